Source: an optimization exercise on an open RTL-to-GDS flow (aim: small area, a short achievable clock period and few clock cycles per item). Production flows keep margins and buffers that such runs may drop.
Where RTL was checked, it was by simulation tests only, not by an equivalence proof against the original.
The runs stand in the order in which they began. Some may have run side by side, so a run need not build on the results above it, and the first need not be the original design.
Not every run is shown, and edits may drop behaviour that the tests do not exercise.
No functional check of the RTL was part of runs 3 to 7, 10, 11 and 17 to 19.
Power is estimated from default activity; no workload was simulated.

**design/flow/run.sh**
```bash
#!/bin/bash
# synth_recipe.tcl (not shown) runs the flow's synth.tcl, then flattens the netlist and writes it again
# the make line also repeats each setting of config.mk as NAME=value (left out here)
make -C /OpenROAD-flow-scripts/flow DESIGN_CONFIG=/design/flow/config.mk WORK_HOME=/design/flow/orfs CLKGATE_MAP_FILE= SYNTH_SCRIPT=/design/flow/synth_recipe.tcl finish
```
**design/flow/config.mk**
```make
export PLATFORM = sky130hd
export DESIGN_NAME = chi_bf
export DESIGN_NICKNAME = chi_bf
export VERILOG_FILES = /design/flow/design.v
export SDC_FILE = /design/flow/constraint.sdc
export NUM_CORES = 4
export LEC_CHECK = 0
export CAP_MARGIN = 20
export CORE_MARGIN = 2
export CORE_UTILIZATION = 30
export SLEW_MARGIN = 20
```
**design/flow/constraint.sdc**
```tcl
create_clock -name core_clock -period 12.0 [get_ports {clk}]
set_input_delay 2.4000 -clock core_clock [delete_from_list [all_inputs] [get_ports {clk}]]
set_output_delay 2.4000 -clock core_clock [all_outputs]
set_load 0.01 [all_outputs]
```
**design/flow/design.v**
```verilog
module chi_bf (
    input  wire         clk,
    input  wire         rst,           
    input  wire         cmd_valid,
    output wire         cmd_ready,
    input  wire         cmd_setup,     
    input  wire         cmd_dec,       
    input  wire [447:0] cmd_key,       
    input  wire [5:0]   cmd_keylen,    
    input  wire [63:0]  cmd_block,     
    output reg          out_valid,
    output reg  [63:0]  out_block,
    output wire [31:0]  sb_raddr,      
    input  wire [127:0] sb_rdata,      
    output wire         sb_init,       
    output wire         sb_we,
    output wire [1:0]   sb_wtab,
    output wire [6:0]   sb_widx,       
    output wire [63:0]  sb_wdata       
);
    localparam [2:0] S_IDLE  = 3'd0,
                     S_KEYX  = 3'd1,
                     S_RNDA  = 3'd2,
                     S_RNDB  = 3'd3,
                     S_FINAL = 3'd4;
    function [31:0] p_init;
        input [4:0] i;
        begin
            case (i)
                5'd0:  p_init = 32'h243F6A88;
                5'd1:  p_init = 32'h85A308D3;
                5'd2:  p_init = 32'h13198A2E;
                5'd3:  p_init = 32'h03707344;
                5'd4:  p_init = 32'hA4093822;
                5'd5:  p_init = 32'h299F31D0;
                5'd6:  p_init = 32'h082EFA98;
                5'd7:  p_init = 32'hEC4E6C89;
                5'd8:  p_init = 32'h452821E6;
                5'd9:  p_init = 32'h38D01377;
                5'd10: p_init = 32'hBE5466CF;
                5'd11: p_init = 32'h34E90C6C;
                5'd12: p_init = 32'hC0AC29B7;
                5'd13: p_init = 32'hC97C50DD;
                5'd14: p_init = 32'h3F84D5B5;
                5'd15: p_init = 32'hB5470917;
                5'd16: p_init = 32'h9216D5D9;
                default: p_init = 32'h8979FB1B;
            endcase
        end
    endfunction
    reg [2:0]   state;
    reg [575:0] p;           
    reg [447:0] key;
    reg [5:0]   keylen;
    reg [5:0]   kp;          
    reg [4:0]   kidx;        
    reg [31:0]  l, r;
    reg [3:0]   rnd;
    reg         dec;
    reg         sched;       
    reg [9:0]   ks_cnt;      
    assign cmd_ready = (state == S_IDLE);
    wire [5:0] k0 = kp;
    wire [5:0] k1 = (k0 + 6'd1 == keylen) ? 6'd0 : k0 + 6'd1;
    wire [5:0] k2 = (k1 + 6'd1 == keylen) ? 6'd0 : k1 + 6'd1;
    wire [5:0] k3 = (k2 + 6'd1 == keylen) ? 6'd0 : k2 + 6'd1;
    wire [5:0] k4 = (k3 + 6'd1 == keylen) ? 6'd0 : k3 + 6'd1;
    wire [31:0] kword = {key[{k0, 3'b000} +: 8], key[{k1, 3'b000} +: 8],
                         key[{k2, 3'b000} +: 8], key[{k3, 3'b000} +: 8]};
    wire [4:0]  ridx = dec ? (5'd17 - {1'b0, rnd}) : {1'b0, rnd};
    wire [31:0] xl   = l ^ p[{ridx, 5'b00000} +: 32];
    wire [31:0] addr = (state == S_RNDA) ? xl : 32'd0;
    assign sb_raddr  = {addr[7:0], addr[15:8], addr[23:16], addr[31:24]};
    wire [31:0] s0 = sb_rdata[31:0];
    wire [31:0] s1 = sb_rdata[63:32];
    wire [31:0] s2 = sb_rdata[95:64];
    wire [31:0] s3 = sb_rdata[127:96];
    wire [31:0] f  = ((s0 + s1) ^ s2) + s3;
    wire [31:0] res_l = r ^ (dec ? p[31:0]  : p[575:544]);
    wire [31:0] res_r = l ^ (dec ? p[63:32] : p[543:512]);
    wire [9:0] sidx  = ks_cnt - 10'd9;
    assign sb_init  = (state == S_KEYX) && (kidx == 5'd0);
    assign sb_we    = (state == S_FINAL) && sched && (ks_cnt >= 10'd9);
    assign sb_wtab  = sidx[8:7];
    assign sb_widx  = sidx[6:0];
    assign sb_wdata = {res_l, res_r};
    integer i;
    always @(posedge clk) begin
        if (rst) begin
            state     <= S_IDLE;
            out_valid <= 1'b0;
            sched     <= 1'b0;
        end else begin
            out_valid <= 1'b0;
            case (state)
                S_IDLE: begin
                    if (cmd_valid) begin
                        if (cmd_setup) begin
                            for (i = 0; i < 18; i = i + 1)
                                p[32*i +: 32] <= p_init(i[4:0]);
                            key    <= cmd_key;
                            keylen <= cmd_keylen;
                            kp     <= 6'd0;
                            kidx   <= 5'd0;
                            state  <= S_KEYX;
                        end else begin
                            l     <= cmd_block[63:32];
                            r     <= cmd_block[31:0];
                            dec   <= cmd_dec;
                            sched <= 1'b0;
                            rnd   <= 4'd0;
                            state <= S_RNDA;
                        end
                    end
                end
                S_KEYX: begin
                    p[{kidx, 5'b00000} +: 32] <= p[{kidx, 5'b00000} +: 32] ^ kword;
                    kp      <= k4;
                    kidx    <= kidx + 5'd1;
                    if (kidx == 5'd17) begin
                        l      <= 32'd0;
                        r      <= 32'd0;
                        dec    <= 1'b0;
                        sched  <= 1'b1;
                        ks_cnt <= 10'd0;
                        rnd    <= 4'd0;
                        state  <= S_RNDA;
                    end
                end
                S_RNDA: begin
                    l     <= xl;
                    state <= S_RNDB;
                end
                S_RNDB: begin
                    l   <= r ^ f;
                    r   <= l;
                    rnd <= rnd + 4'd1;
                    state <= (rnd == 4'd15) ? S_FINAL : S_RNDA;
                end
                S_FINAL: begin
                    l   <= res_l;
                    r   <= res_r;
                    rnd <= 4'd0;
                    if (sched) begin
                        if (ks_cnt < 10'd9) begin
                            p[{ks_cnt[3:0], 6'b000000} +: 64] <= {res_r, res_l};
                        end
                        ks_cnt <= ks_cnt + 10'd1;
                        if (ks_cnt == 10'd520) begin
                            sched <= 1'b0;
                            state <= S_IDLE;
                        end else begin
                            state <= S_RNDA;
                        end
                    end else begin
                        out_valid <= 1'b1;
                        out_block <= {res_l, res_r};
                        state     <= S_IDLE;
                    end
                end
                default: state <= S_IDLE;
            endcase
        end
    end
endmodule
```
==> results of run 1 <==
power breakdown:
group	leakage, nW	total [mW]	switching (mW)	internal (mW)
sequential	10.8	5.31	0.330	4.98
combinational	20.6	6.57	4.36	2.20
clock	2.26	4.46	1.89	2.57
total	33.7	16.3	6.59	9.75
cell usage in the layout (no fill, tap or decap), types with 78 or more instances in the layout:
cell / instances
sky130_fd_sc_hd__edfxtp_1: 1184
sky130_fd_sc_hd__nand2_1: 884
sky130_fd_sc_hd__clkdlybuf4s50_1: 823
sky130_fd_sc_hd__a21oi_1: 678
sky130_fd_sc_hd__nor2_1: 623
sky130_fd_sc_hd__mux2i_1: 385
sky130_fd_sc_hd__mux4_2: 367
sky130_fd_sc_hd__o21ai_0: 343
sky130_fd_sc_hd__a221oi_1: 328
sky130_fd_sc_hd__a22oi_1: 270
sky130_fd_sc_hd__buf_4: 262
sky130_fd_sc_hd__nand3_1: 226
sky130_fd_sc_hd__o22ai_1: 222
sky130_fd_sc_hd__o221ai_1: 204
sky130_fd_sc_hd__nor3_1: 197
sky130_fd_sc_hd__xnor2_1: 158
sky130_fd_sc_hd__clkbuf_16: 153
sky130_fd_sc_hd__a311oi_1: 107
sky130_fd_sc_hd__xor2_1: 97
sky130_fd_sc_hd__and3_1: 93
sky130_fd_sc_hd__a31oi_1: 92
sky130_fd_sc_hd__inv_1: 78
sky130_fd_sc_hd__ha_1: 78
state kept, by name, indices dropped and copies added, names as in the netlist:
| signal | flops |
|---|---|
| dec | 1 |
| sched | 1 |
| kidx | 5 |
| kp | 6 |
| rnd | 4 |
| ks_cnt | 10 |
| state | 3 |
| out_valid | 1 |
| r | 32 |
| l | 32 |
| out_block | 64 |
| keylen | 6 |
| key | 448 |
| p | 576 |
per-stage QoR:
step                      cells  worst slack, ns  hold WS (ns)  setup TNS, ns
final                     12447             1.24         0.556              0
after global routing      12433            0.590         0.599              0
after CTS                 12428             1.36         0.556              0
after detailed placement  12170             1.39         0.539              0
after global placement    12168             1.46         0.558              0
after floorplan            8229            -9.99         0.465       -5752.21
cell type report:
class / instances / area [um^2]
Timing Repair Buffer: 1101 / 10500
Fill cell: 27125 / 176000
Antenna cell: 17 / 42.5
Clock buffer: 184 / 3950
Tap cell: 3705 / 4640
Multi-Input combinational cell: 6089 / 44500
Inverter: 88 / 339
Clock inverter: 74 / 693
Sequential cell: 1189 / 35700
path summary, 6_finish.rpt:
| check | from | endpoint | slack [ns] | depth (start not counted) |
|---|---|---|---|---|
| max | kp[2] | p[519] | 1.24 | 31 |
| min | sched | out_valid | 0.56 | 1 |
| max reg2reg | kp[2] | p[519] | 1.24 | 31 |
| min reg2reg | sched | out_valid | 0.56 | 1 |
worst max-delay path: cells and delay by family (launching register included):
kind / cells / cell delay (ns)
xor gates and xnor gates: 3 / 1.07
AOI/OAI and AO/OA: 13 / 3.82
DFF: 1 / 0.73
and+or+nand+nor: 8 / 2.75
adders and majority gates: 2 / 1.05
muxes: 1 / 0.53
buffers and inverters: 4 / 0.55
cell families after synthesis:
| logic type | Yosys count | synth area share |
|---|---|---|
| AOI/OAI and AO/OA | 2708 | 0.220 |
| xor gates and xnor gates | 276 | 0.0299 |
| adders and majority gates | 81 | 0.0123 |
| buffers and inverters | 951 | 0.0453 |
| DFF | 1189 | 0.428 |
| muxes | 764 | 0.147 |
| and+or+nand+nor | 2260 | 0.117 |
metal layers:
metal / vias to the layer above / global-route usage
met1: 39303 / 0.363
met3: 1367 / 0.0818
li1: 33285 / -
met4: 18 / 0.161
met2: 7185 / 0.426
met5: - / 0
==> impl_summary.log, run 1 <==
INFO  metric synth.net_count = approximately 9000
INFO  metric detail_route.vias_per_cell = 6.52
INFO  metric cts_repair_resize_count = 0
INFO  metric postLayoutCoreUtil = 0.363
INFO  metric finalWeightedCongestion = roughly 0.99
INFO  metric syn2layout_area_growth = 20.3%
INFO  metric post-route-period-util = 0.896
INFO  metric synth_seq_cells = 1189
INFO  metric detailroute.via_count = just over 80000
INFO  metric max_cap_viol_count = 0
INFO  metric cts-hold-fix-buffers = 0
INFO  metric floorplan.die_area = 282000 um^2
INFO  metric synth-edff-count = 1184
INFO  metric dr_wl_met2 = 180000 um
INFO  metric dominant_synthesized_flop_cell = sky130_fd_sc_hd__edfxtp_1
INFO  metric worst_slew_margin_rel = 0.142
INFO  metric ctsHtreeMaxLevel = 4
INFO  metric synth.yosys.seq_area_share = 0.428
INFO  metric number_of_global_route_vias_before_repair = 74878
INFO  metric library_cells_used_by_synthesis = 94
INFO  metric route.layer.met1.wl = around 160000 um
INFO  metric post_cts_buffers = 0
INFO  metric critical_path_class = reg2reg
INFO  metric worst_clock_skew = 0.0899 ns
INFO  metric die_h = 531 um
INFO  metric asyncSetResetFlopFracSynth = 0
INFO  metric power_per_cell_area = 163 nW/um^2
INFO  metric initial_core_util = 0.302
INFO  metric synth_area_leaders = sky130_fd_sc_hd__edfxtp_1 43%, sky130_fd_sc_hd__mux4_2 9.9%, sky130_fd_sc_hd__mux2i_1 4.6%
INFO  metric syn_area = 83400 um^2
INFO  metric ir_worst_vdd = 0.000106 V
INFO  metric routedWlPerCell = ~34 um
INFO  metric arrival = 11.36 ns
INFO  metric timing_max_transition_violations_final = 0
INFO  metric drcViolationCount = 0
INFO  metric avgSynthCellArea = 10.1 um^2
INFO  metric cts-root-buf = sky130_fd_sc_hd__clkbuf_16
INFO  metric chip_width = 531 um
INFO  metric required_time_reported_for_the_critical_path_endpoint = 12.61 ns
INFO  metric routed-wl-met3 = 54400 um
INFO  metric postRouteAntennaNets = 0
INFO  metric row_count = 193
INFO  metric io_pins = 824
INFO  metric yosys_warnings = 1
INFO  metric grt_util_all_layers = 0.283
INFO  metric proportion_of_netlist_area_held_by_the_largest_area_contributor = 0.426
INFO  metric total_power = about 16 mW
INFO  metric tritoncts_clock_tree = done
INFO  metric power.static_leakage = ~34 nW
INFO  metric synthMostInstantiatedCell = sky130_fd_sc_hd__edfxtp_1
INFO  metric cts_inserted_buffers = around 150
INFO  metric clock_insertion_delay_worst_skew = 0.87 ns
INFO  metric worstSetupEndpointType = register
INFO  metric drive_above_1_share = 0.113
INFO  metric max_buffers_root_to_sink = 4
INFO  metric portBuffers = 823
INFO  metric worstPathMaxFanout = 41
INFO  metric post-route-cell-area = 100000 um^2
INFO  metric routed_wirelength = 419000 um
INFO  metric dpl.hpwl = 289000 um
INFO  metric leading_post_synthesis_cells_by_instance_count = 1184 x sky130_fd_sc_hd__edfxtp_1, 904 x sky130_fd_sc_hd__nand2_1, 682 x sky130_fd_sc_hd__a21oi_1, 662 x sky130_fd_sc_hd__clkbuf_1, 638 x sky130_fd_sc_hd__nor2_1
INFO  metric worst_path_max_delay_cell = sky130_fd_sc_hd__a211oi_1
INFO  metric top_layer = met5
INFO  metric antenna_found_initial = 37
INFO  metric initialDrtViolationCount = 14125
INFO  metric timing.final.setup_violations = 0
INFO  metric status = finished clean
INFO  metric start_kind = register
INFO  metric grt_first_pass_wirelength = approximately 580000 um
INFO  metric synthCells = 8229
INFO  metric shortest_period_the_worst_path_allows = 10.76 ns
INFO  metric clkSinkCount = 1189
INFO  metric maximum_number_of_pins_on_one_net_before_global_route_repair = 184
INFO  metric unrepaired_setup_endpoints_after_global_routing = false
INFO  metric synth_largest_area_cell = sky130_fd_sc_hd__edfxtp_1
INFO  metric worst_slew_pin_slew = 1.28 ns
INFO  metric placedInstanceArea = 95600 um^2
INFO  metric clock.fmax = 0.0930 GHz
INFO  metric core_area = 276000 um^2
INFO  metric timing.final.hold_violations = 0
INFO  metric drt_pass1_iterations = 9
INFO  metric overflow = 0
INFO  metric clk_transition_reported_paths = 0.06 ns
INFO  metric number_of_nets_in_the_finished_design = 9352
INFO  metric maximum_single_stage_delay_on_the_critical_path = between 0.7 and 0.8 ns
INFO  metric min-delay-path-class = reg2reg
Testbench counts, summed over its fixed seeds: cycles 310,992, blocks 3,072.
==> run 2: changes to the inputs <==
==> design/flow/design.v (replaced) <==
module chi_bf (
    input  wire         clk,
    input  wire         rst,           
    input  wire         cmd_valid,
    output wire         cmd_ready,
    input  wire         cmd_setup,     
    input  wire         cmd_dec,       
    input  wire [447:0] cmd_key,       
    input  wire [5:0]   cmd_keylen,    
    input  wire [63:0]  cmd_block,     
    output wire         out_valid,
    output wire [63:0]  out_block,
    output wire [31:0]  sb_raddr,      
    input  wire [127:0] sb_rdata,      
    output wire         sb_init,       
    output wire         sb_we,
    output wire [1:0]   sb_wtab,
    output wire [6:0]   sb_widx,       
    output wire [63:0]  sb_wdata       
);
    localparam [31:0] P_INIT0  = 32'h243F6A88;
    localparam [31:0] P_INIT17 = 32'h8979FB1B;
    function [31:0] p_init_ring;
        input [3:0] i;
        begin
            case (i)
                4'd0:  p_init_ring = 32'h85A308D3;
                4'd1:  p_init_ring = 32'h13198A2E;
                4'd2:  p_init_ring = 32'h03707344;
                4'd3:  p_init_ring = 32'hA4093822;
                4'd4:  p_init_ring = 32'h299F31D0;
                4'd5:  p_init_ring = 32'h082EFA98;
                4'd6:  p_init_ring = 32'hEC4E6C89;
                4'd7:  p_init_ring = 32'h452821E6;
                4'd8:  p_init_ring = 32'h38D01377;
                4'd9:  p_init_ring = 32'hBE5466CF;
                4'd10: p_init_ring = 32'h34E90C6C;
                4'd11: p_init_ring = 32'hC0AC29B7;
                4'd12: p_init_ring = 32'hC97C50DD;
                4'd13: p_init_ring = 32'h3F84D5B5;
                4'd14: p_init_ring = 32'hB5470917;
                default: p_init_ring = 32'h9216D5D9;
            endcase
        end
    endfunction
    function [5:0] kstep;
        input [5:0] v;
        input [5:0] n;
        reg   [6:0] s;
        begin
            s = {1'b0, v} + 7'd4;
            kstep = (s >= {1'b0, n}) ? (s - {1'b0, n}) : s[5:0];
        end
    endfunction
    localparam [2:0] M_IDLE = 3'd0,
                     M_KEY  = 3'd1,
                     M_BLK  = 3'd2,
                     M_SCH  = 3'd3,
                     M_WB   = 3'd4;
    reg [3:0]   ph;          
    reg [511:0] ring;        
    reg [31:0]  pa, pb;      
    reg [31:0]  x;           
    reg [31:0]  r;
    reg         dec;
    reg [2:0]   mode;
    reg         stall;       
    reg [9:0]   ks;          
    reg [6:0]   kc;          
    reg [5:0]   kidx;        
    reg         pend;        
    reg         pend_setup;  
    reg         we_last;     
    reg [8:0]   wl;          
    wire c15 = (ph == 4'd15);
    wire c0  = (ph == 4'd0);
    wire [31:0] s0 = sb_rdata[31:0];
    wire [31:0] s1 = sb_rdata[63:32];
    wire [31:0] s2 = sb_rdata[95:64];
    wire [31:0] s3 = sb_rdata[127:96];
    wire [31:0] f  = ((s0 + s1) ^ s2) + s3;
    reg [31:0] kdec;
    always @(*) begin
        case (ph[2:0])
            3'd0: kdec = ring[32*15 +: 32];
            3'd1: kdec = ring[32*13 +: 32];
            3'd2: kdec = ring[32*11 +: 32];
            3'd3: kdec = ring[32*9  +: 32];
            3'd4: kdec = ring[32*7  +: 32];
            3'd5: kdec = ring[32*5  +: 32];
            3'd6: kdec = ring[32*3  +: 32];
            default: kdec = ring[32*1 +: 32];
        endcase
    end
    wire [31:0] rkey = dec ? kdec : ring[31:0];
    wire [31:0] fx   = r ^ rkey ^ f;                  
    wire [31:0] lw   = x ^ (dec ? pb : pa);           
    wire busy     = (mode == M_BLK || mode == M_SCH) && !stall;
    wire sch_last = (mode == M_SCH) && (ks == 10'd520);
    wire free15   = c15 && (mode == M_IDLE || (!stall && (mode == M_BLK || sch_last)));
    wire key_done = (mode == M_KEY) && (kc == 7'd127);
    assign cmd_ready = (free15 && pend && !pend_setup) || key_done;
    wire acc_blk   = free15 && pend && !pend_setup && cmd_valid;
    wire start_key = free15 && pend && pend_setup;
    reg [7:0] xb;
    always @(*) begin
        case (wl[8:7])
            2'd0: xb = x[31:24];
            2'd1: xb = x[23:16];
            2'd2: xb = x[15:8];
            default: xb = x[7:0];
        endcase
    end
    wire hz = busy && c0 && we_last && (xb[7:1] == wl[6:0]);
    wire [9:0] sidx = ks - 10'd9;
    assign sb_we    = (mode == M_SCH) && !stall && c15 && (ks >= 10'd9);
    assign sb_wtab  = sidx[8:7];
    assign sb_widx  = sidx[6:0];
    assign sb_wdata = {lw, fx};
    assign sb_init  = (mode == M_KEY) && (kc == 7'd0);
    assign out_valid = (mode == M_BLK) && !stall && c15;
    assign out_block = {lw, fx};
    reg [31:0] nx;
    always @(*) begin
        if (mode == M_KEY)
            nx = key_done ? pb : 32'd0;
        else if (busy && !c15)
            nx = hz ? x : fx;
        else if (busy && c15 && mode == M_SCH && !sch_last)
            nx = (ks < 10'd9) ? lw : (lw ^ pb);
        else if (acc_blk)
            nx = cmd_block[63:32] ^ (cmd_dec ? pa : pb);
        else if (mode == M_WB && c15)
            nx = x ^ pb;
        else
            nx = x;
    end
    assign sb_raddr = {nx[7:0], nx[15:8], nx[23:16], nx[31:24]};
    wire [1:0]  lane = kc[6:5];
    wire [4:0]  kcl  = kc[4:0];
    wire [7:0]  kb   = cmd_key[{kidx, 3'b000} +: 8];
    wire [31:0] kmask = {kb, 24'd0} >> {lane, 3'b000};
    wire [4:0] kw = {1'b0, ph} + 5'd1;
    reg        rwr;
    reg [31:0] rwd;
    reg        bwr;
    reg [31:0] bwd;
    always @(*) begin
        rwr = 1'b0;
        rwd = x;
        bwr = 1'b0;
        bwd = x;
        if (mode == M_KEY) begin
            rwr = (kcl[4] == 1'b0);
            rwd = ((lane == 2'd0) ? p_init_ring(ph) : ring[31:0]) ^ kmask;
            if (kc == 7'd0) begin
                bwr = 1'b1;
                bwd = P_INIT0 ^ {cmd_key[7:0], cmd_key[15:8], cmd_key[23:16], cmd_key[31:24]};
            end else if (kcl == 5'd17) begin
                bwr = 1'b1;
                bwd = ((lane == 2'd0) ? P_INIT17 : pa) ^ kmask;
            end
        end else if (mode == M_WB) begin
            if (kw == {ks[3:0], 1'b0}) begin
                rwr = 1'b1;
                rwd = x;
            end else if (kw == {ks[3:0], 1'b1}) begin
                rwr = 1'b1;
                rwd = r;
            end
            if (ks[3:0] == 4'd0 && c0) begin
                bwr = 1'b1;
                bwd = x;
            end else if (ks[3:0] == 4'd8 && ph == 4'd1) begin
                bwr = 1'b1;
                bwd = r;
            end
        end
    end
    always @(posedge clk) begin
        ring <= {(rwr ? rwd : ring[31:0]), ring[511:32]};
        pa   <= pb;
        pb   <= bwr ? bwd : pa;
        x    <= nx;
        wl   <= sidx[8:0];
        if (mode == M_KEY)
            r <= 32'd0;
        else if (busy && !c15)
            r <= hz ? r : x;
        else if (busy && c15 && mode == M_SCH && !sch_last)
            r <= fx;
        else if (acc_blk)
            r <= cmd_block[31:0];
        if (acc_blk)
            dec <= cmd_dec;
        else if (key_done)
            dec <= 1'b0;
        if (start_key)
            kidx <= kstep(6'd0, cmd_keylen);
        else if (mode == M_KEY) begin
            if (kcl == 5'd31)
                kidx <= kstep({4'd0, lane + 2'd1}, cmd_keylen);
            else if (kcl[4] == 1'b0 || kcl == 5'd17)
                kidx <= kstep(kidx, cmd_keylen);
        end
        if (start_key)
            kc <= 7'd0;
        else
            kc <= kc + 7'd1;
        if (key_done)
            ks <= 10'd0;
        else if ((mode == M_WB && c15) ||
                 (busy && c15 && mode == M_SCH && ks >= 10'd9 && !sch_last))
            ks <= ks + 10'd1;
        if (rst) begin
            ph         <= 4'd0;
            mode       <= M_IDLE;
            stall      <= 1'b0;
            pend       <= 1'b0;
            pend_setup <= 1'b0;
            we_last    <= 1'b0;
        end else begin
            ph         <= ph + 4'd1;
            pend       <= cmd_valid && !cmd_ready;
            pend_setup <= cmd_setup;
            we_last    <= sb_we;
            if (hz)
                stall <= 1'b1;
            else if (c15)
                stall <= 1'b0;
            if (key_done)
                mode <= M_SCH;
            else if (mode == M_WB && c15)
                mode <= M_SCH;
            else if (busy && c15 && mode == M_SCH && !sch_last)
                mode <= (ks < 10'd9) ? M_WB : M_SCH;
            else if (free15)
                mode <= acc_blk ? M_BLK : (start_key ? M_KEY : M_IDLE);
        end
    end
endmodule
==> run 2 against run 1 <==
Against the previous run:
- global-route usage is 0.82 points lower
- clock power shrank 46%
- wire length is 60% lower
- sequential power shrank about 50%
- synthesized cell count is 58% lower
==> impl_summary.log, run 2 <==
INFO  metric register_with_the_most_flip_flops = ring
INFO  metric leading_post_synthesis_cells_by_instance_count = 709 x sky130_fd_sc_hd__dfxtp_1, 301 x sky130_fd_sc_hd__nand2_1, 248 x sky130_fd_sc_hd__xnor2_1, 229 x sky130_fd_sc_hd__a21oi_1, 211 x sky130_fd_sc_hd__nor2_1
INFO  metric power.static_leakage = 17.8 nW (-47%)
INFO  metric power_per_cell_area = 168 nW/um^2 (+2.9%)
INFO  metric core_area = 116000 um^2 (-58%)
INFO  metric worst_slew_pin_slew = 1.23 ns (-0.0451 ns)
INFO  metric cts_repair_resize_count = 0 (unchanged)
INFO  metric routedWlPerCell = 29.6 um (-12%)
INFO  metric most-common-layout-cells = 822 x sky130_fd_sc_hd__clkdlybuf4s50_1, 708 x sky130_fd_sc_hd__dfxtp_1, 301 x sky130_fd_sc_hd__nand2_1
INFO  metric dpl.hpwl = 133000 um (-54%)
INFO  metric avgSynthCellArea = 10.0 um^2 (-1.3%)
INFO  metric finalWeightedCongestion = 0.990 (+0.10%)
INFO  metric die_h = 345 um (-35%)
INFO  metric drive_above_1_share = 0.0998 (-0.0135)
INFO  metric routed_wirelength = 170000 um (-60%)
INFO  metric largest_register_ff_count = 512 (-11%)
INFO  metric final_common_cell = sky130_fd_sc_hd__clkdlybuf4s50_1
INFO  metric min_delay_path_depth = 0 (-1)
INFO  metric max_cap_viol_count = 0 (unchanged)
INFO  metric worst_r2r_path_depth = 9 (-71%)
INFO  metric io_pins = 824 (unchanged)
INFO  metric drcViolationCount = 0 (unchanged)
INFO  metric detailroute.via_count = 31471 (-61%)
INFO  metric pre_cts_slack = 1.06 ns (-0.334 ns)
INFO  metric final.setup.tns = 0 ns (unchanged)
INFO  metric yosys_warnings = 1 (unchanged)
INFO  metric clkSinkCount = 716 (-40%)
INFO  metric critical_path_class = in2out
INFO  metric power_report.internal_total = 5.14 mW (-47%)
INFO  metric grt_util_all_layers = 0.275 (-0.00819)
INFO  metric dominant_synthesized_flop_cell = sky130_fd_sc_hd__dfxtp_1
INFO  metric proportion_of_netlist_area_held_by_the_largest_area_contributor = 0.407 (-0.0193)
INFO  metric detail_route.vias_per_cell = 5.48 (-16%)
INFO  metric clock_insertion_delay_worst_skew = 0.65 ns (-0.22 ns)
INFO  metric synth-edff-count = 7 (-99%)
INFO  metric postRouteAntennaNets = 0 (unchanged)
INFO  metric overflow = 0 (unchanged)
INFO  metric power.switching = 2.70 mW (-59%)
INFO  metric power.switching_fraction = 0.345 (-0.0586)
INFO  metric start_kind = input port
INFO  metric final_layout_fill_cell_count = 11312 (-58%)
INFO  metric row_count = 125 (-35%)
INFO  metric dr_wl_met2 = 77900 um (-57%)
INFO  metric post_cts_buffers = 0 (unchanged)
INFO  metric tritoncts_clock_tree = done
INFO  metric unrepaired_setup_endpoints_after_global_routing = false
INFO  metric number_of_global_route_vias_before_repair = 30026 (-60%)
INFO  metric floorplan.die_area = 119000 um^2 (-58%)
INFO  metric top_layer = met5
INFO  metric worstSetupEndpointType = output port
INFO  metric worst_slew_margin_rel = 0.178 (+0.0366)
INFO  metric timing_max_transition_violations_final = 0 (unchanged)
INFO  metric grt_first_pass_wirelength = 232000 um (-60%)
INFO  metric max_buffers_root_to_sink = 3 (-1)
INFO  metric portBuffers = 823 (unchanged)
INFO  metric cp_startpoint = sb_rdata[0]
INFO  metric synth_area_leaders = sky130_fd_sc_hd__dfxtp_1 41%, sky130_fd_sc_hd__mux4_2 9.0%, sky130_fd_sc_hd__xnor2_1 6.2%
INFO  metric route.layer.met1.wl = 68700 um (-56%)
INFO  metric number_of_nets_in_the_finished_design = 4895 (-48%)
INFO  metric timing.final.setup_violations = 0 (unchanged)
INFO  metric required_time_reported_for_the_critical_path_endpoint = 9.60 ns (-3.01 ns)
INFO  metric clk_transition_reported_paths = 0.06 ns (about the same)
INFO  metric drt_pass1_iterations = 6 (-3)
INFO  metric cts-root-buf = sky130_fd_sc_hd__clkbuf_16
INFO  metric crit-reg2reg-launch = ks[3]
INFO  metric maximum_number_of_pins_on_one_net_before_global_route_repair = 114 (-38%)
INFO  metric routed-wl-met3 = 15000 um (-72%)
INFO  metric pwr-share-seq = 0.339 (+0.014)
INFO  metric timing.final.hold_violations = 0 (unchanged)
INFO  metric cts_inserted_buffers = 75 (-50%)
INFO  metric number_of_cells_in_the_finished_layout_apart_from_fillers = 5739 (-54%)
INFO  metric dp_cells = 5587 (-54%)
INFO  metric cts-hold-fix-buffers = 0 (unchanged)
INFO  metric post-route-period-util = 0.919 (+0.0229)
INFO  metric initial_core_util = 0.301 (-0.000336)
INFO  metric syn_area = 34900 um^2 (-58%)
INFO  metric clock.fmax = 0.0907 GHz (-2.5%)
INFO  metric syn2layout_area_growth = 34.1%
INFO  metric synth.yosys.seq_area_share = 0.413 (-0.0144)
INFO  metric arrival = 8.63 ns (-2.73 ns)
INFO  metric worstPathMaxFanout = 7 (-83%)
INFO  metric synth_largest_area_cell = sky130_fd_sc_hd__dfxtp_1
INFO  metric chip_width = 345 um (-35%)
INFO  metric worst_clock_skew = 0.0330 ns (-0.0569 ns)
INFO  metric shortest_period_the_worst_path_allows = 11.03 ns (+0.275 ns)
INFO  metric min_from = ring[323]
INFO  metric ctsHtreeMaxLevel = 3 (-1)
INFO  metric asyncSetResetFlopFracSynth = 0 (unchanged)
INFO  metric synth_seq_cells = 716 (-40%)
INFO  metric power_frac_clock = 0.309 (+0.036)
INFO  metric p_comb_frac = 0.351 (-0.051)
INFO  metric post-route-worst-setup-slack = 0.970 ns (-0.275 ns)
INFO  metric antenna_found_initial = 25 (-32%)
INFO  metric postLayoutCoreUtil = 0.404 (+0.0410)
INFO  metric synthCells = 3486 (-58%)
INFO  metric synthMostInstantiatedCell = sky130_fd_sc_hd__dfxtp_1
INFO  metric ir_worst_vdd = 0.000111 V (+4.3%)
INFO  metric initialDrtViolationCount = 3699 (-74%)
INFO  metric status = finished clean
INFO  metric min-delay-path-class = reg2reg
INFO  metric synth.net_count = 4240 (-53%)
INFO  metric library_cells_used_by_synthesis = 85 (-9.6%)
[run 2: changes by cell type in the layout (fill, tap and decap cells not counted), sizes merged, moves of 279 or more]
cell    previous run  this run
dfxtp              5       709
a221oi           328        49
edfxtp          1184         7
a21oi            682       230
nor2             638       211
nand2            905       303
[run 2: kinds of logic (layout without fill, tap and decap cells)]
kind of cell	Yosys count	count (layout)	share of synthesized area
XOR/XNOR	366	366	0.0919
multiplexers	374	374	0.159
AND/OR/NAND/NOR	704	704	0.0894
other	0	17	0
flip-flops	716	716	0.413
adder cells (fa/ha/maj)	103	103	0.0378
AO/OA/AOI/OAI	838	838	0.157
buffers and inverters	385	1097	0.0517
[run 2: final timing paths]
| check | slack, ns | endpoint |
|---|---|---|
| max | 0.97 | sb_raddr[7] |
| min | 0.31 | ring[291] |
| max reg2reg | 6.94 | x[28] |
| min reg2reg | 0.31 | ring[291] |
[run 2: worst max-delay path, stage by stage]
cell and delay [ns]:
sky130_fd_sc_hd__clkdlybuf4s50_1 0.41, sky130_fd_sc_hd__ha_1 0.24, sky130_fd_sc_hd__inv_1 0.08, sky130_fd_sc_hd__fa_1 0.20
sky130_fd_sc_hd__nor2b_1 0.07, sky130_fd_sc_hd__o211ai_1 0.19, sky130_fd_sc_hd__a21oi_1 0.13, sky130_fd_sc_hd__o22a_1 0.25
sky130_fd_sc_hd__o31ai_1 0.49, sky130_fd_sc_hd__o21ai_0 0.24, sky130_fd_sc_hd__nand3_1 0.13, sky130_fd_sc_hd__nand2_1 0.09
sky130_fd_sc_hd__a21o_1 0.20, sky130_fd_sc_hd__a21oi_1 0.17, sky130_fd_sc_hd__xnor2_1 0.15, sky130_fd_sc_hd__ha_1 0.33
sky130_fd_sc_hd__a21oi_1 0.22, sky130_fd_sc_hd__nor3b_1 0.24, sky130_fd_sc_hd__o221ai_1 0.25, sky130_fd_sc_hd__a41o_1 0.33
sky130_fd_sc_hd__a21oi_1 0.15, sky130_fd_sc_hd__a21oi_1 0.07, sky130_fd_sc_hd__xnor2_1 0.60, sky130_fd_sc_hd__nor2_1 0.09
sky130_fd_sc_hd__nor3_1 0.29, sky130_fd_sc_hd__clkdlybuf4s50_1 0.62
[run 2: area by class of cell]
type	count	area [um^2]	share of cell area
inverters	72	270	0.00578
repair buffers	891	8790	0.188
diodes	17	42.5	0.000910
clock buffers	103	2210	0.0474
multi-input cells	2385	18700	0.401
flip-flops and latches	716	14400	0.308
clock inverters	31	369	0.00790
well taps	1524	1910	0.0408
[run 2: stage by stage]
step | hold slack [ns] | total power [mW] | area, um^2
CTS | 0.316 | 7.79 | 46700
global route | 0.315 | 8.08 | 46700
finish | 0.314 | 7.84 | 46700
global placement | 0.310 | 5.38 | 44100
detailed placement | 0.312 | 5.38 | 44100
floorplan | 0.310 | 3.98 | 34900
[run 2: power by group through the flow]
stage	registers [mW]	clock network (mW)	logic [mW]
after global routing	2.65	2.55	2.88
after global placement	2.70	0	2.69
final	2.66	2.42	2.75
after CTS	2.64	2.45	2.70
after detailed placement	2.69	0	2.69
after floorplan	2.56	0	1.42
[run 2: metal layers]
layer  track usage  up-vias
met1         0.359    15518
met2         0.437     1754
met4         0.115        8
met3        0.0621      314
met5             0        -
li1              -    13877
Testbench counts for the RTL of run 2, summed over its fixed seeds: cycles 153,344, blocks 3,072.
==> run 3: changes to the inputs <==
--- a/design/flow/design.v
+++ b/design/flow/design.v
@@ -20,26 +20,32 @@
 );
     localparam [31:0] P_INIT0  = 32'h243F6A88;
-    localparam [31:0] P_INIT17 = 32'h8979FB1B;
-    function [31:0] p_init_ring;
+    function [7:0] p_init_byte;
+        input       is17;
         input [3:0] i;
+        input [1:0] j;
+        reg  [31:0] w;
         begin
-            case (i)
-                4'd0:  p_init_ring = 32'h85A308D3;
-                4'd1:  p_init_ring = 32'h13198A2E;
-                4'd2:  p_init_ring = 32'h03707344;
-                4'd3:  p_init_ring = 32'hA4093822;
-                4'd4:  p_init_ring = 32'h299F31D0;
-                4'd5:  p_init_ring = 32'h082EFA98;
-                4'd6:  p_init_ring = 32'hEC4E6C89;
-                4'd7:  p_init_ring = 32'h452821E6;
-                4'd8:  p_init_ring = 32'h38D01377;
-                4'd9:  p_init_ring = 32'hBE5466CF;
-                4'd10: p_init_ring = 32'h34E90C6C;
-                4'd11: p_init_ring = 32'hC0AC29B7;
-                4'd12: p_init_ring = 32'hC97C50DD;
-                4'd13: p_init_ring = 32'h3F84D5B5;
-                4'd14: p_init_ring = 32'hB5470917;
-                default: p_init_ring = 32'h9216D5D9;
-            endcase
+            if (is17)
+                w = 32'h8979FB1B;
+            else
+                case (i)
+                    4'd0: w = 32'h85A308D3;
+                    4'd1: w = 32'h13198A2E;
+                    4'd2: w = 32'h03707344;
+                    4'd3: w = 32'hA4093822;
+                    4'd4: w = 32'h299F31D0;
+                    4'd5: w = 32'h082EFA98;
+                    4'd6: w = 32'hEC4E6C89;
+                    4'd7: w = 32'h452821E6;
+                    4'd8: w = 32'h38D01377;
+                    4'd9: w = 32'hBE5466CF;
+                    4'd10: w = 32'h34E90C6C;
+                    4'd11: w = 32'hC0AC29B7;
+                    4'd12: w = 32'hC97C50DD;
+                    4'd13: w = 32'h3F84D5B5;
+                    4'd14: w = 32'hB5470917;
+                    default: w = 32'h9216D5D9;
+                endcase
+            p_init_byte = w[31 - 8*j -: 8];
         end
     endfunction
@@ -121,72 +127,76 @@
     assign out_valid = (mode == M_BLK) && !stall && c15;
     assign out_block = {lw, fx};
-    reg [31:0] nx;
+    wire sel_f = busy && !c15 && !hz;                 
+    wire chain = busy && c15 && (mode == M_SCH) && !sch_last;
+    reg [31:0] lsrc, kf;
     always @(*) begin
         if (mode == M_KEY)
-            nx = key_done ? pb : 32'd0;
-        else if (busy && !c15)
-            nx = hz ? x : fx;
-        else if (busy && c15 && mode == M_SCH && !sch_last)
-            nx = (ks < 10'd9) ? lw : (lw ^ pb);
+            lsrc = 32'd0;
+        else if (chain)
+            lsrc = lw;
         else if (acc_blk)
-            nx = cmd_block[63:32] ^ (cmd_dec ? pa : pb);
-        else if (mode == M_WB && c15)
-            nx = x ^ pb;
+            lsrc = cmd_block[63:32];
         else
-            nx = x;
-    end
+            lsrc = x;
+        if (key_done || (chain && ks >= 10'd9) || (mode == M_WB && c15) || (acc_blk && !cmd_dec))
+            kf = pb;
+        else if (acc_blk)
+            kf = pa;
+        else
+            kf = 32'd0;
+    end
+    wire [31:0] nx = sel_f ? fx : (lsrc ^ kf);
     assign sb_raddr = {nx[7:0], nx[15:8], nx[23:16], nx[31:24]};
     wire [1:0]  lane = kc[6:5];
     wire [4:0]  kcl  = kc[4:0];
     wire [7:0]  kb   = cmd_key[{kidx, 3'b000} +: 8];
-    wire [31:0] kmask = {kb, 24'd0} >> {lane, 3'b000};
+    wire [7:0]  nb   = kb ^ p_init_byte(kcl == 5'd17, ph, lane);
+    wire [31:0] kbase = (kcl == 5'd17) ? pa : ring[31:0];
+    wire [31:0] krep = {(lane == 2'd0) ? nb : kbase[31:24],
+                        (lane == 2'd1) ? nb : kbase[23:16],
+                        (lane == 2'd2) ? nb : kbase[15:8],
+                        (lane == 2'd3) ? nb : kbase[7:0]};
     wire [4:0] kw = {1'b0, ph} + 5'd1;
-    reg        rwr;
-    reg [31:0] rwd;
-    reg        bwr;
-    reg [31:0] bwd;
+    reg        rwr, bwr;
+    reg [31:0] wb;
     always @(*) begin
         rwr = 1'b0;
-        rwd = x;
         bwr = 1'b0;
-        bwd = x;
+        wb  = krep;
         if (mode == M_KEY) begin
             rwr = (kcl[4] == 1'b0);
-            rwd = ((lane == 2'd0) ? p_init_ring(ph) : ring[31:0]) ^ kmask;
-            if (kc == 7'd0) begin
-                bwr = 1'b1;
-                bwd = P_INIT0 ^ {cmd_key[7:0], cmd_key[15:8], cmd_key[23:16], cmd_key[31:24]};
-            end else if (kcl == 5'd17) begin
-                bwr = 1'b1;
-                bwd = ((lane == 2'd0) ? P_INIT17 : pa) ^ kmask;
-            end
+            if (kcl == 5'd16) begin
+                bwr = 1'b1;
+                wb  = P_INIT0 ^ {cmd_key[7:0], cmd_key[15:8], cmd_key[23:16], cmd_key[31:24]};
+            end else if (kcl == 5'd17)
+                bwr = 1'b1;
         end else if (mode == M_WB) begin
             if (kw == {ks[3:0], 1'b0}) begin
                 rwr = 1'b1;
-                rwd = x;
+                wb  = x;
             end else if (kw == {ks[3:0], 1'b1}) begin
                 rwr = 1'b1;
-                rwd = r;
+                wb  = r;
             end
-            if (ks[3:0] == 4'd0 && c0) begin
-                bwr = 1'b1;
-                bwd = x;
+            if (ks[3:0] == 4'd0 && ph == 4'd2) begin
+                bwr = 1'b1;
+                wb  = x;
             end else if (ks[3:0] == 4'd8 && ph == 4'd1) begin
                 bwr = 1'b1;
-                bwd = r;
+                wb  = r;
             end
         end
     end
     always @(posedge clk) begin
-        ring <= {(rwr ? rwd : ring[31:0]), ring[511:32]};
+        ring <= {(rwr ? wb : ring[31:0]), ring[511:32]};
         pa   <= pb;
-        pb   <= bwr ? bwd : pa;
+        pb   <= bwr ? wb : pa;
         x    <= nx;
         wl   <= sidx[8:0];
         if (mode == M_KEY)
-            r <= 32'd0;
+            r <= x;
         else if (busy && !c15)
             r <= hz ? r : x;
-        else if (busy && c15 && mode == M_SCH && !sch_last)
+        else if (chain)
             r <= fx;
         else if (acc_blk)
--- a/design/flow/config.mk
+++ b/design/flow/config.mk
@@ -6,6 +6,8 @@
 export NUM_CORES = 4
 export LEC_CHECK = 0
+export ABC_CLOCK_PERIOD_IN_PS = 3000
 export CAP_MARGIN = 20
 export CORE_MARGIN = 2
-export CORE_UTILIZATION = 30
+export CORE_UTILIZATION = 55
+export SETUP_SLACK_MARGIN = 3
 export SLEW_MARGIN = 20
==> run 3 against run 2 <==
Against the previous run:
- worst setup slack improved by 1.5 ns
- first-iteration DRC count increased by 45%
- register-to-register slack got worse by 0.73 ns
==> impl_summary.log, run 3 <==
INFO  metric syn2layout_area_growth = 37.4%
INFO  metric clock_insertion_delay_worst_skew = 0.63 ns (-0.02 ns)
INFO  metric number_of_global_route_vias_before_repair = 31900 (+6.2%)
INFO  metric core_area = 60400 um^2 (-48%)
INFO  metric drt_pass1_iterations = 14 (+8)
INFO  metric cts-hold-fix-buffers = 0 (unchanged)
INFO  metric worst_slew_margin_rel = 0.133 (-0.0457)
INFO  metric timing_max_transition_violations_final = 0 (unchanged)
INFO  metric clkSinkCount = 716 (unchanged)
INFO  metric min-delay-path-class = reg2reg
INFO  metric postLayoutCoreUtil = 0.766 (+0.362)
INFO  metric worst_slew_pin_slew = 1.29 ns (+0.0587 ns)
INFO  metric cts-root-buf = sky130_fd_sc_hd__clkbuf_16
INFO  metric avgSynthCellArea = 10.4 um^2 (+3.5%)
INFO  metric dpl.hpwl = 118000 um (-11%)
INFO  metric detailroute.via_count = 33217 (+5.5%)
INFO  metric routed_wirelength = 162000 um (-4.5%)
INFO  metric max_cap_viol_count = 0 (unchanged)
INFO  metric detail_route.vias_per_cell = 6.79 (+24%)
INFO  metric total_power = 8.04 mW (+2.6%)
INFO  metric io_pins = 824 (unchanged)
INFO  metric arrival = 7.17 ns (-1.46 ns)
INFO  metric synth.yosys.seq_area_share = 0.438 (+0.0247)
INFO  metric drive_above_1_share = 0.167 (+0.0667)
INFO  metric number_of_nets_in_the_finished_design = 4791 (-2.1%)
INFO  metric timing.final.hold_violations = 0 (unchanged)
INFO  metric ir_worst_vdd = 0.000165 V (+49%)
INFO  metric routedWlPerCell = 33.1 um (+12%)
INFO  metric worst_r2r_path_depth = 11 (+2)
INFO  metric placedInstanceArea = 41900 um^2 (-4.9%)
INFO  metric cp_startpoint = sb_rdata[1]
INFO  metric antenna_found_initial = 30 (+20%)
INFO  metric start_kind = input port
INFO  metric drcViolationCount = 0 (unchanged)
INFO  metric shortest_period_the_worst_path_allows = 9.57 ns (-1.46 ns)
INFO  metric clk_transition_reported_paths = 0.07 ns (about the same)
INFO  metric maximum_number_of_pins_on_one_net_before_global_route_repair = 128 (+12%)
INFO  metric leading_post_synthesis_cells_by_instance_count = 677 x sky130_fd_sc_hd__dfxtp_1, 242 x sky130_fd_sc_hd__nand2_1, 239 x sky130_fd_sc_hd__a21oi_1, 198 x sky130_fd_sc_hd__xnor2_1, 177 x sky130_fd_sc_hd__nor2_1
INFO  metric dominant_synthesized_flop_cell = sky130_fd_sc_hd__dfxtp_1
INFO  metric initialDrtViolationCount = 5350 (+45%)
INFO  metric yosys_warnings = 1 (unchanged)
INFO  metric post-route-period-util = 0.797 (-0.122)
INFO  metric worst_r2r_endpoint = ring[508]
INFO  metric portBuffers = 823 (unchanged)
INFO  metric ctsHtreeMaxLevel = 3 (unchanged)
INFO  metric synthMostInstantiatedCell = sky130_fd_sc_hd__dfxtp_1
INFO  metric syn_area = 33600 um^2 (-3.5%)
INFO  metric clock.fmax = 0.104 GHz (+15%)
INFO  metric synth.net_count = 4004 (-5.6%)
INFO  metric post-route-cell-area = 46200 um^2 (-1.1%)
INFO  metric worst_clock_skew = 0.0236 ns (-0.00936 ns)
INFO  metric layout.area.seq = 14700 um^2 (+2.2%)
INFO  metric crit-reg2reg-launch = ph[2]
INFO  metric reg2reg_setup_slack = 6.21 ns (-0.73 ns)
INFO  metric synth_area_leaders = sky130_fd_sc_hd__dfxtp_1 40%, sky130_fd_sc_hd__mux4_2 7.6%, sky130_fd_sc_hd__xnor2_1 5.2%
INFO  metric grt_first_pass_wirelength = 224000 um (-3.4%)
INFO  metric proportion_of_netlist_area_held_by_the_largest_area_contributor = 0.403 (-0.00413)
INFO  metric required_time_reported_for_the_critical_path_endpoint = 9.60 ns (about the same)
INFO  metric most-common-layout-cells = 752 x sky130_fd_sc_hd__clkdlybuf4s50_1, 676 x sky130_fd_sc_hd__dfxtp_1, 239 x sky130_fd_sc_hd__nand2_1
INFO  metric cts_inserted_buffers = 68 (-9.3%)
INFO  metric worstPathMaxFanout = 5 (-2)
INFO  metric tritoncts_clock_tree = done
INFO  metric critical_path_class = in2out
INFO  metric finalWeightedCongestion = 1.02 (+2.9%)
INFO  metric synth-edff-count = 39 (+32)
INFO  metric largest_register_ff_count = 512 (unchanged)
INFO  metric synth_largest_area_cell = sky130_fd_sc_hd__dfxtp_1
INFO  metric synth_seq_cells = 716 (unchanged)
INFO  metric library_cells_used_by_synthesis = 86 (+1.2%)
INFO  metric unrepaired_setup_endpoints_after_global_routing = true
INFO  metric chip_width = 251 um (-27%)
INFO  metric register_with_the_most_flip_flops = ring
INFO  metric worstSetupEndpointType = output port
INFO  metric postRouteAntennaNets = 0 (unchanged)
INFO  metric max_buffers_root_to_sink = 3 (unchanged)
INFO  metric die_h = 251 um (-27%)
INFO  metric synthCells = 3248 (-6.8%)
INFO  metric final_layout_fill_cell_count = 3736 (-67%)
INFO  metric destination_of_the_critical_timing_path = sb_raddr[6]
INFO  metric multi_input_comb_area = 18300 um^2 (-2.2%)
INFO  metric final.setup.tns = 0 ns (unchanged)
INFO  metric status = finished clean
INFO  metric row_count = 90 (-28%)
INFO  metric grt_util_all_layers = 0.488 (+0.213)
INFO  metric final_common_cell = sky130_fd_sc_hd__clkdlybuf4s50_1
INFO  metric asyncSetResetFlopFracSynth = 0 (unchanged)
INFO  metric timing.final.setup_violations = 0 (unchanged)
INFO  metric floorplan.die_area = 63100 um^2 (-47%)
INFO  metric overflow = 0 (unchanged)
INFO  metric initial_core_util = 0.557 (+0.256)
INFO  metric power.static_leakage = 18.2 nW (+2.6%)
INFO  metric power_per_cell_area = 174 nW/um^2 (+3.8%)
[run 3: changes by cell type after synthesis, sizes merged, moves of 32 or more]
cell,previous run,this run
xnor2,248,199
and3,17,57
xor2,118,68
a222oi,29,61
dfxtp,709,677
nand2,303,242
nor2,211,178
clkbuf,176,124
edfxtp,7,39
mux2i,195,115
o21ai,195,140
mux2,40,82
[run 3: cells by family (layout without fill, tap and decap cells)]
| family | Yosys count | in the layout | synth area share |
|---|---|---|---|
| multiplexers | 313 | 313 | 0.140 |
| other | 0 | 24 | 0 |
| adder cells (fa/ha/maj) | 105 | 105 | 0.0400 |
| flip-flops | 716 | 716 | 0.438 |
| AO/OA/AOI/OAI | 842 | 842 | 0.170 |
| AND/OR/NAND/NOR | 670 | 670 | 0.0929 |
| XOR/XNOR | 268 | 268 | 0.0704 |
| buffers and inverters | 334 | 1175 | 0.0496 |
[run 3: worst max-delay path: stages]
cell and delay [ns]:
sky130_fd_sc_hd__buf_8 0.10, sky130_fd_sc_hd__ha_4 0.25, sky130_fd_sc_hd__a211oi_4 0.32, sky130_fd_sc_hd__o21bai_2 0.13, sky130_fd_sc_hd__a2111o_1 0.31, sky130_fd_sc_hd__a221o_1 0.38
sky130_fd_sc_hd__and2_4 0.18, sky130_fd_sc_hd__buf_4 0.14, sky130_fd_sc_hd__a21oi_4 0.13, sky130_fd_sc_hd__buf_4 0.13, sky130_fd_sc_hd__xnor2_1 0.07, sky130_fd_sc_hd__ha_2 0.43
sky130_fd_sc_hd__nand2_1 0.13, sky130_fd_sc_hd__inv_1 0.18, sky130_fd_sc_hd__nand4_1 0.17, sky130_fd_sc_hd__o31ai_4 0.35, sky130_fd_sc_hd__a311oi_4 0.17, sky130_fd_sc_hd__nor3_2 0.22
sky130_fd_sc_hd__o22ai_2 0.16, sky130_fd_sc_hd__xor2_2 0.19, sky130_fd_sc_hd__buf_4 0.18, sky130_fd_sc_hd__mux2_4 0.29, sky130_fd_sc_hd__buf_6 0.13
[run 3: repair_timing]
action / 4_1_cts / 5_1_grt
pin swaps: 75 / 59
setup buffers: 63 / 45
hold endpoints to repair: 0 / 0
setup endpoints to repair: 64 / 62
cloned: 0 / 0
gates resized for setup: 281 / 135
[run 3: how the worst min path moves through the flow]
stage | from | end | slack, ns | cells past startpoint
5_1_grt | ring[192] | ring[160] | 0.32 | 0
6_report | ring[472] | ring[440] | 0.32 | 0
3_3_place_gp | ring[456] | ring[424] | 0.31 | 0
4_1_cts | ring[472] | ring[440] | 0.32 | 0
2_1_floorplan | ring[132] | ring[100] | 0.31 | 0
3_5_place_dp | ring[270] | ring[238] | 0.31 | 0
[run 3: stage by stage]
stage / hold WS [ns] / instances / worst slack, ns
floorplan: 0.310 / 3248 / 2.99
global placement: 0.311 / 4638 / 1.37
detailed placement: 0.312 / 4638 / 1.26
CTS: 0.321 / 4825 / 2.61
global route: 0.322 / 4886 / 2.37
finish: 0.321 / 4895 / 2.43
[run 3: cell type report]
| type | instances | share of cell area |
|---|---|---|
| multi-input cells | 2198 | 0.396 |
| diodes | 24 | 0.00130 |
| repair buffers | 980 | 0.206 |
| clock buffers | 96 | 0.0433 |
| clock inverters | 28 | 0.00744 |
| flip-flops and latches | 716 | 0.319 |
| inverters | 71 | 0.00577 |
| well taps | 782 | 0.0212 |
[run 3: layer usage]
layer / routed length, um / share of wire / global-route usage / vias to the layer above
met1: 57800 / 0.36 / 0.622 / 16111
met4: 12300 / 0.076 / 0.299 / 30
li1: - / - / - / 13486
met5: 255 / 0.0016 / 0 / -
met3: 23300 / 0.14 / 0.174 / 724
met2: 68400 / 0.42 / 0.708 / 2866
[run 3: where the power goes]
part	switching [mW]	internal [mW]	total [mW]
clock	0.994	1.27	2.27
sequential	0.186	2.48	2.67
combinational	1.62	1.48	3.10
total	2.80	5.24	8.04
==> run 4: changes to the inputs <==
--- a/design/flow/config.mk
+++ b/design/flow/config.mk
@@ -6,5 +6,4 @@
 export NUM_CORES = 4
 export LEC_CHECK = 0
-export ABC_CLOCK_PERIOD_IN_PS = 3000
 export CAP_MARGIN = 20
 export CORE_MARGIN = 2
==> run 4 against run 3 <==
Against the previous run:
- critical endpoint unchanged
- combinational power about the same
- critical path depth unchanged
- critical path type unchanged
- non-clock buffer count unchanged
- wire length unchanged
- via count unchanged
- worst hold slack unchanged
- worst setup slack unchanged
- die area unchanged
- final cell count unchanged
- final area unchanged
==> impl_summary.log, run 4 <==
INFO  metric status = finished clean
INFO  metric dr_wl_met2 = 68400 um (unchanged)
INFO  metric max_buffers_root_to_sink = 3 (unchanged)
INFO  metric core_area = 60400 um^2 (unchanged)
INFO  metric cts-hold-fix-buffers = 0 (unchanged)
INFO  metric largest_register_ff_count = 512 (unchanged)
INFO  metric syn2layout_area_growth = 37.4% (unchanged)
INFO  metric critical_path_class = in2out
INFO  metric synth.net_count = 4004 (unchanged)
INFO  metric grt_first_pass_wirelength = 224000 um (unchanged)
INFO  metric dpl.hpwl = 118000 um (unchanged)
INFO  metric timing_max_transition_violations_final = 0 (unchanged)
INFO  metric number_of_nets_in_the_finished_design = 4791 (unchanged)
INFO  metric synth_comb_area_leader = compound AO/OA/AOI/OAI gates
INFO  metric row_count = 90 (unchanged)
INFO  metric power_per_cell_area = 174 nW/um^2 (unchanged)
INFO  metric chip_width = 251 um (unchanged)
INFO  metric ir_worst_vdd = 0.000165 V (unchanged)
INFO  metric maximum_number_of_pins_on_one_net_before_global_route_repair = 128 (unchanged)
INFO  metric worst_r2r_path_depth = 11 (unchanged)
INFO  metric proportion_of_netlist_area_held_by_the_largest_area_contributor = 0.403 (unchanged)
INFO  metric postRouteAntennaNets = 0 (unchanged)
INFO  metric final_common_cell = sky130_fd_sc_hd__clkdlybuf4s50_1
INFO  metric synth_seq_cells = 716 (unchanged)
INFO  metric cp_startpoint = sb_rdata[1]
INFO  metric synthCells = 3248 (unchanged)
INFO  metric start_kind = input port
INFO  metric ctsHtreeMaxLevel = 3 (unchanged)
INFO  metric register_with_the_most_flip_flops = ring
INFO  metric shortest_period_the_worst_path_allows = 9.57 ns (unchanged)
INFO  metric unrepaired_setup_endpoints_after_global_routing = true
INFO  metric asyncSetResetFlopFracSynth = 0 (unchanged)
INFO  metric crit-reg2reg-launch = ph[2]
INFO  metric detail_route.vias_per_cell = 6.79 (unchanged)
INFO  metric synthesized_area_fraction_occupied_by_ao_oa_aoi_and_oai_cells = 0.170 (unchanged)
INFO  metric clkSinkCount = 716 (unchanged)
INFO  metric power.switching_fraction = 0.348 (unchanged)
INFO  metric finalWeightedCongestion = 1.02 (unchanged)
INFO  metric power.static_leakage = 18.2 nW (unchanged)
INFO  metric p_comb_frac = 0.386 (about the same)
INFO  metric synth_largest_area_cell = sky130_fd_sc_hd__dfxtp_1
INFO  metric synth-edff-count = 39 (unchanged)
INFO  metric most-common-layout-cells = 752 x sky130_fd_sc_hd__clkdlybuf4s50_1, 676 x sky130_fd_sc_hd__dfxtp_1, 239 x sky130_fd_sc_hd__nand2_1
INFO  metric yosys_warnings = 1 (unchanged)
INFO  metric detailroute.via_count = 33217 (unchanged)
INFO  metric worstSetupEndpointType = output port
INFO  metric synthMostInstantiatedCell = sky130_fd_sc_hd__dfxtp_1
INFO  metric worst_slew_margin_rel = 0.133 (unchanged)
INFO  metric synth_area_leaders = sky130_fd_sc_hd__dfxtp_1 40%, sky130_fd_sc_hd__mux4_2 7.6%, sky130_fd_sc_hd__xnor2_1 5.2%
INFO  metric synth-simple-area-share = 0.0929 (unchanged)
INFO  metric library_cells_used_by_synthesis = 86 (unchanged)
INFO  metric timing.final.hold_violations = 0 (unchanged)
INFO  metric required_time_reported_for_the_critical_path_endpoint = 9.60 ns (about the same)
INFO  metric min_delay_path_depth = 0 (unchanged)
INFO  metric tritoncts_clock_tree = done
INFO  metric io_pins = 824 (unchanged)
INFO  metric portBuffers = 823 (unchanged)
INFO  metric max_cap_viol_count = 0 (unchanged)
INFO  metric yosys.area_share.xor_xnor = 0.0704 (unchanged)
INFO  metric grt_util_all_layers = 0.488 (unchanged)
INFO  metric initialDrtViolationCount = 5350 (unchanged)
INFO  metric routed-wl-met3 = 23300 um (unchanged)
INFO  metric min-delay-path-class = reg2reg
INFO  metric leading_post_synthesis_cells_by_instance_count = 677 x sky130_fd_sc_hd__dfxtp_1, 242 x sky130_fd_sc_hd__nand2_1, 239 x sky130_fd_sc_hd__a21oi_1, 198 x sky130_fd_sc_hd__xnor2_1, 177 x sky130_fd_sc_hd__nor2_1
INFO  metric dominant_synthesized_flop_cell = sky130_fd_sc_hd__dfxtp_1
INFO  metric min_from = ring[472]
INFO  metric worstPathMaxFanout = 5 (unchanged)
INFO  metric worst_slew_pin_slew = 1.29 ns (unchanged)
INFO  metric arrival = 7.17 ns (about the same)
INFO  metric power.switching = 2.80 mW (unchanged)
INFO  metric drt_pass1_iterations = 14 (unchanged)
INFO  metric power_report.internal_total = 5.24 mW (unchanged)
INFO  metric number_of_global_route_vias_before_repair = 31900 (unchanged)
INFO  metric cts-root-buf = sky130_fd_sc_hd__clkbuf_16
INFO  metric post-route-cell-area = 46200 um^2 (unchanged)
INFO  metric overflow = 0 (unchanged)
INFO  metric hold-path-endpoint = ring[440]
INFO  metric clk_transition_reported_paths = 0.07 ns (about the same)
INFO  metric die_h = 251 um (unchanged)
INFO  metric antenna_found_initial = 30 (unchanged)
INFO  metric routedWlPerCell = 33.1 um (unchanged)
INFO  metric cts_inserted_buffers = 68 (unchanged)
INFO  metric drive_above_1_share = 0.167 (unchanged)
INFO  metric drcViolationCount = 0 (unchanged)
INFO  metric routed_wirelength = 162000 um (unchanged)
INFO  metric reg2reg_setup_slack = 6.21 ns (about the same)
INFO  metric pwr-share-seq = 0.332 (about the same)
INFO  metric power_frac_clock = 0.282 (about the same)
INFO  metric final.setup.tns = 0 ns (unchanged)
INFO  metric route.layer.met1.wl = 57800 um (unchanged)
INFO  metric worst_clock_skew = 0.0236 ns (unchanged)
INFO  metric top_layer = met5
INFO  metric timing.final.setup_violations = 0 (unchanged)
INFO  metric initial_core_util = 0.557 (unchanged)
INFO  metric floorplan.die_area = 63100 um^2 (unchanged)
INFO  metric muxShareOfSynthArea = 0.140 (unchanged)
INFO  metric synthAdderAreaFrac = 0.0400 (unchanged)
INFO  metric synth.yosys.seq_area_share = 0.438 (unchanged)
INFO  metric worst_r2r_endpoint = ring[508]
INFO  metric post-route-period-util = 0.797 (unchanged)
INFO  metric clock_insertion_delay_worst_skew = 0.63 ns (about the same)
INFO  metric avgSynthCellArea = 10.4 um^2 (unchanged)
INFO  metric clock.fmax = 0.104 GHz (unchanged)
INFO  metric placedInstanceArea = 41900 um^2 (unchanged)
INFO  metric syn_area = 33600 um^2 (unchanged)
## run 4: cell counts after synthesis
Identical to the previous run, type by type.
## run 4: final cells by class
cell class / count / area (um^2)
timing repair buffer: 980 / 9520
antenna: 24 / 60.1
tap: 782 / 978
fill: 3736 / 14100
multi-input combinational: 2198 / 18300
inverter: 71 / 267
clock buffer: 96 / 2000
clock inverter: 28 / 344
sequential: 716 / 14700
## run 4: power groups by stage
stage / Sequential, mW / Combinational, mW / Clock, mW
after detailed placement: 2.70 / 2.49 / 0
after CTS: 2.64 / 2.75 / 2.25
after global routing: 2.65 / 3.14 / 2.35
after floorplan: 2.60 / 1.26 / 0
final: 2.67 / 3.10 / 2.27
after global placement: 2.69 / 2.47 / 0
## run 4: worst max-delay path by stage
stage / endpoint / slack [ns]
after floorplan: sb_raddr[7] / 2.99
after CTS: sb_raddr[6] / 2.61
final: sb_raddr[6] / 2.43
after detailed placement: sb_raddr[6] / 1.26
after global routing: sb_raddr[6] / 2.37
after global placement: sb_raddr[0] / 1.37
## run 4: cell families (layout without fill, tap and decap cells)
kind of cell	after synthesis	in the layout
compound gates	842	842
flops	716	716
simple gates	670	670
buf+inv	334	1175
mux	313	313
xor+xnor	268	268
fa+ha+maj	105	105
other cells	0	24
## run 4: critical path, stage by stage
cell and delay, ns:
sky130_fd_sc_hd__buf_8 0.10, sky130_fd_sc_hd__ha_4 0.25, sky130_fd_sc_hd__a211oi_4 0.32, sky130_fd_sc_hd__o21bai_2 0.13
sky130_fd_sc_hd__a2111o_1 0.31, sky130_fd_sc_hd__a221o_1 0.38, sky130_fd_sc_hd__and2_4 0.18, sky130_fd_sc_hd__buf_4 0.14
sky130_fd_sc_hd__a21oi_4 0.13, sky130_fd_sc_hd__buf_4 0.13, sky130_fd_sc_hd__xnor2_1 0.07, sky130_fd_sc_hd__ha_2 0.43
sky130_fd_sc_hd__nand2_1 0.13, sky130_fd_sc_hd__inv_1 0.18, sky130_fd_sc_hd__nand4_1 0.17, sky130_fd_sc_hd__o31ai_4 0.35
sky130_fd_sc_hd__a311oi_4 0.17, sky130_fd_sc_hd__nor3_2 0.22, sky130_fd_sc_hd__o22ai_2 0.16, sky130_fd_sc_hd__xor2_2 0.19
sky130_fd_sc_hd__buf_4 0.18, sky130_fd_sc_hd__mux2_4 0.29, sky130_fd_sc_hd__buf_6 0.13
## run 4: per-stage QoR
stage / worst slack [ns] / power, mW / util / instances / hold slack (ns)
after floorplan: 2.99 / 3.86 / - / 3248 / 0.310
after global placement: 1.37 / 5.17 / 0.695 / 4638 / 0.311
after detailed placement: 1.26 / 5.19 / 0.695 / 4638 / 0.312
after CTS: 2.61 / 7.64 / 0.751 / 4825 / 0.321
after global routing: 2.37 / 8.14 / 0.765 / 4886 / 0.322
final: 2.43 / 8.04 / 0.766 / 4895 / 0.321
## run 4: per-layer routing
| layer | global-route usage | vias to the layer above |
|---|---|---|
| li1 | - | 13486 |
| met1 | 0.622 | 16111 |
| met2 | 0.708 | 2866 |
| met3 | 0.174 | 724 |
| met4 | 0.299 | 30 |
| met5 | 0 | - |
## run 4: timing repair
item                                    4_1_cts  5_1_grt
gates resized for setup                     281      135
pin swaps                                    75       59
endpoints found under the setup margin       64       62
hold endpoints to repair                      0        0
setup buffers                                63       45
==> run 5: changes to the inputs <==
==> design/flow/flow/run.sh (new file) <==
#!/bin/bash
# The standard layout, with the smallest buffer on every input and output port
# instead of the resizer's default choice.
set -euo pipefail
export BUFFER_PORTS_ARGS="-buffer_cell sky130_fd_sc_hd__buf_1"
bash standard.sh finish > standard.log 2>&1
==> design/flow/standard.sh (new file) <==
#!/bin/bash
# synth_recipe.tcl (not shown) runs the flow's synth.tcl, then flattens the netlist and writes it again
# the make line also repeats each setting of config.mk as NAME=value (left out here)
make -C /OpenROAD-flow-scripts/flow DESIGN_CONFIG=/design/flow/config.mk WORK_HOME=/design/flow/orfs CLKGATE_MAP_FILE= SYNTH_SCRIPT=/design/flow/synth_recipe.tcl "${@:-finish}"
removed: design/flow/run.sh
==> run 5 against run 4 <==
Against the previous run:
- non-clock buffer count fell by 34
- critical path depth down 2
- sequential share of layout area up 4.2 points
- still clean on timing, DRC and antenna
- clock power grew 4%
- fmax up 2.5%
- wire length shrank 4.3%
- combinational power is 17% lower
- die area is the same
- worst setup slack improved by 0.23 ns
- via count is 2.2% lower
- register-to-register slack better by 0.30 ns
==> impl_summary.log, run 5 <==
INFO  metric detail_route.vias_per_cell = 6.68 (-1.5%)
INFO  metric p_comb_frac = 0.338 (-0.048)
INFO  metric power.switching = 2.77 mW (-1.0%)
INFO  metric yosys_warnings = 1 (unchanged)
INFO  metric power_frac_clock = 0.312 (+0.030)
INFO  metric dpl.hpwl = 116000 um (-1.5%)
INFO  metric hold-path-endpoint = ring[101]
INFO  metric drcViolationCount = 0 (unchanged)
INFO  metric ir_worst_vdd = 0.000173 V (+4.7%)
INFO  metric number_of_global_route_vias_before_repair = 31107 (-2.5%)
INFO  metric min_delay_path_depth = 0 (unchanged)
INFO  metric clkSinkCount = 716 (unchanged)
INFO  metric unrepaired_setup_endpoints_after_global_routing = true
INFO  metric shortest_period_the_worst_path_allows = 9.34 ns (-0.234 ns)
INFO  metric most-common-layout-cells = 790 x sky130_fd_sc_hd__buf_1, 676 x sky130_fd_sc_hd__dfxtp_1, 241 x sky130_fd_sc_hd__nand2_1
INFO  metric tritoncts_clock_tree = done
INFO  metric ctsHtreeMaxLevel = 3 (unchanged)
INFO  metric synthCells = 3248 (unchanged)
INFO  metric synth_area_leaders = sky130_fd_sc_hd__dfxtp_1 40%, sky130_fd_sc_hd__mux4_2 7.6%, sky130_fd_sc_hd__xnor2_1 5.2%
INFO  metric max_cap_viol_count = 0 (unchanged)
INFO  metric chip_width = 251 um (unchanged)
INFO  metric synth-edff-count = 39 (unchanged)
INFO  metric core_area = 60400 um^2 (unchanged)
INFO  metric worst_slew_margin_rel = 0.102 (-0.0300)
INFO  metric timing_max_transition_violations_final = 0 (unchanged)
INFO  metric portBuffers = 823 (unchanged)
INFO  metric worst_slew_pin_slew = 1.34 ns (+0.0504 ns)
INFO  metric final.setup.tns = 0 ns (unchanged)
INFO  metric dp_cells = 4636 (-0.043%)
INFO  metric proportion_of_netlist_area_held_by_the_largest_area_contributor = 0.403 (unchanged)
INFO  metric pwr-share-seq = 0.350 (+0.018)
INFO  metric synth_seq_cells = 716 (unchanged)
INFO  metric worstPathMaxFanout = 3 (-2)
INFO  metric drt_pass1_iterations = 10 (-4)
INFO  metric cts-root-buf = sky130_fd_sc_hd__clkbuf_16
INFO  metric detailroute.via_count = 32501 (-2.2%)
INFO  metric drive_above_1_share = 0.151 (-0.0159)
INFO  metric worstSetupEndpointType = output port
INFO  metric postRouteAntennaNets = 0 (unchanged)
INFO  metric leading_post_synthesis_cells_by_instance_count = 677 x sky130_fd_sc_hd__dfxtp_1, 242 x sky130_fd_sc_hd__nand2_1, 239 x sky130_fd_sc_hd__a21oi_1, 198 x sky130_fd_sc_hd__xnor2_1, 177 x sky130_fd_sc_hd__nor2_1
INFO  metric syn_area = 33600 um^2 (unchanged)
INFO  metric dominant_synthesized_flop_cell = sky130_fd_sc_hd__dfxtp_1
INFO  metric worst_r2r_path_depth = 13 (+2)
INFO  metric overflow = 0 (unchanged)
INFO  metric power.static_leakage = 15.7 nW (-14%)
INFO  metric critical_path_class = in2out
INFO  metric number_of_cells_in_the_finished_layout_apart_from_fillers = 4864 (-0.63%)
INFO  metric timing.final.setup_violations = 0 (unchanged)
INFO  metric cts_inserted_buffers = 69 (+1.5%)
INFO  metric avgSynthCellArea = 10.4 um^2 (unchanged)
INFO  metric row_count = 90 (unchanged)
INFO  metric maximum_number_of_pins_on_one_net_before_global_route_repair = 70 (-45%)
INFO  metric grt_first_pass_wirelength = 215000 um (-4.0%)
INFO  metric power.switching_fraction = 0.366 (+0.0171)
INFO  metric cp_startpoint = sb_rdata[34]
INFO  metric largest_register_ff_count = 512 (unchanged)
INFO  metric antenna_found_initial = 30 (unchanged)
INFO  metric io_pins = 824 (unchanged)
INFO  metric syn2layout_area_growth = 21.3%
INFO  metric finalWeightedCongestion = 1.06 (+4.5%)
INFO  metric asyncSetResetFlopFracSynth = 0 (unchanged)
INFO  metric clock_insertion_delay_worst_skew = 0.66 ns (+0.03 ns)
INFO  metric routed_wirelength = 155000 um (-4.3%)
INFO  metric start_kind = input port
INFO  metric timing.final.hold_violations = 0 (unchanged)
INFO  metric initial_core_util = 0.557 (unchanged)
INFO  metric register_with_the_most_flip_flops = ring
INFO  metric worst_clock_skew = 0.0320 ns (+0.00839 ns)
INFO  metric synthMostInstantiatedCell = sky130_fd_sc_hd__dfxtp_1
INFO  metric die_h = 251 um (unchanged)
INFO  metric reg2reg_setup_slack = 6.51 ns (+0.30 ns)
INFO  metric status = finished clean
INFO  metric required_time_reported_for_the_critical_path_endpoint = 9.60 ns (about the same)
INFO  metric grt_util_all_layers = 0.470 (-0.0182)
INFO  metric clock.fmax = 0.107 GHz (+2.5%)
INFO  metric synth.net_count = 4004 (unchanged)
INFO  metric library_cells_used_by_synthesis = 86 (unchanged)
INFO  metric clk_transition_reported_paths = 0.07 ns (about the same)
INFO  metric min-delay-path-class = reg2reg
INFO  metric power_report.internal_total = 4.81 mW (-8.1%)
INFO  metric crit-reg2reg-launch = ph[2]
INFO  metric arrival = 6.94 ns (-0.23 ns)
INFO  metric power_per_cell_area = 186 nW/um^2 (+6.9%)
INFO  metric final_common_cell = sky130_fd_sc_hd__buf_1
INFO  metric whs = 0.312 ns (-0.00838 ns)
INFO  metric floorplan.die_area = 63100 um^2 (unchanged)
INFO  metric number_of_nets_in_the_finished_design = 4758 (-0.69%)
INFO  metric routedWlPerCell = 31.9 um (-3.6%)
INFO  metric max_buffers_root_to_sink = 3 (unchanged)
INFO  metric min_from = ring[133]
INFO  metric post-route-period-util = 0.778 (-0.0195)
INFO  metric worst_r2r_endpoint = ring[502]
INFO  metric initialDrtViolationCount = 4894 (-8.5%)
INFO  metric synth_largest_area_cell = sky130_fd_sc_hd__dfxtp_1
INFO  metric synth.yosys.seq_area_share = 0.438 (unchanged)
==> run 5: cell types whose count changed in the layout (fill, tap and decap cells not counted), moves of 7 or more <==
cell	change
sky130_fd_sc_hd__dlygate4sd2_1	-12
sky130_fd_sc_hd__buf_4	-28
sky130_fd_sc_hd__a21oi_1	+7
sky130_fd_sc_hd__clkdlybuf4s50_1	-752
sky130_fd_sc_hd__ha_4	-9
sky130_fd_sc_hd__buf_1	+790
sky130_fd_sc_hd__ha_1	+11
sky130_fd_sc_hd__buf_2	-7
sky130_fd_sc_hd__dlymetal6s2s_1	-19
==> run 5: layout make-up <==
| type | instances | area [um^2] |
|---|---|---|
| diodes | 25 | 62.6 |
| flip-flops and latches | 716 | 14700 |
| fillers | 4633 | 19600 |
| well taps | 782 | 978 |
| multi-input cells | 2198 | 18000 |
| repair buffers | 946 | 4300 |
| clock inverters | 36 | 500 |
| inverters | 71 | 267 |
| clock buffers | 90 | 1980 |
==> run 5: what timing repair did <==
item / 4_1_cts / 5_1_grt
gates resized for setup: 134 / 77
cloned: 0 / 0
pin swaps: 59 / 49
setup buffers: 48 / 29
hold endpoints to repair: 0 / 0
setup endpoints to repair: 42 / 56
hold buffers: 0 / 0
==> run 5: metrics by stage <==
| step | power [mW] | setup WS (ns) | util | cell area (um^2) |
|---|---|---|---|---|
| 2_1_floorplan | 3.86 | 2.99 | - | 33700 |
| 3_3_place_gp | 4.65 | 2.03 | 0.609 | 36800 |
| 3_5_place_dp | 4.67 | 2.04 | 0.609 | 36800 |
| 4_1_cts | 7.27 | 2.59 | 0.666 | 40200 |
| 5_1_grt | 7.70 | 2.51 | 0.675 | 40800 |
| 6_report | 7.59 | 2.66 | 0.676 | 40800 |
==> run 5: layer usage <==
layer	GRT usage	up-vias	wire length, um
met1	0.608	15815	57900
met2	0.682	2671	64900
met5	0	-	41
li1	-	13415	-
met4	0.260	6	10800
met3	0.169	594	21600
==> run 5: worst max-delay path: stages <==
cell and delay, ns:
sky130_fd_sc_hd__buf_1 0.07, sky130_fd_sc_hd__ha_1 0.33, sky130_fd_sc_hd__o21ai_1 0.17, sky130_fd_sc_hd__o21bai_1 0.11, sky130_fd_sc_hd__a2111o_1 0.34, sky130_fd_sc_hd__a221o_1 0.40
sky130_fd_sc_hd__a41o_1 0.26, sky130_fd_sc_hd__o21a_1 0.22, sky130_fd_sc_hd__xnor2_1 0.13, sky130_fd_sc_hd__ha_1 0.32, sky130_fd_sc_hd__a21o_1 0.23, sky130_fd_sc_hd__a21oi_2 0.17
sky130_fd_sc_hd__nor2b_2 0.08, sky130_fd_sc_hd__or3_4 0.38, sky130_fd_sc_hd__a211oi_4 0.20, sky130_fd_sc_hd__buf_4 0.15, sky130_fd_sc_hd__o21ai_2 0.07, sky130_fd_sc_hd__a221oi_4 0.33
sky130_fd_sc_hd__xnor2_2 0.14, sky130_fd_sc_hd__mux2_4 0.30, sky130_fd_sc_hd__buf_6 0.13
==> run 5: kinds of logic after synthesis <==
family / Yosys count / synth area share
adder cells (fa/ha/maj): 105 / 0.0400
AO/OA/AOI/OAI: 842 / 0.170
XOR/XNOR: 268 / 0.0704
multiplexers: 313 / 0.140
flip-flops: 716 / 0.438
buffers and inverters: 334 / 0.0496
AND/OR/NAND/NOR: 670 / 0.0929
==> run 5: worst max-delay path by stage <==
stage	slack, ns	cells after the start	to
4_1_cts	2.59	20	sb_raddr[7]
3_3_place_gp	2.03	22	sb_raddr[0]
6_report	2.66	21	sb_raddr[7]
2_1_floorplan	2.99	19	sb_raddr[7]
3_5_place_dp	2.04	22	sb_raddr[0]
5_1_grt	2.51	23	sb_raddr[6]
==> run 5: power by group through the flow <==
stage	clock (mW)	sequential, mW	combinational (mW)
2_1_floorplan	0	2.60	1.26
3_3_place_gp	0	2.69	1.96
3_5_place_dp	0	2.69	1.98
4_1_cts	2.35	2.64	2.28
5_1_grt	2.45	2.65	2.61
6_report	2.36	2.66	2.56
==> run 6: changes to the inputs <==
==> design/flow/run.sh (new file) <==
#!/bin/bash
# synth_recipe.tcl (not shown) runs the flow's synth.tcl, then flattens the netlist and writes it again
# the make line also repeats each setting of config.mk as NAME=value (left out here)
make -C /OpenROAD-flow-scripts/flow DESIGN_CONFIG=/design/flow/config.mk WORK_HOME=/design/flow/orfs CLKGATE_MAP_FILE= SYNTH_SCRIPT=/design/flow/synth_recipe.tcl finish
--- a/design/flow/config.mk
+++ b/design/flow/config.mk
@@ -8,5 +8,6 @@
 export CAP_MARGIN = 20
 export CORE_MARGIN = 2
-export CORE_UTILIZATION = 55
+export CORE_UTILIZATION = 45
+export CTS_BUF_LIST = sky130_fd_sc_hd__clkbuf_4 sky130_fd_sc_hd__clkbuf_8
 export SETUP_SLACK_MARGIN = 3
 export SLEW_MARGIN = 20
removed: design/flow/flow/run.sh
removed: design/flow/standard.sh
==> run 6 against run 5 <==
Against the previous run:
- synthesized cell count did not move
- combinational power rose by 15%
- non-clock buffer count rose by 29
- final area rose by 14%
- global-route usage fell by 7.3 points
- sequential cell count did not move
- still clean on timing, DRC and antenna
- area after synthesis did not move
- via count fell by 3.0%
- clock skew rose by 0.0066 ns
- worst setup slack got worse by 0.030 ns
==> impl_summary.log, run 6 <==
INFO  metric postLayoutCoreUtil = 0.624 (-0.0512)
INFO  metric power_per_cell_area = 168 nW/um^2 (-9.6%)
INFO  metric use_met1 = 0.555 (-0.0533)
INFO  metric synth_seq_cells = 716 (unchanged)
INFO  metric clk_transition_reported_paths = 0.07 ns (about the same)
INFO  metric largest_register_ff_count = 512 (unchanged)
INFO  metric required_time_reported_for_the_critical_path_endpoint = 9.60 ns (about the same)
INFO  metric yosys_warnings = 1 (unchanged)
INFO  metric drcViolationCount = 0 (unchanged)
INFO  metric number_of_nets_in_the_finished_design = 4821 (+1.3%)
INFO  metric most-common-layout-cells = 748 x sky130_fd_sc_hd__clkdlybuf4s50_1, 676 x sky130_fd_sc_hd__dfxtp_1, 237 x sky130_fd_sc_hd__nand2_1
INFO  metric drt_pass1_iterations = 7 (-3)
INFO  metric dominant_synthesized_flop_cell = sky130_fd_sc_hd__dfxtp_1
INFO  metric routed_wirelength = 159000 um (+2.2%)
INFO  metric arrival = 6.96 ns (+0.02 ns)
INFO  metric floorplan.die_area = 76900 um^2 (+22%)
INFO  metric status = finished clean
INFO  metric timing.final.hold_violations = 0 (unchanged)
INFO  metric reg2reg_setup_slack = 6.00 ns (-0.51 ns)
INFO  metric globalRoute.busiestLayer = met2
INFO  metric ir_worst_vdd = 0.000182 V (+5.1%)
INFO  metric synth.yosys.seq_area_share = 0.438 (unchanged)
INFO  metric cts-root-buf = sky130_fd_sc_hd__clkbuf_8
INFO  metric routedWlPerCell = 30.9 um (-3.1%)
INFO  metric worst_clock_skew = 0.0387 ns (+0.00665 ns)
INFO  metric detailroute.via_count = 31511 (-3.0%)
INFO  metric register_with_the_most_flip_flops = ring
INFO  metric destination_of_the_critical_timing_path = sb_raddr[5]
INFO  metric placedInstanceArea = 42200 um^2 (+15%)
INFO  metric overflow = 0 (unchanged)
INFO  metric synth-edff-count = 39 (unchanged)
INFO  metric antenna_found_initial = 24 (-20%)
INFO  metric globalRouteMet2Util = 0.595 (-0.0869)
INFO  metric row_count = 100 (+11%)
INFO  metric ctsHtreeMaxLevel = 3 (unchanged)
INFO  metric maximum_number_of_pins_on_one_net_before_global_route_repair = 71 (+1.4%)
INFO  metric syn2layout_area_growth = 37.8%
INFO  metric whs = 0.308 ns (-0.00409 ns)
INFO  metric io_pins = 824 (unchanged)
INFO  metric synth_largest_area_cell = sky130_fd_sc_hd__dfxtp_1
INFO  metric portBuffers = 823 (unchanged)
INFO  metric power.static_leakage = 18.2 nW (+16%)
INFO  metric synth_comb_area_leader = compound AO/OA/AOI/OAI gates
INFO  metric min-delay-path-class = reg2reg
INFO  metric avgSynthCellArea = 10.4 um^2 (unchanged)
INFO  metric clkSinkCount = 716 (unchanged)
INFO  metric post-route-cell-area = 46300 um^2 (+14%)
INFO  metric leading_post_synthesis_cells_by_instance_count = 677 x sky130_fd_sc_hd__dfxtp_1, 242 x sky130_fd_sc_hd__nand2_1, 239 x sky130_fd_sc_hd__a21oi_1, 198 x sky130_fd_sc_hd__xnor2_1, 177 x sky130_fd_sc_hd__nor2_1
INFO  metric unrepaired_setup_endpoints_after_global_routing = true
INFO  metric worst_r2r_path_depth = 12 (-1)
INFO  metric die_h = 277 um (+10%)
INFO  metric worstPathMaxFanout = 3 (unchanged)
INFO  metric max_buffers_root_to_sink = 3 (unchanged)
INFO  metric worst_r2r_endpoint = ring[509]
INFO  metric total_power = 7.79 mW (+2.7%)
INFO  metric postRouteAntennaNets = 0 (unchanged)
INFO  metric library_cells_used_by_synthesis = 86 (unchanged)
INFO  metric synth-simple-area-share = 0.0929 (unchanged)
INFO  metric gr-usage-met3 = 0.0905 (-0.0789)
INFO  metric synthAdderAreaFrac = 0.0400 (unchanged)
INFO  metric grt_first_pass_wirelength = 223000 um (+3.9%)
INFO  metric yosys.area_share.xor_xnor = 0.0704 (unchanged)
INFO  metric finalWeightedCongestion = 1.03 (-3.4%)
INFO  metric cts_inserted_buffers = 103 (+49%)
INFO  metric timing.final.setup_violations = 0 (unchanged)
INFO  metric pre_cts_slack = 1.12 ns (-0.923 ns)
INFO  metric dpl.hpwl = 124000 um (+6.4%)
INFO  metric detail_route.vias_per_cell = 6.14 (-8.1%)
INFO  metric drive_above_1_share = 0.183 (+0.0323)
INFO  metric asyncSetResetFlopFracSynth = 0 (unchanged)
INFO  metric synth_area_leaders = sky130_fd_sc_hd__dfxtp_1 40%, sky130_fd_sc_hd__mux4_2 7.6%, sky130_fd_sc_hd__xnor2_1 5.2%
INFO  metric initialDrtViolationCount = 4155 (-15%)
INFO  metric crit-reg2reg-launch = kidx[0]
INFO  metric critical_path_class = in2out
INFO  metric synth.net_count = 4004 (unchanged)
INFO  metric muxShareOfSynthArea = 0.140 (unchanged)
INFO  metric synthMostInstantiatedCell = sky130_fd_sc_hd__dfxtp_1
INFO  metric number_of_cells_in_the_finished_layout_apart_from_fillers = 5129 (+5.4%)
INFO  metric post-route-period-util = 0.780 (+0.00247)
INFO  metric post-route-worst-setup-slack = 2.64 ns (-0.0296 ns)
INFO  metric timing_max_transition_violations_final = 0 (unchanged)
INFO  metric proportion_of_netlist_area_held_by_the_largest_area_contributor = 0.403 (unchanged)
INFO  metric initial_core_util = 0.453 (-0.104)
INFO  metric max_cap_viol_count = 0 (unchanged)
INFO  metric start_kind = input port
INFO  metric worst_slew_pin_slew = 1.20 ns (-0.142 ns)
INFO  metric syn_area = 33600 um^2 (unchanged)
INFO  metric clock.fmax = 0.107 GHz (-0.32%)
INFO  metric clock_insertion_delay_worst_skew = 0.76 ns (+0.10 ns)
INFO  metric min_from = ring[473]
INFO  metric grt_util_all_layers = 0.397 (-0.0729)
INFO  metric worst_slew_margin_rel = 0.192 (+0.0895)
INFO  metric cp_startpoint = sb_rdata[33]
INFO  metric number_of_global_route_vias_before_repair = 31178 (+0.23%)
INFO  metric synthCells = 3248 (unchanged)
INFO  metric tritoncts_clock_tree = done
INFO  metric final.setup.tns = 0 ns (unchanged)
INFO  metric dp_cells = 4829 (+4.2%)
INFO  metric final_common_cell = sky130_fd_sc_hd__clkdlybuf4s50_1
INFO  metric worstSetupEndpointType = output port
INFO  metric chip_width = 277 um (+10%)
INFO  metric shortest_period_the_worst_path_allows = 9.36 ns (+0.0296 ns)
INFO  metric core_area = 74200 um^2 (+23%)
INFO  metric synthesized_area_fraction_occupied_by_ao_oa_aoi_and_oai_cells = 0.170 (unchanged)
## run 6: cell counts after synthesis
Identical to the previous run, type by type.
## run 6: logic make-up after synthesis
group,Yosys count
buffers and inverters,334
AO/OA/AOI/OAI,842
AND/OR/NAND/NOR,670
multiplexers,313
flip-flops,716
XOR/XNOR,268
adder cells (fa/ha/maj),105
## run 6: worst max-delay path, cell delays in order
cell and delay, ns:
sky130_fd_sc_hd__buf_6 0.10, sky130_fd_sc_hd__ha_4 0.24, sky130_fd_sc_hd__a211oi_4 0.21, sky130_fd_sc_hd__o21bai_2 0.10, sky130_fd_sc_hd__a2111o_1 0.32, sky130_fd_sc_hd__a221o_1 0.41, sky130_fd_sc_hd__a41o_1 0.32, sky130_fd_sc_hd__o21a_1 0.23
sky130_fd_sc_hd__xnor2_1 0.13, sky130_fd_sc_hd__ha_1 0.29, sky130_fd_sc_hd__a21o_1 0.19, sky130_fd_sc_hd__a21oi_2 0.19, sky130_fd_sc_hd__nor2b_4 0.06, sky130_fd_sc_hd__or3_4 0.37, sky130_fd_sc_hd__a211oi_4 0.25, sky130_fd_sc_hd__buf_4 0.18
sky130_fd_sc_hd__o31ai_4 0.06, sky130_fd_sc_hd__a21oi_4 0.30, sky130_fd_sc_hd__xnor2_2 0.11, sky130_fd_sc_hd__buf_4 0.15, sky130_fd_sc_hd__mux2i_1 0.16, sky130_fd_sc_hd__buf_2 0.17
## run 6: cell type report
class / instances / area, um^2
antenna: 10 / 25.0
clock buffer: 156 / 1960
clock inverter: 34 / 399
fill: 5995 / 27900
inverter: 71 / 272
tap: 969 / 1210
timing repair buffer: 975 / 9440
multi-input combinational: 2198 / 18300
sequential: 716 / 14700
## run 6: worst min path at each step
stage | endpoint | slack, ns | cells after the start
after floorplan | ring[100] | 0.31 | 0
after global placement | ring[116] | 0.31 | 0
after detailed placement | ring[298] | 0.31 | 0
after CTS | ring[53] | 0.29 | 0
after global routing | ring[293] | 0.31 | 0
final | ring[441] | 0.31 | 0
## run 6: report_power, final
part | switching (mW) | internal (mW) | total [mW]
Combinational | 1.49 | 1.46 | 2.94
Sequential | 0.188 | 2.48 | 2.67
Clock | 1.00 | 1.17 | 2.18
## run 6: repair_timing
action                                  4_1_cts  5_1_grt
hold buffers                                  0        0
setup buffers                                72       28
endpoints found under the setup margin       64       62
pin swaps                                    79       68
gates resized for setup                     330      114
hold endpoints to repair                      0        0
## run 6: metal layers
metal / wire length [um] / share of wire
met1: 66400 / 0.42
met2: 68600 / 0.43
met3: 16600 / 0.10
met4: 6840 / 0.043
met5: 28 / 0.00018
==> run 7: changes to the inputs <==
--- a/design/flow/design.v
+++ b/design/flow/design.v
@@ -19,33 +19,139 @@
     output wire [63:0]  sb_wdata       
 );
-    localparam [31:0] P_INIT0  = 32'h243F6A88;
     function [7:0] p_init_byte;
-        input       is17;
+        input       isb;
         input [3:0] i;
         input [1:0] j;
-        reg  [31:0] w;
         begin
-            if (is17)
-                w = 32'h8979FB1B;
-            else
-                case (i)
-                    4'd0: w = 32'h85A308D3;
-                    4'd1: w = 32'h13198A2E;
-                    4'd2: w = 32'h03707344;
-                    4'd3: w = 32'hA4093822;
-                    4'd4: w = 32'h299F31D0;
-                    4'd5: w = 32'h082EFA98;
-                    4'd6: w = 32'hEC4E6C89;
-                    4'd7: w = 32'h452821E6;
-                    4'd8: w = 32'h38D01377;
-                    4'd9: w = 32'hBE5466CF;
-                    4'd10: w = 32'h34E90C6C;
-                    4'd11: w = 32'hC0AC29B7;
-                    4'd12: w = 32'hC97C50DD;
-                    4'd13: w = 32'h3F84D5B5;
-                    4'd14: w = 32'hB5470917;
-                    default: w = 32'h9216D5D9;
-                endcase
-            p_init_byte = w[31 - 8*j -: 8];
+            case ({isb, i, j})
+                7'b0_0000_00: p_init_byte = 8'h85;
+                7'b0_0000_01: p_init_byte = 8'hA3;
+                7'b0_0000_10: p_init_byte = 8'h08;
+                7'b0_0000_11: p_init_byte = 8'hD3;
+                7'b0_0001_00: p_init_byte = 8'h13;
+                7'b0_0001_01: p_init_byte = 8'h19;
+                7'b0_0001_10: p_init_byte = 8'h8A;
+                7'b0_0001_11: p_init_byte = 8'h2E;
+                7'b0_0010_00: p_init_byte = 8'h03;
+                7'b0_0010_01: p_init_byte = 8'h70;
+                7'b0_0010_10: p_init_byte = 8'h73;
+                7'b0_0010_11: p_init_byte = 8'h44;
+                7'b0_0011_00: p_init_byte = 8'hA4;
+                7'b0_0011_01: p_init_byte = 8'h09;
+                7'b0_0011_10: p_init_byte = 8'h38;
+                7'b0_0011_11: p_init_byte = 8'h22;
+                7'b0_0100_00: p_init_byte = 8'h29;
+                7'b0_0100_01: p_init_byte = 8'h9F;
+                7'b0_0100_10: p_init_byte = 8'h31;
+                7'b0_0100_11: p_init_byte = 8'hD0;
+                7'b0_0101_00: p_init_byte = 8'h08;
+                7'b0_0101_01: p_init_byte = 8'h2E;
+                7'b0_0101_10: p_init_byte = 8'hFA;
+                7'b0_0101_11: p_init_byte = 8'h98;
+                7'b0_0110_00: p_init_byte = 8'hEC;
+                7'b0_0110_01: p_init_byte = 8'h4E;
+                7'b0_0110_10: p_init_byte = 8'h6C;
+                7'b0_0110_11: p_init_byte = 8'h89;
+                7'b0_0111_00: p_init_byte = 8'h45;
+                7'b0_0111_01: p_init_byte = 8'h28;
+                7'b0_0111_10: p_init_byte = 8'h21;
+                7'b0_0111_11: p_init_byte = 8'hE6;
+                7'b0_1000_00: p_init_byte = 8'h38;
+                7'b0_1000_01: p_init_byte = 8'hD0;
+                7'b0_1000_10: p_init_byte = 8'h13;
+                7'b0_1000_11: p_init_byte = 8'h77;
+                7'b0_1001_00: p_init_byte = 8'hBE;
+                7'b0_1001_01: p_init_byte = 8'h54;
+                7'b0_1001_10: p_init_byte = 8'h66;
+                7'b0_1001_11: p_init_byte = 8'hCF;
+                7'b0_1010_00: p_init_byte = 8'h34;
+                7'b0_1010_01: p_init_byte = 8'hE9;
+                7'b0_1010_10: p_init_byte = 8'h0C;
+                7'b0_1010_11: p_init_byte = 8'h6C;
+                7'b0_1011_00: p_init_byte = 8'hC0;
+                7'b0_1011_01: p_init_byte = 8'hAC;
+                7'b0_1011_10: p_init_byte = 8'h29;
+                7'b0_1011_11: p_init_byte = 8'hB7;
+                7'b0_1100_00: p_init_byte = 8'hC9;
+                7'b0_1100_01: p_init_byte = 8'h7C;
+                7'b0_1100_10: p_init_byte = 8'h50;
+                7'b0_1100_11: p_init_byte = 8'hDD;
+                7'b0_1101_00: p_init_byte = 8'h3F;
+                7'b0_1101_01: p_init_byte = 8'h84;
+                7'b0_1101_10: p_init_byte = 8'hD5;
+                7'b0_1101_11: p_init_byte = 8'hB5;
+                7'b0_1110_00: p_init_byte = 8'hB5;
+                7'b0_1110_01: p_init_byte = 8'h47;
+                7'b0_1110_10: p_init_byte = 8'h09;
+                7'b0_1110_11: p_init_byte = 8'h17;
+                7'b0_1111_00: p_init_byte = 8'h92;
+                7'b0_1111_01: p_init_byte = 8'h16;
+                7'b0_1111_10: p_init_byte = 8'hD5;
+                7'b0_1111_11: p_init_byte = 8'hD9;
+                7'b1_0000_00: p_init_byte = 8'h89;
+                7'b1_0000_01: p_init_byte = 8'h79;
+                7'b1_0000_10: p_init_byte = 8'hFB;
+                7'b1_0000_11: p_init_byte = 8'h1B;
+                7'b1_0001_00: p_init_byte = 8'h89;
+                7'b1_0001_01: p_init_byte = 8'h79;
+                7'b1_0001_10: p_init_byte = 8'hFB;
+                7'b1_0001_11: p_init_byte = 8'h1B;
+                7'b1_0010_00: p_init_byte = 8'h89;
+                7'b1_0010_01: p_init_byte = 8'h79;
+                7'b1_0010_10: p_init_byte = 8'hFB;
+                7'b1_0010_11: p_init_byte = 8'h1B;
+                7'b1_0011_00: p_init_byte = 8'h89;
+                7'b1_0011_01: p_init_byte = 8'h79;
+                7'b1_0011_10: p_init_byte = 8'hFB;
+                7'b1_0011_11: p_init_byte = 8'h1B;
+                7'b1_0100_00: p_init_byte = 8'h89;
+                7'b1_0100_01: p_init_byte = 8'h79;
+                7'b1_0100_10: p_init_byte = 8'hFB;
+                7'b1_0100_11: p_init_byte = 8'h1B;
+                7'b1_0101_00: p_init_byte = 8'h89;
+                7'b1_0101_01: p_init_byte = 8'h79;
+                7'b1_0101_10: p_init_byte = 8'hFB;
+                7'b1_0101_11: p_init_byte = 8'h1B;
+                7'b1_0110_00: p_init_byte = 8'h89;
+                7'b1_0110_01: p_init_byte = 8'h79;
+                7'b1_0110_10: p_init_byte = 8'hFB;
+                7'b1_0110_11: p_init_byte = 8'h1B;
+                7'b1_0111_00: p_init_byte = 8'h89;
+                7'b1_0111_01: p_init_byte = 8'h79;
+                7'b1_0111_10: p_init_byte = 8'hFB;
+                7'b1_0111_11: p_init_byte = 8'h1B;
+                7'b1_1000_00: p_init_byte = 8'h24;
+                7'b1_1000_01: p_init_byte = 8'h3F;
+                7'b1_1000_10: p_init_byte = 8'h6A;
+                7'b1_1000_11: p_init_byte = 8'h88;
+                7'b1_1001_00: p_init_byte = 8'h24;
+                7'b1_1001_01: p_init_byte = 8'h3F;
+                7'b1_1001_10: p_init_byte = 8'h6A;
+                7'b1_1001_11: p_init_byte = 8'h88;
+                7'b1_1010_00: p_init_byte = 8'h24;
+                7'b1_1010_01: p_init_byte = 8'h3F;
+                7'b1_1010_10: p_init_byte = 8'h6A;
+                7'b1_1010_11: p_init_byte = 8'h88;
+                7'b1_1011_00: p_init_byte = 8'h24;
+                7'b1_1011_01: p_init_byte = 8'h3F;
+                7'b1_1011_10: p_init_byte = 8'h6A;
+                7'b1_1011_11: p_init_byte = 8'h88;
+                7'b1_1100_00: p_init_byte = 8'h24;
+                7'b1_1100_01: p_init_byte = 8'h3F;
+                7'b1_1100_10: p_init_byte = 8'h6A;
+                7'b1_1100_11: p_init_byte = 8'h88;
+                7'b1_1101_00: p_init_byte = 8'h24;
+                7'b1_1101_01: p_init_byte = 8'h3F;
+                7'b1_1101_10: p_init_byte = 8'h6A;
+                7'b1_1101_11: p_init_byte = 8'h88;
+                7'b1_1110_00: p_init_byte = 8'h24;
+                7'b1_1110_01: p_init_byte = 8'h3F;
+                7'b1_1110_10: p_init_byte = 8'h6A;
+                7'b1_1110_11: p_init_byte = 8'h88;
+                7'b1_1111_00: p_init_byte = 8'h24;
+                7'b1_1111_01: p_init_byte = 8'h3F;
+                7'b1_1111_10: p_init_byte = 8'h6A;
+                default: p_init_byte = 8'h88;
+            endcase
         end
     endfunction
@@ -73,5 +179,5 @@
     reg         stall;       
     reg [9:0]   ks;          
-    reg [6:0]   kc;          
+    reg [2:0]   kc;          
     reg [5:0]   kidx;        
     reg         pend;        
@@ -86,24 +192,18 @@
     wire [31:0] s3 = sb_rdata[127:96];
     wire [31:0] f  = ((s0 + s1) ^ s2) + s3;
-    reg [31:0] kdec;
+    reg [31:0] rkey;
+    integer    di;
     always @(*) begin
-        case (ph[2:0])
-            3'd0: kdec = ring[32*15 +: 32];
-            3'd1: kdec = ring[32*13 +: 32];
-            3'd2: kdec = ring[32*11 +: 32];
-            3'd3: kdec = ring[32*9  +: 32];
-            3'd4: kdec = ring[32*7  +: 32];
-            3'd5: kdec = ring[32*5  +: 32];
-            3'd6: kdec = ring[32*3  +: 32];
-            default: kdec = ring[32*1 +: 32];
-        endcase
+        rkey = ring[31:0] & {32{!dec}};
+        for (di = 0; di < 8; di = di + 1)
+            rkey = rkey | (ring[32*(15-2*di) +: 32] & {32{dec && ph[2:0] == di[2:0]}});
     end
-    wire [31:0] rkey = dec ? kdec : ring[31:0];
-    wire [31:0] fx   = r ^ rkey ^ f;                  
+    wire [31:0] rk   = r ^ rkey;
+    wire [31:0] fx   = rk ^ f;                        
     wire [31:0] lw   = x ^ (dec ? pb : pa);           
     wire busy     = (mode == M_BLK || mode == M_SCH) && !stall;
     wire sch_last = (mode == M_SCH) && (ks == 10'd520);
     wire free15   = c15 && (mode == M_IDLE || (!stall && (mode == M_BLK || sch_last)));
-    wire key_done = (mode == M_KEY) && (kc == 7'd127);
+    wire key_done = (mode == M_KEY) && (kc == 3'd7) && c15;
     assign cmd_ready = (free15 && pend && !pend_setup) || key_done;
     wire acc_blk   = free15 && pend && !pend_setup && cmd_valid;
@@ -124,5 +224,5 @@
     assign sb_widx  = sidx[6:0];
     assign sb_wdata = {lw, fx};
-    assign sb_init  = (mode == M_KEY) && (kc == 7'd0);
+    assign sb_init  = (mode == M_KEY) && (kc == 3'd0) && c0;
     assign out_valid = (mode == M_BLK) && !stall && c15;
     assign out_block = {lw, fx};
@@ -146,11 +246,12 @@
             kf = 32'd0;
     end
-    wire [31:0] nx = sel_f ? fx : (lsrc ^ kf);
+    wire [31:0] nx = (f & {32{sel_f}}) ^ (sel_f ? rk : (lsrc ^ kf));
     assign sb_raddr = {nx[7:0], nx[15:8], nx[23:16], nx[31:24]};
-    wire [1:0]  lane = kc[6:5];
-    wire [4:0]  kcl  = kc[4:0];
+    wire [1:0]  lane = kc[2:1];
+    wire [4:0]  kcl  = {kc[0], ph};
+    wire        kpb  = (kcl == 5'd17) || (kcl == 5'd30);    
     wire [7:0]  kb   = cmd_key[{kidx, 3'b000} +: 8];
-    wire [7:0]  nb   = kb ^ p_init_byte(kcl == 5'd17, ph, lane);
-    wire [31:0] kbase = (kcl == 5'd17) ? pa : ring[31:0];
+    wire [7:0]  nb   = kb ^ p_init_byte(kpb, ph, lane);
+    wire [31:0] kbase = kpb ? pa : ring[31:0];
     wire [31:0] krep = {(lane == 2'd0) ? nb : kbase[31:24],
                         (lane == 2'd1) ? nb : kbase[23:16],
@@ -166,9 +267,5 @@
         if (mode == M_KEY) begin
             rwr = (kcl[4] == 1'b0);
-            if (kcl == 5'd16) begin
-                bwr = 1'b1;
-                wb  = P_INIT0 ^ {cmd_key[7:0], cmd_key[15:8], cmd_key[23:16], cmd_key[31:24]};
-            end else if (kcl == 5'd17)
-                bwr = 1'b1;
+            bwr = kpb;
         end else if (mode == M_WB) begin
             if (kw == {ks[3:0], 1'b0}) begin
@@ -211,11 +308,13 @@
             if (kcl == 5'd31)
                 kidx <= kstep({4'd0, lane + 2'd1}, cmd_keylen);
+            else if (kcl == 5'd18)
+                kidx <= {4'd0, lane};
             else if (kcl[4] == 1'b0 || kcl == 5'd17)
                 kidx <= kstep(kidx, cmd_keylen);
         end
         if (start_key)
-            kc <= 7'd0;
-        else
-            kc <= kc + 7'd1;
+            kc <= 3'd0;
+        else if (c15)
+            kc <= kc + 3'd1;
         if (key_done)
             ks <= 10'd0;
==> design/flow/flow/run.sh (new file) <==
#!/bin/bash
# The standard layout, with the smallest buffer on every input and output port
# instead of the resizer's default choice.
set -euo pipefail
export BUFFER_PORTS_ARGS="-buffer_cell sky130_fd_sc_hd__buf_1"
bash standard.sh finish > standard.log 2>&1
==> design/flow/standard.sh (new file) <==
#!/bin/bash
# synth_recipe.tcl (not shown) runs the flow's synth.tcl, then flattens the netlist and writes it again
# the make line also repeats each setting of config.mk as NAME=value (left out here)
make -C /OpenROAD-flow-scripts/flow DESIGN_CONFIG=/design/flow/config.mk WORK_HOME=/design/flow/orfs CLKGATE_MAP_FILE= SYNTH_SCRIPT=/design/flow/synth_recipe.tcl "${@:-finish}"
--- a/design/flow/config.mk
+++ b/design/flow/config.mk
@@ -8,6 +8,5 @@
 export CAP_MARGIN = 20
 export CORE_MARGIN = 2
-export CORE_UTILIZATION = 45
-export CTS_BUF_LIST = sky130_fd_sc_hd__clkbuf_4 sky130_fd_sc_hd__clkbuf_8
+export CORE_UTILIZATION = 40
 export SETUP_SLACK_MARGIN = 3
 export SLEW_MARGIN = 20
removed: design/flow/run.sh
==> run 7 against run 6 <==
Against the previous run:
- still clean
- worst setup slack better by 0.36 ns
- sequential share of layout area is 4.3 points higher
- utilization is 13 points lower
- final cell count is 2.7% lower
- fmax is 4.0% higher
- critical path type unchanged
- highest routed layer unchanged
==> impl_summary.log, run 7 <==
INFO  metric cts-hold-fix-buffers = 0 (unchanged)
INFO  metric synth_seq_cells = 680 (-5.0%)
INFO  metric yosys_warnings = 1 (unchanged)
INFO  metric dominant_synthesized_flop_cell = sky130_fd_sc_hd__dfxtp_1
INFO  metric muxShareOfSynthArea = 0.139 (-0.000815)
INFO  metric critical_path_class = in2out
INFO  metric postLayoutCoreUtil = 0.491 (-0.134)
INFO  metric drt_pass1_iterations = 8 (+1)
INFO  metric timing.final.setup_violations = 0 (unchanged)
INFO  metric pwr-share-seq = 0.382 (+0.039)
INFO  metric library_cells_used_by_synthesis = 73 (-15%)
INFO  metric core_area = 79100 um^2 (+6.6%)
INFO  metric chip_width = 287 um (+3.5%)
INFO  metric reg2reg_setup_slack = 6.60 ns (+0.60 ns)
INFO  metric maximum_number_of_pins_on_one_net_before_global_route_repair = 107 (+51%)
INFO  metric dpl.hpwl = 109000 um (-12%)
INFO  metric grt_first_pass_wirelength = 193000 um (-13%)
INFO  metric worst_slew_pin_slew = 1.18 ns (-0.0197 ns)
INFO  metric routedWlPerCell = 28.1 um (-9.2%)
INFO  metric synth.yosys.seq_area_share = 0.437 (-0.000814)
INFO  metric ctsHtreeMaxLevel = 3 (unchanged)
INFO  metric number_of_nets_in_the_finished_design = 4618 (-4.2%)
INFO  metric required_time_reported_for_the_critical_path_endpoint = 9.60 ns (about the same)
INFO  metric synthAdderAreaFrac = 0.0380 (-0.00193)
INFO  metric most-common-layout-cells = 812 x sky130_fd_sc_hd__buf_1, 641 x sky130_fd_sc_hd__dfxtp_1, 302 x sky130_fd_sc_hd__nand2_1
INFO  metric min_from = ring[83]
INFO  metric detailroute.via_count = 29222 (-7.3%)
INFO  metric final_layout_fill_cell_count = 7574 (+26%)
INFO  metric clock_insertion_delay_worst_skew = 0.64 ns (-0.12 ns)
INFO  metric synthMostInstantiatedCell = sky130_fd_sc_hd__dfxtp_1
INFO  metric ir_worst_vdd = 0.0000903 V (-50%)
INFO  metric portBuffers = 823 (unchanged)
INFO  metric syn_area = 32000 um^2 (-4.7%)
INFO  metric drcViolationCount = 0 (unchanged)
INFO  metric start_kind = input port
INFO  metric crit-reg2reg-launch = kidx[0]
INFO  metric avgSynthCellArea = 10.2 um^2 (-1.8%)
INFO  metric cp_startpoint = sb_rdata[7]
INFO  metric post-route-period-util = 0.751 (-0.0298)
INFO  metric synthCells = 3153 (-2.9%)
INFO  metric detail_route.vias_per_cell = 5.85 (-4.7%)
INFO  metric min_delay_path_depth = 0 (unchanged)
INFO  metric io_pins = 824 (unchanged)
INFO  metric final_common_cell = sky130_fd_sc_hd__buf_1
INFO  metric number_of_global_route_vias_before_repair = 27493 (-12%)
INFO  metric min-delay-path-class = reg2reg
INFO  metric timing_max_transition_violations_final = 0 (unchanged)
INFO  metric worst_clock_skew = 0.0424 ns (+0.00374 ns)
INFO  metric power_report.internal_total = 4.25 mW (-17%)
INFO  metric power.switching = 2.19 mW (-18%)
INFO  metric timing.final.hold_violations = 0 (unchanged)
INFO  metric antenna_found_initial = 32 (+33%)
INFO  metric synth-edff-count = 39 (unchanged)
INFO  metric largest_register_ff_count = 512 (unchanged)
INFO  metric status = finished clean
INFO  metric worst_r2r_path_depth = 11 (-1)
INFO  metric initialDrtViolationCount = 2929 (-30%)
INFO  metric finalWeightedCongestion = 1.02 (-1.0%)
INFO  metric cts_inserted_buffers = 67 (-35%)
INFO  metric synth_comb_area_leader = compound AO/OA/AOI/OAI gates
INFO  metric grt_util_all_layers = 0.327 (-0.0705)
INFO  metric initial_core_util = 0.405 (-0.0483)
INFO  metric die_h = 287 um (+3.5%)
INFO  metric shortest_period_the_worst_path_allows = 9.01 ns (-0.358 ns)
INFO  metric row_count = 103 (+3.0%)
INFO  metric tritoncts_clock_tree = done
INFO  metric p_comb_frac = 0.276 (-0.102)
INFO  metric register_with_the_most_flip_flops = ring
INFO  metric synth_largest_area_cell = sky130_fd_sc_hd__dfxtp_1
INFO  metric postRouteAntennaNets = 0 (unchanged)
INFO  metric clk_transition_reported_paths = 0.06 ns (about the same)
INFO  metric syn2layout_area_growth = 21.2%
INFO  metric clock.fmax = 0.111 GHz (+4.0%)
INFO  metric power.static_leakage = 14.6 nW (-20%)
INFO  metric max_buffers_root_to_sink = 3 (unchanged)
INFO  metric yosys.area_share.xor_xnor = 0.0746 (+0.00419)
INFO  metric cts-root-buf = sky130_fd_sc_hd__clkbuf_16
INFO  metric asyncSetResetFlopFracSynth = 0 (unchanged)
INFO  metric power.switching_fraction = 0.339 (-0.00400)
INFO  metric power_frac_clock = 0.342 (+0.063)
INFO  metric leading_post_synthesis_cells_by_instance_count = 641 x sky130_fd_sc_hd__dfxtp_1, 302 x sky130_fd_sc_hd__nand2_1, 242 x sky130_fd_sc_hd__a21oi_1, 181 x sky130_fd_sc_hd__xnor2_1, 153 x sky130_fd_sc_hd__nor2_1
INFO  metric worstPathMaxFanout = 4 (+1)
INFO  metric unrepaired_setup_endpoints_after_global_routing = true
INFO  metric synth-simple-area-share = 0.0980 (+0.00511)
INFO  metric drive_above_1_share = 0.130 (-0.0524)
INFO  metric overflow = 0 (unchanged)
INFO  metric routed_wirelength = 140000 um (-12%)
INFO  metric synth.net_count = 3899 (-2.6%)
INFO  metric floorplan.die_area = 82400 um^2 (+7.1%)
INFO  metric worst_slew_margin_rel = 0.208 (+0.0160)
INFO  metric final.setup.tns = 0 ns (unchanged)
INFO  metric synthesized_area_fraction_occupied_by_ao_oa_aoi_and_oai_cells = 0.168 (-0.00183)
INFO  metric synth_area_leaders = sky130_fd_sc_hd__dfxtp_1 40%, sky130_fd_sc_hd__mux4_2 9.5%, sky130_fd_sc_hd__xnor2_1 4.9%
INFO  metric power_per_cell_area = 166 nW/um^2 (-1.4%)
INFO  metric arrival = 6.61 ns (-0.35 ns)
INFO  metric clkSinkCount = 680 (-5.0%)
INFO  metric worstSetupEndpointType = output port
INFO  metric max_cap_viol_count = 0 (unchanged)
INFO  metric proportion_of_netlist_area_held_by_the_largest_area_contributor = 0.400 (-0.00254)
==> run 7: changes by cell type after synthesis, moves of 17 or more <==
cell and change:
sky130_fd_sc_hd__clkbuf_1 +25, sky130_fd_sc_hd__dfxtp_1 -36, sky130_fd_sc_hd__a22oi_1 +85, sky130_fd_sc_hd__nor2_1 -24, sky130_fd_sc_hd__mux4_2 +22, sky130_fd_sc_hd__a222oi_1 -61, sky130_fd_sc_hd__mux2i_1 -36, sky130_fd_sc_hd__nand2_1 +60
sky130_fd_sc_hd__and3_1 -30, sky130_fd_sc_hd__nand3_1 +21, sky130_fd_sc_hd__mux2_2 -26, sky130_fd_sc_hd__xnor2_1 -17, sky130_fd_sc_hd__xor2_1 +24, sky130_fd_sc_hd__inv_1 -28
==> run 7: cell type report <==
| class | instances | area, um^2 | area share |
|---|---|---|---|
| Inverter | 42 | 158 | 0.00406 |
| Clock inverter | 33 | 439 | 0.0113 |
| Timing Repair Buffer | 916 | 3850 | 0.0991 |
| Clock buffer | 89 | 1880 | 0.0484 |
| Antenna cell | 17 | 42.5 | 0.00110 |
| Multi-Input combinational cell | 2165 | 17200 | 0.442 |
| Tap cell | 1050 | 1310 | 0.0338 |
| Sequential cell | 680 | 14000 | 0.360 |
==> run 7: per-stage QoR <==
stage               cell area (um^2)  setup slack (ns)  total power, mW  hold WS [ns]  instances
floorplan                      32000              3.18             3.45         0.310       3153
global placement               35600              2.20             4.07         0.310       4812
detailed placement             35600              2.07             4.07         0.312       4812
CTS                            38400              2.98             6.33         0.308       4961
global route                   38800              2.84             6.63         0.317       4986
finish                         38800              2.99             6.44         0.310       4992
==> run 7: what timing repair did <==
item,4_1_cts,5_1_grt
pin swaps,26,43
endpoints found under the setup margin,41,36
setup buffers,27,13
resized for setup,57,67
==> run 7: routing by layer <==
layer | track usage | part of all wire
met5 | 0 | 0.00069
met1 | 0.412 | 0.39
met4 | 0.183 | 0.064
met2 | 0.492 | 0.44
met3 | 0.106 | 0.11
==> run 7: power by group through the flow <==
stage | clock network [mW] | logic [mW] | registers (mW)
finish | 2.20 | 1.78 | 2.46
global route | 2.32 | 1.86 | 2.45
CTS | 2.22 | 1.66 | 2.44
detailed placement | 0 | 1.58 | 2.49
global placement | 0 | 1.58 | 2.50
floorplan | 0 | 1.03 | 2.42
==> run 7: critical path, cell delays in order <==
cell and delay, ns:
sky130_fd_sc_hd__buf_1 0.08, sky130_fd_sc_hd__ha_2 0.21, sky130_fd_sc_hd__or3_4 0.42, sky130_fd_sc_hd__or3_4 0.39, sky130_fd_sc_hd__o31ai_4 0.07, sky130_fd_sc_hd__buf_6 0.15, sky130_fd_sc_hd__o21ai_2 0.06, sky130_fd_sc_hd__a21oi_2 0.17
sky130_fd_sc_hd__o21bai_1 0.10, sky130_fd_sc_hd__a21oi_2 0.17, sky130_fd_sc_hd__xnor2_1 0.09, sky130_fd_sc_hd__ha_1 0.32, sky130_fd_sc_hd__a21oi_2 0.15, sky130_fd_sc_hd__nor2b_1 0.10, sky130_fd_sc_hd__o21ai_1 0.13, sky130_fd_sc_hd__nand2b_1 0.12
sky130_fd_sc_hd__a221o_1 0.40, sky130_fd_sc_hd__a311oi_2 0.33, sky130_fd_sc_hd__nor3_2 0.11, sky130_fd_sc_hd__xor2_2 0.19, sky130_fd_sc_hd__mux2_4 0.30, sky130_fd_sc_hd__buf_1 0.13
==> run 7: path summary, 6_finish.rpt <==
| path | to |
|---|---|
| max | sb_raddr[7] |
| min reg2reg | ring[51] |
| max reg2reg | ring[493] |
| min | ring[51] |
==> run 7: kinds of logic after synthesis <==
kind of cell	count (synthesis)
AOI/OAI and AO/OA	840
xor gates and xnor gates	273
adders and majority gates	95
buffers and inverters	308
DFF	680
muxes	269
and+or+nand+nor	688
==> run 8: changes to the inputs <==
--- a/design/flow/design.v
+++ b/design/flow/design.v
@@ -184,5 +184,4 @@
     reg         pend_setup;  
     reg         we_last;     
-    reg [8:0]   wl;          
     wire c15 = (ph == 4'd15);
     wire c0  = (ph == 4'd0);
@@ -203,5 +202,5 @@
     wire [31:0] lw   = x ^ (dec ? pb : pa);           
     wire busy     = (mode == M_BLK || mode == M_SCH) && !stall;
-    wire sch_last = (mode == M_SCH) && (ks == 10'd520);
+    wire sch_last = (mode == M_SCH) && (ks == 10'd511);
     wire free15   = c15 && (mode == M_IDLE || (!stall && (mode == M_BLK || sch_last)));
     wire key_done = (mode == M_KEY) && (kc == 3'd7) && c15;
@@ -211,5 +210,5 @@
     reg [7:0] xb;
     always @(*) begin
-        case (wl[8:7])
+        case (ks[8:7])
             2'd0: xb = x[31:24];
             2'd1: xb = x[23:16];
@@ -218,9 +217,8 @@
         endcase
     end
-    wire hz = busy && c0 && we_last && (xb[7:1] == wl[6:0]);
-    wire [9:0] sidx = ks - 10'd9;
-    assign sb_we    = (mode == M_SCH) && !stall && c15 && (ks >= 10'd9);
-    assign sb_wtab  = sidx[8:7];
-    assign sb_widx  = sidx[6:0];
+    wire hz = busy && c0 && we_last && (xb[7:1] == ks[6:0]);
+    assign sb_we    = (mode == M_SCH) && !stall && c15 && !ks[9];
+    assign sb_wtab  = ks[8:7];
+    assign sb_widx  = ks[6:0];
     assign sb_wdata = {lw, fx};
     assign sb_init  = (mode == M_KEY) && (kc == 3'd0) && c0;
@@ -238,6 +236,6 @@
             lsrc = cmd_block[63:32];
         else
-            lsrc = x;
-        if (key_done || (chain && ks >= 10'd9) || (mode == M_WB && c15) || (acc_blk && !cmd_dec))
+            lsrc = r;            
+        if (key_done || (chain && !ks[9]) || (mode == M_WB && c15) || (acc_blk && !cmd_dec))
             kf = pb;
         else if (acc_blk)
@@ -259,4 +257,5 @@
                         (lane == 2'd3) ? nb : kbase[7:0]};
     wire [4:0] kw = {1'b0, ph} + 5'd1;
+    wire [3:0] kj = ks[3:0] + 4'd9;      
     reg        rwr, bwr;
     reg [31:0] wb;
@@ -269,17 +268,11 @@
             bwr = kpb;
         end else if (mode == M_WB) begin
-            if (kw == {ks[3:0], 1'b0}) begin
-                rwr = 1'b1;
-                wb  = x;
-            end else if (kw == {ks[3:0], 1'b1}) begin
+            if (kw[4:1] == kj) begin
                 rwr = 1'b1;
                 wb  = r;
             end
-            if (ks[3:0] == 4'd0 && ph == 4'd2) begin
+            if ((kj == 4'd0 && ph == 4'd2) || (kj == 4'd8 && ph == 4'd1)) begin
                 bwr = 1'b1;
                 wb  = x;
-            end else if (ks[3:0] == 4'd8 && ph == 4'd1) begin
-                bwr = 1'b1;
-                wb  = r;
             end
         end
@@ -290,13 +283,12 @@
         pb   <= bwr ? wb : pa;
         x    <= nx;
-        wl   <= sidx[8:0];
         if (mode == M_KEY)
             r <= x;
-        else if (busy && !c15)
-            r <= hz ? r : x;
         else if (chain)
             r <= fx;
         else if (acc_blk)
             r <= cmd_block[31:0];
+        else
+            r <= x;
         if (acc_blk)
             dec <= cmd_dec;
@@ -318,7 +310,6 @@
             kc <= kc + 3'd1;
         if (key_done)
-            ks <= 10'd0;
-        else if ((mode == M_WB && c15) ||
-                 (busy && c15 && mode == M_SCH && ks >= 10'd9 && !sch_last))
+            ks <= 10'h3F7;
+        else if ((mode == M_WB && c15) || (busy && c0 && we_last))
             ks <= ks + 10'd1;
         if (rst) begin
@@ -343,5 +334,5 @@
                 mode <= M_SCH;
             else if (busy && c15 && mode == M_SCH && !sch_last)
-                mode <= (ks < 10'd9) ? M_WB : M_SCH;
+                mode <= ks[9] ? M_WB : M_SCH;
             else if (free15)
                 mode <= acc_blk ? M_BLK : (start_key ? M_KEY : M_IDLE);
--- a/design/flow/config.mk
+++ b/design/flow/config.mk
@@ -9,4 +9,5 @@
 export CORE_MARGIN = 2
 export CORE_UTILIZATION = 40
+export CTS_BUF_LIST = sky130_fd_sc_hd__clkbuf_4
 export SETUP_SLACK_MARGIN = 3
 export SLEW_MARGIN = 20
==> run 8 against run 7 <==
Against the previous run:
- combinational power grew about 40%
- clock power shrank 13%
- critical path type unchanged
- worst setup slack gained 0.021 ns
- sequential power grew 3%
- sequential cell count shrank 9
- utilization shrank 0.76 points
- count of clock-buffer cells in the layout grew 142
- still clean on timing, DRC and antenna
- critical path depth shrank 3
==> impl_summary.log, run 8 <==
INFO  metric synth-simple-area-share = 0.0836 (-0.0144)
INFO  metric max_buffers_root_to_sink = 3 (unchanged)
INFO  metric synth-edff-count = 7 (-82%)
INFO  metric synth_area_leaders = sky130_fd_sc_hd__dfxtp_1 43%, sky130_fd_sc_hd__mux4_2 10%, sky130_fd_sc_hd__xnor2_1 5.2%
INFO  metric routedWlPerCell = 28.0 um (-0.22%)
INFO  metric crit-reg2reg-launch = kidx[0]
INFO  metric synth_comb_area_leader = multiplexers
INFO  metric initial_core_util = 0.402 (-0.00251)
INFO  metric total_power = 6.94 mW (+7.7%)
INFO  metric tritoncts_clock_tree = done
INFO  metric drt_pass1_iterations = 6 (-2)
INFO  metric p_comb_frac = 0.360 (+0.084)
INFO  metric portBuffers = 823 (unchanged)
INFO  metric placedInstanceArea = 34500 um^2 (-3.0%)
INFO  metric finalWeightedCongestion = 0.995 (-2.2%)
INFO  metric cp_startpoint = sb_rdata[9]
INFO  metric synth.net_count = 3703 (-5.0%)
INFO  metric dominant_synthesized_flop_cell = sky130_fd_sc_hd__dfxtp_1
INFO  metric synth.yosys.seq_area_share = 0.435 (-0.00247)
INFO  metric floorplan.die_area = 79900 um^2 (-3.0%)
INFO  metric reg2reg_setup_slack = 6.99 ns (+0.39 ns)
INFO  metric dp_cells = 4618 (-4.0%)
INFO  metric row_count = 102 (-0.97%)
INFO  metric worst_slew_pin_slew = 1.25 ns (+0.0749 ns)
INFO  metric clock.fmax = 0.111 GHz (+0.23%)
INFO  metric post-route-worst-setup-slack = 3.01 ns (+0.0207 ns)
INFO  metric asyncSetResetFlopFracSynth = 0 (unchanged)
INFO  metric cts_inserted_buffers = 160 (+140%)
INFO  metric clock_insertion_delay_worst_skew = 1.01 ns (+0.37 ns)
INFO  metric yosys_warnings = 1 (unchanged)
INFO  metric initialDrtViolationCount = 2907 (-0.75%)
INFO  metric maximum_number_of_pins_on_one_net_before_global_route_repair = 101 (-5.6%)
INFO  metric largest_register_ff_count = 512 (unchanged)
INFO  metric muxShareOfSynthArea = 0.160 (+0.0216)
INFO  metric cts-root-buf = sky130_fd_sc_hd__clkbuf_4
INFO  metric library_cells_used_by_synthesis = 81 (+11%)
INFO  metric overflow = 0 (unchanged)
INFO  metric syn2layout_area_growth = 20.1%
INFO  metric core_area = 77200 um^2 (-2.4%)
INFO  metric detail_route.vias_per_cell = 5.70 (-2.6%)
INFO  metric yosys.area_share.xor_xnor = 0.0724 (-0.00218)
INFO  metric register_with_the_most_flip_flops = ring
INFO  metric io_pins = 824 (unchanged)
INFO  metric number_of_global_route_vias_before_repair = 26831 (-2.4%)
INFO  metric start_kind = input port
INFO  metric number_of_cells_in_the_finished_layout_apart_from_fillers = 4951 (-0.82%)
INFO  metric timing.final.setup_violations = 0 (unchanged)
INFO  metric post-route-cell-area = 37300 um^2 (-3.9%)
INFO  metric die_h = 283 um (-1.5%)
INFO  metric worstPathMaxFanout = 4 (unchanged)
INFO  metric syn_area = 31100 um^2 (-3.0%)
INFO  metric synthCells = 2959 (-6.2%)
INFO  metric drive_above_1_share = 0.152 (+0.0220)
INFO  metric final.setup.tns = 0 ns (unchanged)
INFO  metric power.static_leakage = 14.4 nW (-1.6%)
INFO  metric postLayoutCoreUtil = 0.483 (-0.00762)
INFO  metric grt_util_all_layers = 0.334 (+0.00784)
INFO  metric min_from = ring[332]
INFO  metric power_report.internal_total = 4.19 mW (-1.5%)
INFO  metric clkSinkCount = 671 (-1.3%)
INFO  metric proportion_of_netlist_area_held_by_the_largest_area_contributor = 0.428 (+0.0273)
INFO  metric grt_first_pass_wirelength = 189000 um (-2.3%)
INFO  metric most-common-layout-cells = 810 x sky130_fd_sc_hd__buf_1, 664 x sky130_fd_sc_hd__dfxtp_1, 231 x sky130_fd_sc_hd__clkbuf_4
INFO  metric critical_path_class = in2out
INFO  metric antenna_found_initial = 36 (+13%)
INFO  metric status = finished clean
INFO  metric synthAdderAreaFrac = 0.0384 (+0.000381)
INFO  metric avgSynthCellArea = 10.5 um^2 (+3.3%)
INFO  metric ctsHtreeMaxLevel = 4 (+1)
INFO  metric ir_worst_vdd = 0.0000896 V (-0.78%)
INFO  metric detailroute.via_count = 28237 (-3.4%)
INFO  metric worst_slew_margin_rel = 0.158 (-0.0503)
INFO  metric power.switching = 2.75 mW (+26%)
INFO  metric drcViolationCount = 0 (unchanged)
INFO  metric pre_cts_slack = 2.16 ns (+0.0852 ns)
INFO  metric synth_largest_area_cell = sky130_fd_sc_hd__dfxtp_1
INFO  metric power_per_cell_area = 186 nW/um^2 (+12%)
INFO  metric max_cap_viol_count = 0 (unchanged)
INFO  metric pwr-share-seq = 0.364 (-0.018)
INFO  metric leading_post_synthesis_cells_by_instance_count = 664 x sky130_fd_sc_hd__dfxtp_1, 193 x sky130_fd_sc_hd__a21oi_1, 183 x sky130_fd_sc_hd__xnor2_1, 159 x sky130_fd_sc_hd__nor2_1, 154 x sky130_fd_sc_hd__mux2i_1
INFO  metric dpl.hpwl = 109000 um (+0.13%)
INFO  metric arrival = 6.59 ns (-0.02 ns)
INFO  metric required_time_reported_for_the_critical_path_endpoint = 9.60 ns (about the same)
INFO  metric min-delay-path-class = reg2reg
INFO  metric final_common_cell = sky130_fd_sc_hd__buf_1
INFO  metric clk_transition_reported_paths = 0.07 ns (about the same)
INFO  metric worst_clock_skew = 0.0665 ns (+0.0241 ns)
INFO  metric timing.final.hold_violations = 0 (unchanged)
INFO  metric post-route-period-util = 0.749 (-0.00172)
INFO  metric power_frac_clock = 0.276 (-0.066)
INFO  metric chip_width = 283 um (-1.5%)
INFO  metric synth_seq_cells = 671 (-1.3%)
INFO  metric routed_wirelength = 139000 um (-1.0%)
INFO  metric power.switching_fraction = 0.396 (+0.0570)
INFO  metric whs = 0.282 ns (-0.0275 ns)
INFO  metric synthesized_area_fraction_occupied_by_ao_oa_aoi_and_oai_cells = 0.159 (-0.00866)
INFO  metric number_of_nets_in_the_finished_design = 4509 (-2.4%)
INFO  metric shortest_period_the_worst_path_allows = 8.99 ns (-0.0207 ns)
INFO  metric worstSetupEndpointType = output port
INFO  metric synthMostInstantiatedCell = sky130_fd_sc_hd__dfxtp_1
INFO  metric unrepaired_setup_endpoints_after_global_routing = true
INFO  metric timing_max_transition_violations_final = 0 (unchanged)
INFO  metric postRouteAntennaNets = 0 (unchanged)
## run 8: what timing repair did
item,4_1_cts,5_1_grt
resized for setup,37,72
pin swaps,13,21
endpoints found under the setup margin,38,46
setup buffers,10,14
hold buffers,0,0
## run 8: cell type report
cell class	instances	area, um^2
Sequential cell	671	13500
Clock inverter	50	360
Clock buffer	231	1730
Antenna cell	27	67.6
Timing Repair Buffer	898	3700
Inverter	68	255
Fill cell	7552	39900
Multi-Input combinational cell	1966	16400
Tap cell	1040	1300
## run 8: worst max-delay path, stage by stage
cell	delay [ns]
sky130_fd_sc_hd__buf_1	0.18
sky130_fd_sc_hd__ha_4	0.25
sky130_fd_sc_hd__and3_2	0.20
sky130_fd_sc_hd__a221o_1	0.40
sky130_fd_sc_hd__a22oi_1	0.19
sky130_fd_sc_hd__and3_4	0.24
sky130_fd_sc_hd__o221ai_2	0.13
sky130_fd_sc_hd__a221oi_2	0.25
sky130_fd_sc_hd__buf_4	0.18
sky130_fd_sc_hd__xnor2_1	0.15
sky130_fd_sc_hd__ha_1	0.30
sky130_fd_sc_hd__or2_2	0.35
sky130_fd_sc_hd__a21o_1	0.19
sky130_fd_sc_hd__a21o_1	0.20
sky130_fd_sc_hd__and3_1	0.17
sky130_fd_sc_hd__mux2i_1	0.18
sky130_fd_sc_hd__nand2_1	0.17
sky130_fd_sc_hd__mux2_4	0.32
sky130_fd_sc_hd__buf_6	0.13
## run 8: routing by layer
metal,part of all wire,vias to the layer above,global-route usage
li1,-,12532,-
met1,0.39,13830,0.425
met5,0.0011,-,0
met4,0.068,8,0.222
met2,0.44,1573,0.495
met3,0.098,294,0.0940
## run 8: logic make-up (layout without fill, tap and decap cells)
family,Yosys count,in the layout
other,0,27
flip-flops,671,671
AND/OR/NAND/NOR,557,557
adder cells (fa/ha/maj),93,93
XOR/XNOR,257,257
AO/OA/AOI/OAI,745,745
multiplexers,314,314
buffers and inverters,322,1247
## run 8: worst paths after layout
path | depth (start not counted) | endpoint
worst min-delay path | 0 | ring[300]
worst min register to register | 0 | ring[300]
worst max-delay path | 19 | sb_raddr[4]
worst max register to register | 8 | ring[504]
## run 8: power groups by stage
stage          registers, mW  logic, mW  clock network (mW)
2_1_floorplan           2.46       1.46                   0
5_1_grt                 2.52       2.59                2.06
3_3_place_gp            2.56       2.25                   0
3_5_place_dp            2.56       2.24                   0
4_1_cts                 2.51       2.31                1.95
6_report                2.53       2.50                1.91
Testbench counts for the RTL of run 8, summed over its fixed seeds: cycles 153,344, blocks 3,072.
==> run 9: changes to the inputs <==
--- a/design/flow/config.mk
+++ b/design/flow/config.mk
@@ -9,5 +9,4 @@
 export CORE_MARGIN = 2
 export CORE_UTILIZATION = 40
-export CTS_BUF_LIST = sky130_fd_sc_hd__clkbuf_4
 export SETUP_SLACK_MARGIN = 3
 export SLEW_MARGIN = 20
==> run 9 against run 8 <==
Against the previous run:
- still clean on timing, DRC and antenna
- register-to-register slack about the same
- synthesized cell count unchanged
- sequential power about the same
- area after synthesis unchanged
- clock skew decreased by 0.051 ns
- utilization increased by 0.18 points
- first-iteration DRC count decreased by 3.7%
- count of clock-buffer cells in the layout decreased by 148
- power increased by 3.3%
- final cell count decreased by 3.5%
- clock power increased by 13%
- critical path type unchanged
==> impl_summary.log, run 9 <==
INFO  metric status = finished clean
INFO  metric cts-hold-fix-buffers = 0 (unchanged)
INFO  metric arrival = 6.53 ns (-0.06 ns)
INFO  metric cts_inserted_buffers = 66 (-59%)
INFO  metric synth.yosys.seq_area_share = 0.435 (unchanged)
INFO  metric library_cells_used_by_synthesis = 81 (unchanged)
INFO  metric required_time_reported_for_the_critical_path_endpoint = 9.60 ns (about the same)
INFO  metric finalWeightedCongestion = 0.995 (unchanged)
INFO  metric maximum_single_stage_delay_on_the_critical_path = 0.45 ns (+0.05 ns)
INFO  metric clock_insertion_delay_worst_skew = 0.61 ns (-0.40 ns)
INFO  metric total_power = 7.17 mW (+3.3%)
INFO  metric proportion_of_netlist_area_held_by_the_largest_area_contributor = 0.428 (unchanged)
INFO  metric unrepaired_setup_endpoints_after_global_routing = true
INFO  metric antenna_found_initial = 32 (-11%)
INFO  metric cts-root-buf = sky130_fd_sc_hd__clkbuf_16
INFO  metric die_h = 283 um (unchanged)
INFO  metric final_common_cell = sky130_fd_sc_hd__buf_1
INFO  metric asyncSetResetFlopFracSynth = 0 (unchanged)
INFO  metric worst_slew_pin_slew = 1.23 ns (-0.0263 ns)
INFO  metric crit_path_cell_trace = buf_1 > ha_1 > a211oi_2 > o21ai_2 > nor2_2 > nor3b_2 > nor2_2 > o21ai_2 > a21o_1 > a21oi_1 > xnor2_1 > ha_1 > buf_4 > a21oi_1 > nand4_1 > o21a_1 > a221o_2 > mux2i_1 > nor2_2 > mux2_2 > buf_1
INFO  metric power.static_leakage = 14.3 nW (-1.1%)
INFO  metric chip_width = 283 um (unchanged)
INFO  metric post-route-period-util = 0.744 (-0.00510)
INFO  metric most-common-layout-cells = 813 x sky130_fd_sc_hd__buf_1, 664 x sky130_fd_sc_hd__dfxtp_1, 185 x sky130_fd_sc_hd__a21oi_1
INFO  metric use_met1 = 0.424 (-0.00186)
INFO  metric worstSetupEndpointType = output port
INFO  metric detail_route.vias_per_cell = 5.78 (+1.3%)
INFO  metric number_of_nets_in_the_finished_design = 4415 (-2.1%)
INFO  metric grt_first_pass_wirelength = 187000 um (-1.1%)
INFO  metric worstPathMaxFanout = 4 (unchanged)
INFO  metric reg2reg_setup_slack = 6.99 ns (about the same)
INFO  metric timing.final.hold_violations = 0 (unchanged)
INFO  metric min-delay-path-class = reg2reg
INFO  metric synthCells = 2959 (unchanged)
INFO  metric ctsHtreeMaxLevel = 3 (-1)
INFO  metric timing.final.setup_violations = 0 (unchanged)
INFO  metric worst_clock_skew = 0.0156 ns (-0.0509 ns)
INFO  metric globalRoute.busiestLayer = met2
INFO  metric clk_transition_reported_paths = 0.06 ns (about the same)
INFO  metric overflow = 0 (unchanged)
INFO  metric timing_max_transition_violations_final = 0 (unchanged)
INFO  metric clkSinkCount = 671 (unchanged)
INFO  metric globalRouteMet2Util = 0.496 (+0.00163)
INFO  metric syn2layout_area_growth = 20.5%
INFO  metric drive_above_1_share = 0.121 (-0.0317)
INFO  metric ir_worst_vdd = 0.0000913 V (+1.9%)
INFO  metric postRouteAntennaNets = 0 (unchanged)
INFO  metric power_per_cell_area = 191 nW/um^2 (+3.0%)
INFO  metric detailroute.via_count = 27614 (-2.2%)
INFO  metric leading_post_synthesis_cells_by_instance_count = 664 x sky130_fd_sc_hd__dfxtp_1, 193 x sky130_fd_sc_hd__a21oi_1, 183 x sky130_fd_sc_hd__xnor2_1, 159 x sky130_fd_sc_hd__nor2_1, 154 x sky130_fd_sc_hd__mux2i_1
INFO  metric avgSynthCellArea = 10.5 um^2 (unchanged)
INFO  metric io_pins = 824 (unchanged)
INFO  metric maximum_number_of_pins_on_one_net_before_global_route_repair = 101 (unchanged)
INFO  metric shortest_period_the_worst_path_allows = 8.93 ns (-0.0612 ns)
INFO  metric worst-path-buf-inv = 3 (unchanged)
INFO  metric register_with_the_most_flip_flops = ring
INFO  metric floorplan.die_area = 79900 um^2 (unchanged)
INFO  metric row_count = 102 (unchanged)
INFO  metric clock.fmax = 0.112 GHz (+0.69%)
INFO  metric final.setup.tns = 0 ns (unchanged)
INFO  metric dominant_synthesized_flop_cell = sky130_fd_sc_hd__dfxtp_1
INFO  metric synth_seq_cells = 671 (unchanged)
INFO  metric drcViolationCount = 0 (unchanged)
INFO  metric syn_area = 31100 um^2 (unchanged)
INFO  metric portBuffers = 823 (unchanged)
INFO  metric initialDrtViolationCount = 2799 (-3.7%)
INFO  metric core_area = 77200 um^2 (unchanged)
INFO  metric critical_path_class = in2out
INFO  metric max_buffers_root_to_sink = 3 (unchanged)
INFO  metric max_cap_viol_count = 0 (unchanged)
INFO  metric largest_register_ff_count = 512 (unchanged)
INFO  metric yosys_warnings = 1 (unchanged)
INFO  metric synthMostInstantiatedCell = sky130_fd_sc_hd__dfxtp_1
INFO  metric initial_core_util = 0.402 (unchanged)
INFO  metric start_kind = input port
INFO  metric final_layout_fill_cell_count = 7422 (-1.7%)
INFO  metric grt_util_all_layers = 0.330 (-0.00420)
INFO  metric dpl.hpwl = 109000 um (unchanged)
INFO  metric drt_pass1_iterations = 6 (unchanged)
INFO  metric crit_top_cell = sky130_fd_sc_hd__nor2_2
INFO  metric timing.critical_path.max_delay_family = compound AO/OA/AOI/OAI gates
INFO  metric synth-edff-count = 7 (unchanged)
INFO  metric worst_slew_margin_rel = 0.175 (+0.0176)
INFO  metric tritoncts_clock_tree = done
INFO  metric synth.net_count = 3703 (unchanged)
INFO  metric synth_largest_area_cell = sky130_fd_sc_hd__dfxtp_1
INFO  metric routed_wirelength = 137000 um (-0.87%)
INFO  metric synth_area_leaders = sky130_fd_sc_hd__dfxtp_1 43%, sky130_fd_sc_hd__mux4_2 10%, sky130_fd_sc_hd__xnor2_1 5.2%
INFO  metric routedWlPerCell = 28.8 um (+2.7%)
INFO  metric number_of_global_route_vias_before_repair = 26107 (-2.7%)
INFO  metric gr-usage-met3 = 0.0895 (-0.00453)
INFO  metric worst_path_max_delay_cell = sky130_fd_sc_hd__a221o_2
[run 9: cell counts after synthesis]
No cell type changed its count.
[run 9: where the power goes]
group | leakage [nW] | total, mW | internal, mW | switching, mW
sequential | 5.51 | 2.53 | 2.33 | 0.193
combinational | 7.65 | 2.49 | 0.865 | 1.63
clock | 1.10 | 2.15 | 1.26 | 0.896
total | 14.3 | 7.17 | 4.45 | 2.71
[run 9: worst register-to-register path, delay by kind of cell (launching register included)]
family | cells | cell delay [ns]
buf+inv | 1 | 0.53
compound gates | 3 | 0.75
mux | 3 | 1.71
flops | 1 | 0.97
xor+xnor | 1 | 0.92
[run 9: path summary, 6_finish.rpt]
path,start,endpoint,cells past startpoint
worst min register to register,ring[474],ring[442],0
worst max-delay path,sb_rdata[1],sb_raddr[0],21
worst max register to register,kidx[0],ring[504],8
worst min-delay path,ring[474],ring[442],0
[run 9: metrics by stage]
stage                     worst slack (ns)  utilization  cells  hold slack [ns]  instance area [um^2]
final                                 3.07        0.485   4778            0.316                 37500
after global routing                  2.86        0.485   4775            0.325                 37400
after CTS                             3.02        0.480   4743            0.319                 37000
after detailed placement              2.16        0.447   4618            0.312                 34500
after global placement                2.22        0.447   4618            0.310                 34500
after floorplan                       3.16            -   2959            0.310                 31100
[run 9: metal layers]
metal  vias up  routed length (um)
li1      12226                   -
met1     13555               54300
met2      1526               60600
met3       301               13300
met4         6                9180
met5         -                  34
[run 9: timing repair]
item / CTS / global route
setup endpoints to repair: 38 / 45
setup buffers: 10 / 14
resized for setup: 37 / 67
pin swaps: 14 / 22
[run 9: cells by family (layout without fill, tap and decap cells)]
kind of cell / after synthesis / count (layout) / share of synthesized area
AND/OR/NAND/NOR: 557 / 557 / 0.0836
XOR/XNOR: 257 / 257 / 0.0724
adder cells (fa/ha/maj): 93 / 93 / 0.0384
other: 0 / 20 / 0
buffers and inverters: 322 / 1081 / 0.0514
multiplexers: 314 / 314 / 0.160
AO/OA/AOI/OAI: 745 / 745 / 0.159
flip-flops: 671 / 671 / 0.435
[run 9: cell type report]
class / instances / area [um^2] / share of cell area
antenna: 20 / 50.0 / 0.00134
timing repair buffer: 898 / 3680 / 0.0983
tap: 1040 / 1300 / 0.0347
clock inverter: 32 / 425 / 0.0114
sequential: 671 / 13500 / 0.360
multi-input combinational: 1966 / 16400 / 0.438
inverter: 68 / 255 / 0.00681
clock buffer: 83 / 1820 / 0.0485
==> run 10: changes to the inputs <==
--- a/design/flow/design.v
+++ b/design/flow/design.v
@@ -190,5 +190,6 @@
     wire [31:0] s2 = sb_rdata[95:64];
     wire [31:0] s3 = sb_rdata[127:96];
-    wire [31:0] f  = ((s0 + s1) ^ s2) + s3;
+    wire [31:0] f;
+    chi_bf_f u_f (.s0(s0), .s1(s1), .s2(s2), .s3(s3), .f(f));
     reg [31:0] rkey;
     integer    di;
@@ -340,2 +341,11 @@
     end
 endmodule
+module chi_bf_f (
+    input  wire [31:0] s0,
+    input  wire [31:0] s1,
+    input  wire [31:0] s2,
+    input  wire [31:0] s3,
+    output wire [31:0] f
+);
+    assign f = ((s0 + s1) ^ s2) + s3;
+endmodule
==> design/flow/flow/run.sh (replaced) <==
#!/bin/bash
# The standard layout (standard.sh) with two changes:
#  - every input and output port gets a sky130_fd_sc_hd__buf_1 buffer instead of
#    the resizer's default choice (buffer_ports -buffer_cell);
#  - synthesis maps the module chi_bf_f (the Blowfish F function, no registers)
#    with ORFS's abc_area.script, which gives a faster adder chain; the top
#    module is mapped with the usual script. Apart from that one abc call the
#    synthesis is ORFS's synth.tcl and the standard flow's synth_recipe.tcl unchanged, so
#    the registers are the standard synthesis's.
set -euo pipefail
here=$(pwd)
export BUFFER_PORTS_ARGS="-buffer_cell sky130_fd_sc_hd__buf_1"

# synth_f.tcl: ORFS synth.tcl with the abc call split per module
python3 - "$FLOW_HOME/scripts/synth.tcl" "$here/synth_f.tcl" > make_synth.log 2>&1 <<'PY'
import sys
s = open(sys.argv[1]).read()
a = "  log_cmd abc {*}$abc_args\n"
assert s.count(a) == 1
s = s.replace(a, "  set abc_args_f [lreplace $abc_args 1 1 $::env(SCRIPTS_DIR)/abc_area.script]\n"
                 "  log_cmd abc {*}$abc_args_f chi_bf_f\n"
                 "  log_cmd abc {*}$abc_args chi_bf\n")
open(sys.argv[2], "w").write(s)
PY
# my_synth.tcl: synth_recipe.tcl sourcing synth_f.tcl
python3 - "$here/synth_recipe.tcl" "$here/my_synth.tcl" "$here/synth_f.tcl" >> make_synth.log 2>&1 <<'PY'
import sys
s = open(sys.argv[1]).read()
a = "source $::env(SCRIPTS_DIR)/synth.tcl"
assert s.count(a) == 1
s = s.replace(a, "source " + sys.argv[3])
open(sys.argv[2], "w").write(s)
PY
bash standard.sh SYNTH_SCRIPT="$here/my_synth.tcl" finish > standard.log 2>&1
--- a/design/flow/config.mk
+++ b/design/flow/config.mk
@@ -9,4 +9,6 @@
 export CORE_MARGIN = 2
 export CORE_UTILIZATION = 40
+export CTS_BUF_LIST = sky130_fd_sc_hd__clkbuf_4
 export SETUP_SLACK_MARGIN = 3
 export SLEW_MARGIN = 20
+export SYNTH_HIERARCHICAL = 1
==> run 10 against run 9 <==
Against the previous run:
- count of clock-buffer cells in the layout grew 149
- sequential share of layout area shrank 1.1 points
- first-iteration DRC count rose by 10%
- largest cell class unchanged
==> impl_summary.log, run 10 <==
INFO  metric worst_slew_margin_rel = 0.118 (-0.0572)
INFO  metric arrival = 6.40 ns (-0.13 ns)
INFO  metric asyncSetResetFlopFracSynth = 0 (unchanged)
INFO  metric initialDrtViolationCount = 3083 (+10%)
INFO  metric synth_area_leaders = sky130_fd_sc_hd__dfxtp_1 41%, sky130_fd_sc_hd__mux4_2 8.4%, sky130_fd_sc_hd__nand2_1 5.9%
INFO  metric initial_core_util = 0.404 (+0.00200)
INFO  metric worst_clock_skew = 0.0524 ns (+0.0367 ns)
INFO  metric power.static_leakage = 16.1 nW (+13%)
INFO  metric synthMostInstantiatedCell = sky130_fd_sc_hd__dfxtp_1
INFO  metric timing.final.setup_violations = 0 (unchanged)
INFO  metric dominant_synthesized_flop_cell = sky130_fd_sc_hd__dfxtp_1
INFO  metric drcViolationCount = 0 (unchanged)
INFO  metric synthCells = 3487 (+18%)
INFO  metric max_buffers_root_to_sink = 3 (unchanged)
INFO  metric drt_pass1_iterations = 6 (unchanged)
INFO  metric maximum_number_of_pins_on_one_net_before_global_route_repair = 93 (-7.9%)
INFO  metric cts-root-buf = sky130_fd_sc_hd__clkbuf_4
INFO  metric antenna_found_initial = 20 (-38%)
INFO  metric row_count = 104 (+2.0%)
INFO  metric required_time_reported_for_the_critical_path_endpoint = 9.60 ns (about the same)
INFO  metric routedWlPerCell = 26.8 um (-7.0%)
INFO  metric crit_top_cell = sky130_fd_sc_hd__nand2_2
INFO  metric synth.yosys.seq_area_share = 0.414 (-0.0207)
INFO  metric postLayoutCoreUtil = 0.480 (-0.00558)
INFO  metric post-route-period-util = 0.734 (-0.0100)
INFO  metric clkSinkCount = 671 (unchanged)
INFO  metric synth_largest_area_cell = sky130_fd_sc_hd__dfxtp_1
INFO  metric cts_inserted_buffers = 166 (+150%)
INFO  metric min-delay-path-class = reg2reg
INFO  metric tritoncts_clock_tree = done
INFO  metric shortest_period_the_worst_path_allows = 8.80 ns (-0.120 ns)
INFO  metric register_with_the_most_flip_flops = ring
INFO  metric synth.net_count = 4235 (+14%)
INFO  metric avgSynthCellArea = 9.36 um^2 (-11%)
INFO  metric status = finished clean
INFO  metric yosys_warnings = 7 (+6)
INFO  metric core_area = 80700 um^2 (+4.5%)
INFO  metric max_cap_viol_count = 0 (unchanged)
INFO  metric clk_transition_reported_paths = 0.06 ns (about the same)
INFO  metric synth_seq_cells = 671 (unchanged)
INFO  metric syn_area = 32600 um^2 (+5.0%)
INFO  metric ir_worst_vdd = 0.000101 V (+10%)
INFO  metric grt_first_pass_wirelength = 204000 um (+9.1%)
INFO  metric final_common_cell = sky130_fd_sc_hd__buf_1
INFO  metric clock.fmax = 0.114 GHz (+1.4%)
INFO  metric timing_max_transition_violations_final = 0 (unchanged)
INFO  metric finalWeightedCongestion = 1.03 (+3.5%)
INFO  metric largest_register_ff_count = 512 (unchanged)
INFO  metric dpl.hpwl = 113000 um (+3.7%)
INFO  metric io_pins = 824 (unchanged)
INFO  metric start_kind = input port
INFO  metric leading_post_synthesis_cells_by_instance_count = 664 x sky130_fd_sc_hd__dfxtp_1, 509 x sky130_fd_sc_hd__nand2_1, 215 x sky130_fd_sc_hd__nor2_1, 189 x sky130_fd_sc_hd__inv_1, 173 x sky130_fd_sc_hd__a21oi_1
INFO  metric overflow = 0 (unchanged)
INFO  metric final_layout_fill_cell_count = 7920 (+6.7%)
INFO  metric syn2layout_area_growth = 18.6%
INFO  metric routed_wirelength = 146000 um (+6.5%)
INFO  metric number_of_nets_in_the_finished_design = 5024 (+14%)
INFO  metric clock_insertion_delay_worst_skew = 1.01 ns (+0.40 ns)
INFO  metric worstPathMaxFanout = 4 (unchanged)
INFO  metric worstSetupEndpointType = output port
INFO  metric critical_path_class = in2out
INFO  metric final.setup.tns = 0 ns (unchanged)
INFO  metric proportion_of_netlist_area_held_by_the_largest_area_contributor = 0.407 (-0.0204)
INFO  metric portBuffers = 823 (unchanged)
INFO  metric library_cells_used_by_synthesis = 80 (-1.2%)
INFO  metric grt_util_all_layers = 0.340 (+0.00952)
INFO  metric synth-edff-count = 7 (unchanged)
INFO  metric timing.final.hold_violations = 0 (unchanged)
INFO  metric drive_above_1_share = 0.135 (+0.0138)
INFO  metric detailroute.via_count = 30976 (+12%)
INFO  metric chip_width = 290 um (+2.4%)
INFO  metric most-common-layout-cells = 816 x sky130_fd_sc_hd__buf_1, 664 x sky130_fd_sc_hd__dfxtp_1, 500 x sky130_fd_sc_hd__nand2_1
INFO  metric cts-hold-fix-buffers = 0 (unchanged)
INFO  metric detail_route.vias_per_cell = 5.66 (-2.0%)
INFO  metric number_of_global_route_vias_before_repair = 29430 (+13%)
INFO  metric die_h = 290 um (+2.4%)
INFO  metric unrepaired_setup_endpoints_after_global_routing = true
INFO  metric worst_slew_pin_slew = 1.31 ns (+0.0851 ns)
INFO  metric power_per_cell_area = 174 nW/um^2 (-8.8%)
INFO  metric maximum_single_stage_delay_on_the_critical_path = 0.39 ns (-0.06 ns)
INFO  metric floorplan.die_area = 83900 um^2 (+4.9%)
INFO  metric worst_path_max_delay_cell = sky130_fd_sc_hd__fa_1
INFO  metric postRouteAntennaNets = 0 (unchanged)
INFO  metric crit_path_cell_trace = clkbuf_4 > ha_1 > inv_1 > fa_1 > inv_1 > nand3_1 > nand2_2 > nand2_1 > nand2_2 > nand2_1 > nand2_2 > xor2_1 > ha_1 > a21oi_1 > nand2_1 > a21oi_1 > nand2_2 > a21oi_4 > xnor2_1 > xor2_1 > xnor2_1 > mux2i_1 > buf_1
INFO  metric ctsHtreeMaxLevel = 4 (+1)
==> run 10: cell types whose count changed after synthesis, moves of 37 or more <==
cell / previous run / this run
sky130_fd_sc_hd__inv_1: 63 / 189
sky130_fd_sc_hd__a31oi_1: 9 / 47
sky130_fd_sc_hd__nor2_1: 159 / 215
sky130_fd_sc_hd__xnor2_1: 183 / 98
sky130_fd_sc_hd__xor2_1: 74 / 134
sky130_fd_sc_hd__nand2_1: 153 / 509
sky130_fd_sc_hd__a211oi_1: 45 / 8
==> run 10: where the power goes <==
part	total, mW	switching (mW)	internal, mW
combinational	2.31	1.52	0.789
clock	1.89	0.927	0.958
sequential	2.55	0.208	2.34
==> run 10: final cells by class <==
cell class	count	area (um^2)	area share
Tap cell	1060	1330	0.0343
Antenna cell	10	25.0	0.000647
Inverter	193	727	0.0188
Timing Repair Buffer	883	3570	0.0922
Sequential cell	671	13500	0.349
Multi-Input combinational cell	2361	17500	0.452
Clock inverter	59	319	0.00825
Clock buffer	232	1740	0.0450
==> run 10: path summary, 6_finish.rpt <==
path | slack (ns) | cells after the start | startpoint | to
worst max-delay path | 3.20 | 23 | sb_rdata[0] | sb_raddr[15]
worst min-delay path | 0.29 | 0 | ring[266] | ring[234]
worst max register to register | 6.87 | 11 | ks[0] | x[30]
worst min register to register | 0.29 | 0 | ring[266] | ring[234]
==> run 10: Yosys stat by module, one instance, submodules excluded <==
module | cells inside | flops+latches | area [um^2] | copies in the design
chi_bf | 2663 | 671 | 28200 | 1
chi_bf_f | 824 | 0 | 4460 | 1
==> run 10: repair_timing <==
item	in CTS	in global routing
pin swaps	0	2
setup buffers	0	2
endpoints found under the setup margin	51	70
resized for setup	4	69
==> run 10: critical path: cells and delay by family <==
| family | cells | cell delay [ns] |
|---|---|---|
| adder cells (fa/ha/maj) | 3 | 0.93 |
| XOR/XNOR | 4 | 0.89 |
| AND/OR/NAND/NOR | 8 | 0.81 |
| AO/OA/AOI/OAI | 3 | 0.59 |
| buffers and inverters | 4 | 0.49 |
| multiplexers | 1 | 0.28 |
==> run 10: per-stage QoR <==
stage          setup slack (ns)  hold slack, ns  total power, mW  cell area (um^2)  std cells
6_report                   3.20           0.290             6.75             38700       5469
5_1_grt                    2.93           0.285             7.09             38700       5467
4_1_cts                    2.99           0.281             6.64             38300       5457
3_5_place_dp               2.77           0.312             4.76             36200       5166
3_3_place_gp               2.79           0.310             4.76             36200       5166
2_1_floorplan              4.14           0.310             3.95             32600       3487
==> run 10: cells by family (layout without fill, tap and decap cells) <==
group / Yosys count / in the layout / share of synthesized area
xor+xnor: 234 / 234 / 0.0637
compound gates: 734 / 734 / 0.152
other cells: 0 / 10 / 0
fa+ha+maj: 97 / 97 / 0.0381
simple gates: 1020 / 1020 / 0.136
flops: 671 / 671 / 0.414
buf+inv: 455 / 1367 / 0.0644
mux: 276 / 276 / 0.132
==> run 10: metal layers <==
metal  global-route usage  routed length (um)
met4                0.140                5970
met2                0.514               64800
met3               0.0934               15100
met5                    0                  88
met1                0.457               60400
==> run 11: changes to the inputs <==
--- a/design/flow/design.v
+++ b/design/flow/design.v
@@ -190,6 +190,4 @@
     wire [31:0] s2 = sb_rdata[95:64];
     wire [31:0] s3 = sb_rdata[127:96];
-    wire [31:0] f;
-    chi_bf_f u_f (.s0(s0), .s1(s1), .s2(s2), .s3(s3), .f(f));
     reg [31:0] rkey;
     integer    di;
@@ -200,5 +198,5 @@
     end
     wire [31:0] rk   = r ^ rkey;
-    wire [31:0] fx   = rk ^ f;                        
+    wire [31:0] fx;                                   
     wire [31:0] lw   = x ^ (dec ? pb : pa);           
     wire busy     = (mode == M_BLK || mode == M_SCH) && !stall;
@@ -245,5 +243,7 @@
             kf = 32'd0;
     end
-    wire [31:0] nx = (f & {32{sel_f}}) ^ (sel_f ? rk : (lsrc ^ kf));
+    wire [31:0] nx;
+    chi_bf_f u_f (.s0(s0), .s1(s1), .s2(s2), .s3(s3), .rk(rk), .alt(lsrc ^ kf),
+                  .sel(sel_f), .fx(fx), .nx(nx));
     assign sb_raddr = {nx[7:0], nx[15:8], nx[23:16], nx[31:24]};
     wire [1:0]  lane = kc[2:1];
@@ -346,6 +346,12 @@
     input  wire [31:0] s2,
     input  wire [31:0] s3,
-    output wire [31:0] f
+    input  wire [31:0] rk,
+    input  wire [31:0] alt,
+    input  wire        sel,
+    output wire [31:0] fx,
+    output wire [31:0] nx
 );
-    assign f = ((s0 + s1) ^ s2) + s3;
+    wire [31:0] f = ((s0 + s1) ^ s2) + s3;
+    assign fx = f ^ rk;
+    assign nx = (f & {32{sel}}) ^ (sel ? rk : alt);
 endmodule
==> design/flow/flow/run.sh (replaced) <==
#!/bin/bash
# The standard layout (standard.sh) with two changes:
#  - every input and output port gets a sky130_fd_sc_hd__buf_1 buffer instead of
#    the resizer's default choice (buffer_ports -buffer_cell);
#  - synthesis maps the module chi_bf_f (the Blowfish F function and the words
#    formed from it; no registers) with flow/abc_f.script, a delay-oriented
#    "map" script with area recovery; the top module is mapped with the usual
#    script. Apart from that one abc call the synthesis is ORFS's synth.tcl and
#    the standard flow's synth_recipe.tcl unchanged, so the registers are the standard
#    synthesis's.
set -euo pipefail
here=$(pwd)
export BUFFER_PORTS_ARGS="-buffer_cell sky130_fd_sc_hd__buf_1"

# synth_f.tcl: ORFS synth.tcl with the abc call split per module
python3 - "$FLOW_HOME/scripts/synth.tcl" "$here/synth_f.tcl" "$here/flow/abc_f.script" \
    > make_synth.log 2>&1 <<'PY'
import sys
s = open(sys.argv[1]).read()
a = "  log_cmd abc {*}$abc_args\n"
assert s.count(a) == 1
s = s.replace(a, "  set abc_args_f [lreplace $abc_args 1 1 " + sys.argv[3] + "]\n"
                 "  log_cmd abc {*}$abc_args_f chi_bf_f\n"
                 "  log_cmd abc {*}$abc_args chi_bf\n")
open(sys.argv[2], "w").write(s)
PY
# my_synth.tcl: synth_recipe.tcl sourcing synth_f.tcl
python3 - "$here/synth_recipe.tcl" "$here/my_synth.tcl" "$here/synth_f.tcl" \
    >> make_synth.log 2>&1 <<'PY'
import sys
s = open(sys.argv[1]).read()
a = "source $::env(SCRIPTS_DIR)/synth.tcl"
assert s.count(a) == 1
s = s.replace(a, "source " + sys.argv[3])
open(sys.argv[2], "w").write(s)
PY
bash standard.sh SYNTH_SCRIPT="$here/my_synth.tcl" finish > standard.log 2>&1
==> design/flow/flow/abc_f.script (new file) <==
strash
dch
map -B 0.5
topo
stime -c
buffer -c
upsize -c
dnsize -c
==> run 11 against run 10 <==
Against the previous run:
- fmax fell by 0.45%
- final area decreased by 1.5%
- count of clock-buffer cells in the layout up 5
- first-iteration DRC count grew 44%
- non-clock buffer count is 6 lower
- clock power up 3%
- sequential share of layout area is 0.52 points higher
- global-route usage is 5.4 points higher
- critical path depth shrank 1
- combinational power grew 8%
- via count rose by 3.1%
- worst setup slack worse by 0.040 ns
==> impl_summary.log, run 11 <==
INFO  metric worst_r2r_path_depth = 10 (-1)
INFO  metric drt_pass1_iterations = 8 (+2)
INFO  metric leading_post_synthesis_cells_by_instance_count = 664 x sky130_fd_sc_hd__dfxtp_1, 365 x sky130_fd_sc_hd__nand2_1, 257 x sky130_fd_sc_hd__a21oi_1, 236 x sky130_fd_sc_hd__nor2_1, 148 x sky130_fd_sc_hd__mux4_2
INFO  metric largest_register_ff_count = 512 (unchanged)
INFO  metric synthMostInstantiatedCell = sky130_fd_sc_hd__dfxtp_1
INFO  metric core_area = 80300 um^2 (-0.48%)
INFO  metric power_report.internal_total = 3.96 mW (-3.2%)
INFO  metric timing.final.hold_violations = 0 (unchanged)
INFO  metric p_comb_frac = 0.359 (+0.016)
INFO  metric post-route-period-util = 0.737 (+0.00331)
INFO  metric die_h = 289 um (-0.38%)
INFO  metric maximum_number_of_pins_on_one_net_before_global_route_repair = 93 (unchanged)
INFO  metric synth_area_leaders = sky130_fd_sc_hd__dfxtp_1 41%, sky130_fd_sc_hd__mux4_2 10%, sky130_fd_sc_hd__nand2_1 4.2%
INFO  metric dpl.hpwl = 133000 um (+18%)
INFO  metric row_count = 104 (unchanged)
INFO  metric power_frac_clock = 0.278 (about the same)
INFO  metric number_of_cells_in_the_finished_layout_apart_from_fillers = 5333 (-2.5%)
INFO  metric synth.yosys.seq_area_share = 0.417 (+0.00323)
INFO  metric overflow = 0 (unchanged)
INFO  metric io_pins = 824 (unchanged)
INFO  metric critical_path_class = in2out
INFO  metric floorplan.die_area = 83200 um^2 (-0.77%)
INFO  metric worst-path-buf-inv = 3 (-1)
INFO  metric min-delay-path-class = reg2reg
INFO  metric grt_first_pass_wirelength = 228000 um (+12%)
INFO  metric timing.critical_path.max_delay_family = compound AO/OA/AOI/OAI gates
INFO  metric finalWeightedCongestion = 1.04 (+0.89%)
INFO  metric cts-root-buf = sky130_fd_sc_hd__clkbuf_4
INFO  metric initialDrtViolationCount = 4446 (+44%)
INFO  metric worst_slew_pin_slew = 1.16 ns (-0.154 ns)
INFO  metric grt_util_all_layers = 0.393 (+0.0535)
INFO  metric worstPathMaxFanout = 5 (+1)
INFO  metric routed_wirelength = 169000 um (+15%)
INFO  metric chip_width = 289 um (-0.38%)
INFO  metric detail_route.vias_per_cell = 5.99 (+5.7%)
INFO  metric pwr-share-seq = 0.363 (-0.015)
INFO  metric avgSynthCellArea = 9.67 um^2 (+3.3%)
INFO  metric worst_clock_skew = 0.0751 ns (+0.0227 ns)
INFO  metric worstSetupEndpointType = output port
INFO  metric timing.final.setup_violations = 0 (unchanged)
INFO  metric timing_max_transition_violations_final = 0 (unchanged)
INFO  metric cts_inserted_buffers = 166 (unchanged)
INFO  metric maximum_single_stage_delay_on_the_critical_path = 0.39 ns (about the same)
INFO  metric synth.net_count = 4094 (-3.3%)
INFO  metric max_buffers_root_to_sink = 3 (unchanged)
INFO  metric initial_core_util = 0.403 (-0.00118)
INFO  metric clock.fmax = 0.113 GHz (-0.45%)
INFO  metric ir_worst_vdd = 0.000144 V (+43%)
INFO  metric final.setup.tns = 0 ns (unchanged)
INFO  metric synthCells = 3350 (-3.9%)
INFO  metric power_per_cell_area = 183 nW/um^2 (+4.6%)
INFO  metric min_delay_path_depth = 0 (unchanged)
INFO  metric library_cells_used_by_synthesis = 87 (+8.8%)
INFO  metric number_of_nets_in_the_finished_design = 4866 (-3.1%)
INFO  metric synth_largest_area_cell = sky130_fd_sc_hd__dfxtp_1
INFO  metric required_time_reported_for_the_critical_path_endpoint = 9.60 ns (about the same)
INFO  metric shortest_period_the_worst_path_allows = 8.84 ns (+0.0397 ns)
INFO  metric portBuffers = 823 (unchanged)
INFO  metric synth-edff-count = 7 (unchanged)
INFO  metric final_common_cell = sky130_fd_sc_hd__buf_1
INFO  metric final_layout_fill_cell_count = 7873 (-0.59%)
INFO  metric dominant_synthesized_flop_cell = sky130_fd_sc_hd__dfxtp_1
INFO  metric yosys_warnings = 7 (unchanged)
INFO  metric detailroute.via_count = 31938 (+3.1%)
INFO  metric synth_seq_cells = 671 (unchanged)
INFO  metric count_of_cell_instances_traversed_by_the_critical_path = 22 (-4.3%)
INFO  metric drcViolationCount = 0 (unchanged)
INFO  metric status = finished clean
INFO  metric number_of_global_route_vias_before_repair = 29923 (+1.7%)
INFO  metric crit_top_cell = sky130_fd_sc_hd__nand2_1
INFO  metric unrepaired_setup_endpoints_after_global_routing = false
INFO  metric antenna_found_initial = 54 (+170%)
INFO  metric drive_above_1_share = 0.126 (-0.00860)
INFO  metric tritoncts_clock_tree = done
INFO  metric dp_cells = 5014 (-2.9%)
INFO  metric postRouteAntennaNets = 0 (unchanged)
INFO  metric ctsHtreeMaxLevel = 4 (unchanged)
INFO  metric register_with_the_most_flip_flops = ring
INFO  metric worst_path_max_delay_cell = sky130_fd_sc_hd__fa_1
INFO  metric clk_transition_reported_paths = 0.07 ns (about the same)
INFO  metric clkSinkCount = 671 (unchanged)
INFO  metric start_kind = input port
INFO  metric proportion_of_netlist_area_held_by_the_largest_area_contributor = 0.411 (+0.00318)
INFO  metric crit_path_cell_trace = clkbuf_2 > ha_1 > inv_1 > fa_1 > nand3b_1 > nand2_2 > nand2_1 > nand2_1 > a21o_1 > nand3_1 > nand2_1 > xor2_1 > ha_1 > a21oi_1 > a21boi_2 > nand2_1 > a21oi_1 > nand2_1 > nand2_1 > nand4_1 > a31oi_1 > buf_1
INFO  metric arrival = 6.44 ns (+0.04 ns)
INFO  metric power.switching_fraction = 0.431 (+0.0368)
INFO  metric clock_insertion_delay_worst_skew = 1.03 ns (+0.02 ns)
INFO  metric most-common-layout-cells = 821 x sky130_fd_sc_hd__buf_1, 664 x sky130_fd_sc_hd__dfxtp_1, 361 x sky130_fd_sc_hd__nand2_1
INFO  metric power.switching = 3.00 mW (+13%)
INFO  metric syn_area = 32400 um^2 (-0.77%)
INFO  metric cts-hold-fix-buffers = 0 (unchanged)
INFO  metric max_cap_viol_count = 0 (unchanged)
INFO  metric worst_slew_margin_rel = 0.224 (+0.106)
INFO  metric routedWlPerCell = 31.6 um (+18%)
INFO  metric power.static_leakage = 15.1 nW (-6.3%)
INFO  metric asyncSetResetFlopFracSynth = 0 (unchanged)
INFO  metric syn2layout_area_growth = 17.7%
[run 11: changes by cell type in the layout (fill, tap and decap cells not counted), sizes merged, moves of 16 or more]
cell / previous run / this run
mux2i: 138 / 87
o21a: 6 / 28
xnor2: 98 / 125
o221a: 33 / 11
nand2: 517 / 372
mux4: 121 / 148
diode: 10 / 26
a21oi: 173 / 259
a22oi: 149 / 133
o22ai: 11 / 36
nor2: 219 / 240
nand3: 120 / 94
inv: 194 / 115
[run 11: through the flow]
stage | setup slack [ns] | util | cell area (um^2) | power [mW] | hold slack, ns
after CTS | 2.99 | 0.473 | 38000 | 6.80 | 0.267
after global routing | 3.00 | 0.474 | 38100 | 7.14 | 0.273
after global placement | 2.92 | 0.447 | 35900 | 4.89 | 0.310
final | 3.16 | 0.475 | 38100 | 6.96 | 0.268
after floorplan | 4.27 | - | 32400 | 3.76 | 0.310
after detailed placement | 2.89 | 0.447 | 35900 | 4.88 | 0.312
[run 11: cell families (layout without fill, tap and decap cells)]
kind of cell / Yosys count / after routing / share of synthesized area
adder cells (fa/ha/maj): 93 / 93 / 0.0369
XOR/XNOR: 246 / 246 / 0.0683
multiplexers: 244 / 244 / 0.133
other: 0 / 26 / 0
AO/OA/AOI/OAI: 839 / 839 / 0.169
flip-flops: 671 / 671 / 0.417
AND/OR/NAND/NOR: 870 / 870 / 0.119
buffers and inverters: 387 / 1284 / 0.0573
[run 11: power by group through the flow]
stage | combinational [mW] | clock (mW) | sequential [mW]
finish | 2.50 | 1.94 | 2.53
global route | 2.54 | 2.08 | 2.51
CTS | 2.34 | 1.96 | 2.51
detailed placement | 2.32 | 0 | 2.56
global placement | 2.33 | 0 | 2.56
floorplan | 1.31 | 0 | 2.45
[run 11: worst paths after layout]
check	end	startpoint	slack [ns]
max	sb_raddr[7]	sb_rdata[0]	3.16
min	ring[168]	ring[200]	0.27
max reg2reg	pb[21]	kidx[1]	6.51
min reg2reg	ring[168]	ring[200]	0.27
[run 11: worst register-to-register path: stages (launching register included)]
cell and delay, ns:
sky130_fd_sc_hd__edfxtp_1 0.97, sky130_fd_sc_hd__buf_4 0.74, sky130_fd_sc_hd__buf_4 0.67, sky130_fd_sc_hd__mux4_2 0.55
sky130_fd_sc_hd__nand2_1 0.12, sky130_fd_sc_hd__a21oi_1 0.20, sky130_fd_sc_hd__mux4_2 0.53, sky130_fd_sc_hd__xnor2_2 0.69
sky130_fd_sc_hd__and2_1 0.59, sky130_fd_sc_hd__o211ai_1 0.19, sky130_fd_sc_hd__o211a_1 0.15
[run 11: layout make-up]
type	instances	area, um^2	area share
multi-input cells	2292	17200	0.450
flip-flops and latches	671	13500	0.354
repair buffers	877	3510	0.0921
clock buffers	237	1780	0.0467
well taps	1060	1330	0.0348
inverters	114	428	0.0112
clock inverters	56	342	0.00896
diodes	26	65.1	0.00171
[run 11: layer usage]
layer | up-vias | GRT usage | share of wire
li1 | 13702 | - | -
met1 | 15498 | 0.513 | 0.40
met2 | 2242 | 0.545 | 0.40
met3 | 464 | 0.171 | 0.13
met4 | 32 | 0.210 | 0.060
met5 | - | 0 | 0.0012
[run 11: timing repair]
item	CTS	global route
pin swaps	0	1
hold endpoints to repair	0	0
endpoints found under the setup margin	7	35
resized for setup	3	12
setup buffers	0	0
[run 11: Yosys stat by module (local to each module, per instance)]
module    times used  cells  area (um^2)  flops+latches
chi_bf             1   2560        27700            671
chi_bf_f           1    790         4700              0
==> run 12: changes to the inputs <==
--- a/design/flow/design.v
+++ b/design/flow/design.v
@@ -190,4 +190,5 @@
     wire [31:0] s2 = sb_rdata[95:64];
     wire [31:0] s3 = sb_rdata[127:96];
+    wire [31:0] f  = ((s0 + s1) ^ s2) + s3;
     reg [31:0] rkey;
     integer    di;
@@ -198,5 +199,5 @@
     end
     wire [31:0] rk   = r ^ rkey;
-    wire [31:0] fx;                                   
+    wire [31:0] fx   = rk ^ f;                        
     wire [31:0] lw   = x ^ (dec ? pb : pa);           
     wire busy     = (mode == M_BLK || mode == M_SCH) && !stall;
@@ -243,7 +244,5 @@
             kf = 32'd0;
     end
-    wire [31:0] nx;
-    chi_bf_f u_f (.s0(s0), .s1(s1), .s2(s2), .s3(s3), .rk(rk), .alt(lsrc ^ kf),
-                  .sel(sel_f), .fx(fx), .nx(nx));
+    wire [31:0] nx = (f & {32{sel_f}}) ^ (sel_f ? rk : (lsrc ^ kf));
     assign sb_raddr = {nx[7:0], nx[15:8], nx[23:16], nx[31:24]};
     wire [1:0]  lane = kc[2:1];
@@ -341,17 +340,2 @@
     end
 endmodule
-module chi_bf_f (
-    input  wire [31:0] s0,
-    input  wire [31:0] s1,
-    input  wire [31:0] s2,
-    input  wire [31:0] s3,
-    input  wire [31:0] rk,
-    input  wire [31:0] alt,
-    input  wire        sel,
-    output wire [31:0] fx,
-    output wire [31:0] nx
-);
-    wire [31:0] f = ((s0 + s1) ^ s2) + s3;
-    assign fx = f ^ rk;
-    assign nx = (f & {32{sel}}) ^ (sel ? rk : alt);
-endmodule
==> design/flow/flow/run.sh (replaced) <==
#!/bin/bash
# The standard layout, with the smallest buffer on every input and output port
# instead of the resizer's default choice.
set -euo pipefail
export BUFFER_PORTS_ARGS="-buffer_cell sky130_fd_sc_hd__buf_1"
bash standard.sh finish > standard.log 2>&1
--- a/design/flow/config.mk
+++ b/design/flow/config.mk
@@ -10,5 +10,4 @@
 export CORE_UTILIZATION = 40
 export CTS_BUF_LIST = sky130_fd_sc_hd__clkbuf_4
-export SETUP_SLACK_MARGIN = 3
+export SETUP_SLACK_MARGIN = 4.5
 export SLEW_MARGIN = 20
-export SYNTH_HIERARCHICAL = 1
removed: design/flow/flow/abc_f.script
==> run 12 against run 11 <==
Against the previous run:
- worst setup slack gained 0.0037 ns
- via count shrank 10%
- synthesized cell count shrank 12%
- sequential power is essentially flat
- highest routed layer unchanged
==> impl_summary.log, run 12 <==
INFO  metric status = finished clean
INFO  metric routed_wirelength = 138000 um (-18%)
INFO  metric asyncSetResetFlopFracSynth = 0 (unchanged)
INFO  metric overflow = 0 (unchanged)
INFO  metric detail_route.vias_per_cell = 5.69 (-5.0%)
INFO  metric layout.area.seq = 13500 um^2 (about the same)
INFO  metric timing.final.hold_violations = 0 (unchanged)
INFO  metric drt_pass1_iterations = 8 (unchanged)
INFO  metric dpl.hpwl = 106000 um (-21%)
INFO  metric synth_seq_cells = 671 (unchanged)
INFO  metric routedWlPerCell = 27.3 um (-14%)
INFO  metric row_count = 102 (-1.9%)
INFO  metric cts-root-buf = sky130_fd_sc_hd__clkbuf_4
INFO  metric synthCells = 2959 (-12%)
INFO  metric top_layer = met5
INFO  metric whs = 0.303 ns (+0.0357 ns)
INFO  metric register_with_the_most_flip_flops = ring
INFO  metric timing_max_transition_violations_final = 0 (unchanged)
INFO  metric unrepaired_setup_endpoints_after_global_routing = true
INFO  metric clock_insertion_delay_worst_skew = 1.04 ns (about the same)
INFO  metric maximum_single_stage_delay_on_the_critical_path = 0.36 ns (-0.03 ns)
INFO  metric yosys.area_share.xor_xnor = 0.0724 (+0.00411)
INFO  metric synthMostInstantiatedCell = sky130_fd_sc_hd__dfxtp_1
INFO  metric largest_register_ff_count = 512 (unchanged)
INFO  metric antenna_found_initial = 41 (-24%)
INFO  metric initial_core_util = 0.402 (-0.000822)
INFO  metric grt_first_pass_wirelength = 189000 um (-17%)
INFO  metric synthAdderAreaFrac = 0.0384 (+0.00155)
INFO  metric number_of_nets_in_the_finished_design = 4600 (-5.5%)
INFO  metric ir_worst_vdd = 0.000121 V (-16%)
INFO  metric clock.fmax = 0.113 GHz (about the same)
INFO  metric synthesized_area_fraction_occupied_by_ao_oa_aoi_and_oai_cells = 0.159 (-0.00944)
INFO  metric max_cap_viol_count = 0 (unchanged)
INFO  metric worstSetupEndpointType = output port
INFO  metric portBuffers = 823 (unchanged)
INFO  metric io_pins = 824 (unchanged)
INFO  metric synth_largest_area_cell = sky130_fd_sc_hd__dfxtp_1
INFO  metric initialDrtViolationCount = 2538 (-43%)
INFO  metric library_cells_used_by_synthesis = 81 (-6.9%)
INFO  metric crit_path_cell_trace = buf_6 > ha_4 > inv_2 > fa_2 > nor2b_4 > o31ai_4 > a211o_1 > and3_4 > buf_4 > xnor2_1 > ha_2 > a211o_1 > a21oi_2 > buf_4 > a21oi_4 > o2bb2ai_4 > a21oi_4 > a21o_4 > a311oi_4 > xor2_2 > buf_6 > mux2i_4 > buf_6
INFO  metric most-common-layout-cells = 743 x sky130_fd_sc_hd__buf_1, 662 x sky130_fd_sc_hd__dfxtp_1, 240 x sky130_fd_sc_hd__clkbuf_4
INFO  metric timing.final.setup_violations = 0 (unchanged)
INFO  metric muxShareOfSynthArea = 0.160 (+0.0275)
INFO  metric dominant_synthesized_flop_cell = sky130_fd_sc_hd__dfxtp_1
INFO  metric chip_width = 283 um (-2.0%)
INFO  metric multi_input_comb_area = 17500 um^2 (+1.7%)
INFO  metric clk_transition_reported_paths = 0.07 ns (about the same)
INFO  metric final_layout_fill_cell_count = 7267 (-7.7%)
INFO  metric drive_above_1_share = 0.224 (+0.0980)
INFO  metric finalWeightedCongestion = 0.968 (-6.9%)
INFO  metric ctsHtreeMaxLevel = 4 (unchanged)
INFO  metric number_of_global_route_vias_before_repair = 27702 (-7.4%)
INFO  metric arrival = 6.44 ns (about the same)
INFO  metric detailroute.via_count = 28741 (-10%)
INFO  metric avgSynthCellArea = 10.5 um^2 (+8.7%)
INFO  metric synth.yosys.seq_area_share = 0.435 (+0.0175)
INFO  metric worst_path_max_delay_cell = sky130_fd_sc_hd__fa_2
INFO  metric synth.net_count = 3703 (-9.6%)
INFO  metric synth-simple-area-share = 0.0836 (-0.0354)
INFO  metric syn2layout_area_growth = 27.4%
INFO  metric required_time_reported_for_the_critical_path_endpoint = 9.60 ns (about the same)
INFO  metric cts_inserted_buffers = 161 (-3.0%)
INFO  metric synth_comb_area_leader = multiplexers
INFO  metric final_common_cell = sky130_fd_sc_hd__buf_1
INFO  metric shortest_period_the_worst_path_allows = 8.84 ns (-0.00366 ns)
INFO  metric clkSinkCount = 671 (unchanged)
INFO  metric max_buffers_root_to_sink = 3 (unchanged)
INFO  metric synth_area_leaders = sky130_fd_sc_hd__dfxtp_1 43%, sky130_fd_sc_hd__mux4_2 10%, sky130_fd_sc_hd__xnor2_1 5.2%
INFO  metric tritoncts_clock_tree = done
INFO  metric maximum_number_of_pins_on_one_net_before_global_route_repair = 113 (+22%)
INFO  metric min-delay-path-class = reg2reg
INFO  metric min_delay_path_depth = 0 (unchanged)
INFO  metric syn_area = 31100 um^2 (-4.0%)
INFO  metric route.layer.met1.wl = 53000 um (-21%)
INFO  metric yosys_warnings = 1 (-6)
INFO  metric power_per_cell_area = 195 nW/um^2 (+6.9%)
INFO  metric start_kind = input port
INFO  metric cts-hold-fix-buffers = 0 (unchanged)
INFO  metric final.setup.tns = 0 ns (unchanged)
INFO  metric postRouteAntennaNets = 0 (unchanged)
INFO  metric grt_util_all_layers = 0.333 (-0.0600)
INFO  metric power.static_leakage = 15.4 nW (+2.5%)
INFO  metric die_h = 283 um (-2.0%)
INFO  metric worst_clock_skew = 0.0514 ns (-0.0237 ns)
INFO  metric post-route-period-util = 0.737 (about the same)
INFO  metric worstPathMaxFanout = 5 (unchanged)
INFO  metric leading_post_synthesis_cells_by_instance_count = 664 x sky130_fd_sc_hd__dfxtp_1, 193 x sky130_fd_sc_hd__a21oi_1, 183 x sky130_fd_sc_hd__xnor2_1, 159 x sky130_fd_sc_hd__nor2_1, 154 x sky130_fd_sc_hd__mux2i_1
INFO  metric critical_path_class = in2out
INFO  metric dr_wl_met2 = 62100 um (-9.0%)
INFO  metric core_area = 77200 um^2 (-3.8%)
INFO  metric worst_slew_margin_rel = 0.245 (+0.0206)
INFO  metric proportion_of_netlist_area_held_by_the_largest_area_contributor = 0.428 (+0.0172)
INFO  metric floorplan.die_area = 79900 um^2 (-4.0%)
INFO  metric worst_r2r_path_depth = 11 (+1)
INFO  metric worst_slew_pin_slew = 1.12 ns (-0.0351 ns)
INFO  metric synth-edff-count = 7 (unchanged)
INFO  metric routed-wl-met3 = 13600 um (-40%)
INFO  metric drcViolationCount = 0 (unchanged)
INFO  metric crit_top_cell = sky130_fd_sc_hd__buf_6
-- run 12: worst max-delay path: cells and delay by family --
family	cells	cell delay (ns)
compound gates	9	1.69
xor+xnor	2	0.26
fa+ha+maj	3	0.82
buf+inv	6	0.72
mux	1	0.17
simple gates	2	0.37
-- run 12: timing repair --
| item | 4_1_cts | 5_1_grt |
|---|---|---|
| resized for setup | 257 | 145 |
| setup buffers | 72 | 44 |
| pin swaps | 57 | 73 |
| endpoints found under the setup margin | 89 | 88 |
-- run 12: final timing paths --
path / from / end / slack (ns)
max: sb_rdata[0] / sb_raddr[7] / 3.16
min: ring[474] / ring[442] / 0.30
max reg2reg: kidx[0] / pb[21] / 6.56
min reg2reg: ring[474] / ring[442] / 0.30
-- run 12: layout make-up --
cell class / instances / area share
Inverter: 68 / 0.00695
Sequential cell: 671 / 0.341
Timing Repair Buffer: 988 / 0.123
Antenna cell: 27 / 0.00171
Clock buffer: 240 / 0.0455
Tap cell: 1040 / 0.0329
Clock inverter: 54 / 0.00831
Multi-Input combinational cell: 1966 / 0.441
-- run 12: cell families after synthesis --
family	after synthesis
and+or+nand+nor	557
muxes	314
DFF	671
AOI/OAI and AO/OA	745
adders and majority gates	93
buffers and inverters	322
xor gates and xnor gates	257
-- run 12: where the power goes --
group / switching [mW] / internal [mW]
logic: 1.83 / 1.45
registers: 0.191 / 2.33
clock network: 0.962 / 0.958
-- run 12: layer usage --
layer	vias to the layer above	GRT usage
li1	12753	-
met1	14054	0.411
met2	1558	0.504
met3	360	0.0981
met4	16	0.222
met5	-	0.00672
-- run 12: per-stage QoR --
| step | total power [mW] | worst slack [ns] | util | instance area (um^2) | std cells |
|---|---|---|---|---|---|
| after global placement | 4.85 | 2.52 | 0.452 | 34900 | 4617 |
| after floorplan | 4.00 | 3.61 | - | 31400 | 2959 |
| after global routing | 8.00 | 3.07 | 0.513 | 39600 | 5046 |
| after detailed placement | 4.85 | 2.47 | 0.452 | 34900 | 4617 |
| final | 7.73 | 3.16 | 0.513 | 39600 | 5054 |
| after CTS | 7.31 | 3.22 | 0.500 | 38600 | 4983 |
Testbench counts for the RTL of run 12, summed over its fixed seeds: cycles 153,344, blocks 3,072.
==> run 13: changes to the inputs <==
--- a/design/flow/design.v
+++ b/design/flow/design.v
@@ -190,5 +190,4 @@
     wire [31:0] s2 = sb_rdata[95:64];
     wire [31:0] s3 = sb_rdata[127:96];
-    wire [31:0] f  = ((s0 + s1) ^ s2) + s3;
     reg [31:0] rkey;
     integer    di;
@@ -199,5 +198,5 @@
     end
     wire [31:0] rk   = r ^ rkey;
-    wire [31:0] fx   = rk ^ f;                        
+    wire [31:0] fx;                                   
     wire [31:0] lw   = x ^ (dec ? pb : pa);           
     wire busy     = (mode == M_BLK || mode == M_SCH) && !stall;
@@ -244,10 +243,18 @@
             kf = 32'd0;
     end
-    wire [31:0] nx = (f & {32{sel_f}}) ^ (sel_f ? rk : (lsrc ^ kf));
+    wire [31:0] nx;
+    chi_bf_f u_f (.s0(s0), .s1(s1), .s2(s2), .s3(s3), .rk(rk), .alt(lsrc ^ kf),
+                  .sel(sel_f), .fx(fx), .nx(nx));
     assign sb_raddr = {nx[7:0], nx[15:8], nx[23:16], nx[31:24]};
     wire [1:0]  lane = kc[2:1];
     wire [4:0]  kcl  = {kc[0], ph};
     wire        kpb  = (kcl == 5'd17) || (kcl == 5'd30);    
-    wire [7:0]  kb   = cmd_key[{kidx, 3'b000} +: 8];
+    reg  [7:0]  kb;                                    
+    integer     bi;
+    always @(*) begin
+        kb = 8'd0;
+        for (bi = 0; bi < 56; bi = bi + 1)
+            kb = kb | (cmd_key[8*bi +: 8] & {8{kidx == bi[5:0]}});
+    end
     wire [7:0]  nb   = kb ^ p_init_byte(kpb, ph, lane);
     wire [31:0] kbase = kpb ? pa : ring[31:0];
@@ -340,2 +347,17 @@
     end
 endmodule
+module chi_bf_f (
+    input  wire [31:0] s0,
+    input  wire [31:0] s1,
+    input  wire [31:0] s2,
+    input  wire [31:0] s3,
+    input  wire [31:0] rk,
+    input  wire [31:0] alt,
+    input  wire        sel,
+    output wire [31:0] fx,
+    output wire [31:0] nx
+);
+    wire [31:0] f = ((s0 + s1) ^ s2) + s3;
+    assign fx = f ^ rk;
+    assign nx = (f & {32{sel}}) ^ (sel ? rk : alt);
+endmodule
==> design/flow/flow/run.sh (replaced) <==
#!/bin/bash
# The standard layout (standard.sh) with two changes:
#  - every input and output port gets a sky130_fd_sc_hd__buf_1 buffer instead of
#    the resizer's default choice (buffer_ports -buffer_cell);
#  - synthesis maps the combinational logic with its own ABC scripts: the module
#    chi_bf_f (the Blowfish F function and the words formed from it, on the
#    critical path) with flow/abc_f.script, a delay-oriented "map" script, and
#    the top module with flow/abc_top.script, an area-recovering "&nf" script.
#    Apart from those two abc calls the synthesis is ORFS's synth.tcl and
#    the standard flow's synth_recipe.tcl unchanged, so the registers are the standard
#    synthesis's.
set -euo pipefail
here=$(pwd)
export BUFFER_PORTS_ARGS="-buffer_cell sky130_fd_sc_hd__buf_1"

# synth_f.tcl: ORFS synth.tcl with the abc call split per module
python3 - "$FLOW_HOME/scripts/synth.tcl" "$here/synth_f.tcl" \
    "$here/flow/abc_f.script" "$here/flow/abc_top.script" > make_synth.log 2>&1 <<'PY'
import sys
s = open(sys.argv[1]).read()
a = "  log_cmd abc {*}$abc_args\n"
assert s.count(a) == 1
s = s.replace(a, "  set abc_args_f [lreplace $abc_args 1 1 " + sys.argv[3] + "]\n"
                 "  log_cmd abc {*}$abc_args_f chi_bf_f\n"
                 "  set abc_args_t [lreplace $abc_args 1 1 " + sys.argv[4] + "]\n"
                 "  log_cmd abc {*}$abc_args_t chi_bf\n")
open(sys.argv[2], "w").write(s)
PY
# my_synth.tcl: synth_recipe.tcl sourcing synth_f.tcl
python3 - "$here/synth_recipe.tcl" "$here/my_synth.tcl" "$here/synth_f.tcl" \
    >> make_synth.log 2>&1 <<'PY'
import sys
s = open(sys.argv[1]).read()
a = "source $::env(SCRIPTS_DIR)/synth.tcl"
assert s.count(a) == 1
s = s.replace(a, "source " + sys.argv[3])
open(sys.argv[2], "w").write(s)
PY
bash standard.sh SYNTH_SCRIPT="$here/my_synth.tcl" finish > standard.log 2>&1
==> design/flow/flow/abc_f.script (new file) <==
strash
dch
map -B 0.5
topo
stime -c
buffer -c
upsize -c
dnsize -c
==> design/flow/flow/abc_top.script (new file) <==
&get -n
&st
&syn2
&dch
&nf -R 1000
&put
topo
stime -c
buffer -c
upsize -c -D 8000
dnsize -c -D 8000
--- a/design/flow/config.mk
+++ b/design/flow/config.mk
@@ -10,4 +10,5 @@
 export CORE_UTILIZATION = 40
 export CTS_BUF_LIST = sky130_fd_sc_hd__clkbuf_4
-export SETUP_SLACK_MARGIN = 4.5
+export SETUP_SLACK_MARGIN = 4.0
 export SLEW_MARGIN = 20
+export SYNTH_HIERARCHICAL = 1
==> run 13 against run 12 <==
Against the previous run:
- still clean
- final area fell by 5.0%
- count of clock-buffer cells in the layout fell by 20
- combinational power fell by 33%
- sequential power barely moved
- critical path depth did not move
- first-iteration DRC count rose by 43%
- final cell count rose by 5.5%
- via count rose by 7.8%
- non-clock buffer count fell by 37
- clock skew rose by 0.056 ns
- critical path type unchanged
==> impl_summary.log, run 13 <==
INFO  metric status = finished clean
INFO  metric die_h = 276 um (-2.2%)
INFO  metric postRouteAntennaNets = 0 (unchanged)
INFO  metric chip_width = 276 um (-2.2%)
INFO  metric initialDrtViolationCount = 3620 (+43%)
INFO  metric synth_largest_area_cell = sky130_fd_sc_hd__dfxtp_1
INFO  metric postLayoutCoreUtil = 0.514 (+0.00112)
INFO  metric most-common-layout-cells = 770 x sky130_fd_sc_hd__buf_1, 662 x sky130_fd_sc_hd__dfxtp_1, 381 x sky130_fd_sc_hd__nor2_1
INFO  metric proportion_of_netlist_area_held_by_the_largest_area_contributor = 0.448 (+0.0198)
INFO  metric power_report.internal_total = 4.10 mW (-14%)
INFO  metric shortest_period_the_worst_path_allows = 8.24 ns (-0.599 ns)
INFO  metric power.static_leakage = 14.6 nW (-5.6%)
INFO  metric post-route-cell-area = 37600 um^2 (-5.0%)
INFO  metric worst_slew_margin_rel = 0.162 (-0.0833)
INFO  metric yosys_warnings = 7 (+6)
INFO  metric worst_slew_pin_slew = 1.25 ns (+0.128 ns)
INFO  metric final_common_cell = sky130_fd_sc_hd__buf_1
INFO  metric clock.fmax = 0.121 GHz (+7.3%)
INFO  metric maximum_number_of_pins_on_one_net_before_global_route_repair = 101 (-11%)
INFO  metric leading_post_synthesis_cells_by_instance_count = 664 x sky130_fd_sc_hd__dfxtp_1, 406 x sky130_fd_sc_hd__nor2_1, 317 x sky130_fd_sc_hd__nand2_1, 233 x sky130_fd_sc_hd__a21oi_1, 224 x sky130_fd_sc_hd__a22oi_1
INFO  metric ir_worst_vdd = 0.0000962 V (-20%)
INFO  metric placedInstanceArea = 33400 um^2 (-4.1%)
INFO  metric library_cells_used_by_synthesis = 70 (-14%)
INFO  metric detailroute.via_count = 30991 (+7.8%)
INFO  metric portBuffers = 823 (unchanged)
INFO  metric worst_clock_skew = 0.108 ns (+0.0562 ns)
INFO  metric finalWeightedCongestion = 1.03 (+6.6%)
INFO  metric avgSynthCellArea = 8.90 um^2 (-15%)
INFO  metric floorplan.die_area = 76400 um^2 (-4.4%)
INFO  metric drive_above_1_share = 0.161 (-0.0626)
INFO  metric pwr-share-seq = 0.382 (+0.056)
INFO  metric tritoncts_clock_tree = done
INFO  metric number_of_global_route_vias_before_repair = 28997 (+4.7%)
INFO  metric unrepaired_setup_endpoints_after_global_routing = true
INFO  metric overflow = 0 (unchanged)
INFO  metric max_cap_viol_count = 0 (unchanged)
INFO  metric synth_seq_cells = 671 (unchanged)
INFO  metric antenna_found_initial = 32 (-22%)
INFO  metric io_pins = 824 (unchanged)
INFO  metric post-route-worst-setup-slack = 3.76 ns (+0.599 ns)
INFO  metric asyncSetResetFlopFracSynth = 0 (unchanged)
INFO  metric worst_path_max_delay_cell = sky130_fd_sc_hd__ha_2
INFO  metric final_layout_fill_cell_count = 7178 (-1.2%)
INFO  metric synth.yosys.seq_area_share = 0.455 (+0.0201)
INFO  metric drcViolationCount = 0 (unchanged)
INFO  metric max_buffers_root_to_sink = 3 (unchanged)
INFO  metric cts_inserted_buffers = 164 (+1.9%)
INFO  metric post-route-period-util = 0.687 (-0.0499)
INFO  metric total_power = 6.56 mW (-15%)
INFO  metric clkSinkCount = 671 (unchanged)
INFO  metric power_frac_clock = 0.282 (+0.034)
INFO  metric maximum_single_stage_delay_on_the_critical_path = 0.37 ns (about the same)
INFO  metric core_area = 73200 um^2 (-5.2%)
INFO  metric min-delay-path-class = reg2reg
INFO  metric routedWlPerCell = 28.7 um (+5.2%)
INFO  metric syn_area = 29700 um^2 (-4.4%)
INFO  metric critical_path_class = in2out
INFO  metric worstPathMaxFanout = 4 (-1)
INFO  metric crit_top_cell = sky130_fd_sc_hd__nand2_4
INFO  metric worstSetupEndpointType = output port
INFO  metric drt_pass1_iterations = 6 (-2)
INFO  metric arrival = 5.84 ns (-0.60 ns)
INFO  metric clk_transition_reported_paths = 0.07 ns (about the same)
INFO  metric grt_first_pass_wirelength = 211000 um (+11%)
INFO  metric synth-edff-count = 7 (unchanged)
INFO  metric detail_route.vias_per_cell = 5.81 (+2.2%)
INFO  metric crit_path_cell_trace = buf_1 > ha_2 > inv_2 > fa_2 > nand3b_1 > nand2_2 > nand2_2 > nand2_4 > a21oi_4 > nor2_1 > nor2_1 > xor2_1 > ha_2 > buf_6 > nand2_4 > nor3_2 > nand2_1 > nand2_4 > a21oi_4 > buf_6 > or2_4 > a31oi_1 > buf_4
INFO  metric row_count = 99 (-2.9%)
INFO  metric p_comb_frac = 0.336 (-0.089)
INFO  metric largest_register_ff_count = 512 (unchanged)
INFO  metric final.setup.tns = 0 ns (unchanged)
INFO  metric ctsHtreeMaxLevel = 4 (unchanged)
INFO  metric initial_core_util = 0.406 (+0.00324)
INFO  metric timing_max_transition_violations_final = 0 (unchanged)
INFO  metric power.switching_fraction = 0.375 (-0.0112)
INFO  metric synth.net_count = 4085 (+10%)
INFO  metric number_of_nets_in_the_finished_design = 4981 (+8.3%)
INFO  metric power.switching = 2.46 mW (-18%)
INFO  metric syn2layout_area_growth = 26.7%
INFO  metric dominant_synthesized_flop_cell = sky130_fd_sc_hd__dfxtp_1
INFO  metric register_with_the_most_flip_flops = ring
INFO  metric grt_util_all_layers = 0.383 (+0.0494)
INFO  metric routed_wirelength = 153000 um (+11%)
INFO  metric synthCells = 3336 (+13%)
INFO  metric dpl.hpwl = 116000 um (+10%)
INFO  metric pre_cts_slack = 3.10 ns (+0.629 ns)
INFO  metric start_kind = input port
INFO  metric synth_area_leaders = sky130_fd_sc_hd__dfxtp_1 45%, sky130_fd_sc_hd__a22oi_1 5.7%, sky130_fd_sc_hd__nor2_1 5.1%
INFO  metric required_time_reported_for_the_critical_path_endpoint = 9.60 ns (about the same)
INFO  metric power_per_cell_area = 174 nW/um^2 (-11%)
INFO  metric clock_insertion_delay_worst_skew = 1.00 ns (-0.04 ns)
INFO  metric timing.final.hold_violations = 0 (unchanged)
INFO  metric synthMostInstantiatedCell = sky130_fd_sc_hd__dfxtp_1
INFO  metric cts-root-buf = sky130_fd_sc_hd__clkbuf_4
INFO  metric timing.final.setup_violations = 0 (unchanged)
## run 13: kinds of logic (layout without fill, tap and decap cells)
kind of cell / after synthesis / after routing / synth area share
muxes: 63 / 63 / 0.0249
and+or+nand+nor: 1000 / 1000 / 0.146
DFF: 671 / 671 / 0.455
adders and majority gates: 98 / 98 / 0.0423
xor gates and xnor gates: 241 / 241 / 0.0711
other: 0 / 19 / 0
buffers and inverters: 329 / 1349 / 0.0508
AOI/OAI and AO/OA: 934 / 934 / 0.211
## run 13: layout make-up
| cell class | count | area [um^2] | share of cell area |
|---|---|---|---|
| sequential | 671 | 13500 | 0.359 |
| tap | 959 | 1200 | 0.0319 |
| clock inverter | 70 | 390 | 0.0104 |
| clock buffer | 220 | 1650 | 0.0439 |
| multi-input combinational | 2336 | 16000 | 0.426 |
| timing repair buffer | 951 | 4370 | 0.116 |
| antenna | 19 | 47.5 | 0.00126 |
| inverter | 108 | 419 | 0.0111 |
## run 13: power groups by stage
| stage | Clock (mW) | Combinational [mW] | Sequential [mW] |
|---|---|---|---|
| after floorplan | 0 | 1.17 | 2.45 |
| after CTS | 1.88 | 1.87 | 2.50 |
| after global placement | 0 | 1.68 | 2.55 |
| after global routing | 2.01 | 2.33 | 2.50 |
| after detailed placement | 0 | 1.68 | 2.55 |
| final | 1.85 | 2.21 | 2.50 |
## run 13: Yosys stat by module (local to each module, per instance)
| module | flops+latches | cell area (um^2) | cells |
|---|---|---|---|
| chi_bf | 671 | 25000 | 2546 |
| chi_bf_f | 0 | 4700 | 790 |
## run 13: what timing repair did
item | in CTS | in global routing
gates cloned | 0 | 0
hold buffers | 0 | 0
setup buffers | 27 | 44
pin swaps | 53 | 86
setup endpoints to repair | 76 | 82
gates resized for setup | 159 | 257
## run 13: worst paths after layout
check / cells past startpoint / to / start / slack [ns]
worst min-delay path: 0 / ring[51] / ring[83] / 0.28
worst max-delay path: 23 / sb_raddr[11] / sb_rdata[0] / 3.76
worst min register to register: 0 / ring[51] / ring[83] / 0.28
worst max register to register: 11 / pb[27] / kidx[2] / 6.68
## run 13: layer usage
metal | part of all wire | track usage
met1 | 0.40 | 0.494
met4 | 0.041 | 0.135
met2 | 0.46 | 0.623
met5 | 0.00042 | 0
met3 | 0.10 | 0.0924
## run 13: metrics by stage
stage,hold slack [ns],std cells
CTS,0.278,5270
finish,0.283,5334
global route,0.285,5320
detailed placement,0.312,4953
global placement,0.310,4952
floorplan,0.310,3336
## run 13: critical path: cells and delay by family
kind,cells,cell delay (ns)
xor+xnor,1,0.16
buf+inv,5,0.55
simple gates,11,1.46
compound gates,3,0.37
fa+ha+maj,3,0.88
Testbench counts for the RTL of run 13, summed over its fixed seeds: cycles 153,344, blocks 3,072.
==> run 14: changes to the inputs <==
--- a/design/flow/config.mk
+++ b/design/flow/config.mk
@@ -8,5 +8,5 @@
 export CAP_MARGIN = 20
 export CORE_MARGIN = 2
-export CORE_UTILIZATION = 40
+export CORE_UTILIZATION = 48
 export CTS_BUF_LIST = sky130_fd_sc_hd__clkbuf_4
 export SETUP_SLACK_MARGIN = 4.0
==> run 14 against run 13 <==
Against the previous run:
- still clean on timing, DRC and antenna
- power grew 0.53%
- sequential share of layout area grew 0.49 points
- non-clock buffer count shrank 20
- die area shrank 16%
- clock skew shrank 0.043 ns
- worst setup slack lost 0.023 ns
- via count shrank 1.4%
- final area shrank 1.4%
- register-to-register slack lost 0.91 ns
- first-iteration DRC count shrank 9.3%
==> impl_summary.log, run 14 <==
INFO  metric worstSetupEndpointType = output port
INFO  metric synth.yosys.seq_area_share = 0.455 (unchanged)
INFO  metric proportion_of_netlist_area_held_by_the_largest_area_contributor = 0.448 (unchanged)
INFO  metric max_cap_viol_count = 0 (unchanged)
INFO  metric drcViolationCount = 0 (unchanged)
INFO  metric synthMostInstantiatedCell = sky130_fd_sc_hd__dfxtp_1
INFO  metric library_cells_used_by_synthesis = 70 (unchanged)
INFO  metric register_with_the_most_flip_flops = ring
INFO  metric worst_r2r_path_depth = 12 (+1)
INFO  metric synth_seq_cells = 671 (unchanged)
INFO  metric grt_first_pass_wirelength = 194000 um (-7.8%)
INFO  metric worst_slew_pin_slew = 1.10 ns (-0.150 ns)
INFO  metric pre_cts_slack = 3.24 ns (+0.147 ns)
INFO  metric core_area = 61500 um^2 (-16%)
INFO  metric power.switching_fraction = 0.375 (about the same)
INFO  metric cts_inserted_buffers = 167 (+1.8%)
INFO  metric critical_path_class = in2out
INFO  metric worstPathMaxFanout = 4 (unchanged)
INFO  metric worst_clock_skew = 0.0650 ns (-0.0425 ns)
INFO  metric cts-root-buf = sky130_fd_sc_hd__clkbuf_4
INFO  metric hold-path-endpoint = ring[311]
INFO  metric cp_startpoint = sb_rdata[32]
INFO  metric dp_cells = 4778 (-3.5%)
INFO  metric leading_post_synthesis_cells_by_instance_count = 664 x sky130_fd_sc_hd__dfxtp_1, 406 x sky130_fd_sc_hd__nor2_1, 317 x sky130_fd_sc_hd__nand2_1, 233 x sky130_fd_sc_hd__a21oi_1, 224 x sky130_fd_sc_hd__a22oi_1
INFO  metric post-route-period-util = 0.689 (+0.00196)
INFO  metric postRouteAntennaNets = 0 (unchanged)
INFO  metric most-common-layout-cells = 768 x sky130_fd_sc_hd__buf_1, 663 x sky130_fd_sc_hd__dfxtp_1, 392 x sky130_fd_sc_hd__nor2_1
INFO  metric chip_width = 253 um (-8.6%)
INFO  metric number_of_nets_in_the_finished_design = 4964 (-0.34%)
INFO  metric total_power = 6.60 mW (+0.53%)
INFO  metric largest_register_ff_count = 512 (unchanged)
INFO  metric final.setup.tns = 0 ns (unchanged)
INFO  metric worst_slew_margin_rel = 0.263 (+0.101)
INFO  metric worst-path-buf-inv = 4 (-1)
INFO  metric power_report.internal_total = 4.12 mW (+0.59%)
INFO  metric timing_max_transition_violations_final = 0 (unchanged)
INFO  metric clock_insertion_delay_worst_skew = 1.02 ns (+0.02 ns)
INFO  metric ir_worst_vdd = 0.000116 V (+21%)
INFO  metric initialDrtViolationCount = 3282 (-9.3%)
INFO  metric p_comb_frac = 0.337 (about the same)
INFO  metric timing.final.hold_violations = 0 (unchanged)
INFO  metric initial_core_util = 0.483 (+0.0774)
INFO  metric tritoncts_clock_tree = done
INFO  metric synth.net_count = 4085 (unchanged)
INFO  metric postLayoutCoreUtil = 0.604 (+0.0896)
INFO  metric synth_area_leaders = sky130_fd_sc_hd__dfxtp_1 45%, sky130_fd_sc_hd__a22oi_1 5.7%, sky130_fd_sc_hd__nor2_1 5.1%
INFO  metric floorplan.die_area = 63900 um^2 (-16%)
INFO  metric dominant_synthesized_flop_cell = sky130_fd_sc_hd__dfxtp_1
INFO  metric synth-edff-count = 7 (unchanged)
INFO  metric pwr-share-seq = 0.379 (-0.003)
INFO  metric status = finished clean
INFO  metric ctsHtreeMaxLevel = 4 (unchanged)
INFO  metric worst_path_max_delay_cell = sky130_fd_sc_hd__fa_2
INFO  metric post-route-worst-setup-slack = 3.73 ns (-0.0235 ns)
INFO  metric shortest_period_the_worst_path_allows = 8.27 ns (+0.0235 ns)
INFO  metric clk_transition_reported_paths = 0.07 ns (about the same)
INFO  metric syn_area = 29700 um^2 (unchanged)
INFO  metric min_delay_path_depth = 0 (unchanged)
INFO  metric final_common_cell = sky130_fd_sc_hd__buf_1
INFO  metric cts-hold-fix-buffers = 0 (unchanged)
INFO  metric avgSynthCellArea = 8.90 um^2 (unchanged)
INFO  metric power.static_leakage = 14.5 nW (-0.67%)
INFO  metric overflow = 0 (unchanged)
INFO  metric unrepaired_setup_endpoints_after_global_routing = true
INFO  metric reg2reg_setup_slack = 5.77 ns (-0.91 ns)
INFO  metric drt_pass1_iterations = 6 (unchanged)
INFO  metric max_buffers_root_to_sink = 3 (unchanged)
INFO  metric maximum_number_of_pins_on_one_net_before_global_route_repair = 55 (-46%)
INFO  metric die_h = 253 um (-8.6%)
INFO  metric number_of_cells_in_the_finished_layout_apart_from_fillers = 5131 (-3.8%)
INFO  metric dpl.hpwl = 106000 um (-9.4%)
INFO  metric synthCells = 3336 (unchanged)
INFO  metric asyncSetResetFlopFracSynth = 0 (unchanged)
INFO  metric clock.fmax = 0.121 GHz (-0.28%)
INFO  metric worst_r2r_endpoint = ring[504]
INFO  metric routedWlPerCell = 27.5 um (-4.4%)
INFO  metric timing.final.setup_violations = 0 (unchanged)
INFO  metric min-delay-path-class = reg2reg
INFO  metric detail_route.vias_per_cell = 5.96 (+2.5%)
INFO  metric start_kind = input port
INFO  metric grt_util_all_layers = 0.422 (+0.0397)
INFO  metric routed_wirelength = 141000 um (-8.0%)
INFO  metric power_frac_clock = 0.284 (+0.002)
INFO  metric clkSinkCount = 671 (unchanged)
INFO  metric portBuffers = 823 (unchanged)
INFO  metric power_per_cell_area = 178 nW/um^2 (+1.9%)
INFO  metric power.switching = 2.47 mW (+0.44%)
INFO  metric arrival = 5.87 ns (+0.03 ns)
INFO  metric syn2layout_area_growth = 24.9%
INFO  metric io_pins = 824 (unchanged)
INFO  metric row_count = 91 (-8.1%)
INFO  metric min_from = ring[343]
INFO  metric crit-reg2reg-launch = kidx[2]
INFO  metric finalWeightedCongestion = 1.05 (+2.1%)
INFO  metric detailroute.via_count = 30560 (-1.4%)
INFO  metric antenna_found_initial = 21 (-34%)
INFO  metric maximum_single_stage_delay_on_the_critical_path = 0.33 ns (-0.04 ns)
INFO  metric synth_largest_area_cell = sky130_fd_sc_hd__dfxtp_1
INFO  metric number_of_global_route_vias_before_repair = 28681 (-1.1%)
INFO  metric timing.critical_path.max_delay_family = simple AND/OR/NAND/NOR gates
INFO  metric yosys_warnings = 7 (unchanged)
INFO  metric required_time_reported_for_the_critical_path_endpoint = 9.60 ns (about the same)
INFO  metric drive_above_1_share = 0.155 (-0.00686)
==> run 14: kinds of logic (layout without fill, tap and decap cells) <==
group | Yosys count | after routing | synth area share
flip-flops | 671 | 671 | 0.455
multiplexers | 63 | 63 | 0.0249
other | 0 | 18 | 0
buffers and inverters | 329 | 1316 | 0.0508
AO/OA/AOI/OAI | 934 | 934 | 0.211
AND/OR/NAND/NOR | 1000 | 1000 | 0.146
XOR/XNOR | 241 | 241 | 0.0711
adder cells (fa/ha/maj) | 98 | 98 | 0.0423
==> run 14: per-module statistics from Yosys, one instance, submodules excluded <==
module | flip-flops and latches | cell area (um^2)
chi_bf_f | 0 | 4700
chi_bf | 671 | 25000
==> run 14: timing repair <==
item | 4_1_cts | 5_1_grt
endpoints found under the setup margin | 78 | 84
resized for setup | 217 | 170
setup buffers | 35 | 22
pin swaps | 52 | 55
==> run 14: worst reg2reg max path, delay by kind of cell (launching register included) <==
| kind | cells | cell delay, ns |
|---|---|---|
| adder cells (fa/ha/maj) | 1 | 0.25 |
| AND/OR/NAND/NOR | 5 | 2.60 |
| flip-flops | 1 | 0.47 |
| XOR/XNOR | 1 | 0.87 |
| AO/OA/AOI/OAI | 4 | 1.78 |
| multiplexers | 1 | 0.20 |
==> run 14: metal layers <==
metal | wire length [um] | share of wire | track usage | up-vias
li1 | - | - | - | 13807
met1 | 55200 | 0.39 | 0.525 | 14515
met2 | 63100 | 0.45 | 0.662 | 1888
met3 | 15400 | 0.11 | 0.132 | 340
met4 | 7070 | 0.050 | 0.210 | 10
met5 | 58 | 0.00041 | 0 | -
==> run 14: worst max path at each step <==
stage                                to  slack [ns]  depth (start not counted)
after floorplan             sb_raddr[7]        4.27                         22
after global placement      sb_raddr[4]        3.27                         23
after detailed placement   sb_wdata[29]        3.24                         24
after CTS                   sb_raddr[4]        3.66                         23
after global routing        sb_raddr[5]        3.52                         26
final                     out_block[31]        3.73                         25
==> run 14: stage by stage <==
stage,area (um^2),hold slack [ns]
floorplan,29700,0.310
finish,37100,0.303
global placement,33100,0.310
CTS,36200,0.282
global route,37100,0.293
detailed placement,33100,0.312
==> run 14: area by class of cell <==
class                      instances  area [um^2]
antenna                           18         45.0
clock buffer                     230         1730
clock inverter                    47          314
fill                            5689        24400
inverter                         108          422
multi-input combinational       2336        15900
sequential                       671        13500
tap                              790          988
timing repair buffer             931         4220
==> run 14: power groups by stage <==
stage | combinational [mW] | sequential [mW] | clock, mW
floorplan | 1.17 | 2.45 | 0
global placement | 1.70 | 2.54 | 0
detailed placement | 1.70 | 2.54 | 0
CTS | 1.97 | 2.49 | 1.89
global route | 2.35 | 2.50 | 2.01
finish | 2.22 | 2.50 | 1.88
==> run 15: changes to the inputs <==
--- a/design/flow/config.mk
+++ b/design/flow/config.mk
@@ -8,6 +8,6 @@
 export CAP_MARGIN = 20
 export CORE_MARGIN = 2
-export CORE_UTILIZATION = 48
-export CTS_BUF_LIST = sky130_fd_sc_hd__clkbuf_4
+export CORE_UTILIZATION = 40
+export CTS_BUF_LIST = sky130_fd_sc_hd__clkbuf_2
 export SETUP_SLACK_MARGIN = 4.0
 export SLEW_MARGIN = 20
==> run 15 against run 14 <==
Against the previous run:
- utilization fell by 9.8 points
- synthesized cell count did not move
- final area fell by 0.25%
- worst setup slack got worse by 0.0014 ns
- first-iteration DRC count rose by 15%
- area after synthesis did not move
- largest power group unchanged
- critical path depth fell by 2
- clock power fell by 21%
- final cell count rose by 3.7%
- via count rose by 1.5%
- still clean
- critical endpoint is now sb_raddr[3]
- clock skew rose by 0.043 ns
==> impl_summary.log, run 15 <==
INFO  metric yosys.area_share.xor_xnor = 0.0711 (unchanged)
INFO  metric final.setup.tns = 0 ns (unchanged)
INFO  metric post-route-cell-area = 37000 um^2 (-0.25%)
INFO  metric timing.final.hold_violations = 0 (unchanged)
INFO  metric unrepaired_setup_endpoints_after_global_routing = true
INFO  metric clock_insertion_delay_worst_skew = 1.32 ns (+0.30 ns)
INFO  metric muxShareOfSynthArea = 0.0249 (unchanged)
INFO  metric min-delay-path-class = reg2reg
INFO  metric total_power = 6.23 mW (-5.6%)
INFO  metric synthMostInstantiatedCell = sky130_fd_sc_hd__dfxtp_1
INFO  metric cts-root-buf = sky130_fd_sc_hd__clkbuf_2
INFO  metric grt_first_pass_wirelength = 211000 um (+8.5%)
INFO  metric core_area = 73200 um^2 (+19%)
INFO  metric register_with_the_most_flip_flops = ring
INFO  metric tritoncts_clock_tree = done
INFO  metric maximum_number_of_pins_on_one_net_before_global_route_repair = 101 (+84%)
INFO  metric power_per_cell_area = 168 nW/um^2 (-5.4%)
INFO  metric arrival = 5.87 ns (about the same)
INFO  metric status = finished clean
INFO  metric most-common-layout-cells = 772 x sky130_fd_sc_hd__buf_1, 662 x sky130_fd_sc_hd__dfxtp_1, 380 x sky130_fd_sc_hd__nor2_1
INFO  metric drt_pass1_iterations = 8 (+2)
INFO  metric initial_core_util = 0.406 (-0.0774)
INFO  metric max_cap_viol_count = 0 (unchanged)
INFO  metric leading_post_synthesis_cells_by_instance_count = 664 x sky130_fd_sc_hd__dfxtp_1, 406 x sky130_fd_sc_hd__nor2_1, 317 x sky130_fd_sc_hd__nand2_1, 233 x sky130_fd_sc_hd__a21oi_1, 224 x sky130_fd_sc_hd__a22oi_1
INFO  metric placedInstanceArea = 33400 um^2 (+0.89%)
INFO  metric clock.fmax = 0.121 GHz (about the same)
INFO  metric dp_cells = 4953 (+3.7%)
INFO  metric min_from = ring[397]
INFO  metric timing.final.setup_violations = 0 (unchanged)
INFO  metric synth.net_count = 4085 (unchanged)
INFO  metric max_buffers_root_to_sink = 3 (unchanged)
INFO  metric finalWeightedCongestion = 1.03 (-2.1%)
INFO  metric grt_util_all_layers = 0.383 (-0.0389)
INFO  metric synthCells = 3336 (unchanged)
INFO  metric number_of_cells_in_the_finished_layout_apart_from_fillers = 5320 (+3.7%)
INFO  metric portBuffers = 823 (unchanged)
INFO  metric critical_path_class = in2out
INFO  metric row_count = 99 (+8.8%)
INFO  metric routedWlPerCell = 28.9 um (+5.2%)
INFO  metric power.static_leakage = 14.5 nW (about the same)
INFO  metric shortest_period_the_worst_path_allows = 8.27 ns (+0.00143 ns)
INFO  metric synthesized_area_fraction_occupied_by_ao_oa_aoi_and_oai_cells = 0.211 (unchanged)
INFO  metric io_pins = 824 (unchanged)
INFO  metric worst_slew_margin_rel = 0.165 (-0.0982)
INFO  metric dominant_synthesized_flop_cell = sky130_fd_sc_hd__dfxtp_1
INFO  metric worst_clock_skew = 0.108 ns (+0.0432 ns)
INFO  metric floorplan.die_area = 76400 um^2 (+20%)
INFO  metric reg2reg_setup_slack = 6.69 ns (+0.92 ns)
INFO  metric hold-path-endpoint = ring[365]
INFO  metric timing_max_transition_violations_final = 0 (unchanged)
INFO  metric yosys_warnings = 7 (unchanged)
INFO  metric crit-reg2reg-launch = kidx[2]
INFO  metric postRouteAntennaNets = 0 (unchanged)
INFO  metric cts_inserted_buffers = 160 (-4.2%)
INFO  metric clk_transition_reported_paths = 0.11 ns (+0.04 ns)
INFO  metric postLayoutCoreUtil = 0.506 (-0.0979)
INFO  metric die_h = 276 um (+9.4%)
INFO  metric initialDrtViolationCount = 3760 (+15%)
INFO  metric worst_r2r_path_depth = 11 (-1)
INFO  metric avgSynthCellArea = 8.90 um^2 (unchanged)
INFO  metric synth_area_leaders = sky130_fd_sc_hd__dfxtp_1 45%, sky130_fd_sc_hd__a22oi_1 5.7%, sky130_fd_sc_hd__nor2_1 5.1%
INFO  metric drive_above_1_share = 0.160 (+0.00523)
INFO  metric post-route-period-util = 0.689 (about the same)
INFO  metric detail_route.vias_per_cell = 5.83 (-2.1%)
INFO  metric library_cells_used_by_synthesis = 70 (unchanged)
INFO  metric worstSetupEndpointType = output port
INFO  metric worst_slew_pin_slew = 1.25 ns (+0.150 ns)
INFO  metric proportion_of_netlist_area_held_by_the_largest_area_contributor = 0.448 (unchanged)
INFO  metric ctsHtreeMaxLevel = 4 (unchanged)
INFO  metric overflow = 0 (unchanged)
INFO  metric antenna_found_initial = 35 (+67%)
INFO  metric clkSinkCount = 671 (unchanged)
INFO  metric min_delay_path_depth = 0 (unchanged)
INFO  metric synth_comb_area_leader = compound AO/OA/AOI/OAI gates
INFO  metric worst_r2r_endpoint = pb[27]
INFO  metric ir_worst_vdd = 0.0000894 V (-23%)
INFO  metric largest_register_ff_count = 512 (unchanged)
INFO  metric number_of_nets_in_the_finished_design = 4971 (+0.14%)
INFO  metric synth_seq_cells = 671 (unchanged)
INFO  metric final_common_cell = sky130_fd_sc_hd__buf_1
INFO  metric synthAdderAreaFrac = 0.0423 (unchanged)
INFO  metric start_kind = input port
INFO  metric syn2layout_area_growth = 24.6%
INFO  metric syn_area = 29700 um^2 (unchanged)
INFO  metric drcViolationCount = 0 (unchanged)
INFO  metric required_time_reported_for_the_critical_path_endpoint = 9.60 ns (about the same)
INFO  metric synth_largest_area_cell = sky130_fd_sc_hd__dfxtp_1
INFO  metric number_of_global_route_vias_before_repair = 28957 (+0.96%)
INFO  metric routed_wirelength = 154000 um (+9.0%)
INFO  metric dpl.hpwl = 116000 um (+10%)
INFO  metric synth.yosys.seq_area_share = 0.455 (unchanged)
INFO  metric synth-edff-count = 7 (unchanged)
INFO  metric detailroute.via_count = 31018 (+1.5%)
INFO  metric worstPathMaxFanout = 4 (unchanged)
INFO  metric chip_width = 276 um (+9.4%)
INFO  metric asyncSetResetFlopFracSynth = 0 (unchanged)
INFO  metric synth-simple-area-share = 0.146 (unchanged)
## run 15: cell count changes in the layout (fill, tap and decap cells not counted), moves of 6 or more
cell / delta
sky130_fd_sc_hd__buf_4: +16
sky130_fd_sc_hd__clkbuf_2: +217
sky130_fd_sc_hd__clkbuf_4: -231
sky130_fd_sc_hd__clkinv_1: +8
sky130_fd_sc_hd__nand2_1: -14
sky130_fd_sc_hd__nand2_2: +6
sky130_fd_sc_hd__nand2_4: +10
sky130_fd_sc_hd__nor2_1: -12
sky130_fd_sc_hd__nor2_2: +7
## run 15: critical path, cell delays in order
cell	delay, ns
sky130_fd_sc_hd__buf_1	0.07
sky130_fd_sc_hd__ha_2	0.18
sky130_fd_sc_hd__inv_2	0.04
sky130_fd_sc_hd__fa_2	0.33
sky130_fd_sc_hd__nand3b_1	0.18
sky130_fd_sc_hd__nand2_2	0.12
sky130_fd_sc_hd__nand2_2	0.07
sky130_fd_sc_hd__nand2_4	0.07
sky130_fd_sc_hd__a21o_1	0.18
sky130_fd_sc_hd__nand3_2	0.10
sky130_fd_sc_hd__nand2_4	0.13
sky130_fd_sc_hd__a21oi_2	0.06
sky130_fd_sc_hd__xor2_1	0.17
sky130_fd_sc_hd__ha_1	0.41
sky130_fd_sc_hd__nand4_1	0.17
sky130_fd_sc_hd__buf_4	0.19
sky130_fd_sc_hd__nor2_4	0.18
sky130_fd_sc_hd__nand4_1	0.13
sky130_fd_sc_hd__buf_6	0.16
sky130_fd_sc_hd__nand4_1	0.11
sky130_fd_sc_hd__nand2_4	0.10
sky130_fd_sc_hd__a21oi_2	0.14
sky130_fd_sc_hd__buf_2	0.17
## run 15: power breakdown
group	internal [mW]	switching, mW	total, mW	leakage, nW
clock	0.556	0.936	1.49	1.07
sequential	2.33	0.177	2.50	5.52
combinational	0.876	1.36	2.23	7.88
## run 15: per-stage QoR
| stage | hold WS, ns | setup slack [ns] |
|---|---|---|
| floorplan | 0.310 | 4.27 |
| global placement | 0.310 | 3.22 |
| CTS | 0.290 | 3.75 |
| finish | 0.286 | 3.73 |
| detailed placement | 0.312 | 3.10 |
| global route | 0.286 | 3.59 |
## run 15: per-module statistics from Yosys, one instance, submodules excluded
module / flip-flops and latches / area (um^2) / cells inside / copies in the design
chi_bf_f: 0 / 4700 / 790 / 1
chi_bf: 671 / 25000 / 2546 / 1
## run 15: cell type report
cell class              instances  area (um^2)
clock buffers                 221         1110
inverters                     108          419
well taps                     959         1200
repair buffers                944         4340
diodes                         23         57.6
clock inverters                57          349
multi-input cells            2337        16000
flip-flops and latches        671        13500
fillers                      7275        36200
## run 15: cell families after synthesis
| logic type | Yosys count |
|---|---|
| xor+xnor | 241 |
| buf+inv | 329 |
| fa+ha+maj | 98 |
| simple gates | 1000 |
| flops | 671 |
| compound gates | 934 |
| mux | 63 |
## run 15: routing by layer
metal | part of all wire | vias to the layer above | GRT usage
met3 | 0.10 | 291 | 0.0973
met1 | 0.40 | 14919 | 0.493
met5 | 0.00046 | - | 0
met2 | 0.46 | 1991 | 0.620
li1 | - | 13805 | -
met4 | 0.035 | 12 | 0.142
## run 15: what timing repair did
| action | CTS | global route |
|---|---|---|
| cloned | 0 | 1 |
| hold buffers | 0 | 0 |
| endpoints found under the setup margin | 78 | 82 |
| gates resized for setup | 178 | 254 |
| endpoints found under the hold margin | 0 | 0 |
| pin swaps | 62 | 72 |
| setup buffers | 30 | 35 |
## run 15: worst max-delay path by stage
stage	slack, ns	end	startpoint	depth (start not counted)
2_1_floorplan	4.27	sb_raddr[7]	sb_rdata[0]	22
3_3_place_gp	3.22	out_block[25]	sb_rdata[0]	21
3_5_place_dp	3.10	sb_raddr[1]	sb_rdata[0]	21
4_1_cts	3.75	sb_raddr[3]	sb_rdata[32]	24
5_1_grt	3.59	sb_wdata[28]	sb_rdata[0]	24
6_report	3.73	sb_raddr[3]	sb_rdata[0]	23
==> run 16: changes to the inputs <==
--- a/design/flow/config.mk
+++ b/design/flow/config.mk
@@ -8,6 +8,7 @@
 export CAP_MARGIN = 20
 export CORE_MARGIN = 2
-export CORE_UTILIZATION = 40
-export CTS_BUF_LIST = sky130_fd_sc_hd__clkbuf_2
+export CORE_UTILIZATION = 48
+export CTS_BUF_LIST = sky130_fd_sc_hd__clkbuf_4
+export CTS_CLUSTER_SIZE = 24
 export SETUP_SLACK_MARGIN = 4.0
 export SLEW_MARGIN = 20
==> run 16 against run 15 <==
Against the previous run:
- still clean
- worst setup slack better by 0.0014 ns
- sequential cell count unchanged
- clock power up 26%
- fmax about the same
- via count down 1.5%
- register-to-register slack worse by 0.92 ns
- non-clock buffer count down 13
- largest power group unchanged
- highest routed layer unchanged
==> impl_summary.log, run 16 <==
INFO  metric start_kind = input port
INFO  metric drive_above_1_share = 0.155 (-0.00523)
INFO  metric dpl.hpwl = 106000 um (-9.4%)
INFO  metric worst_slew_margin_rel = 0.263 (+0.0982)
INFO  metric chip_width = 253 um (-8.6%)
INFO  metric maximum_single_stage_delay_on_the_critical_path = 0.33 ns (-0.08 ns)
INFO  metric ir_worst_vdd = 0.000116 V (+30%)
INFO  metric initial_core_util = 0.483 (+0.0774)
INFO  metric timing_max_transition_violations_final = 0 (unchanged)
INFO  metric syn_area = 29700 um^2 (unchanged)
INFO  metric max_cap_viol_count = 0 (unchanged)
INFO  metric synthMostInstantiatedCell = sky130_fd_sc_hd__dfxtp_1
INFO  metric status = finished clean
INFO  metric detailroute.via_count = 30560 (-1.5%)
INFO  metric yosys_warnings = 7 (unchanged)
INFO  metric post-route-cell-area = 37100 um^2 (+0.25%)
INFO  metric clkSinkCount = 671 (unchanged)
INFO  metric post-route-worst-setup-slack = 3.73 ns (+0.00143 ns)
INFO  metric asyncSetResetFlopFracSynth = 0 (unchanged)
INFO  metric final.setup.tns = 0 ns (unchanged)
INFO  metric clk_transition_reported_paths = 0.07 ns (-0.04 ns)
INFO  metric row_count = 91 (-8.1%)
INFO  metric grt_util_all_layers = 0.422 (+0.0389)
INFO  metric worstPathMaxFanout = 4 (unchanged)
INFO  metric final_common_cell = sky130_fd_sc_hd__buf_1
INFO  metric register_with_the_most_flip_flops = ring
INFO  metric maximum_number_of_pins_on_one_net_before_global_route_repair = 55 (-46%)
INFO  metric cts-hold-fix-buffers = 0 (unchanged)
INFO  metric synth_seq_cells = 671 (unchanged)
INFO  metric io_pins = 824 (unchanged)
INFO  metric min-delay-path-class = reg2reg
INFO  metric die_h = 253 um (-8.6%)
INFO  metric post-route-period-util = 0.689 (about the same)
INFO  metric arrival = 5.87 ns (about the same)
INFO  metric clock_insertion_delay_worst_skew = 1.02 ns (-0.30 ns)
INFO  metric placedInstanceArea = 33100 um^2 (-0.88%)
INFO  metric routedWlPerCell = 27.5 um (-4.9%)
INFO  metric worst_slew_pin_slew = 1.10 ns (-0.150 ns)
INFO  metric required_time_reported_for_the_critical_path_endpoint = 9.60 ns (about the same)
INFO  metric power_per_cell_area = 178 nW/um^2 (+5.7%)
INFO  metric core_area = 61500 um^2 (-16%)
INFO  metric overflow = 0 (unchanged)
INFO  metric number_of_global_route_vias_before_repair = 28681 (-0.95%)
INFO  metric largest_register_ff_count = 512 (unchanged)
INFO  metric dominant_synthesized_flop_cell = sky130_fd_sc_hd__dfxtp_1
INFO  metric yosys.area_share.xor_xnor = 0.0711 (unchanged)
INFO  metric portBuffers = 823 (unchanged)
INFO  metric synth-simple-area-share = 0.146 (unchanged)
INFO  metric syn2layout_area_growth = 24.9%
INFO  metric tritoncts_clock_tree = done
INFO  metric most-common-layout-cells = 768 x sky130_fd_sc_hd__buf_1, 663 x sky130_fd_sc_hd__dfxtp_1, 392 x sky130_fd_sc_hd__nor2_1
INFO  metric synthAdderAreaFrac = 0.0423 (unchanged)
INFO  metric synth-edff-count = 7 (unchanged)
INFO  metric timing.final.hold_violations = 0 (unchanged)
INFO  metric synth_largest_area_cell = sky130_fd_sc_hd__dfxtp_1
INFO  metric critical_path_class = in2out
INFO  metric ctsHtreeMaxLevel = 4 (unchanged)
INFO  metric pre_cts_slack = 3.24 ns (+0.147 ns)
INFO  metric drcViolationCount = 0 (unchanged)
INFO  metric postRouteAntennaNets = 0 (unchanged)
INFO  metric finalWeightedCongestion = 1.05 (+2.1%)
INFO  metric worst_clock_skew = 0.0650 ns (-0.0432 ns)
INFO  metric library_cells_used_by_synthesis = 70 (unchanged)
INFO  metric synth.net_count = 4085 (unchanged)
INFO  metric number_of_nets_in_the_finished_design = 4964 (-0.14%)
INFO  metric final_layout_fill_cell_count = 5689 (-22%)
INFO  metric synth.yosys.seq_area_share = 0.455 (unchanged)
INFO  metric drt_pass1_iterations = 6 (-2)
INFO  metric worst_path_max_delay_cell = sky130_fd_sc_hd__fa_2
INFO  metric grt_first_pass_wirelength = 194000 um (-7.8%)
INFO  metric timing.final.setup_violations = 0 (unchanged)
INFO  metric muxShareOfSynthArea = 0.0249 (unchanged)
INFO  metric avgSynthCellArea = 8.90 um^2 (unchanged)
INFO  metric cts-root-buf = sky130_fd_sc_hd__clkbuf_4
INFO  metric antenna_found_initial = 21 (-40%)
INFO  metric synth_comb_area_leader = compound AO/OA/AOI/OAI gates
INFO  metric synthesized_area_fraction_occupied_by_ao_oa_aoi_and_oai_cells = 0.211 (unchanged)
INFO  metric proportion_of_netlist_area_held_by_the_largest_area_contributor = 0.448 (unchanged)
INFO  metric initialDrtViolationCount = 3282 (-13%)
INFO  metric total_power = 6.60 mW (+6.0%)
INFO  metric clock.fmax = 0.121 GHz (about the same)
INFO  metric floorplan.die_area = 63900 um^2 (-16%)
INFO  metric unrepaired_setup_endpoints_after_global_routing = true
INFO  metric routed_wirelength = 141000 um (-8.3%)
INFO  metric leading_post_synthesis_cells_by_instance_count = 664 x sky130_fd_sc_hd__dfxtp_1, 406 x sky130_fd_sc_hd__nor2_1, 317 x sky130_fd_sc_hd__nand2_1, 233 x sky130_fd_sc_hd__a21oi_1, 224 x sky130_fd_sc_hd__a22oi_1
INFO  metric power.static_leakage = 14.5 nW (about the same)
INFO  metric worstSetupEndpointType = output port
INFO  metric synthCells = 3336 (unchanged)
INFO  metric whs = 0.303 ns (+0.0170 ns)
INFO  metric synth_area_leaders = sky130_fd_sc_hd__dfxtp_1 45%, sky130_fd_sc_hd__a22oi_1 5.7%, sky130_fd_sc_hd__nor2_1 5.1%
INFO  metric cts_inserted_buffers = 167 (+4.4%)
INFO  metric max_buffers_root_to_sink = 3 (unchanged)
INFO  metric detail_route.vias_per_cell = 5.96 (+2.2%)
INFO  metric shortest_period_the_worst_path_allows = 8.27 ns (-0.00143 ns)
[run 16: worst paths after layout]
| kind | startpoint | to | slack [ns] | cells past startpoint |
|---|---|---|---|---|
| worst max-delay path | sb_rdata[32] | out_block[31] | 3.73 | 25 |
| worst min register to register | ring[343] | ring[311] | 0.30 | 0 |
| worst max register to register | kidx[2] | ring[504] | 5.77 | 12 |
| worst min-delay path | ring[343] | ring[311] | 0.30 | 0 |
[run 16: timing repair]
item,4_1_cts,5_1_grt
pin swaps,52,55
resized for setup,217,170
setup endpoints to repair,78,84
setup buffers,35,22
cloned,0,0
[run 16: final cells by class]
cell class | count | area (um^2) | area share
clock buffers | 230 | 1730 | 0.0465
flip-flops and latches | 671 | 13500 | 0.364
well taps | 790 | 988 | 0.0266
multi-input cells | 2336 | 15900 | 0.428
repair buffers | 931 | 4220 | 0.114
inverters | 108 | 422 | 0.0114
diodes | 18 | 45.0 | 0.00121
clock inverters | 47 | 314 | 0.00846
[run 16: modules after synthesis, one instance, submodules excluded]
module | copies in the design | cells inside | flops+latches
chi_bf | 1 | 2546 | 671
chi_bf_f | 1 | 790 | 0
[run 16: cell families (layout without fill, tap and decap cells)]
family,Yosys count,after routing
flops,671,671
mux,63,63
compound gates,934,934
fa+ha+maj,98,98
buf+inv,329,1316
xor+xnor,241,241
simple gates,1000,1000
other cells,0,18
[run 16: where the power goes]
group          switching [mW]  total [mW]  internal (mW)
Sequential              0.169        2.50           2.33
Clock                   0.939        1.88          0.938
Combinational            1.37        2.22          0.859
[run 16: worst max-delay path: cells and delay by family]
kind                     cells  cell delay, ns
AND/OR/NAND/NOR             12            1.40
XOR/XNOR                     1            0.15
buffers and inverters        4            0.39
adder cells (fa/ha/maj)      3            0.84
AO/OA/AOI/OAI                5            0.66
[run 16: metal layers]
metal / vias to the layer above / track usage / wire [um] / share of wire
li1: 13807 / - / - / -
met1: 14515 / 0.525 / 55200 / 0.39
met2: 1888 / 0.662 / 63100 / 0.45
met3: 340 / 0.132 / 15400 / 0.11
met4: 10 / 0.210 / 7070 / 0.050
met5: - / 0 / 58 / 0.00041
[run 16: through the flow]
step / cells / utilization
global route: 5122 / 0.603
detailed placement: 4778 / 0.539
global placement: 4778 / 0.539
CTS: 5090 / 0.589
finish: 5131 / 0.604
floorplan: 3336 / -
==> run 17: changes to the inputs <==
--- a/design/flow/design.v
+++ b/design/flow/design.v
@@ -180,5 +180,4 @@
     reg [9:0]   ks;          
     reg [2:0]   kc;          
-    reg [5:0]   kidx;        
     reg         pend;        
     reg         pend_setup;  
@@ -250,4 +249,5 @@
     wire [4:0]  kcl  = {kc[0], ph};
     wire        kpb  = (kcl == 5'd17) || (kcl == 5'd30);    
+    wire [5:0]  kidx = ks[5:0];
     reg  [7:0]  kb;                                    
     integer     bi;
@@ -303,14 +303,4 @@
             dec <= 1'b0;
         if (start_key)
-            kidx <= kstep(6'd0, cmd_keylen);
-        else if (mode == M_KEY) begin
-            if (kcl == 5'd31)
-                kidx <= kstep({4'd0, lane + 2'd1}, cmd_keylen);
-            else if (kcl == 5'd18)
-                kidx <= {4'd0, lane};
-            else if (kcl[4] == 1'b0 || kcl == 5'd17)
-                kidx <= kstep(kidx, cmd_keylen);
-        end
-        if (start_key)
             kc <= 3'd0;
         else if (c15)
@@ -318,5 +308,14 @@
         if (key_done)
             ks <= 10'h3F7;
-        else if ((mode == M_WB && c15) || (busy && c0 && we_last))
+        else if (start_key)
+            ks[5:0] <= kstep(6'd0, cmd_keylen);
+        else if (mode == M_KEY) begin
+            if (kcl == 5'd31)
+                ks[5:0] <= kstep({4'd0, lane + 2'd1}, cmd_keylen);
+            else if (kcl == 5'd18)
+                ks[5:0] <= {4'd0, lane};
+            else if (kcl[4] == 1'b0 || kcl == 5'd17)
+                ks[5:0] <= kstep(kidx, cmd_keylen);
+        end else if ((mode == M_WB && c15) || (busy && c0 && we_last))
             ks <= ks + 10'd1;
         if (rst) begin
--- a/design/flow/config.mk
+++ b/design/flow/config.mk
@@ -10,6 +10,5 @@
 export CORE_UTILIZATION = 48
 export CTS_BUF_LIST = sky130_fd_sc_hd__clkbuf_4
-export CTS_CLUSTER_SIZE = 24
-export SETUP_SLACK_MARGIN = 4.0
+export SETUP_SLACK_MARGIN = 3.5
 export SLEW_MARGIN = 20
 export SYNTH_HIERARCHICAL = 1
==> run 17 against run 16 <==
Against the previous run:
- die area fell by 0.58%
- still clean
- global-route usage increased by 16 points
- synthesized cell count increased by 0.96%
- count of clock-buffer cells in the layout fell by 3
- critical endpoint is now out_block[25]
- clock power grew 4%
- register-to-register slack got worse by 0.22 ns
==> impl_summary.log, run 17 <==
INFO  metric detailroute.via_count = 33779 (+11%)
INFO  metric final_layout_fill_cell_count = 5393 (-5.2%)
INFO  metric post-route-worst-setup-slack = 3.57 ns (-0.165 ns)
INFO  metric syn_area = 29500 um^2 (-0.59%)
INFO  metric pre_cts_slack = 2.78 ns (-0.464 ns)
INFO  metric clkSinkCount = 665 (-0.89%)
INFO  metric postRouteAntennaNets = 0 (unchanged)
INFO  metric core_area = 60600 um^2 (-1.5%)
INFO  metric drcViolationCount = 0 (unchanged)
INFO  metric row_count = 90 (-1.1%)
INFO  metric detail_route.vias_per_cell = 6.56 (+10%)
INFO  metric worst_slew_pin_slew = 1.39 ns (+0.291 ns)
INFO  metric start_kind = input port
INFO  metric maximum_single_stage_delay_on_the_critical_path = 0.35 ns (+0.02 ns)
INFO  metric routedWlPerCell = 36.5 um (+33%)
INFO  metric max_buffers_root_to_sink = 3 (unchanged)
INFO  metric required_time_reported_for_the_critical_path_endpoint = 9.60 ns (about the same)
INFO  metric worstPathMaxFanout = 5 (+1)
INFO  metric worstSetupEndpointType = output port
INFO  metric floorplan.die_area = 63500 um^2 (-0.58%)
INFO  metric worst-path-buf-inv = 5 (+1)
INFO  metric dp_cells = 4805 (+0.57%)
INFO  metric routed_wirelength = 188000 um (+33%)
INFO  metric yosys_warnings = 7 (unchanged)
INFO  metric synth.net_count = 4118 (+0.81%)
INFO  metric clock_insertion_delay_worst_skew = 1.07 ns (+0.05 ns)
INFO  metric routed-wl-met3 = 31700 um (+110%)
INFO  metric avgSynthCellArea = 8.77 um^2 (-1.5%)
INFO  metric chip_width = 252 um (-0.29%)
INFO  metric maximum_number_of_pins_on_one_net_before_global_route_repair = 65 (+18%)
INFO  metric io_pins = 824 (unchanged)
INFO  metric worst_path_max_delay_cell = sky130_fd_sc_hd__fa_2
INFO  metric crit_top_cell = sky130_fd_sc_hd__nand2_2
INFO  metric asyncSetResetFlopFracSynth = 0 (unchanged)
INFO  metric power.static_leakage = 14.1 nW (-2.6%)
INFO  metric worst_slew_margin_rel = 0.0707 (-0.192)
INFO  metric synth_area_leaders = sky130_fd_sc_hd__dfxtp_1 45%, sky130_fd_sc_hd__a22oi_1 5.4%, sky130_fd_sc_hd__nand2_1 5.2%
INFO  metric leading_post_synthesis_cells_by_instance_count = 664 x sky130_fd_sc_hd__dfxtp_1, 408 x sky130_fd_sc_hd__nand2_1, 365 x sky130_fd_sc_hd__nor2_1, 247 x sky130_fd_sc_hd__a21oi_1, 212 x sky130_fd_sc_hd__a22oi_1
INFO  metric synth.yosys.seq_area_share = 0.451 (-0.00342)
INFO  metric top_layer = met5
INFO  metric number_of_global_route_vias_before_repair = 31174 (+8.7%)
INFO  metric ctsHtreeMaxLevel = 4 (unchanged)
INFO  metric tritoncts_clock_tree = done
INFO  metric worst_clock_skew = 0.135 ns (+0.0695 ns)
INFO  metric postLayoutCoreUtil = 0.600 (-0.00333)
INFO  metric grt_first_pass_wirelength = 252000 um (+30%)
INFO  metric most-common-layout-cells = 795 x sky130_fd_sc_hd__buf_1, 663 x sky130_fd_sc_hd__dfxtp_1, 388 x sky130_fd_sc_hd__nand2_1
INFO  metric number_of_cells_in_the_finished_layout_apart_from_fillers = 5153 (+0.43%)
INFO  metric die_h = 252 um (-0.29%)
INFO  metric library_cells_used_by_synthesis = 71 (+1.4%)
INFO  metric status = finished clean
INFO  metric ir_worst_vdd = 0.000147 V (+27%)
INFO  metric max_cap_viol_count = 0 (unchanged)
INFO  metric clk_transition_reported_paths = 0.08 ns (about the same)
INFO  metric largest_register_ff_count = 512 (unchanged)
INFO  metric timing.final.setup_violations = 0 (unchanged)
INFO  metric synth-edff-count = 1 (-6)
INFO  metric synthCells = 3368 (+0.96%)
INFO  metric final.setup.tns = 0 ns (unchanged)
INFO  metric antenna_found_initial = 45 (+110%)
INFO  metric drt_pass1_iterations = 12 (+6)
INFO  metric synthMostInstantiatedCell = sky130_fd_sc_hd__dfxtp_1
INFO  metric drive_above_1_share = 0.128 (-0.0261)
INFO  metric timing.final.hold_violations = 0 (unchanged)
INFO  metric number_of_nets_in_the_finished_design = 4962 (-0.040%)
INFO  metric finalWeightedCongestion = 1.08 (+2.7%)
INFO  metric critical_path_class = in2out
INFO  metric register_with_the_most_flip_flops = ring
INFO  metric overflow = 0 (unchanged)
INFO  metric unrepaired_setup_endpoints_after_global_routing = true
INFO  metric final_common_cell = sky130_fd_sc_hd__buf_1
INFO  metric timing_max_transition_violations_final = 0 (unchanged)
INFO  metric shortest_period_the_worst_path_allows = 8.43 ns (+0.165 ns)
INFO  metric post-route-period-util = 0.703 (+0.0138)
INFO  metric power_per_cell_area = 196 nW/um^2 (+10%)
INFO  metric portBuffers = 823 (unchanged)
INFO  metric dr_wl_met2 = 72100 um (+14%)
INFO  metric route.layer.met1.wl = 61100 um (+11%)
INFO  metric syn2layout_area_growth = 23.2%
INFO  metric initialDrtViolationCount = 5830 (+78%)
INFO  metric cts_inserted_buffers = 161 (-3.6%)
INFO  metric dpl.hpwl = 146000 um (+38%)
INFO  metric grt_util_all_layers = 0.585 (+0.163)
INFO  metric crit_path_cell_trace = buf_12 > ha_2 > inv_1 > fa_2 > nand3b_1 > nand2_2 > nand2_1 > nand2_2 > a21oi_2 > o21ai_2 > nand4_1 > a31oi_2 > nor2_4 > ha_4 > buf_4 > nand2_2 > nor4_4 > nand3_1 > nand3_1 > xor2_2 > inv_2 > buf_1
INFO  metric synth_largest_area_cell = sky130_fd_sc_hd__dfxtp_1
INFO  metric timing.critical_path.max_delay_family = simple AND/OR/NAND/NOR gates
INFO  metric clock.fmax = 0.119 GHz (-2.0%)
INFO  metric reg2reg_setup_slack = 5.55 ns (-0.22 ns)
INFO  metric min-delay-path-class = reg2reg
INFO  metric cts-root-buf = sky130_fd_sc_hd__clkbuf_4
INFO  metric proportion_of_netlist_area_held_by_the_largest_area_contributor = 0.450 (+0.00264)
INFO  metric initial_core_util = 0.487 (+0.00431)
INFO  metric arrival = 6.03 ns (+0.16 ns)
INFO  metric dominant_synthesized_flop_cell = sky130_fd_sc_hd__dfxtp_1
INFO  metric synth_seq_cells = 665 (-0.89%)
## run 17: cell count changes after synthesis, moves of 14 or more
cell and change:
sky130_fd_sc_hd__mux2_2 -18, sky130_fd_sc_hd__a21oi_1 +14, sky130_fd_sc_hd__nand4_1 +17, sky130_fd_sc_hd__o21ai_0 +31
sky130_fd_sc_hd__a22o_1 -22, sky130_fd_sc_hd__a222oi_1 +25, sky130_fd_sc_hd__xor2_1 +17, sky130_fd_sc_hd__nand2_1 +91
sky130_fd_sc_hd__nand3_1 -20, sky130_fd_sc_hd__xnor2_1 -18, sky130_fd_sc_hd__nor2_1 -41, sky130_fd_sc_hd__a221oi_1 -33
## run 17: kinds of logic (layout without fill, tap and decap cells)
logic type | count (synthesis) | after routing | synth area share
and+or+nand+nor | 1051 | 1051 | 0.153
AOI/OAI and AO/OA | 941 | 941 | 0.212
DFF | 665 | 665 | 0.451
buffers and inverters | 328 | 1291 | 0.0510
xor gates and xnor gates | 240 | 240 | 0.0712
adders and majority gates | 99 | 99 | 0.0430
muxes | 44 | 44 | 0.0179
other | 0 | 40 | 0
## run 17: area by class of cell
type                            instances  area (um^2)  share of cell area
Tap cell                              782          978              0.0269
Clock inverter                         55          408              0.0112
Inverter                              108          420              0.0116
Antenna cell                           40          100             0.00275
Multi-Input combinational cell       2375        15600               0.430
Sequential cell                       665        13300               0.366
Timing Repair Buffer                  901         3790               0.104
Clock buffer                          227         1700              0.0469
## run 17: what timing repair did
| action | in CTS | in global routing |
|---|---|---|
| gates resized for setup | 76 | 138 |
| setup buffers | 5 | 14 |
| hold buffers | 0 | 0 |
| pin swaps | 13 | 33 |
| setup endpoints to repair | 78 | 72 |
## run 17: layer usage
| metal | up-vias | track usage |
|---|---|---|
| met5 | - | 0.0456 |
| met1 | 15811 | 0.608 |
| met3 | 959 | 0.397 |
| met4 | 30 | 0.558 |
| li1 | 13845 | - |
| met2 | 3134 | 0.769 |
## run 17: path summary, 6_finish.rpt
check	cells after the start	end	from
max	22	out_block[25]	sb_rdata[0]
min	0	ring[249]	ring[281]
max reg2reg	15	ring[498]	ks[2]
min reg2reg	0	ring[249]	ring[281]
## run 17: power breakdown
group	switching (mW)	total, mW	leakage (nW)	internal, mW
Combinational	1.94	2.66	7.36	0.727
Sequential	0.197	2.49	5.48	2.30
Clock	0.969	1.96	1.25	0.993
## run 17: stage by stage
step	total power, mW	instance area, um^2	hold WS (ns)
2_1_floorplan	3.70	29500	0.310
3_5_place_dp	4.80	33000	0.312
3_3_place_gp	4.80	33000	0.310
4_1_cts	6.76	35400	0.266
5_1_grt	7.22	36300	0.260
6_report	7.12	36400	0.267
## run 17: Yosys stat by module, one instance, submodules excluded
module / cell area, um^2 / flops+latches
chi_bf_f: 4700 / 0
chi_bf: 24800 / 665
==> run 18: changes to the inputs <==
--- a/design/flow/config.mk
+++ b/design/flow/config.mk
@@ -10,5 +10,5 @@
 export CORE_UTILIZATION = 48
 export CTS_BUF_LIST = sky130_fd_sc_hd__clkbuf_4
-export SETUP_SLACK_MARGIN = 3.5
+export SETUP_SLACK_MARGIN = 3.0
 export SLEW_MARGIN = 20
 export SYNTH_HIERARCHICAL = 1
==> run 18 against run 17 <==
Against the previous run:
- wire length about the same
- clock power is essentially flat
- critical endpoint is now sb_raddr[4]
- largest cell class unchanged
- largest power group unchanged
- utilization fell by 1.6 points
- register-to-register slack lost 0.04 ns
- non-clock buffer count down 18
==> impl_summary.log, run 18 <==
INFO  metric arrival = 6.47 ns (+0.44 ns)
INFO  metric worstPathMaxFanout = 4 (-1)
INFO  metric routedWlPerCell = 36.7 um (+0.49%)
INFO  metric ctsHtreeMaxLevel = 4 (unchanged)
INFO  metric row_count = 90 (unchanged)
INFO  metric synth_area_leaders = sky130_fd_sc_hd__dfxtp_1 45%, sky130_fd_sc_hd__a22oi_1 5.4%, sky130_fd_sc_hd__nand2_1 5.2%
INFO  metric number_of_global_route_vias_before_repair = 31155 (-0.061%)
INFO  metric syn2layout_area_growth = 19.9%
INFO  metric synthMostInstantiatedCell = sky130_fd_sc_hd__dfxtp_1
INFO  metric drt_pass1_iterations = 12 (unchanged)
INFO  metric proportion_of_netlist_area_held_by_the_largest_area_contributor = 0.450 (unchanged)
INFO  metric initial_core_util = 0.487 (unchanged)
INFO  metric cts-root-buf = sky130_fd_sc_hd__clkbuf_4
INFO  metric min_from = ring[347]
INFO  metric synth_largest_area_cell = sky130_fd_sc_hd__dfxtp_1
INFO  metric routed_wirelength = 188000 um (about the same)
INFO  metric timing.final.setup_violations = 0 (unchanged)
INFO  metric timing_max_transition_violations_final = 0 (unchanged)
INFO  metric worst_slew_pin_slew = 1.31 ns (-0.0883 ns)
INFO  metric power_per_cell_area = 197 nW/um^2 (+0.78%)
INFO  metric cts-hold-fix-buffers = 0 (unchanged)
INFO  metric max_buffers_root_to_sink = 3 (unchanged)
INFO  metric ir_worst_vdd = 0.000131 V (-11%)
INFO  metric grt_first_pass_wirelength = 252000 um (-0.19%)
INFO  metric clock.fmax = 0.113 GHz (-5.0%)
INFO  metric portBuffers = 823 (unchanged)
INFO  metric clock_insertion_delay_worst_skew = 1.08 ns (about the same)
INFO  metric critical_path_class = in2out
INFO  metric unrepaired_setup_endpoints_after_global_routing = true
INFO  metric syn_area = 29500 um^2 (unchanged)
INFO  metric timing.final.hold_violations = 0 (unchanged)
INFO  metric reg2reg_setup_slack = 5.51 ns (-0.04 ns)
INFO  metric grt_util_all_layers = 0.584 (-0.000887)
INFO  metric post-route-period-util = 0.740 (+0.0370)
INFO  metric largest_register_ff_count = 512 (unchanged)
INFO  metric min_delay_path_depth = 0 (unchanged)
INFO  metric power.static_leakage = 13.8 nW (-1.8%)
INFO  metric die_h = 252 um (unchanged)
INFO  metric finalWeightedCongestion = 1.08 (unchanged)
INFO  metric start_kind = input port
INFO  metric floorplan.die_area = 63500 um^2 (unchanged)
INFO  metric chip_width = 252 um (unchanged)
INFO  metric synthCells = 3368 (unchanged)
INFO  metric post-route-worst-setup-slack = 3.13 ns (-0.444 ns)
INFO  metric crit-reg2reg-launch = ks[2]
INFO  metric leading_post_synthesis_cells_by_instance_count = 664 x sky130_fd_sc_hd__dfxtp_1, 408 x sky130_fd_sc_hd__nand2_1, 365 x sky130_fd_sc_hd__nor2_1, 247 x sky130_fd_sc_hd__a21oi_1, 212 x sky130_fd_sc_hd__a22oi_1
INFO  metric core_area = 60600 um^2 (unchanged)
INFO  metric whs = 0.267 ns (+0.000205 ns)
INFO  metric hold-path-endpoint = ring[315]
INFO  metric shortest_period_the_worst_path_allows = 8.87 ns (+0.444 ns)
INFO  metric worstSetupEndpointType = output port
INFO  metric multi_input_comb_area = 14900 um^2 (-4.8%)
INFO  metric min-delay-path-class = reg2reg
INFO  metric clk_transition_reported_paths = 0.07 ns (about the same)
INFO  metric detailroute.via_count = 33444 (-0.99%)
INFO  metric yosys_warnings = 7 (unchanged)
INFO  metric overflow = 0 (unchanged)
INFO  metric synth.yosys.seq_area_share = 0.451 (unchanged)
INFO  metric worst_r2r_endpoint = ring[498]
INFO  metric drcViolationCount = 0 (unchanged)
INFO  metric most-common-layout-cells = 813 x sky130_fd_sc_hd__buf_1, 663 x sky130_fd_sc_hd__dfxtp_1, 405 x sky130_fd_sc_hd__nand2_1
INFO  metric max_cap_viol_count = 0 (unchanged)
INFO  metric final_layout_fill_cell_count = 5502 (+2.0%)
INFO  metric detail_route.vias_per_cell = 6.52 (-0.53%)
INFO  metric io_pins = 824 (unchanged)
INFO  metric number_of_nets_in_the_finished_design = 4944 (-0.36%)
INFO  metric worst_r2r_path_depth = 15 (unchanged)
INFO  metric synth.net_count = 4118 (unchanged)
INFO  metric asyncSetResetFlopFracSynth = 0 (unchanged)
INFO  metric postRouteAntennaNets = 0 (unchanged)
INFO  metric synth-edff-count = 1 (unchanged)
INFO  metric worst_slew_margin_rel = 0.123 (+0.0526)
INFO  metric final.setup.tns = 0 ns (unchanged)
INFO  metric register_with_the_most_flip_flops = ring
INFO  metric maximum_number_of_pins_on_one_net_before_global_route_repair = 65 (unchanged)
INFO  metric initialDrtViolationCount = 5448 (-6.6%)
INFO  metric layout.area.seq = 13300 um^2 (unchanged)
INFO  metric worst_clock_skew = 0.121 ns (-0.0136 ns)
INFO  metric dpl.hpwl = 146000 um (unchanged)
INFO  metric library_cells_used_by_synthesis = 71 (unchanged)
INFO  metric final_common_cell = sky130_fd_sc_hd__buf_1
INFO  metric dominant_synthesized_flop_cell = sky130_fd_sc_hd__dfxtp_1
INFO  metric tritoncts_clock_tree = done
INFO  metric antenna_found_initial = 53 (+18%)
INFO  metric required_time_reported_for_the_critical_path_endpoint = 9.60 ns (about the same)
INFO  metric drive_above_1_share = 0.0939 (-0.0345)
INFO  metric clkSinkCount = 665 (unchanged)
INFO  metric cts_inserted_buffers = 161 (unchanged)
INFO  metric pre_cts_slack = 2.78 ns (unchanged)
INFO  metric status = finished clean
INFO  metric postLayoutCoreUtil = 0.584 (-0.0161)
INFO  metric synth_seq_cells = 665 (unchanged)
INFO  metric avgSynthCellArea = 8.77 um^2 (unchanged)
[run 18: cell counts after synthesis]
No cell type changed its count.
[run 18: final cells by class]
class                   count  share of cell area
multi-input cells        2375               0.421
flip-flops and latches    665               0.377
repair buffers            883               0.101
clock buffers             227              0.0482
well taps                 782              0.0276
inverters                 108              0.0118
clock inverters            55              0.0115
diodes                     34             0.00240
[run 18: metal layers]
| metal | routed length (um) | track usage | vias to the layer above | share of wire |
|---|---|---|---|---|
| met5 | 386 | 0.0347 | - | 0.0021 |
| met4 | 23000 | 0.556 | 36 | 0.12 |
| met3 | 31700 | 0.407 | 931 | 0.17 |
| met2 | 71800 | 0.765 | 3006 | 0.38 |
| met1 | 61200 | 0.604 | 15647 | 0.33 |
| li1 | - | - | 13824 | - |
[run 18: power breakdown]
part / switching [mW] / internal [mW]
clock: 0.971 / 0.993
sequential: 0.195 / 2.30
combinational: 1.88 / 0.647
[run 18: cell families after synthesis]
logic type / synth area share
AOI/OAI and AO/OA: 0.212
xor gates and xnor gates: 0.0712
adders and majority gates: 0.0430
buffers and inverters: 0.0510
DFF: 0.451
muxes: 0.0179
and+or+nand+nor: 0.153
[run 18: how the worst max path moves through the flow]
stage                  from            end  slack (ns)
6_report        sb_rdata[2]    sb_raddr[4]        3.13
5_1_grt         sb_rdata[2]    sb_raddr[4]        2.99
4_1_cts        sb_rdata[14]  out_block[29]        3.04
3_5_place_dp    sb_rdata[0]    sb_raddr[6]        2.78
3_3_place_gp    sb_rdata[0]    sb_raddr[6]        2.81
2_1_floorplan   sb_rdata[0]    sb_raddr[7]        4.27
[run 18: repair_timing]
item | CTS | global route
resized for setup | 2 | 31
setup endpoints to repair | 21 | 45
gates cloned | 0 | 0
setup buffers | 0 | 3
pin swaps | 0 | 2
[run 18: Yosys stat by module (local to each module, per instance)]
module    cells inside  copies in the design
chi_bf            2578                     1
chi_bf_f           790                     1
[run 18: per-stage QoR]
step	cells	power, mW	area, um^2
6_report	5129	6.98	35400
5_1_grt	5107	7.08	35300
4_1_cts	5087	6.71	35100
3_5_place_dp	4805	4.80	33000
3_3_place_gp	4805	4.80	33000
2_1_floorplan	3368	3.70	29500
[run 18: critical path, cell delays in order]
cell and delay (ns):
sky130_fd_sc_hd__buf_1 0.33, sky130_fd_sc_hd__ha_1 0.36, sky130_fd_sc_hd__nand3_1 0.13, sky130_fd_sc_hd__nand3_2 0.11, sky130_fd_sc_hd__nand2_1 0.09, sky130_fd_sc_hd__nand2_2 0.10, sky130_fd_sc_hd__a21oi_2 0.26, sky130_fd_sc_hd__o21ai_2 0.14
sky130_fd_sc_hd__a21oi_1 0.20, sky130_fd_sc_hd__xor2_1 0.36, sky130_fd_sc_hd__ha_1 0.33, sky130_fd_sc_hd__a21oi_1 0.21, sky130_fd_sc_hd__o21ai_0 0.15, sky130_fd_sc_hd__a21oi_1 0.26, sky130_fd_sc_hd__o211ai_1 0.16, sky130_fd_sc_hd__xor2_1 0.20
sky130_fd_sc_hd__a21oi_1 0.46, sky130_fd_sc_hd__buf_1 0.21
==> run 19: changes to the inputs <==
--- a/design/flow/config.mk
+++ b/design/flow/config.mk
@@ -8,7 +8,7 @@
 export CAP_MARGIN = 20
 export CORE_MARGIN = 2
-export CORE_UTILIZATION = 48
+export CORE_UTILIZATION = 44
 export CTS_BUF_LIST = sky130_fd_sc_hd__clkbuf_4
-export SETUP_SLACK_MARGIN = 3.0
+export SETUP_SLACK_MARGIN = 3.5
 export SLEW_MARGIN = 20
 export SYNTH_HIERARCHICAL = 1
==> run 19 against run 18 <==
Against the previous run:
- synthesized cell count did not move
- power grew 1.3%
- sequential share of layout area shrank 0.68 points
- die area up 8.9%
- area after synthesis is the same
- fmax grew 4.0%
- critical path type unchanged
- largest cell class unchanged
==> impl_summary.log, run 19 <==
INFO  metric timing.final.hold_violations = 0 (unchanged)
INFO  metric start_kind = input port
INFO  metric timing.critical_path.max_delay_family = simple AND/OR/NAND/NOR gates
INFO  metric chip_width = 263 um (+4.4%)
INFO  metric cts_inserted_buffers = 163 (+1.2%)
INFO  metric routedWlPerCell = 36.5 um (-0.37%)
INFO  metric finalWeightedCongestion = 1.08 (-0.12%)
INFO  metric clock_insertion_delay_worst_skew = 1.08 ns (about the same)
INFO  metric library_cells_used_by_synthesis = 71 (unchanged)
INFO  metric grt_first_pass_wirelength = 253000 um (+0.52%)
INFO  metric power.switching_fraction = 0.440 (+0.00340)
INFO  metric number_of_nets_in_the_finished_design = 4969 (+0.51%)
INFO  metric status = finished clean
INFO  metric worst_slew_margin_rel = 0.0964 (-0.0269)
INFO  metric shortest_period_the_worst_path_allows = 8.53 ns (-0.341 ns)
INFO  metric clock.fmax = 0.117 GHz (+4.0%)
INFO  metric dp_cells = 4905 (+2.1%)
INFO  metric post-route-period-util = 0.711 (-0.0284)
INFO  metric post-route-worst-setup-slack = 3.47 ns (+0.341 ns)
INFO  metric placedInstanceArea = 33200 um^2 (+0.68%)
INFO  metric max_buffers_root_to_sink = 3 (unchanged)
INFO  metric worstPathMaxFanout = 6 (+2)
INFO  metric detail_route.vias_per_cell = 6.32 (-3.0%)
INFO  metric core_area = 66100 um^2 (+9.1%)
INFO  metric syn_area = 29500 um^2 (unchanged)
INFO  metric die_h = 263 um (+4.4%)
INFO  metric worst_slew_pin_slew = 1.35 ns (+0.0452 ns)
INFO  metric dpl.hpwl = 148000 um (+1.4%)
INFO  metric proportion_of_netlist_area_held_by_the_largest_area_contributor = 0.450 (unchanged)
INFO  metric power.static_leakage = 14.0 nW (+0.78%)
INFO  metric ctsHtreeMaxLevel = 4 (unchanged)
INFO  metric synth.net_count = 4118 (unchanged)
INFO  metric drt_pass1_iterations = 7 (-5)
INFO  metric row_count = 94 (+4.4%)
INFO  metric min_delay_path_depth = 0 (unchanged)
INFO  metric tritoncts_clock_tree = done
INFO  metric io_pins = 824 (unchanged)
INFO  metric number_of_cells_in_the_finished_layout_apart_from_fillers = 5233 (+2.0%)
INFO  metric leading_post_synthesis_cells_by_instance_count = 664 x sky130_fd_sc_hd__dfxtp_1, 408 x sky130_fd_sc_hd__nand2_1, 365 x sky130_fd_sc_hd__nor2_1, 247 x sky130_fd_sc_hd__a21oi_1, 212 x sky130_fd_sc_hd__a22oi_1
INFO  metric synth_seq_cells = 665 (unchanged)
INFO  metric synth-edff-count = 1 (unchanged)
INFO  metric timing.final.setup_violations = 0 (unchanged)
INFO  metric post-route-cell-area = 36000 um^2 (+1.9%)
INFO  metric worst-path-buf-inv = 3 (+1)
INFO  metric routed_wirelength = 191000 um (+1.7%)
INFO  metric dominant_synthesized_flop_cell = sky130_fd_sc_hd__dfxtp_1
INFO  metric cts-hold-fix-buffers = 0 (unchanged)
INFO  metric register_with_the_most_flip_flops = ring
INFO  metric clkSinkCount = 665 (unchanged)
INFO  metric postLayoutCoreUtil = 0.545 (-0.0388)
INFO  metric power_report.internal_total = 3.96 mW (+0.67%)
INFO  metric synth_area_leaders = sky130_fd_sc_hd__dfxtp_1 45%, sky130_fd_sc_hd__a22oi_1 5.4%, sky130_fd_sc_hd__nand2_1 5.2%
INFO  metric number_of_global_route_vias_before_repair = 30369 (-2.5%)
INFO  metric unrepaired_setup_endpoints_after_global_routing = true
INFO  metric grt_util_all_layers = 0.534 (-0.0499)
INFO  metric syn2layout_area_growth = 22.1%
INFO  metric crit_path_cell_trace = buf_1 > ha_1 > nand2_1 > nor2_1 > nand2_1 > nor4_1 > nor2_2 > xor2_1 > ha_2 > a21oi_1 > o21ai_0 > a21oi_1 > o211ai_1 > xor2_2 > buf_4 > a21oi_4 > buf_6
INFO  metric timing_max_transition_violations_final = 0 (unchanged)
INFO  metric maximum_number_of_pins_on_one_net_before_global_route_repair = 65 (unchanged)
INFO  metric cts-root-buf = sky130_fd_sc_hd__clkbuf_4
INFO  metric arrival = 6.13 ns (-0.34 ns)
INFO  metric portBuffers = 823 (unchanged)
INFO  metric synthCells = 3368 (unchanged)
INFO  metric whs = 0.259 ns (-0.00789 ns)
INFO  metric floorplan.die_area = 69200 um^2 (+8.9%)
INFO  metric drcViolationCount = 0 (unchanged)
INFO  metric detailroute.via_count = 33085 (-1.1%)
INFO  metric pwr-share-seq = 0.351 (-0.006)
INFO  metric avgSynthCellArea = 8.77 um^2 (unchanged)
INFO  metric worst_r2r_path_depth = 14 (-1)
INFO  metric worst_clock_skew = 0.113 ns (-0.00802 ns)
INFO  metric postRouteAntennaNets = 0 (unchanged)
INFO  metric most-common-layout-cells = 808 x sky130_fd_sc_hd__buf_1, 662 x sky130_fd_sc_hd__dfxtp_1, 397 x sky130_fd_sc_hd__nand2_1
INFO  metric p_comb_frac = 0.377 (+0.015)
INFO  metric largest_register_ff_count = 512 (unchanged)
INFO  metric clk_transition_reported_paths = 0.06 ns (about the same)
INFO  metric synthMostInstantiatedCell = sky130_fd_sc_hd__dfxtp_1
INFO  metric pre_cts_slack = 3.13 ns (+0.346 ns)
INFO  metric initial_core_util = 0.447 (-0.0407)
INFO  metric asyncSetResetFlopFracSynth = 0 (unchanged)
INFO  metric final_common_cell = sky130_fd_sc_hd__buf_1
INFO  metric max_cap_viol_count = 0 (unchanged)
INFO  metric synth_largest_area_cell = sky130_fd_sc_hd__dfxtp_1
INFO  metric yosys_warnings = 7 (unchanged)
INFO  metric total_power = 7.07 mW (+1.3%)
INFO  metric required_time_reported_for_the_critical_path_endpoint = 9.60 ns (about the same)
INFO  metric ir_worst_vdd = 0.000134 V (+2.1%)
INFO  metric power.switching = 3.11 mW (+2.1%)
INFO  metric final.setup.tns = 0 ns (unchanged)
INFO  metric power_frac_clock = 0.272 (-0.009)
INFO  metric worst_path_max_delay_cell = sky130_fd_sc_hd__ha_1
INFO  metric initialDrtViolationCount = 5237 (-3.9%)
INFO  metric count_of_cell_instances_traversed_by_the_critical_path = 17 (-1)
INFO  metric worstSetupEndpointType = output port
INFO  metric critical_path_class = in2out
INFO  metric synth.yosys.seq_area_share = 0.451 (unchanged)
INFO  metric antenna_found_initial = 45 (-15%)
INFO  metric drive_above_1_share = 0.114 (+0.0204)
INFO  metric min-delay-path-class = reg2reg
INFO  metric power_per_cell_area = 196 nW/um^2 (-0.56%)
INFO  metric maximum_single_stage_delay_on_the_critical_path = 0.46 ns (about the same)
INFO  metric overflow = 0 (unchanged)
==> run 19: cell counts after synthesis <==
Identical to the previous run, type by type.
==> run 19: layout make-up <==
type | count | area, um^2
Antenna cell | 22 | 55.1
Clock inverter | 64 | 394
Inverter | 108 | 420
Tap cell | 864 | 1080
Clock buffer | 229 | 1720
Timing Repair Buffer | 905 | 3770
Multi-Input combinational cell | 2376 | 15300
Fill cell | 6548 | 30100
Sequential cell | 665 | 13300
==> run 19: kinds of logic after synthesis <==
group	count (synthesis)	share of synthesized area
multiplexers	44	0.0179
flip-flops	665	0.451
AND/OR/NAND/NOR	1051	0.153
AO/OA/AOI/OAI	941	0.212
adder cells (fa/ha/maj)	99	0.0430
XOR/XNOR	240	0.0712
buffers and inverters	328	0.0510
==> run 19: modules after synthesis (local to each module, per instance) <==
module / flip-flops and latches / times used / area [um^2] / cells inside
chi_bf: 665 / 1 / 24800 / 2578
chi_bf_f: 0 / 1 / 4700 / 790
==> run 19: power groups by stage <==
stage | Combinational (mW) | Sequential (mW) | Clock [mW]
after floorplan | 1.29 | 2.42 | 0
after global placement | 2.40 | 2.51 | 0
after detailed placement | 2.39 | 2.51 | 0
after CTS | 2.44 | 2.46 | 1.92
after global routing | 2.66 | 2.47 | 2.05
final | 2.66 | 2.48 | 1.93
==> run 19: path summary, 6_finish.rpt <==
| path | from | end | slack (ns) |
|---|---|---|---|
| min reg2reg | ring[384] | ring[352] | 0.26 |
| max | sb_rdata[22] | sb_raddr[4] | 3.47 |
| max reg2reg | ks[2] | pb[18] | 5.33 |
| min | ring[384] | ring[352] | 0.26 |
==> run 19: worst reg2reg max path: cells and delay by family, from the launching register on <==
kind	cells	cell delay (ns)
simple gates	7	2.23
fa+ha+maj	1	0.58
compound gates	4	1.84
flops	1	0.64
buf+inv	1	0.24
xor+xnor	1	0.99
==> run 19: what timing repair did <==
item	in CTS	in global routing
cloned	1	0
endpoints found under the setup margin	46	70
gates resized for setup	50	89
pin swaps	7	15
setup buffers	2	4
==> run 19: metal layers <==
metal / share of wire / global-route usage / routed length (um)
met3: 0.14 / 0.236 / 26700
met2: 0.39 / 0.742 / 75500
met5: 0.0015 / 0 / 284
met4: 0.12 / 0.535 / 23600
met1: 0.34 / 0.596 / 65100
==> run 20: changes to the inputs <==
--- a/design/flow/design.v
+++ b/design/flow/design.v
@@ -180,4 +180,5 @@
     reg [9:0]   ks;          
     reg [2:0]   kc;          
+    reg [5:0]   kidx;        
     reg         pend;        
     reg         pend_setup;  
@@ -249,5 +250,4 @@
     wire [4:0]  kcl  = {kc[0], ph};
     wire        kpb  = (kcl == 5'd17) || (kcl == 5'd30);    
-    wire [5:0]  kidx = ks[5:0];
     reg  [7:0]  kb;                                    
     integer     bi;
@@ -303,4 +303,14 @@
             dec <= 1'b0;
         if (start_key)
+            kidx <= kstep(6'd0, cmd_keylen);
+        else if (mode == M_KEY) begin
+            if (kcl == 5'd31)
+                kidx <= kstep({4'd0, lane + 2'd1}, cmd_keylen);
+            else if (kcl == 5'd18)
+                kidx <= {4'd0, lane};
+            else if (kcl[4] == 1'b0 || kcl == 5'd17)
+                kidx <= kstep(kidx, cmd_keylen);
+        end
+        if (start_key)
             kc <= 3'd0;
         else if (c15)
@@ -308,14 +318,5 @@
         if (key_done)
             ks <= 10'h3F7;
-        else if (start_key)
-            ks[5:0] <= kstep(6'd0, cmd_keylen);
-        else if (mode == M_KEY) begin
-            if (kcl == 5'd31)
-                ks[5:0] <= kstep({4'd0, lane + 2'd1}, cmd_keylen);
-            else if (kcl == 5'd18)
-                ks[5:0] <= {4'd0, lane};
-            else if (kcl[4] == 1'b0 || kcl == 5'd17)
-                ks[5:0] <= kstep(kidx, cmd_keylen);
-        end else if ((mode == M_WB && c15) || (busy && c0 && we_last))
+        else if ((mode == M_WB && c15) || (busy && c0 && we_last))
             ks <= ks + 10'd1;
         if (rst) begin
--- a/design/flow/config.mk
+++ b/design/flow/config.mk
@@ -8,5 +8,5 @@
 export CAP_MARGIN = 20
 export CORE_MARGIN = 2
-export CORE_UTILIZATION = 44
+export CORE_UTILIZATION = 48
 export CTS_BUF_LIST = sky130_fd_sc_hd__clkbuf_4
 export SETUP_SLACK_MARGIN = 3.5
==> run 20 against run 19 <==
Against the previous run:
- sequential share of layout area is 1.0 points higher
- highest routed layer unchanged
- largest power group is now sequential cells
- critical path depth grew 7
- final cell count down 3.0%
- critical endpoint unchanged
- sequential power barely moved
- first-iteration DRC count shrank 41%
- wire length shrank 27%
- clock skew shrank 0.041 ns
- sequential cell count increased by 6
- count of clock-buffer cells in the layout is 1 higher
- still clean on timing, DRC and antenna
==> impl_summary.log, run 20 <==
INFO  metric power.switching_fraction = 0.375 (-0.0645)
INFO  metric detail_route.vias_per_cell = 5.96 (-5.7%)
INFO  metric number_of_cells_in_the_finished_layout_apart_from_fillers = 5076 (-3.0%)
INFO  metric min_delay_path_depth = 0 (unchanged)
INFO  metric timing.final.hold_violations = 0 (unchanged)
INFO  metric final.setup.tns = 0 ns (unchanged)
INFO  metric total_power = 6.17 mW (-13%)
INFO  metric grt_first_pass_wirelength = 192000 um (-24%)
INFO  metric unrepaired_setup_endpoints_after_global_routing = true
INFO  metric synth.net_count = 4085 (-0.80%)
INFO  metric top_layer = met5
INFO  metric clock_insertion_delay_worst_skew = 1.03 ns (-0.05 ns)
INFO  metric floorplan.die_area = 63900 um^2 (-7.7%)
INFO  metric postRouteAntennaNets = 0 (unchanged)
INFO  metric worst_clock_skew = 0.0722 ns (-0.0407 ns)
INFO  metric initial_core_util = 0.483 (+0.0364)
INFO  metric routed_wirelength = 139000 um (-27%)
INFO  metric largest_register_ff_count = 512 (unchanged)
INFO  metric row_count = 91 (-3.2%)
INFO  metric final_common_cell = sky130_fd_sc_hd__buf_1
INFO  metric max_buffers_root_to_sink = 3 (unchanged)
INFO  metric layout.area.seq = 13500 um^2 (+1.3%)
INFO  metric route.layer.met1.wl = 54100 um (-17%)
INFO  metric worst_r2r_path_depth = 12 (-2)
INFO  metric synth-edff-count = 7 (+6)
INFO  metric start_kind = input port
INFO  metric worstSetupEndpointType = output port
INFO  metric placedInstanceArea = 33100 um^2 (-0.18%)
INFO  metric tritoncts_clock_tree = done
INFO  metric syn_area = 29700 um^2 (+0.59%)
INFO  metric dominant_synthesized_flop_cell = sky130_fd_sc_hd__dfxtp_1
INFO  metric maximum_number_of_pins_on_one_net_before_global_route_repair = 55 (-15%)
INFO  metric finalWeightedCongestion = 1.05 (-2.5%)
INFO  metric critical_path_class = in2out
INFO  metric overflow = 0 (unchanged)
INFO  metric post-route-cell-area = 35500 um^2 (-1.4%)
INFO  metric power.static_leakage = 13.8 nW (-0.75%)
INFO  metric core_area = 61500 um^2 (-7.0%)
INFO  metric clk_transition_reported_paths = 0.06 ns (about the same)
INFO  metric dpl.hpwl = 106000 um (-29%)
INFO  metric pre_cts_slack = 3.24 ns (+0.118 ns)
INFO  metric final_layout_fill_cell_count = 5908 (-9.8%)
INFO  metric proportion_of_netlist_area_held_by_the_largest_area_contributor = 0.448 (-0.00264)
INFO  metric leading_post_synthesis_cells_by_instance_count = 664 x sky130_fd_sc_hd__dfxtp_1, 406 x sky130_fd_sc_hd__nor2_1, 317 x sky130_fd_sc_hd__nand2_1, 233 x sky130_fd_sc_hd__a21oi_1, 224 x sky130_fd_sc_hd__a22oi_1
INFO  metric min-delay-path-class = reg2reg
INFO  metric timing_max_transition_violations_final = 0 (unchanged)
INFO  metric drcViolationCount = 0 (unchanged)
INFO  metric worst_path_max_delay_cell = sky130_fd_sc_hd__fa_2
INFO  metric antenna_found_initial = 22 (-51%)
INFO  metric avgSynthCellArea = 8.90 um^2 (+1.6%)
INFO  metric reg2reg_setup_slack = 5.79 ns (+0.46 ns)
INFO  metric crit_top_cell = sky130_fd_sc_hd__nand2_2
INFO  metric clock.fmax = 0.120 GHz (+2.1%)
INFO  metric worst_slew_pin_slew = 1.21 ns (-0.143 ns)
INFO  metric status = finished clean
INFO  metric power.switching = 2.31 mW (-26%)
INFO  metric multi_input_comb_area = 15000 um^2 (-1.7%)
INFO  metric most-common-layout-cells = 817 x sky130_fd_sc_hd__buf_1, 663 x sky130_fd_sc_hd__dfxtp_1, 398 x sky130_fd_sc_hd__nor2_1
INFO  metric initialDrtViolationCount = 3102 (-41%)
INFO  metric p_comb_frac = 0.291 (-0.086)
INFO  metric dp_cells = 4778 (-2.6%)
INFO  metric drt_pass1_iterations = 8 (+1)
INFO  metric dr_wl_met2 = 62100 um (-18%)
INFO  metric timing.final.setup_violations = 0 (unchanged)
INFO  metric cts-hold-fix-buffers = 0 (unchanged)
INFO  metric cts-root-buf = sky130_fd_sc_hd__clkbuf_4
INFO  metric synth_seq_cells = 671 (+0.90%)
INFO  metric library_cells_used_by_synthesis = 70 (-1.4%)
INFO  metric synth_area_leaders = sky130_fd_sc_hd__dfxtp_1 45%, sky130_fd_sc_hd__a22oi_1 5.7%, sky130_fd_sc_hd__nor2_1 5.1%
INFO  metric power_report.internal_total = 3.85 mW (-2.8%)
INFO  metric worst_slew_margin_rel = 0.192 (+0.0957)
INFO  metric max_cap_viol_count = 0 (unchanged)
INFO  metric ir_worst_vdd = 0.000116 V (-14%)
INFO  metric arrival = 5.96 ns (-0.17 ns)
INFO  metric post-route-period-util = 0.697 (-0.0145)
INFO  metric routedWlPerCell = 27.4 um (-25%)
INFO  metric yosys_warnings = 7 (unchanged)
INFO  metric number_of_global_route_vias_before_repair = 28281 (-6.9%)
INFO  metric synthMostInstantiatedCell = sky130_fd_sc_hd__dfxtp_1
INFO  metric crit_path_cell_trace = buf_1 > ha_2 > inv_1 > fa_2 > nand3b_1 > nand2_2 > nand2_1 > nand2_2 > a21oi_2 > o21ai_2 > nand4_1 > a31oi_1 > nor2_2 > ha_4 > nand2_2 > nor2_4 > nand2_2 > nor4_2 > nand2_1 > o211ai_1 > xor2_2 > buf_6 > a21oi_4 > buf_6
INFO  metric routed-wl-met3 = 15800 um (-41%)
INFO  metric io_pins = 824 (unchanged)
INFO  metric chip_width = 253 um (-3.9%)
INFO  metric number_of_nets_in_the_finished_design = 4912 (-1.1%)
INFO  metric pwr-share-seq = 0.405 (+0.054)
INFO  metric die_h = 253 um (-3.9%)
INFO  metric portBuffers = 823 (unchanged)
INFO  metric clkSinkCount = 671 (+0.90%)
INFO  metric asyncSetResetFlopFracSynth = 0 (unchanged)
INFO  metric ctsHtreeMaxLevel = 4 (unchanged)
INFO  metric maximum_single_stage_delay_on_the_critical_path = 0.34 ns (-0.12 ns)
INFO  metric required_time_reported_for_the_critical_path_endpoint = 9.60 ns (about the same)
INFO  metric detailroute.via_count = 30270 (-8.5%)
INFO  metric power_frac_clock = 0.304 (+0.032)
INFO  metric post-route-worst-setup-slack = 3.64 ns (+0.174 ns)
INFO  metric power_per_cell_area = 174 nW/um^2 (-12%)
INFO  metric synthCells = 3336 (-0.95%)
INFO  metric syn2layout_area_growth = 19.7%
INFO  metric cts_inserted_buffers = 167 (+2.5%)
INFO  metric drive_above_1_share = 0.101 (-0.0132)
INFO  metric grt_util_all_layers = 0.419 (-0.115)
INFO  metric synth_largest_area_cell = sky130_fd_sc_hd__dfxtp_1
INFO  metric synth.yosys.seq_area_share = 0.455 (+0.00342)
INFO  metric shortest_period_the_worst_path_allows = 8.36 ns (-0.174 ns)
INFO  metric register_with_the_most_flip_flops = ring
INFO  metric worstPathMaxFanout = 6 (unchanged)
## run 20: cell types whose count changed in the layout (fill, tap and decap cells not counted), sizes merged, moves of 18 or more
| cell | delta |
|---|---|
| mux2 | +18 |
| a22o | +22 |
| o21ai | -29 |
| nor2 | +41 |
| a222oi | -25 |
| xnor2 | +18 |
| a221oi | +33 |
| nand2 | -91 |
| nand3 | +19 |
## run 20: worst paths after layout
kind                    start           to
setup / recovery  sb_rdata[0]  sb_raddr[4]
hold / removal      ring[463]    ring[431]
setup reg to reg      kidx[2]    ring[504]
hold reg to reg     ring[463]    ring[431]
## run 20: cells by family (layout without fill, tap and decap cells)
logic type / Yosys count / in the layout / synth area share
AOI/OAI and AO/OA: 934 / 934 / 0.211
xor gates and xnor gates: 241 / 241 / 0.0711
adders and majority gates: 98 / 98 / 0.0423
buffers and inverters: 329 / 1264 / 0.0508
DFF: 671 / 671 / 0.455
muxes: 63 / 63 / 0.0249
other: 0 / 15 / 0
and+or+nand+nor: 1000 / 1000 / 0.146
## run 20: area by class of cell
type / instances / area share
multi-input cells: 2336 / 0.423
well taps: 790 / 0.0278
diodes: 15 / 0.00106
flip-flops and latches: 671 / 0.380
clock inverters: 47 / 0.00884
repair buffers: 879 / 0.0994
inverters: 108 / 0.0114
clock buffers: 230 / 0.0486
## run 20: stage by stage
step                      hold slack [ns]   util
final                               0.297  0.578
after global routing                0.293  0.578
after CTS                           0.282  0.573
after detailed placement            0.312  0.539
after global placement              0.310  0.539
after floorplan                     0.310      -
## run 20: layer usage
layer,track usage,vias to the layer above
li1,-,13720
met1,0.525,14363
met2,0.656,1838
met3,0.127,329
met4,0.210,20
met5,0,-
## run 20: what timing repair did
action                     in CTS  in global routing
resized for setup              19                 54
pin swaps                       4                 12
setup buffers                   1                  5
setup endpoints to repair      38                 51
## run 20: Yosys stat by module (local to each module, per instance)
module / copies in the design / flops+latches
chi_bf_f: 1 / 0
chi_bf: 1 / 671
## run 20: power groups by stage
stage          Clock [mW]  Combinational (mW)  Sequential (mW)
2_1_floorplan           0                1.17             2.45
3_3_place_gp            0                1.70             2.54
3_5_place_dp            0                1.70             2.54
4_1_cts              1.89                1.72             2.49
5_1_grt              2.01                1.92             2.50
6_report             1.88                1.79             2.50
## run 20: critical path, delay by kind of cell
kind | cells | cell delay [ns]
AOI/OAI and AO/OA | 5 | 0.91
xor gates and xnor gates | 1 | 0.12
adders and majority gates | 3 | 0.82
buffers and inverters | 4 | 0.42
and+or+nand+nor | 11 | 1.29
Testbench counts for the RTL of run 20, summed over its fixed seeds: cycles 153,344, blocks 3,072.
==> run 21: changes to the inputs <==
--- a/design/flow/config.mk
+++ b/design/flow/config.mk
@@ -10,5 +10,5 @@
 export CORE_UTILIZATION = 48
 export CTS_BUF_LIST = sky130_fd_sc_hd__clkbuf_4
-export SETUP_SLACK_MARGIN = 3.5
+export SETUP_SLACK_MARGIN = 3.75
 export SLEW_MARGIN = 20
 export SYNTH_HIERARCHICAL = 1
==> run 21 against run 20 <==
Against the previous run:
- area after synthesis did not move
- worst setup slack improved by 0.023 ns
- count of clock-buffer cells in the layout did not move
- highest routed layer unchanged
- combinational power rose by 7%
- sequential cell count did not move
==> impl_summary.log, run 21 <==
INFO  metric status = finished clean
INFO  metric overflow = 0 (unchanged)
INFO  metric muxShareOfSynthArea = 0.0249 (unchanged)
INFO  metric synth_seq_cells = 671 (unchanged)
INFO  metric synth.net_count = 4085 (unchanged)
INFO  metric grt_first_pass_wirelength = 193000 um (+0.29%)
INFO  metric synthAdderAreaFrac = 0.0423 (unchanged)
INFO  metric dpl.hpwl = 106000 um (unchanged)
INFO  metric timing_max_transition_violations_final = 0 (unchanged)
INFO  metric floorplan.die_area = 63900 um^2 (unchanged)
INFO  metric power_per_cell_area = 174 nW/um^2 (+0.34%)
INFO  metric finalWeightedCongestion = 1.05 (unchanged)
INFO  metric postLayoutCoreUtil = 0.588 (+0.00987)
INFO  metric timing.final.hold_violations = 0 (unchanged)
INFO  metric final_common_cell = sky130_fd_sc_hd__buf_1
INFO  metric row_count = 91 (unchanged)
INFO  metric core_area = 61500 um^2 (unchanged)
INFO  metric post-route-worst-setup-slack = 3.66 ns (+0.0231 ns)
INFO  metric required_time_reported_for_the_critical_path_endpoint = 9.60 ns (about the same)
INFO  metric avgSynthCellArea = 8.90 um^2 (unchanged)
INFO  metric largest_register_ff_count = 512 (unchanged)
INFO  metric arrival = 5.94 ns (-0.02 ns)
INFO  metric synthesized_area_fraction_occupied_by_ao_oa_aoi_and_oai_cells = 0.211 (unchanged)
INFO  metric placedInstanceArea = 33100 um^2 (unchanged)
INFO  metric final_layout_fill_cell_count = 5843 (-1.1%)
INFO  metric yosys_warnings = 7 (unchanged)
INFO  metric critical_path_class = in2out
INFO  metric start_kind = input port
INFO  metric antenna_found_initial = 23 (+4.5%)
INFO  metric synth_area_leaders = sky130_fd_sc_hd__dfxtp_1 45%, sky130_fd_sc_hd__a22oi_1 5.7%, sky130_fd_sc_hd__nor2_1 5.1%
INFO  metric proportion_of_netlist_area_held_by_the_largest_area_contributor = 0.448 (unchanged)
INFO  metric initialDrtViolationCount = 3436 (+11%)
INFO  metric asyncSetResetFlopFracSynth = 0 (unchanged)
INFO  metric cts-root-buf = sky130_fd_sc_hd__clkbuf_4
INFO  metric maximum_number_of_pins_on_one_net_before_global_route_repair = 55 (unchanged)
INFO  metric synth_comb_area_leader = compound AO/OA/AOI/OAI gates
INFO  metric max_buffers_root_to_sink = 3 (unchanged)
INFO  metric routed_wirelength = 140000 um (+0.33%)
INFO  metric grt_util_all_layers = 0.420 (+0.000650)
INFO  metric leading_post_synthesis_cells_by_instance_count = 664 x sky130_fd_sc_hd__dfxtp_1, 406 x sky130_fd_sc_hd__nor2_1, 317 x sky130_fd_sc_hd__nand2_1, 233 x sky130_fd_sc_hd__a21oi_1, 224 x sky130_fd_sc_hd__a22oi_1
INFO  metric synth_largest_area_cell = sky130_fd_sc_hd__dfxtp_1
INFO  metric syn2layout_area_growth = 21.7%
INFO  metric drt_pass1_iterations = 8 (unchanged)
INFO  metric yosys.area_share.xor_xnor = 0.0711 (unchanged)
INFO  metric worst_slew_pin_slew = 1.17 ns (-0.0411 ns)
INFO  metric max_cap_viol_count = 0 (unchanged)
INFO  metric ctsHtreeMaxLevel = 4 (unchanged)
INFO  metric power.static_leakage = 14.0 nW (+1.4%)
INFO  metric shortest_period_the_worst_path_allows = 8.34 ns (-0.0231 ns)
INFO  metric worstPathMaxFanout = 6 (unchanged)
INFO  metric most-common-layout-cells = 800 x sky130_fd_sc_hd__buf_1, 663 x sky130_fd_sc_hd__dfxtp_1, 394 x sky130_fd_sc_hd__nor2_1
INFO  metric io_pins = 824 (unchanged)
INFO  metric clock.fmax = 0.120 GHz (+0.28%)
INFO  metric syn_area = 29700 um^2 (unchanged)
INFO  metric detailroute.via_count = 30330 (+0.20%)
INFO  metric ir_worst_vdd = 0.000116 V (+0.29%)
INFO  metric post-route-cell-area = 36100 um^2 (+1.7%)
INFO  metric reg2reg_setup_slack = 5.72 ns (-0.07 ns)
INFO  metric unrepaired_setup_endpoints_after_global_routing = true
INFO  metric worstSetupEndpointType = output port
INFO  metric post-route-period-util = 0.695 (-0.00193)
INFO  metric detail_route.vias_per_cell = 5.96 (about the same)
INFO  metric dominant_synthesized_flop_cell = sky130_fd_sc_hd__dfxtp_1
INFO  metric final.setup.tns = 0 ns (unchanged)
INFO  metric synthMostInstantiatedCell = sky130_fd_sc_hd__dfxtp_1
INFO  metric initial_core_util = 0.483 (unchanged)
INFO  metric pre_cts_slack = 3.24 ns (unchanged)
INFO  metric routedWlPerCell = 27.4 um (about the same)
INFO  metric library_cells_used_by_synthesis = 70 (unchanged)
INFO  metric register_with_the_most_flip_flops = ring
INFO  metric clkSinkCount = 671 (unchanged)
INFO  metric number_of_nets_in_the_finished_design = 4926 (+0.29%)
INFO  metric min-delay-path-class = reg2reg
INFO  metric cts-hold-fix-buffers = 0 (unchanged)
INFO  metric synth-simple-area-share = 0.146 (unchanged)
INFO  metric drive_above_1_share = 0.123 (+0.0214)
INFO  metric clk_transition_reported_paths = 0.06 ns (about the same)
INFO  metric timing.final.setup_violations = 0 (unchanged)
INFO  metric tritoncts_clock_tree = done
INFO  metric clock_insertion_delay_worst_skew = 1.02 ns (about the same)
INFO  metric worst_slew_margin_rel = 0.220 (+0.0275)
INFO  metric number_of_global_route_vias_before_repair = 28403 (+0.43%)
INFO  metric portBuffers = 823 (unchanged)
INFO  metric postRouteAntennaNets = 0 (unchanged)
INFO  metric worst_clock_skew = 0.0665 ns (-0.00567 ns)
INFO  metric synth-edff-count = 7 (unchanged)
INFO  metric die_h = 253 um (unchanged)
INFO  metric chip_width = 253 um (unchanged)
INFO  metric synth.yosys.seq_area_share = 0.455 (unchanged)
INFO  metric cts_inserted_buffers = 167 (unchanged)
INFO  metric synthCells = 3336 (unchanged)
INFO  metric drcViolationCount = 0 (unchanged)
[run 21: metrics by stage]
step	power [mW]	hold slack, ns	std cells
final	6.29	0.304	5091
after global placement	4.24	0.310	4778
after CTS	6.15	0.282	5063
after floorplan	3.61	0.310	3336
after detailed placement	4.24	0.312	4778
after global routing	6.56	0.293	5083
[run 21: logic make-up (layout without fill, tap and decap cells)]
family / after synthesis / in the layout
and+or+nand+nor: 1000 / 1000
AOI/OAI and AO/OA: 934 / 934
DFF: 671 / 671
buffers and inverters: 329 / 1278
xor gates and xnor gates: 241 / 241
adders and majority gates: 98 / 98
muxes: 63 / 63
other: 0 / 16
[run 21: worst max-delay path, stage by stage]
cell and delay, ns:
sky130_fd_sc_hd__buf_1 0.08, sky130_fd_sc_hd__ha_2 0.18, sky130_fd_sc_hd__inv_2 0.04, sky130_fd_sc_hd__fa_2 0.33, sky130_fd_sc_hd__nand3b_1 0.18, sky130_fd_sc_hd__nand2_2 0.11
sky130_fd_sc_hd__nand2_2 0.06, sky130_fd_sc_hd__nand2_2 0.08, sky130_fd_sc_hd__a21oi_4 0.07, sky130_fd_sc_hd__o21ai_4 0.20, sky130_fd_sc_hd__nand4_1 0.18, sky130_fd_sc_hd__a31oi_1 0.21
sky130_fd_sc_hd__nor2_2 0.08, sky130_fd_sc_hd__ha_4 0.27, sky130_fd_sc_hd__buf_4 0.14, sky130_fd_sc_hd__a21oi_2 0.16, sky130_fd_sc_hd__o21ai_0 0.13, sky130_fd_sc_hd__nand2_1 0.09
sky130_fd_sc_hd__nand2_1 0.04, sky130_fd_sc_hd__a21oi_1 0.17, sky130_fd_sc_hd__nand2_1 0.08, sky130_fd_sc_hd__nand2_1 0.08, sky130_fd_sc_hd__nand4_1 0.15, sky130_fd_sc_hd__a31oi_2 0.24
sky130_fd_sc_hd__buf_2 0.19
[run 21: final cells by class]
class / instances / area, um^2 / area share
Clock buffer: 230 / 1730 / 0.0478
Timing Repair Buffer: 893 / 3690 / 0.102
Sequential cell: 671 / 13500 / 0.374
Multi-Input combinational cell: 2336 / 15500 / 0.428
Tap cell: 790 / 988 / 0.0273
Antenna cell: 16 / 40.0 / 0.00111
Clock inverter: 47 / 314 / 0.00869
Inverter: 108 / 412 / 0.0114
[run 21: where the power goes]
| group | total, mW | internal (mW) | switching (mW) |
|---|---|---|---|
| clock network | 1.88 | 0.938 | 0.938 |
| logic | 1.92 | 0.661 | 1.26 |
| registers | 2.50 | 2.33 | 0.168 |
[run 21: routing by layer]
layer | GRT usage | wire (um) | up-vias
li1 | - | - | 13727
met1 | 0.522 | 54800 | 14407
met2 | 0.654 | 62200 | 1860
met3 | 0.133 | 15600 | 322
met4 | 0.214 | 6990 | 14
met5 | 0 | 94 | -
[run 21: timing repair]
item | CTS | global route
setup buffers | 8 | 12
resized for setup | 63 | 134
setup endpoints to repair | 69 | 68
pin swaps | 16 | 32
[run 21: per-module statistics from Yosys (local to each module, per instance)]
module	cells inside	times used	area, um^2
chi_bf_f	790	1	4700
chi_bf	2546	1	25000
[run 21: worst paths after layout]
kind	startpoint	endpoint	cells past startpoint
max	sb_rdata[0]	sb_raddr[7]	25
min	ring[463]	ring[431]	0
max reg2reg	kidx[2]	ring[504]	12
min reg2reg	ring[463]	ring[431]	0
==> run 22: changes to the inputs <==
--- a/design/flow/config.mk
+++ b/design/flow/config.mk
@@ -8,7 +8,7 @@
 export CAP_MARGIN = 20
 export CORE_MARGIN = 2
-export CORE_UTILIZATION = 48
+export CORE_UTILIZATION = 52
 export CTS_BUF_LIST = sky130_fd_sc_hd__clkbuf_4
-export SETUP_SLACK_MARGIN = 3.75
+export SETUP_SLACK_MARGIN = 3.5
 export SLEW_MARGIN = 20
 export SYNTH_HIERARCHICAL = 1
==> run 22 against run 21 <==
Against the previous run:
- still clean
- worst setup slack got worse by 0.12 ns
- final cell count fell by 0.39%
- sequential power barely moved
- sequential share of layout area rose by 0.17 points
- worst hold slack improved by 0.0080 ns
- utilization rose by 5.0 points
- via count rose by 14%
- synthesized cell count did not move
- clock power barely moved
- register-to-register slack improved by 0.56 ns
- power rose by 5.9%
- die area fell by 7.6%
- critical endpoint is now sb_raddr[4]
- largest cell class unchanged
- largest power group unchanged
- highest routed layer unchanged
==> impl_summary.log, run 22 <==
INFO  metric power_frac_clock = 0.283 (-0.015)
INFO  metric postRouteAntennaNets = 0 (unchanged)
INFO  metric floorplan.die_area = 59000 um^2 (-7.6%)
INFO  metric clk_transition_reported_paths = 0.07 ns (about the same)
INFO  metric clock.fmax = 0.118 GHz (-1.4%)
INFO  metric max_buffers_root_to_sink = 3 (unchanged)
INFO  metric drt_pass1_iterations = 14 (+6)
INFO  metric critical_path_class = in2out
INFO  metric synth_largest_area_cell = sky130_fd_sc_hd__dfxtp_1
INFO  metric drive_above_1_share = 0.118 (-0.00402)
INFO  metric placedInstanceArea = 33100 um^2 (about the same)
INFO  metric postLayoutCoreUtil = 0.638 (+0.0502)
INFO  metric synth_area_leaders = sky130_fd_sc_hd__dfxtp_1 45%, sky130_fd_sc_hd__a22oi_1 5.7%, sky130_fd_sc_hd__nor2_1 5.1%
INFO  metric overflow = 0 (unchanged)
INFO  metric detail_route.vias_per_cell = 6.81 (+14%)
INFO  metric post-route-cell-area = 36000 um^2 (-0.45%)
INFO  metric tritoncts_clock_tree = done
INFO  metric chip_width = 243 um (-3.9%)
INFO  metric synthMostInstantiatedCell = sky130_fd_sc_hd__dfxtp_1
INFO  metric worst_slew_pin_slew = 1.41 ns (+0.241 ns)
INFO  metric initialDrtViolationCount = 7215 (+110%)
INFO  metric power_per_cell_area = 185 nW/um^2 (+6.4%)
INFO  metric worst_slew_margin_rel = 0.0547 (-0.165)
INFO  metric syn_area = 29700 um^2 (unchanged)
INFO  metric required_time_reported_for_the_critical_path_endpoint = 9.60 ns (about the same)
INFO  metric power.static_leakage = 14.1 nW (+0.10%)
INFO  metric dpl.hpwl = 126000 um (+19%)
INFO  metric final.setup.tns = 0 ns (unchanged)
INFO  metric synth-edff-count = 7 (unchanged)
INFO  metric timing.final.hold_violations = 0 (unchanged)
INFO  metric proportion_of_netlist_area_held_by_the_largest_area_contributor = 0.448 (unchanged)
INFO  metric timing_max_transition_violations_final = 0 (unchanged)
INFO  metric status = finished clean
INFO  metric io_pins = 824 (unchanged)
INFO  metric antenna_found_initial = 33 (+43%)
INFO  metric power_report.internal_total = 3.91 mW (-0.42%)
INFO  metric initial_core_util = 0.527 (+0.0437)
INFO  metric dp_cells = 4752 (-0.54%)
INFO  metric drcViolationCount = 0 (unchanged)
INFO  metric synth.yosys.seq_area_share = 0.455 (unchanged)
INFO  metric detailroute.via_count = 34533 (+14%)
INFO  metric row_count = 87 (-4.4%)
INFO  metric p_comb_frac = 0.339 (+0.034)
INFO  metric finalWeightedCongestion = 1.24 (+17%)
INFO  metric synthCells = 3336 (unchanged)
INFO  metric cts_inserted_buffers = 153 (-8.4%)
INFO  metric number_of_global_route_vias_before_repair = 33374 (+18%)
INFO  metric maximum_number_of_pins_on_one_net_before_global_route_repair = 61 (+11%)
INFO  metric clkSinkCount = 671 (unchanged)
INFO  metric pwr-share-seq = 0.378 (-0.019)
INFO  metric yosys_warnings = 7 (unchanged)
INFO  metric synth_seq_cells = 671 (unchanged)
INFO  metric worstPathMaxFanout = 6 (unchanged)
INFO  metric leading_post_synthesis_cells_by_instance_count = 664 x sky130_fd_sc_hd__dfxtp_1, 406 x sky130_fd_sc_hd__nor2_1, 317 x sky130_fd_sc_hd__nand2_1, 233 x sky130_fd_sc_hd__a21oi_1, 224 x sky130_fd_sc_hd__a22oi_1
INFO  metric power.switching = 2.76 mW (+16%)
INFO  metric ctsHtreeMaxLevel = 4 (unchanged)
INFO  metric routedWlPerCell = 33.7 um (+23%)
INFO  metric multi_input_comb_area = 15300 um^2 (-1.2%)
INFO  metric power.switching_fraction = 0.413 (+0.0373)
INFO  metric number_of_cells_in_the_finished_layout_apart_from_fillers = 5071 (-0.39%)
INFO  metric final_common_cell = sky130_fd_sc_hd__buf_1
INFO  metric post-route-period-util = 0.705 (+0.0101)
INFO  metric synth.net_count = 4085 (unchanged)
INFO  metric largest_register_ff_count = 512 (unchanged)
INFO  metric syn2layout_area_growth = 21.1%
INFO  metric ir_worst_vdd = 0.000162 V (+40%)
INFO  metric library_cells_used_by_synthesis = 70 (unchanged)
INFO  metric worstSetupEndpointType = output port
INFO  metric number_of_nets_in_the_finished_design = 4924 (-0.041%)
INFO  metric final_layout_fill_cell_count = 4558 (-22%)
INFO  metric grt_first_pass_wirelength = 235000 um (+22%)
INFO  metric dominant_synthesized_flop_cell = sky130_fd_sc_hd__dfxtp_1
INFO  metric core_area = 56400 um^2 (-8.3%)
INFO  metric avgSynthCellArea = 8.90 um^2 (unchanged)
INFO  metric cts-hold-fix-buffers = 0 (unchanged)
INFO  metric register_with_the_most_flip_flops = ring
INFO  metric asyncSetResetFlopFracSynth = 0 (unchanged)
INFO  metric layout.area.seq = 13500 um^2 (about the same)
INFO  metric die_h = 243 um (-3.9%)
INFO  metric worst_clock_skew = 0.0632 ns (-0.00333 ns)
INFO  metric routed_wirelength = 171000 um (+22%)
INFO  metric start_kind = input port
INFO  metric most-common-layout-cells = 801 x sky130_fd_sc_hd__buf_1, 662 x sky130_fd_sc_hd__dfxtp_1, 399 x sky130_fd_sc_hd__nor2_1
INFO  metric shortest_period_the_worst_path_allows = 8.46 ns (+0.121 ns)
INFO  metric grt_util_all_layers = 0.554 (+0.134)
INFO  metric cts-root-buf = sky130_fd_sc_hd__clkbuf_4
INFO  metric portBuffers = 823 (unchanged)
INFO  metric timing.final.setup_violations = 0 (unchanged)
INFO  metric clock_insertion_delay_worst_skew = 1.00 ns (-0.02 ns)
INFO  metric min-delay-path-class = reg2reg
INFO  metric unrepaired_setup_endpoints_after_global_routing = true
INFO  metric max_cap_viol_count = 0 (unchanged)
INFO  metric arrival = 6.06 ns (+0.12 ns)
## run 22: cell counts after synthesis
No cell type changed its count.
## run 22: metrics by stage
| stage | total power, mW | worst slack [ns] | hold WS, ns |
|---|---|---|---|
| floorplan | 3.61 | 4.27 | 0.310 |
| global placement | 4.36 | 3.23 | 0.310 |
| detailed placement | 4.37 | 3.17 | 0.312 |
| CTS | 6.25 | 3.50 | 0.305 |
| global route | 6.77 | 3.36 | 0.295 |
| finish | 6.67 | 3.54 | 0.312 |
## run 22: layer usage
layer,vias to the layer above,track usage,share of wire
met1,15891,0.572,0.31
met5,-,0.0572,0.0022
li1,13729,-,-
met2,3638,0.789,0.40
met3,1253,0.292,0.16
met4,22,0.540,0.13
## run 22: layout make-up
| class | count | share of cell area |
|---|---|---|
| Tap cell | 756 | 0.0263 |
| Clock buffer | 223 | 0.0465 |
| Multi-Input combinational cell | 2336 | 0.425 |
| Clock inverter | 44 | 0.00810 |
| Sequential cell | 671 | 0.375 |
| Inverter | 108 | 0.0117 |
| Antenna cell | 28 | 0.00195 |
| Timing Repair Buffer | 905 | 0.105 |
## run 22: what timing repair did
action | in CTS | in global routing
gates resized for setup | 39 | 108
cloned | 0 | 0
setup buffers | 2 | 15
pin swaps | 6 | 23
setup endpoints to repair | 29 | 66
## run 22: path summary, 6_finish.rpt
check | end | cells after the start | slack [ns] | startpoint
hold / removal | ring[58] | 0 | 0.31 | ring[90]
setup reg to reg | ring[496] | 13 | 6.28 | kidx[2]
setup / recovery | sb_raddr[4] | 24 | 3.54 | sb_rdata[0]
hold reg to reg | ring[58] | 0 | 0.31 | ring[90]
## run 22: per-module statistics from Yosys, one instance, submodules excluded
module | flip-flops and latches | times used
chi_bf_f | 0 | 1
chi_bf | 671 | 1
## run 22: cell families after synthesis
kind of cell / count (synthesis) / synth area share
AOI/OAI and AO/OA: 934 / 0.211
xor gates and xnor gates: 241 / 0.0711
adders and majority gates: 98 / 0.0423
buffers and inverters: 329 / 0.0508
DFF: 671 / 0.455
muxes: 63 / 0.0249
and+or+nand+nor: 1000 / 0.146
## run 22: power by group through the flow
| stage | clock network (mW) | logic [mW] | registers [mW] |
|---|---|---|---|
| finish | 1.89 | 2.26 | 2.52 |
| global route | 1.98 | 2.29 | 2.50 |
| CTS | 1.86 | 1.91 | 2.48 |
| detailed placement | 0 | 1.85 | 2.53 |
| global placement | 0 | 1.84 | 2.52 |
| floorplan | 0 | 1.17 | 2.45 |
## run 22: critical path: stages
cell                       delay [ns]
sky130_fd_sc_hd__buf_1           0.08
sky130_fd_sc_hd__ha_2            0.19
sky130_fd_sc_hd__inv_2           0.04
sky130_fd_sc_hd__fa_2            0.36
sky130_fd_sc_hd__nand3b_1        0.18
sky130_fd_sc_hd__nand2_2         0.10
sky130_fd_sc_hd__nand2_2         0.07
sky130_fd_sc_hd__nand2_4         0.08
sky130_fd_sc_hd__a21oi_4         0.06
sky130_fd_sc_hd__o21ai_2         0.15
sky130_fd_sc_hd__nand4_1         0.23
sky130_fd_sc_hd__a31oi_1         0.25
sky130_fd_sc_hd__nor2_2          0.07
sky130_fd_sc_hd__ha_4            0.31
sky130_fd_sc_hd__nand2_1         0.13
sky130_fd_sc_hd__nor2_4          0.13
sky130_fd_sc_hd__nand2_1         0.07
sky130_fd_sc_hd__nor4_1          0.17
sky130_fd_sc_hd__nand2_1         0.08
sky130_fd_sc_hd__o211ai_1        0.14
sky130_fd_sc_hd__xor2_2          0.11
sky130_fd_sc_hd__buf_4           0.18
sky130_fd_sc_hd__a21oi_2         0.24
sky130_fd_sc_hd__clkbuf_2        0.21

afterwards: timing with drivers on the ports:
No port has a modelled driver above. Below, the same layouts with a new extraction and two added sets of constraints. Step 1 sets driving cells, clkbuf_16 on the clock port and buf_2 on the other inputs (assumed; they add their load-dependent delay and slew). Step 2 times the ports against the registers' clock, not the clock port: input delays grow and output delays shrink by t, the midpoint of the rising clock arrivals with the driver on. a / b / c = ideal / step 1 / step 2; a / b = the first two.
| run | t (ns) | slack for setup (ns) | worst slew at a driven data input, ns |
|---|---|---|---|
| run 1 | 0.906 | 1.244 / 1.244 / 1.244 | 0.25 |
| run 2 | 0.700 | 0.970 / 0.948 / 0.948 | 0.27 |
| run 3 | 0.686 | 2.430 / 2.390 / 2.390 | 0.21 |
| run 4 | 0.686 | 2.430 / 2.390 / 2.390 | 0.21 |
| run 5 | 0.704 | 2.665 / 2.627 / 2.627 | 0.20 |
| run 6 | 0.813 | 2.635 / 2.600 / 2.600 | 0.23 |
| run 7 | 0.677 | 2.993 / 2.946 / 2.946 | 0.40 |
| run 8 | 1.043 | 3.014 / 2.981 / 2.981 | 0.25 |
| run 9 | 0.674 | 3.075 / 3.054 / 3.054 | 0.25 |
| run 10 | 1.038 | 3.195 / 3.169 / 3.169 | 0.23 |
| run 11 | 1.062 | 3.155 / 2.942 / 2.942 | 0.29 |
| run 12 | 1.079 | 3.159 / 3.110 / 3.110 | 0.24 |
| run 13 | 1.011 | 3.758 / 3.732 / 3.732 | 0.34 |
| run 14 | 1.038 | 3.735 / 3.708 / 3.708 | 0.32 |
| run 15 | 1.325 | 3.733 / 3.707 / 3.707 | 0.34 |
| run 16 | 1.038 | 3.735 / 3.708 / 3.708 | 0.32 |
| run 17 | 1.066 | 3.570 / 3.403 / 3.403 | 0.50 |
| run 18 | 1.074 | 3.126 / 2.988 / 2.988 | 0.48 |
| run 19 | 1.089 | 3.467 / 3.447 / 3.447 | 0.52 |
| run 20 | 1.036 | 3.641 / 3.617 / 3.617 | 0.29 |
| run 21 | 1.038 | 3.664 / 3.640 / 3.640 | 0.32 |
| run 22 | 1.034 | 3.543 / 3.514 / 3.514 | 0.25 |
After both steps setup and hold are still met in every run listed. For run 11, which loses most, drivers alone change the setup slack by -0.213 ns; drivers and shift together by -0.213 ns.
